Context: an optimization exercise on an open-source flow, tuned for small area, a short achievable clock period and few clock cycles per item. The choices shown serve that exercise and are no tape-out recipe.
Where RTL was checked, it was by simulation tests only, not by an equivalence proof against the original.
The runs stand in the order in which they began. Some may have run side by side, so a run need not build on the results above it, and the first need not be the original design.
Some runs may be left out. An edit can pass the tests and still lose a function that they never use.
Only the layout flow was run in runs 3 to 6, 9, 18 to 20, 35 and 36; the RTL was not checked for function there.
Power and IR drop assume default switching activity.

--- constraint.sdc ---
create_clock -name core_clock -period 9.0 [get_ports {clk}]
set_input_delay 1.8000 -clock core_clock [delete_from_list [all_inputs] [get_ports {clk}]]
set_output_delay 1.8000 -clock core_clock [all_outputs]
set_load 0.01 [all_outputs]
--- run.sh ---
#!/bin/bash
# synth_recipe.tcl (not shown) runs the flow's synth.tcl, then flattens the netlist and writes it again
# the make line also repeats each setting of config.mk as NAME=value (left out here)
make -C /OpenROAD-flow-scripts/flow DESIGN_CONFIG=/design/flow/config.mk WORK_HOME=/design/flow/orfs CLKGATE_MAP_FILE= SYNTH_SCRIPT=/design/flow/synth_recipe.tcl finish
--- config.mk ---
export PLATFORM = sky130hd
export DESIGN_NAME = ws_frame_rx
export DESIGN_NICKNAME = ws_frame_rx
export VERILOG_FILES = /design/flow/design.v
export SDC_FILE = /design/flow/constraint.sdc
export NUM_CORES = 4
export LEC_CHECK = 0
export CAP_MARGIN = 20
export CORE_MARGIN = 2
export CORE_UTILIZATION = 30
export PLACE_DENSITY = 0.5
export SLEW_MARGIN = 20
--- design.v ---
module ws_crc16_byte (
  input  wire [15:0] crc_in,
  input  wire [7:0]  data,
  output reg  [15:0] crc_out
);
  integer i;
  always @* begin
    crc_out = crc_in ^ {data, 8'h00};
    for (i = 0; i < 8; i = i + 1) begin
      if (crc_out[15])
        crc_out = {crc_out[14:0], 1'b0} ^ 16'h1021;
      else
        crc_out = {crc_out[14:0], 1'b0};
    end
  end
endmodule
module ws_framer (
  input  wire        clk,
  input  wire        rst,
  input  wire        in_valid,
  input  wire [7:0]  in_data,
  output wire        in_ready,
  output reg         frm_valid,
  input  wire        frm_take,
  output reg  [1:0]  frm_tag,
  output reg  [7:0]  frm_command,
  output reg  [7:0]  frm_status,
  output reg  [7:0]  frm_length,
  output reg  [63:0] frm_raw,        
  output reg  [15:0] frm_stored,     
  output reg  [15:0] frm_computed    
);
  localparam [31:0] MARKER_NORMAL    = 32'hAA0155C3;
  localparam [31:0] MARKER_HIGHRANGE = 32'hAA0255C3;
  localparam [31:0] MARKER_TRACTION  = 32'hAA0355C3;
  reg  [23:0] win;        
  reg  [1:0]  win_cnt;    
  reg         armed;
  reg  [5:0]  idx;        
  wire        accept = in_valid && in_ready;
  wire [31:0] cand   = {win, in_data};
  wire        hit_n  = (win_cnt == 2'd3) && (cand == MARKER_NORMAL);
  wire        hit_h  = (win_cnt == 2'd3) && (cand == MARKER_HIGHRANGE);
  wire        hit_t  = (win_cnt == 2'd3) && (cand == MARKER_TRACTION);
  wire [15:0] crc_next;
  ws_crc16_byte u_crc (.crc_in(frm_computed), .data(in_data), .crc_out(crc_next));
  assign in_ready = !frm_valid;
  always @(posedge clk) begin
    if (rst) begin
      win       <= 24'd0;
      win_cnt   <= 2'd0;
      armed     <= 1'b0;
      idx       <= 6'd0;
      frm_valid <= 1'b0;
    end else begin
      if (frm_take)
        frm_valid <= 1'b0;
      if (accept) begin
        if (!armed) begin
          if (hit_n || hit_h || hit_t) begin
            armed        <= 1'b1;
            frm_tag      <= hit_n ? 2'd0 : (hit_h ? 2'd1 : 2'd2);
            idx          <= 6'd4;
            frm_computed <= 16'hFFFF;
            win_cnt      <= 2'd0;
          end else begin
            win     <= {win[15:0], in_data};
            win_cnt <= (win_cnt == 2'd3) ? 2'd3 : win_cnt + 2'd1;
          end
        end else begin
          if (idx <= 6'd61)
            frm_computed <= crc_next;
          if (idx == 6'd4) frm_command <= in_data;
          if (idx == 6'd5) frm_status  <= in_data;
          if (idx == 6'd6) frm_length  <= in_data;
          if (idx >= 6'd7 && idx <= 6'd14)
            frm_raw[(idx - 6'd7) * 8 +: 8] <= in_data;
          if (idx == 6'd62) frm_stored[15:8] <= in_data;
          if (idx == 6'd63) begin
            frm_stored[7:0] <= in_data;
            armed           <= 1'b0;
            frm_valid       <= 1'b1;
          end
          idx <= idx + 6'd1;
        end
      end
    end
  end
endmodule
module ws_div_f64 (
  input  wire        clk,
  input  wire        rst,
  input  wire        start,
  input  wire        neg,
  input  wire [15:0] mag,
  input  wire        by1000,        
  output reg         done,          
  output reg  [63:0] result
);
  localparam NB = 66;               
  reg          busy;
  reg  [6:0]   count;
  reg  [NB-1:0] num;                
  reg  [NB-1:0] quo;
  reg  [10:0]  rem;
  reg  [9:0]   dvs;
  reg          sgn;
  reg  [4:0]   shamt;               
  reg [4:0] lz;
  integer i;
  always @* begin
    lz = 5'd16;
    for (i = 0; i < 16; i = i + 1)
      if (mag[i]) lz = 5'd15 - i[4:0];
  end
  wire [10:0] rem_sh  = {rem[9:0], num[NB-1]};
  wire        q_bit   = (rem_sh >= {1'b0, dvs});
  wire [10:0] rem_nxt = q_bit ? rem_sh - {1'b0, dvs} : rem_sh;
  reg [6:0]    p;
  reg [NB-1:0] qn;
  reg [52:0]   mant;
  reg          guard, sticky, inc;
  reg [11:0]   expo;
  reg [63:0]   fp_word;
  integer j;
  always @* begin
    p = 7'd0;
    for (j = 0; j < NB; j = j + 1)
      if (quo[j]) p = j[6:0];
    qn     = quo << (NB - 1 - p);
    guard  = qn[NB-54];
    sticky = (|qn[NB-55:0]) || (rem != 11'd0);
    inc    = guard && (sticky || qn[NB-53]);
    mant   = {1'b0, qn[NB-2:NB-53]} + {52'd0, inc};
    expo   = 12'd1023 + {5'd0, p} - 12'd50 - {7'd0, shamt} + {11'd0, mant[52]};
    fp_word = {sgn, expo[10:0], mant[51:0]};
  end
  always @(posedge clk) begin
    if (rst) begin
      busy <= 1'b0;
      done <= 1'b0;
    end else begin
      done <= 1'b0;
      if (start) begin
        if (mag == 16'd0) begin
          result <= 64'd0;
          done   <= 1'b1;
        end else begin
          busy  <= 1'b1;
          count <= 7'd0;
          num   <= {mag << lz, 50'd0};
          quo   <= {NB{1'b0}};
          rem   <= 11'd0;
          dvs   <= by1000 ? 10'd1000 : 10'd100;
          sgn   <= neg;
          shamt <= lz;
        end
      end else if (busy) begin
        if (count == NB) begin
          busy   <= 1'b0;
          done   <= 1'b1;
          result <= fp_word;
        end else begin
          rem   <= rem_nxt;
          num   <= {num[NB-2:0], 1'b0};
          quo   <= {quo[NB-2:0], q_bit};
          count <= count + 7'd1;
        end
      end
    end
  end
endmodule
module ws_f32_to_f64 (
  input  wire [31:0] f,
  output reg  [63:0] d
);
  wire        s   = f[31];
  wire [7:0]  e   = f[30:23];
  wire [22:0] m   = f[22:0];
  reg [4:0]  p;           
  reg [22:0] ms;
  integer i;
  always @* begin
    p = 5'd0;
    for (i = 0; i < 23; i = i + 1)
      if (m[i]) p = i[4:0];
    ms = m << (5'd23 - p);      
    if (e == 8'hFF)
      d = {s, 11'h7FF, m, 29'd0};
    else if (e == 8'h00 && m == 23'd0)
      d = {s, 63'd0};
    else if (e == 8'h00)
      d = {s, 11'd874 + {6'd0, p}, ms, 29'd0};
    else
      d = {s, {3'd0, e} + 11'd896, m, 29'd0};
  end
endmodule
module ws_decoder (
  input  wire        clk,
  input  wire        rst,
  input  wire        frm_valid,
  output wire        frm_take,
  input  wire [1:0]  frm_tag,
  input  wire [7:0]  frm_command,
  input  wire [7:0]  frm_status,
  input  wire [7:0]  frm_length,
  input  wire [63:0] frm_raw,
  input  wire [15:0] frm_stored,
  input  wire [15:0] frm_computed,
  output reg         ev_valid,
  input  wire        ev_ready,
  output reg         ev_crc_err,
  output reg  [1:0]  ev_tag,
  output reg  [7:0]  ev_command,
  output reg  [7:0]  ev_status,
  output reg  [7:0]  ev_length,
  output reg  [63:0] ev_raw,
  output reg  [63:0] ev_value1,
  output reg  [63:0] ev_value2,
  output reg  [15:0] ev_stored,
  output reg  [15:0] ev_computed
);
  localparam S_IDLE = 2'd0, S_DIV1 = 2'd1, S_DIV2 = 2'd2;
  reg  [1:0]  state;
  wire        crc_bad = (frm_stored != frm_computed);
  assign frm_take = (state == S_IDLE) && frm_valid && !ev_valid;
  reg         div_start;
  reg         div_neg;
  reg  [15:0] div_mag;
  reg         div_by1000;
  wire        div_done;
  wire [63:0] div_result;
  always @* begin
    div_start  = 1'b0;
    div_neg    = 1'b0;
    div_mag    = 16'd0;
    div_by1000 = 1'b0;
    if (frm_take && !crc_bad && frm_tag == 2'd0) begin
      div_start = 1'b1;
      div_neg   = frm_raw[15];
      div_mag   = frm_raw[15] ? 16'd0 - frm_raw[15:0] : frm_raw[15:0];
    end else if (frm_take && !crc_bad && frm_tag == 2'd2) begin
      div_start  = 1'b1;
      div_mag    = frm_raw[31:16];
      div_by1000 = 1'b1;
    end else if (state == S_DIV1 && div_done) begin
      div_start = 1'b1;
      div_neg   = ev_raw[31];
      div_mag   = ev_raw[31] ? 16'd0 - ev_raw[31:16] : ev_raw[31:16];
    end
  end
  ws_div_f64 u_div (
    .clk(clk), .rst(rst), .start(div_start), .neg(div_neg), .mag(div_mag),
    .by1000(div_by1000), .done(div_done), .result(div_result)
  );
  wire [63:0] wide1, wide2;
  ws_f32_to_f64 u_wide1 (.f(frm_raw[31:0]),  .d(wide1));
  ws_f32_to_f64 u_wide2 (.f(frm_raw[63:32]), .d(wide2));
  always @(posedge clk) begin
    if (rst) begin
      state    <= S_IDLE;
      ev_valid <= 1'b0;
    end else begin
      if (ev_valid && ev_ready)
        ev_valid <= 1'b0;
      case (state)
        S_IDLE: begin
          if (frm_take) begin
            ev_crc_err  <= crc_bad;
            ev_tag      <= frm_tag;
            ev_command  <= frm_command;
            ev_status   <= frm_status;
            ev_length   <= frm_length;
            ev_raw      <= frm_raw;
            ev_stored   <= frm_stored;
            ev_computed <= frm_computed;
            ev_value1   <= wide1;
            ev_value2   <= wide2;
            if (crc_bad || frm_tag == 2'd1)
              ev_valid <= 1'b1;
            else if (frm_tag == 2'd0)
              state <= S_DIV1;
            else
              state <= S_DIV2;
          end
        end
        S_DIV1: begin
          if (div_done) begin
            ev_value1 <= div_result;
            state     <= S_DIV2;
          end
        end
        S_DIV2: begin
          if (div_done) begin
            if (ev_tag == 2'd0)
              ev_value2 <= div_result;
            else
              ev_value1 <= div_result;
            ev_valid <= 1'b1;
            state    <= S_IDLE;
          end
        end
        default: state <= S_IDLE;
      endcase
    end
  end
endmodule
module ws_frame_rx (
  input  wire        clk,
  input  wire        rst,
  input  wire        in_valid,
  input  wire [7:0]  in_data,
  output wire        in_ready,
  output wire        ev_valid,
  input  wire        ev_ready,
  output wire        ev_crc_err,
  output wire [1:0]  ev_tag,
  output wire [7:0]  ev_command,
  output wire [7:0]  ev_status,
  output wire [7:0]  ev_length,
  output wire [63:0] ev_raw,
  output wire [63:0] ev_value1,
  output wire [63:0] ev_value2,
  output wire [15:0] ev_stored,
  output wire [15:0] ev_computed
);
  wire        frm_valid, frm_take;
  wire [1:0]  frm_tag;
  wire [7:0]  frm_command, frm_status, frm_length;
  wire [63:0] frm_raw;
  wire [15:0] frm_stored, frm_computed;
  ws_framer u_framer (
    .clk(clk), .rst(rst),
    .in_valid(in_valid), .in_data(in_data), .in_ready(in_ready),
    .frm_valid(frm_valid), .frm_take(frm_take), .frm_tag(frm_tag),
    .frm_command(frm_command), .frm_status(frm_status), .frm_length(frm_length),
    .frm_raw(frm_raw), .frm_stored(frm_stored), .frm_computed(frm_computed)
  );
  ws_decoder u_decoder (
    .clk(clk), .rst(rst),
    .frm_valid(frm_valid), .frm_take(frm_take), .frm_tag(frm_tag),
    .frm_command(frm_command), .frm_status(frm_status), .frm_length(frm_length),
    .frm_raw(frm_raw), .frm_stored(frm_stored), .frm_computed(frm_computed),
    .ev_valid(ev_valid), .ev_ready(ev_ready), .ev_crc_err(ev_crc_err),
    .ev_tag(ev_tag), .ev_command(ev_command), .ev_status(ev_status),
    .ev_length(ev_length), .ev_raw(ev_raw), .ev_value1(ev_value1),
    .ev_value2(ev_value2), .ev_stored(ev_stored), .ev_computed(ev_computed)
  );
endmodule
==> flow_summary_export.csv, run 1 <==
group,metric,value,unit
drt,drcViolationCount,0,
worst_setup_path,slowest_stage,"a211oi_1",
logic_synthesis,synthTopCellsByCount,"edfxtp_1 (545), nand2_1 (367), nor2_1 (324)",
finish,multi_input_area,18060,um2
drt,finalWirelength,150400,um
sta,finalHoldViolations,0,
drt,viasPerCell,5.806,
power_and_ir_drop,p_leak,14.90,nW
cts,cts_tree,"done",
finish,design_area,43550,um2
logic_synthesis,syn_avg_cell_area,9.652,um2
sta,fmax,0.1158,GHz
drt,via_count,32776,
cts,numClockSinks,584,
worst_setup_path,crit_family,"compound AO/OA/AOI/OAI gates",
sta,worst_hold_slack,0.4062,ns
sta,fin_crit,8.632,ns
power_and_ir_drop,p_sw,1.936,mW
place,place_area,41270,um2
grt,overflow,0,
cts,post_cts_buffers,0,
finish,area_growth,19.52,%
logic_synthesis,synth.area.mux_share,5.714,%
finish,antenna_cells,0,
flow_run,drv_cap,0,
grt,grt_start_max_net_pins,101,
logic_synthesis,ys_ff_latch,584,
place,place.gp.congestion,1.025,
grt,antenna_found_initial,0,
drt,firstDrtPassIters,6,
finish,nFillCells,12223,
logic_synthesis,yosys.area_share.simple,19.66,%
logic_synthesis,synth_most_common_cell,"edfxtp_1",
logic_synthesis,yosys.area_share.adder,1.641,%
sta,slew_headroom,24.44,%
power_and_ir_drop,ir_drop,0.0001727,V
cts,clock_latency,0.67,ns
finish,fin_nets,4038,
place,hpwl,110600,um
worst_setup_path,cp.required,9.37,ns
power_and_ir_drop,clkPwrFrac,39.4,%
logic_synthesis,synth_fp_nets,3833,
cts,cts_made_buffers,68,
worst_setup_path,r2r_end,"u_decoder.u_div.result[59]",
power_and_ir_drop,switching_share,27.12,%
cts,clockBufferDepth,3,
grt,track_usage,23.41,%
logic_synthesis,ys.flop_type,"edfxtp_1",
power_and_ir_drop,power_density,163.9,nW/um2
sta,finClkSkew,0.04367,ns
finish,stdcell_count,5645,
worst_setup_path,cp-start-kind,"flip-flop",
drt,detail-route-antenna-nets,0,
sta,tns,0,ns
worst_setup_path,regToRegSetupSlack,0.37,ns
sta,rsz0062_at_grt,"false",
logic_synthesis,synth_xor_area_share,2.620,%
logic_synthesis,synth_comb_area_leader,"simple AND/OR/NAND/NOR gates",
worst_setup_path,cp-endpoint,"u_decoder.u_div.result[59]",
worst_setup_path,path_class,"reg2reg",
worst_setup_path,slowest_delay,0.64,ns
floorplan,dieArea,124300,um2
floorplan,die_w,352.5,um
floorplan,start_util,30.33,%
logic_synthesis,synth_edf_count,545,
cts,cts_root_buffer,"clkbuf_16",
logic_synthesis,yosysUniqueCellTypes,104,
worst_setup_path,cp-startpoint,"u_decoder.u_div.quo[15]",
place,place.detailed.instances,5522,
worst_setup_path,critPathCaptureType,"flip-flop",
cts,h-tree-depth,3,
min_path,hold_path_class,"reg2reg",
logic_synthesis,synth_area,36440,um2
floorplan,die_height,352.5,um
logic_synthesis,yosys-top-cells-area,"edfxtp_1 (45%), nand2_1 (3.8%), a21oi_1 (3.8%)",
status,status,"finished clean",
logic_synthesis,yosys.area.top_type,"edfxtp_1",
cts,clk_pin_slew,0.06,ns
grt,first_global_vias,31426,
power_and_ir_drop,combPwrFrac,15.1,%
floorplan,top_level_ports,265,
power_and_ir_drop,p_seq_share,45.4,%
logic_synthesis,syn_inst,3775,
worst_setup_path,worstRegToRegCells,27,
sta,fin_crit_sh,95.91,%
finish,seqCellArea,17150,um2
floorplan,core-area,120100,um2
worst_setup_path,crit_fanout,19,
drt,routedWlPerCell,26.64,um
place,port_buffers,264,
finish,drive_gt1_share,10.54,%
sta,setup_viol,0,
drt,drt_iter0_drc,3952,
logic_synthesis,synth-compound-area-share,19.35,%
sta,slew_violations,0,
sta,worst-slew-pin-transition,1.129,ns
worst_setup_path,cp.arrival,9.01,ns
worst_setup_path,critPathBufInv,3,
grt,grt_pass1_wl,220300,um
logic_synthesis,synth-async-reset-ratio,0,%
logic_synthesis,synth_top_area_share,44.91,%
worst_setup_path,r2r_start,"u_decoder.u_div.quo[15]",
logic_synthesis,ys_seq_area_share,47.06,%
floorplan,rows,127,
logic_synthesis,synth.yosys.warnings,5,
worst_setup_path,cp.depth,27,
power_and_ir_drop,internal-power,5.202,mW
## cells in the final DEF (no fill, tap or decap), drive strengths merged, types with 22 or more instances in the layout
cell           instances
edfxtp               545
nand2                367
nor2                 327
a21oi                275
clkdlybuf4s50        263
o21ai                187
nor3                 146
buf                  135
nand3                128
mux2i                109
and2                 103
inv                  101
mux2                  86
clkbuf                86
and3                  79
nor4                  66
xor2                  56
a211oi                56
xnor2                 53
o31ai                 44
ha                    43
o221ai                39
dfxtp                 39
a31oi                 38
nand4                 37
clkinv                32
nand2b                31
nor2b                 31
a21o                  31
or4                   31
a22oi                 30
o211ai                29
or3                   28
o22ai                 26
o21bai                23
or2                   22
## through the flow
stage / total power [mW] / setup WS (ns) / util, %
floorplan: 3.870 / 0.1366 / -
global placement: 4.388 / 0.2753 / 34.35
detailed placement: 4.394 / 0.4382 / 34.35
CTS: 7.231 / 0.4168 / 36.24
global route: 7.410 / 0.1043 / 36.25
finish: 7.138 / 0.3680 / 36.25
## state kept, by name, summed over array words and instances, names as in the netlist, 11 cells and up
register                count
u_decoder.u_div.num        16
u_decoder.ev_value1        64
u_decoder.ev_raw           64
u_framer.win               24
u_decoder.ev_stored        16
u_framer.frm_raw           64
u_framer.frm_computed      16
u_framer.frm_stored        16
u_decoder.u_div.quo        66
u_decoder.ev_computed      16
u_decoder.ev_value2        64
u_decoder.u_div.rem        11
u_decoder.u_div.result     64
## kinds of logic (layout without fill, tap and decap cells)
logic type      Yosys count  after routing
simple gates           1442           1442
compound gates         1031           1031
flops                   584            584
buf+inv                 367            625
mux                     196            196
xor+xnor                109            109
fa+ha+maj                46             46
## what timing repair did
| action | CTS | global route |
|---|---|---|
| hold buffers | 0 | 0 |
| setup endpoints to repair | 0 | 6 |
| resized for setup | 0 | 2 |
## power groups by stage
stage | clock [mW] | combinational [mW] | sequential, mW
5_1_grt | 2.99 | 1.17 | 3.26
3_3_place_gp | 0 | 1.09 | 3.30
3_5_place_dp | 0 | 1.09 | 3.30
2_1_floorplan | 0 | 0.504 | 3.37
4_1_cts | 2.89 | 1.09 | 3.25
6_report | 2.81 | 1.08 | 3.24
## worst min-delay path by stage
stage                            startpoint                 endpoint  cells after the start
global placement    u_framer.frm_command[1]  u_decoder.ev_command[1]                      0
detailed placement  u_framer.frm_command[0]  u_decoder.ev_command[0]                      0
floorplan           u_framer.frm_command[0]  u_decoder.ev_command[0]                      0
finish              u_framer.frm_command[0]  u_decoder.ev_command[0]                      0
CTS                 u_framer.frm_command[0]  u_decoder.ev_command[0]                      0
global route        u_framer.frm_command[7]  u_decoder.ev_command[7]                      0
## final cells by class
class / count / share of cell area (%)
timing repair buffer: 398 / 8.424
multi-input combinational: 2824 / 41.47
inverter: 104 / 0.8964
tap: 1612 / 4.631
sequential: 584 / 39.37
clock inverter: 37 / 1.049
clock buffer: 86 / 4.157
## metal layers
metal  routed length (um)  up-vias  GRT usage (%)
met5                    0        -              0
met1                64300    16112          31.40
li1                     -    14776              -
met4                 6110        0          9.103
met2                68400     1546          37.14
met3                11560      342          4.538
Testbench counts, summed over its fixed seeds: cycles 32,566, bytes 24,934.
==> run 2: changes to the inputs <==
==> design.v (replaced) <==
module ws_crc16_byte (
  input  wire [15:0] crc_in,
  input  wire [7:0]  data,
  output reg  [15:0] crc_out
);
  integer i;
  always @* begin
    crc_out = crc_in ^ {data, 8'h00};
    for (i = 0; i < 8; i = i + 1) begin
      if (crc_out[15])
        crc_out = {crc_out[14:0], 1'b0} ^ 16'h1021;
      else
        crc_out = {crc_out[14:0], 1'b0};
    end
  end
endmodule
module ws_framer (
  input  wire        clk,
  input  wire        rst,
  input  wire        in_valid,
  input  wire [7:0]  in_data,
  output wire        in_ready,
  input  wire        ev_take,
  output reg         ev_valid,
  output reg         ev_crc_err,
  output reg  [1:0]  ev_tag,
  output reg  [7:0]  ev_command,
  output reg  [7:0]  ev_status,
  output reg  [7:0]  ev_length,
  output reg  [63:0] ev_raw,
  output reg  [15:0] ev_stored,
  output reg  [15:0] ev_computed,
  output reg         start1,       
  output reg         start2        
);
  reg        bv;                   
  reg  [7:0] bd;
  reg  [5:0] pos;
  reg  [1:0] ctag;                 
  assign in_ready = !ev_valid || (pos < 6'd2) || (pos == 6'd2 && !bv);
  wire [15:0] crc_next;
  ws_crc16_byte u_crc (.crc_in(ev_computed), .data(bd), .crc_out(crc_next));
  wire is_aa  = (bd == 8'hAA);
  wire is_tag = (bd == 8'h01) || (bd == 8'h02) || (bd == 8'h03);
  always @(posedge clk) begin
    if (rst) begin
      bv       <= 1'b0;
      pos      <= 6'd0;
      ev_valid <= 1'b0;
      start1   <= 1'b0;
      start2   <= 1'b0;
    end else begin
      bv <= in_valid && in_ready;
      start1 <= 1'b0;
      start2 <= 1'b0;
      if (ev_take)
        ev_valid <= 1'b0;
      if (bv) begin
        case (pos)
          6'd0: pos <= is_aa ? 6'd1 : 6'd0;
          6'd1: if (is_tag) pos <= 6'd2; else pos <= is_aa ? 6'd1 : 6'd0;
          6'd2: if (bd == 8'h55) pos <= 6'd3; else pos <= is_aa ? 6'd1 : 6'd0;
          6'd3: if (bd == 8'hC3) pos <= 6'd4; else pos <= is_aa ? 6'd1 : 6'd0;
          default: pos <= pos + 6'd1;    
        endcase
        if (pos == 6'd3) begin
          ev_tag      <= ctag;
          ev_computed <= 16'hFFFF;
        end
        if (pos >= 6'd4 && pos <= 6'd61)
          ev_computed <= crc_next;
        if (pos == 6'd4) ev_command <= bd;
        if (pos == 6'd5) ev_status  <= bd;
        if (pos == 6'd6) ev_length  <= bd;
        if (pos >= 6'd7 && pos <= 6'd14)
          ev_raw[(pos - 6'd7) * 8 +: 8] <= bd;
        if (pos == 6'd62) ev_stored[15:8] <= bd;
        if (pos == 6'd63) begin
          ev_stored[7:0] <= bd;
          ev_crc_err     <= (ev_computed != {ev_stored[15:8], bd});
          ev_valid       <= 1'b1;
        end
        start1 <= (pos == 6'd8 && ev_tag == 2'd0) || (pos == 6'd10 && ev_tag != 2'd0);
        start2 <= (pos == 6'd10 && ev_tag == 2'd0) || (pos == 6'd14 && ev_tag == 2'd1);
      end
    end
  end
  always @(posedge clk)
    if (bv && pos == 6'd1) ctag <= bd[1:0] - 2'd1;
  always @(posedge clk)
    bd <= in_data;
endmodule
module ws_div_f64 #(
  parameter RW = 7                  
) (
  input  wire         clk,
  input  wire         rst,
  input  wire         start,
  input  wire [1:0]   dsel,         
  input  wire [23:0]  lv,
  input  wire [10:0]  ex0,
  output reg  [10:0]  expo,
  output reg  [51:0]  frac
);
  localparam S_IDLE = 2'd0, S_PRE = 2'd1, S_POST = 2'd2;
  reg [1:0]    state;
  reg [4:0]    cnt;
  reg [RW-1:0] rem;
  wire [7:0] dv = (dsel == 2'd0) ? 8'd25 : (dsel == 2'd2) ? 8'd125 : 8'd1;
  wire post    = (state == S_POST);
  wire tail_hi = post && ((dsel == 2'd0 && cnt == 5'd24) ||
                          (dsel == 2'd2 && (cnt == 5'd23 || cnt == 5'd24 || cnt == 5'd25)));
  wire tail_lo = post && ((dsel == 2'd0 && cnt == 5'd24) ||
                          (dsel == 2'd2 && (cnt == 5'd23 || cnt == 5'd24)));
  wire b_hi = frac[51] | tail_hi;
  wire b_lo = frac[50] | tail_lo;
  wire [7:0]    r1s = {rem, b_hi};
  wire          q_hi = (r1s >= dv);
  wire [7:0]    r1f = q_hi ? r1s - dv : r1s;
  wire [RW-1:0] r1  = r1f[RW-1:0];
  wire [7:0]    r2s = {r1, b_lo};
  wire          q_lo = (r2s >= dv);
  wire [7:0]    r2f = q_lo ? r2s - dv : r2s;
  wire [RW-1:0] r2  = r2f[RW-1:0];
  always @(posedge clk) begin
    if (rst) begin
      state <= S_IDLE;
    end else if (start) begin
      frac <= {lv, 28'd0};
      rem  <= {RW{1'b0}};
      cnt  <= 5'd0;
      if (lv == 24'd0) begin
        expo  <= 11'd0;
        state <= S_IDLE;
      end else begin
        expo  <= ex0;
        state <= S_PRE;
      end
    end else if (state == S_PRE) begin
      if (q_hi) begin
        frac  <= {frac[50:0], 1'b0};
        rem   <= r1;
        state <= S_POST;
      end else begin
        frac <= {frac[49:0], 2'b00};
        rem  <= r2;
        if (q_lo) begin
          expo  <= expo - 11'd1;
          state <= S_POST;
        end else begin
          expo <= expo - 11'd2;
        end
      end
    end else if (state == S_POST) begin
      frac <= {frac[49:0], q_hi, q_lo};
      rem  <= r2;
      cnt  <= cnt + 5'd1;
      if (cnt == 5'd25)
        state <= S_IDLE;
    end
  end
endmodule
module ws_f32_to_f64 (
  input  wire [1:0]  mode,       
  input  wire [31:0] f,          
  output reg  [23:0] lv,         
  output reg  [10:0] ex0         
);
  wire [7:0]  e   = f[30:23];
  wire [15:0] n   = f[15:0];
  wire [15:0] mag = n[15] ? (16'd0 - n) : n;
  always @* begin
    case (mode)
      2'd0: begin lv = {mag, 8'd0}; ex0 = 11'd1036; end
      2'd2: begin lv = {n, 8'd0};   ex0 = 11'd1035; end
      default: begin
        lv  = {(e != 8'd0), f[22:0]};
        ex0 = (e == 8'hFF) ? 11'h7FF : (e == 8'd0) ? 11'd897 : ({3'd0, e} + 11'd896);
      end
    endcase
  end
endmodule
module ws_decoder (
  input  wire [1:0]  tag,
  input  wire [63:0] raw,
  output wire        sign1,
  output wire        sign2
);
  assign sign1 = (tag == 2'd0) ? raw[15] : (tag == 2'd1) ? raw[31] : 1'b0;
  assign sign2 = (tag == 2'd0) ? raw[31] : raw[63];
endmodule
module ws_frame_rx (
  input  wire        clk,
  input  wire        rst,
  input  wire        in_valid,
  input  wire [7:0]  in_data,
  output wire        in_ready,
  output wire        ev_valid,
  input  wire        ev_ready,
  output wire        ev_crc_err,
  output wire [1:0]  ev_tag,
  output wire [7:0]  ev_command,
  output wire [7:0]  ev_status,
  output wire [7:0]  ev_length,
  output wire [63:0] ev_raw,
  output wire [63:0] ev_value1,
  output wire [63:0] ev_value2,
  output wire [15:0] ev_stored,
  output wire [15:0] ev_computed
);
  wire start1, start2;
  ws_framer u_framer (
    .clk(clk), .rst(rst),
    .in_valid(in_valid), .in_data(in_data), .in_ready(in_ready),
    .ev_take(ev_valid && ev_ready), .ev_valid(ev_valid),
    .ev_crc_err(ev_crc_err), .ev_tag(ev_tag), .ev_command(ev_command),
    .ev_status(ev_status), .ev_length(ev_length), .ev_raw(ev_raw),
    .ev_stored(ev_stored), .ev_computed(ev_computed),
    .start1(start1), .start2(start2)
  );
  wire [23:0] lv1;
  wire [10:0] ex1;
  ws_f32_to_f64 u_op1 (
    .mode(ev_tag),
    .f(ev_tag == 2'd2 ? {16'd0, ev_raw[31:16]} : ev_raw[31:0]),
    .lv(lv1), .ex0(ex1)
  );
  ws_div_f64 #(.RW(7)) u_eng1 (
    .clk(clk), .rst(rst), .start(start1), .dsel(ev_tag),
    .lv(lv1), .ex0(ex1), .expo(ev_value1[62:52]), .frac(ev_value1[51:0])
  );
  wire [23:0] lv2;
  wire [10:0] ex2;
  ws_f32_to_f64 u_op2 (
    .mode({1'b0, ev_tag[0]}),
    .f(ev_tag[0] ? ev_raw[63:32] : {16'd0, ev_raw[31:16]}),
    .lv(lv2), .ex0(ex2)
  );
  ws_div_f64 #(.RW(5)) u_eng2 (
    .clk(clk), .rst(rst), .start(start2), .dsel({1'b0, ev_tag[0]}),
    .lv(lv2), .ex0(ex2), .expo(ev_value2[62:52]), .frac(ev_value2[51:0])
  );
  ws_decoder u_sign (
    .tag(ev_tag), .raw(ev_raw),
    .sign1(ev_value1[63]), .sign2(ev_value2[63])
  );
endmodule
==> run 2 against run 1 <==
Compared with the run above: cell count down 54%; die area down 53%; core utilization up 2.7 points; critical path depth down 9; clock skew down 0.012 ns; register-to-register slack better by 2.0 ns; worst setup slack better by 2.0 ns; maximum frequency up 31%; first-iteration DRC count down 74%; non-clock buffer count down 108; sequential share of layout area up 0.75 points; critical endpoint is now u_eng1.expo[9]; largest cell class is now flip-flops and latches; highest routed layer unchanged.
==> flow_summary_export.csv, run 2 <==
group,metric,value,unit
place,place.gp.congestion,0.8379,
logic_synthesis,ys_seq_area_share,51.23,%
grt,track_usage,18.73,%
logic_synthesis,yosys.area.top_type,"edfxtp_1",
sta,slew_headroom,31.49,%
worst_setup_path,path_class,"reg2reg",
cts,numClockSinks,295,
cts,cts_made_buffers,38,
drt,firstDrtPassIters,5,
logic_synthesis,synth_top_area_share,48.62,%
drt,highest_layer,"met4",
floorplan,top_level_ports,265,
cts,hold_buffers,0,
worst_setup_path,critPathCaptureType,"flip-flop",
grt,grt_pass1_wl,82990,um
finish,mostFrequentLayoutCells,"edfxtp_1 (273), clkdlybuf4s50_1 (264), nand2_1 (248)",
sta,fin_crit,6.613,ns
worst_setup_path,crit_fanout,23,
logic_synthesis,synthTopCellsByCount,"edfxtp_1 (273), nand2_1 (249), a21oi_1 (113)",
grt,overflow,0,
drt,viasPerCell,5.154,
finish,largest_reg_flops,64,
sta,rsz0062_at_grt,"false",
worst_setup_path,cp-start-kind,"flip-flop",
finish,fin_nets,1900,
sta,fin_crit_sh,73.48,%
logic_synthesis,syn_inst,1615,
floorplan,rows,86,
cts,clockBufferDepth,3,
logic_synthesis,synth.yosys.warnings,5,
sta,worst-slew-pin-transition,1.028,ns
sta,slew_violations,0,
floorplan,die_height,241.1,um
sta,tns,0,ns
cts,cts_root_buffer,"clkbuf_16",
sta,setup_viol,0,
grt,grt_start_max_net_pins,100,
finish,regMostFlops,"u_framer.ev_raw",
finish,final_common_cell,"edfxtp_1",
min_path,hold_path_class,"reg2reg",
logic_synthesis,synth-async-reset-ratio,0,%
drt,via_count,13467,
drt,drcViolationCount,0,
drt,wl_met1,24660,um
logic_synthesis,synth_most_common_cell,"edfxtp_1",
floorplan,start_util,30.49,%
drt,drt_iter0_drc,1026,
logic_synthesis,synth_edf_count,273,
logic_synthesis,yosys-top-cells-area,"edfxtp_1 (49%), nand2_1 (5.5%), mux2_2 (4.7%)",
logic_synthesis,synth_area,16860,um2
sta,finalHoldViolations,0,
drt,routed-wl-met2,26460,um
grt,antenna_found_initial,0,
finish,antenna_cells,0,
place,hpwl,38290,um
worst_setup_path,cp.arrival,6.86,ns
logic_synthesis,synth_fp_nets,1678,
floorplan,dieArea,58120,um2
flow_run,drv_cap,0,
cts,clk_pin_slew,0.06,ns
cts,ctsResizeCount,0,
worst_setup_path,cp.required,9.25,ns
place,port_buffers,264,
drt,routedWlPerCell,21.30,um
status,status,"finished clean",
finish,reg.largest.list,"u_framer.ev_raw: 64 flops, u_eng1.frac: 52 flops, u_eng2.frac: 52 flops",
finish,drive_gt1_share,10.19,%
logic_synthesis,yosysUniqueCellTypes,77,
logic_synthesis,ys.flop_type,"edfxtp_1",
drt,finalWirelength,55660,um
finish,area_growth,27.75,%
grt,first_global_vias,13207,
cts,clock_latency,0.57,ns
drt,wl_met3,3007,um
sta,finClkSkew,0.03157,ns
cts,post_cts_buffers,0,
sta,fmax,0.1512,GHz
cts,h-tree-depth,2,
floorplan,core-area,55310,um2
cts,cts_tree,"done",
drt,detail-route-antenna-nets,0,
logic_synthesis,syn_avg_cell_area,10.44,um2
floorplan,die_w,241.1,um
logic_synthesis,ys_ff_latch,295,
[run 2: per-layer routing]
| metal | track usage [%] | up-vias |
|---|---|---|
| met5 | 0 | - |
| met4 | 6.098 | 0 |
| met3 | 4.118 | 83 |
| met2 | 30.37 | 345 |
| met1 | 24.80 | 6660 |
| li1 | - | 6379 |
[run 2: worst paths after layout]
kind | slack, ns | cells after the start | end | start
min reg2reg | 0.44 | 0 | u_framer.ev_tag[0] | u_framer.ctag[0]
min | 0.44 | 0 | u_framer.ev_tag[0] | u_framer.ctag[0]
max | 2.39 | 18 | u_eng1.expo[9] | u_framer.ev_tag[0]
max reg2reg | 2.39 | 18 | u_eng1.expo[9] | u_framer.ev_tag[0]
[run 2: area by class of cell]
type,instances,area [um2]
fillers,5414,33770
flip-flops and latches,295,8643
multi-input cells,1176,7719
repair buffers,290,2858
clock buffers,49,1012
well taps,748,935.9
clock inverters,19,234.0
inverters,36,140.1
[run 2: cells by family (layout without fill, tap and decap cells)]
family	Yosys count	after routing	share of synthesized area [%]
AOI/OAI and AO/OA	325	325	12.04
xor gates and xnor gates	107	107	5.558
adders and majority gates	51	51	3.784
buffers and inverters	144	394	3.473
DFF	295	295	51.23
muxes	121	121	7.709
and+or+nand+nor	572	572	16.21
[run 2: through the flow]
step                      cell area, um2  util (%)  hold WS (ns)  worst slack [ns]  std cells
after global placement             20260     36.63        0.4017             2.312       2544
after global routing               21540     38.95        0.4475             1.759       2613
final                              21540     38.95        0.4409             2.387       2613
after floorplan                    16860         -        0.4003             1.405       1615
after detailed placement           20260     36.63        0.4065             2.176       2544
after CTS                          21510     38.89        0.4388             2.117       2612
[run 2: critical path, cell delays in order (launching register included)]
cell and delay (ns):
edfxtp_1 0.76, nor2b_1 0.71, inv_6 0.22, ha_1 0.39
nand2b_1 0.14, a21o_1 0.15, a31oi_1 0.14, nor3_4 0.60
mux2_2 0.43, ha_1 0.34, o21a_1 0.19, o31a_1 0.12
o21ai_0 0.23, nand3b_1 0.13, a211oi_2 0.74, o21ai_0 0.38
nor4_1 0.36, xnor2_1 0.16, o22ai_1 0.09
Testbench counts for the RTL of run 2, summed over its fixed seeds: cycles 24,950, bytes 24,934.
Power of run 2 is not shown: the default activity estimate is doubtful for this run.
==> run 3: changes to the inputs <==
--- a/design.v
+++ b/design.v
@@ -37,32 +37,44 @@
   reg  [7:0] bd;
   reg  [5:0] pos;
   reg  [1:0] ctag;                 
-  assign in_ready = !ev_valid || (pos < 6'd2) || (pos == 6'd2 && !bv);
+  wire is_aa  = (bd == 8'hAA);
+  wire is_tag = (bd == 8'h01) || (bd == 8'h02) || (bd == 8'h03);
+  reg        rdy;
+  assign in_ready = rdy;
+  reg  [5:0] pos_n;
+  always @* begin
+    pos_n = pos;
+    if (bv)
+      case (pos)
+        6'd0: pos_n = is_aa ? 6'd1 : 6'd0;
+        6'd1: pos_n = is_tag ? 6'd2 : is_aa ? 6'd1 : 6'd0;
+        6'd2: pos_n = (bd == 8'h55) ? 6'd3 : is_aa ? 6'd1 : 6'd0;
+        6'd3: pos_n = (bd == 8'hC3) ? 6'd4 : is_aa ? 6'd1 : 6'd0;
+        default: pos_n = pos + 6'd1;    
+      endcase
+  end
+  wire bv_n  = in_valid && rdy;
+  wire evv_n = (ev_valid && !ev_take) || (bv && pos == 6'd63);
+  wire rdy_n = !evv_n || (pos_n < 6'd2) || (pos_n == 6'd2 && !bv_n);
   wire [15:0] crc_next;
   ws_crc16_byte u_crc (.crc_in(ev_computed), .data(bd), .crc_out(crc_next));
-  wire is_aa  = (bd == 8'hAA);
-  wire is_tag = (bd == 8'h01) || (bd == 8'h02) || (bd == 8'h03);
   always @(posedge clk) begin
     if (rst) begin
       bv       <= 1'b0;
       pos      <= 6'd0;
+      rdy      <= 1'b1;
       ev_valid <= 1'b0;
       start1   <= 1'b0;
       start2   <= 1'b0;
     end else begin
-      bv <= in_valid && in_ready;
+      bv  <= bv_n;
+      rdy <= rdy_n;
+      pos <= pos_n;
       start1 <= 1'b0;
       start2 <= 1'b0;
       if (ev_take)
         ev_valid <= 1'b0;
       if (bv) begin
-        case (pos)
-          6'd0: pos <= is_aa ? 6'd1 : 6'd0;
-          6'd1: if (is_tag) pos <= 6'd2; else pos <= is_aa ? 6'd1 : 6'd0;
-          6'd2: if (bd == 8'h55) pos <= 6'd3; else pos <= is_aa ? 6'd1 : 6'd0;
-          6'd3: if (bd == 8'hC3) pos <= 6'd4; else pos <= is_aa ? 6'd1 : 6'd0;
-          default: pos <= pos + 6'd1;    
-        endcase
         if (pos == 6'd3) begin
           ev_tag      <= ctag;
           ev_computed <= 16'hFFFF;
@@ -96,67 +108,89 @@
   input  wire         clk,
   input  wire         rst,
   input  wire         start,
-  input  wire [1:0]   dsel,         
+  input  wire         sel25,        
+  input  wire         sel125,       
+  input  wire         sgn,
   input  wire [23:0]  lv,
   input  wire [10:0]  ex0,
+  output reg          sign,
   output reg  [10:0]  expo,
   output reg  [51:0]  frac
 );
-  localparam S_IDLE = 2'd0, S_PRE = 2'd1, S_POST = 2'd2;
-  reg [1:0]    state;
-  reg [4:0]    cnt;
-  reg [RW-1:0] rem;
-  wire [7:0] dv = (dsel == 2'd0) ? 8'd25 : (dsel == 2'd2) ? 8'd125 : 8'd1;
-  wire post    = (state == S_POST);
-  wire tail_hi = post && ((dsel == 2'd0 && cnt == 5'd24) ||
-                          (dsel == 2'd2 && (cnt == 5'd23 || cnt == 5'd24 || cnt == 5'd25)));
-  wire tail_lo = post && ((dsel == 2'd0 && cnt == 5'd24) ||
-                          (dsel == 2'd2 && (cnt == 5'd23 || cnt == 5'd24)));
-  wire b_hi = frac[51] | tail_hi;
-  wire b_lo = frac[50] | tail_lo;
-  wire [7:0]    r1s = {rem, b_hi};
-  wire          q_hi = (r1s >= dv);
-  wire [7:0]    r1f = q_hi ? r1s - dv : r1s;
-  wire [RW-1:0] r1  = r1f[RW-1:0];
-  wire [7:0]    r2s = {r1, b_lo};
-  wire          q_lo = (r2s >= dv);
-  wire [7:0]    r2f = q_lo ? r2s - dv : r2s;
-  wire [RW-1:0] r2  = r2f[RW-1:0];
+  reg          pre, post;
+  reg          d25, d125;
+  reg  [4:0]   cnt;
+  reg  [RW-1:0] rem;
+  reg          t_hi, t_lo;          
+  function [RW:0] stp;              
+    input [RW-1:0] r;
+    input          b;
+    input          is25, is125;
+    reg   [7:0]    x, y1, y2;
+    begin
+      x  = {r, b};
+      y1 = x - 8'd125;
+      y2 = x - 8'd25;
+      if (is125 && x >= 8'd125)     stp = {1'b1, y1[RW-1:0]};
+      else if (is25 && x >= 8'd25)  stp = {1'b1, y2[RW-1:0]};
+      else if (!is25 && !is125)     stp = {b, {RW{1'b0}}};
+      else                          stp = {1'b0, x[RW-1:0]};
+    end
+  endfunction
+  wire          b_hi = frac[51] | t_hi;
+  wire          b_lo = frac[50] | t_lo;
+  wire [RW:0]   s1   = stp(rem, b_hi, d25, d125);
+  wire          q_hi = s1[RW];
+  wire [RW-1:0] r1   = s1[RW-1:0];
+  wire [RW:0]   s2   = stp(r1, b_lo, d25, d125);
+  wire          q_lo = s2[RW];
+  wire [RW-1:0] r2   = s2[RW-1:0];
+  wire [10:0] ex_m1 = expo - 11'd1;
+  wire [10:0] ex_m2 = expo - 11'd2;
+  wire [4:0]  cnt_n = cnt + 5'd1;
   always @(posedge clk) begin
     if (rst) begin
-      state <= S_IDLE;
+      pre  <= 1'b0;
+      post <= 1'b0;
     end else if (start) begin
+      pre  <= (lv != 24'd0);
+      post <= 1'b0;
+    end else if (pre) begin
+      if (q_hi || q_lo) begin
+        pre  <= 1'b0;
+        post <= 1'b1;
+      end
+    end else if (post) begin
+      if (cnt == 5'd25)
+        post <= 1'b0;
+    end
+  end
+  always @(posedge clk) begin
+    if (start) begin
+      d25  <= sel25;
+      d125 <= sel125;
+      sign <= sgn;
       frac <= {lv, 28'd0};
       rem  <= {RW{1'b0}};
       cnt  <= 5'd0;
-      if (lv == 24'd0) begin
-        expo  <= 11'd0;
-        state <= S_IDLE;
-      end else begin
-        expo  <= ex0;
-        state <= S_PRE;
-      end
-    end else if (state == S_PRE) begin
+      expo <= (lv == 24'd0) ? 11'd0 : ex0;
+      t_hi <= 1'b0;
+      t_lo <= 1'b0;
+    end else if (pre) begin
       if (q_hi) begin
-        frac  <= {frac[50:0], 1'b0};
-        rem   <= r1;
-        state <= S_POST;
+        frac <= {frac[50:0], 1'b0};
+        rem  <= r1;
       end else begin
         frac <= {frac[49:0], 2'b00};
         rem  <= r2;
-        if (q_lo) begin
-          expo  <= expo - 11'd1;
-          state <= S_POST;
-        end else begin
-          expo <= expo - 11'd2;
-        end
-      end
-    end else if (state == S_POST) begin
+        expo <= q_lo ? ex_m1 : ex_m2;
+      end
+    end else if (post) begin
       frac <= {frac[49:0], q_hi, q_lo};
       rem  <= r2;
-      cnt  <= cnt + 5'd1;
-      if (cnt == 5'd25)
-        state <= S_IDLE;
+      cnt  <= cnt_n;
+      t_hi <= (d25 && cnt_n == 5'd24) || (d125 && (cnt_n == 5'd23 || cnt_n == 5'd24 || cnt_n == 5'd25));
+      t_lo <= (d25 && cnt_n == 5'd24) || (d125 && (cnt_n == 5'd23 || cnt_n == 5'd24));
     end
   end
 endmodule
@@ -226,8 +260,10 @@
     .lv(lv1), .ex0(ex1)
   );
   ws_div_f64 #(.RW(7)) u_eng1 (
-    .clk(clk), .rst(rst), .start(start1), .dsel(ev_tag),
-    .lv(lv1), .ex0(ex1), .expo(ev_value1[62:52]), .frac(ev_value1[51:0])
+    .clk(clk), .rst(rst), .start(start1),
+    .sel25(ev_tag == 2'd0), .sel125(ev_tag == 2'd2), .sgn(sgn1),
+    .lv(lv1), .ex0(ex1),
+    .sign(ev_value1[63]), .expo(ev_value1[62:52]), .frac(ev_value1[51:0])
   );
   wire [23:0] lv2;
   wire [10:0] ex2;
@@ -237,11 +273,13 @@
     .lv(lv2), .ex0(ex2)
   );
   ws_div_f64 #(.RW(5)) u_eng2 (
-    .clk(clk), .rst(rst), .start(start2), .dsel({1'b0, ev_tag[0]}),
-    .lv(lv2), .ex0(ex2), .expo(ev_value2[62:52]), .frac(ev_value2[51:0])
-  );
+    .clk(clk), .rst(rst), .start(start2),
+    .sel25(ev_tag == 2'd0), .sel125(1'b0), .sgn(sgn2),
+    .lv(lv2), .ex0(ex2),
+    .sign(ev_value2[63]), .expo(ev_value2[62:52]), .frac(ev_value2[51:0])
+  );
+  wire sgn1, sgn2;
   ws_decoder u_sign (
-    .tag(ev_tag), .raw(ev_raw),
-    .sign1(ev_value1[63]), .sign2(ev_value2[63])
-  );
-endmodule
+    .tag(ev_tag), .raw(ev_raw), .sign1(sgn1), .sign2(sgn2)
+  );
+endmodule
--- a/config.mk
+++ b/config.mk
@@ -9,4 +9,5 @@
 export CORE_MARGIN = 2
 export CORE_UTILIZATION = 30
 export PLACE_DENSITY = 0.5
+export SETUP_SLACK_MARGIN = 5
 export SLEW_MARGIN = 20
==> run 3 against run 2 <==
Compared with the run above: die area up 2.3%; still clean; core utilization up 0.68 points; cell count up 5.8%; critical endpoint is now u_eng1.expo[4]; global-route usage up 0.16 points; non-clock buffer count up 25; flip-flop and latch count up 9.
==> flow_summary_export.csv, run 3 <==
group,metric,value,unit
sta,rsz0062_at_grt,"true",
drt,drt_iter0_drc,1129,
floorplan,start_util,30.49,%
worst_setup_path,cp.arrival,4.22,ns
sta,worst-slew-pin-transition,1.087,ns
floorplan,die_w,243.8,um
logic_synthesis,synth_comb_area_leader,"simple AND/OR/NAND/NOR gates",
logic_synthesis,synthTopCellsByCount,"nand2_1 (207), edfxtp_1 (200), nor2_1 (156)",
power_and_ir_drop,fin_total_pwr,3.655,mW
worst_setup_path,path_class,"reg2reg",
grt,first_global_vias,13975,
finish,design_area,22430,um2
floorplan,rows,87,
logic_synthesis,yosys.area_share.adder,2.828,%
finish,reg.largest.list,"u_framer.ev_raw: 64 flops, u_eng1.frac: 52 flops, u_eng2.frac: 52 flops",
finish,area_growth,29.97,%
finish,final_common_cell,"clkdlybuf4s50_1",
drt,firstDrtPassIters,7,
cts,hold_buffers,0,
logic_synthesis,synth_xor_area_share,5.329,%
drt,drcViolationCount,0,
sta,slew_headroom,27.54,%
finish,largest_reg_flops,64,
logic_synthesis,yosys.area.top_type,"edfxtp_1",
power_and_ir_drop,p_sw,921.6,uW
cts,cts_tree,"done",
power_and_ir_drop,p_leak,8.140,nW
worst_setup_path,cp-start-kind,"flip-flop",
cts,numClockSinks,304,
logic_synthesis,synth_most_common_cell,"nand2_1",
logic_synthesis,synth-compound-area-share,14.42,%
power_and_ir_drop,switching_share,25.22,%
logic_synthesis,synth-async-reset-ratio,0,%
worst_setup_path,crit_fanout,6,
logic_synthesis,synth_fp_nets,1804,
drt,detail-route-antenna-nets,0,
grt,antenna_found_initial,0,
grt,track_usage,18.89,%
sta,fin_crit,3.912,ns
logic_synthesis,syn_avg_cell_area,9.845,um2
floorplan,die_height,243.8,um
worst_setup_path,cp.required,9.31,ns
sta,setup_viol,0,
logic_synthesis,yosys.area_share.simple,17.25,%
grt,grt_start_max_net_pins,89,
power_and_ir_drop,p_seq_share,44.4,%
sta,tns,0,ns
cts,cts_made_buffers,38,
sta,finClkSkew,0.02106,ns
grt,overflow,0,
logic_synthesis,synth.yosys.warnings,5,
sta,fmax,0.2556,GHz
logic_synthesis,synth_area,17260,um2
power_and_ir_drop,combPwrFrac,12.7,%
logic_synthesis,synth_top_area_share,34.80,%
cts,h-tree-depth,2,
power_and_ir_drop,clkPwrFrac,43.0,%
finish,antenna_cells,0,
grt,grt_pass1_wl,87390,um
flow_run,drv_cap,0,
logic_synthesis,yosysUniqueCellTypes,96,
finish,mostFrequentLayoutCells,"clkdlybuf4s50_1 (264), nand2_1 (202), edfxtp_1 (200)",
logic_synthesis,yosys-top-cells-area,"edfxtp_1 (35%), dfxtp_1 (12%), mux2i_1 (4.9%)",
drt,finalWirelength,58700,um
sta,finalHoldViolations,0,
finish,regMostFlops,"u_framer.ev_raw",
sta,fin_crit_sh,43.47,%
logic_synthesis,ys_seq_area_share,46.86,%
logic_synthesis,syn_inst,1753,
place,port_buffers,264,
finish,fin_nets,2031,
finish,drive_gt1_share,13.69,%
cts,clock_latency,0.56,ns
cts,cts_root_buffer,"clkbuf_16",
power_and_ir_drop,ir_drop,0.0001367,V
drt,viasPerCell,5.235,
logic_synthesis,ys_ff_latch,304,
drt,routedWlPerCell,21.23,um
logic_synthesis,synth_edf_count,200,
drt,via_count,14476,
floorplan,dieArea,59460,um2
status,status,"finished clean",
worst_setup_path,critPathCaptureType,"flip-flop",
sta,slew_violations,0,
power_and_ir_drop,power_density,162.9,nW/um2
min_path,hold_path_class,"reg2reg",
place,place_area,20590,um2
floorplan,top_level_ports,265,
cts,clockBufferDepth,3,
place,hpwl,40450,um
place,place.gp.congestion,0.8904,
power_and_ir_drop,internal-power,2.733,mW
logic_synthesis,synth.area.mux_share,9.331,%
logic_synthesis,ys.flop_type,"edfxtp_1",
floorplan,core-area,56600,um2
cts,clk_pin_slew,0.06,ns
==> run 3: changes by cell type after synthesis, moves of 34 or more <==
cell	delta
nor2_1	+53
a21oi_1	-39
nand2_1	-42
dfxtp_1	+82
mux2i_1	+34
edfxtp_1	-73
==> run 3: final cells by class <==
class | instances | area, um2
fillers | 5636 | 34170
inverters | 42 | 172.7
repair buffers | 315 | 3063
well taps | 756 | 945.9
flip-flops and latches | 304 | 8109
multi-input cells | 1279 | 8865
clock inverters | 8 | 113.9
clock buffers | 61 | 1161
==> run 3: cells by family (layout without fill, tap and decap cells) <==
| logic type | after synthesis | in the layout |
|---|---|---|
| flip-flops | 304 | 304 |
| AND/OR/NAND/NOR | 618 | 618 |
| adder cells (fa/ha/maj) | 39 | 39 |
| multiplexers | 152 | 152 |
| buffers and inverters | 170 | 426 |
| AO/OA/AOI/OAI | 365 | 365 |
| XOR/XNOR | 105 | 105 |
==> run 3: path summary, 6_finish.rpt <==
kind / slack, ns / startpoint / depth (start not counted) / endpoint
setup / recovery: 5.09 / u_eng1.frac[51] / 15 / u_eng1.expo[4]
hold / removal: 0.43 / u_framer.ctag[0] / 0 / u_framer.ev_tag[0]
setup reg to reg: 5.09 / u_eng1.frac[51] / 15 / u_eng1.expo[4]
hold reg to reg: 0.43 / u_framer.ctag[0] / 0 / u_framer.ev_tag[0]
==> run 3: critical path, cell delays in order, from the launching register on <==
cell and delay, ns:
edfxtp_1 0.39, or2_4 0.27, ha_2 0.20, and2b_2 0.26, o31a_1 0.25, a21oi_4 0.10, a31oi_4 0.21, ha_2 0.20
nand2b_4 0.12, nand2_1 0.06, nand4bb_4 0.26, o41a_4 0.52, nand3_4 0.10, mux2i_4 0.34, nor3_1 0.08, a221o_1 0.30
==> run 3: layer usage <==
layer / track usage, % / vias up / part of all wire [%]
met3: 4.748 / 78 / 6.8
met4: 6.115 / 0 / 2.5
met2: 30.96 / 427 / 47
li1: - / 6906 / -
met1: 24.31 / 7065 / 43
met5: 0 / - / 0
==> run 3: repair_timing <==
action | 4_1_cts | 5_1_grt
setup buffers | 8 | 24
setup endpoints to repair | 97 | 95
pin swaps | 5 | 14
resized for setup | 26 | 42
gates cloned | 0 | 1
==> run 3: per-stage QoR <==
stage / utilization, % / worst slack (ns) / hold WS (ns) / cells
global placement: 36.37 / 4.360 / 0.4068 / 2662
floorplan: - / 4.954 / 0.4003 / 1753
CTS: 38.90 / 5.004 / 0.4254 / 2739
global route: 39.63 / 4.947 / 0.4390 / 2765
finish: 39.63 / 5.088 / 0.4252 / 2765
detailed placement: 36.37 / 4.369 / 0.4117 / 2662
==> run 3: power groups by stage <==
stage	sequential, mW	combinational, mW	clock (mW)
2_1_floorplan	1.63	0.281	0
3_3_place_gp	1.65	0.421	0
3_5_place_dp	1.65	0.426	0
4_1_cts	1.62	0.446	1.61
5_1_grt	1.63	0.506	1.66
6_report	1.62	0.463	1.57
==> run 4: changes to the inputs <==
--- a/config.mk
+++ b/config.mk
@@ -7,7 +7,8 @@
 export LEC_CHECK = 0
 export CAP_MARGIN = 20
 export CORE_MARGIN = 2
-export CORE_UTILIZATION = 30
-export PLACE_DENSITY = 0.5
+export CORE_UTILIZATION = 50
+export CTS_BUF_LIST = sky130_fd_sc_hd__clkbuf_4
+export PLACE_DENSITY = 0.6
 export SETUP_SLACK_MARGIN = 5
 export SLEW_MARGIN = 20
==> run 4 against run 3 <==
Compared with the run above: clock power shrank 17%; critical path depth grew 2; sequential share of layout area grew 0.77 points; wire length shrank 9.6%; highest routed layer is now met5; first-iteration DRC count grew 16%; cell count shrank 7.5%; synthesized cell count is the same; clock-buffer cell count grew 57; die area shrank 39%; power shrank 7.3%; sequential power is essentially flat.
==> flow_summary_export.csv, run 4 <==
group,metric,value,unit
logic_synthesis,synthTopCellsByCount,"nand2_1 (207), edfxtp_1 (200), nor2_1 (156)",
floorplan,die_w,189.8,um
worst_setup_path,worstRegToRegCells,17,
worst_setup_path,critPathCaptureType,"flip-flop",
cts,clk_pin_slew,0.07,ns
worst_setup_path,cp.arrival,4.46,ns
worst_setup_path,slowest_stage,"o41a_4",
logic_synthesis,syn_avg_cell_area,9.845,um2
min_path,min_from,"u_framer.ctag[1]",
place,place_area,20210,um2
cts,cts_made_buffers,85,
sta,fin_crit_sh,44.14,%
sta,tns,0,ns
finish,regMostFlops,"u_framer.ev_raw",
sta,setup_ws,5.027,ns
floorplan,dieArea,36020,um2
power_and_ir_drop,clkPwrFrac,38.7,%
logic_synthesis,yosys-top-cells-area,"edfxtp_1 (35%), dfxtp_1 (12%), mux2i_1 (4.9%)",
floorplan,rows,68,
logic_synthesis,synth_fp_nets,1804,
place,place.detailed.instances,2361,
power_and_ir_drop,fin_total_pwr,3.388,mW
place,place.gp.congestion,0.9333,
cts,cts_tree,"done",
logic_synthesis,syn_inst,1753,
finish,design_area,21960,um2
status,status,"finished clean",
worst_setup_path,regToRegSetupSlack,5.03,ns
sta,slew_violations,0,
drt,viasPerCell,5.863,
finish,largest_reg_flops,64,
power_and_ir_drop,p_seq_share,47.6,%
logic_synthesis,synth.yosys.warnings,5,
power_and_ir_drop,p_leak,8.218,nW
sta,setup_viol,0,
logic_synthesis,yosys.area.top_type,"edfxtp_1",
sta,fin_crit,3.973,ns
power_and_ir_drop,internal-power,2.462,mW
drt,firstDrtPassIters,6,
worst_setup_path,cp-start-kind,"flip-flop",
min_path,hold_path_depth,0,
power_and_ir_drop,ir_drop,0.0001158,V
worst_setup_path,cp.required,9.49,ns
grt,grt_pass1_wl,81240,um
power_and_ir_drop,p_sw,925.9,uW
drt,routedWlPerCell,20.74,um
worst_setup_path,r2r_start,"u_eng1.frac[51]",
cts,clock_latency,0.80,ns
place,port_buffers,264,
sta,finClkSkew,0.06317,ns
floorplan,start_util,50.33,%
flow_run,drv_cap,0,
logic_synthesis,yosysUniqueCellTypes,96,
drt,drt_iter0_drc,1313,
finish,final_common_cell,"clkdlybuf4s50_1",
finish,area_growth,27.25,%
finish,stdcell_count,2558,
sta,rsz0062_at_grt,"true",
floorplan,die_height,189.8,um
logic_synthesis,synth_top_area_share,34.80,%
sta,slew_headroom,22.87,%
drt,drcViolationCount,0,
finish,mostFrequentLayoutCells,"clkdlybuf4s50_1 (264), nand2_1 (201), edfxtp_1 (200)",
power_and_ir_drop,combPwrFrac,13.6,%
worst_setup_path,slowest_delay,0.51,ns
logic_synthesis,synth_edf_count,200,
place,hpwl,35410,um
sta,worst-slew-pin-transition,1.150,ns
grt,track_usage,28.73,%
grt,antenna_found_initial,2,
logic_synthesis,synth_most_common_cell,"nand2_1",
logic_synthesis,ys.flop_type,"edfxtp_1",
grt,grt_start_max_net_pins,94,
cts,clockBufferDepth,3,
cts,h-tree-depth,3,
drt,via_count,14998,
sta,worst_hold_slack,0.4308,ns
finish,reg.largest.list,"u_framer.ev_raw: 64 flops, u_eng1.frac: 52 flops, u_eng2.frac: 52 flops",
finish,finish.utilization,64.05,%
logic_synthesis,synth-async-reset-ratio,0,%
drt,finalWirelength,53060,um
worst_setup_path,crit_fanout,7,
cts,hold_buffers,0,
logic_synthesis,synth_area,17260,um2
drt,detail-route-antenna-nets,0,
power_and_ir_drop,switching_share,27.33,%
grt,first_global_vias,14307,
min_path,hold_path_class,"reg2reg",
worst_setup_path,crit_chain,"or2_4 > inv_4 > ha_4 > and2b_2 > o21a_4 > a21o_4 > a21oi_4 > a31oi_4 > ha_2 > nand2b_4 > nand2_2 > nand4bb_4 > o41a_4 > nand3_4 > mux2i_4 > nor3_2 > a221o_1",
sta,fmax,0.2517,GHz
sta,finalHoldViolations,0,
logic_synthesis,ys_ff_latch,304,
power_and_ir_drop,power_density,154.3,nW/um2
min_path,holdPathEnd,"u_framer.ev_tag[1]",
floorplan,core-area,34290,um2
finish,drive_gt1_share,16.65,%
place,pre_cts_ws,4.312,ns
finish,fin_nets,2087,
cts,numClockSinks,304,
logic_synthesis,ys_seq_area_share,46.86,%
grt,overflow,0,
worst_setup_path,r2r_end,"u_eng1.expo[6]",
cts,cts_root_buffer,"clkbuf_4",
floorplan,top_level_ports,265,
worst_setup_path,path_class,"reg2reg",
## run 4: cell counts after synthesis
No cell type changed its count.
## run 4: timing repair
action | CTS | global route
gates resized for setup | 24 | 34
setup buffers | 12 | 28
cloned | 1 | 1
pin swaps | 4 | 13
endpoints found under the setup margin | 101 | 91
## run 4: layout make-up
cell class,count,area [um2]
antenna,1,2.502
clock buffer,118,885.9
clock inverter,35,231.5
fill,2846,12330
inverter,42,168.9
multi-input combinational,1279,8825
sequential,304,8108
tap,455,569.3
timing repair buffer,324,3169
## run 4: cell families after synthesis
| kind of cell | synth area share, % |
|---|---|
| xor+xnor | 5.329 |
| buf+inv | 3.980 |
| compound gates | 14.42 |
| mux | 9.331 |
| flops | 46.86 |
| simple gates | 17.25 |
| fa+ha+maj | 2.828 |
## run 4: power by group through the flow
stage | Clock, mW | Combinational [mW] | Sequential (mW)
CTS | 1.35 | 0.437 | 1.61
global placement | 0 | 0.418 | 1.64
global route | 1.42 | 0.504 | 1.62
finish | 1.31 | 0.462 | 1.61
detailed placement | 0 | 0.424 | 1.64
floorplan | 0 | 0.281 | 1.63
## run 4: worst max-delay path by stage
stage	from	to	slack (ns)	depth (start not counted)
final	u_eng1.frac[51]	u_eng1.expo[6]	5.03	17
after detailed placement	u_eng1.frac[51]	u_eng1.expo[6]	4.31	15
after global routing	u_eng1.frac[51]	u_eng1.expo[6]	4.87	17
after floorplan	rst	u_framer.ev_raw[0]	4.95	3
after global placement	u_eng1.frac[51]	u_eng1.expo[4]	4.42	15
after CTS	u_eng1.t_hi	u_eng1.expo[6]	4.99	16
## run 4: critical path, delay by kind of cell, from the launching register on
family / cells / cell delay (ns)
flip-flops: 1 / 0.39
adder cells (fa/ha/maj): 2 / 0.37
buffers and inverters: 1 / 0.06
multiplexers: 1 / 0.32
AO/OA/AOI/OAI: 6 / 1.46
AND/OR/NAND/NOR: 7 / 1.11
## run 4: per-layer routing
layer / track usage [%] / part of all wire, % / up-vias / wire, um
li1: - / - / 7066 / -
met1: 38.95 / 42 / 7169 / 22420
met2: 44.94 / 46 / 655 / 24580
met4: 9.243 / 2.4 / 2 / 1285
met5: 0 / 0.025 / - / 13
met3: 7.674 / 9.0 / 106 / 4765
==> run 5: changes to the inputs <==
--- a/design.v
+++ b/design.v
@@ -74,26 +74,31 @@
       start2 <= 1'b0;
       if (ev_take)
         ev_valid <= 1'b0;
+      if (bv && pos == 6'd63)
+        ev_valid <= 1'b1;
       if (bv) begin
-        if (pos == 6'd3) begin
-          ev_tag      <= ctag;
-          ev_computed <= 16'hFFFF;
-        end
-        if (pos >= 6'd4 && pos <= 6'd61)
-          ev_computed <= crc_next;
-        if (pos == 6'd4) ev_command <= bd;
-        if (pos == 6'd5) ev_status  <= bd;
-        if (pos == 6'd6) ev_length  <= bd;
-        if (pos >= 6'd7 && pos <= 6'd14)
-          ev_raw[(pos - 6'd7) * 8 +: 8] <= bd;
-        if (pos == 6'd62) ev_stored[15:8] <= bd;
-        if (pos == 6'd63) begin
-          ev_stored[7:0] <= bd;
-          ev_crc_err     <= (ev_computed != {ev_stored[15:8], bd});
-          ev_valid       <= 1'b1;
-        end
         start1 <= (pos == 6'd8 && ev_tag == 2'd0) || (pos == 6'd10 && ev_tag != 2'd0);
         start2 <= (pos == 6'd10 && ev_tag == 2'd0) || (pos == 6'd14 && ev_tag == 2'd1);
+      end
+    end
+  end
+  always @(posedge clk) begin
+    if (bv) begin
+      if (pos == 6'd3) begin
+        ev_tag      <= ctag;
+        ev_computed <= 16'hFFFF;
+      end
+      if (pos >= 6'd4 && pos <= 6'd61)
+        ev_computed <= crc_next;
+      if (pos == 6'd4) ev_command <= bd;
+      if (pos == 6'd5) ev_status  <= bd;
+      if (pos == 6'd6) ev_length  <= bd;
+      if (pos >= 6'd7 && pos <= 6'd14)
+        ev_raw[(pos - 6'd7) * 8 +: 8] <= bd;
+      if (pos == 6'd62) ev_stored[15:8] <= bd;
+      if (pos == 6'd63) begin
+        ev_stored[7:0] <= bd;
+        ev_crc_err     <= (ev_computed != {ev_stored[15:8], bd});
       end
     end
   end
@@ -119,34 +124,29 @@
 );
   reg          pre, post;
   reg          d25, d125;
+  reg          odd;                 
+  reg          ext;                 
   reg  [4:0]   cnt;
   reg  [RW-1:0] rem;
   reg          t_hi, t_lo;          
-  function [RW:0] stp;              
-    input [RW-1:0] r;
-    input          b;
-    input          is25, is125;
-    reg   [7:0]    x, y1, y2;
-    begin
-      x  = {r, b};
-      y1 = x - 8'd125;
-      y2 = x - 8'd25;
-      if (is125 && x >= 8'd125)     stp = {1'b1, y1[RW-1:0]};
-      else if (is25 && x >= 8'd25)  stp = {1'b1, y2[RW-1:0]};
-      else if (!is25 && !is125)     stp = {b, {RW{1'b0}}};
-      else                          stp = {1'b0, x[RW-1:0]};
-    end
-  endfunction
-  wire          b_hi = frac[51] | t_hi;
-  wire          b_lo = frac[50] | t_lo;
-  wire [RW:0]   s1   = stp(rem, b_hi, d25, d125);
-  wire          q_hi = s1[RW];
-  wire [RW-1:0] r1   = s1[RW-1:0];
-  wire [RW:0]   s2   = stp(r1, b_lo, d25, d125);
-  wire          q_lo = s2[RW];
-  wire [RW-1:0] r2   = s2[RW-1:0];
-  wire [10:0] ex_m1 = expo - 11'd1;
-  wire [10:0] ex_m2 = expo - 11'd2;
+  wire b_hi = (odd ? ext      : frac[51]) | t_hi;
+  wire b_lo = (odd ? frac[51] : frac[50]) | t_lo;
+  wire [7:0] x1a = {3'd0, rem[4:0], b_hi};
+  wire       g1a = (x1a >= 8'd25);
+  wire [7:0] y1a = g1a ? x1a - 8'd25 : x1a;
+  wire [7:0] x2a = {2'd0, y1a[4:0], b_lo};
+  wire       g2a = (x2a >= 8'd25);
+  wire [7:0] y2a = g2a ? x2a - 8'd25 : x2a;
+  wire [7:0] x1b = {rem, b_hi};
+  wire       g1b = (x1b >= 8'd125);
+  wire [7:0] y1b = g1b ? x1b - 8'd125 : x1b;
+  wire [7:0] x2b = {y1b[RW-1:0], b_lo};
+  wire       g2b = (x2b >= 8'd125);
+  wire [7:0] y2b = g2b ? x2b - 8'd125 : x2b;
+  wire          q_hi = d25 ? g1a : d125 ? g1b : b_hi;
+  wire          q_lo = d25 ? g2a : d125 ? g2b : b_lo;
+  wire [RW-1:0] r1   = d125 ? y1b[RW-1:0] : d25 ? y1a[RW-1:0] : {RW{1'b0}};
+  wire [RW-1:0] r2   = d125 ? y2b[RW-1:0] : d25 ? y2a[RW-1:0] : {RW{1'b0}};
   wire [4:0]  cnt_n = cnt + 5'd1;
   always @(posedge clk) begin
     if (rst) begin
@@ -165,53 +165,59 @@
         post <= 1'b0;
     end
   end
+  always @(posedge clk)
+    ext <= frac[50];
   always @(posedge clk) begin
     if (start) begin
       d25  <= sel25;
-      d125 <= sel125;
+      d125 <= (RW == 7) && sel125;
       sign <= sgn;
       frac <= {lv, 28'd0};
       rem  <= {RW{1'b0}};
       cnt  <= 5'd0;
+      odd  <= 1'b0;
       expo <= (lv == 24'd0) ? 11'd0 : ex0;
       t_hi <= 1'b0;
       t_lo <= 1'b0;
     end else if (pre) begin
-      if (q_hi) begin
-        frac <= {frac[50:0], 1'b0};
-        rem  <= r1;
-      end else begin
-        frac <= {frac[49:0], 2'b00};
-        rem  <= r2;
-        expo <= q_lo ? ex_m1 : ex_m2;
-      end
+      frac <= {frac[49:0], 2'b00};
+      rem  <= (q_hi && !odd) ? r1 : r2;
+      odd  <= q_hi;
+      expo <= expo - 11'd2;
     end else if (post) begin
       frac <= {frac[49:0], q_hi, q_lo};
       rem  <= r2;
       cnt  <= cnt_n;
+      if (cnt == 5'd0)
+        expo <= expo + (odd ? 11'd2 : 11'd1);
       t_hi <= (d25 && cnt_n == 5'd24) || (d125 && (cnt_n == 5'd23 || cnt_n == 5'd24 || cnt_n == 5'd25));
       t_lo <= (d25 && cnt_n == 5'd24) || (d125 && (cnt_n == 5'd23 || cnt_n == 5'd24));
     end
   end
 endmodule
-module ws_f32_to_f64 (
-  input  wire [1:0]  mode,       
-  input  wire [31:0] f,          
-  output reg  [23:0] lv,         
-  output reg  [10:0] ex0         
+module ws_f32_to_f64 #(
+  parameter TRACTION = 1            
+) (
+  input  wire [1:0]  mode,
+  input  wire [15:0] n,             
+  input  wire [15:0] w,             
+  input  wire [31:0] f,             
+  output reg  [23:0] lv,            
+  output reg  [10:0] ex0            
 );
   wire [7:0]  e   = f[30:23];
-  wire [15:0] n   = f[15:0];
   wire [15:0] mag = n[15] ? (16'd0 - n) : n;
   always @* begin
-    case (mode)
-      2'd0: begin lv = {mag, 8'd0}; ex0 = 11'd1036; end
-      2'd2: begin lv = {n, 8'd0};   ex0 = 11'd1035; end
-      default: begin
-        lv  = {(e != 8'd0), f[22:0]};
-        ex0 = (e == 8'hFF) ? 11'h7FF : (e == 8'd0) ? 11'd897 : ({3'd0, e} + 11'd896);
-      end
-    endcase
+    if (mode[0]) begin
+      lv  = {(e != 8'd0), f[22:0]};
+      ex0 = (e == 8'hFF) ? 11'h7FF : (e == 8'd0) ? 11'd897 : ({3'd0, e} + 11'd896);
+    end else if (TRACTION && mode[1]) begin
+      lv  = {w, 8'd0};
+      ex0 = 11'd1035;
+    end else begin
+      lv  = {mag, 8'd0};
+      ex0 = 11'd1036;
+    end
   end
 endmodule
 module ws_decoder (
@@ -254,9 +260,8 @@
   );
   wire [23:0] lv1;
   wire [10:0] ex1;
-  ws_f32_to_f64 u_op1 (
-    .mode(ev_tag),
-    .f(ev_tag == 2'd2 ? {16'd0, ev_raw[31:16]} : ev_raw[31:0]),
+  ws_f32_to_f64 #(.TRACTION(1)) u_op1 (
+    .mode(ev_tag), .n(ev_raw[15:0]), .w(ev_raw[31:16]), .f(ev_raw[31:0]),
     .lv(lv1), .ex0(ex1)
   );
   ws_div_f64 #(.RW(7)) u_eng1 (
@@ -267,9 +272,8 @@
   );
   wire [23:0] lv2;
   wire [10:0] ex2;
-  ws_f32_to_f64 u_op2 (
-    .mode({1'b0, ev_tag[0]}),
-    .f(ev_tag[0] ? ev_raw[63:32] : {16'd0, ev_raw[31:16]}),
+  ws_f32_to_f64 #(.TRACTION(0)) u_op2 (
+    .mode(ev_tag), .n(ev_raw[31:16]), .w(16'd0), .f(ev_raw[63:32]),
     .lv(lv2), .ex0(ex2)
   );
   ws_div_f64 #(.RW(5)) u_eng2 (
==> flow/run.sh (new file) <==
#!/bin/bash
# Own flow: the standard layout (standard.sh, unchanged synthesis) with
# a tighter setup target for repair_timing and the smallest buffer on the
# ports. All tool output goes to logs in this folder.
set -euo pipefail
MARGIN=${MARGIN:-6.3}
sed -e "s/SETUP_SLACK_MARGIN=[0-9.]*/SETUP_SLACK_MARGIN=$MARGIN/" \
    -e "s|\"\${@:-finish}\"|BUFFER_PORTS_ARGS='-buffer_cell sky130_fd_sc_hd__buf_1' \"\${@:-finish}\"|" \
    standard.sh > standard_own.sh
bash standard_own.sh > standard_own.log 2>&1
==> standard.sh (new file) <==
#!/bin/bash
# synth_recipe.tcl (not shown) runs the flow's synth.tcl, then flattens the netlist and writes it again
# the make line also repeats each setting of config.mk as NAME=value (left out here)
make -C /OpenROAD-flow-scripts/flow DESIGN_CONFIG=/design/flow/config.mk WORK_HOME=/design/flow/orfs CLKGATE_MAP_FILE= SYNTH_SCRIPT=/design/flow/synth_recipe.tcl "${@:-finish}"
removed: run.sh
==> run 5 against run 4 <==
Compared with the run above: core utilization up 9.1 points; final area up 11%; maximum frequency up 20%; clock-buffer cell count up 22; first-iteration DRC count up 1.1%; register-to-register slack better by 0.68 ns; critical path type is now reg2out; highest routed layer is now met4.
==> flow_summary_export.csv, run 5 <==
group,metric,value,unit
status,status,"finished clean",
logic_synthesis,syn_inst,1648,
finish,final_common_cell,"buf_4",
drt,via_count,16025,
grt,grt_start_max_net_pins,79,
worst_setup_path,cp.arrival,1.50,ns
power_and_ir_drop,power_density,136.0,nW/um2
floorplan,die_w,187.4,um
floorplan,rows,67,
cts,clk_pin_slew,0.07,ns
finish,fin_nets,2341,
grt,antenna_found_initial,3,
logic_synthesis,synth-async-reset-ratio,0,%
finish,stdcell_count,2807,
floorplan,die_height,187.4,um
grt,met2_usage,50.34,%
drt,routedWlPerCell,20.73,um
cts,h-tree-depth,3,
place,hpwl,34020,um
grt,gr-usage-met1,40.91,%
drt,finalWirelength,58200,um
finish,drive_gt1_share,46.28,%
drt,drt_iter0_drc,1328,
logic_synthesis,yosys.area.top_type,"edfxtp_1",
min_path,hold_path_depth,0,
worst_setup_path,cp-start-kind,"flip-flop",
logic_synthesis,yosysUniqueCellTypes,85,
floorplan,top_level_ports,265,
cts,cts_made_buffers,86,
sta,rsz0062_at_grt,"true",
floorplan,core-area,33360,um2
sta,fin_crit,3.298,ns
logic_synthesis,synth_fp_nets,1704,
worst_setup_path,crit_fanout,4,
worst_setup_path,path_class,"reg2out",
place,pre_cts_ws,4.882,ns
logic_synthesis,synth_top_area_share,35.71,%
worst_setup_path,worstRegToRegCells,15,
cts,cts_tree,"done",
finish,largest_reg_flops,64,
worst_setup_path,regToRegSetupSlack,5.71,ns
cts,cts_root_buffer,"clkbuf_4",
finish,regMostFlops,"u_framer.ev_raw",
logic_synthesis,synthTopCellsByCount,"edfxtp_1 (200), nand2_1 (178), nor2_1 (118)",
sta,worst_hold_slack,0.4293,ns
sta,tns,0,ns
sta,finClkSkew,0.06061,ns
drt,detail-route-antenna-nets,0,
grt,grt_pass1_wl,86570,um
sta,finalHoldViolations,0,
sta,worst-slew-pin-transition,1.100,ns
grt,track_usage,31.37,%
sta,fin_crit_sh,36.65,%
sta,fmax,0.3032,GHz
floorplan,dieArea,35120,um2
logic_synthesis,synth_most_common_cell,"edfxtp_1",
logic_synthesis,ys_seq_area_share,48.57,%
power_and_ir_drop,p_leak,9.789,nW
finish,reg.largest.list,"u_framer.ev_raw: 64 flops, u_eng1.frac: 52 flops, u_eng2.frac: 52 flops",
finish,finish.utilization,73.17,%
place,place.gp.congestion,0.8771,
place,port_buffers,264,
sta,setup_ws,5.702,ns
flow_run,drv_cap,0,
grt,first_global_vias,15404,
logic_synthesis,ys_ff_latch,308,
sta,slew_headroom,26.56,%
logic_synthesis,synth_area,16820,um2
worst_setup_path,r2r_end,"u_eng1.post",
logic_synthesis,synth_edf_count,200,
logic_synthesis,yosys-top-cells-area,"edfxtp_1 (36%), dfxtp_1 (13%), nand2_1 (4.0%)",
finish,mostFrequentLayoutCells,"buf_4 (357), edfxtp_1 (200), nand2_1 (172)",
sta,setup_viol,0,
drt,firstDrtPassIters,11,
place,place.detailed.instances,2268,
min_path,min_from,"u_framer.ctag[1]",
drt,drcViolationCount,0,
grt,met3_usage,7.992,%
power_and_ir_drop,ir_drop,0.0001219,V
logic_synthesis,synth.yosys.warnings,6,
worst_setup_path,r2r_start,"u_eng1.frac[51]",
finish,area_growth,45.16,%
worst_setup_path,cp.required,7.20,ns
min_path,holdPathEnd,"u_framer.ev_tag[1]",
logic_synthesis,syn_avg_cell_area,10.20,um2
logic_synthesis,ys.flop_type,"edfxtp_1",
cts,numClockSinks,308,
min_path,hold_path_class,"reg2reg",
floorplan,start_util,50.41,%
cts,clock_latency,0.79,ns
cts,clockBufferDepth,3,
drt,viasPerCell,5.709,
worst_setup_path,critPathCaptureType,"output port",
grt,busiest_layer,"met2",
sta,slew_violations,0,
grt,overflow,0,
-- run 5: changes by cell type after synthesis, sizes merged, moves of 16 or more --
cell / previous run / this run
nand2: 209 / 178
a211oi: 37 / 6
nor2: 157 / 118
o21ai: 96 / 80
mux2i: 84 / 35
a22o: 4 / 39
a311oi: 32 / 6
-- run 5: area by class of cell --
type	instances	area (um2)
clock buffers	140	1051
diodes	4	10.01
repair buffers	660	5116
fillers	2472	8952
clock inverters	18	118.9
multi-input cells	1174	9055
well taps	448	560.5
inverters	55	222.7
flip-flops and latches	308	8278
-- run 5: power by group --
part | internal (mW) | switching [mW] | leakage, nW
Sequential | 1.51 | 0.0440 | 2.62
Combinational | 0.187 | 0.211 | 6.47
Clock | 0.734 | 0.635 | 0.695
-- run 5: kinds of logic (layout without fill, tap and decap cells) --
kind of cell / Yosys count / count (layout) / synth area share, %
AO/OA/AOI/OAI: 359 / 359 / 14.34
XOR/XNOR: 108 / 108 / 5.625
adder cells (fa/ha/maj): 44 / 44 / 3.363
buffers and inverters: 166 / 873 / 4.070
flip-flops: 308 / 308 / 48.57
multiplexers: 104 / 104 / 7.083
other: 0 / 4 / 0
AND/OR/NAND/NOR: 559 / 559 / 16.95
-- run 5: per-layer routing --
| layer | share of wire (%) | vias up | routed length (um) |
|---|---|---|---|
| li1 | - | 7405 | - |
| met2 | 48 | 723 | 27680 |
| met4 | 3.2 | 0 | 1851 |
| met3 | 8.3 | 121 | 4821 |
| met1 | 41 | 7776 | 23850 |
| met5 | 0 | - | 0 |
-- run 5: worst max-delay path, stage by stage, from the launching register on --
cell	delay [ns]
edfxtp_1	0.44
buf_12	0.16
buf_8	0.12
-- run 5: per-stage QoR --
step                power [mW]  area, um2
finish                   3.321      24410
global placement         1.866      18390
floorplan                1.800      17210
detailed placement       1.869      18400
CTS                      3.293      22970
global route             3.456      24410
-- run 5: how the worst max path moves through the flow --
stage	startpoint	endpoint	slack, ns	cells past startpoint
after floorplan	u_framer.pos[0]	u_framer.ev_raw[10]	5.61	16
after global placement	u_framer.pos[1]	u_framer.ev_raw[24]	4.95	12
after detailed placement	u_framer.pos[1]	u_framer.ev_raw[56]	4.88	12
after CTS	u_framer.ev_tag[0]	ev_tag[0]	5.65	2
after global routing	u_framer.pos[0]	u_framer.ev_raw[45]	5.61	11
final	u_framer.ev_tag[0]	ev_tag[0]	5.70	2
-- run 5: what timing repair did --
| action | 4_1_cts | 5_1_grt |
|---|---|---|
| endpoints found under the setup margin | 400 | 419 |
| cloned | 3 | 0 |
| setup buffers | 274 | 100 |
| hold buffers | 0 | 0 |
| pin swaps | 53 | 64 |
| resized for setup | 393 | 237 |
| endpoints found under the hold margin | 0 | 0 |
==> run 6: changes to the inputs <==
==> run.sh (new file) <==
#!/bin/bash
# synth_recipe.tcl (not shown) runs the flow's synth.tcl, then flattens the netlist and writes it again
# the make line also repeats each setting of config.mk as NAME=value (left out here)
make -C /OpenROAD-flow-scripts/flow DESIGN_CONFIG=/design/flow/config.mk WORK_HOME=/design/flow/orfs CLKGATE_MAP_FILE= SYNTH_SCRIPT=/design/flow/synth_recipe.tcl finish
removed: flow/run.sh
removed: standard.sh
==> run 6 against run 5 <==
Compared with the run above: via count down 11%; die area unchanged; synthesized area unchanged; critical endpoint is now ev_raw[25].
==> flow_summary_export.csv, run 6 <==
group,metric,value,unit
cts,numClockSinks,308,
finish,drive_gt1_share,14.90,%
logic_synthesis,ys.flop_type,"edfxtp_1",
sta,finClkSkew,0.03996,ns
logic_synthesis,synth.yosys.warnings,6,
sta,fin_crit_sh,43.27,%
worst_setup_path,crit_fanout,9,
worst_setup_path,crit_chain,"clkdlybuf4s50_1",
worst_setup_path,critPathBufInv,1,
worst_setup_path,crit_family,"buffers and inverters",
drt,via_count,14261,
drt,detail-route-antenna-nets,0,
sta,worst-slew-pin-transition,1.085,ns
logic_synthesis,synth_edf_count,200,
cts,clk_pin_slew,0.06,ns
flow_run,drv_cap,0,
finish,area_growth,25.24,%
finish,stdcell_count,2430,
cts,cts_root_buffer,"clkbuf_4",
drt,drt_iter0_drc,1082,
status,status,"finished clean",
finish,mostFrequentLayoutCells,"clkdlybuf4s50_1 (264), edfxtp_1 (200), nand2_1 (178)",
worst_setup_path,critPathCaptureType,"output port",
logic_synthesis,yosys-top-cells-area,"edfxtp_1 (36%), dfxtp_1 (13%), nand2_1 (4.0%)",
place,place.gp.congestion,0.9161,
place,port_buffers,264,
place,place_area,19740,um2
sta,slew_headroom,27.56,%
finish,largest_reg_flops,64,
worst_setup_path,slowest_stage,"clkdlybuf4s50_1",
drt,routedWlPerCell,20.99,um
drt,finalWirelength,51020,um
cts,cts_tree,"done",
place,hpwl,35340,um
sta,slew_violations,0,
floorplan,top_level_ports,265,
worst_setup_path,cp.arrival,2.09,ns
logic_synthesis,synth_area,16820,um2
floorplan,die_w,187.4,um
cts,clockBufferDepth,3,
sta,tns,0,ns
logic_synthesis,synth_most_common_cell,"edfxtp_1",
cts,clock_latency,0.76,ns
worst_setup_path,cp.required,7.20,ns
sta,rsz0062_at_grt,"false",
logic_synthesis,syn_avg_cell_area,10.20,um2
logic_synthesis,synthTopCellsByCount,"edfxtp_1 (200), nand2_1 (178), nor2_1 (118)",
logic_synthesis,yosysUniqueCellTypes,85,
floorplan,die_height,187.4,um
worst_setup_path,cp-startpoint,"u_framer.ev_raw[25]",
drt,routed-wl-met2,23250,um
logic_synthesis,syn_inst,1648,
drt,drcViolationCount,0,
worst_setup_path,path_class,"reg2out",
logic_synthesis,ys_ff_latch,308,
cts,h-tree-depth,3,
drt,firstDrtPassIters,6,
grt,grt_pass1_wl,78410,um
power_and_ir_drop,p_leak,7.398,nW
logic_synthesis,yosys.area.top_type,"edfxtp_1",
drt,highest_layer,"met4",
power_and_ir_drop,ir_drop,0.0001260,V
grt,first_global_vias,13668,
cts,cts_made_buffers,84,
sta,fin_crit,3.894,ns
worst_setup_path,cp-start-kind,"flip-flop",
logic_synthesis,synth_top_area_share,35.71,%
grt,grt_start_max_net_pins,81,
drt,viasPerCell,5.869,
sta,finalHoldViolations,0,
finish,regMostFlops,"u_framer.ev_raw",
finish,nFillCells,2885,
sta,fmax,0.2568,GHz
worst_setup_path,slowest_delay,0.69,ns
finish,design_area,21060,um2
min_path,min_from,"u_framer.ctag[0]",
finish,final_common_cell,"clkdlybuf4s50_1",
grt,overflow,0,
floorplan,core-area,33360,um2
grt,antenna_found_initial,3,
finish,reg.largest.list,"u_framer.ev_raw: 64 flops, u_eng1.frac: 52 flops, u_eng2.frac: 52 flops",
logic_synthesis,synth_fp_nets,1704,
grt,track_usage,28.39,%
finish,fin_nets,1976,
floorplan,dieArea,35120,um2
worst_setup_path,r2r_start,"u_framer.pos[0]",
drt,wl_met1,22090,um
logic_synthesis,synth-async-reset-ratio,0,%
power_and_ir_drop,power_density,150.6,nW/um2
floorplan,start_util,50.41,%
sta,setup_viol,0,
drt,wl_met3,3991,um
floorplan,rows,67,
min_path,hold_path_class,"reg2reg",
place,place.detailed.instances,2271,
logic_synthesis,ys_seq_area_share,48.57,%
power_and_ir_drop,fin_total_pwr,3.171,mW
run 6: cell counts after synthesis:
Identical to the previous run, type by type.
run 6: layer usage:
layer / GRT usage, % / vias up
met4: 11.81 / 0
met3: 7.749 / 117
met5: 0 / -
met1: 37.35 / 6911
met2: 44.34 / 580
li1: - / 6653
run 6: layout make-up:
type / instances / area [um2] / area share [%]
Antenna cell: 2 / 5.005 / 0.02376
Clock buffer: 136 / 1021 / 4.848
Clock inverter: 10 / 91.34 / 0.4337
Inverter: 55 / 206.4 / 0.9802
Multi-Input combinational cell: 1174 / 8088 / 38.40
Sequential cell: 308 / 8179 / 38.83
Tap cell: 448 / 560.5 / 2.661
Timing Repair Buffer: 297 / 2910 / 13.82
run 6: worst paths after layout:
path         depth (start not counted)             endpoint  slack [ns]
max reg2reg                         10  u_framer.ev_raw[44]        5.19
max                                  1           ev_raw[25]        5.11
min                                  0   u_framer.ev_tag[0]        0.42
min reg2reg                          0   u_framer.ev_tag[0]        0.42
run 6: report_power, final:
group          total (mW)  switching (mW)  internal [mW]
clock network        1.33           0.600          0.733
logic               0.283           0.165          0.119
registers            1.56          0.0445           1.51
total                3.17           0.809           2.36
run 6: what timing repair did:
action	CTS	global route
pin swaps	1	2
resized for setup	12	14
setup buffers	3	8
setup endpoints to repair	67	72
hold buffers	0	0
endpoints found under the hold margin	0	0
run 6: stage by stage:
stage	setup WS [ns]	hold WS, ns	utilization [%]
after floorplan	5.339	0.4003	-
after global placement	4.670	0.4027	59.15
after detailed placement	4.617	0.4093	59.15
after CTS	5.000	0.4237	62.76
after global routing	5.000	0.4425	63.13
final	5.106	0.4225	63.13
run 6: logic make-up after synthesis:
logic type                 Yosys count  synth area share, %
AOI/OAI and AO/OA                  359                14.34
xor gates and xnor gates           108                5.625
adders and majority gates           44                3.363
buffers and inverters              166                4.070
DFF                                308                48.57
muxes                              104                7.083
and+or+nand+nor                    559                16.95
==> run 7: changes to the inputs <==
--- a/design.v
+++ b/design.v
@@ -30,89 +30,74 @@
   output reg  [63:0] ev_raw,
   output reg  [15:0] ev_stored,
   output reg  [15:0] ev_computed,
-  output reg         start1,       
-  output reg         start2        
-);
-  reg        bv;                   
-  reg  [7:0] bd;
+  output wire        load1,        
+  output wire        load2         
+);
   reg  [5:0] pos;
-  reg  [1:0] ctag;                 
-  wire is_aa  = (bd == 8'hAA);
-  wire is_tag = (bd == 8'h01) || (bd == 8'h02) || (bd == 8'h03);
-  reg        rdy;
+  reg        rdy;                  
   assign in_ready = rdy;
+  wire acc    = in_valid && rdy;
+  wire is_aa  = (in_data == 8'hAA);
+  wire is_tag = (in_data == 8'h01) || (in_data == 8'h02) || (in_data == 8'h03);
   reg  [5:0] pos_n;
   always @* begin
     pos_n = pos;
-    if (bv)
+    if (acc)
       case (pos)
         6'd0: pos_n = is_aa ? 6'd1 : 6'd0;
         6'd1: pos_n = is_tag ? 6'd2 : is_aa ? 6'd1 : 6'd0;
-        6'd2: pos_n = (bd == 8'h55) ? 6'd3 : is_aa ? 6'd1 : 6'd0;
-        6'd3: pos_n = (bd == 8'hC3) ? 6'd4 : is_aa ? 6'd1 : 6'd0;
+        6'd2: pos_n = (in_data == 8'h55) ? 6'd3 : is_aa ? 6'd1 : 6'd0;
+        6'd3: pos_n = (in_data == 8'hC3) ? 6'd4 : is_aa ? 6'd1 : 6'd0;
         default: pos_n = pos + 6'd1;    
       endcase
   end
-  wire bv_n  = in_valid && rdy;
-  wire evv_n = (ev_valid && !ev_take) || (bv && pos == 6'd63);
-  wire rdy_n = !evv_n || (pos_n < 6'd2) || (pos_n == 6'd2 && !bv_n);
-  wire [15:0] crc_next;
-  ws_crc16_byte u_crc (.crc_in(ev_computed), .data(bd), .crc_out(crc_next));
+  wire evv_n = (ev_valid && !ev_take) || (acc && pos == 6'd63);
   always @(posedge clk) begin
     if (rst) begin
-      bv       <= 1'b0;
       pos      <= 6'd0;
       rdy      <= 1'b1;
       ev_valid <= 1'b0;
-      start1   <= 1'b0;
-      start2   <= 1'b0;
     end else begin
-      bv  <= bv_n;
-      rdy <= rdy_n;
-      pos <= pos_n;
-      start1 <= 1'b0;
-      start2 <= 1'b0;
-      if (ev_take)
-        ev_valid <= 1'b0;
-      if (bv && pos == 6'd63)
-        ev_valid <= 1'b1;
-      if (bv) begin
-        start1 <= (pos == 6'd8 && ev_tag == 2'd0) || (pos == 6'd10 && ev_tag != 2'd0);
-        start2 <= (pos == 6'd10 && ev_tag == 2'd0) || (pos == 6'd14 && ev_tag == 2'd1);
-      end
-    end
-  end
-  always @(posedge clk) begin
-    if (bv) begin
-      if (pos == 6'd3) begin
-        ev_tag      <= ctag;
-        ev_computed <= 16'hFFFF;
-      end
+      pos      <= pos_n;
+      rdy      <= !evv_n || (pos_n == 6'd0);
+      ev_valid <= evv_n;
+    end
+  end
+  assign load1 = (pos == 6'd9 && ev_tag == 2'd0) || (pos == 6'd11 && ev_tag != 2'd0);
+  assign load2 = (pos == 6'd11 && ev_tag == 2'd0) || (pos == 6'd15 && ev_tag == 2'd1);
+  wire [15:0] crc_next;
+  ws_crc16_byte u_crc (.crc_in(ev_computed), .data(in_data), .crc_out(crc_next));
+  always @(posedge clk) begin
+    if (acc) begin
+      if (pos == 6'd1) ev_tag <= in_data[1:0] - 2'd1;
+      if (pos == 6'd3) ev_computed <= 16'hFFFF;
       if (pos >= 6'd4 && pos <= 6'd61)
         ev_computed <= crc_next;
-      if (pos == 6'd4) ev_command <= bd;
-      if (pos == 6'd5) ev_status  <= bd;
-      if (pos == 6'd6) ev_length  <= bd;
-      if (pos >= 6'd7 && pos <= 6'd14)
-        ev_raw[(pos - 6'd7) * 8 +: 8] <= bd;
-      if (pos == 6'd62) ev_stored[15:8] <= bd;
+      if (pos == 6'd4)  ev_command    <= in_data;
+      if (pos == 6'd5)  ev_status     <= in_data;
+      if (pos == 6'd6)  ev_length     <= in_data;
+      if (pos == 6'd7)  ev_raw[7:0]   <= in_data;
+      if (pos == 6'd8)  ev_raw[15:8]  <= in_data;
+      if (pos == 6'd9)  ev_raw[23:16] <= in_data;
+      if (pos == 6'd10) ev_raw[31:24] <= in_data;
+      if (pos == 6'd11) ev_raw[39:32] <= in_data;
+      if (pos == 6'd12) ev_raw[47:40] <= in_data;
+      if (pos == 6'd13) ev_raw[55:48] <= in_data;
+      if (pos == 6'd14) ev_raw[63:56] <= in_data;
+      if (pos == 6'd62) ev_stored[15:8] <= in_data;
       if (pos == 6'd63) begin
-        ev_stored[7:0] <= bd;
-        ev_crc_err     <= (ev_computed != {ev_stored[15:8], bd});
+        ev_stored[7:0] <= in_data;
+        ev_crc_err     <= (ev_computed != {ev_stored[15:8], in_data});
       end
     end
   end
-  always @(posedge clk)
-    if (bv && pos == 6'd1) ctag <= bd[1:0] - 2'd1;
-  always @(posedge clk)
-    bd <= in_data;
 endmodule
 module ws_div_f64 #(
   parameter RW = 7                  
 ) (
   input  wire         clk,
   input  wire         rst,
-  input  wire         start,
+  input  wire         start,        
   input  wire         sel25,        
   input  wire         sel125,       
   input  wire         sgn,
@@ -123,12 +108,13 @@
   output reg  [51:0]  frac
 );
   reg          pre, post;
-  reg          d25, d125;
   reg          odd;                 
   reg          ext;                 
   reg  [4:0]   cnt;
   reg  [RW-1:0] rem;
   reg          t_hi, t_lo;          
+  wire d25  = sel25;
+  wire d125 = (RW == 7) && sel125;
   wire b_hi = (odd ? ext      : frac[51]) | t_hi;
   wire b_lo = (odd ? frac[51] : frac[50]) | t_lo;
   wire [7:0] x1a = {3'd0, rem[4:0], b_hi};
@@ -169,8 +155,6 @@
     ext <= frac[50];
   always @(posedge clk) begin
     if (start) begin
-      d25  <= sel25;
-      d125 <= (RW == 7) && sel125;
       sign <= sgn;
       frac <= {lv, 28'd0};
       rem  <= {RW{1'b0}};
@@ -248,7 +232,7 @@
   output wire [15:0] ev_stored,
   output wire [15:0] ev_computed
 );
-  wire start1, start2;
+  wire load1, load2;
   ws_framer u_framer (
     .clk(clk), .rst(rst),
     .in_valid(in_valid), .in_data(in_data), .in_ready(in_ready),
@@ -256,7 +240,7 @@
     .ev_crc_err(ev_crc_err), .ev_tag(ev_tag), .ev_command(ev_command),
     .ev_status(ev_status), .ev_length(ev_length), .ev_raw(ev_raw),
     .ev_stored(ev_stored), .ev_computed(ev_computed),
-    .start1(start1), .start2(start2)
+    .load1(load1), .load2(load2)
   );
   wire [23:0] lv1;
   wire [10:0] ex1;
@@ -265,7 +249,7 @@
     .lv(lv1), .ex0(ex1)
   );
   ws_div_f64 #(.RW(7)) u_eng1 (
-    .clk(clk), .rst(rst), .start(start1),
+    .clk(clk), .rst(rst), .start(load1),
     .sel25(ev_tag == 2'd0), .sel125(ev_tag == 2'd2), .sgn(sgn1),
     .lv(lv1), .ex0(ex1),
     .sign(ev_value1[63]), .expo(ev_value1[62:52]), .frac(ev_value1[51:0])
@@ -277,7 +261,7 @@
     .lv(lv2), .ex0(ex2)
   );
   ws_div_f64 #(.RW(5)) u_eng2 (
-    .clk(clk), .rst(rst), .start(start2),
+    .clk(clk), .rst(rst), .start(load2),
     .sel25(ev_tag == 2'd0), .sel125(1'b0), .sgn(sgn2),
     .lv(lv2), .ex0(ex2),
     .sign(ev_value2[63]), .expo(ev_value2[62:52]), .frac(ev_value2[51:0])
==> flow/run.sh (new file) <==
#!/bin/bash
# Own flow: the standard layout (standard.sh, unchanged synthesis) with
# a tighter setup target for repair_timing and the smallest buffer on the
# ports. All tool output goes to logs in this folder.
set -euo pipefail
MARGIN=${MARGIN:-5.8}
sed -e "s/SETUP_SLACK_MARGIN=[0-9.]*/SETUP_SLACK_MARGIN=$MARGIN/" \
    -e "s|\"\${@:-finish}\"|BUFFER_PORTS_ARGS='-buffer_cell sky130_fd_sc_hd__buf_1' \"\${@:-finish}\"|" \
    standard.sh > standard_own.sh
bash standard_own.sh > standard_own.log 2>&1
==> standard.sh (new file) <==
#!/bin/bash
# synth_recipe.tcl (not shown) runs the flow's synth.tcl, then flattens the netlist and writes it again
# the make line also repeats each setting of config.mk as NAME=value (left out here)
make -C /OpenROAD-flow-scripts/flow DESIGN_CONFIG=/design/flow/config.mk WORK_HOME=/design/flow/orfs CLKGATE_MAP_FILE= SYNTH_SCRIPT=/design/flow/synth_recipe.tcl "${@:-finish}"
--- a/config.mk
+++ b/config.mk
@@ -8,7 +8,9 @@
 export CAP_MARGIN = 20
 export CORE_MARGIN = 2
 export CORE_UTILIZATION = 50
-export CTS_BUF_LIST = sky130_fd_sc_hd__clkbuf_4
+export CTS_BUF_LIST = sky130_fd_sc_hd__clkbuf_8
+export CTS_CLUSTER_DIAMETER = 50
+export CTS_CLUSTER_SIZE = 20
 export PLACE_DENSITY = 0.6
 export SETUP_SLACK_MARGIN = 5
 export SLEW_MARGIN = 20
removed: run.sh
==> run 7 against run 6 <==
Compared with the run above: still clean on timing, DRC and antenna; first-iteration DRC count up 18%; die area shrank 11%; core utilization down 1.6 points; final area shrank 14%; clock-buffer cell count decreased by 101; sequential share of layout area is 4.1 points higher; combinational power shrank 33%; critical path type is now reg2reg; largest cell class unchanged; highest routed layer unchanged.
==> flow_summary_export.csv, run 7 <==
group,metric,value,unit
logic_synthesis,yosys-top-cells-area,"edfxtp_1 (39%), dfxtp_1 (13%), nand2_1 (4.0%)",
drt,via_count,13167,
sta,setup_viol,0,
worst_setup_path,critPathBufInv,2,
floorplan,die_height,177,um
sta,fin_crit,3.274,ns
finish,largest_reg_flops,64,
worst_setup_path,r2r_end,"u_eng1.pre",
floorplan,rows,63,
sta,finalHoldViolations,0,
floorplan,dieArea,31330,um2
min_path,min_from,"u_eng2.frac[50]",
logic_synthesis,synth_fp_nets,1517,
worst_setup_path,slowest_stage,"edfxtp_1",
worst_setup_path,path_class,"reg2reg",
place,pre_cts_ws,5.112,ns
status,status,"finished clean",
min_path,hold_path_class,"reg2reg",
drt,drcViolationCount,0,
worst_setup_path,crit_family,"simple AND/OR/NAND/NOR gates",
finish,area_growth,21.62,%
worst_setup_path,r2r_start,"u_framer.ev_raw[3]",
finish,finish.utilization,61.57,%
cts,numClockSinks,292,
min_path,holdPathEnd,"u_eng2.ext",
drt,drt_iter0_drc,1277,
logic_synthesis,synth_edf_count,195,
sta,worst-slew-pin-transition,0.9710,ns
cts,hold_buffers,0,
finish,nFillCells,2532,
logic_synthesis,synth_top_area_share,39.13,%
finish,fin_nets,1837,
finish,drive_gt1_share,15.91,%
logic_synthesis,ys_ff_latch,292,
grt,grt_pass1_wl,68880,um
finish,reg.largest.list,"u_framer.ev_raw: 64 flops, u_eng1.frac: 52 flops, u_eng2.frac: 52 flops",
cts,cts_tree,"done",
drt,firstDrtPassIters,8,
logic_synthesis,synth_area,14960,um2
sta,setup_ws,5.726,ns
logic_synthesis,synth.yosys.warnings,6,
sta,worst_hold_slack,0.4383,ns
finish,multi_input_area,7086,um2
grt,overflow,0,
worst_setup_path,crit_chain,"or4_4 > buf_4 > nor4_4 > mux2_2 > a21oi_1 > nand2_1 > nor4_4 > a21o_1 > buf_4 > a21oi_1",
cts,h-tree-depth,2,
logic_synthesis,ys.flop_type,"edfxtp_1",
cts,clk_pin_slew,0.09,ns
min_path,hold_path_depth,0,
power_and_ir_drop,power_density,146.3,nW/um2
cts,clockBufferDepth,3,
sta,slew_headroom,35.27,%
worst_setup_path,crit_fanout,7,
drt,detail-route-antenna-nets,0,
logic_synthesis,yosys.area.top_type,"edfxtp_1",
worst_setup_path,cp-start-kind,"flip-flop",
place,hpwl,31240,um
finish,mostFrequentLayoutCells,"buf_1 (261), edfxtp_1 (195), nand2_1 (158)",
logic_synthesis,synthTopCellsByCount,"edfxtp_1 (195), nand2_1 (160), nor2_1 (108)",
sta,fmax,0.3054,GHz
finish,antenna_cells,0,
sta,slew_violations,0,
worst_setup_path,critPathCaptureType,"flip-flop",
cts,clock_latency,0.57,ns
grt,antenna_found_initial,0,
floorplan,start_util,50.62,%
sta,rsz0062_at_grt,"true",
power_and_ir_drop,p_leak,6.331,nW
finish,final_common_cell,"buf_1",
worst_setup_path,cp.required,9.38,ns
worst_setup_path,regToRegSetupSlack,5.73,ns
cts,cts_root_buffer,"clkbuf_8",
logic_synthesis,yosysUniqueCellTypes,88,
floorplan,top_level_ports,265,
grt,grt_start_max_net_pins,69,
worst_setup_path,cp.arrival,3.66,ns
drt,finalWirelength,46530,um
grt,track_usage,28.22,%
sta,tns,0,ns
cts,cts_made_buffers,34,
place,place.gp.congestion,0.9225,
floorplan,die_w,177,um
logic_synthesis,ys_seq_area_share,52.11,%
finish,regMostFlops,"u_framer.ev_raw",
power_and_ir_drop,ir_drop,0.0001405,V
logic_synthesis,syn_avg_cell_area,10.17,um2
flow_run,drv_cap,0,
worst_setup_path,worstRegToRegCells,10,
sta,fin_crit_sh,36.38,%
finish,seqCellArea,7805,um2
worst_setup_path,slowest_delay,0.56,ns
drt,routedWlPerCell,21.08,um
logic_synthesis,synth-async-reset-ratio,0,%
logic_synthesis,syn_inst,1471,
drt,viasPerCell,5.966,
grt,first_global_vias,12066,
logic_synthesis,synth_most_common_cell,"edfxtp_1",
floorplan,core-area,29560,um2
sta,finClkSkew,0.02921,ns
place,port_buffers,264,
[run 7: repair_timing]
action,4_1_cts,5_1_grt
cloned,1,1
setup endpoints to repair,142,103
resized for setup,20,58
pin swaps,16,34
setup buffers,45,39
[run 7: metal layers]
layer,part of all wire (%),track usage [%]
met1,45,40.70
met5,0,0
met4,2.5,8.643
met2,45,42.49
met3,7.7,6.164
[run 7: logic make-up (layout without fill, tap and decap cells)]
logic type / after synthesis / count (layout) / share of synthesized area (%)
fa+ha+maj: 34 / 34 / 2.943
mux: 37 / 37 / 2.558
simple gates: 535 / 535 / 17.86
flops: 292 / 292 / 52.11
buf+inv: 140 / 485 / 3.696
compound gates: 338 / 339 / 15.23
xor+xnor: 95 / 95 / 5.610
[run 7: worst max path at each step]
stage | slack (ns) | endpoint | cells past startpoint | start
after CTS | 5.74 | u_eng2.pre | 13 | u_eng2.frac[51]
after global routing | 5.65 | u_eng1.expo[2] | 9 | u_framer.ev_raw[4]
after floorplan | 5.79 | u_eng2.pre | 13 | u_eng2.frac[51]
after detailed placement | 5.11 | u_eng2.frac[29] | 7 | u_framer.ev_tag[1]
after global placement | 5.17 | u_framer.pos[0] | 9 | in_data[5]
final | 5.73 | u_eng1.pre | 10 | u_framer.ev_raw[3]
[run 7: power breakdown]
part / leakage (nW) / internal, mW / switching [mW] / total [mW]
logic: 3.34 / 0.0836 / 0.106 / 0.190
registers: 2.60 / 1.43 / 0.0220 / 1.45
clock network: 0.386 / 0.422 / 0.598 / 1.02
total: 6.33 / 1.94 / 0.726 / 2.66
[run 7: cell type report]
type                       instances  area share, %
sequential                       292          42.88
multi-input combinational       1040          38.93
timing repair buffer             375          10.31
tap                              390          2.681
clock buffer                      35          2.647
clock inverter                    27          1.540
inverter                          48          1.011
[run 7: worst register-to-register path, cell delays in order, from the launching register on]
cell	delay [ns]
edfxtp_1	0.56
or4_4	0.53
buf_4	0.18
nor4_4	0.30
mux2_2	0.37
a21oi_1	0.26
nand2_1	0.14
nor4_4	0.27
a21o_1	0.29
buf_4	0.15
a21oi_1	0.05
[run 7: stage by stage]
step / power [mW] / cell area [um2] / cells
final: 2.663 / 18200 / 2207
after floorplan: 1.592 / 15070 / 1471
after detailed placement: 1.641 / 16380 / 2058
after global routing: 2.752 / 18200 / 2207
after CTS: 2.659 / 17580 / 2166
after global placement: 1.637 / 16380 / 2058
Testbench counts for the RTL of run 7, summed over its fixed seeds: cycles 24,942, bytes 24,934.
==> run 8: changes to the inputs <==
--- a/config.mk
+++ b/config.mk
@@ -8,9 +8,6 @@
 export CAP_MARGIN = 20
 export CORE_MARGIN = 2
 export CORE_UTILIZATION = 50
-export CTS_BUF_LIST = sky130_fd_sc_hd__clkbuf_8
-export CTS_CLUSTER_DIAMETER = 50
-export CTS_CLUSTER_SIZE = 20
 export PLACE_DENSITY = 0.6
 export SETUP_SLACK_MARGIN = 5
 export SLEW_MARGIN = 20
==> run 8 against run 7 <==
Compared with the run above: hold slack lost 0.0037 ns; combinational power is essentially flat; flip-flop and latch count is the same; synthesized area is the same; maximum frequency grew 2.2%; power grew 16%; worst setup slack gained 0.072 ns; largest cell class unchanged; critical path depth grew 3; register-to-register slack gained 0.07 ns; clock skew shrank 0.011 ns; die area is the same; synthesized cell count is the same.
==> flow_summary_export.csv, run 8 <==
group,metric,value,unit
floorplan,rows,63,
drt,drcViolationCount,0,
sta,finClkSkew,0.01858,ns
sta,finalHoldViolations,0,
worst_setup_path,crit_family,"simple AND/OR/NAND/NOR gates",
sta,slew_headroom,34.10,%
power_and_ir_drop,power_density,167.1,nW/um2
logic_synthesis,synth_most_common_cell,"edfxtp_1",
sta,fmax,0.3123,GHz
finish,reg.largest.list,"u_framer.ev_raw: 64 flops, u_eng1.frac: 52 flops, u_eng2.frac: 52 flops",
place,place_area,16380,um2
finish,regMostFlops,"u_framer.ev_raw",
finish,finish.utilization,62.74,%
floorplan,die_w,177,um
finish,final_common_cell,"buf_1",
sta,setup_viol,0,
cts,clock_latency,0.52,ns
min_path,hold_path_depth,0,
sta,worst-slew-pin-transition,0.9874,ns
sta,fin_crit,3.202,ns
drt,detail-route-antenna-nets,0,
drt,finalWirelength,46290,um
worst_setup_path,cp-start-kind,"flip-flop",
finish,drive_gt1_share,14.52,%
floorplan,top_level_ports,265,
logic_synthesis,synth.yosys.warnings,6,
drt,firstDrtPassIters,6,
logic_synthesis,yosysUniqueCellTypes,88,
logic_synthesis,syn_avg_cell_area,10.17,um2
floorplan,dieArea,31330,um2
finish,nFillCells,2488,
drt,drt_iter0_drc,1315,
place,port_buffers,264,
sta,slew_violations,0,
worst_setup_path,worstRegToRegCells,13,
cts,cts_root_buffer,"clkbuf_16",
grt,grt_pass1_wl,68790,um
sta,tns,0,ns
floorplan,die_height,177,um
finish,multi_input_area,7019,um2
worst_setup_path,r2r_end,"u_eng2.pre",
logic_synthesis,synth_area,14960,um2
logic_synthesis,yosys.area.top_type,"edfxtp_1",
finish,seqCellArea,7802,um2
sta,rsz0062_at_grt,"true",
finish,antenna_cells,0,
finish,mostFrequentLayoutCells,"buf_1 (260), edfxtp_1 (195), nand2_1 (158)",
cts,cts_made_buffers,34,
worst_setup_path,crit_top_cell,"ha_2",
place,hpwl,31240,um
power_and_ir_drop,ir_drop,0.0001420,V
cts,hold_buffers,0,
grt,antenna_found_initial,0,
grt,overflow,0,
min_path,holdPathEnd,"u_eng2.ext",
finish,area_growth,23.94,%
grt,grt_start_max_net_pins,69,
worst_setup_path,cp.arrival,3.63,ns
logic_synthesis,synth_top_area_share,39.13,%
logic_synthesis,synth_fp_nets,1517,
worst_setup_path,critPathCaptureType,"flip-flop",
cts,numClockSinks,292,
worst_setup_path,r2r_start,"u_eng2.frac[51]",
drt,viasPerCell,5.956,
floorplan,start_util,50.62,%
logic_synthesis,ys_ff_latch,292,
worst_setup_path,critPathBufInv,1,
place,place.gp.congestion,0.9225,
logic_synthesis,yosys-top-cells-area,"edfxtp_1 (39%), dfxtp_1 (13%), nand2_1 (4.0%)",
power_and_ir_drop,p_leak,6.490,nW
logic_synthesis,synth-async-reset-ratio,0,%
status,status,"finished clean",
drt,via_count,13110,
worst_setup_path,slowest_delay,0.40,ns
finish,largest_reg_flops,64,
logic_synthesis,synthTopCellsByCount,"edfxtp_1 (195), nand2_1 (160), nor2_1 (108)",
drt,routedWlPerCell,21.03,um
cts,clk_pin_slew,0.06,ns
worst_setup_path,crit_chain,"nor2b_4 > a211oi_4 > inv_1 > ha_2 > or3b_4 > a31oi_4 > xnor2_2 > ha_2 > and3_4 > o31ai_4 > mux2_4 > or3_4 > a21oi_2",
grt,first_global_vias,12035,
logic_synthesis,synth_edf_count,195,
sta,fin_crit_sh,35.58,%
grt,track_usage,28.23,%
finish,fin_nets,1831,
min_path,hold_path_class,"reg2reg",
cts,h-tree-depth,2,
finish,design_area,18550,um2
logic_synthesis,ys_seq_area_share,52.11,%
floorplan,core-area,29560,um2
cts,clockBufferDepth,3,
worst_setup_path,crit_fanout,5,
worst_setup_path,cp.required,9.43,ns
logic_synthesis,syn_inst,1471,
worst_setup_path,slowest_stage,"edfxtp_1",
min_path,min_from,"u_eng2.frac[50]",
cts,cts_tree,"done",
worst_setup_path,path_class,"reg2reg",
flow_run,drv_cap,0,
worst_setup_path,regToRegSetupSlack,5.80,ns
logic_synthesis,ys.flop_type,"edfxtp_1",
==> run 8: changes by cell type in the layout (fill, tap and decap cells not counted), sizes merged <==
cell,change
clkinv,+3
buf,-5
bufbuf,-1
bufinv,+7
clkbuf,+5
inv,-13
clkinvlp,-2
==> run 8: cell type report <==
class	instances	area share [%]
Tap cell	390	2.631
Timing Repair Buffer	369	10.10
Multi-Input combinational cell	1040	37.85
Inverter	48	0.9850
Clock buffer	40	4.763
Sequential cell	292	42.07
Clock inverter	22	1.606
==> run 8: logic make-up (layout without fill, tap and decap cells) <==
kind of cell | Yosys count | count (layout) | share of synthesized area (%)
flip-flops | 292 | 292 | 52.11
XOR/XNOR | 95 | 95 | 5.610
buffers and inverters | 140 | 479 | 3.696
AND/OR/NAND/NOR | 535 | 535 | 17.86
adder cells (fa/ha/maj) | 34 | 34 | 2.943
AO/OA/AOI/OAI | 338 | 339 | 15.23
multiplexers | 37 | 37 | 2.558
==> run 8: worst register-to-register path: stages, from the launching register on <==
cell and delay (ns):
edfxtp_1 0.40, nor2b_4 0.15, a211oi_4 0.22, inv_1 0.08, ha_2 0.18, or3b_4 0.38
a31oi_4 0.31, xnor2_2 0.20, ha_2 0.22, and3_4 0.18, o31ai_4 0.07, mux2_4 0.31
or3_4 0.33, a21oi_2 0.11
==> run 8: where the power goes <==
group	leakage, nW	total, mW	internal, mW	switching, mW
combinational	3.32	0.190	0.0849	0.105
sequential	2.60	1.46	1.43	0.0218
clock	0.572	1.45	0.907	0.547
total	6.49	3.10	2.43	0.674
==> run 8: stage by stage <==
stage / std cells / worst slack, ns / hold WS, ns / power, mW
after global placement: 2058 / 5.171 / 0.4057 / 1.637
final: 2201 / 5.798 / 0.4346 / 3.100
after CTS: 2149 / 5.756 / 0.4356 / 3.105
after global routing: 2201 / 5.640 / 0.4496 / 3.201
after floorplan: 1471 / 5.788 / 0.4284 / 1.592
after detailed placement: 2058 / 5.112 / 0.4218 / 1.641
==> run 8: how the worst max path moves through the flow <==
stage,slack (ns),start,to,cells after the start
global placement,5.17,in_data[5],u_framer.pos[0],9
finish,5.80,u_eng2.frac[51],u_eng2.pre,13
floorplan,5.79,u_eng2.frac[51],u_eng2.pre,13
detailed placement,5.11,u_framer.ev_tag[1],u_eng2.frac[29],7
global route,5.64,u_eng1.odd,u_eng1.frac[0],15
CTS,5.76,u_eng2.frac[51],u_eng2.pre,13
==> run 8: per-layer routing <==
| metal | track usage [%] | part of all wire [%] | up-vias |
|---|---|---|---|
| met5 | 1.603 | 0.14 | - |
| met4 | 8.747 | 2.7 | 2 |
| met3 | 5.477 | 8.3 | 82 |
| met2 | 42.61 | 45 | 585 |
| met1 | 40.88 | 44 | 6379 |
| li1 | - | - | 6062 |
==> run 8: what timing repair did <==
action / CTS / global route
gates cloned: 0 / 2
setup buffers: 29 / 49
setup endpoints to repair: 145 / 78
pin swaps: 13 / 34
gates resized for setup: 20 / 66
==> run 9: changes to the inputs <==
--- a/design.v
+++ b/design.v
@@ -109,31 +109,36 @@
 );
   reg          pre, post;
   reg          odd;                 
-  reg          ext;                 
+  reg          bh, bl;              
   reg  [4:0]   cnt;
   reg  [RW-1:0] rem;
-  reg          t_hi, t_lo;          
   wire d25  = sel25;
   wire d125 = (RW == 7) && sel125;
-  wire b_hi = (odd ? ext      : frac[51]) | t_hi;
-  wire b_lo = (odd ? frac[51] : frac[50]) | t_lo;
-  wire [7:0] x1a = {3'd0, rem[4:0], b_hi};
-  wire       g1a = (x1a >= 8'd25);
-  wire [7:0] y1a = g1a ? x1a - 8'd25 : x1a;
-  wire [7:0] x2a = {2'd0, y1a[4:0], b_lo};
-  wire       g2a = (x2a >= 8'd25);
-  wire [7:0] y2a = g2a ? x2a - 8'd25 : x2a;
-  wire [7:0] x1b = {rem, b_hi};
-  wire       g1b = (x1b >= 8'd125);
-  wire [7:0] y1b = g1b ? x1b - 8'd125 : x1b;
-  wire [7:0] x2b = {y1b[RW-1:0], b_lo};
-  wire       g2b = (x2b >= 8'd125);
-  wire [7:0] y2b = g2b ? x2b - 8'd125 : x2b;
-  wire          q_hi = d25 ? g1a : d125 ? g1b : b_hi;
-  wire          q_lo = d25 ? g2a : d125 ? g2b : b_lo;
-  wire [RW-1:0] r1   = d125 ? y1b[RW-1:0] : d25 ? y1a[RW-1:0] : {RW{1'b0}};
-  wire [RW-1:0] r2   = d125 ? y2b[RW-1:0] : d25 ? y2a[RW-1:0] : {RW{1'b0}};
+  wire [6:0] o25;
+  wire [4:0] p25;
+  ws_step25   u_s25 (.r(rem[4:0]), .b_hi(bh), .b_lo(bl), .o(o25));
+  ws_step1_25 u_t25 (.r(rem[4:0]), .b(bh), .o(p25));
+  wire [RW+1:0] o125;
+  wire [RW-1:0] p125;
+  generate
+    if (RW == 7) begin : g125
+      ws_step125   u_s125 (.r(rem), .b_hi(bh), .b_lo(bl), .o(o125));
+      ws_step1_125 u_t125 (.r(rem), .b(bh), .o(p125));
+    end else begin : g1
+      assign o125 = {RW+2{1'b0}};
+      assign p125 = {RW{1'b0}};
+    end
+  endgenerate
+  wire          q_hi = d125 ? o125[RW+1] : d25 ? o25[6] : bh;
+  wire          q_lo = d125 ? o125[RW]   : d25 ? o25[5] : bl;
+  wire [RW-1:0] r2   = d125 ? o125[RW-1:0] : d25 ? o25[4:0] : {RW{1'b0}};
+  wire [RW-1:0] r1   = d125 ? p125 : d25 ? p25 : {RW{1'b0}};
   wire [4:0]  cnt_n = cnt + 5'd1;
+  wire t_hi = post && ((d25 && cnt_n == 5'd24) ||
+                       (d125 && (cnt_n == 5'd23 || cnt_n == 5'd24 || cnt_n == 5'd25)));
+  wire t_lo = post && ((d25 && cnt_n == 5'd24) ||
+                       (d125 && (cnt_n == 5'd23 || cnt_n == 5'd24)));
+  wire odd_n = pre ? q_hi : odd;
   always @(posedge clk) begin
     if (rst) begin
       pre  <= 1'b0;
@@ -151,8 +156,6 @@
         post <= 1'b0;
     end
   end
-  always @(posedge clk)
-    ext <= frac[50];
   always @(posedge clk) begin
     if (start) begin
       sign <= sgn;
@@ -160,22 +163,21 @@
       rem  <= {RW{1'b0}};
       cnt  <= 5'd0;
       odd  <= 1'b0;
+      bh   <= lv[23];
+      bl   <= lv[22];
       expo <= (lv == 24'd0) ? 11'd0 : ex0;
-      t_hi <= 1'b0;
-      t_lo <= 1'b0;
-    end else if (pre) begin
-      frac <= {frac[49:0], 2'b00};
-      rem  <= (q_hi && !odd) ? r1 : r2;
-      odd  <= q_hi;
-      expo <= expo - 11'd2;
-    end else if (post) begin
-      frac <= {frac[49:0], q_hi, q_lo};
-      rem  <= r2;
-      cnt  <= cnt_n;
-      if (cnt == 5'd0)
+    end else if (pre || post) begin
+      frac <= {frac[49:0], post & q_hi, post & q_lo};
+      rem  <= (pre && q_hi) ? r1 : r2;
+      odd  <= odd_n;
+      bh   <= (odd_n ? frac[50] : frac[49]) | t_hi;
+      bl   <= (odd_n ? frac[49] : frac[48]) | t_lo;
+      if (pre)
+        expo <= expo - 11'd2;
+      if (post)
+        cnt <= cnt_n;
+      if (post && cnt == 5'd0)
         expo <= expo + (odd ? 11'd2 : 11'd1);
-      t_hi <= (d25 && cnt_n == 5'd24) || (d125 && (cnt_n == 5'd23 || cnt_n == 5'd24 || cnt_n == 5'd25));
-      t_lo <= (d25 && cnt_n == 5'd24) || (d125 && (cnt_n == 5'd23 || cnt_n == 5'd24));
     end
   end
 endmodule
@@ -213,6 +215,950 @@
   assign sign1 = (tag == 2'd0) ? raw[15] : (tag == 2'd1) ? raw[31] : 1'b0;
   assign sign2 = (tag == 2'd0) ? raw[31] : raw[63];
 endmodule
+module ws_step25 (   
+  input  wire [4:0] r,
+  input  wire b_hi, b_lo,
+  output reg  [6:0] o    
+);
+  always @* begin
+    case ({r, b_hi, b_lo})
+      7'd0: o = {1'b0, 1'b0, 5'd0};
+      7'd1: o = {1'b0, 1'b0, 5'd1};
+      7'd2: o = {1'b0, 1'b0, 5'd2};
+      7'd3: o = {1'b0, 1'b0, 5'd3};
+      7'd4: o = {1'b0, 1'b0, 5'd4};
+      7'd5: o = {1'b0, 1'b0, 5'd5};
+      7'd6: o = {1'b0, 1'b0, 5'd6};
+      7'd7: o = {1'b0, 1'b0, 5'd7};
+      7'd8: o = {1'b0, 1'b0, 5'd8};
+      7'd9: o = {1'b0, 1'b0, 5'd9};
+      7'd10: o = {1'b0, 1'b0, 5'd10};
+      7'd11: o = {1'b0, 1'b0, 5'd11};
+      7'd12: o = {1'b0, 1'b0, 5'd12};
+      7'd13: o = {1'b0, 1'b0, 5'd13};
+      7'd14: o = {1'b0, 1'b0, 5'd14};
+      7'd15: o = {1'b0, 1'b0, 5'd15};
+      7'd16: o = {1'b0, 1'b0, 5'd16};
+      7'd17: o = {1'b0, 1'b0, 5'd17};
+      7'd18: o = {1'b0, 1'b0, 5'd18};
+      7'd19: o = {1'b0, 1'b0, 5'd19};
+      7'd20: o = {1'b0, 1'b0, 5'd20};
+      7'd21: o = {1'b0, 1'b0, 5'd21};
+      7'd22: o = {1'b0, 1'b0, 5'd22};
+      7'd23: o = {1'b0, 1'b0, 5'd23};
+      7'd24: o = {1'b0, 1'b0, 5'd24};
+      7'd25: o = {1'b0, 1'b1, 5'd0};
+      7'd26: o = {1'b0, 1'b1, 5'd1};
+      7'd27: o = {1'b0, 1'b1, 5'd2};
+      7'd28: o = {1'b0, 1'b1, 5'd3};
+      7'd29: o = {1'b0, 1'b1, 5'd4};
+      7'd30: o = {1'b0, 1'b1, 5'd5};
+      7'd31: o = {1'b0, 1'b1, 5'd6};
+      7'd32: o = {1'b0, 1'b1, 5'd7};
+      7'd33: o = {1'b0, 1'b1, 5'd8};
+      7'd34: o = {1'b0, 1'b1, 5'd9};
+      7'd35: o = {1'b0, 1'b1, 5'd10};
+      7'd36: o = {1'b0, 1'b1, 5'd11};
+      7'd37: o = {1'b0, 1'b1, 5'd12};
+      7'd38: o = {1'b0, 1'b1, 5'd13};
+      7'd39: o = {1'b0, 1'b1, 5'd14};
+      7'd40: o = {1'b0, 1'b1, 5'd15};
+      7'd41: o = {1'b0, 1'b1, 5'd16};
+      7'd42: o = {1'b0, 1'b1, 5'd17};
+      7'd43: o = {1'b0, 1'b1, 5'd18};
+      7'd44: o = {1'b0, 1'b1, 5'd19};
+      7'd45: o = {1'b0, 1'b1, 5'd20};
+      7'd46: o = {1'b0, 1'b1, 5'd21};
+      7'd47: o = {1'b0, 1'b1, 5'd22};
+      7'd48: o = {1'b0, 1'b1, 5'd23};
+      7'd49: o = {1'b0, 1'b1, 5'd24};
+      7'd50: o = {1'b1, 1'b0, 5'd0};
+      7'd51: o = {1'b1, 1'b0, 5'd1};
+      7'd52: o = {1'b1, 1'b0, 5'd2};
+      7'd53: o = {1'b1, 1'b0, 5'd3};
+      7'd54: o = {1'b1, 1'b0, 5'd4};
+      7'd55: o = {1'b1, 1'b0, 5'd5};
+      7'd56: o = {1'b1, 1'b0, 5'd6};
+      7'd57: o = {1'b1, 1'b0, 5'd7};
+      7'd58: o = {1'b1, 1'b0, 5'd8};
+      7'd59: o = {1'b1, 1'b0, 5'd9};
+      7'd60: o = {1'b1, 1'b0, 5'd10};
+      7'd61: o = {1'b1, 1'b0, 5'd11};
+      7'd62: o = {1'b1, 1'b0, 5'd12};
+      7'd63: o = {1'b1, 1'b0, 5'd13};
+      7'd64: o = {1'b1, 1'b0, 5'd14};
+      7'd65: o = {1'b1, 1'b0, 5'd15};
+      7'd66: o = {1'b1, 1'b0, 5'd16};
+      7'd67: o = {1'b1, 1'b0, 5'd17};
+      7'd68: o = {1'b1, 1'b0, 5'd18};
+      7'd69: o = {1'b1, 1'b0, 5'd19};
+      7'd70: o = {1'b1, 1'b0, 5'd20};
+      7'd71: o = {1'b1, 1'b0, 5'd21};
+      7'd72: o = {1'b1, 1'b0, 5'd22};
+      7'd73: o = {1'b1, 1'b0, 5'd23};
+      7'd74: o = {1'b1, 1'b0, 5'd24};
+      7'd75: o = {1'b1, 1'b1, 5'd0};
+      7'd76: o = {1'b1, 1'b1, 5'd1};
+      7'd77: o = {1'b1, 1'b1, 5'd2};
+      7'd78: o = {1'b1, 1'b1, 5'd3};
+      7'd79: o = {1'b1, 1'b1, 5'd4};
+      7'd80: o = {1'b1, 1'b1, 5'd5};
+      7'd81: o = {1'b1, 1'b1, 5'd6};
+      7'd82: o = {1'b1, 1'b1, 5'd7};
+      7'd83: o = {1'b1, 1'b1, 5'd8};
+      7'd84: o = {1'b1, 1'b1, 5'd9};
+      7'd85: o = {1'b1, 1'b1, 5'd10};
+      7'd86: o = {1'b1, 1'b1, 5'd11};
+      7'd87: o = {1'b1, 1'b1, 5'd12};
+      7'd88: o = {1'b1, 1'b1, 5'd13};
+      7'd89: o = {1'b1, 1'b1, 5'd14};
+      7'd90: o = {1'b1, 1'b1, 5'd15};
+      7'd91: o = {1'b1, 1'b1, 5'd16};
+      7'd92: o = {1'b1, 1'b1, 5'd17};
+      7'd93: o = {1'b1, 1'b1, 5'd18};
+      7'd94: o = {1'b1, 1'b1, 5'd19};
+      7'd95: o = {1'b1, 1'b1, 5'd20};
+      7'd96: o = {1'b1, 1'b1, 5'd21};
+      7'd97: o = {1'b1, 1'b1, 5'd22};
+      7'd98: o = {1'b1, 1'b1, 5'd23};
+      7'd99: o = {1'b1, 1'b1, 5'd24};
+      default: o = {7{1'b0}};
+    endcase
+  end
+endmodule
+module ws_step125 (   
+  input  wire [6:0] r,
+  input  wire b_hi, b_lo,
+  output reg  [8:0] o    
+);
+  always @* begin
+    case ({r, b_hi, b_lo})
+      9'd0: o = {1'b0, 1'b0, 7'd0};
+      9'd1: o = {1'b0, 1'b0, 7'd1};
+      9'd2: o = {1'b0, 1'b0, 7'd2};
+      9'd3: o = {1'b0, 1'b0, 7'd3};
+      9'd4: o = {1'b0, 1'b0, 7'd4};
+      9'd5: o = {1'b0, 1'b0, 7'd5};
+      9'd6: o = {1'b0, 1'b0, 7'd6};
+      9'd7: o = {1'b0, 1'b0, 7'd7};
+      9'd8: o = {1'b0, 1'b0, 7'd8};
+      9'd9: o = {1'b0, 1'b0, 7'd9};
+      9'd10: o = {1'b0, 1'b0, 7'd10};
+      9'd11: o = {1'b0, 1'b0, 7'd11};
+      9'd12: o = {1'b0, 1'b0, 7'd12};
+      9'd13: o = {1'b0, 1'b0, 7'd13};
+      9'd14: o = {1'b0, 1'b0, 7'd14};
+      9'd15: o = {1'b0, 1'b0, 7'd15};
+      9'd16: o = {1'b0, 1'b0, 7'd16};
+      9'd17: o = {1'b0, 1'b0, 7'd17};
+      9'd18: o = {1'b0, 1'b0, 7'd18};
+      9'd19: o = {1'b0, 1'b0, 7'd19};
+      9'd20: o = {1'b0, 1'b0, 7'd20};
+      9'd21: o = {1'b0, 1'b0, 7'd21};
+      9'd22: o = {1'b0, 1'b0, 7'd22};
+      9'd23: o = {1'b0, 1'b0, 7'd23};
+      9'd24: o = {1'b0, 1'b0, 7'd24};
+      9'd25: o = {1'b0, 1'b0, 7'd25};
+      9'd26: o = {1'b0, 1'b0, 7'd26};
+      9'd27: o = {1'b0, 1'b0, 7'd27};
+      9'd28: o = {1'b0, 1'b0, 7'd28};
+      9'd29: o = {1'b0, 1'b0, 7'd29};
+      9'd30: o = {1'b0, 1'b0, 7'd30};
+      9'd31: o = {1'b0, 1'b0, 7'd31};
+      9'd32: o = {1'b0, 1'b0, 7'd32};
+      9'd33: o = {1'b0, 1'b0, 7'd33};
+      9'd34: o = {1'b0, 1'b0, 7'd34};
+      9'd35: o = {1'b0, 1'b0, 7'd35};
+      9'd36: o = {1'b0, 1'b0, 7'd36};
+      9'd37: o = {1'b0, 1'b0, 7'd37};
+      9'd38: o = {1'b0, 1'b0, 7'd38};
+      9'd39: o = {1'b0, 1'b0, 7'd39};
+      9'd40: o = {1'b0, 1'b0, 7'd40};
+      9'd41: o = {1'b0, 1'b0, 7'd41};
+      9'd42: o = {1'b0, 1'b0, 7'd42};
+      9'd43: o = {1'b0, 1'b0, 7'd43};
+      9'd44: o = {1'b0, 1'b0, 7'd44};
+      9'd45: o = {1'b0, 1'b0, 7'd45};
+      9'd46: o = {1'b0, 1'b0, 7'd46};
+      9'd47: o = {1'b0, 1'b0, 7'd47};
+      9'd48: o = {1'b0, 1'b0, 7'd48};
+      9'd49: o = {1'b0, 1'b0, 7'd49};
+      9'd50: o = {1'b0, 1'b0, 7'd50};
+      9'd51: o = {1'b0, 1'b0, 7'd51};
+      9'd52: o = {1'b0, 1'b0, 7'd52};
+      9'd53: o = {1'b0, 1'b0, 7'd53};
+      9'd54: o = {1'b0, 1'b0, 7'd54};
+      9'd55: o = {1'b0, 1'b0, 7'd55};
+      9'd56: o = {1'b0, 1'b0, 7'd56};
+      9'd57: o = {1'b0, 1'b0, 7'd57};
+      9'd58: o = {1'b0, 1'b0, 7'd58};
+      9'd59: o = {1'b0, 1'b0, 7'd59};
+      9'd60: o = {1'b0, 1'b0, 7'd60};
+      9'd61: o = {1'b0, 1'b0, 7'd61};
+      9'd62: o = {1'b0, 1'b0, 7'd62};
+      9'd63: o = {1'b0, 1'b0, 7'd63};
+      9'd64: o = {1'b0, 1'b0, 7'd64};
+      9'd65: o = {1'b0, 1'b0, 7'd65};
+      9'd66: o = {1'b0, 1'b0, 7'd66};
+      9'd67: o = {1'b0, 1'b0, 7'd67};
+      9'd68: o = {1'b0, 1'b0, 7'd68};
+      9'd69: o = {1'b0, 1'b0, 7'd69};
+      9'd70: o = {1'b0, 1'b0, 7'd70};
+      9'd71: o = {1'b0, 1'b0, 7'd71};
+      9'd72: o = {1'b0, 1'b0, 7'd72};
+      9'd73: o = {1'b0, 1'b0, 7'd73};
+      9'd74: o = {1'b0, 1'b0, 7'd74};
+      9'd75: o = {1'b0, 1'b0, 7'd75};
+      9'd76: o = {1'b0, 1'b0, 7'd76};
+      9'd77: o = {1'b0, 1'b0, 7'd77};
+      9'd78: o = {1'b0, 1'b0, 7'd78};
+      9'd79: o = {1'b0, 1'b0, 7'd79};
+      9'd80: o = {1'b0, 1'b0, 7'd80};
+      9'd81: o = {1'b0, 1'b0, 7'd81};
+      9'd82: o = {1'b0, 1'b0, 7'd82};
+      9'd83: o = {1'b0, 1'b0, 7'd83};
+      9'd84: o = {1'b0, 1'b0, 7'd84};
+      9'd85: o = {1'b0, 1'b0, 7'd85};
+      9'd86: o = {1'b0, 1'b0, 7'd86};
+      9'd87: o = {1'b0, 1'b0, 7'd87};
+      9'd88: o = {1'b0, 1'b0, 7'd88};
+      9'd89: o = {1'b0, 1'b0, 7'd89};
+      9'd90: o = {1'b0, 1'b0, 7'd90};
+      9'd91: o = {1'b0, 1'b0, 7'd91};
+      9'd92: o = {1'b0, 1'b0, 7'd92};
+      9'd93: o = {1'b0, 1'b0, 7'd93};
+      9'd94: o = {1'b0, 1'b0, 7'd94};
+      9'd95: o = {1'b0, 1'b0, 7'd95};
+      9'd96: o = {1'b0, 1'b0, 7'd96};
+      9'd97: o = {1'b0, 1'b0, 7'd97};
+      9'd98: o = {1'b0, 1'b0, 7'd98};
+      9'd99: o = {1'b0, 1'b0, 7'd99};
+      9'd100: o = {1'b0, 1'b0, 7'd100};
+      9'd101: o = {1'b0, 1'b0, 7'd101};
+      9'd102: o = {1'b0, 1'b0, 7'd102};
+      9'd103: o = {1'b0, 1'b0, 7'd103};
+      9'd104: o = {1'b0, 1'b0, 7'd104};
+      9'd105: o = {1'b0, 1'b0, 7'd105};
+      9'd106: o = {1'b0, 1'b0, 7'd106};
+      9'd107: o = {1'b0, 1'b0, 7'd107};
+      9'd108: o = {1'b0, 1'b0, 7'd108};
+      9'd109: o = {1'b0, 1'b0, 7'd109};
+      9'd110: o = {1'b0, 1'b0, 7'd110};
+      9'd111: o = {1'b0, 1'b0, 7'd111};
+      9'd112: o = {1'b0, 1'b0, 7'd112};
+      9'd113: o = {1'b0, 1'b0, 7'd113};
+      9'd114: o = {1'b0, 1'b0, 7'd114};
+      9'd115: o = {1'b0, 1'b0, 7'd115};
+      9'd116: o = {1'b0, 1'b0, 7'd116};
+      9'd117: o = {1'b0, 1'b0, 7'd117};
+      9'd118: o = {1'b0, 1'b0, 7'd118};
+      9'd119: o = {1'b0, 1'b0, 7'd119};
+      9'd120: o = {1'b0, 1'b0, 7'd120};
+      9'd121: o = {1'b0, 1'b0, 7'd121};
+      9'd122: o = {1'b0, 1'b0, 7'd122};
+      9'd123: o = {1'b0, 1'b0, 7'd123};
+      9'd124: o = {1'b0, 1'b0, 7'd124};
+      9'd125: o = {1'b0, 1'b1, 7'd0};
+      9'd126: o = {1'b0, 1'b1, 7'd1};
+      9'd127: o = {1'b0, 1'b1, 7'd2};
+      9'd128: o = {1'b0, 1'b1, 7'd3};
+      9'd129: o = {1'b0, 1'b1, 7'd4};
+      9'd130: o = {1'b0, 1'b1, 7'd5};
+      9'd131: o = {1'b0, 1'b1, 7'd6};
+      9'd132: o = {1'b0, 1'b1, 7'd7};
+      9'd133: o = {1'b0, 1'b1, 7'd8};
+      9'd134: o = {1'b0, 1'b1, 7'd9};
+      9'd135: o = {1'b0, 1'b1, 7'd10};
+      9'd136: o = {1'b0, 1'b1, 7'd11};
+      9'd137: o = {1'b0, 1'b1, 7'd12};
+      9'd138: o = {1'b0, 1'b1, 7'd13};
+      9'd139: o = {1'b0, 1'b1, 7'd14};
+      9'd140: o = {1'b0, 1'b1, 7'd15};
+      9'd141: o = {1'b0, 1'b1, 7'd16};
+      9'd142: o = {1'b0, 1'b1, 7'd17};
+      9'd143: o = {1'b0, 1'b1, 7'd18};
+      9'd144: o = {1'b0, 1'b1, 7'd19};
+      9'd145: o = {1'b0, 1'b1, 7'd20};
+      9'd146: o = {1'b0, 1'b1, 7'd21};
+      9'd147: o = {1'b0, 1'b1, 7'd22};
+      9'd148: o = {1'b0, 1'b1, 7'd23};
+      9'd149: o = {1'b0, 1'b1, 7'd24};
+      9'd150: o = {1'b0, 1'b1, 7'd25};
+      9'd151: o = {1'b0, 1'b1, 7'd26};
+      9'd152: o = {1'b0, 1'b1, 7'd27};
+      9'd153: o = {1'b0, 1'b1, 7'd28};
+      9'd154: o = {1'b0, 1'b1, 7'd29};
+      9'd155: o = {1'b0, 1'b1, 7'd30};
+      9'd156: o = {1'b0, 1'b1, 7'd31};
+      9'd157: o = {1'b0, 1'b1, 7'd32};
+      9'd158: o = {1'b0, 1'b1, 7'd33};
+      9'd159: o = {1'b0, 1'b1, 7'd34};
+      9'd160: o = {1'b0, 1'b1, 7'd35};
+      9'd161: o = {1'b0, 1'b1, 7'd36};
+      9'd162: o = {1'b0, 1'b1, 7'd37};
+      9'd163: o = {1'b0, 1'b1, 7'd38};
+      9'd164: o = {1'b0, 1'b1, 7'd39};
+      9'd165: o = {1'b0, 1'b1, 7'd40};
+      9'd166: o = {1'b0, 1'b1, 7'd41};
+      9'd167: o = {1'b0, 1'b1, 7'd42};
+      9'd168: o = {1'b0, 1'b1, 7'd43};
+      9'd169: o = {1'b0, 1'b1, 7'd44};
+      9'd170: o = {1'b0, 1'b1, 7'd45};
+      9'd171: o = {1'b0, 1'b1, 7'd46};
+      9'd172: o = {1'b0, 1'b1, 7'd47};
+      9'd173: o = {1'b0, 1'b1, 7'd48};
+      9'd174: o = {1'b0, 1'b1, 7'd49};
+      9'd175: o = {1'b0, 1'b1, 7'd50};
+      9'd176: o = {1'b0, 1'b1, 7'd51};
+      9'd177: o = {1'b0, 1'b1, 7'd52};
+      9'd178: o = {1'b0, 1'b1, 7'd53};
+      9'd179: o = {1'b0, 1'b1, 7'd54};
+      9'd180: o = {1'b0, 1'b1, 7'd55};
+      9'd181: o = {1'b0, 1'b1, 7'd56};
+      9'd182: o = {1'b0, 1'b1, 7'd57};
+      9'd183: o = {1'b0, 1'b1, 7'd58};
+      9'd184: o = {1'b0, 1'b1, 7'd59};
+      9'd185: o = {1'b0, 1'b1, 7'd60};
+      9'd186: o = {1'b0, 1'b1, 7'd61};
+      9'd187: o = {1'b0, 1'b1, 7'd62};
+      9'd188: o = {1'b0, 1'b1, 7'd63};
+      9'd189: o = {1'b0, 1'b1, 7'd64};
+      9'd190: o = {1'b0, 1'b1, 7'd65};
+      9'd191: o = {1'b0, 1'b1, 7'd66};
+      9'd192: o = {1'b0, 1'b1, 7'd67};
+      9'd193: o = {1'b0, 1'b1, 7'd68};
+      9'd194: o = {1'b0, 1'b1, 7'd69};
+      9'd195: o = {1'b0, 1'b1, 7'd70};
+      9'd196: o = {1'b0, 1'b1, 7'd71};
+      9'd197: o = {1'b0, 1'b1, 7'd72};
+      9'd198: o = {1'b0, 1'b1, 7'd73};
+      9'd199: o = {1'b0, 1'b1, 7'd74};
+      9'd200: o = {1'b0, 1'b1, 7'd75};
+      9'd201: o = {1'b0, 1'b1, 7'd76};
+      9'd202: o = {1'b0, 1'b1, 7'd77};
+      9'd203: o = {1'b0, 1'b1, 7'd78};
+      9'd204: o = {1'b0, 1'b1, 7'd79};
+      9'd205: o = {1'b0, 1'b1, 7'd80};
+      9'd206: o = {1'b0, 1'b1, 7'd81};
+      9'd207: o = {1'b0, 1'b1, 7'd82};
+      9'd208: o = {1'b0, 1'b1, 7'd83};
+      9'd209: o = {1'b0, 1'b1, 7'd84};
+      9'd210: o = {1'b0, 1'b1, 7'd85};
+      9'd211: o = {1'b0, 1'b1, 7'd86};
+      9'd212: o = {1'b0, 1'b1, 7'd87};
+      9'd213: o = {1'b0, 1'b1, 7'd88};
+      9'd214: o = {1'b0, 1'b1, 7'd89};
+      9'd215: o = {1'b0, 1'b1, 7'd90};
+      9'd216: o = {1'b0, 1'b1, 7'd91};
+      9'd217: o = {1'b0, 1'b1, 7'd92};
+      9'd218: o = {1'b0, 1'b1, 7'd93};
+      9'd219: o = {1'b0, 1'b1, 7'd94};
+      9'd220: o = {1'b0, 1'b1, 7'd95};
+      9'd221: o = {1'b0, 1'b1, 7'd96};
+      9'd222: o = {1'b0, 1'b1, 7'd97};
+      9'd223: o = {1'b0, 1'b1, 7'd98};
+      9'd224: o = {1'b0, 1'b1, 7'd99};
+      9'd225: o = {1'b0, 1'b1, 7'd100};
+      9'd226: o = {1'b0, 1'b1, 7'd101};
+      9'd227: o = {1'b0, 1'b1, 7'd102};
+      9'd228: o = {1'b0, 1'b1, 7'd103};
+      9'd229: o = {1'b0, 1'b1, 7'd104};
+      9'd230: o = {1'b0, 1'b1, 7'd105};
+      9'd231: o = {1'b0, 1'b1, 7'd106};
+      9'd232: o = {1'b0, 1'b1, 7'd107};
+      9'd233: o = {1'b0, 1'b1, 7'd108};
+      9'd234: o = {1'b0, 1'b1, 7'd109};
+      9'd235: o = {1'b0, 1'b1, 7'd110};
+      9'd236: o = {1'b0, 1'b1, 7'd111};
+      9'd237: o = {1'b0, 1'b1, 7'd112};
+      9'd238: o = {1'b0, 1'b1, 7'd113};
+      9'd239: o = {1'b0, 1'b1, 7'd114};
+      9'd240: o = {1'b0, 1'b1, 7'd115};
+      9'd241: o = {1'b0, 1'b1, 7'd116};
+      9'd242: o = {1'b0, 1'b1, 7'd117};
+      9'd243: o = {1'b0, 1'b1, 7'd118};
+      9'd244: o = {1'b0, 1'b1, 7'd119};
+      9'd245: o = {1'b0, 1'b1, 7'd120};
+      9'd246: o = {1'b0, 1'b1, 7'd121};
+      9'd247: o = {1'b0, 1'b1, 7'd122};
+      9'd248: o = {1'b0, 1'b1, 7'd123};
+      9'd249: o = {1'b0, 1'b1, 7'd124};
+      9'd250: o = {1'b1, 1'b0, 7'd0};
+      9'd251: o = {1'b1, 1'b0, 7'd1};
+      9'd252: o = {1'b1, 1'b0, 7'd2};
+      9'd253: o = {1'b1, 1'b0, 7'd3};
+      9'd254: o = {1'b1, 1'b0, 7'd4};
+      9'd255: o = {1'b1, 1'b0, 7'd5};
+      9'd256: o = {1'b1, 1'b0, 7'd6};
+      9'd257: o = {1'b1, 1'b0, 7'd7};
+      9'd258: o = {1'b1, 1'b0, 7'd8};
+      9'd259: o = {1'b1, 1'b0, 7'd9};
+      9'd260: o = {1'b1, 1'b0, 7'd10};
+      9'd261: o = {1'b1, 1'b0, 7'd11};
+      9'd262: o = {1'b1, 1'b0, 7'd12};
+      9'd263: o = {1'b1, 1'b0, 7'd13};
+      9'd264: o = {1'b1, 1'b0, 7'd14};
+      9'd265: o = {1'b1, 1'b0, 7'd15};
+      9'd266: o = {1'b1, 1'b0, 7'd16};
+      9'd267: o = {1'b1, 1'b0, 7'd17};
+      9'd268: o = {1'b1, 1'b0, 7'd18};
+      9'd269: o = {1'b1, 1'b0, 7'd19};
+      9'd270: o = {1'b1, 1'b0, 7'd20};
+      9'd271: o = {1'b1, 1'b0, 7'd21};
+      9'd272: o = {1'b1, 1'b0, 7'd22};
+      9'd273: o = {1'b1, 1'b0, 7'd23};
+      9'd274: o = {1'b1, 1'b0, 7'd24};
+      9'd275: o = {1'b1, 1'b0, 7'd25};
+      9'd276: o = {1'b1, 1'b0, 7'd26};
+      9'd277: o = {1'b1, 1'b0, 7'd27};
+      9'd278: o = {1'b1, 1'b0, 7'd28};
+      9'd279: o = {1'b1, 1'b0, 7'd29};
+      9'd280: o = {1'b1, 1'b0, 7'd30};
+      9'd281: o = {1'b1, 1'b0, 7'd31};
+      9'd282: o = {1'b1, 1'b0, 7'd32};
+      9'd283: o = {1'b1, 1'b0, 7'd33};
+      9'd284: o = {1'b1, 1'b0, 7'd34};
+      9'd285: o = {1'b1, 1'b0, 7'd35};
+      9'd286: o = {1'b1, 1'b0, 7'd36};
+      9'd287: o = {1'b1, 1'b0, 7'd37};
+      9'd288: o = {1'b1, 1'b0, 7'd38};
+      9'd289: o = {1'b1, 1'b0, 7'd39};
+      9'd290: o = {1'b1, 1'b0, 7'd40};
+      9'd291: o = {1'b1, 1'b0, 7'd41};
+      9'd292: o = {1'b1, 1'b0, 7'd42};
+      9'd293: o = {1'b1, 1'b0, 7'd43};
+      9'd294: o = {1'b1, 1'b0, 7'd44};
+      9'd295: o = {1'b1, 1'b0, 7'd45};
+      9'd296: o = {1'b1, 1'b0, 7'd46};
+      9'd297: o = {1'b1, 1'b0, 7'd47};
+      9'd298: o = {1'b1, 1'b0, 7'd48};
+      9'd299: o = {1'b1, 1'b0, 7'd49};
+      9'd300: o = {1'b1, 1'b0, 7'd50};
+      9'd301: o = {1'b1, 1'b0, 7'd51};
+      9'd302: o = {1'b1, 1'b0, 7'd52};
+      9'd303: o = {1'b1, 1'b0, 7'd53};
+      9'd304: o = {1'b1, 1'b0, 7'd54};
+      9'd305: o = {1'b1, 1'b0, 7'd55};
+      9'd306: o = {1'b1, 1'b0, 7'd56};
+      9'd307: o = {1'b1, 1'b0, 7'd57};
+      9'd308: o = {1'b1, 1'b0, 7'd58};
+      9'd309: o = {1'b1, 1'b0, 7'd59};
+      9'd310: o = {1'b1, 1'b0, 7'd60};
+      9'd311: o = {1'b1, 1'b0, 7'd61};
+      9'd312: o = {1'b1, 1'b0, 7'd62};
+      9'd313: o = {1'b1, 1'b0, 7'd63};
+      9'd314: o = {1'b1, 1'b0, 7'd64};
+      9'd315: o = {1'b1, 1'b0, 7'd65};
+      9'd316: o = {1'b1, 1'b0, 7'd66};
+      9'd317: o = {1'b1, 1'b0, 7'd67};
+      9'd318: o = {1'b1, 1'b0, 7'd68};
+      9'd319: o = {1'b1, 1'b0, 7'd69};
+      9'd320: o = {1'b1, 1'b0, 7'd70};
+      9'd321: o = {1'b1, 1'b0, 7'd71};
+      9'd322: o = {1'b1, 1'b0, 7'd72};
+      9'd323: o = {1'b1, 1'b0, 7'd73};
+      9'd324: o = {1'b1, 1'b0, 7'd74};
+      9'd325: o = {1'b1, 1'b0, 7'd75};
+      9'd326: o = {1'b1, 1'b0, 7'd76};
+      9'd327: o = {1'b1, 1'b0, 7'd77};
+      9'd328: o = {1'b1, 1'b0, 7'd78};
+      9'd329: o = {1'b1, 1'b0, 7'd79};
+      9'd330: o = {1'b1, 1'b0, 7'd80};
+      9'd331: o = {1'b1, 1'b0, 7'd81};
+      9'd332: o = {1'b1, 1'b0, 7'd82};
+      9'd333: o = {1'b1, 1'b0, 7'd83};
+      9'd334: o = {1'b1, 1'b0, 7'd84};
+      9'd335: o = {1'b1, 1'b0, 7'd85};
+      9'd336: o = {1'b1, 1'b0, 7'd86};
+      9'd337: o = {1'b1, 1'b0, 7'd87};
+      9'd338: o = {1'b1, 1'b0, 7'd88};
+      9'd339: o = {1'b1, 1'b0, 7'd89};
+      9'd340: o = {1'b1, 1'b0, 7'd90};
+      9'd341: o = {1'b1, 1'b0, 7'd91};
+      9'd342: o = {1'b1, 1'b0, 7'd92};
+      9'd343: o = {1'b1, 1'b0, 7'd93};
+      9'd344: o = {1'b1, 1'b0, 7'd94};
+      9'd345: o = {1'b1, 1'b0, 7'd95};
+      9'd346: o = {1'b1, 1'b0, 7'd96};
+      9'd347: o = {1'b1, 1'b0, 7'd97};
+      9'd348: o = {1'b1, 1'b0, 7'd98};
+      9'd349: o = {1'b1, 1'b0, 7'd99};
+      9'd350: o = {1'b1, 1'b0, 7'd100};
+      9'd351: o = {1'b1, 1'b0, 7'd101};
+      9'd352: o = {1'b1, 1'b0, 7'd102};
+      9'd353: o = {1'b1, 1'b0, 7'd103};
+      9'd354: o = {1'b1, 1'b0, 7'd104};
+      9'd355: o = {1'b1, 1'b0, 7'd105};
+      9'd356: o = {1'b1, 1'b0, 7'd106};
+      9'd357: o = {1'b1, 1'b0, 7'd107};
+      9'd358: o = {1'b1, 1'b0, 7'd108};
+      9'd359: o = {1'b1, 1'b0, 7'd109};
+      9'd360: o = {1'b1, 1'b0, 7'd110};
+      9'd361: o = {1'b1, 1'b0, 7'd111};
+      9'd362: o = {1'b1, 1'b0, 7'd112};
+      9'd363: o = {1'b1, 1'b0, 7'd113};
+      9'd364: o = {1'b1, 1'b0, 7'd114};
+      9'd365: o = {1'b1, 1'b0, 7'd115};
+      9'd366: o = {1'b1, 1'b0, 7'd116};
+      9'd367: o = {1'b1, 1'b0, 7'd117};
+      9'd368: o = {1'b1, 1'b0, 7'd118};
+      9'd369: o = {1'b1, 1'b0, 7'd119};
+      9'd370: o = {1'b1, 1'b0, 7'd120};
+      9'd371: o = {1'b1, 1'b0, 7'd121};
+      9'd372: o = {1'b1, 1'b0, 7'd122};
+      9'd373: o = {1'b1, 1'b0, 7'd123};
+      9'd374: o = {1'b1, 1'b0, 7'd124};
+      9'd375: o = {1'b1, 1'b1, 7'd0};
+      9'd376: o = {1'b1, 1'b1, 7'd1};
+      9'd377: o = {1'b1, 1'b1, 7'd2};
+      9'd378: o = {1'b1, 1'b1, 7'd3};
+      9'd379: o = {1'b1, 1'b1, 7'd4};
+      9'd380: o = {1'b1, 1'b1, 7'd5};
+      9'd381: o = {1'b1, 1'b1, 7'd6};
+      9'd382: o = {1'b1, 1'b1, 7'd7};
+      9'd383: o = {1'b1, 1'b1, 7'd8};
+      9'd384: o = {1'b1, 1'b1, 7'd9};
+      9'd385: o = {1'b1, 1'b1, 7'd10};
+      9'd386: o = {1'b1, 1'b1, 7'd11};
+      9'd387: o = {1'b1, 1'b1, 7'd12};
+      9'd388: o = {1'b1, 1'b1, 7'd13};
+      9'd389: o = {1'b1, 1'b1, 7'd14};
+      9'd390: o = {1'b1, 1'b1, 7'd15};
+      9'd391: o = {1'b1, 1'b1, 7'd16};
+      9'd392: o = {1'b1, 1'b1, 7'd17};
+      9'd393: o = {1'b1, 1'b1, 7'd18};
+      9'd394: o = {1'b1, 1'b1, 7'd19};
+      9'd395: o = {1'b1, 1'b1, 7'd20};
+      9'd396: o = {1'b1, 1'b1, 7'd21};
+      9'd397: o = {1'b1, 1'b1, 7'd22};
+      9'd398: o = {1'b1, 1'b1, 7'd23};
+      9'd399: o = {1'b1, 1'b1, 7'd24};
+      9'd400: o = {1'b1, 1'b1, 7'd25};
+      9'd401: o = {1'b1, 1'b1, 7'd26};
+      9'd402: o = {1'b1, 1'b1, 7'd27};
+      9'd403: o = {1'b1, 1'b1, 7'd28};
+      9'd404: o = {1'b1, 1'b1, 7'd29};
+      9'd405: o = {1'b1, 1'b1, 7'd30};
+      9'd406: o = {1'b1, 1'b1, 7'd31};
+      9'd407: o = {1'b1, 1'b1, 7'd32};
+      9'd408: o = {1'b1, 1'b1, 7'd33};
+      9'd409: o = {1'b1, 1'b1, 7'd34};
+      9'd410: o = {1'b1, 1'b1, 7'd35};
+      9'd411: o = {1'b1, 1'b1, 7'd36};
+      9'd412: o = {1'b1, 1'b1, 7'd37};
+      9'd413: o = {1'b1, 1'b1, 7'd38};
+      9'd414: o = {1'b1, 1'b1, 7'd39};
+      9'd415: o = {1'b1, 1'b1, 7'd40};
+      9'd416: o = {1'b1, 1'b1, 7'd41};
+      9'd417: o = {1'b1, 1'b1, 7'd42};
+      9'd418: o = {1'b1, 1'b1, 7'd43};
+      9'd419: o = {1'b1, 1'b1, 7'd44};
+      9'd420: o = {1'b1, 1'b1, 7'd45};
+      9'd421: o = {1'b1, 1'b1, 7'd46};
+      9'd422: o = {1'b1, 1'b1, 7'd47};
+      9'd423: o = {1'b1, 1'b1, 7'd48};
+      9'd424: o = {1'b1, 1'b1, 7'd49};
+      9'd425: o = {1'b1, 1'b1, 7'd50};
+      9'd426: o = {1'b1, 1'b1, 7'd51};
+      9'd427: o = {1'b1, 1'b1, 7'd52};
+      9'd428: o = {1'b1, 1'b1, 7'd53};
+      9'd429: o = {1'b1, 1'b1, 7'd54};
+      9'd430: o = {1'b1, 1'b1, 7'd55};
+      9'd431: o = {1'b1, 1'b1, 7'd56};
+      9'd432: o = {1'b1, 1'b1, 7'd57};
+      9'd433: o = {1'b1, 1'b1, 7'd58};
+      9'd434: o = {1'b1, 1'b1, 7'd59};
+      9'd435: o = {1'b1, 1'b1, 7'd60};
+      9'd436: o = {1'b1, 1'b1, 7'd61};
+      9'd437: o = {1'b1, 1'b1, 7'd62};
+      9'd438: o = {1'b1, 1'b1, 7'd63};
+      9'd439: o = {1'b1, 1'b1, 7'd64};
+      9'd440: o = {1'b1, 1'b1, 7'd65};
+      9'd441: o = {1'b1, 1'b1, 7'd66};
+      9'd442: o = {1'b1, 1'b1, 7'd67};
+      9'd443: o = {1'b1, 1'b1, 7'd68};
+      9'd444: o = {1'b1, 1'b1, 7'd69};
+      9'd445: o = {1'b1, 1'b1, 7'd70};
+      9'd446: o = {1'b1, 1'b1, 7'd71};
+      9'd447: o = {1'b1, 1'b1, 7'd72};
+      9'd448: o = {1'b1, 1'b1, 7'd73};
+      9'd449: o = {1'b1, 1'b1, 7'd74};
+      9'd450: o = {1'b1, 1'b1, 7'd75};
+      9'd451: o = {1'b1, 1'b1, 7'd76};
+      9'd452: o = {1'b1, 1'b1, 7'd77};
+      9'd453: o = {1'b1, 1'b1, 7'd78};
+      9'd454: o = {1'b1, 1'b1, 7'd79};
+      9'd455: o = {1'b1, 1'b1, 7'd80};
+      9'd456: o = {1'b1, 1'b1, 7'd81};
+      9'd457: o = {1'b1, 1'b1, 7'd82};
+      9'd458: o = {1'b1, 1'b1, 7'd83};
+      9'd459: o = {1'b1, 1'b1, 7'd84};
+      9'd460: o = {1'b1, 1'b1, 7'd85};
+      9'd461: o = {1'b1, 1'b1, 7'd86};
+      9'd462: o = {1'b1, 1'b1, 7'd87};
+      9'd463: o = {1'b1, 1'b1, 7'd88};
+      9'd464: o = {1'b1, 1'b1, 7'd89};
+      9'd465: o = {1'b1, 1'b1, 7'd90};
+      9'd466: o = {1'b1, 1'b1, 7'd91};
+      9'd467: o = {1'b1, 1'b1, 7'd92};
+      9'd468: o = {1'b1, 1'b1, 7'd93};
+      9'd469: o = {1'b1, 1'b1, 7'd94};
+      9'd470: o = {1'b1, 1'b1, 7'd95};
+      9'd471: o = {1'b1, 1'b1, 7'd96};
+      9'd472: o = {1'b1, 1'b1, 7'd97};
+      9'd473: o = {1'b1, 1'b1, 7'd98};
+      9'd474: o = {1'b1, 1'b1, 7'd99};
+      9'd475: o = {1'b1, 1'b1, 7'd100};
+      9'd476: o = {1'b1, 1'b1, 7'd101};
+      9'd477: o = {1'b1, 1'b1, 7'd102};
+      9'd478: o = {1'b1, 1'b1, 7'd103};
+      9'd479: o = {1'b1, 1'b1, 7'd104};
+      9'd480: o = {1'b1, 1'b1, 7'd105};
+      9'd481: o = {1'b1, 1'b1, 7'd106};
+      9'd482: o = {1'b1, 1'b1, 7'd107};
+      9'd483: o = {1'b1, 1'b1, 7'd108};
+      9'd484: o = {1'b1, 1'b1, 7'd109};
+      9'd485: o = {1'b1, 1'b1, 7'd110};
+      9'd486: o = {1'b1, 1'b1, 7'd111};
+      9'd487: o = {1'b1, 1'b1, 7'd112};
+      9'd488: o = {1'b1, 1'b1, 7'd113};
+      9'd489: o = {1'b1, 1'b1, 7'd114};
+      9'd490: o = {1'b1, 1'b1, 7'd115};
+      9'd491: o = {1'b1, 1'b1, 7'd116};
+      9'd492: o = {1'b1, 1'b1, 7'd117};
+      9'd493: o = {1'b1, 1'b1, 7'd118};
+      9'd494: o = {1'b1, 1'b1, 7'd119};
+      9'd495: o = {1'b1, 1'b1, 7'd120};
+      9'd496: o = {1'b1, 1'b1, 7'd121};
+      9'd497: o = {1'b1, 1'b1, 7'd122};
+      9'd498: o = {1'b1, 1'b1, 7'd123};
+      9'd499: o = {1'b1, 1'b1, 7'd124};
+      default: o = {9{1'b0}};
+    endcase
+  end
+endmodule
+module ws_step1_25 (   
+  input  wire [4:0] r,
+  input  wire b,
+  output reg  [4:0] o    
+);
+  always @* begin
+    case ({r, b})
+      6'd0: o = 5'd0;
+      6'd1: o = 5'd1;
+      6'd2: o = 5'd2;
+      6'd3: o = 5'd3;
+      6'd4: o = 5'd4;
+      6'd5: o = 5'd5;
+      6'd6: o = 5'd6;
+      6'd7: o = 5'd7;
+      6'd8: o = 5'd8;
+      6'd9: o = 5'd9;
+      6'd10: o = 5'd10;
+      6'd11: o = 5'd11;
+      6'd12: o = 5'd12;
+      6'd13: o = 5'd13;
+      6'd14: o = 5'd14;
+      6'd15: o = 5'd15;
+      6'd16: o = 5'd16;
+      6'd17: o = 5'd17;
+      6'd18: o = 5'd18;
+      6'd19: o = 5'd19;
+      6'd20: o = 5'd20;
+      6'd21: o = 5'd21;
+      6'd22: o = 5'd22;
+      6'd23: o = 5'd23;
+      6'd24: o = 5'd24;
+      6'd25: o = 5'd0;
+      6'd26: o = 5'd1;
+      6'd27: o = 5'd2;
+      6'd28: o = 5'd3;
+      6'd29: o = 5'd4;
+      6'd30: o = 5'd5;
+      6'd31: o = 5'd6;
+      6'd32: o = 5'd7;
+      6'd33: o = 5'd8;
+      6'd34: o = 5'd9;
+      6'd35: o = 5'd10;
+      6'd36: o = 5'd11;
+      6'd37: o = 5'd12;
+      6'd38: o = 5'd13;
+      6'd39: o = 5'd14;
+      6'd40: o = 5'd15;
+      6'd41: o = 5'd16;
+      6'd42: o = 5'd17;
+      6'd43: o = 5'd18;
+      6'd44: o = 5'd19;
+      6'd45: o = 5'd20;
+      6'd46: o = 5'd21;
+      6'd47: o = 5'd22;
+      6'd48: o = 5'd23;
+      6'd49: o = 5'd24;
+      default: o = 5'd0;
+    endcase
+  end
+endmodule
+module ws_step1_125 (   
+  input  wire [6:0] r,
+  input  wire b,
+  output reg  [6:0] o    
+);
+  always @* begin
+    case ({r, b})
+      8'd0: o = 7'd0;
+      8'd1: o = 7'd1;
+      8'd2: o = 7'd2;
+      8'd3: o = 7'd3;
+      8'd4: o = 7'd4;
+      8'd5: o = 7'd5;
+      8'd6: o = 7'd6;
+      8'd7: o = 7'd7;
+      8'd8: o = 7'd8;
+      8'd9: o = 7'd9;
+      8'd10: o = 7'd10;
+      8'd11: o = 7'd11;
+      8'd12: o = 7'd12;
+      8'd13: o = 7'd13;
+      8'd14: o = 7'd14;
+      8'd15: o = 7'd15;
+      8'd16: o = 7'd16;
+      8'd17: o = 7'd17;
+      8'd18: o = 7'd18;
+      8'd19: o = 7'd19;
+      8'd20: o = 7'd20;
+      8'd21: o = 7'd21;
+      8'd22: o = 7'd22;
+      8'd23: o = 7'd23;
+      8'd24: o = 7'd24;
+      8'd25: o = 7'd25;
+      8'd26: o = 7'd26;
+      8'd27: o = 7'd27;
+      8'd28: o = 7'd28;
+      8'd29: o = 7'd29;
+      8'd30: o = 7'd30;
+      8'd31: o = 7'd31;
+      8'd32: o = 7'd32;
+      8'd33: o = 7'd33;
+      8'd34: o = 7'd34;
+      8'd35: o = 7'd35;
+      8'd36: o = 7'd36;
+      8'd37: o = 7'd37;
+      8'd38: o = 7'd38;
+      8'd39: o = 7'd39;
+      8'd40: o = 7'd40;
+      8'd41: o = 7'd41;
+      8'd42: o = 7'd42;
+      8'd43: o = 7'd43;
+      8'd44: o = 7'd44;
+      8'd45: o = 7'd45;
+      8'd46: o = 7'd46;
+      8'd47: o = 7'd47;
+      8'd48: o = 7'd48;
+      8'd49: o = 7'd49;
+      8'd50: o = 7'd50;
+      8'd51: o = 7'd51;
+      8'd52: o = 7'd52;
+      8'd53: o = 7'd53;
+      8'd54: o = 7'd54;
+      8'd55: o = 7'd55;
+      8'd56: o = 7'd56;
+      8'd57: o = 7'd57;
+      8'd58: o = 7'd58;
+      8'd59: o = 7'd59;
+      8'd60: o = 7'd60;
+      8'd61: o = 7'd61;
+      8'd62: o = 7'd62;
+      8'd63: o = 7'd63;
+      8'd64: o = 7'd64;
+      8'd65: o = 7'd65;
+      8'd66: o = 7'd66;
+      8'd67: o = 7'd67;
+      8'd68: o = 7'd68;
+      8'd69: o = 7'd69;
+      8'd70: o = 7'd70;
+      8'd71: o = 7'd71;
+      8'd72: o = 7'd72;
+      8'd73: o = 7'd73;
+      8'd74: o = 7'd74;
+      8'd75: o = 7'd75;
+      8'd76: o = 7'd76;
+      8'd77: o = 7'd77;
+      8'd78: o = 7'd78;
+      8'd79: o = 7'd79;
+      8'd80: o = 7'd80;
+      8'd81: o = 7'd81;
+      8'd82: o = 7'd82;
+      8'd83: o = 7'd83;
+      8'd84: o = 7'd84;
+      8'd85: o = 7'd85;
+      8'd86: o = 7'd86;
+      8'd87: o = 7'd87;
+      8'd88: o = 7'd88;
+      8'd89: o = 7'd89;
+      8'd90: o = 7'd90;
+      8'd91: o = 7'd91;
+      8'd92: o = 7'd92;
+      8'd93: o = 7'd93;
+      8'd94: o = 7'd94;
+      8'd95: o = 7'd95;
+      8'd96: o = 7'd96;
+      8'd97: o = 7'd97;
+      8'd98: o = 7'd98;
+      8'd99: o = 7'd99;
+      8'd100: o = 7'd100;
+      8'd101: o = 7'd101;
+      8'd102: o = 7'd102;
+      8'd103: o = 7'd103;
+      8'd104: o = 7'd104;
+      8'd105: o = 7'd105;
+      8'd106: o = 7'd106;
+      8'd107: o = 7'd107;
+      8'd108: o = 7'd108;
+      8'd109: o = 7'd109;
+      8'd110: o = 7'd110;
+      8'd111: o = 7'd111;
+      8'd112: o = 7'd112;
+      8'd113: o = 7'd113;
+      8'd114: o = 7'd114;
+      8'd115: o = 7'd115;
+      8'd116: o = 7'd116;
+      8'd117: o = 7'd117;
+      8'd118: o = 7'd118;
+      8'd119: o = 7'd119;
+      8'd120: o = 7'd120;
+      8'd121: o = 7'd121;
+      8'd122: o = 7'd122;
+      8'd123: o = 7'd123;
+      8'd124: o = 7'd124;
+      8'd125: o = 7'd0;
+      8'd126: o = 7'd1;
+      8'd127: o = 7'd2;
+      8'd128: o = 7'd3;
+      8'd129: o = 7'd4;
+      8'd130: o = 7'd5;
+      8'd131: o = 7'd6;
+      8'd132: o = 7'd7;
+      8'd133: o = 7'd8;
+      8'd134: o = 7'd9;
+      8'd135: o = 7'd10;
+      8'd136: o = 7'd11;
+      8'd137: o = 7'd12;
+      8'd138: o = 7'd13;
+      8'd139: o = 7'd14;
+      8'd140: o = 7'd15;
+      8'd141: o = 7'd16;
+      8'd142: o = 7'd17;
+      8'd143: o = 7'd18;
+      8'd144: o = 7'd19;
+      8'd145: o = 7'd20;
+      8'd146: o = 7'd21;
+      8'd147: o = 7'd22;
+      8'd148: o = 7'd23;
+      8'd149: o = 7'd24;
+      8'd150: o = 7'd25;
+      8'd151: o = 7'd26;
+      8'd152: o = 7'd27;
+      8'd153: o = 7'd28;
+      8'd154: o = 7'd29;
+      8'd155: o = 7'd30;
+      8'd156: o = 7'd31;
+      8'd157: o = 7'd32;
+      8'd158: o = 7'd33;
+      8'd159: o = 7'd34;
+      8'd160: o = 7'd35;
+      8'd161: o = 7'd36;
+      8'd162: o = 7'd37;
+      8'd163: o = 7'd38;
+      8'd164: o = 7'd39;
+      8'd165: o = 7'd40;
+      8'd166: o = 7'd41;
+      8'd167: o = 7'd42;
+      8'd168: o = 7'd43;
+      8'd169: o = 7'd44;
+      8'd170: o = 7'd45;
+      8'd171: o = 7'd46;
+      8'd172: o = 7'd47;
+      8'd173: o = 7'd48;
+      8'd174: o = 7'd49;
+      8'd175: o = 7'd50;
+      8'd176: o = 7'd51;
+      8'd177: o = 7'd52;
+      8'd178: o = 7'd53;
+      8'd179: o = 7'd54;
+      8'd180: o = 7'd55;
+      8'd181: o = 7'd56;
+      8'd182: o = 7'd57;
+      8'd183: o = 7'd58;
+      8'd184: o = 7'd59;
+      8'd185: o = 7'd60;
+      8'd186: o = 7'd61;
+      8'd187: o = 7'd62;
+      8'd188: o = 7'd63;
+      8'd189: o = 7'd64;
+      8'd190: o = 7'd65;
+      8'd191: o = 7'd66;
+      8'd192: o = 7'd67;
+      8'd193: o = 7'd68;
+      8'd194: o = 7'd69;
+      8'd195: o = 7'd70;
+      8'd196: o = 7'd71;
+      8'd197: o = 7'd72;
+      8'd198: o = 7'd73;
+      8'd199: o = 7'd74;
+      8'd200: o = 7'd75;
+      8'd201: o = 7'd76;
+      8'd202: o = 7'd77;
+      8'd203: o = 7'd78;
+      8'd204: o = 7'd79;
+      8'd205: o = 7'd80;
+      8'd206: o = 7'd81;
+      8'd207: o = 7'd82;
+      8'd208: o = 7'd83;
+      8'd209: o = 7'd84;
+      8'd210: o = 7'd85;
+      8'd211: o = 7'd86;
+      8'd212: o = 7'd87;
+      8'd213: o = 7'd88;
+      8'd214: o = 7'd89;
+      8'd215: o = 7'd90;
+      8'd216: o = 7'd91;
+      8'd217: o = 7'd92;
+      8'd218: o = 7'd93;
+      8'd219: o = 7'd94;
+      8'd220: o = 7'd95;
+      8'd221: o = 7'd96;
+      8'd222: o = 7'd97;
+      8'd223: o = 7'd98;
+      8'd224: o = 7'd99;
+      8'd225: o = 7'd100;
+      8'd226: o = 7'd101;
+      8'd227: o = 7'd102;
+      8'd228: o = 7'd103;
+      8'd229: o = 7'd104;
+      8'd230: o = 7'd105;
+      8'd231: o = 7'd106;
+      8'd232: o = 7'd107;
+      8'd233: o = 7'd108;
+      8'd234: o = 7'd109;
+      8'd235: o = 7'd110;
+      8'd236: o = 7'd111;
+      8'd237: o = 7'd112;
+      8'd238: o = 7'd113;
+      8'd239: o = 7'd114;
+      8'd240: o = 7'd115;
+      8'd241: o = 7'd116;
+      8'd242: o = 7'd117;
+      8'd243: o = 7'd118;
+      8'd244: o = 7'd119;
+      8'd245: o = 7'd120;
+      8'd246: o = 7'd121;
+      8'd247: o = 7'd122;
+      8'd248: o = 7'd123;
+      8'd249: o = 7'd124;
+      default: o = 7'd0;
+    endcase
+  end
+endmodule
 module ws_frame_rx (
   input  wire        clk,
   input  wire        rst,
==> run 9 against run 8 <==
Compared with the run above: the run now fails in 1_2_yosys.
==> flow_summary_export.csv, run 9 <==
group,metric,value,unit
status,status,"stopped before the end",
logic_synthesis,synth.yosys.warnings,10,
status,tool.error,"ERROR: TCL interpreter returned an error: Source files actually used in the design:",
status,haltStage,"1_2_yosys",
==> run 10: changes to the inputs <==
==> design.v: back to that of run 7 <==
--- a/flow/run.sh
+++ b/flow/run.sh
@@ -3,7 +3,7 @@
 # a tighter setup target for repair_timing and the smallest buffer on the
 # ports. All tool output goes to logs in this folder.
 set -euo pipefail
-MARGIN=${MARGIN:-5.8}
+MARGIN=${MARGIN:-6.0}
 sed -e "s/SETUP_SLACK_MARGIN=[0-9.]*/SETUP_SLACK_MARGIN=$MARGIN/" \
     -e "s|\"\${@:-finish}\"|BUFFER_PORTS_ARGS='-buffer_cell sky130_fd_sc_hd__buf_1' \"\${@:-finish}\"|" \
     standard.sh > standard_own.sh
==> run 10 against run 9 <==
Compared with the run above: now clean on timing, DRC and antenna.
==> flow_summary_export.csv, run 10 <==
group,metric,value,unit
status,status,"finished clean",
finish,final_common_cell,"buf_1",
finish,finish.utilization,67.26,%
floorplan,start_util,50.62,%
drt,detail-route-antenna-nets,0,
logic_synthesis,synth.yosys.warnings,6,
power_and_ir_drop,power_density,154.2,nW/um2
worst_setup_path,cp.required,9.43,ns
logic_synthesis,syn_inst,1471,
logic_synthesis,synth_most_common_cell,"edfxtp_1",
sta,worst-slew-pin-transition,0.9932,ns
place,port_buffers,264,
cts,clock_latency,0.57,ns
sta,finClkSkew,0.02020,ns
cts,h-tree-depth,1,
sta,slew_violations,0,
grt,grt_pass1_wl,72370,um
drt,wl_met3,4353,um
worst_setup_path,cp.depth,15,
drt,drt_iter0_drc,1414,
sta,setup_ws,5.799,ns
worst_setup_path,worstRegToRegCells,15,
worst_setup_path,crit_fanout,4,
cts,numClockSinks,292,
drt,routed-wl-met2,22040,um
grt,grt_start_max_net_pins,69,
logic_synthesis,synth_xor_area_share,5.610,%
power_and_ir_drop,p_leak,7.250,nW
worst_setup_path,r2r_end,"u_eng1.frac[0]",
drt,viasPerCell,5.931,
drt,via_count,13683,
sta,fmax,0.3124,GHz
drt,firstDrtPassIters,6,
min_path,hold_path_class,"reg2reg",
finish,mostFrequentLayoutCells,"buf_1 (238), edfxtp_1 (195), buf_4 (182)",
worst_setup_path,r2r_start,"u_eng1.frac[51]",
cts,clockBufferDepth,3,
grt,first_global_vias,12705,
finish,seqCellArea,7809,um2
cts,hold_buffers,0,
finish,drive_gt1_share,23.32,%
grt,track_usage,29.65,%
logic_synthesis,ys_seq_area_share,52.11,%
sta,rsz0062_at_grt,"true",
logic_synthesis,yosys.area_share.simple,17.86,%
grt,overflow,0,
worst_setup_path,cp-endpoint,"u_eng1.frac[0]",
place,hpwl,30720,um
sta,tns,0,ns
logic_synthesis,ys_ff_latch,292,
logic_synthesis,yosys-top-cells-area,"edfxtp_1 (39%), dfxtp_1 (13%), nand2_1 (4.0%)",
worst_setup_path,path_class,"reg2reg",
grt,antenna_found_initial,0,
flow_run,drv_cap,0,
logic_synthesis,yosys.area_share.adder,2.943,%
floorplan,die_height,177,um
finish,multi_input_area,7375,um2
logic_synthesis,synth_edf_count,195,
place,pre_cts_ws,5.158,ns
floorplan,dieArea,31330,um2
power_and_ir_drop,ir_drop,0.0001648,V
drt,highest_layer,"met4",
logic_synthesis,yosysUniqueCellTypes,88,
sta,fin_crit_sh,35.56,%
drt,drcViolationCount,0,
worst_setup_path,regToRegSetupSlack,5.80,ns
worst_setup_path,slowest_stage,"edfxtp_1",
worst_setup_path,crit_family,"compound AO/OA/AOI/OAI gates",
drt,finalWirelength,48360,um
power_and_ir_drop,fin_total_pwr,3.066,mW
logic_synthesis,synth_fp_nets,1517,
place,place.gp.congestion,0.9238,
sta,fin_crit,3.201,ns
floorplan,top_level_ports,265,
sta,slew_headroom,33.24,%
drt,routedWlPerCell,20.96,um
floorplan,core-area,29560,um2
worst_setup_path,cp.arrival,3.64,ns
logic_synthesis,ys.flop_type,"edfxtp_1",
cts,cts_root_buffer,"clkbuf_16",
cts,clk_pin_slew,0.07,ns
worst_setup_path,critPathCaptureType,"flip-flop",
finish,regMostFlops,"u_framer.ev_raw",
worst_setup_path,critPathBufInv,2,
worst_setup_path,slowest_delay,0.44,ns
logic_synthesis,synth-compound-area-share,15.23,%
sta,finalHoldViolations,0,
worst_setup_path,crit_chain,"mux2_4 > nor2_4 > inv_2 > ha_4 > nand2b_4 > a31oi_4 > xnor2_4 > ha_4 > nor2b_4 > nor3_4 > a311oi_2 > a311oi_2 > buf_4 > mux2i_1 > nor3_1",
worst_setup_path,cp-start-kind,"flip-flop",
finish,reg.largest.list,"u_framer.ev_raw: 64 flops, u_eng1.frac: 52 flops, u_eng2.frac: 52 flops",
logic_synthesis,synth.area.mux_share,2.559,%
cts,cts_tree,"done",
cts,cts_made_buffers,31,
finish,antenna_cells,0,
min_path,hold_path_depth,0,
worst_setup_path,cp-startpoint,"u_eng1.frac[51]",
floorplan,rows,63,
finish,fin_nets,1938,
logic_synthesis,synth_comb_area_leader,"simple AND/OR/NAND/NOR gates",
logic_synthesis,syn_avg_cell_area,10.17,um2
logic_synthesis,synth_top_area_share,39.13,%
finish,nFillCells,2346,
floorplan,die_w,177,um
logic_synthesis,synth-async-reset-ratio,0,%
drt,wl_met1,20160,um
finish,area_growth,32.87,%
finish,largest_reg_flops,64,
sta,setup_viol,0,
logic_synthesis,synthTopCellsByCount,"edfxtp_1 (195), nand2_1 (160), nor2_1 (108)",
logic_synthesis,yosys.area.top_type,"edfxtp_1",
logic_synthesis,synth_area,14960,um2
[run 10: how the worst min path moves through the flow]
stage,startpoint,to,slack (ns)
after floorplan,u_eng1.frac[50],u_eng1.ext,0.43
after global placement,u_eng2.frac[50],u_eng2.ext,0.43
after detailed placement,u_eng2.frac[50],u_eng2.ext,0.42
after CTS,u_eng2.frac[50],u_eng2.ext,0.43
after global routing,u_eng2.frac[50],u_eng2.ext,0.46
final,u_eng2.frac[50],u_eng2.ext,0.44
[run 10: repair_timing]
item                                   in CTS  in global routing
endpoints found under the hold margin       0                  0
cloned                                      5                  0
pin swaps                                  28                 52
setup buffers                             136                 53
gates resized for setup                    68                115
setup endpoints to repair                 228                160
[run 10: per-stage QoR]
| step | std cells | hold WS [ns] | instance area, um2 |
|---|---|---|---|
| final | 2307 | 0.4368 | 19880 |
| after global placement | 2055 | 0.4288 | 16420 |
| after global routing | 2307 | 0.4574 | 19880 |
| after CTS | 2254 | 0.4342 | 18990 |
| after floorplan | 1471 | 0.4284 | 15140 |
| after detailed placement | 2055 | 0.4180 | 16420 |
[run 10: per-layer routing]
metal	global-route usage [%]	vias to the layer above
met3	5.606	124
met4	10.02	0
met2	46.40	706
met5	0	-
li1	-	6280
met1	41.42	6573
[run 10: kinds of logic (layout without fill, tap and decap cells)]
kind of cell	count (synthesis)	in the layout
buf+inv	140	585
xor+xnor	95	95
simple gates	535	535
flops	292	292
fa+ha+maj	34	34
mux	37	37
compound gates	338	339
[run 10: cell type report]
cell class                 count  share of cell area [%]
multi-input combinational   1040                   37.09
timing repair buffer         478                   14.54
tap                          390                   2.454
clock inverter                22                   1.479
timing repair inverter         1                 0.03776
inverter                      48                  0.9691
sequential                   292                   39.27
clock buffer                  36                   4.160
[run 10: power by group]
group	internal [mW]	total [mW]	leakage, nW	switching (mW)
clock network	0.858	1.41	0.552	0.547
logic	0.0914	0.206	4.10	0.115
registers	1.43	1.45	2.60	0.0219
total	2.38	3.07	7.25	0.684
Testbench counts for the RTL of run 10, summed over its fixed seeds: cycles 24,942, bytes 24,934.
==> run 11: changes to the inputs <==
--- a/flow/run.sh
+++ b/flow/run.sh
@@ -3,7 +3,7 @@
 # a tighter setup target for repair_timing and the smallest buffer on the
 # ports. All tool output goes to logs in this folder.
 set -euo pipefail
-MARGIN=${MARGIN:-6.0}
+MARGIN=${MARGIN:-5.8}
 sed -e "s/SETUP_SLACK_MARGIN=[0-9.]*/SETUP_SLACK_MARGIN=$MARGIN/" \
     -e "s|\"\${@:-finish}\"|BUFFER_PORTS_ARGS='-buffer_cell sky130_fd_sc_hd__buf_1' \"\${@:-finish}\"|" \
     standard.sh > standard_own.sh
--- a/config.mk
+++ b/config.mk
@@ -5,9 +5,13 @@
 export SDC_FILE = /design/flow/constraint.sdc
 export NUM_CORES = 4
 export LEC_CHECK = 0
+export ABC_AREA = 1
 export CAP_MARGIN = 20
 export CORE_MARGIN = 2
 export CORE_UTILIZATION = 50
+export CTS_BUF_LIST = sky130_fd_sc_hd__clkbuf_8
+export CTS_CLUSTER_DIAMETER = 50
+export CTS_CLUSTER_SIZE = 20
 export PLACE_DENSITY = 0.6
 export SETUP_SLACK_MARGIN = 5
 export SLEW_MARGIN = 20
==> run 11 against run 10 <==
Compared with the run above: flip-flop and latch count did not move; critical endpoint is now ev_tag[0]; cell count rose by 4.7%; clock-buffer cell count rose by 1; core utilization fell by 8.0 points; wire length fell by 8.2%; final area fell by 12%; power fell by 6.0%; non-clock buffer count fell by 180.
==> flow_summary_export.csv, run 11 <==
group,metric,value,unit
min_path,hold_path_class,"reg2reg",
status,status,"finished clean",
power_and_ir_drop,p_seq_share,51.5,%
cts,numClockSinks,292,
grt,antenna_found_initial,0,
sta,fin_crit,3.132,ns
logic_synthesis,synth_area,14900,um2
drt,viasPerCell,5.515,
place,pre_cts_ws,4.850,ns
cts,clk_pin_slew,0.09,ns
cts,clockBufferDepth,3,
logic_synthesis,ys_ff_latch,292,
logic_synthesis,yosysUniqueCellTypes,52,
worst_setup_path,r2r_end,"u_eng1.rem[5]",
drt,routedWlPerCell,18.39,um
cts,cts_root_buffer,"clkbuf_8",
floorplan,dieArea,31190,um2
logic_synthesis,synth_top_area_share,39.30,%
logic_synthesis,ys.flop_type,"edfxtp_1",
power_and_ir_drop,p_sw,796.1,uW
worst_setup_path,path_class,"reg2out",
cts,clock_latency,0.57,ns
power_and_ir_drop,ir_drop,0.0001391,V
logic_synthesis,syn_avg_cell_area,8.637,um2
logic_synthesis,synthTopCellsByCount,"nand2_1 (355), inv_1 (202), edfxtp_1 (195)",
power_and_ir_drop,switching_share,27.61,%
logic_synthesis,synth.yosys.warnings,6,
logic_synthesis,synth_most_common_cell,"nand2_1",
finish,largest_reg_flops,64,
grt,track_usage,27.46,%
sta,fmax,0.3193,GHz
finish,nFillCells,2791,
worst_setup_path,crit_family,"flip-flops",
drt,highest_layer,"met4",
logic_synthesis,yosys-top-cells-area,"edfxtp_1 (39%), dfxtp_1 (13%), nand2_1 (8.9%)",
finish,area_growth,17.21,%
sta,worst_hold_slack,0.4604,ns
sta,fin_crit_sh,34.80,%
worst_setup_path,r2r_start,"u_eng1.frac[51]",
grt,first_global_vias,12184,
drt,drt_iter0_drc,974,
sta,worst-slew-pin-transition,0.9402,ns
cts,cts_made_buffers,36,
worst_setup_path,slowest_stage,"edfxtp_1",
cts,h-tree-depth,2,
logic_synthesis,synth-async-reset-ratio,0,%
worst_setup_path,critPathBufInv,2,
place,place.gp.congestion,0.9227,
drt,finalWirelength,44420,um
worst_setup_path,cp-startpoint,"u_framer.ev_tag[0]",
logic_synthesis,syn_inst,1725,
sta,rsz0062_at_grt,"false",
cts,cts_tree,"done",
worst_setup_path,crit_chain,"buf_12 > clkbuf_2",
grt,grt_start_max_net_pins,63,
finish,reg.largest.list,"u_framer.ev_raw: 64 flops, u_eng1.frac: 52 flops, u_eng2.frac: 52 flops",
finish,regMostFlops,"u_framer.ev_raw",
drt,via_count,13318,
drt,routed-wl-met2,21270,um
finish,fin_nets,2045,
worst_setup_path,critPathCaptureType,"output port",
sta,finalHoldViolations,0,
floorplan,die_height,176.6,um
power_and_ir_drop,combPwrFrac,9.5,%
finish,multi_input_area,6170,um2
floorplan,start_util,50.54,%
sta,setup_ws,5.868,ns
sta,slew_violations,0,
grt,overflow,0,
finish,seqCellArea,7802,um2
floorplan,rows,63,
finish,mostFrequentLayoutCells,"nand2_1 (350), buf_1 (259), inv_1 (199)",
power_and_ir_drop,clkPwrFrac,38.9,%
logic_synthesis,synth_edf_count,195,
floorplan,die_w,176.6,um
finish,stdcell_count,2415,
sta,finClkSkew,0.04336,ns
worst_setup_path,cp.depth,2,
min_path,min_from,"u_eng1.rem[6]",
drt,firstDrtPassIters,8,
sta,setup_viol,0,
sta,tns,0,ns
power_and_ir_drop,p_leak,6.608,nW
worst_setup_path,cp-endpoint,"ev_tag[0]",
logic_synthesis,yosys.area.top_type,"edfxtp_1",
floorplan,core-area,29480,um2
worst_setup_path,crit_fanout,23,
logic_synthesis,ys_seq_area_share,52.33,%
finish,drive_gt1_share,8.099,%
floorplan,top_level_ports,265,
drt,wl_met3,3316,um
worst_setup_path,slowest_delay,0.44,ns
grt,grt_pass1_wl,67170,um
drt,detail-route-antenna-nets,0,
place,place.detailed.instances,2336,
logic_synthesis,synth_fp_nets,1771,
drt,drcViolationCount,0,
power_and_ir_drop,power_density,165.1,nW/um2
cts,hold_buffers,0,
worst_setup_path,worstRegToRegCells,19,
finish,final_common_cell,"nand2_1",
place,port_buffers,264,
worst_setup_path,regToRegSetupSlack,6.03,ns
drt,wl_met1,18570,um
worst_setup_path,cp-start-kind,"flip-flop",
worst_setup_path,cp.required,7.20,ns
place,hpwl,31560,um
finish,antenna_cells,0,
sta,slew_headroom,37.32,%
power_and_ir_drop,internal-power,2.087,mW
worst_setup_path,cp.arrival,1.33,ns
flow_run,drv_cap,0,
==> run 11: worst min path at each step <==
| stage | to | cells after the start |
|---|---|---|
| global placement | u_eng2.ext | 0 |
| detailed placement | u_eng1.rem[6] | 2 |
| CTS | u_eng1.rem[6] | 2 |
| global route | u_eng2.ext | 0 |
| finish | u_eng1.rem[6] | 2 |
| floorplan | u_eng1.rem[5] | 2 |
==> run 11: power groups by stage <==
stage / registers (mW) / logic, mW / clock network [mW]
5_1_grt: 1.49 / 0.308 / 1.19
3_3_place_gp: 1.52 / 0.256 / 0
2_1_floorplan: 1.51 / 0.175 / 0
3_5_place_dp: 1.52 / 0.258 / 0
4_1_cts: 1.49 / 0.264 / 1.14
6_report: 1.49 / 0.275 / 1.12
==> run 11: per-layer routing <==
metal,vias to the layer above,global-route usage [%]
met1,6317,36.56
met2,483,45.12
li1,6436,-
met3,82,5.777
met4,0,8.437
met5,-,0
==> run 11: cell type report <==
class	instances	share of cell area [%]
sequential	292	44.68
multi-input combinational	1157	35.33
timing repair buffer	298	7.537
inverter	213	4.700
clock buffer	37	2.916
tap	390	2.794
clock inverter	27	2.013
timing repair inverter	1	0.02866
==> run 11: worst register-to-register path: cells and delay by family, from the launching register on <==
family                   cells  cell delay [ns]
AND/OR/NAND/NOR             10             1.12
adder cells (fa/ha/maj)      2             0.47
flip-flops                   1             0.45
AO/OA/AOI/OAI                3             0.33
buffers and inverters        3             0.30
XOR/XNOR                     1             0.19
==> run 11: stage by stage <==
stage               area [um2]  utilization (%)  total power, mW
detailed placement       16270            55.17            1.774
floorplan                14900                -            1.687
finish                   17460            59.24            2.883
global placement         16270            55.17            1.772
CTS                      17280            58.60            2.892
global route             17460            59.24            2.989
==> run 11: kinds of logic after synthesis <==
kind of cell | synth area share [%]
simple gates | 21.99
compound gates | 11.58
flops | 52.33
buf+inv | 7.146
xor+xnor | 3.989
fa+ha+maj | 2.956
==> run 11: repair_timing <==
item,4_1_cts,5_1_grt
resized for setup,24,32
endpoints found under the setup margin,122,117
gates cloned,1,1
setup buffers,5,8
pin swaps,1,5
hold endpoints to repair,0,0
==> run 12: changes to the inputs <==
--- a/flow/run.sh
+++ b/flow/run.sh
@@ -3,7 +3,7 @@
 # a tighter setup target for repair_timing and the smallest buffer on the
 # ports. All tool output goes to logs in this folder.
 set -euo pipefail
-MARGIN=${MARGIN:-5.8}
+MARGIN=${MARGIN:-6.0}
 sed -e "s/SETUP_SLACK_MARGIN=[0-9.]*/SETUP_SLACK_MARGIN=$MARGIN/" \
     -e "s|\"\${@:-finish}\"|BUFFER_PORTS_ARGS='-buffer_cell sky130_fd_sc_hd__buf_1' \"\${@:-finish}\"|" \
     standard.sh > standard_own.sh
==> run 12 against run 11 <==
Compared with the run above: still clean; critical path depth is 1 lower; sequential share of layout area is 2.3 points lower; clock skew is 0.010 ns lower; register-to-register slack better by 0.15 ns; final area is 5.5% higher; largest cell class unchanged.
==> flow_summary_export.csv, run 12 <==
group,metric,value,unit
logic_synthesis,synth-async-reset-ratio,0,%
grt,first_global_vias,12783,
logic_synthesis,synth.yosys.warnings,6,
finish,nFillCells,2707,
min_path,hold_path_depth,2,
finish,seqCellArea,7804,um2
cts,cts_made_buffers,35,
worst_setup_path,regToRegSetupSlack,6.18,ns
flow_run,drv_cap,0,
sta,tns,0,ns
status,status,"finished clean",
grt,grt_start_max_net_pins,63,
worst_setup_path,crit_family,"flip-flops",
place,pre_cts_ws,4.840,ns
worst_setup_path,r2r_end,"u_eng2.expo[8]",
worst_setup_path,cp.required,7.20,ns
logic_synthesis,synth_area,14900,um2
worst_setup_path,path_class,"reg2out",
sta,fin_crit_sh,34.47,%
place,port_buffers,264,
power_and_ir_drop,p_leak,7.209,nW
power_and_ir_drop,power_density,154.9,nW/um2
sta,slew_violations,0,
drt,viasPerCell,5.490,
drt,routedWlPerCell,18.27,um
place,place_area,16280,um2
logic_synthesis,yosys.area.top_type,"edfxtp_1",
cts,clockBufferDepth,3,
sta,rsz0062_at_grt,"true",
sta,worst-slew-pin-transition,0.9702,ns
grt,antenna_found_initial,1,
power_and_ir_drop,ir_drop,0.0001365,V
floorplan,dieArea,31190,um2
grt,overflow,0,
cts,h-tree-depth,2,
worst_setup_path,cp-start-kind,"flip-flop",
finish,fin_nets,2145,
worst_setup_path,cp.arrival,1.30,ns
floorplan,start_util,50.54,%
worst_setup_path,critPathCaptureType,"output port",
cts,cts_root_buffer,"clkbuf_8",
finish,multi_input_area,6262,um2
floorplan,core-area,29480,um2
worst_setup_path,r2r_start,"u_framer.ev_raw[18]",
logic_synthesis,ys.flop_type,"edfxtp_1",
worst_setup_path,crit_chain,"buf_1",
cts,numClockSinks,292,
finish,largest_reg_flops,64,
logic_synthesis,yosys-top-cells-area,"edfxtp_1 (39%), dfxtp_1 (13%), nand2_1 (8.9%)",
grt,track_usage,28.51,%
sta,fin_crit,3.102,ns
place,place.gp.congestion,0.9270,
floorplan,rows,63,
finish,regMostFlops,"u_framer.ev_raw",
place,hpwl,31390,um
drt,via_count,13802,
logic_synthesis,syn_avg_cell_area,8.637,um2
sta,finalHoldViolations,0,
floorplan,top_level_ports,265,
sta,finClkSkew,0.03323,ns
cts,clock_latency,0.57,ns
logic_synthesis,synth_edf_count,195,
min_path,holdPathEnd,"u_eng1.rem[6]",
finish,drive_gt1_share,14.92,%
drt,detail-route-antenna-nets,0,
finish,design_area,18430,um2
floorplan,die_height,176.6,um
sta,setup_ws,5.898,ns
logic_synthesis,synthTopCellsByCount,"nand2_1 (355), inv_1 (202), edfxtp_1 (195)",
finish,antenna_cells,0,
logic_synthesis,synth_fp_nets,1771,
worst_setup_path,worstRegToRegCells,16,
grt,grt_pass1_wl,69610,um
finish,mostFrequentLayoutCells,"nand2_1 (348), buf_1 (224), inv_1 (196)",
worst_setup_path,slowest_delay,0.55,ns
finish,final_common_cell,"nand2_1",
cts,cts_tree,"done",
logic_synthesis,yosysUniqueCellTypes,52,
worst_setup_path,critPathBufInv,1,
logic_synthesis,syn_inst,1725,
logic_synthesis,synth_most_common_cell,"nand2_1",
logic_synthesis,synth_top_area_share,39.30,%
finish,reg.largest.list,"u_framer.ev_raw: 64 flops, u_eng1.frac: 52 flops, u_eng2.frac: 52 flops",
worst_setup_path,slowest_stage,"edfxtp_1",
drt,finalWirelength,45940,um
min_path,hold_path_class,"reg2reg",
min_path,min_from,"u_eng1.rem[6]",
logic_synthesis,ys_ff_latch,292,
drt,drt_iter0_drc,1158,
worst_setup_path,crit_fanout,6,
sta,fmax,0.3224,GHz
finish,area_growth,23.67,%
cts,clk_pin_slew,0.10,ns
sta,slew_headroom,35.32,%
drt,firstDrtPassIters,5,
sta,setup_viol,0,
drt,drcViolationCount,0,
logic_synthesis,ys_seq_area_share,52.33,%
floorplan,die_w,176.6,um
run 12: cell counts after synthesis:
Identical to the previous run, type by type.
run 12: metrics by stage:
step	total power, mW	util (%)	instances	hold WS [ns]
3_5_place_dp	1.773	55.22	2336	0.4491
6_report	2.853	62.50	2514	0.4694
2_1_floorplan	1.687	-	1725	0.4258
3_3_place_gp	1.771	55.22	2336	0.4450
5_1_grt	2.958	62.50	2514	0.4901
4_1_cts	2.848	60.56	2473	0.4629
run 12: worst max-delay path by stage:
stage / startpoint / endpoint / slack, ns / depth (start not counted)
floorplan: in_valid / u_framer.ev_stored[10] / 6.03 / 2
global placement: u_framer.ev_tag[1] / u_eng2.frac[30] / 4.95 / 8
global route: u_framer.ev_tag[0] / ev_tag[0] / 5.87 / 2
finish: u_framer.ev_raw[28] / ev_raw[28] / 5.90 / 1
detailed placement: u_framer.ev_tag[1] / u_eng2.frac[39] / 4.84 / 8
CTS: u_framer.ev_raw[28] / ev_raw[28] / 5.86 / 1
run 12: repair_timing:
item,4_1_cts,5_1_grt
gates resized for setup,43,95
cloned,3,4
setup buffers,72,37
setup endpoints to repair,217,213
pin swaps,4,11
hold buffers,0,0
run 12: cells by family (layout without fill, tap and decap cells):
kind of cell / after synthesis / in the layout / synth area share, %
adder cells (fa/ha/maj): 34 / 34 / 2.956
AND/OR/NAND/NOR: 753 / 755 / 21.99
buffers and inverters: 276 / 673 / 7.146
flip-flops: 292 / 292 / 52.33
AO/OA/AOI/OAI: 303 / 303 / 11.58
XOR/XNOR: 67 / 67 / 3.989
run 12: per-layer routing:
layer	vias up	GRT usage (%)	wire (um)
li1	6630	-	-
met1	6575	36.92	18750
met2	517	47.92	22280
met3	80	6.701	3821
met4	0	7.886	1088
met5	-	0	0
run 12: area by class of cell:
type	instances	share of cell area (%)
Sequential cell	292	42.35
Clock buffer	37	2.764
Clock inverter	25	1.596
Timing Repair inverter	2	0.08827
Multi-Input combinational cell	1159	33.99
Timing Repair Buffer	396	11.96
Tap cell	390	2.648
Inverter	213	4.611
run 12: power breakdown:
group	switching [mW]	total (mW)	leakage (nW)	internal [mW]
logic	0.195	0.302	4.25	0.107
clock network	0.585	1.07	0.398	0.484
registers	0.0279	1.48	2.56	1.45
total	0.808	2.85	7.21	2.05
==> run 13: changes to the inputs <==
--- a/flow/run.sh
+++ b/flow/run.sh
@@ -3,7 +3,7 @@
 # a tighter setup target for repair_timing and the smallest buffer on the
 # ports. All tool output goes to logs in this folder.
 set -euo pipefail
-MARGIN=${MARGIN:-6.0}
+MARGIN=${MARGIN:-6.2}
 sed -e "s/SETUP_SLACK_MARGIN=[0-9.]*/SETUP_SLACK_MARGIN=$MARGIN/" \
     -e "s|\"\${@:-finish}\"|BUFFER_PORTS_ARGS='-buffer_cell sky130_fd_sc_hd__buf_1' \"\${@:-finish}\"|" \
     standard.sh > standard_own.sh
==> run 13 against run 12 <==
Compared with the run above: still clean; worst setup slack improved by 0.012 ns; critical path depth increased by 1; flip-flop and latch count unchanged; clock skew decreased by 0.0053 ns; largest cell class unchanged.
==> flow_summary_export.csv, run 13 <==
group,metric,value,unit
status,status,"finished clean",
worst_setup_path,cp-start-kind,"flip-flop",
cts,h-tree-depth,2,
sta,slew_violations,0,
logic_synthesis,ys_ff_latch,292,
sta,slew_headroom,37.72,%
finish,reg.largest.list,"u_framer.ev_raw: 64 flops, u_eng1.frac: 52 flops, u_eng2.frac: 52 flops",
floorplan,rows,63,
worst_setup_path,path_class,"reg2out",
place,hpwl,32000,um
cts,numClockSinks,292,
sta,worst_hold_slack,0.4679,ns
worst_setup_path,crit_top_cell,"buf_6",
power_and_ir_drop,p_leak,8.906,nW
sta,fin_crit_sh,34.33,%
finish,largest_reg_flops,64,
worst_setup_path,cp.required,7.20,ns
floorplan,core-area,29480,um2
floorplan,start_util,50.54,%
drt,firstDrtPassIters,5,
sta,finClkSkew,0.02794,ns
logic_synthesis,syn_inst,1725,
floorplan,top_level_ports,265,
logic_synthesis,synth_fp_nets,1771,
sta,rsz0062_at_grt,"true",
logic_synthesis,synth_most_common_cell,"nand2_1",
drt,routedWlPerCell,18.63,um
sta,fmax,0.3236,GHz
sta,finalHoldViolations,0,
grt,overflow,0,
grt,antenna_found_initial,1,
grt,first_global_vias,13672,
floorplan,die_w,176.6,um
power_and_ir_drop,power_density,142.8,nW/um2
cts,cts_root_buffer,"clkbuf_8",
drt,viasPerCell,5.459,
floorplan,dieArea,31190,um2
worst_setup_path,slowest_delay,0.47,ns
cts,hold_buffers,0,
finish,antenna_cells,0,
logic_synthesis,yosys-top-cells-area,"edfxtp_1 (39%), dfxtp_1 (13%), nand2_1 (8.9%)",
logic_synthesis,yosysUniqueCellTypes,52,
finish,design_area,21000,um2
cts,cts_made_buffers,37,
place,place_area,16410,um2
finish,drive_gt1_share,35.61,%
sta,fin_crit,3.090,ns
place,place.gp.congestion,0.9491,
flow_run,drv_cap,0,
worst_setup_path,crit_chain,"buf_6 > buf_6",
cts,cts_tree,"done",
drt,drt_iter0_drc,1113,
drt,finalWirelength,49750,um
worst_setup_path,cp.arrival,1.29,ns
logic_synthesis,synthTopCellsByCount,"nand2_1 (355), inv_1 (202), edfxtp_1 (195)",
logic_synthesis,ys.flop_type,"edfxtp_1",
worst_setup_path,critPathCaptureType,"output port",
cts,clockBufferDepth,3,
grt,grt_pass1_wl,72960,um
place,port_buffers,264,
logic_synthesis,synth_top_area_share,39.30,%
finish,final_common_cell,"nand2_1",
logic_synthesis,synth_edf_count,195,
cts,clock_latency,0.56,ns
finish,fin_nets,2297,
logic_synthesis,ys_seq_area_share,52.33,%
finish,mostFrequentLayoutCells,"nand2_1 (329), buf_4 (258), edfxtp_1 (195)",
power_and_ir_drop,ir_drop,0.0001504,V
finish,area_growth,40.97,%
grt,grt_start_max_net_pins,63,
logic_synthesis,synth.yosys.warnings,6,
drt,via_count,14576,
floorplan,die_height,176.6,um
logic_synthesis,syn_avg_cell_area,8.637,um2
sta,worst-slew-pin-transition,0.9343,ns
power_and_ir_drop,fin_total_pwr,2.999,mW
logic_synthesis,yosys.area.top_type,"edfxtp_1",
worst_setup_path,crit_fanout,2,
sta,setup_viol,0,
drt,detail-route-antenna-nets,0,
sta,tns,0,ns
worst_setup_path,slowest_stage,"edfxtp_1",
grt,track_usage,29.96,%
drt,drcViolationCount,0,
finish,regMostFlops,"u_framer.ev_raw",
logic_synthesis,synth-async-reset-ratio,0,%
cts,clk_pin_slew,0.08,ns
logic_synthesis,synth_area,14900,um2
min_path,hold_path_class,"reg2reg",
[run 13: per-stage QoR]
| step | setup slack, ns | utilization, % | std cells |
|---|---|---|---|
| after global routing | 5.893 | 71.25 | 2670 |
| after CTS | 5.920 | 66.13 | 2575 |
| final | 5.910 | 71.25 | 2670 |
| after detailed placement | 5.108 | 55.67 | 2339 |
| after global placement | 5.165 | 55.67 | 2339 |
| after floorplan | 6.059 | - | 1725 |
[run 13: logic make-up after synthesis]
logic type      Yosys count  synth area share, %
buf+inv                 276                7.146
flops                   292                52.33
compound gates          303                11.58
xor+xnor                 67                3.989
fa+ha+maj                34                2.956
simple gates            753                21.99
[run 13: timing repair]
| action | CTS | global route |
|---|---|---|
| gates resized for setup | 281 | 307 |
| pin swaps | 10 | 52 |
| gates cloned | 4 | 7 |
| setup endpoints to repair | 440 | 396 |
| setup buffers | 164 | 88 |
[run 13: routing by layer]
layer | up-vias | part of all wire (%) | global-route usage, %
li1 | 6948 | - | -
met1 | 6923 | 40 | 38.06
met2 | 588 | 49 | 51.12
met3 | 117 | 7.6 | 5.649
met4 | 0 | 3.5 | 10.74
met5 | - | 0 | 0
[run 13: final cells by class]
class                           count  area (um2)
Clock inverter                     29       360.3
Timing Repair inverter              4       43.79
Sequential cell                   292        7875
Fill cell                        2331        8477
Timing Repair Buffer              546        4159
Clock buffer                       39       536.8
Tap cell                          390       488.0
Inverter                          213       897.1
Multi-Input combinational cell   1157        6644
[run 13: worst paths after layout]
| kind | slack [ns] | depth (start not counted) | to | from |
|---|---|---|---|---|
| hold / removal | 0.47 | 2 | u_eng1.rem[5] | u_eng1.rem[5] |
| hold reg to reg | 0.47 | 2 | u_eng1.rem[5] | u_eng1.rem[5] |
| setup / recovery | 5.91 | 2 | ev_value1[51] | u_eng1.frac[51] |
| setup reg to reg | 6.07 | 21 | u_eng1.rem[5] | u_eng1.frac[51] |
[run 13: where the power goes]
part / internal [mW] / total (mW) / switching, mW / leakage, nW
sequential: 1.45 / 1.48 / 0.0282 / 2.59
combinational: 0.145 / 0.361 / 0.216 / 5.88
clock: 0.561 / 1.15 / 0.593 / 0.433
total: 2.16 / 3.00 / 0.838 / 8.91
[run 13: worst max-delay path: cells and delay by family (launching register included)]
family,cells,cell delay (ns)
flops,1,0.47
buf+inv,2,0.27
==> run 14: changes to the inputs <==
--- a/flow/run.sh
+++ b/flow/run.sh
@@ -3,7 +3,7 @@
 # a tighter setup target for repair_timing and the smallest buffer on the
 # ports. All tool output goes to logs in this folder.
 set -euo pipefail
-MARGIN=${MARGIN:-6.2}
+MARGIN=${MARGIN:-5.8}
 sed -e "s/SETUP_SLACK_MARGIN=[0-9.]*/SETUP_SLACK_MARGIN=$MARGIN/" \
     -e "s|\"\${@:-finish}\"|BUFFER_PORTS_ARGS='-buffer_cell sky130_fd_sc_hd__buf_1' \"\${@:-finish}\"|" \
     standard.sh > standard_own.sh
--- a/config.mk
+++ b/config.mk
@@ -9,9 +9,9 @@
 export CAP_MARGIN = 20
 export CORE_MARGIN = 2
 export CORE_UTILIZATION = 50
-export CTS_BUF_LIST = sky130_fd_sc_hd__clkbuf_8
-export CTS_CLUSTER_DIAMETER = 50
-export CTS_CLUSTER_SIZE = 20
+export CTS_BUF_LIST = sky130_fd_sc_hd__clkbuf_16
+export CTS_CLUSTER_DIAMETER = 60
+export CTS_CLUSTER_SIZE = 30
 export PLACE_DENSITY = 0.6
 export SETUP_SLACK_MARGIN = 5
 export SLEW_MARGIN = 20
==> run 14 against run 13 <==
Compared with the run above: still clean; core utilization down 12 points; cell count is 10% lower; first-iteration DRC count fell by 13%; clock-buffer cell count shrank 10; combinational power fell by 24%; maximum frequency down 1.7%; sequential share of layout area up 7.0 points; non-clock buffer count down 252; critical endpoint is now ev_tag[0].
==> flow_summary_export.csv, run 14 <==
group,metric,value,unit
finish,fin_nets,2033,
drt,routedWlPerCell,18.44,um
cts,cts_root_buffer,"clkbuf_16",
worst_setup_path,cp.required,7.20,ns
power_and_ir_drop,ir_drop,0.0001228,V
worst_setup_path,slowest_delay,0.44,ns
finish,area_growth,17.74,%
place,hpwl,31560,um
power_and_ir_drop,p_seq_share,49.5,%
worst_setup_path,cp-start-kind,"flip-flop",
sta,tns,0,ns
sta,rsz0062_at_grt,"true",
floorplan,die_height,176.6,um
worst_setup_path,cp.depth,2,
sta,finalHoldViolations,0,
power_and_ir_drop,internal-power,2.193,mW
logic_synthesis,synth_fp_nets,1771,
sta,setup_ws,5.857,ns
worst_setup_path,crit_fanout,23,
sta,finClkSkew,0.01493,ns
logic_synthesis,synth.yosys.warnings,6,
logic_synthesis,synth-async-reset-ratio,0,%
logic_synthesis,synthTopCellsByCount,"nand2_1 (355), inv_1 (202), edfxtp_1 (195)",
finish,reg.largest.list,"u_framer.ev_raw: 64 flops, u_eng1.frac: 52 flops, u_eng2.frac: 52 flops",
logic_synthesis,yosysUniqueCellTypes,52,
logic_synthesis,ys_ff_latch,292,
drt,finalWirelength,44250,um
grt,met3_usage,5.391,%
sta,worst_hold_slack,0.4597,ns
logic_synthesis,synth_top_area_share,39.30,%
cts,numClockSinks,292,
power_and_ir_drop,p_sw,808.4,uW
cts,cts_tree,"done",
worst_setup_path,cp-endpoint,"ev_tag[0]",
logic_synthesis,ys_seq_area_share,52.33,%
worst_setup_path,cp.arrival,1.34,ns
worst_setup_path,slowest_stage,"edfxtp_1",
sta,setup_viol,0,
grt,first_global_vias,12213,
floorplan,dieArea,31190,um2
drt,via_count,13238,
power_and_ir_drop,p_leak,6.622,nW
logic_synthesis,yosys.area.top_type,"edfxtp_1",
floorplan,die_w,176.6,um
drt,viasPerCell,5.518,
cts,h-tree-depth,1,
worst_setup_path,crit_chain,"buf_12 > clkbuf_2",
finish,mostFrequentLayoutCells,"nand2_1 (351), buf_1 (259), inv_1 (198)",
worst_setup_path,critPathBufInv,2,
logic_synthesis,ys.flop_type,"edfxtp_1",
worst_setup_path,cp-startpoint,"u_framer.ev_tag[0]",
logic_synthesis,synth_most_common_cell,"nand2_1",
sta,fin_crit,3.143,ns
power_and_ir_drop,switching_share,26.94,%
logic_synthesis,synth_edf_count,195,
drt,detail-route-antenna-nets,0,
sta,slew_violations,0,
grt,busiest_layer,"met2",
finish,drive_gt1_share,7.267,%
power_and_ir_drop,clkPwrFrac,41.3,%
grt,met2_usage,45.67,%
finish,final_common_cell,"nand2_1",
finish,regMostFlops,"u_framer.ev_raw",
logic_synthesis,yosys-top-cells-area,"edfxtp_1 (39%), dfxtp_1 (13%), nand2_1 (8.9%)",
grt,grt_start_max_net_pins,63,
place,port_buffers,264,
floorplan,rows,63,
sta,worst-slew-pin-transition,0.9270,ns
grt,overflow,0,
grt,antenna_found_initial,0,
power_and_ir_drop,combPwrFrac,9.2,%
worst_setup_path,regToRegSetupSlack,6.04,ns
floorplan,start_util,50.54,%
finish,antenna_cells,0,
worst_setup_path,worstRegToRegCells,16,
cts,clk_pin_slew,0.07,ns
worst_setup_path,crit_family,"flip-flops",
finish,nFillCells,2767,
cts,clockBufferDepth,3,
logic_synthesis,syn_avg_cell_area,8.637,um2
cts,clock_latency,0.56,ns
min_path,hold_path_class,"reg2reg",
floorplan,top_level_ports,265,
worst_setup_path,r2r_end,"u_eng2.rem[1]",
finish,finish.utilization,59.50,%
sta,fmax,0.3182,GHz
worst_setup_path,critPathCaptureType,"output port",
power_and_ir_drop,fin_total_pwr,3.001,mW
sta,fin_crit_sh,34.92,%
drt,drt_iter0_drc,973,
sta,slew_headroom,38.20,%
power_and_ir_drop,power_density,171.1,nW/um2
grt,grt_pass1_wl,67300,um
flow_run,drv_cap,0,
floorplan,core-area,29480,um2
drt,drcViolationCount,0,
place,pre_cts_ws,4.850,ns
grt,track_usage,27.45,%
finish,largest_reg_flops,64,
cts,cts_made_buffers,28,
worst_setup_path,r2r_start,"u_eng2.frac[51]",
place,place.gp.congestion,0.9227,
status,status,"finished clean",
logic_synthesis,syn_inst,1725,
drt,firstDrtPassIters,5,
logic_synthesis,synth_area,14900,um2
worst_setup_path,path_class,"reg2out",
grt,gr-usage-met1,36.63,%
run 14: cell counts after synthesis:
Identical to the previous run, type by type.
run 14: tightest hold or removal path, stage by stage (launching register included):
cell and delay (ns):
dfxtp_1 0.32, nand2_1 0.06, nand2_1 0.04
run 14: repair_timing:
item / CTS / global route
pin swaps: 1 / 4
gates cloned: 1 / 1
setup buffers: 5 / 4
setup endpoints to repair: 122 / 117
hold buffers: 0 / 0
resized for setup: 26 / 27
run 14: area by class of cell:
class / count / area, um2 / area share [%]
flip-flops and latches: 292 / 7800 / 44.47
multi-input cells: 1157 / 6173 / 35.19
repair buffers: 294 / 1286 / 7.332
inverters: 213 / 818.3 / 4.665
clock buffers: 29 / 725.7 / 4.137
well taps: 390 / 488.0 / 2.782
clock inverters: 23 / 245.2 / 1.398
repair inverters: 1 / 5.005 / 0.02853
run 14: through the flow:
| step | cells | instance area (um2) |
|---|---|---|
| after floorplan | 1725 | 14900 |
| after global placement | 2336 | 16270 |
| after detailed placement | 2336 | 16270 |
| after CTS | 2394 | 17400 |
| after global routing | 2399 | 17540 |
| final | 2399 | 17540 |
run 14: cell families after synthesis:
kind of cell	Yosys count	share of synthesized area, %
buffers and inverters	276	7.146
DFF	292	52.33
adders and majority gates	34	2.956
and+or+nand+nor	753	21.99
AOI/OAI and AO/OA	303	11.58
xor gates and xnor gates	67	3.989
run 14: worst min path at each step:
stage | start | endpoint | slack [ns] | cells after the start
4_1_cts | u_eng1.rem[6] | u_eng1.rem[6] | 0.46 | 2
3_5_place_dp | u_eng1.rem[6] | u_eng1.rem[6] | 0.45 | 2
5_1_grt | u_eng2.frac[50] | u_eng2.ext | 0.47 | 0
2_1_floorplan | u_eng1.rem[5] | u_eng1.rem[5] | 0.43 | 2
6_report | u_eng1.rem[6] | u_eng1.rem[6] | 0.46 | 2
3_3_place_gp | u_eng2.frac[50] | u_eng2.ext | 0.44 | 0
run 14: power groups by stage:
stage | Clock [mW] | Sequential (mW) | Combinational, mW
after CTS | 1.25 | 1.49 | 0.266
after global placement | 0 | 1.52 | 0.256
final | 1.24 | 1.49 | 0.275
after detailed placement | 0 | 1.52 | 0.258
after floorplan | 0 | 1.51 | 0.175
after global routing | 1.30 | 1.49 | 0.308
run 14: layer usage:
metal | wire length, um | vias to the layer above | share of wire [%]
li1 | - | 6425 | -
met1 | 18420 | 6288 | 42
met2 | 21350 | 445 | 48
met3 | 3331 | 80 | 7.5
met4 | 1146 | 0 | 2.6
met5 | 0 | - | 0
==> run 15: changes to the inputs <==
==> config.mk (replaced) <==
export PLATFORM = sky130hd
export DESIGN_NAME = ws_frame_rx
export DESIGN_NICKNAME = ws_frame_rx
export VERILOG_FILES = /design/flow/design.v
export SDC_FILE = /design/flow/constraint.sdc
export NUM_CORES = 4
export LEC_CHECK = 0
export ABC_AREA = 1
export CAP_MARGIN = 20
export CORE_MARGIN = 2
export CORE_UTILIZATION = 65
export CTS_BUF_LIST = sky130_fd_sc_hd__clkbuf_8
export CTS_CLUSTER_DIAMETER = 50
export CTS_CLUSTER_SIZE = 20
export PLACE_DENSITY = 0.75
export SETUP_SLACK_MARGIN = 5
export SLEW_MARGIN = 20
==> run 15 against run 14 <==
Compared with the run above: largest power group unchanged; critical path depth is the same; hold slack worse by 0.039 ns; largest cell class unchanged; critical endpoint unchanged; sequential power is essentially flat; clock-buffer cell count grew 4.
==> flow_summary_export.csv, run 15 <==
group,metric,value,unit
finish,antenna_cells,0,
power_and_ir_drop,clkPwrFrac,37.1,%
cts,cts_root_buffer,"clkbuf_8",
logic_synthesis,synth_area,14900,um2
drt,firstDrtPassIters,6,
sta,setup_viol,0,
sta,worst_hold_slack,0.4207,ns
floorplan,rows,55,
drt,drcViolationCount,0,
floorplan,dieArea,24150,um2
logic_synthesis,syn_inst,1725,
logic_synthesis,ys_seq_area_share,52.33,%
logic_synthesis,synth-async-reset-ratio,0,%
logic_synthesis,yosys.area.top_type,"edfxtp_1",
power_and_ir_drop,p_seq_share,53.1,%
cts,h-tree-depth,1,
logic_synthesis,synthTopCellsByCount,"nand2_1 (355), inv_1 (202), edfxtp_1 (195)",
grt,grt_pass1_wl,64570,um
sta,fmax,0.3150,GHz
grt,overflow,0,
power_and_ir_drop,p_sw,741.1,uW
drt,via_count,13589,
place,place.detailed.instances,2229,
finish,nFillCells,1669,
floorplan,die_w,155.4,um
finish,final_common_cell,"nand2_1",
worst_setup_path,path_class,"reg2out",
finish,reg.largest.list,"u_framer.ev_raw: 64 flops, u_eng1.frac: 52 flops, u_eng2.frac: 52 flops",
drt,routedWlPerCell,18.27,um
status,status,"finished clean",
logic_synthesis,synth.yosys.warnings,6,
sta,finalHoldViolations,0,
sta,tns,0,ns
power_and_ir_drop,combPwrFrac,9.8,%
worst_setup_path,crit_fanout,4,
cts,cts_made_buffers,31,
finish,fin_nets,2046,
sta,rsz0062_at_grt,"true",
min_path,hold_path_class,"reg2reg",
worst_setup_path,regToRegSetupSlack,5.93,ns
cts,cts_tree,"done",
sta,worst-slew-pin-transition,0.9702,ns
logic_synthesis,synth_edf_count,195,
floorplan,top_level_ports,265,
grt,met3_usage,6.964,%
grt,antenna_found_initial,0,
logic_synthesis,synth_most_common_cell,"nand2_1",
power_and_ir_drop,power_density,161.8,nW/um2
logic_synthesis,synth_top_area_share,39.30,%
finish,finish.utilization,76.56,%
place,pre_cts_ws,4.367,ns
sta,finClkSkew,0.02594,ns
worst_setup_path,critPathBufInv,2,
worst_setup_path,crit_family,"flip-flops",
grt,busiest_layer,"met2",
cts,clk_pin_slew,0.09,ns
grt,gr-usage-met1,43.98,%
worst_setup_path,critPathCaptureType,"output port",
grt,track_usage,33.43,%
drt,drt_iter0_drc,1372,
power_and_ir_drop,p_leak,6.603,nW
place,place.gp.congestion,0.9604,
worst_setup_path,crit_chain,"buf_12 > buf_2",
logic_synthesis,yosys-top-cells-area,"edfxtp_1 (39%), dfxtp_1 (13%), nand2_1 (8.9%)",
logic_synthesis,syn_avg_cell_area,8.637,um2
sta,slew_headroom,35.32,%
floorplan,core-area,22570,um2
floorplan,die_height,155.4,um
cts,hold_buffers,0,
worst_setup_path,slowest_delay,0.46,ns
finish,drive_gt1_share,7.757,%
worst_setup_path,cp.required,7.20,ns
flow_run,drv_cap,0,
grt,grt_start_max_net_pins,63,
finish,largest_reg_flops,64,
cts,numClockSinks,292,
sta,fin_crit_sh,35.27,%
logic_synthesis,ys_ff_latch,292,
grt,met2_usage,54.87,%
cts,clock_latency,0.62,ns
power_and_ir_drop,switching_share,26.50,%
finish,regMostFlops,"u_framer.ev_raw",
worst_setup_path,cp-start-kind,"flip-flop",
place,port_buffers,264,
grt,first_global_vias,12608,
sta,slew_violations,0,
power_and_ir_drop,ir_drop,0.0001709,V
finish,stdcell_count,2309,
finish,mostFrequentLayoutCells,"nand2_1 (349), buf_1 (260), inv_1 (202)",
finish,area_growth,15.99,%
power_and_ir_drop,internal-power,2.055,mW
cts,clockBufferDepth,3,
sta,fin_crit,3.174,ns
logic_synthesis,yosysUniqueCellTypes,52,
floorplan,start_util,66.01,%
worst_setup_path,cp.arrival,1.37,ns
worst_setup_path,slowest_stage,"edfxtp_1",
logic_synthesis,ys.flop_type,"edfxtp_1",
drt,detail-route-antenna-nets,0,
logic_synthesis,synth_fp_nets,1771,
drt,finalWirelength,42190,um
place,hpwl,29700,um
sta,setup_ws,5.826,ns
drt,viasPerCell,5.885,
-- run 15: power by group through the flow --
| stage | Clock, mW | Combinational (mW) | Sequential, mW |
|---|---|---|---|
| after global placement | 0 | 0.250 | 1.51 |
| after detailed placement | 0 | 0.255 | 1.51 |
| after global routing | 1.09 | 0.306 | 1.49 |
| after CTS | 1.04 | 0.262 | 1.48 |
| final | 1.04 | 0.275 | 1.49 |
| after floorplan | 0 | 0.175 | 1.51 |
-- run 15: worst reg2reg max path: stages, from the launching register on --
cell      delay [ns]
edfxtp_1        0.46
buf_4           0.18
buf_4           0.14
nor2_4          0.17
clkinv_4        0.22
o22ai_1         0.19
nand2_1         0.06
buf_4           0.26
inv_2           0.11
clkbuf_8        0.37
nor2_1          0.26
nand2_4         0.32
-- run 15: path summary, 6_finish.rpt --
check,start,endpoint,cells past startpoint
hold reg to reg,u_eng2.frac[50],u_eng2.ext,0
setup / recovery,u_framer.ev_tag[0],ev_tag[0],2
hold / removal,u_eng2.frac[50],u_eng2.ext,0
setup reg to reg,u_framer.ev_tag[0],u_eng2.frac[39],11
-- run 15: stage by stage --
stage	cell area, um2	total power, mW
after detailed placement	16120	1.770
final	17280	2.796
after floorplan	14900	1.687
after global placement	16120	1.765
after CTS	17060	2.789
after global routing	17280	2.884
-- run 15: area by class of cell --
type	count	area (um2)	area share (%)
clock buffer	33	454.2	2.628
clock inverter	24	324.1	1.875
inverter	213	817.0	4.728
multi-input combinational	1158	6161	35.65
sequential	292	7800	45.13
tap	285	356.6	2.063
timing repair buffer	304	1369	7.921
-- run 15: logic make-up (layout without fill, tap and decap cells) --
kind of cell             count (synthesis)  after routing  synth area share, %
AND/OR/NAND/NOR                        753            754                21.99
AO/OA/AOI/OAI                          303            303                11.58
flip-flops                             292            292                52.33
buffers and inverters                  276            574                7.146
XOR/XNOR                                67             67                3.989
adder cells (fa/ha/maj)                 34             34                2.956
-- run 15: what timing repair did --
item,CTS,global route
endpoints found under the setup margin,216,108
cloned,2,1
pin swaps,2,4
resized for setup,22,27
setup buffers,7,12
-- run 15: metal layers --
| metal | vias to the layer above | routed length [um] |
|---|---|---|
| met5 | - | 0 |
| met4 | 0 | 1591 |
| met3 | 115 | 4206 |
| met2 | 705 | 19980 |
| met1 | 6335 | 16400 |
| li1 | 6434 | - |
==> run 16: changes to the inputs <==
--- a/design.v
+++ b/design.v
@@ -1,18 +1,11 @@
 module ws_crc16_byte (
   input  wire [15:0] crc_in,
   input  wire [7:0]  data,
-  output reg  [15:0] crc_out
-);
-  integer i;
-  always @* begin
-    crc_out = crc_in ^ {data, 8'h00};
-    for (i = 0; i < 8; i = i + 1) begin
-      if (crc_out[15])
-        crc_out = {crc_out[14:0], 1'b0} ^ 16'h1021;
-      else
-        crc_out = {crc_out[14:0], 1'b0};
-    end
-  end
+  output wire [15:0] crc_out
+);
+  wire [7:0]  x0 = crc_in[15:8] ^ data;
+  wire [7:0]  x  = x0 ^ {4'd0, x0[7:4]};
+  assign crc_out = {crc_in[7:0], 8'd0} ^ {x[3:0], 12'd0} ^ {3'd0, x, 5'd0} ^ {8'd0, x};
 endmodule
 module ws_framer (
   input  wire        clk,
--- a/flow/run.sh
+++ b/flow/run.sh
@@ -3,7 +3,7 @@
 # a tighter setup target for repair_timing and the smallest buffer on the
 # ports. All tool output goes to logs in this folder.
 set -euo pipefail
-MARGIN=${MARGIN:-5.8}
+MARGIN=${MARGIN:-5.6}
 sed -e "s/SETUP_SLACK_MARGIN=[0-9.]*/SETUP_SLACK_MARGIN=$MARGIN/" \
     -e "s|\"\${@:-finish}\"|BUFFER_PORTS_ARGS='-buffer_cell sky130_fd_sc_hd__buf_1' \"\${@:-finish}\"|" \
     standard.sh > standard_own.sh
--- a/config.mk
+++ b/config.mk
@@ -8,10 +8,10 @@
 export ABC_AREA = 1
 export CAP_MARGIN = 20
 export CORE_MARGIN = 2
-export CORE_UTILIZATION = 65
+export CORE_UTILIZATION = 50
 export CTS_BUF_LIST = sky130_fd_sc_hd__clkbuf_8
 export CTS_CLUSTER_DIAMETER = 50
 export CTS_CLUSTER_SIZE = 20
-export PLACE_DENSITY = 0.75
+export PLACE_DENSITY = 0.6
 export SETUP_SLACK_MARGIN = 5
 export SLEW_MARGIN = 20
==> run 16 against run 15 <==
Compared with the run above: still clean; flip-flop and latch count stayed put; core utilization is 19 points lower; synthesized cell count is 0.52% higher; via count is 1.8% lower; first-iteration DRC count is 9.2% lower; sequential power hardly changed; largest power group unchanged; highest routed layer unchanged.
==> flow_summary_export.csv, run 16 <==
group,metric,value,unit
finish,reg.largest.list,"u_framer.ev_raw: 64 flops, u_eng1.frac: 52 flops, u_eng2.frac: 52 flops",
logic_synthesis,yosys-top-cells-area,"edfxtp_1 (39%), dfxtp_1 (13%), nand2_1 (9.6%)",
logic_synthesis,synth_area,14950,um2
sta,setup_viol,0,
logic_synthesis,synth.yosys.warnings,5,
grt,met3_usage,3.995,%
finish,regMostFlops,"u_framer.ev_raw",
flow_run,drv_cap,0,
logic_synthesis,synthTopCellsByCount,"nand2_1 (381), edfxtp_1 (195), inv_1 (181)",
floorplan,core-area,29560,um2
drt,viasPerCell,5.546,
drt,via_count,13349,
grt,track_usage,27.73,%
cts,cts_made_buffers,35,
drt,drcViolationCount,0,
drt,firstDrtPassIters,6,
place,pre_cts_ws,5.122,ns
logic_synthesis,syn_inst,1734,
sta,worst-slew-pin-transition,1.062,ns
status,status,"finished clean",
logic_synthesis,yosys.area.top_type,"edfxtp_1",
finish,final_common_cell,"nand2_1",
floorplan,die_height,176.9,um
finish,fin_nets,2038,
worst_setup_path,crit_family,"flip-flops",
logic_synthesis,synth_edf_count,195,
logic_synthesis,syn_avg_cell_area,8.622,um2
finish,antenna_cells,0,
grt,first_global_vias,12311,
grt,overflow,0,
sta,setup_ws,5.670,ns
worst_setup_path,cp.required,7.20,ns
drt,finalWirelength,44390,um
power_and_ir_drop,ir_drop,0.0001273,V
sta,tns,0,ns
logic_synthesis,synth_fp_nets,1780,
power_and_ir_drop,power_density,159.7,nW/um2
finish,mostFrequentLayoutCells,"nand2_1 (379), buf_1 (262), edfxtp_1 (195)",
logic_synthesis,synth-async-reset-ratio,0,%
worst_setup_path,critPathCaptureType,"output port",
floorplan,start_util,50.58,%
sta,slew_headroom,28.70,%
cts,numClockSinks,292,
sta,slew_violations,0,
drt,drt_iter0_drc,1246,
sta,finalHoldViolations,0,
grt,busiest_layer,"met2",
worst_setup_path,slowest_delay,0.76,ns
floorplan,rows,63,
worst_setup_path,critPathBufInv,1,
logic_synthesis,synth_top_area_share,39.17,%
grt,antenna_found_initial,0,
logic_synthesis,ys.flop_type,"edfxtp_1",
sta,finClkSkew,0.03934,ns
drt,detail-route-antenna-nets,0,
grt,met2_usage,44.03,%
cts,h-tree-depth,2,
finish,largest_reg_flops,64,
place,place.gp.congestion,0.9114,
floorplan,top_level_ports,265,
power_and_ir_drop,p_leak,6.469,nW
cts,clockBufferDepth,3,
logic_synthesis,yosysUniqueCellTypes,53,
cts,cts_root_buffer,"clkbuf_8",
place,port_buffers,264,
drt,routedWlPerCell,18.44,um
sta,fin_crit,3.330,ns
logic_synthesis,ys_seq_area_share,52.15,%
worst_setup_path,cp.arrival,1.53,ns
cts,cts_tree,"done",
floorplan,die_w,176.9,um
worst_setup_path,crit_chain,"buf_1",
cts,hold_buffers,0,
worst_setup_path,crit_fanout,18,
min_path,hold_path_class,"reg2reg",
worst_setup_path,slowest_stage,"edfxtp_1",
worst_setup_path,path_class,"reg2out",
logic_synthesis,ys_ff_latch,292,
grt,gr-usage-met1,39.37,%
sta,rsz0062_at_grt,"true",
cts,clk_pin_slew,0.08,ns
sta,fin_crit_sh,37.00,%
sta,fmax,0.3003,GHz
place,hpwl,31660,um
grt,grt_pass1_wl,67860,um
cts,clock_latency,0.56,ns
finish,area_growth,14.57,%
worst_setup_path,cp-start-kind,"flip-flop",
floorplan,dieArea,31300,um2
grt,grt_start_max_net_pins,58,
logic_synthesis,synth_most_common_cell,"nand2_1",
finish,drive_gt1_share,7.189,%
-- run 16: cell types whose count changed after synthesis, sizes merged, moves of 4 or more --
cell	before	now
nand2	365	391
nor2	139	148
nand3	167	151
o21ai	102	106
o211ai	11	17
nor3	28	21
o22ai	44	25
xor2	37	50
inv	208	187
xnor2	30	18
buf	16	30
a21oi	94	119
clkbuf	47	38
a31oi	21	15
-- run 16: what timing repair did --
action / 4_1_cts / 5_1_grt
setup endpoints to repair: 32 / 51
setup buffers: 1 / 2
hold endpoints to repair: 0 / 0
gates resized for setup: 4 / 17
gates cloned: 1 / 1
pin swaps: 0 / 1
-- run 16: layout make-up --
type                       instances  area, um2
timing repair inverter             1      7.507
tap                              390      488.0
sequential                       292       7799
clock buffer                      36      495.5
timing repair buffer             287       1200
clock inverter                    26      217.7
inverter                         190      720.7
fill                            2813      12430
multi-input combinational       1185       6201
-- run 16: cells by family after synthesis --
group,Yosys count,synth area share [%]
AO/OA/AOI/OAI,317,12.11
adder cells (fa/ha/maj),34,2.946
buffers and inverters,258,6.729
XOR/XNOR,68,4.034
flip-flops,292,52.16
AND/OR/NAND/NOR,765,22.03
-- run 16: path summary, 6_finish.rpt --
path                                           from             to  slack [ns]  depth (start not counted)
worst max-delay path            u_framer.ev_raw[15]     ev_raw[15]        5.67                          1
worst min-delay path                    u_eng1.t_lo    u_eng1.t_lo        0.47                          2
worst max register to register   u_framer.ev_tag[0]  u_eng1.rem[1]        5.83                         11
worst min register to register          u_eng1.t_lo    u_eng1.t_lo        0.47                          2
-- run 16: metal layers --
metal  wire length, um  vias to the layer above
li1                  -                     6420
met3              2892                       73
met5                 0                        -
met2             20270                      466
met4              1086                        0
met1             20150                     6390
-- run 16: worst min-delay path, cell delays in order, from the launching register on --
cell and delay [ns]:
dfxtp_1 0.31, nand2_1 0.06, a21oi_1 0.05
-- run 16: power by group --
part	total (mW)	switching [mW]	internal [mW]
combinational	0.284	0.194	0.0897
sequential	1.49	0.0295	1.46
clock	0.965	0.537	0.429
-- run 16: through the flow --
step / instance area, um2 / power, mW / instances / util (%) / hold WS (ns)
after floorplan: 14950 / 1.702 / 1734 / - / 0.4259
after global placement: 16280 / 1.789 / 2339 / 55.09 / 0.4325
after detailed placement: 16280 / 1.792 / 2339 / 55.09 / 0.4563
after CTS: 17020 / 2.748 / 2403 / 57.59 / 0.4560
after global routing: 17130 / 2.838 / 2407 / 57.95 / 0.4676
final: 17130 / 2.735 / 2407 / 57.95 / 0.4668
Testbench counts for the RTL of run 16, summed over its fixed seeds: cycles 24,942, bytes 24,934.
==> run 17: changes to the inputs <==
--- a/flow/run.sh
+++ b/flow/run.sh
@@ -3,7 +3,7 @@
 # a tighter setup target for repair_timing and the smallest buffer on the
 # ports. All tool output goes to logs in this folder.
 set -euo pipefail
-MARGIN=${MARGIN:-5.6}
+MARGIN=${MARGIN:-5.8}
 sed -e "s/SETUP_SLACK_MARGIN=[0-9.]*/SETUP_SLACK_MARGIN=$MARGIN/" \
     -e "s|\"\${@:-finish}\"|BUFFER_PORTS_ARGS='-buffer_cell sky130_fd_sc_hd__buf_1' \"\${@:-finish}\"|" \
     standard.sh > standard_own.sh
==> run 17 against run 16 <==
Compared with the run above: wire length rose by 1.3%; final area increased by 1.6%; first-iteration DRC count shrank 3.0%; flip-flop and latch count unchanged; highest routed layer unchanged; maximum frequency increased by 6.1%; global-route usage increased by 0.22 points; largest power group unchanged; clock power up 0.4%; via count is 0.55% higher; cell count rose by 0.66%; clock skew decreased by 0.0059 ns; sequential power about the same.
==> flow_summary_export.csv, run 17 <==
group,metric,value,unit
floorplan,start_util,50.58,%
sta,fin_crit_sh,34.87,%
worst_setup_path,r2r_end,"u_eng1.frac[50]",
sta,setup_viol,0,
drt,finalWirelength,44960,um
sta,worst_hold_slack,0.4676,ns
floorplan,die_height,176.9,um
finish,fin_nets,2054,
logic_synthesis,syn_avg_cell_area,8.622,um2
worst_setup_path,critPathBufInv,2,
power_and_ir_drop,clkPwrFrac,35.2,%
logic_synthesis,synth_fp_nets,1780,
worst_setup_path,regToRegSetupSlack,5.98,ns
worst_setup_path,crit_fanout,4,
finish,reg.largest.list,"u_framer.ev_raw: 64 flops, u_eng1.frac: 52 flops, u_eng2.frac: 52 flops",
worst_setup_path,slowest_stage,"edfxtp_1",
floorplan,core-area,29560,um2
floorplan,dieArea,31300,um2
min_path,hold_path_depth,2,
power_and_ir_drop,p_leak,6.589,nW
logic_synthesis,synth_most_common_cell,"nand2_1",
status,status,"finished clean",
logic_synthesis,ys_ff_latch,292,
floorplan,die_w,176.9,um
grt,grt_start_max_net_pins,58,
worst_setup_path,worstRegToRegCells,11,
logic_synthesis,ys_seq_area_share,52.15,%
cts,clock_latency,0.56,ns
place,place.gp.congestion,0.9114,
logic_synthesis,yosysUniqueCellTypes,53,
floorplan,rows,63,
worst_setup_path,critPathCaptureType,"output port",
finish,seqCellArea,7800,um2
place,port_buffers,264,
finish,mostFrequentLayoutCells,"nand2_1 (379), buf_1 (261), edfxtp_1 (195)",
drt,via_count,13422,
worst_setup_path,slowest_delay,0.49,ns
cts,cts_made_buffers,35,
cts,cts_root_buffer,"clkbuf_8",
logic_synthesis,synth.yosys.warnings,5,
logic_synthesis,yosys-top-cells-area,"edfxtp_1 (39%), dfxtp_1 (13%), nand2_1 (9.6%)",
drt,drt_iter0_drc,1209,
worst_setup_path,crit_family,"flip-flops",
logic_synthesis,synthTopCellsByCount,"nand2_1 (381), edfxtp_1 (195), inv_1 (181)",
cts,clockBufferDepth,3,
power_and_ir_drop,power_density,158.0,nW/um2
sta,slew_headroom,28.24,%
floorplan,top_level_ports,265,
sta,worst-slew-pin-transition,1.069,ns
finish,regMostFlops,"u_framer.ev_raw",
worst_setup_path,cp-start-kind,"flip-flop",
drt,firstDrtPassIters,6,
grt,overflow,0,
finish,area_growth,16.38,%
power_and_ir_drop,ir_drop,0.0001279,V
power_and_ir_drop,p_seq_share,54.1,%
logic_synthesis,syn_inst,1734,
logic_synthesis,synth_area,14950,um2
power_and_ir_drop,switching_share,27.93,%
logic_synthesis,synth_top_area_share,39.17,%
place,hpwl,31660,um
sta,slew_violations,0,
min_path,hold_path_class,"reg2reg",
power_and_ir_drop,internal-power,1.981,mW
logic_synthesis,synth-async-reset-ratio,0,%
worst_setup_path,cp.required,7.20,ns
finish,drive_gt1_share,8.460,%
finish,final_common_cell,"nand2_1",
grt,grt_pass1_wl,68300,um
min_path,min_from,"u_eng1.t_lo",
drt,routedWlPerCell,18.55,um
sta,fin_crit,3.138,ns
worst_setup_path,cp.arrival,1.34,ns
logic_synthesis,synth_edf_count,195,
worst_setup_path,path_class,"reg2out",
finish,largest_reg_flops,64,
cts,clk_pin_slew,0.08,ns
sta,fmax,0.3187,GHz
worst_setup_path,crit_chain,"buf_12 > clkbuf_2",
cts,numClockSinks,292,
sta,tns,0,ns
logic_synthesis,ys.flop_type,"edfxtp_1",
finish,antenna_cells,0,
sta,finClkSkew,0.03341,ns
power_and_ir_drop,combPwrFrac,10.7,%
cts,h-tree-depth,2,
finish,nFillCells,2786,
flow_run,drv_cap,0,
worst_setup_path,r2r_start,"u_framer.ev_tag[0]",
grt,first_global_vias,12359,
grt,antenna_found_initial,0,
drt,detail-route-antenna-nets,0,
power_and_ir_drop,p_sw,767.7,uW
drt,viasPerCell,5.539,
drt,drcViolationCount,0,
logic_synthesis,yosys.area.top_type,"edfxtp_1",
sta,rsz0062_at_grt,"true",
finish,multi_input_area,6259,um2
sta,finalHoldViolations,0,
cts,cts_tree,"done",
min_path,holdPathEnd,"u_eng1.t_lo",
grt,track_usage,27.94,%
==> run 17: changes by cell type in the layout (fill, tap and decap cells not counted), moves of 2 or more <==
cell             change
clkinvlp_4           +2
nor3_1               -2
clkdlybuf4s15_2      +2
buf_4                +9
buf_6                +2
nor2_1               -2
buf_12               +3
nor3_2               +2
==> run 17: worst max-delay path by stage <==
| stage | startpoint | endpoint | depth (start not counted) |
|---|---|---|---|
| floorplan | in_data[6] | u_framer.ev_computed[7] | 5 |
| global placement | in_data[4] | u_framer.ev_computed[5] | 6 |
| global route | u_eng1.frac[51] | u_eng1.rem[5] | 18 |
| CTS | u_framer.ev_tag[0] | ev_tag[0] | 2 |
| finish | u_framer.ev_tag[0] | ev_tag[0] | 2 |
| detailed placement | in_data[4] | u_framer.ev_computed[5] | 6 |
==> run 17: final cells by class <==
cell class	instances	area share [%]
tap	390	2.805
clock inverter	26	1.251
timing repair inverter	2	0.08629
timing repair buffer	302	8.032
inverter	190	4.178
multi-input combinational	1185	35.97
sequential	292	44.83
clock buffer	36	2.848
==> run 17: power groups by stage <==
stage	logic (mW)	registers (mW)	clock network (mW)
3_5_place_dp	0.275	1.52	0
6_report	0.294	1.49	0.969
3_3_place_gp	0.273	1.52	0
4_1_cts	0.283	1.49	0.984
5_1_grt	0.331	1.49	1.03
2_1_floorplan	0.189	1.51	0
==> run 17: logic make-up (layout without fill, tap and decap cells) <==
| logic type | count (synthesis) | after routing | share of synthesized area (%) |
|---|---|---|---|
| XOR/XNOR | 68 | 68 | 4.034 |
| buffers and inverters | 258 | 556 | 6.729 |
| AND/OR/NAND/NOR | 765 | 766 | 22.03 |
| AO/OA/AOI/OAI | 317 | 317 | 12.11 |
| flip-flops | 292 | 292 | 52.16 |
| adder cells (fa/ha/maj) | 34 | 34 | 2.946 |
==> run 17: routing by layer <==
layer  GRT usage, %  routed length, um
met3          3.909               2959
met5              0                  0
met4          8.368               1086
met2          44.55              20690
met1          39.71              20220
==> run 17: what timing repair did <==
item / in CTS / in global routing
hold buffers: 0 / 0
pin swaps: 0 / 6
gates resized for setup: 15 / 29
gates cloned: 2 / 3
endpoints found under the setup margin: 73 / 72
setup buffers: 6 / 10
==> run 17: worst min-delay path, cell delays in order (launching register included) <==
cell     delay, ns
dfxtp_1       0.31
nand2_1       0.06
a21oi_1       0.05
==> run 17: through the flow <==
step	total power, mW	utilization (%)	cell area, um2	setup WS (ns)	std cells
floorplan	1.702	-	14950	5.896	1734
global placement	1.789	55.09	16280	5.262	2339
detailed placement	1.792	55.09	16280	5.122	2339
CTS	2.752	57.98	17140	5.804	2409
global route	2.849	58.86	17400	5.743	2423
finish	2.749	58.86	17400	5.862	2423
==> run 18: changes to the inputs <==
--- a/design.v
+++ b/design.v
@@ -179,23 +179,30 @@
   input  wire [15:0] n,             
   input  wire [15:0] w,             
   input  wire [31:0] f,             
-  output reg  [23:0] lv,            
-  output reg  [10:0] ex0            
-);
-  wire [7:0]  e   = f[30:23];
-  wire [15:0] mag = n[15] ? (16'd0 - n) : n;
-  always @* begin
-    if (mode[0]) begin
-      lv  = {(e != 8'd0), f[22:0]};
-      ex0 = (e == 8'hFF) ? 11'h7FF : (e == 8'd0) ? 11'd897 : ({3'd0, e} + 11'd896);
-    end else if (TRACTION && mode[1]) begin
-      lv  = {w, 8'd0};
-      ex0 = 11'd1035;
-    end else begin
-      lv  = {mag, 8'd0};
-      ex0 = 11'd1036;
-    end
-  end
+  output wire [23:0] lv,            
+  output wire [10:0] ex0            
+);
+  wire [7:0] e    = f[30:23];
+  wire       e_z  = (e == 8'd0);
+  wire       e_ff = (e == 8'hFF);
+  wire [15:0] low_set;
+  assign low_set[0] = 1'b0;
+  genvar i;
+  generate
+    for (i = 1; i < 16; i = i + 1) begin : g_abs
+      assign low_set[i] = low_set[i-1] | n[i-1];
+    end
+  endgenerate
+  wire [15:0] mag = n ^ ({16{n[15]}} & low_set);
+  wire hr = mode[0];
+  wire tr = (TRACTION != 0) && mode[1] && !mode[0];
+  wire nm = !hr && !tr;
+  assign lv = ({24{hr}} & {!e_z, f[22:0]})
+            | ({24{tr}} & {w, 8'd0})
+            | ({24{nm}} & {mag, 8'd0});
+  wire [10:0] ex_hr = e_ff ? 11'h7FF : e_z ? 11'd897 :
+                      {e[7], {3{!e[7]}}, e[6:0]};
+  assign ex0 = hr ? ex_hr : tr ? 11'd1035 : 11'd1036;
 endmodule
 module ws_decoder (
   input  wire [1:0]  tag,
==> run 18 against run 17 <==
Compared with the run above: worst setup slack got worse by 0.0097 ns; core utilization did not move; synthesized area rose by 0.18%; flip-flop and latch count did not move; hold slack got worse by 0.057 ns; die area rose by 0.17%; clock skew fell by 0.0094 ns; sequential power barely moved; largest cell class unchanged; still clean; maximum frequency fell by 0.31%; clock-buffer cell count fell by 5; largest power group unchanged; highest routed layer unchanged; first-iteration DRC count fell by 0.83%; global-route usage fell by 0.45 points.
==> flow_summary_export.csv, run 18 <==
group,metric,value,unit
logic_synthesis,synth-compound-area-share,12.77,%
logic_synthesis,ys.flop_type,"edfxtp_1",
worst_setup_path,crit_chain,"buf_4 > buf_1",
worst_setup_path,path_class,"reg2out",
worst_setup_path,r2r_end,"u_eng2.pre",
worst_setup_path,regToRegSetupSlack,5.99,ns
sta,fin_crit_sh,34.97,%
grt,antenna_found_initial,0,
sta,setup_viol,0,
place,pre_cts_ws,5.257,ns
cts,cts_tree,"done",
grt,grt_pass1_wl,67580,um
logic_synthesis,synth_edf_count,195,
status,status,"finished clean",
power_and_ir_drop,combPwrFrac,9.4,%
finish,final_common_cell,"nand2_1",
logic_synthesis,synth_top_area_share,39.10,%
cts,h-tree-depth,1,
floorplan,start_util,50.67,%
floorplan,core-area,29560,um2
logic_synthesis,synth_area,14980,um2
flow_run,drv_cap,0,
drt,finalWirelength,44190,um
sta,finClkSkew,0.02405,ns
place,place.detailed.instances,2317,
worst_setup_path,slowest_stage,"edfxtp_1",
worst_setup_path,critPathCaptureType,"output port",
min_path,holdPathEnd,"u_eng1.ext",
sta,finalHoldViolations,0,
sta,setup_ws,5.852,ns
finish,reg.largest.list,"u_framer.ev_raw: 64 flops, u_eng1.frac: 52 flops, u_eng2.frac: 52 flops",
logic_synthesis,yosys.area_share.simple,20.58,%
worst_setup_path,critPathBufInv,2,
finish,regMostFlops,"u_framer.ev_raw",
logic_synthesis,synth_most_common_cell,"nand2_1",
logic_synthesis,synth.yosys.warnings,3,
logic_synthesis,synth.area.mux_share,0,%
sta,rsz0062_at_grt,"true",
worst_setup_path,cp-start-kind,"flip-flop",
logic_synthesis,synth-async-reset-ratio,0,%
drt,via_count,13153,
cts,clock_latency,0.62,ns
drt,drt_iter0_drc,1199,
power_and_ir_drop,ir_drop,0.0001502,V
power_and_ir_drop,p_sw,749.6,uW
floorplan,die_w,177.1,um
worst_setup_path,r2r_start,"u_eng2.frac[51]",
finish,nFillCells,2727,
drt,detail-route-antenna-nets,0,
finish,stdcell_count,2400,
drt,drcViolationCount,0,
finish,largest_reg_flops,64,
power_and_ir_drop,power_density,157.1,nW/um2
power_and_ir_drop,p_leak,6.566,nW
floorplan,dieArea,31350,um2
sta,fmax,0.3177,GHz
finish,area_growth,16.17,%
cts,clk_pin_slew,0.10,ns
logic_synthesis,yosys.area.top_type,"edfxtp_1",
cts,clockBufferDepth,3,
cts,cts_made_buffers,30,
power_and_ir_drop,internal-power,1.984,mW
floorplan,rows,63,
drt,viasPerCell,5.480,
floorplan,top_level_ports,265,
worst_setup_path,worstRegToRegCells,19,
grt,overflow,0,
drt,routedWlPerCell,18.41,um
cts,cts_root_buffer,"clkbuf_8",
sta,worst-slew-pin-transition,0.9755,ns
grt,first_global_vias,12201,
finish,mostFrequentLayoutCells,"nand2_1 (334), buf_1 (260), inv_1 (205)",
finish,seqCellArea,7799,um2
logic_synthesis,ys_seq_area_share,52.06,%
power_and_ir_drop,clkPwrFrac,36.5,%
logic_synthesis,synth_xor_area_share,4.185,%
sta,slew_violations,0,
worst_setup_path,cp.required,7.20,ns
cts,numClockSinks,292,
worst_setup_path,slowest_delay,0.46,ns
logic_synthesis,yosysUniqueCellTypes,55,
finish,multi_input_area,6137,um2
min_path,hold_path_depth,0,
grt,grt_start_max_net_pins,56,
sta,tns,0,ns
min_path,min_from,"u_eng1.frac[50]",
finish,fin_nets,2032,
finish,drive_gt1_share,8.259,%
logic_synthesis,synth_comb_area_leader,"simple AND/OR/NAND/NOR gates",
logic_synthesis,yosys.area_share.adder,2.941,%
power_and_ir_drop,switching_share,27.42,%
logic_synthesis,synth_fp_nets,1755,
place,port_buffers,264,
place,hpwl,31190,um
logic_synthesis,syn_inst,1709,
sta,slew_headroom,34.47,%
floorplan,die_height,177.1,um
logic_synthesis,yosys-top-cells-area,"edfxtp_1 (39%), dfxtp_1 (13%), nand2_1 (8.4%)",
sta,fin_crit,3.148,ns
drt,firstDrtPassIters,5,
grt,track_usage,27.50,%
worst_setup_path,crit_family,"flip-flops",
worst_setup_path,crit_fanout,3,
power_and_ir_drop,p_seq_share,54.1,%
logic_synthesis,ys_ff_latch,292,
min_path,hold_path_class,"reg2reg",
logic_synthesis,syn_avg_cell_area,8.764,um2
place,place.gp.congestion,0.8658,
worst_setup_path,cp.arrival,1.35,ns
logic_synthesis,synthTopCellsByCount,"nand2_1 (336), inv_1 (208), edfxtp_1 (195)",
finish,antenna_cells,0,
[run 18: power by group through the flow]
| stage | sequential, mW | combinational, mW | clock, mW |
|---|---|---|---|
| 4_1_cts | 1.48 | 0.252 | 1.01 |
| 5_1_grt | 1.48 | 0.290 | 1.07 |
| 6_report | 1.48 | 0.257 | 0.998 |
| 2_1_floorplan | 1.51 | 0.171 | 0 |
| 3_3_place_gp | 1.51 | 0.243 | 0 |
| 3_5_place_dp | 1.51 | 0.245 | 0 |
[run 18: layout make-up]
| class | count | share of cell area [%] |
|---|---|---|
| flip-flops and latches | 292 | 44.82 |
| multi-input cells | 1135 | 35.27 |
| repair buffers | 308 | 8.133 |
| inverters | 219 | 4.825 |
| well taps | 390 | 2.805 |
| clock buffers | 31 | 2.452 |
| clock inverters | 25 | 1.690 |
[run 18: worst register-to-register path, delay by kind of cell, from the launching register on]
kind	cells	cell delay (ns)
compound gates	3	0.50
simple gates	10	1.18
buf+inv	3	0.29
flops	1	0.44
fa+ha+maj	2	0.38
xor+xnor	1	0.16
[run 18: worst max-delay path by stage]
stage	startpoint	to	slack (ns)	cells after the start
2_1_floorplan	in_data[6]	u_framer.ev_computed[7]	5.94	5
3_3_place_gp	in_data[4]	u_framer.rdy	5.30	10
3_5_place_dp	in_data[5]	u_framer.ev_computed[13]	5.26	5
4_1_cts	u_framer.ev_tag[0]	u_eng2.frac[35]	5.78	10
5_1_grt	u_eng2.frac[51]	u_eng2.pre	5.74	19
6_report	u_eng1.frac[51]	ev_value1[51]	5.85	2
[run 18: logic make-up (layout without fill, tap and decap cells)]
group / Yosys count / in the layout
simple gates: 697 / 698
compound gates: 334 / 334
flops: 292 / 292
buf+inv: 283 / 583
xor+xnor: 69 / 69
fa+ha+maj: 34 / 34
[run 18: timing repair]
item | CTS | global route
setup buffers | 17 | 7
endpoints found under the setup margin | 95 | 116
hold buffers | 0 | 0
pin swaps | 3 | 7
cloned | 1 | 2
gates resized for setup | 12 | 31
[run 18: through the flow]
stage / cell area [um2] / total power, mW / util (%) / hold WS (ns)
CTS: 17230 / 2.744 / 58.29 / 0.4206
floorplan: 14980 / 1.677 / - / 0.4357
detailed placement: 16300 / 1.753 / 55.15 / 0.3971
global route: 17400 / 2.838 / 58.86 / 0.4319
finish: 17400 / 2.734 / 58.86 / 0.4107
global placement: 16300 / 1.751 / 55.15 / 0.3879
[run 18: metal layers]
layer / vias up / wire (um) / track usage (%)
met1: 6209 / 18500 / 37.17
met2: 497 / 20730 / 44.42
met4: 0 / 1336 / 8.540
li1: 6361 / - / -
met5: - / 0 / 0
met3: 86 / 3622 / 5.692
==> run 19: changes to the inputs <==
--- a/design.v
+++ b/design.v
@@ -56,8 +56,9 @@
       ev_valid <= evv_n;
     end
   end
-  assign load1 = (pos == 6'd9 && ev_tag == 2'd0) || (pos == 6'd11 && ev_tag != 2'd0);
-  assign load2 = (pos == 6'd11 && ev_tag == 2'd0) || (pos == 6'd15 && ev_tag == 2'd1);
+  wire   ld    = (ev_tag == 2'd1) ? (pos == 6'd15) : (pos == 6'd11);
+  assign load1 = ld;
+  assign load2 = ld && (ev_tag != 2'd2);
   wire [15:0] crc_next;
   ws_crc16_byte u_crc (.crc_in(ev_computed), .data(in_data), .crc_out(crc_next));
   always @(posedge clk) begin
@@ -96,79 +97,65 @@
   input  wire         sgn,
   input  wire [23:0]  lv,
   input  wire [10:0]  ex0,
+  input  wire         post,         
+  input  wire         post_first,   
+  input  wire         t_hi,         
+  input  wire         t_lo,
+  output reg          pre,          
   output reg          sign,
   output reg  [10:0]  expo,
   output reg  [51:0]  frac
 );
-  reg          pre, post;
   reg          odd;                 
-  reg          ext;                 
-  reg  [4:0]   cnt;
+  reg          bh, bl;              
   reg  [RW-1:0] rem;
-  reg          t_hi, t_lo;          
   wire d25  = sel25;
   wire d125 = (RW == 7) && sel125;
-  wire b_hi = (odd ? ext      : frac[51]) | t_hi;
-  wire b_lo = (odd ? frac[51] : frac[50]) | t_lo;
-  wire [7:0] x1a = {3'd0, rem[4:0], b_hi};
+  wire [7:0] x1a = {3'd0, rem[4:0], bh};
   wire       g1a = (x1a >= 8'd25);
   wire [7:0] y1a = g1a ? x1a - 8'd25 : x1a;
-  wire [7:0] x2a = {2'd0, y1a[4:0], b_lo};
+  wire [7:0] x2a = {2'd0, y1a[4:0], bl};
   wire       g2a = (x2a >= 8'd25);
   wire [7:0] y2a = g2a ? x2a - 8'd25 : x2a;
-  wire [7:0] x1b = {rem, b_hi};
+  wire [7:0] x1b = {rem, bh};
   wire       g1b = (x1b >= 8'd125);
   wire [7:0] y1b = g1b ? x1b - 8'd125 : x1b;
-  wire [7:0] x2b = {y1b[RW-1:0], b_lo};
+  wire [7:0] x2b = {y1b[RW-1:0], bl};
   wire       g2b = (x2b >= 8'd125);
   wire [7:0] y2b = g2b ? x2b - 8'd125 : x2b;
-  wire          q_hi = d25 ? g1a : d125 ? g1b : b_hi;
-  wire          q_lo = d25 ? g2a : d125 ? g2b : b_lo;
+  wire          q_hi = d25 ? g1a : d125 ? g1b : bh;
+  wire          q_lo = d25 ? g2a : d125 ? g2b : bl;
   wire [RW-1:0] r1   = d125 ? y1b[RW-1:0] : d25 ? y1a[RW-1:0] : {RW{1'b0}};
   wire [RW-1:0] r2   = d125 ? y2b[RW-1:0] : d25 ? y2a[RW-1:0] : {RW{1'b0}};
-  wire [4:0]  cnt_n = cnt + 5'd1;
-  always @(posedge clk) begin
-    if (rst) begin
-      pre  <= 1'b0;
-      post <= 1'b0;
-    end else if (start) begin
-      pre  <= (lv != 24'd0);
-      post <= 1'b0;
-    end else if (pre) begin
-      if (q_hi || q_lo) begin
-        pre  <= 1'b0;
-        post <= 1'b1;
-      end
-    end else if (post) begin
-      if (cnt == 5'd25)
-        post <= 1'b0;
-    end
-  end
-  always @(posedge clk)
-    ext <= frac[50];
+  wire odd_n = pre ? q_hi : odd;
+  wire lvz   = (lv == 24'd0);
+  always @(posedge clk) begin
+    if (rst)
+      pre <= 1'b0;
+    else if (start)
+      pre <= !lvz;
+    else if (pre && (q_hi || q_lo))
+      pre <= 1'b0;
+  end
   always @(posedge clk) begin
     if (start) begin
       sign <= sgn;
       frac <= {lv, 28'd0};
       rem  <= {RW{1'b0}};
-      cnt  <= 5'd0;
       odd  <= 1'b0;
-      expo <= (lv == 24'd0) ? 11'd0 : ex0;
-      t_hi <= 1'b0;
-      t_lo <= 1'b0;
-    end else if (pre) begin
-      frac <= {frac[49:0], 2'b00};
-      rem  <= (q_hi && !odd) ? r1 : r2;
-      odd  <= q_hi;
-      expo <= expo - 11'd2;
-    end else if (post) begin
-      frac <= {frac[49:0], q_hi, q_lo};
-      rem  <= r2;
-      cnt  <= cnt_n;
-      if (cnt == 5'd0)
+      bh   <= lv[23];
+      bl   <= lv[22];
+      expo <= lvz ? 11'h7FF : ex0;
+    end else if (pre || post) begin
+      frac <= {frac[49:0], post & q_hi, post & q_lo};
+      rem  <= (pre && q_hi) ? r1 : r2;
+      odd  <= odd_n;
+      bh   <= (odd_n ? frac[50] : frac[49]) | t_hi;
+      bl   <= (odd_n ? frac[49] : frac[48]) | t_lo;
+      if (pre)
+        expo <= expo - 11'd2;
+      if (post_first)
         expo <= expo + (odd ? 11'd2 : 11'd1);
-      t_hi <= (d25 && cnt_n == 5'd24) || (d125 && (cnt_n == 5'd23 || cnt_n == 5'd24 || cnt_n == 5'd25));
-      t_lo <= (d25 && cnt_n == 5'd24) || (d125 && (cnt_n == 5'd23 || cnt_n == 5'd24));
     end
   end
 endmodule
@@ -233,6 +220,32 @@
   output wire [15:0] ev_computed
 );
   wire load1, load2;
+  wire pre1, pre2;
+  reg        busy, post;
+  reg  [4:0] cnt;
+  wire [4:0] cnt_n  = cnt + 5'd1;
+  wire       d25    = (ev_tag == 2'd0);
+  wire       d125   = (ev_tag == 2'd2);
+  wire       t_hi   = post && ((d25 && cnt_n == 5'd24) ||
+                               (d125 && (cnt_n == 5'd23 || cnt_n == 5'd24 || cnt_n == 5'd25)));
+  wire       t_lo   = post && ((d25 && cnt_n == 5'd24) ||
+                               (d125 && (cnt_n == 5'd23 || cnt_n == 5'd24)));
+  always @(posedge clk) begin
+    if (rst) begin
+      busy <= 1'b0;
+      post <= 1'b0;
+    end else if (load1 || load2) begin
+      busy <= 1'b1;
+      post <= 1'b0;
+    end else if (busy && !post && !pre1 && !pre2) begin
+      post <= 1'b1;
+    end else if (post && cnt == 5'd25) begin
+      busy <= 1'b0;
+      post <= 1'b0;
+    end
+  end
+  always @(posedge clk)
+    cnt <= post ? cnt_n : 5'd0;
   ws_framer u_framer (
     .clk(clk), .rst(rst),
     .in_valid(in_valid), .in_data(in_data), .in_ready(in_ready),
@@ -252,7 +265,8 @@
     .clk(clk), .rst(rst), .start(load1),
     .sel25(ev_tag == 2'd0), .sel125(ev_tag == 2'd2), .sgn(sgn1),
     .lv(lv1), .ex0(ex1),
-    .sign(ev_value1[63]), .expo(ev_value1[62:52]), .frac(ev_value1[51:0])
+    .post(post), .post_first(post && cnt == 5'd0), .t_hi(t_hi), .t_lo(t_lo),
+    .pre(pre1), .sign(ev_value1[63]), .expo(ev_value1[62:52]), .frac(ev_value1[51:0])
   );
   wire [23:0] lv2;
   wire [10:0] ex2;
@@ -264,7 +278,8 @@
     .clk(clk), .rst(rst), .start(load2),
     .sel25(ev_tag == 2'd0), .sel125(1'b0), .sgn(sgn2),
     .lv(lv2), .ex0(ex2),
-    .sign(ev_value2[63]), .expo(ev_value2[62:52]), .frac(ev_value2[51:0])
+    .post(post), .post_first(post && cnt == 5'd0), .t_hi(t_hi), .t_lo(t_lo),
+    .pre(pre2), .sign(ev_value2[63]), .expo(ev_value2[62:52]), .frac(ev_value2[51:0])
   );
   wire sgn1, sgn2;
   ws_decoder u_sign (
==> run 19 against run 18 <==
Compared with the run above: cell count fell by 4.3%; wire length fell by 5.2%; largest power group unchanged; still clean on timing, DRC and antenna; sequential power is essentially flat; die area is 2.8% lower; critical path depth fell by 1; flip-flop and latch count decreased by 6; clock power hardly changed; critical path type unchanged; critical endpoint is now ev_raw[24]; highest routed layer unchanged.
==> flow_summary_export.csv, run 19 <==
group,metric,value,unit
power_and_ir_drop,clkPwrFrac,33.9,%
power_and_ir_drop,ir_drop,0.0001476,V
logic_synthesis,syn_inst,1621,
sta,slew_headroom,32.19,%
finish,regMostFlops,"u_framer.ev_raw",
worst_setup_path,cp.arrival,1.33,ns
floorplan,dieArea,30460,um2
sta,fin_crit,3.128,ns
cts,clock_latency,0.55,ns
worst_setup_path,crit_family,"flip-flops",
floorplan,rows,62,
grt,overflow,0,
drt,firstDrtPassIters,6,
grt,first_global_vias,11753,
drt,viasPerCell,5.461,
logic_synthesis,ys_ff_latch,286,
finish,seqCellArea,7717,um2
grt,grt_start_max_net_pins,62,
cts,clk_pin_slew,0.08,ns
sta,worst-slew-pin-transition,1.016,ns
min_path,hold_path_class,"reg2reg",
logic_synthesis,synthTopCellsByCount,"nand2_1 (350), edfxtp_1 (199), inv_1 (171)",
finish,drive_gt1_share,8.046,%
grt,grt_pass1_wl,63960,um
worst_setup_path,slowest_stage,"edfxtp_1",
sta,finClkSkew,0.03699,ns
logic_synthesis,yosysUniqueCellTypes,58,
floorplan,die_height,174.5,um
cts,cts_root_buffer,"clkbuf_8",
drt,finalWirelength,41870,um
floorplan,start_util,50.66,%
worst_setup_path,slowest_delay,0.60,ns
status,status,"finished clean",
power_and_ir_drop,combPwrFrac,15.5,%
cts,cts_made_buffers,34,
power_and_ir_drop,power_density,176.6,nW/um2
logic_synthesis,ys_seq_area_share,53.08,%
drt,drt_iter0_drc,1176,
cts,hold_buffers,0,
worst_setup_path,cp.required,7.20,ns
grt,track_usage,26.62,%
sta,rsz0062_at_grt,"true",
place,hpwl,30020,um
sta,slew_violations,0,
sta,fmax,0.3197,GHz
sta,finalHoldViolations,0,
sta,worst_hold_slack,0.4699,ns
logic_synthesis,synth-async-reset-ratio,0,%
floorplan,top_level_ports,265,
sta,fin_crit_sh,34.76,%
logic_synthesis,synth_area,14540,um2
finish,mostFrequentLayoutCells,"nand2_1 (350), buf_1 (262), edfxtp_1 (199)",
power_and_ir_drop,p_leak,6.632,nW
finish,nFillCells,2698,
worst_setup_path,crit_fanout,6,
worst_setup_path,path_class,"reg2out",
place,port_buffers,264,
finish,largest_reg_flops,64,
logic_synthesis,syn_avg_cell_area,8.970,um2
finish,reg.largest.list,"u_framer.ev_raw: 64 flops, u_eng1.frac: 52 flops, u_eng2.frac: 52 flops",
logic_synthesis,synth.yosys.warnings,4,
logic_synthesis,yosys.area.top_type,"edfxtp_1",
power_and_ir_drop,internal-power,2.105,mW
cts,clockBufferDepth,3,
worst_setup_path,crit_chain,"buf_1",
logic_synthesis,yosys-top-cells-area,"edfxtp_1 (41%), dfxtp_1 (12%), nand2_1 (9.0%)",
cts,cts_tree,"done",
drt,detail-route-antenna-nets,0,
worst_setup_path,cp-start-kind,"flip-flop",
worst_setup_path,critPathBufInv,1,
finish,fin_nets,1932,
finish,finish.utilization,58.51,%
cts,h-tree-depth,2,
floorplan,core-area,28700,um2
flow_run,drv_cap,0,
power_and_ir_drop,switching_share,29.05,%
finish,antenna_cells,0,
logic_synthesis,ys.flop_type,"edfxtp_1",
drt,routedWlPerCell,18.22,um
logic_synthesis,synth_fp_nets,1663,
cts,numClockSinks,286,
finish,area_growth,15.51,%
sta,setup_viol,0,
logic_synthesis,synth_top_area_share,41.10,%
finish,multi_input_area,5877,um2
worst_setup_path,critPathCaptureType,"output port",
place,place.gp.congestion,0.9163,
drt,drcViolationCount,0,
sta,tns,0,ns
finish,final_common_cell,"nand2_1",
power_and_ir_drop,p_sw,861.7,uW
grt,antenna_found_initial,0,
power_and_ir_drop,p_seq_share,50.6,%
floorplan,die_w,174.5,um
logic_synthesis,synth_most_common_cell,"nand2_1",
logic_synthesis,synth_edf_count,199,
drt,via_count,12550,
run 19: cell types whose count changed after synthesis, sizes merged, moves of 11 or more:
cell,change
o22ai,-34
nand3,-31
a22oi,+26
inv,-24
a21oi,-23
nand2,+15
nor2,-12
o21ai,-11
run 19: cells by family after synthesis:
logic type               Yosys count  share of synthesized area, %
AND/OR/NAND/NOR                  681                         20.77
AO/OA/AOI/OAI                    294                         12.02
flip-flops                       286                         53.08
buffers and inverters            255                         6.815
XOR/XNOR                          74                         4.561
adder cells (fa/ha/maj)           30                         2.685
multiplexers                       1                       0.06884
run 19: final cells by class:
type	count	area share [%]
clock buffer	36	2.950
clock inverter	24	1.490
inverter	193	4.343
multi-input combinational	1080	34.99
sequential	286	45.95
tap	384	2.861
timing repair buffer	295	7.413
run 19: power groups by stage:
| stage | combinational, mW | clock [mW] | sequential [mW] |
|---|---|---|---|
| after global placement | 0.446 | 0 | 1.53 |
| after floorplan | 0.325 | 0 | 1.53 |
| after global routing | 0.514 | 1.07 | 1.51 |
| after detailed placement | 0.450 | 0 | 1.53 |
| final | 0.458 | 1.01 | 1.50 |
| after CTS | 0.455 | 1.02 | 1.50 |
run 19: worst register-to-register path: stages (launching register included):
cell and delay, ns:
edfxtp_1 0.51, inv_1 0.21, ha_1 0.27, nand2_1 0.09
nand4_2 0.11, nand2_4 0.11, o21ai_0 0.25, a21oi_1 0.09
nand2_1 0.35, o21ai_0 0.32, o21ai_0 0.22, a21oi_1 0.06
o21ai_0 0.29
run 19: metal layers:
metal / up-vias / track usage, % / part of all wire (%) / wire length [um]
li1: 6064 / - / - / -
met1: 5918 / 37.16 / 44 / 18250
met2: 503 / 42.18 / 46 / 19120
met3: 65 / 5.577 / 8.4 / 3519
met4: 0 / 7.500 / 2.3 / 976
met5: - / 0 / 0 / 0
run 19: final timing paths:
| kind | from | to | slack [ns] | cells past startpoint |
|---|---|---|---|---|
| worst max register to register | u_eng1.bh | u_eng1.bh | 5.91 | 12 |
| worst min-delay path | busy | busy | 0.47 | 2 |
| worst min register to register | busy | busy | 0.47 | 2 |
| worst max-delay path | u_framer.ev_raw[24] | ev_raw[24] | 5.87 | 1 |
run 19: timing repair:
action                     in CTS  in global routing
pin swaps                       0                  1
resized for setup               7                 13
hold endpoints to repair        0                  0
setup buffers                   5                  5
setup endpoints to repair     151                 63
run 19: per-stage QoR:
step | instances | instance area [um2] | setup slack, ns | power, mW
5_1_grt | 2298 | 16790 | 5.750 | 3.093
6_report | 2298 | 16790 | 5.872 | 2.966
3_3_place_gp | 2228 | 15910 | 4.999 | 1.977
3_5_place_dp | 2228 | 15910 | 4.967 | 1.981
2_1_floorplan | 1621 | 14540 | 5.742 | 1.856
4_1_cts | 2293 | 16720 | 5.802 | 2.979
==> run 20: changes to the inputs <==
==> flow/run.sh (replaced) <==
#!/bin/bash
# Own flow: the standard layout (standard.sh, unchanged synthesis) with
# a tighter setup target for repair_timing, the smallest buffer on the
# ports and clock tree synthesis without dummy loads. All tool output goes
# to logs in this folder (standard_own.log, and ORFS's logs under orfs/).
set -euo pipefail
MARGIN=${MARGIN:-5.8}
CTS="-sink_clustering_enable -repair_clock_nets -buf_list sky130_fd_sc_hd__clkbuf_8 -sink_clustering_size 20 -sink_clustering_max_diameter 50 -dont_use_dummy_load"
sed -e "s/SETUP_SLACK_MARGIN=[0-9.]*/SETUP_SLACK_MARGIN=$MARGIN/" \
    -e "s|\"\${@:-finish}\"|BUFFER_PORTS_ARGS='-buffer_cell sky130_fd_sc_hd__buf_1' CTS_ARGS='$CTS' \"\${@:-finish}\"|" \
    standard.sh > standard_own.sh
bash standard_own.sh > standard_own.log 2>&1
==> run 20 against run 19 <==
Compared with the run above: register-to-register slack improved by 0.03 ns; non-clock buffer count increased by 1; sequential share of layout area increased by 0.74 points; global-route usage decreased by 0.086 points; first-iteration DRC count decreased by 1.8%; combinational power about the same; die area unchanged; critical path type unchanged; largest cell class unchanged; highest routed layer unchanged.
==> flow_summary_export.csv, run 20 <==
group,metric,value,unit
status,status,"finished clean",
cts,cts_root_buffer,"clkbuf_8",
grt,busiest_layer,"met2",
logic_synthesis,synth_area,14540,um2
grt,grt_pass1_wl,63790,um
drt,drcViolationCount,0,
floorplan,dieArea,30460,um2
drt,detail-route-antenna-nets,0,
sta,setup_viol,0,
sta,fin_crit_sh,35.18,%
floorplan,rows,62,
worst_setup_path,critPathBufInv,1,
sta,finClkSkew,0.05342,ns
worst_setup_path,critPathCaptureType,"output port",
sta,tns,0,ns
worst_setup_path,cp-start-kind,"flip-flop",
floorplan,core-area,28700,um2
flow_run,drv_cap,0,
cts,cts_tree,"done",
power_and_ir_drop,clkPwrFrac,28.2,%
sta,fin_crit,3.166,ns
logic_synthesis,yosys.area.top_type,"edfxtp_1",
worst_setup_path,cp.arrival,1.37,ns
floorplan,die_height,174.5,um
grt,first_global_vias,11696,
drt,drt_iter0_drc,1155,
cts,hold_buffers,0,
worst_setup_path,cp-startpoint,"u_framer.ev_raw[25]",
finish,regMostFlops,"u_framer.ev_raw",
finish,mostFrequentLayoutCells,"nand2_1 (350), buf_1 (262), edfxtp_1 (199)",
drt,firstDrtPassIters,5,
sta,slew_violations,0,
worst_setup_path,crit_chain,"buf_1",
logic_synthesis,ys_ff_latch,286,
logic_synthesis,syn_inst,1621,
logic_synthesis,synth.yosys.warnings,4,
worst_setup_path,crit_family,"flip-flops",
place,place.detailed.instances,2228,
finish,area_growth,13.67,%
worst_setup_path,slowest_stage,"edfxtp_1",
finish,antenna_cells,0,
sta,finalHoldViolations,0,
power_and_ir_drop,p_seq_share,55.0,%
drt,via_count,12569,
cts,clk_pin_slew,0.08,ns
worst_setup_path,crit_fanout,6,
min_path,hold_path_class,"reg2reg",
min_path,holdPathEnd,"busy",
finish,drive_gt1_share,7.464,%
power_and_ir_drop,ir_drop,0.0001258,V
power_and_ir_drop,switching_share,28.93,%
logic_synthesis,syn_avg_cell_area,8.970,um2
grt,met2_usage,41.91,%
grt,antenna_found_initial,0,
worst_setup_path,worstRegToRegCells,12,
logic_synthesis,synth_fp_nets,1663,
grt,track_usage,26.53,%
cts,h-tree-depth,2,
grt,overflow,0,
worst_setup_path,r2r_end,"u_eng1.bh",
logic_synthesis,yosysUniqueCellTypes,58,
logic_synthesis,yosys-top-cells-area,"edfxtp_1 (41%), dfxtp_1 (12%), nand2_1 (9.0%)",
worst_setup_path,regToRegSetupSlack,5.94,ns
place,hpwl,30020,um
power_and_ir_drop,fin_total_pwr,2.732,mW
power_and_ir_drop,internal-power,1.942,mW
logic_synthesis,synthTopCellsByCount,"nand2_1 (350), edfxtp_1 (199), inv_1 (171)",
power_and_ir_drop,power_density,165.3,nW/um2
logic_synthesis,synth_most_common_cell,"nand2_1",
drt,viasPerCell,5.530,
power_and_ir_drop,combPwrFrac,16.8,%
drt,finalWirelength,41900,um
place,place.gp.congestion,0.9163,
logic_synthesis,synth_edf_count,199,
grt,grt_start_max_net_pins,62,
drt,routedWlPerCell,18.44,um
finish,fin_nets,1933,
logic_synthesis,synth_top_area_share,41.10,%
min_path,min_from,"busy",
logic_synthesis,ys.flop_type,"edfxtp_1",
worst_setup_path,slowest_delay,0.63,ns
finish,largest_reg_flops,64,
cts,clock_latency,0.54,ns
floorplan,start_util,50.66,%
logic_synthesis,ys_seq_area_share,53.08,%
cts,clockBufferDepth,3,
worst_setup_path,r2r_start,"u_eng1.bh",
floorplan,die_w,174.5,um
place,port_buffers,264,
sta,rsz0062_at_grt,"true",
finish,stdcell_count,2273,
worst_setup_path,path_class,"reg2out",
min_path,hold_path_depth,2,
logic_synthesis,synth-async-reset-ratio,0,%
finish,reg.largest.list,"u_framer.ev_raw: 64 flops, u_eng1.frac: 52 flops, u_eng2.frac: 52 flops",
finish,final_common_cell,"nand2_1",
sta,worst-slew-pin-transition,1.008,ns
power_and_ir_drop,p_leak,6.480,nW
grt,met3_usage,5.687,%
grt,gr-usage-met1,37.23,%
sta,slew_headroom,32.75,%
sta,fmax,0.3158,GHz
floorplan,top_level_ports,265,
worst_setup_path,cp.required,7.20,ns
cts,cts_made_buffers,34,
cts,numClockSinks,286,
power_and_ir_drop,p_sw,790.4,uW
-- run 20: cell types whose count changed in the layout (fill, tap and decap cells not counted), moves of 2 or more --
cell,before,now
inv_1,178,169
bufinv_16,4,0
clkinv_1,4,1
buf_4,26,28
clkbuf_8,36,34
clkinv_8,2,0
clkinvlp_4,3,1
inv_8,2,0
-- run 20: routing by layer --
layer	vias to the layer above	wire length, um
met2	514	19190
met5	-	0
li1	6040	-
met3	72	3633
met4	0	994
met1	5943	18080
-- run 20: metrics by stage --
stage                     setup WS [ns]  hold WS (ns)  utilization (%)  instance area [um2]
after floorplan                   5.742        0.4413                -                14540
after global placement            4.999        0.4530            55.44                15910
after detailed placement          4.967        0.4601            55.44                15910
after CTS                         5.827        0.4687            57.27                16440
after global routing              5.704        0.4847            57.58                16530
final                             5.834        0.4690            57.58                16530
-- run 20: logic make-up (layout without fill, tap and decap cells) --
| group | Yosys count | count (layout) | synth area share (%) |
|---|---|---|---|
| AND/OR/NAND/NOR | 681 | 681 | 20.77 |
| AO/OA/AOI/OAI | 294 | 294 | 12.02 |
| flip-flops | 286 | 286 | 53.08 |
| buffers and inverters | 255 | 523 | 6.815 |
| XOR/XNOR | 74 | 74 | 4.561 |
| adder cells (fa/ha/maj) | 30 | 30 | 2.685 |
| multiplexers | 1 | 1 | 0.06884 |
-- run 20: timing repair --
| action | 4_1_cts | 5_1_grt |
|---|---|---|
| setup buffers | 4 | 7 |
| gates resized for setup | 8 | 14 |
| setup endpoints to repair | 152 | 60 |
| cloned | 0 | 0 |
| pin swaps | 0 | 1 |
-- run 20: cell type report --
type	instances	area, um2
Inverter	193	733.2
Timing Repair Buffer	296	1252
Sequential cell	286	7717
Fill cell	2734	12170
Tap cell	384	480.5
Clock buffer	34	467.9
Multi-Input combinational cell	1080	5877
-- run 20: worst max-delay path by stage --
stage	end	slack (ns)	depth (start not counted)
3_5_place_dp	u_framer.rdy	4.97	13
5_1_grt	u_framer.rdy	5.70	12
4_1_cts	ev_raw[25]	5.83	1
3_3_place_gp	u_eng2.frac[42]	5.00	9
2_1_floorplan	u_framer.ev_raw[0]	5.74	2
6_report	ev_raw[25]	5.83	1
-- run 20: power by group through the flow --
stage	logic, mW	registers (mW)	clock network (mW)
final	0.459	1.50	0.770
after global routing	0.515	1.51	0.831
after CTS	0.455	1.50	0.789
after detailed placement	0.450	1.53	0
after global placement	0.446	1.53	0
after floorplan	0.325	1.53	0
==> run 21: changes to the inputs <==
--- a/design.v
+++ b/design.v
@@ -52,7 +52,8 @@
       ev_valid <= 1'b0;
     end else begin
       pos      <= pos_n;
-      rdy      <= !evv_n || (pos_n == 6'd0);
+      rdy      <= !evv_n || (acc ? (pos == 6'd63 || (pos == 6'd0 && !is_aa))
+                                 : (pos == 6'd0));
       ev_valid <= evv_n;
     end
   end
--- a/config.mk
+++ b/config.mk
@@ -8,10 +8,10 @@
 export ABC_AREA = 1
 export CAP_MARGIN = 20
 export CORE_MARGIN = 2
-export CORE_UTILIZATION = 50
+export CORE_UTILIZATION = 60
 export CTS_BUF_LIST = sky130_fd_sc_hd__clkbuf_8
 export CTS_CLUSTER_DIAMETER = 50
 export CTS_CLUSTER_SIZE = 20
-export PLACE_DENSITY = 0.6
+export PLACE_DENSITY = 0.7
 export SETUP_SLACK_MARGIN = 5
 export SLEW_MARGIN = 20
==> run 21 against run 20 <==
Compared with the run above: flip-flop and latch count is the same; clock-buffer cell count fell by 4; clock power is 8.4% lower; sequential share of layout area shrank 0.26 points; synthesized area grew 0.64%; die area is 16% lower; core utilization up 11 points; sequential power decreased by 3%; largest power group unchanged.
==> flow_summary_export.csv, run 21 <==
group,metric,value,unit
status,status,"finished clean",
worst_setup_path,cp-start-kind,"flip-flop",
sta,finClkSkew,0.04476,ns
worst_setup_path,cp.required,7.20,ns
cts,clockBufferDepth,3,
logic_synthesis,ys_ff_latch,286,
logic_synthesis,yosys.area_share.adder,2.668,%
logic_synthesis,synth.area.mux_share,0.06841,%
floorplan,rows,57,
sta,rsz0062_at_grt,"true",
logic_synthesis,synth_area,14630,um2
finish,largest_reg_flops,64,
drt,routedWlPerCell,18.21,um
place,place.gp.congestion,0.8922,
power_and_ir_drop,p_leak,6.547,nW
worst_setup_path,critPathCaptureType,"output port",
sta,tns,0,ns
sta,slew_headroom,29.10,%
logic_synthesis,yosys.area.top_type,"edfxtp_1",
cts,numClockSinks,286,
sta,setup_viol,0,
logic_synthesis,yosysUniqueCellTypes,53,
sta,slew_violations,0,
drt,finalWirelength,40530,um
drt,viasPerCell,5.676,
finish,antenna_cells,0,
cts,h-tree-depth,1,
power_and_ir_drop,clkPwrFrac,28.5,%
floorplan,start_util,60.70,%
logic_synthesis,synth-compound-area-share,10.75,%
grt,track_usage,30.64,%
logic_synthesis,ys_seq_area_share,52.74,%
logic_synthesis,yosys-top-cells-area,"edfxtp_1 (41%), dfxtp_1 (12%), nand2_1 (9.8%)",
worst_setup_path,cp.arrival,1.35,ns
drt,drt_iter0_drc,1154,
finish,regMostFlops,"u_framer.ev_raw",
sta,fin_crit,3.150,ns
sta,fmax,0.3174,GHz
finish,final_common_cell,"nand2_1",
logic_synthesis,yosys.area_share.simple,21.79,%
floorplan,die_w,160.2,um
place,place_area,15910,um2
floorplan,top_level_ports,265,
place,pre_cts_ws,4.927,ns
logic_synthesis,synthTopCellsByCount,"nand2_1 (381), edfxtp_1 (199), inv_1 (189)",
power_and_ir_drop,combPwrFrac,12.6,%
drt,drcViolationCount,0,
finish,design_area,16620,um2
finish,drive_gt1_share,7.150,%
place,port_buffers,264,
logic_synthesis,synth-async-reset-ratio,0,%
logic_synthesis,synth.yosys.warnings,4,
cts,clk_pin_slew,0.08,ns
logic_synthesis,ys.flop_type,"edfxtp_1",
cts,cts_tree,"done",
cts,cts_made_buffers,30,
drt,firstDrtPassIters,6,
logic_synthesis,synth_comb_area_leader,"simple AND/OR/NAND/NOR gates",
floorplan,core-area,24110,um2
logic_synthesis,synth_edf_count,199,
sta,fin_crit_sh,35.00,%
cts,cts_root_buffer,"clkbuf_8",
finish,mostFrequentLayoutCells,"nand2_1 (380), buf_1 (263), edfxtp_1 (199)",
logic_synthesis,synth_most_common_cell,"nand2_1",
logic_synthesis,synth_fp_nets,1676,
finish,reg.largest.list,"u_framer.ev_raw: 64 flops, u_eng1.frac: 52 flops, u_eng2.frac: 52 flops",
drt,via_count,12634,
sta,finalHoldViolations,0,
power_and_ir_drop,p_sw,646.1,uW
cts,hold_buffers,0,
grt,first_global_vias,11901,
sta,worst-slew-pin-transition,1.064,ns
power_and_ir_drop,p_seq_share,58.8,%
logic_synthesis,synth_xor_area_share,5.011,%
worst_setup_path,crit_fanout,26,
power_and_ir_drop,switching_share,26.13,%
min_path,hold_path_class,"reg2reg",
logic_synthesis,synth_top_area_share,40.84,%
flow_run,drv_cap,0,
place,hpwl,28890,um
grt,grt_start_max_net_pins,66,
power_and_ir_drop,ir_drop,0.0001784,V
grt,grt_pass1_wl,62900,um
power_and_ir_drop,power_density,148.7,nW/um2
finish,area_growth,13.60,%
grt,antenna_found_initial,0,
floorplan,dieArea,25650,um2
logic_synthesis,syn_avg_cell_area,8.955,um2
logic_synthesis,syn_inst,1634,
finish,fin_nets,1946,
cts,clock_latency,0.59,ns
sta,setup_ws,5.850,ns
worst_setup_path,path_class,"reg2out",
grt,overflow,0,
power_and_ir_drop,internal-power,1.826,mW
drt,detail-route-antenna-nets,0,
floorplan,die_height,160.2,um
-- run 21: changes by cell type after synthesis, sizes merged, moves of 6 or more --
cell and delta:
nand4 -9, a31oi -10, nand2 +29, o22ai +6, o21ai -39, o211ai +7
nor4 +7, xor2 +20, nand3 +23, xnor2 -12
-- run 21: final cells by class --
cell class	count	area, um2
Clock buffer	30	412.9
Timing Repair Buffer	300	1326
Tap cell	324	405.4
Timing Repair inverter	1	5.005
Multi-Input combinational cell	1089	6000
Sequential cell	286	7717
Inverter	196	755.7
Fill cell	2070	7483
-- run 21: logic make-up after synthesis --
family	after synthesis
and+or+nand+nor	719
DFF	286
buffers and inverters	259
AOI/OAI and AO/OA	257
xor gates and xnor gates	82
adders and majority gates	30
muxes	1
-- run 21: through the flow --
stage                     power, mW  std cells  hold slack, ns  utilization [%]
final                         2.472       2226          0.4561            68.96
after global routing          2.563       2226          0.4713            68.96
after CTS                     2.470       2215          0.4583            68.18
after detailed placement      1.781       2178          0.4420            66.01
after global placement        1.778       2178          0.4418            66.01
after floorplan               1.700       1634          0.4258                -
-- run 21: final timing paths --
check | to | cells after the start | slack, ns | start
max reg2reg | u_eng2.frac[37] | 11 | 6.04 | u_framer.ev_tag[0]
max | ev_tag[0] | 2 | 5.85 | u_framer.ev_tag[0]
min reg2reg | u_eng1.rem[0] | 2 | 0.46 | u_eng1.rem[0]
min | u_eng1.rem[0] | 2 | 0.46 | u_eng1.rem[0]
-- run 21: worst max-delay path: stages, from the launching register on --
cell and delay [ns]:
edfxtp_1 0.39, buf_12 0.21, buf_1 0.18
-- run 21: what timing repair did --
action / CTS / global route
resized for setup: 9 / 22
setup endpoints to repair: 84 / 129
setup buffers: 6 / 10
cloned: 1 / 1
-- run 21: layer usage --
| metal | wire, um | global-route usage, % |
|---|---|---|
| met1 | 16400 | 39.40 |
| met2 | 19270 | 51.02 |
| met3 | 3584 | 7.584 |
| met4 | 1278 | 10.40 |
| met5 | 0 | 0 |
-- run 21: power by group through the flow --
stage	Sequential (mW)	Clock (mW)	Combinational, mW
final	1.45	0.705	0.312
after global routing	1.46	0.756	0.350
after CTS	1.45	0.714	0.303
after detailed placement	1.48	0	0.299
after global placement	1.48	0	0.296
after floorplan	1.48	0	0.218
Testbench counts for the RTL of run 21, summed over its fixed seeds: cycles 24,942, bytes 24,934.
==> run 22: changes to the inputs <==
--- a/config.mk
+++ b/config.mk
@@ -8,10 +8,10 @@
 export ABC_AREA = 1
 export CAP_MARGIN = 20
 export CORE_MARGIN = 2
-export CORE_UTILIZATION = 60
+export CORE_UTILIZATION = 50
 export CTS_BUF_LIST = sky130_fd_sc_hd__clkbuf_8
 export CTS_CLUSTER_DIAMETER = 50
 export CTS_CLUSTER_SIZE = 20
-export PLACE_DENSITY = 0.7
+export PLACE_DENSITY = 0.6
 export SETUP_SLACK_MARGIN = 5
 export SLEW_MARGIN = 20
==> run 22 against run 21 <==
Compared with the run above: critical path type unchanged; non-clock buffer count rose by 4; highest routed layer unchanged; still clean on timing, DRC and antenna; via count down 0.17%; critical path depth fell by 1; critical endpoint is now ev_raw[23].
==> flow_summary_export.csv, run 22 <==
group,metric,value,unit
cts,cts_tree,"done",
worst_setup_path,crit_chain,"buf_2",
worst_setup_path,critPathBufInv,1,
logic_synthesis,synth_fp_nets,1676,
worst_setup_path,crit_family,"flip-flops",
grt,met3_usage,4.199,%
logic_synthesis,synth.area.mux_share,0.06841,%
floorplan,core-area,28780,um2
place,hpwl,29760,um
logic_synthesis,synth-compound-area-share,10.75,%
grt,grt_start_max_net_pins,66,
power_and_ir_drop,clkPwrFrac,29.0,%
logic_synthesis,synth.yosys.warnings,4,
flow_run,drv_cap,0,
cts,clock_latency,0.66,ns
finish,largest_reg_flops,64,
logic_synthesis,ys_ff_latch,286,
logic_synthesis,yosysUniqueCellTypes,53,
power_and_ir_drop,power_density,148.6,nW/um2
logic_synthesis,yosys.area.top_type,"edfxtp_1",
floorplan,top_level_ports,265,
cts,cts_made_buffers,30,
finish,area_growth,14.13,%
grt,antenna_found_initial,0,
logic_synthesis,synth_area,14630,um2
drt,viasPerCell,5.508,
finish,fin_nets,1950,
logic_synthesis,syn_avg_cell_area,8.955,um2
power_and_ir_drop,combPwrFrac,12.4,%
worst_setup_path,crit_fanout,5,
grt,met2_usage,42.05,%
drt,routedWlPerCell,18.43,um
sta,finClkSkew,0.1343,ns
sta,setup_viol,0,
power_and_ir_drop,p_leak,6.575,nW
drt,detail-route-antenna-nets,0,
sta,tns,0,ns
cts,numClockSinks,286,
sta,fmax,0.3156,GHz
place,port_buffers,264,
logic_synthesis,yosys-top-cells-area,"edfxtp_1 (41%), dfxtp_1 (12%), nand2_1 (9.8%)",
worst_setup_path,cp-start-kind,"flip-flop",
worst_setup_path,cp.depth,1,
sta,finalHoldViolations,0,
grt,overflow,0,
logic_synthesis,ys.flop_type,"edfxtp_1",
worst_setup_path,regToRegSetupSlack,6.03,ns
drt,via_count,12613,
logic_synthesis,synth_comb_area_leader,"simple AND/OR/NAND/NOR gates",
worst_setup_path,critPathCaptureType,"output port",
logic_synthesis,syn_inst,1634,
power_and_ir_drop,switching_share,26.47,%
logic_synthesis,yosys.area_share.simple,21.79,%
min_path,hold_path_class,"reg2reg",
drt,firstDrtPassIters,6,
finish,regMostFlops,"u_framer.ev_raw",
power_and_ir_drop,internal-power,1.825,mW
drt,drcViolationCount,0,
min_path,hold_path_depth,2,
floorplan,start_util,50.84,%
logic_synthesis,synth_most_common_cell,"nand2_1",
grt,busiest_layer,"met2",
worst_setup_path,path_class,"reg2out",
logic_synthesis,synth-async-reset-ratio,0,%
cts,cts_root_buffer,"clkbuf_8",
power_and_ir_drop,p_sw,656.8,uW
floorplan,die_w,175.1,um
sta,slew_violations,0,
floorplan,rows,62,
power_and_ir_drop,p_seq_share,58.6,%
place,place_area,15990,um2
worst_setup_path,slowest_stage,"edfxtp_1",
logic_synthesis,synth_top_area_share,40.84,%
floorplan,die_height,175.1,um
worst_setup_path,cp.required,7.20,ns
finish,mostFrequentLayoutCells,"nand2_1 (379), buf_1 (261), edfxtp_1 (199)",
place,place.gp.congestion,0.9322,
grt,gr-usage-met1,38.35,%
logic_synthesis,synth_xor_area_share,5.011,%
cts,clk_pin_slew,0.08,ns
floorplan,dieArea,30650,um2
worst_setup_path,cp.arrival,1.37,ns
logic_synthesis,ys_seq_area_share,52.74,%
grt,track_usage,26.75,%
status,status,"finished clean",
finish,antenna_cells,0,
grt,first_global_vias,11536,
sta,fin_crit,3.168,ns
finish,design_area,16700,um2
finish,final_common_cell,"nand2_1",
grt,grt_pass1_wl,64470,um
sta,slew_headroom,30.53,%
finish,reg.largest.list,"u_framer.ev_raw: 64 flops, u_eng1.frac: 52 flops, u_eng2.frac: 52 flops",
logic_synthesis,synth_edf_count,199,
cts,h-tree-depth,1,
sta,rsz0062_at_grt,"false",
worst_setup_path,worstRegToRegCells,12,
power_and_ir_drop,ir_drop,0.0001310,V
sta,fin_crit_sh,35.20,%
worst_setup_path,slowest_delay,0.52,ns
logic_synthesis,yosys.area_share.adder,2.668,%
logic_synthesis,synthTopCellsByCount,"nand2_1 (381), edfxtp_1 (199), inv_1 (189)",
finish,drive_gt1_share,7.030,%
power_and_ir_drop,fin_total_pwr,2.481,mW
drt,drt_iter0_drc,1176,
cts,clockBufferDepth,3,
sta,worst-slew-pin-transition,1.033,ns
drt,finalWirelength,42210,um
## run 22: cell counts after synthesis
Identical to the previous run, type by type.
## run 22: worst paths after layout
| check | endpoint | from |
|---|---|---|
| max reg2reg | u_eng1.bh | u_framer.ev_tag[0] |
| min reg2reg | u_eng1.rem[0] | u_eng1.rem[0] |
| max | ev_raw[23] | u_framer.ev_raw[23] |
| min | u_eng1.rem[0] | u_eng1.rem[0] |
## run 22: final cells by class
class,instances,area [um2]
Fill cell,2674,12080
Clock buffer,30,412.9
Sequential cell,286,7717
Inverter,196,752.0
Multi-Input combinational cell,1089,5951
Timing Repair inverter,1,7.507
Tap cell,384,480.5
Timing Repair Buffer,304,1379
## run 22: cells by family after synthesis
logic type,after synthesis
AND/OR/NAND/NOR,719
flip-flops,286
buffers and inverters,259
AO/OA/AOI/OAI,257
XOR/XNOR,82
adder cells (fa/ha/maj),30
multiplexers,1
## run 22: repair_timing
item,CTS,global route
endpoints found under the setup margin,148,84
resized for setup,15,8
gates cloned,3,0
hold buffers,0,0
setup buffers,9,10
## run 22: power by group through the flow
stage	combinational [mW]	sequential [mW]	clock, mW
2_1_floorplan	0.218	1.48	0
3_3_place_gp	0.296	1.48	0
3_5_place_dp	0.298	1.48	0
4_1_cts	0.303	1.45	0.736
5_1_grt	0.344	1.46	0.782
6_report	0.307	1.45	0.720
## run 22: stage by stage
step	worst slack, ns	utilization, %	cells	hold slack (ns)
final	5.832	58.03	2290	0.4526
after global routing	5.801	58.03	2290	0.4694
after CTS	5.803	57.64	2280	0.4560
after detailed placement	4.622	55.55	2238	0.4498
after global placement	4.748	55.55	2238	0.4454
after floorplan	5.824	-	1634	0.4258
## run 22: metal layers
metal  part of all wire (%)  wire length [um]
met3                    7.2              3036
met2                     46             19580
met5                      0                 0
met1                     44             18410
met4                    2.8              1187
==> run 23: changes to the inputs <==
--- a/flow/run.sh
+++ b/flow/run.sh
@@ -4,7 +4,7 @@
 # ports and clock tree synthesis without dummy loads. All tool output goes
 # to logs in this folder (standard_own.log, and ORFS's logs under orfs/).
 set -euo pipefail
-MARGIN=${MARGIN:-5.8}
+MARGIN=${MARGIN:-5.7}
 CTS="-sink_clustering_enable -repair_clock_nets -buf_list sky130_fd_sc_hd__clkbuf_8 -sink_clustering_size 20 -sink_clustering_max_diameter 50 -dont_use_dummy_load"
 sed -e "s/SETUP_SLACK_MARGIN=[0-9.]*/SETUP_SLACK_MARGIN=$MARGIN/" \
     -e "s|\"\${@:-finish}\"|BUFFER_PORTS_ARGS='-buffer_cell sky130_fd_sc_hd__buf_1' CTS_ARGS='$CTS' \"\${@:-finish}\"|" \
==> run 23 against run 22 <==
Compared with the run above: synthesized area is the same; maximum frequency fell by 2.7%; clock-buffer cell count is the same; wire length is 0.77% lower; non-clock buffer count decreased by 8; first-iteration DRC count rose by 11%; clock skew down 0.0057 ns; core utilization fell by 0.31 points; global-route usage down 0.18 points; die area did not move; sequential share of layout area grew 0.25 points; critical path type unchanged; critical endpoint is now ev_raw[24]; largest power group unchanged.
==> flow_summary_export.csv, run 23 <==
group,metric,value,unit
worst_setup_path,cp-startpoint,"u_framer.ev_raw[24]",
worst_setup_path,r2r_start,"u_eng1.bh",
worst_setup_path,path_class,"reg2out",
logic_synthesis,synthTopCellsByCount,"nand2_1 (381), edfxtp_1 (199), inv_1 (189)",
logic_synthesis,syn_inst,1634,
finish,seqCellArea,7717,um2
cts,clk_pin_slew,0.08,ns
logic_synthesis,synth_area,14630,um2
sta,rsz0062_at_grt,"false",
logic_synthesis,yosys.area_share.adder,2.668,%
min_path,hold_path_class,"reg2reg",
logic_synthesis,ys.flop_type,"edfxtp_1",
finish,nFillCells,2682,
worst_setup_path,slowest_delay,0.56,ns
finish,regMostFlops,"u_framer.ev_raw",
logic_synthesis,synth_edf_count,199,
floorplan,rows,62,
cts,hold_buffers,0,
worst_setup_path,cp.arrival,1.46,ns
logic_synthesis,yosysUniqueCellTypes,53,
logic_synthesis,synth_most_common_cell,"nand2_1",
logic_synthesis,synth_top_area_share,40.84,%
floorplan,die_w,175.1,um
finish,finish.utilization,57.71,%
logic_synthesis,synth-async-reset-ratio,0,%
logic_synthesis,synth_fp_nets,1676,
drt,routedWlPerCell,18.35,um
finish,fin_nets,1942,
power_and_ir_drop,ir_drop,0.0001304,V
logic_synthesis,synth.area.mux_share,0.06841,%
logic_synthesis,yosys.area_share.simple,21.79,%
logic_synthesis,syn_avg_cell_area,8.955,um2
worst_setup_path,cp-endpoint,"ev_raw[24]",
worst_setup_path,cp.required,7.20,ns
worst_setup_path,crit_family,"flip-flops",
finish,mostFrequentLayoutCells,"nand2_1 (379), buf_1 (262), edfxtp_1 (199)",
place,pre_cts_ws,4.622,ns
worst_setup_path,regToRegSetupSlack,5.97,ns
floorplan,top_level_ports,265,
place,hpwl,29760,um
cts,clockBufferDepth,3,
worst_setup_path,critPathBufInv,1,
power_and_ir_drop,power_density,149.2,nW/um2
sta,fin_crit,3.256,ns
logic_synthesis,synth-compound-area-share,10.75,%
place,port_buffers,264,
floorplan,dieArea,30650,um2
logic_synthesis,synth_comb_area_leader,"simple AND/OR/NAND/NOR gates",
finish,largest_reg_flops,64,
status,status,"finished clean",
sta,slew_violations,0,
flow_run,drv_cap,0,
drt,via_count,12540,
logic_synthesis,synth_xor_area_share,5.011,%
sta,setup_ws,5.744,ns
cts,numClockSinks,286,
grt,track_usage,26.57,%
worst_setup_path,worstRegToRegCells,17,
sta,fmax,0.3071,GHz
logic_synthesis,ys_ff_latch,286,
cts,cts_made_buffers,30,
worst_setup_path,crit_chain,"buf_1",
sta,setup_viol,0,
worst_setup_path,cp-start-kind,"flip-flop",
logic_synthesis,yosys.area.top_type,"edfxtp_1",
floorplan,die_height,175.1,um
power_and_ir_drop,p_leak,6.518,nW
floorplan,core-area,28780,um2
logic_synthesis,ys_seq_area_share,52.74,%
floorplan,start_util,50.84,%
grt,antenna_found_initial,0,
logic_synthesis,yosys-top-cells-area,"edfxtp_1 (41%), dfxtp_1 (12%), nand2_1 (9.8%)",
sta,slew_headroom,32.74,%
worst_setup_path,crit_fanout,6,
place,place.gp.congestion,0.9322,
sta,finalHoldViolations,0,
drt,drt_iter0_drc,1306,
worst_setup_path,r2r_end,"u_eng1.rem[5]",
sta,finClkSkew,0.1286,ns
worst_setup_path,cp.depth,1,
drt,firstDrtPassIters,5,
grt,first_global_vias,11486,
worst_setup_path,critPathCaptureType,"output port",
cts,clock_latency,0.65,ns
sta,tns,0,ns
grt,grt_pass1_wl,64140,um
worst_setup_path,slowest_stage,"edfxtp_1",
finish,reg.largest.list,"u_framer.ev_raw: 64 flops, u_eng1.frac: 52 flops, u_eng2.frac: 52 flops",
grt,overflow,0,
drt,viasPerCell,5.495,
sta,worst_hold_slack,0.4530,ns
finish,final_common_cell,"nand2_1",
finish,antenna_cells,0,
sta,fin_crit_sh,36.18,%
finish,drive_gt1_share,6.586,%
cts,cts_root_buffer,"clkbuf_8",
sta,worst-slew-pin-transition,1.001,ns
drt,finalWirelength,41890,um
drt,drcViolationCount,0,
finish,area_growth,13.51,%
drt,detail-route-antenna-nets,0,
cts,h-tree-depth,1,
logic_synthesis,synth.yosys.warnings,4,
grt,grt_start_max_net_pins,66,
cts,cts_tree,"done",
finish,multi_input_area,5951,um2
-- run 23: cell counts after synthesis --
No cell type changed its count.
-- run 23: kinds of logic after synthesis --
family | count (synthesis)
mux | 1
simple gates | 719
xor+xnor | 82
fa+ha+maj | 30
compound gates | 257
buf+inv | 259
flops | 286
-- run 23: timing repair --
item / CTS / global route
setup endpoints to repair: 145 / 93
cloned: 2 / 0
gates resized for setup: 13 / 8
setup buffers: 2 / 10
-- run 23: worst min path at each step --
| stage | end | from | cells past startpoint |
|---|---|---|---|
| floorplan | u_eng1.rem[5] | u_eng1.rem[5] | 2 |
| global placement | u_eng1.rem[0] | u_eng1.rem[0] | 2 |
| detailed placement | u_eng1.rem[0] | u_eng1.rem[0] | 2 |
| CTS | u_eng1.rem[0] | u_eng1.rem[0] | 2 |
| global route | u_eng1.rem[0] | u_eng1.rem[0] | 2 |
| finish | u_eng1.rem[0] | u_eng1.rem[0] | 2 |
-- run 23: cell type report --
type	count	area share [%]
clock buffer	30	2.486
inverter	196	4.527
multi-input combinational	1089	35.83
sequential	286	46.46
tap	384	2.893
timing repair buffer	296	7.759
timing repair inverter	1	0.04520
-- run 23: power breakdown --
| group | internal, mW | switching (mW) | total [mW] |
|---|---|---|---|
| Combinational | 0.102 | 0.202 | 0.304 |
| Clock | 0.293 | 0.426 | 0.719 |
| Sequential | 1.43 | 0.0270 | 1.45 |
-- run 23: routing by layer --
layer  wire [um]  GRT usage (%)  up-vias
li1            -              -     6033
met1       18280          38.05     5956
met2       19550          41.98      490
met3        3038          4.134       61
met4        1009          7.674        0
met5           0              0        -
-- run 23: through the flow --
| step | cells | area, um2 | total power, mW |
|---|---|---|---|
| final | 2282 | 16610 | 2.478 |
| after global routing | 2282 | 16610 | 2.582 |
| after CTS | 2272 | 16500 | 2.491 |
| after detailed placement | 2238 | 15990 | 1.781 |
| after global placement | 2238 | 15990 | 1.778 |
| after floorplan | 1634 | 14650 | 1.700 |
==> run 24: changes to the inputs <==
--- a/flow/run.sh
+++ b/flow/run.sh
@@ -4,7 +4,7 @@
 # ports and clock tree synthesis without dummy loads. All tool output goes
 # to logs in this folder (standard_own.log, and ORFS's logs under orfs/).
 set -euo pipefail
-MARGIN=${MARGIN:-5.7}
+MARGIN=${MARGIN:-5.9}
 CTS="-sink_clustering_enable -repair_clock_nets -buf_list sky130_fd_sc_hd__clkbuf_8 -sink_clustering_size 20 -sink_clustering_max_diameter 50 -dont_use_dummy_load"
 sed -e "s/SETUP_SLACK_MARGIN=[0-9.]*/SETUP_SLACK_MARGIN=$MARGIN/" \
     -e "s|\"\${@:-finish}\"|BUFFER_PORTS_ARGS='-buffer_cell sky130_fd_sc_hd__buf_1' CTS_ARGS='$CTS' \"\${@:-finish}\"|" \
==> run 24 against run 23 <==
Compared with the run above: first-iteration DRC count up 12%; largest power group unchanged; critical endpoint is now ev_tag[0]; cell count up 1.9%; largest cell class unchanged; sequential power about the same; clock-buffer cell count up 1; hold slack worse by 0.00090 ns; sequential share of layout area down 1.2 points.
==> flow_summary_export.csv, run 24 <==
group,metric,value,unit
finish,fin_nets,1985,
place,place.gp.congestion,0.9230,
power_and_ir_drop,p_sw,666.8,uW
worst_setup_path,r2r_start,"u_framer.ev_raw[16]",
min_path,min_from,"u_eng1.rem[0]",
cts,clk_pin_slew,0.08,ns
sta,finalHoldViolations,0,
power_and_ir_drop,p_seq_share,58.0,%
finish,mostFrequentLayoutCells,"nand2_1 (379), buf_1 (249), edfxtp_1 (199)",
grt,overflow,0,
floorplan,core-area,28780,um2
grt,grt_start_max_net_pins,66,
finish,design_area,17060,um2
worst_setup_path,cp.arrival,1.35,ns
finish,largest_reg_flops,64,
finish,drive_gt1_share,9.840,%
place,port_buffers,264,
worst_setup_path,cp-start-kind,"flip-flop",
place,pre_cts_ws,5.081,ns
floorplan,top_level_ports,265,
logic_synthesis,synth_area,14630,um2
grt,track_usage,27.26,%
logic_synthesis,yosys-top-cells-area,"edfxtp_1 (41%), dfxtp_1 (12%), nand2_1 (9.8%)",
finish,finish.utilization,59.29,%
power_and_ir_drop,combPwrFrac,12.8,%
cts,cts_root_buffer,"clkbuf_8",
worst_setup_path,critPathBufInv,2,
worst_setup_path,slowest_stage,"edfxtp_1",
drt,routedWlPerCell,18.61,um
logic_synthesis,synthTopCellsByCount,"nand2_1 (381), edfxtp_1 (199), inv_1 (189)",
worst_setup_path,worstRegToRegCells,16,
finish,area_growth,16.61,%
finish,antenna_cells,0,
cts,h-tree-depth,1,
worst_setup_path,cp.required,7.20,ns
logic_synthesis,synth-async-reset-ratio,0,%
logic_synthesis,ys.flop_type,"edfxtp_1",
cts,hold_buffers,0,
logic_synthesis,yosys.area.top_type,"edfxtp_1",
status,status,"finished clean",
worst_setup_path,crit_family,"flip-flops",
sta,setup_ws,5.849,ns
sta,setup_viol,0,
cts,cts_tree,"done",
sta,worst-slew-pin-transition,0.9662,ns
logic_synthesis,syn_avg_cell_area,8.955,um2
logic_synthesis,ys_seq_area_share,52.74,%
floorplan,die_w,175.1,um
worst_setup_path,r2r_end,"u_eng2.expo[7]",
grt,first_global_vias,11860,
drt,finalWirelength,43260,um
drt,viasPerCell,5.505,
min_path,hold_path_depth,2,
drt,detail-route-antenna-nets,0,
logic_synthesis,synth_fp_nets,1676,
sta,rsz0062_at_grt,"true",
power_and_ir_drop,clkPwrFrac,29.2,%
logic_synthesis,synth_most_common_cell,"nand2_1",
power_and_ir_drop,ir_drop,0.0001061,V
logic_synthesis,yosysUniqueCellTypes,53,
sta,fmax,0.3174,GHz
worst_setup_path,path_class,"reg2out",
power_and_ir_drop,power_density,147.0,nW/um2
finish,regMostFlops,"u_framer.ev_raw",
place,hpwl,30150,um
cts,clockBufferDepth,3,
grt,antenna_found_initial,0,
sta,tns,0,ns
sta,fin_crit,3.151,ns
drt,via_count,12798,
sta,slew_headroom,35.05,%
floorplan,dieArea,30650,um2
min_path,hold_path_class,"reg2reg",
worst_setup_path,crit_chain,"buf_12 > buf_6",
worst_setup_path,crit_fanout,3,
power_and_ir_drop,p_leak,6.808,nW
logic_synthesis,synth_top_area_share,40.84,%
finish,final_common_cell,"nand2_1",
cts,numClockSinks,286,
logic_synthesis,syn_inst,1634,
sta,fin_crit_sh,35.01,%
cts,cts_made_buffers,31,
floorplan,die_height,175.1,um
power_and_ir_drop,internal-power,1.841,mW
drt,firstDrtPassIters,6,
worst_setup_path,regToRegSetupSlack,6.07,ns
logic_synthesis,synth_edf_count,199,
sta,slew_violations,0,
logic_synthesis,ys_ff_latch,286,
sta,finClkSkew,0.1009,ns
floorplan,start_util,50.84,%
drt,drt_iter0_drc,1465,
drt,drcViolationCount,0,
flow_run,drv_cap,0,
floorplan,rows,62,
worst_setup_path,slowest_delay,0.46,ns
power_and_ir_drop,switching_share,26.59,%
worst_setup_path,critPathCaptureType,"output port",
place,place_area,15970,um2
grt,grt_pass1_wl,65900,um
finish,reg.largest.list,"u_framer.ev_raw: 64 flops, u_eng1.frac: 52 flops, u_eng2.frac: 52 flops",
min_path,holdPathEnd,"u_eng1.rem[0]",
cts,clock_latency,0.62,ns
logic_synthesis,synth.yosys.warnings,4,
## run 24: cell type report
class                      instances  area, um2
fill                            2692      11720
sequential                       286       7717
multi-input combinational       1089       6013
timing repair buffer             338       1663
inverter                         196      754.5
tap                              384      480.5
clock buffer                      31      426.7
timing repair inverter             1      7.507
## run 24: worst max-delay path by stage
stage,startpoint,endpoint,cells past startpoint
floorplan,in_valid,u_framer.rdy,5
global placement,u_framer.ev_tag[1],u_eng2.frac[28],7
detailed placement,u_framer.ev_tag[1],u_eng2.frac[29],7
CTS,u_framer.ev_tag[0],u_eng1.frac[10],11
global route,u_framer.ev_tag[0],ev_tag[0],2
finish,u_framer.ev_tag[0],ev_tag[0],2
## run 24: kinds of logic after synthesis
group / count (synthesis) / synth area share (%)
multiplexers: 1 / 0.06841
buffers and inverters: 259 / 6.977
adder cells (fa/ha/maj): 30 / 2.668
AND/OR/NAND/NOR: 719 / 21.79
AO/OA/AOI/OAI: 257 / 10.75
flip-flops: 286 / 52.74
XOR/XNOR: 82 / 5.011
## run 24: power groups by stage
stage                     Sequential, mW  Clock (mW)  Combinational (mW)
after floorplan                     1.48           0               0.218
after detailed placement            1.48           0               0.300
after CTS                           1.45       0.747               0.306
after global routing                1.46       0.793               0.358
final                               1.46       0.732               0.321
after global placement              1.48           0               0.297
## run 24: tightest hold or removal path, stage by stage (launching register included)
cell     delay (ns)
dfxtp_1        0.31
nand2_1        0.06
nand2_1        0.05
## run 24: what timing repair did
item | 4_1_cts | 5_1_grt
setup endpoints to repair | 105 | 156
setup buffers | 25 | 29
pin swaps | 0 | 1
cloned | 2 | 1
gates resized for setup | 18 | 35
## run 24: metal layers
layer	global-route usage (%)	vias up	share of wire, %	routed length (um)
li1	-	6126	-	-
met1	38.44	6120	44	18990
met2	43.91	485	46	20060
met3	4.678	67	7.4	3209
met4	6.771	0	2.3	998
met5	0	-	0	0
## run 24: metrics by stage
step | std cells | hold slack, ns | total power [mW]
after floorplan | 1634 | 0.4258 | 1.700
after global placement | 2235 | 0.4441 | 1.780
after detailed placement | 2235 | 0.4427 | 1.784
after CTS | 2293 | 0.4552 | 2.507
after global routing | 2325 | 0.4927 | 2.611
final | 2325 | 0.4521 | 2.508
==> run 25: changes to the inputs <==
==> flow/run.sh (replaced) <==
#!/bin/bash
# Own flow: the standard layout (standard.sh, unchanged synthesis) with
# a tighter setup target for repair_timing, the smallest buffer on the
# ports and clock tree synthesis without dummy loads. All tool output goes
# to logs in this folder (standard_own.log, and ORFS's logs under orfs/).
set -euo pipefail
MARGIN=${MARGIN:-5.8}
CTS="-sink_clustering_enable -repair_clock_nets -buf_list sky130_fd_sc_hd__clkbuf_16 -sink_clustering_size 30 -sink_clustering_max_diameter 60 -dont_use_dummy_load"
sed -e "s/SETUP_SLACK_MARGIN=[0-9.]*/SETUP_SLACK_MARGIN=$MARGIN/" \
    -e "s|\"\${@:-finish}\"|BUFFER_PORTS_ARGS='-buffer_cell sky130_fd_sc_hd__buf_1' CTS_ARGS='$CTS' \"\${@:-finish}\"|" \
    standard.sh > standard_own.sh
bash standard_own.sh > standard_own.log 2>&1
==> run 25 against run 24 <==
Compared with the run above: still clean; via count down 2.0%; non-clock buffer count shrank 39; flip-flop and latch count unchanged; first-iteration DRC count shrank 9.8%; combinational power decreased by 4%; power grew 10%; final area is 0.67% lower; wire length decreased by 2.6%; worst setup slack got worse by 0.0099 ns; largest power group unchanged; highest routed layer unchanged.
==> flow_summary_export.csv, run 25 <==
group,metric,value,unit
drt,drcViolationCount,0,
sta,worst-slew-pin-transition,1.018,ns
worst_setup_path,cp-start-kind,"flip-flop",
logic_synthesis,yosys.area.top_type,"edfxtp_1",
place,place.gp.congestion,0.9322,
logic_synthesis,yosys-top-cells-area,"edfxtp_1 (41%), dfxtp_1 (12%), nand2_1 (9.8%)",
min_path,hold_path_depth,2,
sta,setup_ws,5.839,ns
min_path,hold_path_class,"reg2reg",
sta,finalHoldViolations,0,
grt,met3_usage,4.373,%
grt,first_global_vias,11497,
floorplan,start_util,50.84,%
worst_setup_path,crit_family,"flip-flops",
logic_synthesis,synth_edf_count,199,
drt,via_count,12539,
logic_synthesis,yosysUniqueCellTypes,53,
sta,finClkSkew,0.08884,ns
finish,nFillCells,2629,
worst_setup_path,critPathBufInv,1,
power_and_ir_drop,ir_drop,0.0001488,V
logic_synthesis,syn_inst,1634,
logic_synthesis,synth-async-reset-ratio,0,%
drt,viasPerCell,5.492,
floorplan,die_height,175.1,um
power_and_ir_drop,clkPwrFrac,36.1,%
grt,track_usage,26.66,%
drt,finalWirelength,42130,um
cts,cts_root_buffer,"clkbuf_16",
worst_setup_path,cp.required,7.20,ns
floorplan,die_w,175.1,um
cts,h-tree-depth,1,
drt,drt_iter0_drc,1322,
worst_setup_path,worstRegToRegCells,12,
finish,mostFrequentLayoutCells,"nand2_1 (379), buf_1 (262), edfxtp_1 (199)",
sta,slew_violations,0,
logic_synthesis,ys.flop_type,"edfxtp_1",
grt,gr-usage-met1,37.98,%
sta,setup_viol,0,
finish,drive_gt1_share,6.635,%
worst_setup_path,cp.depth,1,
worst_setup_path,path_class,"reg2out",
logic_synthesis,synthTopCellsByCount,"nand2_1 (381), edfxtp_1 (199), inv_1 (189)",
cts,cts_tree,"done",
grt,antenna_found_initial,0,
place,pre_cts_ws,4.622,ns
power_and_ir_drop,combPwrFrac,11.1,%
sta,fmax,0.3164,GHz
grt,met2_usage,42.41,%
drt,detail-route-antenna-nets,0,
floorplan,dieArea,30650,um2
place,hpwl,29760,um
worst_setup_path,cp.arrival,1.36,ns
logic_synthesis,ys_ff_latch,286,
cts,clk_pin_slew,0.05,ns
floorplan,core-area,28780,um2
worst_setup_path,critPathCaptureType,"output port",
logic_synthesis,synth_top_area_share,40.84,%
sta,rsz0062_at_grt,"false",
grt,grt_start_max_net_pins,66,
logic_synthesis,synth_area,14630,um2
finish,regMostFlops,"u_framer.ev_raw",
finish,antenna_cells,0,
worst_setup_path,crit_chain,"buf_1",
sta,fin_crit,3.161,ns
cts,clockBufferDepth,3,
power_and_ir_drop,power_density,162.8,nW/um2
finish,area_growth,15.83,%
grt,busiest_layer,"met2",
logic_synthesis,ys_seq_area_share,52.74,%
logic_synthesis,synth.yosys.warnings,4,
place,port_buffers,264,
finish,reg.largest.list,"u_framer.ev_raw: 64 flops, u_eng1.frac: 52 flops, u_eng2.frac: 52 flops",
worst_setup_path,slowest_stage,"edfxtp_1",
power_and_ir_drop,switching_share,24.90,%
cts,numClockSinks,286,
grt,grt_pass1_wl,64360,um
sta,slew_headroom,31.56,%
sta,tns,0,ns
power_and_ir_drop,internal-power,2.073,mW
cts,cts_made_buffers,28,
worst_setup_path,crit_fanout,6,
flow_run,drv_cap,0,
finish,fin_nets,1943,
power_and_ir_drop,p_sw,687.1,uW
status,status,"finished clean",
cts,hold_buffers,0,
logic_synthesis,syn_avg_cell_area,8.955,um2
floorplan,top_level_ports,265,
power_and_ir_drop,p_seq_share,52.7,%
power_and_ir_drop,p_leak,6.675,nW
finish,largest_reg_flops,64,
grt,overflow,0,
finish,final_common_cell,"nand2_1",
drt,routedWlPerCell,18.45,um
sta,fin_crit_sh,35.12,%
power_and_ir_drop,fin_total_pwr,2.760,mW
floorplan,rows,62,
logic_synthesis,synth_fp_nets,1676,
worst_setup_path,slowest_delay,0.55,ns
drt,firstDrtPassIters,9,
logic_synthesis,synth_most_common_cell,"nand2_1",
cts,clock_latency,0.58,ns
[run 25: changes by cell type in the layout (fill, tap and decap cells not counted), sizes merged]
cell | previous run | this run
buf | 326 | 295
clkbuf | 41 | 31
bufbuf | 2 | 1
[run 25: final timing paths]
| kind | startpoint | to | slack, ns |
|---|---|---|---|
| min reg2reg | u_eng1.rem[0] | u_eng1.rem[0] | 0.46 |
| min | u_eng1.rem[0] | u_eng1.rem[0] | 0.46 |
| max reg2reg | u_framer.ev_tag[0] | u_eng2.expo[6] | 6.06 |
| max | u_framer.ev_raw[24] | ev_raw[24] | 5.84 |
[run 25: kinds of logic after synthesis]
logic type,count (synthesis),share of synthesized area [%]
flip-flops,286,52.74
AO/OA/AOI/OAI,257,10.75
XOR/XNOR,82,5.011
multiplexers,1,0.06841
adder cells (fa/ha/maj),30,2.668
AND/OR/NAND/NOR,719,21.79
buffers and inverters,259,6.977
[run 25: stage by stage]
step | area, um2 | utilization [%] | instances | hold WS, ns
6_report | 16950 | 58.89 | 2283 | 0.4560
5_1_grt | 16950 | 58.89 | 2283 | 0.4702
4_1_cts | 16790 | 58.34 | 2270 | 0.4570
3_5_place_dp | 15990 | 55.55 | 2238 | 0.4498
3_3_place_gp | 15990 | 55.55 | 2238 | 0.4454
2_1_floorplan | 14650 | - | 1634 | 0.4258
[run 25: routing by layer]
metal / wire length, um / share of wire, % / vias to the layer above
met2: 19670 / 47 / 480
li1: - / - / 6052
met5: 0 / 0 / -
met3: 2701 / 6.4 / 67
met4: 1002 / 2.4 / 0
met1: 18760 / 45 / 5940
[run 25: timing repair]
| item | 4_1_cts | 5_1_grt |
|---|---|---|
| setup buffers | 2 | 12 |
| gates cloned | 2 | 1 |
| resized for setup | 14 | 10 |
| endpoints found under the setup margin | 145 | 95 |
[run 25: cell type report]
type	instances	area, um2	share of cell area [%]
flip-flops and latches	286	7717	45.53
multi-input cells	1089	5952	35.12
repair buffers	299	1336	7.884
inverters	196	754.5	4.451
clock buffers	28	700.7	4.134
well taps	384	480.5	2.835
repair inverters	1	7.507	0.04429
[run 25: power groups by stage]
stage | registers [mW] | logic (mW) | clock network, mW
final | 1.46 | 0.307 | 0.998
after global routing | 1.46 | 0.344 | 1.06
after CTS | 1.45 | 0.302 | 1.01
after detailed placement | 1.48 | 0.298 | 0
after global placement | 1.48 | 0.296 | 0
after floorplan | 1.48 | 0.218 | 0
==> run 26: changes to the inputs <==
--- a/flow/run.sh
+++ b/flow/run.sh
@@ -5,7 +5,7 @@
 # to logs in this folder (standard_own.log, and ORFS's logs under orfs/).
 set -euo pipefail
 MARGIN=${MARGIN:-5.8}
-CTS="-sink_clustering_enable -repair_clock_nets -buf_list sky130_fd_sc_hd__clkbuf_16 -sink_clustering_size 30 -sink_clustering_max_diameter 60 -dont_use_dummy_load"
+CTS="-sink_clustering_enable -repair_clock_nets -buf_list sky130_fd_sc_hd__clkbuf_8 -sink_clustering_size 20 -sink_clustering_max_diameter 50 -dont_use_dummy_load"
 sed -e "s/SETUP_SLACK_MARGIN=[0-9.]*/SETUP_SLACK_MARGIN=$MARGIN/" \
     -e "s|\"\${@:-finish}\"|BUFFER_PORTS_ARGS='-buffer_cell sky130_fd_sc_hd__buf_1' CTS_ARGS='$CTS' \"\${@:-finish}\"|" \
     standard.sh > standard_own.sh
--- a/config.mk
+++ b/config.mk
@@ -12,6 +12,7 @@
 export CTS_BUF_LIST = sky130_fd_sc_hd__clkbuf_8
 export CTS_CLUSTER_DIAMETER = 50
 export CTS_CLUSTER_SIZE = 20
+export GPL_TIMING_DRIVEN = 0
 export PLACE_DENSITY = 0.6
 export SETUP_SLACK_MARGIN = 5
 export SLEW_MARGIN = 20
==> run 26 against run 25 <==
Compared with the run above: final area fell by 1.3%; cell count is 1.6% higher; via count increased by 2.0%; register-to-register slack lost 0.25 ns; sequential share of layout area up 0.62 points; combinational power grew 3%; first-iteration DRC count decreased by 6.2%; critical endpoint is now u_eng2.expo[7].
==> flow_summary_export.csv, run 26 <==
group,metric,value,unit
logic_synthesis,synth_comb_area_leader,"simple AND/OR/NAND/NOR gates",
worst_setup_path,cp-start-kind,"flip-flop",
finish,area_growth,14.28,%
logic_synthesis,synth_area,14630,um2
logic_synthesis,syn_inst,1634,
drt,viasPerCell,5.517,
cts,clock_latency,0.55,ns
sta,worst-slew-pin-transition,0.9697,ns
sta,slew_violations,0,
finish,largest_reg_flops,64,
sta,slew_headroom,34.81,%
logic_synthesis,ys_seq_area_share,52.74,%
power_and_ir_drop,power_density,153.2,nW/um2
grt,track_usage,28.10,%
worst_setup_path,critPathCaptureType,"flip-flop",
logic_synthesis,synth-compound-area-share,10.75,%
finish,antenna_cells,0,
grt,grt_start_max_net_pins,34,
grt,overflow,0,
drt,drcViolationCount,0,
sta,finClkSkew,0.06941,ns
logic_synthesis,synth_most_common_cell,"nand2_1",
finish,regMostFlops,"u_framer.ev_raw",
place,port_buffers,264,
logic_synthesis,synth-async-reset-ratio,0,%
sta,fin_crit,3.190,ns
finish,final_common_cell,"nand2_1",
logic_synthesis,yosys.area.top_type,"edfxtp_1",
grt,grt_pass1_wl,66780,um
floorplan,dieArea,30650,um2
grt,antenna_found_initial,1,
sta,fin_crit_sh,35.45,%
flow_run,drv_cap,0,
worst_setup_path,path_class,"reg2reg",
cts,cts_tree,"done",
worst_setup_path,cp.required,9.14,ns
cts,numClockSinks,286,
status,status,"finished clean",
cts,h-tree-depth,2,
floorplan,core-area,28780,um2
cts,cts_root_buffer,"clkbuf_8",
floorplan,start_util,50.84,%
sta,tns,0,ns
power_and_ir_drop,fin_total_pwr,2.562,mW
sta,rsz0062_at_grt,"true",
worst_setup_path,cp.arrival,3.33,ns
min_path,hold_path_class,"reg2reg",
cts,ctsResizeCount,12,
place,hpwl,32720,um
logic_synthesis,synth_fp_nets,1676,
sta,setup_viol,0,
drt,drt_iter0_drc,1240,
sta,fmax,0.3135,GHz
logic_synthesis,synth.yosys.warnings,4,
cts,post_cts_buffers,0,
logic_synthesis,synth_edf_count,199,
cts,hold_buffers,0,
power_and_ir_drop,ir_drop,0.0001073,V
cts,clockBufferDepth,3,
floorplan,die_height,175.1,um
logic_synthesis,synth_xor_area_share,5.011,%
drt,routedWlPerCell,18.93,um
floorplan,rows,62,
logic_synthesis,synth_top_area_share,40.84,%
logic_synthesis,yosysUniqueCellTypes,53,
worst_setup_path,crit_fanout,10,
drt,firstDrtPassIters,7,
logic_synthesis,ys_ff_latch,286,
drt,detail-route-antenna-nets,0,
finish,drive_gt1_share,6.512,%
logic_synthesis,yosys-top-cells-area,"edfxtp_1 (41%), dfxtp_1 (12%), nand2_1 (9.8%)",
logic_synthesis,yosys.area_share.simple,21.79,%
grt,first_global_vias,11934,
finish,nFillCells,2729,
place,place.gp.congestion,0.9175,
logic_synthesis,synthTopCellsByCount,"nand2_1 (381), edfxtp_1 (199), inv_1 (189)",
sta,finalHoldViolations,0,
finish,multi_input_area,5976,um2
finish,reg.largest.list,"u_framer.ev_raw: 64 flops, u_eng1.frac: 52 flops, u_eng2.frac: 52 flops",
finish,mostFrequentLayoutCells,"nand2_1 (379), buf_1 (271), edfxtp_1 (199)",
logic_synthesis,ys.flop_type,"edfxtp_1",
cts,cts_made_buffers,36,
logic_synthesis,synth.area.mux_share,0.06841,%
logic_synthesis,syn_avg_cell_area,8.955,um2
cts,clk_pin_slew,0.09,ns
floorplan,top_level_ports,265,
power_and_ir_drop,p_leak,6.576,nW
finish,fin_nets,1979,
logic_synthesis,yosys.area_share.adder,2.668,%
floorplan,die_w,175.1,um
drt,via_count,12794,
drt,finalWirelength,43890,um
finish,seqCellArea,7717,um2
[run 26: cell count changes in the layout (fill, tap and decap cells not counted), moves of 9 or more]
cell	previous run	this run
clkbuf_8	0	37
buf_4	27	3
clkbuf_1	0	29
buf_2	1	17
buf_1	262	271
clkbuf_16	29	0
[run 26: report_power, final]
group | internal, mW | leakage [nW] | switching [mW] | total [mW]
sequential | 1.43 | 2.51 | 0.0228 | 1.45
combinational | 0.103 | 3.81 | 0.212 | 0.315
clock | 0.355 | 0.259 | 0.441 | 0.796
total | 1.89 | 6.58 | 0.676 | 2.56
[run 26: critical path: stages, from the launching register on]
cell and delay, ns:
dfxtp_1 0.63, clkinvlp_4 0.38, nor2_1 0.20, inv_1 0.09
nor4_4 0.21, inv_1 0.16, clkbuf_1 0.28, clkbuf_1 0.35
nand3_1 0.51
[run 26: kinds of logic (layout without fill, tap and decap cells)]
group | count (synthesis) | after routing
fa+ha+maj | 30 | 30
buf+inv | 259 | 560
flops | 286 | 286
xor+xnor | 82 | 82
mux | 1 | 1
simple gates | 719 | 719
compound gates | 257 | 257
[run 26: per-layer routing]
metal | GRT usage (%) | part of all wire [%]
met3 | 4.983 | 6.7
met4 | 9.931 | 3.6
met2 | 44.40 | 46
met1 | 39.05 | 44
met5 | 0 | 0
[run 26: cell type report]
cell class,count,area share (%)
Buffer,63,1.713
Timing Repair Buffer,265,6.143
Clock buffer,36,2.963
Multi-Input combinational cell,1089,35.74
Inverter,196,4.422
Sequential cell,286,46.15
Tap cell,384,2.873
[run 26: metrics by stage]
step	cells	hold slack, ns	worst slack (ns)	utilization (%)	instance area (um2)
floorplan	1634	0.4258	5.824	-	14650
finish	2319	0.4605	5.810	58.10	16720
global route	2319	0.4893	5.626	58.10	16720
detailed placement	2283	0.4458	5.016	56.10	16150
CTS	2319	0.4630	5.751	58.02	16700
global placement	2282	0.4401	4.954	56.01	16120
[run 26: worst paths after layout]
| kind | startpoint | end | slack, ns | cells past startpoint |
|---|---|---|---|---|
| max reg2reg | post | u_eng2.expo[7] | 5.81 | 8 |
| min reg2reg | u_eng1.rem[5] | u_eng1.rem[5] | 0.46 | 2 |
| max | post | u_eng2.expo[7] | 5.81 | 8 |
| min | u_eng1.rem[5] | u_eng1.rem[5] | 0.46 | 2 |
==> run 27: changes to the inputs <==
--- a/config.mk
+++ b/config.mk
@@ -12,7 +12,7 @@
 export CTS_BUF_LIST = sky130_fd_sc_hd__clkbuf_8
 export CTS_CLUSTER_DIAMETER = 50
 export CTS_CLUSTER_SIZE = 20
-export GPL_TIMING_DRIVEN = 0
 export PLACE_DENSITY = 0.6
 export SETUP_SLACK_MARGIN = 5
 export SLEW_MARGIN = 20
+export TNS_END_PERCENT = 0
==> run 27 against run 26 <==
Compared with the run above: power decreased by 1.2%; via count fell by 2.4%; register-to-register slack worse by 0.10 ns; die area is the same.
==> flow_summary_export.csv, run 27 <==
group,metric,value,unit
status,status,"finished clean",
cts,cts_made_buffers,35,
power_and_ir_drop,power_density,153.3,nW/um2
worst_setup_path,slowest_stage,"edfxtp_1",
finish,nFillCells,2691,
logic_synthesis,synthTopCellsByCount,"nand2_1 (381), edfxtp_1 (199), inv_1 (189)",
grt,track_usage,26.51,%
finish,area_growth,12.83,%
logic_synthesis,synth_area,14630,um2
logic_synthesis,synth.area.mux_share,0.06841,%
logic_synthesis,synth_edf_count,199,
sta,fmax,0.2995,GHz
drt,firstDrtPassIters,6,
cts,h-tree-depth,2,
min_path,holdPathEnd,"post",
min_path,min_from,"busy",
logic_synthesis,ys_ff_latch,286,
logic_synthesis,yosysUniqueCellTypes,53,
grt,grt_start_max_net_pins,66,
drt,drcViolationCount,0,
drt,routedWlPerCell,18.23,um
floorplan,dieArea,30650,um2
floorplan,die_height,175.1,um
cts,clk_pin_slew,0.06,ns
logic_synthesis,syn_inst,1634,
worst_setup_path,r2r_end,"u_eng2.frac[30]",
logic_synthesis,yosys.area_share.simple,21.79,%
grt,first_global_vias,11467,
finish,largest_reg_flops,64,
finish,mostFrequentLayoutCells,"nand2_1 (380), buf_1 (264), edfxtp_1 (199)",
cts,numClockSinks,286,
floorplan,core-area,28780,um2
sta,rsz0062_at_grt,"true",
logic_synthesis,ys_seq_area_share,52.74,%
place,place.detailed.instances,2239,
place,place.gp.congestion,0.9168,
sta,worst-slew-pin-transition,1.086,ns
floorplan,die_w,175.1,um
cts,clockBufferDepth,3,
finish,regMostFlops,"u_framer.ev_raw",
logic_synthesis,synth.yosys.warnings,4,
worst_setup_path,crit_fanout,20,
sta,setup_viol,0,
sta,slew_violations,0,
logic_synthesis,synth_most_common_cell,"nand2_1",
finish,stdcell_count,2276,
min_path,hold_path_class,"reg2reg",
cts,hold_buffers,0,
worst_setup_path,cp-start-kind,"flip-flop",
sta,finalHoldViolations,0,
logic_synthesis,yosys.area_share.adder,2.668,%
min_path,hold_path_depth,2,
worst_setup_path,r2r_start,"u_framer.ev_tag[0]",
finish,fin_nets,1936,
drt,drt_iter0_drc,1198,
flow_run,drv_cap,0,
worst_setup_path,critPathBufInv,1,
drt,detail-route-antenna-nets,0,
place,port_buffers,264,
logic_synthesis,yosys.area.top_type,"edfxtp_1",
worst_setup_path,regToRegSetupSlack,5.71,ns
floorplan,rows,62,
drt,via_count,12483,
grt,grt_pass1_wl,63790,um
drt,viasPerCell,5.485,
logic_synthesis,synth-async-reset-ratio,0,%
cts,cts_tree,"done",
worst_setup_path,worstRegToRegCells,13,
drt,finalWirelength,41490,um
sta,finClkSkew,0.06021,ns
floorplan,start_util,50.84,%
sta,fin_crit,3.339,ns
grt,antenna_found_initial,0,
logic_synthesis,synth_xor_area_share,5.011,%
sta,fin_crit_sh,37.10,%
worst_setup_path,crit_chain,"buf_1",
logic_synthesis,synth_top_area_share,40.84,%
worst_setup_path,path_class,"reg2out",
logic_synthesis,synth-compound-area-share,10.75,%
logic_synthesis,yosys-top-cells-area,"edfxtp_1 (41%), dfxtp_1 (12%), nand2_1 (9.8%)",
worst_setup_path,crit_family,"flip-flops",
power_and_ir_drop,fin_total_pwr,2.531,mW
worst_setup_path,cp.required,7.20,ns
cts,clock_latency,0.55,ns
finish,drive_gt1_share,5.867,%
sta,slew_headroom,27.59,%
floorplan,top_level_ports,265,
logic_synthesis,synth_comb_area_leader,"simple AND/OR/NAND/NOR gates",
cts,cts_root_buffer,"clkbuf_8",
logic_synthesis,ys.flop_type,"edfxtp_1",
finish,antenna_cells,0,
grt,overflow,0,
finish,reg.largest.list,"u_framer.ev_raw: 64 flops, u_eng1.frac: 52 flops, u_eng2.frac: 52 flops",
worst_setup_path,slowest_delay,0.77,ns
finish,final_common_cell,"nand2_1",
logic_synthesis,syn_avg_cell_area,8.955,um2
power_and_ir_drop,ir_drop,0.0001123,V
sta,tns,0,ns
place,hpwl,29870,um
worst_setup_path,critPathCaptureType,"output port",
power_and_ir_drop,p_leak,6.487,nW
worst_setup_path,cp.arrival,1.54,ns
logic_synthesis,synth_fp_nets,1676,
## run 27: cell type report
type / count / area [um2] / area share (%)
Inverter: 196 / 744.5 / 4.509
Multi-Input combinational cell: 1089 / 5918 / 35.84
Tap cell: 384 / 480.5 / 2.910
Timing Repair Buffer: 285 / 1161 / 7.032
Clock buffer: 35 / 481.7 / 2.918
Timing Repair inverter: 1 / 7.507 / 0.04547
Sequential cell: 286 / 7717 / 46.74
## run 27: cells by family after synthesis
group           count (synthesis)
fa+ha+maj                      30
buf+inv                       259
flops                         286
xor+xnor                       82
simple gates                  719
compound gates                257
mux                             1
## run 27: where the power goes
group	switching, mW	internal, mW	total, mW
Sequential	0.0266	1.43	1.45
Combinational	0.204	0.0991	0.303
Clock	0.429	0.345	0.774
Total	0.659	1.87	2.53
## run 27: how the worst max path moves through the flow
stage	start	to	slack (ns)	cells past startpoint
final	u_framer.ev_raw[15]	ev_raw[15]	5.66	1
after global routing	u_framer.ev_tag[0]	u_eng2.frac[30]	5.52	13
after CTS	u_framer.ev_tag[0]	u_eng2.frac[30]	5.63	13
after detailed placement	u_framer.ev_tag[0]	u_eng2.frac[28]	5.02	9
after global placement	u_framer.ev_tag[0]	u_eng2.frac[28]	5.12	9
after floorplan	in_valid	u_framer.ev_stored[10]	5.61	3
## run 27: repair_timing
item | in CTS | in global routing
resized for setup | 6 | 5
pin swaps | 0 | 0
endpoints found under the setup margin | 144 | 135
cloned | 0 | 1
setup buffers | 1 | 0
## run 27: worst min-delay path, cell delays in order (launching register included)
cell      delay (ns)
dfxtp_1         0.30
nand3_1         0.07
a211oi_1        0.06
## run 27: metrics by stage
stage	cell area, um2	hold slack [ns]	util, %	worst slack [ns]
2_1_floorplan	14640	0.4258	-	5.608
3_3_place_gp	15980	0.4465	55.52	5.118
3_5_place_dp	15980	0.4539	55.53	5.018
4_1_cts	16490	0.4524	57.31	5.632
5_1_grt	16510	0.4796	57.37	5.524
6_report	16510	0.4523	57.37	5.661
## run 27: per-layer routing
| layer | part of all wire [%] | vias to the layer above | wire, um | track usage (%) |
|---|---|---|---|---|
| met4 | 2.8 | 0 | 1174 | 7.882 |
| met3 | 7.4 | 86 | 3077 | 4.199 |
| met1 | 44 | 5875 | 18220 | 37.46 |
| met2 | 46 | 504 | 19020 | 42.26 |
| li1 | - | 6018 | - | - |
| met5 | 0 | - | 0 | 0 |
==> run 28: changes to the inputs <==
--- a/flow/run.sh
+++ b/flow/run.sh
@@ -5,7 +5,7 @@
 # to logs in this folder (standard_own.log, and ORFS's logs under orfs/).
 set -euo pipefail
 MARGIN=${MARGIN:-5.8}
-CTS="-sink_clustering_enable -repair_clock_nets -buf_list sky130_fd_sc_hd__clkbuf_8 -sink_clustering_size 20 -sink_clustering_max_diameter 50 -dont_use_dummy_load"
+CTS="-sink_clustering_enable -repair_clock_nets -buf_list sky130_fd_sc_hd__clkbuf_8 -sink_clustering_size 30 -sink_clustering_max_diameter 40 -dont_use_dummy_load"
 sed -e "s/SETUP_SLACK_MARGIN=[0-9.]*/SETUP_SLACK_MARGIN=$MARGIN/" \
     -e "s|\"\${@:-finish}\"|BUFFER_PORTS_ARGS='-buffer_cell sky130_fd_sc_hd__buf_1' CTS_ARGS='$CTS' \"\${@:-finish}\"|" \
     standard.sh > standard_own.sh
--- a/config.mk
+++ b/config.mk
@@ -15,4 +15,3 @@
 export PLACE_DENSITY = 0.6
 export SETUP_SLACK_MARGIN = 5
 export SLEW_MARGIN = 20
-export TNS_END_PERCENT = 0
==> run 28 against run 27 <==
Compared with the run above: via count is 0.86% higher; worst setup slack better by 0.22 ns; synthesized cell count unchanged; maximum frequency increased by 7.0%; register-to-register slack improved by 0.31 ns; combinational power hardly changed.
==> flow_summary_export.csv, run 28 <==
group,metric,value,unit
status,status,"finished clean",
worst_setup_path,critPathBufInv,1,
finish,finish.utilization,58.49,%
floorplan,top_level_ports,265,
finish,regMostFlops,"u_framer.ev_raw",
floorplan,start_util,50.84,%
logic_synthesis,yosysUniqueCellTypes,53,
power_and_ir_drop,p_leak,6.635,nW
logic_synthesis,yosys.area.top_type,"edfxtp_1",
finish,final_common_cell,"nand2_1",
logic_synthesis,ys.flop_type,"edfxtp_1",
sta,setup_viol,0,
logic_synthesis,synth-async-reset-ratio,0,%
power_and_ir_drop,power_density,155.4,nW/um2
grt,first_global_vias,11484,
worst_setup_path,crit_family,"flip-flops",
sta,finClkSkew,0.07246,ns
logic_synthesis,synth.yosys.warnings,4,
finish,reg.largest.list,"u_framer.ev_raw: 64 flops, u_eng1.frac: 52 flops, u_eng2.frac: 52 flops",
sta,worst-slew-pin-transition,1.035,ns
logic_synthesis,syn_inst,1634,
sta,tns,0,ns
grt,antenna_found_initial,0,
sta,slew_violations,0,
logic_synthesis,ys_ff_latch,286,
logic_synthesis,synth_most_common_cell,"nand2_1",
sta,fmax,0.3204,GHz
cts,cts_root_buffer,"clkbuf_8",
grt,grt_pass1_wl,64050,um
sta,rsz0062_at_grt,"false",
logic_synthesis,yosys-top-cells-area,"edfxtp_1 (41%), dfxtp_1 (12%), nand2_1 (9.8%)",
sta,slew_headroom,30.41,%
sta,fin_crit,3.122,ns
flow_run,drv_cap,0,
worst_setup_path,slowest_delay,0.50,ns
drt,routedWlPerCell,18.30,um
finish,area_growth,15.05,%
worst_setup_path,cp.arrival,1.32,ns
logic_synthesis,ys_seq_area_share,52.74,%
drt,via_count,12590,
floorplan,core-area,28780,um2
drt,drcViolationCount,0,
cts,cts_made_buffers,42,
place,port_buffers,264,
finish,nFillCells,2658,
cts,cts_tree,"done",
grt,overflow,0,
grt,grt_start_max_net_pins,66,
cts,clock_latency,0.56,ns
logic_synthesis,synth_area,14630,um2
worst_setup_path,cp-start-kind,"flip-flop",
sta,fin_crit_sh,34.68,%
worst_setup_path,critPathCaptureType,"output port",
sta,finalHoldViolations,0,
floorplan,dieArea,30650,um2
cts,numClockSinks,286,
finish,drive_gt1_share,7.463,%
logic_synthesis,synthTopCellsByCount,"nand2_1 (381), edfxtp_1 (199), inv_1 (189)",
floorplan,die_w,175.1,um
drt,finalWirelength,42090,um
finish,fin_nets,1960,
worst_setup_path,crit_fanout,5,
cts,hold_buffers,0,
power_and_ir_drop,ir_drop,0.00009724,V
logic_synthesis,synth_edf_count,199,
drt,viasPerCell,5.474,
drt,firstDrtPassIters,5,
floorplan,die_height,175.1,um
drt,drt_iter0_drc,1275,
finish,mostFrequentLayoutCells,"nand2_1 (379), buf_1 (262), edfxtp_1 (199)",
worst_setup_path,crit_chain,"buf_1",
floorplan,rows,62,
worst_setup_path,path_class,"reg2out",
place,place.gp.congestion,0.9322,
grt,track_usage,26.59,%
logic_synthesis,synth_fp_nets,1676,
cts,clk_pin_slew,0.07,ns
worst_setup_path,cp.required,7.20,ns
logic_synthesis,syn_avg_cell_area,8.955,um2
finish,antenna_cells,0,
logic_synthesis,synth_top_area_share,40.84,%
cts,clockBufferDepth,3,
worst_setup_path,slowest_stage,"edfxtp_1",
place,hpwl,29760,um
drt,detail-route-antenna-nets,0,
min_path,hold_path_class,"reg2reg",
finish,largest_reg_flops,64,
cts,h-tree-depth,2,
[run 28: cell types whose count changed in the layout (fill, tap and decap cells not counted), moves of 2 or more]
cell,previous run,this run
buf_1,264,262
clkbuf_2,0,2
clkbuf_16,0,2
clkbuf_8,35,42
clkinvlp_4,2,4
buf_12,0,2
inv_1,188,186
buf_4,17,30
[run 28: metal layers]
| layer | routed length [um] | up-vias | GRT usage (%) |
|---|---|---|---|
| met1 | 18480 | 5939 | 37.81 |
| met2 | 19350 | 498 | 41.63 |
| met5 | 0 | - | 0 |
| met3 | 3028 | 72 | 4.656 |
| li1 | - | 6081 | - |
| met4 | 1226 | 0 | 8.299 |
[run 28: timing repair]
item / in CTS / in global routing
setup buffers: 3 / 14
endpoints found under the setup margin: 146 / 84
gates resized for setup: 14 / 7
cloned: 1 / 2
[run 28: kinds of logic (layout without fill, tap and decap cells)]
| group | count (synthesis) | after routing | share of synthesized area [%] |
|---|---|---|---|
| buf+inv | 259 | 541 | 6.977 |
| mux | 1 | 1 | 0.06841 |
| simple gates | 719 | 719 | 21.79 |
| fa+ha+maj | 30 | 30 | 2.668 |
| compound gates | 257 | 257 | 10.75 |
| xor+xnor | 82 | 82 | 5.011 |
| flops | 286 | 286 | 52.74 |
[run 28: worst paths after layout]
kind / from / end / slack, ns / cells after the start
worst max register to register: u_eng1.bh / u_eng1.rem[4] / 6.02 / 17
worst min-delay path: u_eng1.rem[0] / u_eng1.rem[0] / 0.45 / 2
worst max-delay path: u_framer.ev_raw[23] / ev_raw[23] / 5.88 / 1
worst min register to register: u_eng1.rem[0] / u_eng1.rem[0] / 0.45 / 2
[run 28: report_power, final]
part | switching [mW] | leakage (nW) | internal (mW)
logic | 0.202 | 3.83 | 0.102
clock network | 0.445 | 0.302 | 0.411
registers | 0.0268 | 2.51 | 1.43
total | 0.673 | 6.64 | 1.94
[run 28: layout make-up]
class	instances	area, um2	share of cell area (%)
clock buffer	42	578.1	3.434
inverter	196	752.0	4.467
multi-input combinational	1089	5952	35.35
sequential	286	7717	45.84
tap	384	480.5	2.854
timing repair buffer	302	1348	8.004
timing repair inverter	1	7.507	0.04459
[run 28: per-stage QoR]
stage / setup slack (ns) / cells / hold WS [ns] / power, mW / area [um2]
after floorplan: 5.824 / 1634 / 0.4258 / 1.700 / 14650
after global placement: 4.748 / 2238 / 0.4454 / 1.778 / 15990
after detailed placement: 4.622 / 2238 / 0.4498 / 1.781 / 15990
after CTS: 5.818 / 2284 / 0.4557 / 2.629 / 16640
after global routing: 5.801 / 2300 / 0.4693 / 2.728 / 16830
final: 5.878 / 2300 / 0.4511 / 2.615 / 16830
==> run 29: changes to the inputs <==
--- a/config.mk
+++ b/config.mk
@@ -12,6 +12,6 @@
 export CTS_BUF_LIST = sky130_fd_sc_hd__clkbuf_8
 export CTS_CLUSTER_DIAMETER = 50
 export CTS_CLUSTER_SIZE = 20
-export PLACE_DENSITY = 0.6
+export PLACE_DENSITY = 0.5
 export SETUP_SLACK_MARGIN = 5
 export SLEW_MARGIN = 20
==> run 29 against run 28 <==
Compared with the run above: clock-buffer cell count stayed put; core utilization is 0.18 points lower; first-iteration DRC count down 18%; via count decreased by 1.0%; critical endpoint is now ev_tag[0]; worst setup slack got worse by 0.062 ns.
==> flow_summary_export.csv, run 29 <==
group,metric,value,unit
finish,stdcell_count,2292,
sta,worst-slew-pin-transition,1.046,ns
grt,first_global_vias,11681,
min_path,hold_path_depth,2,
logic_synthesis,synthTopCellsByCount,"nand2_1 (381), edfxtp_1 (199), inv_1 (189)",
logic_synthesis,synth_most_common_cell,"nand2_1",
power_and_ir_drop,clkPwrFrac,32.6,%
sta,slew_violations,0,
logic_synthesis,ys_seq_area_share,52.74,%
grt,grt_start_max_net_pins,66,
grt,antenna_found_initial,0,
flow_run,drv_cap,0,
floorplan,core-area,28780,um2
finish,finish.utilization,58.31,%
sta,setup_viol,0,
drt,viasPerCell,5.436,
logic_synthesis,ys.flop_type,"edfxtp_1",
logic_synthesis,synth_edf_count,199,
logic_synthesis,syn_avg_cell_area,8.955,um2
grt,grt_pass1_wl,64920,um
logic_synthesis,synth_area,14630,um2
sta,rsz0062_at_grt,"true",
sta,fmax,0.3141,GHz
floorplan,die_w,175.1,um
finish,final_common_cell,"nand2_1",
drt,via_count,12459,
place,place.gp.congestion,0.9337,
drt,drt_iter0_drc,1050,
sta,finClkSkew,0.09385,ns
logic_synthesis,synth.yosys.warnings,4,
min_path,hold_path_class,"reg2reg",
logic_synthesis,syn_inst,1634,
logic_synthesis,synth-async-reset-ratio,0,%
sta,fin_crit_sh,35.37,%
sta,worst_hold_slack,0.4541,ns
cts,h-tree-depth,2,
logic_synthesis,yosys.area.top_type,"edfxtp_1",
sta,tns,0,ns
drt,firstDrtPassIters,5,
status,status,"finished clean",
worst_setup_path,cp.required,7.20,ns
power_and_ir_drop,p_seq_share,55.6,%
floorplan,rows,62,
finish,mostFrequentLayoutCells,"nand2_1 (379), buf_1 (263), edfxtp_1 (199)",
logic_synthesis,ys_ff_latch,286,
worst_setup_path,worstRegToRegCells,18,
finish,fin_nets,1952,
worst_setup_path,path_class,"reg2out",
cts,hold_buffers,0,
drt,detail-route-antenna-nets,0,
place,hpwl,30170,um
power_and_ir_drop,internal-power,1.941,mW
cts,cts_made_buffers,42,
finish,regMostFlops,"u_framer.ev_raw",
finish,largest_reg_flops,64,
drt,routedWlPerCell,18.44,um
sta,finalHoldViolations,0,
worst_setup_path,crit_fanout,26,
place,place.detailed.instances,2237,
power_and_ir_drop,p_sw,671.7,uW
sta,setup_ws,5.816,ns
grt,overflow,0,
worst_setup_path,cp.arrival,1.38,ns
cts,clockBufferDepth,3,
cts,cts_tree,"done",
place,pre_cts_ws,4.924,ns
finish,reg.largest.list,"u_framer.ev_raw: 64 flops, u_eng1.frac: 52 flops, u_eng2.frac: 52 flops",
power_and_ir_drop,switching_share,25.71,%
cts,numClockSinks,286,
sta,fin_crit,3.184,ns
power_and_ir_drop,ir_drop,0.00009529,V
drt,drcViolationCount,0,
worst_setup_path,critPathCaptureType,"output port",
drt,finalWirelength,42260,um
finish,area_growth,14.69,%
logic_synthesis,yosysUniqueCellTypes,53,
cts,clock_latency,0.58,ns
logic_synthesis,yosys-top-cells-area,"edfxtp_1 (41%), dfxtp_1 (12%), nand2_1 (9.8%)",
floorplan,start_util,50.84,%
floorplan,top_level_ports,265,
finish,drive_gt1_share,7.128,%
power_and_ir_drop,power_density,155.7,nW/um2
floorplan,dieArea,30650,um2
cts,cts_root_buffer,"clkbuf_8",
finish,antenna_cells,0,
logic_synthesis,synth_fp_nets,1676,
floorplan,die_height,175.1,um
logic_synthesis,synth_top_area_share,40.84,%
grt,track_usage,27.01,%
place,port_buffers,264,
sta,slew_headroom,29.67,%
cts,clk_pin_slew,0.07,ns
worst_setup_path,cp-start-kind,"flip-flop",
power_and_ir_drop,combPwrFrac,11.7,%
power_and_ir_drop,p_leak,6.610,nW
[run 29: final cells by class]
| class | count | area [um2] |
|---|---|---|
| flip-flops and latches | 286 | 7717 |
| repair buffers | 295 | 1300 |
| multi-input cells | 1089 | 5958 |
| inverters | 196 | 748.2 |
| fillers | 2692 | 12000 |
| well taps | 384 | 480.5 |
| clock buffers | 42 | 578.1 |
[run 29: layer usage]
layer,track usage [%],part of all wire (%),up-vias
met2,42.98,46,452
met1,37.03,43,5875
met3,5.244,7.2,80
met4,9.410,3.1,0
li1,-,-,6052
met5,0,0,-
[run 29: path summary, 6_finish.rpt]
kind / from / to / slack (ns)
max: u_framer.ev_tag[0] / ev_tag[0] / 5.82
min: u_eng1.rem[0] / u_eng1.rem[0] / 0.45
max reg2reg: u_framer.ev_tag[0] / u_eng1.expo[9] / 6.01
min reg2reg: u_eng1.rem[0] / u_eng1.rem[0] / 0.45
[run 29: power groups by stage]
stage / Combinational [mW] / Clock, mW / Sequential [mW]
floorplan: 0.218 / 0 / 1.48
global placement: 0.296 / 0 / 1.48
detailed placement: 0.301 / 0 / 1.48
CTS: 0.305 / 0.877 / 1.45
global route: 0.344 / 0.927 / 1.46
finish: 0.307 / 0.852 / 1.45
[run 29: cell families after synthesis]
kind of cell,Yosys count,synth area share [%]
simple gates,719,21.79
xor+xnor,82,5.011
compound gates,257,10.75
flops,286,52.74
mux,1,0.06841
buf+inv,259,6.977
fa+ha+maj,30,2.668
[run 29: metrics by stage]
| step | instance area (um2) | power (mW) |
|---|---|---|
| after floorplan | 14650 | 1.700 |
| after global placement | 15980 | 1.778 |
| after detailed placement | 15980 | 1.783 |
| after CTS | 16660 | 2.637 |
| after global routing | 16780 | 2.729 |
| final | 16780 | 2.613 |
[run 29: repair_timing]
item	CTS	global route
gates cloned	1	0
endpoints found under the hold margin	0	0
endpoints found under the setup margin	85	112
setup buffers	4	7
resized for setup	10	13
[run 29: worst max-delay path, cell delays in order, from the launching register on]
cell and delay (ns):
edfxtp_1 0.43, buf_12 0.22, buf_1 0.17
==> run 30: changes to the inputs <==
--- a/flow/run.sh
+++ b/flow/run.sh
@@ -4,7 +4,7 @@
 # ports and clock tree synthesis without dummy loads. All tool output goes
 # to logs in this folder (standard_own.log, and ORFS's logs under orfs/).
 set -euo pipefail
-MARGIN=${MARGIN:-5.8}
+MARGIN=${MARGIN:-5.85}
 CTS="-sink_clustering_enable -repair_clock_nets -buf_list sky130_fd_sc_hd__clkbuf_8 -sink_clustering_size 30 -sink_clustering_max_diameter 40 -dont_use_dummy_load"
 sed -e "s/SETUP_SLACK_MARGIN=[0-9.]*/SETUP_SLACK_MARGIN=$MARGIN/" \
     -e "s|\"\${@:-finish}\"|BUFFER_PORTS_ARGS='-buffer_cell sky130_fd_sc_hd__buf_1' CTS_ARGS='$CTS' \"\${@:-finish}\"|" \
--- a/config.mk
+++ b/config.mk
@@ -12,6 +12,6 @@
 export CTS_BUF_LIST = sky130_fd_sc_hd__clkbuf_8
 export CTS_CLUSTER_DIAMETER = 50
 export CTS_CLUSTER_SIZE = 20
-export PLACE_DENSITY = 0.5
+export PLACE_DENSITY = 0.6
 export SETUP_SLACK_MARGIN = 5
 export SLEW_MARGIN = 20
==> run 30 against run 29 <==
Compared with the run above: wire length decreased by 0.35%; synthesized area unchanged; via count increased by 0.85%; critical path depth decreased by 1; final area increased by 0.41%; combinational power about the same; maximum frequency increased by 3.4%; synthesized cell count unchanged; global-route usage decreased by 0.098 points; clock skew decreased by 0.031 ns; critical endpoint is now ev_raw[27]; largest power group unchanged.
==> flow_summary_export.csv, run 30 <==
group,metric,value,unit
place,pre_cts_ws,4.622,ns
logic_synthesis,yosysUniqueCellTypes,53,
floorplan,core-area,28780,um2
logic_synthesis,synth_comb_area_leader,"simple AND/OR/NAND/NOR gates",
logic_synthesis,synth_fp_nets,1676,
sta,tns,0,ns
finish,stdcell_count,2299,
worst_setup_path,critPathBufInv,1,
worst_setup_path,crit_chain,"buf_1",
sta,fmax,0.3249,GHz
logic_synthesis,synth_xor_area_share,5.011,%
drt,finalWirelength,42110,um
logic_synthesis,syn_inst,1634,
logic_synthesis,ys_seq_area_share,52.74,%
sta,rsz0062_at_grt,"true",
finish,antenna_cells,0,
finish,reg.largest.list,"u_framer.ev_raw: 64 flops, u_eng1.frac: 52 flops, u_eng2.frac: 52 flops",
finish,fin_nets,1959,
grt,first_global_vias,11578,
cts,cts_tree,"done",
worst_setup_path,slowest_delay,0.57,ns
place,place.gp.congestion,0.9322,
logic_synthesis,yosys.area_share.adder,2.668,%
logic_synthesis,synth-compound-area-share,10.75,%
finish,area_growth,15.16,%
worst_setup_path,slowest_stage,"edfxtp_1",
finish,multi_input_area,5952,um2
cts,clock_latency,0.56,ns
floorplan,start_util,50.84,%
place,place.detailed.instances,2238,
sta,setup_ws,5.922,ns
sta,setup_viol,0,
min_path,hold_path_class,"reg2reg",
cts,cts_root_buffer,"clkbuf_8",
worst_setup_path,cp.arrival,1.28,ns
worst_setup_path,crit_family,"flip-flops",
logic_synthesis,synth_most_common_cell,"nand2_1",
cts,clk_pin_slew,0.04,ns
drt,routedWlPerCell,18.32,um
logic_synthesis,synth_area,14630,um2
worst_setup_path,cp.required,7.20,ns
power_and_ir_drop,power_density,155.2,nW/um2
place,hpwl,29760,um
finish,nFillCells,2651,
drt,viasPerCell,5.465,
finish,design_area,16850,um2
logic_synthesis,yosys-top-cells-area,"edfxtp_1 (41%), dfxtp_1 (12%), nand2_1 (9.8%)",
logic_synthesis,synth_top_area_share,40.84,%
floorplan,die_w,175.1,um
sta,slew_headroom,33.05,%
sta,finClkSkew,0.06277,ns
status,status,"finished clean",
flow_run,drv_cap,0,
logic_synthesis,yosys.area.top_type,"edfxtp_1",
cts,h-tree-depth,2,
drt,drcViolationCount,0,
sta,worst-slew-pin-transition,0.9959,ns
logic_synthesis,synth_edf_count,199,
grt,grt_start_max_net_pins,66,
finish,final_common_cell,"nand2_1",
sta,fin_crit,3.078,ns
floorplan,rows,62,
floorplan,top_level_ports,265,
grt,track_usage,26.91,%
logic_synthesis,ys_ff_latch,286,
worst_setup_path,critPathCaptureType,"output port",
logic_synthesis,syn_avg_cell_area,8.955,um2
place,port_buffers,264,
worst_setup_path,crit_fanout,6,
cts,numClockSinks,286,
logic_synthesis,yosys.area_share.simple,21.79,%
finish,largest_reg_flops,64,
cts,hold_buffers,0,
grt,grt_pass1_wl,64570,um
cts,clockBufferDepth,3,
grt,overflow,0,
logic_synthesis,synth.area.mux_share,0.06841,%
place,place_area,15990,um2
sta,worst_hold_slack,0.4518,ns
logic_synthesis,synth-async-reset-ratio,0,%
finish,seqCellArea,7717,um2
finish,mostFrequentLayoutCells,"nand2_1 (379), buf_1 (262), edfxtp_1 (199)",
grt,antenna_found_initial,0,
floorplan,die_height,175.1,um
sta,finalHoldViolations,0,
power_and_ir_drop,p_leak,6.647,nW
power_and_ir_drop,ir_drop,0.00009803,V
finish,regMostFlops,"u_framer.ev_raw",
logic_synthesis,synthTopCellsByCount,"nand2_1 (381), edfxtp_1 (199), inv_1 (189)",
drt,firstDrtPassIters,6,
finish,drive_gt1_share,7.415,%
drt,detail-route-antenna-nets,0,
worst_setup_path,path_class,"reg2out",
floorplan,dieArea,30650,um2
sta,fin_crit_sh,34.20,%
cts,cts_made_buffers,42,
sta,slew_violations,0,
worst_setup_path,cp-start-kind,"flip-flop",
logic_synthesis,ys.flop_type,"edfxtp_1",
drt,via_count,12565,
drt,drt_iter0_drc,1319,
logic_synthesis,synth.yosys.warnings,4,
run 30: layout make-up:
cell class                 instances  area share [%]
tap                              384           2.851
timing repair buffer             301           8.078
inverter                         196           4.477
clock buffer                      42           3.430
sequential                       286           45.80
timing repair inverter             1         0.04455
multi-input combinational       1089           35.32
run 30: kinds of logic after synthesis:
family,count (synthesis)
adders and majority gates,30
muxes,1
AOI/OAI and AO/OA,257
DFF,286
and+or+nand+nor,719
xor gates and xnor gates,82
buffers and inverters,259
run 30: where the power goes:
group / internal (mW) / switching [mW] / total (mW)
sequential: 1.43 / 0.0270 / 1.46
clock: 0.411 / 0.442 / 0.853
combinational: 0.103 / 0.202 / 0.305
run 30: repair_timing:
action                                 CTS  global route
endpoints found under the hold margin    0             0
gates resized for setup                 17            11
pin swaps                                0             0
setup buffers                            6            10
cloned                                   3             0
setup endpoints to repair              152           103
run 30: worst paths after layout:
path	startpoint	endpoint	slack, ns	cells after the start
setup / recovery	u_framer.ev_raw[27]	ev_raw[27]	5.92	1
hold reg to reg	u_eng1.rem[0]	u_eng1.rem[0]	0.45	2
hold / removal	u_eng1.rem[0]	u_eng1.rem[0]	0.45	2
setup reg to reg	u_framer.ev_tag[0]	u_eng2.expo[4]	6.13	12
run 30: worst reg2reg max path: stages (launching register included):
cell and delay [ns]:
edfxtp_1 0.42, buf_12 0.18, inv_1 0.11, buf_8 0.25, nor2_1 0.08, inv_1 0.08, nand2_1 0.05, nand3_1 0.06
buf_4 0.35, nor2_4 0.07, buf_12 0.19, inv_6 0.33, nand3_2 0.33
run 30: through the flow:
stage | utilization (%) | power [mW]
after global routing | 58.55 | 2.729
after floorplan | - | 1.700
after CTS | 58.18 | 2.632
final | 58.55 | 2.615
after detailed placement | 55.55 | 1.781
after global placement | 55.55 | 1.778
run 30: metal layers:
layer  vias to the layer above  part of all wire (%)  global-route usage (%)
li1                       6079                     -                       -
met1                      5942                    44                   37.98
met2                       462                    46                   42.06
met3                        82                   7.1                   4.787
met4                         0                   3.2                   9.097
met5                         -                     0                       0
==> run 31: changes to the inputs <==
--- a/flow/run.sh
+++ b/flow/run.sh
@@ -4,7 +4,7 @@
 # ports and clock tree synthesis without dummy loads. All tool output goes
 # to logs in this folder (standard_own.log, and ORFS's logs under orfs/).
 set -euo pipefail
-MARGIN=${MARGIN:-5.85}
+MARGIN=${MARGIN:-5.9}
 CTS="-sink_clustering_enable -repair_clock_nets -buf_list sky130_fd_sc_hd__clkbuf_8 -sink_clustering_size 30 -sink_clustering_max_diameter 40 -dont_use_dummy_load"
 sed -e "s/SETUP_SLACK_MARGIN=[0-9.]*/SETUP_SLACK_MARGIN=$MARGIN/" \
     -e "s|\"\${@:-finish}\"|BUFFER_PORTS_ARGS='-buffer_cell sky130_fd_sc_hd__buf_1' CTS_ARGS='$CTS' \"\${@:-finish}\"|" \
==> run 31 against run 30 <==
Compared with the run above: wire length up 2.2%; first-iteration DRC count down 4.9%; power down 0.46%; clock power down 3.0%; register-to-register slack worse by 0.07 ns; worst setup slack worse by 0.0067 ns; non-clock buffer count up 7; core utilization up 0.39 points; flip-flop and latch count unchanged; critical endpoint is now ev_tag[0]; largest power group unchanged.
==> flow_summary_export.csv, run 31 <==
group,metric,value,unit
finish,fin_nets,1963,
grt,first_global_vias,11789,
drt,firstDrtPassIters,6,
place,pre_cts_ws,5.081,ns
power_and_ir_drop,power_density,153.4,nW/um2
logic_synthesis,yosys-top-cells-area,"edfxtp_1 (41%), dfxtp_1 (12%), nand2_1 (9.8%)",
cts,cts_root_buffer,"clkbuf_8",
logic_synthesis,yosys.area_share.simple,21.79,%
logic_synthesis,synth-async-reset-ratio,0,%
grt,grt_pass1_wl,65700,um
logic_synthesis,syn_avg_cell_area,8.955,um2
sta,setup_viol,0,
finish,design_area,16960,um2
grt,antenna_found_initial,0,
floorplan,die_height,175.1,um
logic_synthesis,synthTopCellsByCount,"nand2_1 (381), edfxtp_1 (199), inv_1 (189)",
cts,numClockSinks,286,
finish,area_growth,15.92,%
logic_synthesis,synth-compound-area-share,10.75,%
worst_setup_path,cp.required,7.20,ns
drt,drcViolationCount,0,
logic_synthesis,synth_fp_nets,1676,
finish,antenna_cells,0,
sta,worst-slew-pin-transition,0.9652,ns
power_and_ir_drop,p_leak,6.705,nW
sta,fin_crit,3.085,ns
logic_synthesis,synth_comb_area_leader,"simple AND/OR/NAND/NOR gates",
logic_synthesis,ys.flop_type,"edfxtp_1",
drt,finalWirelength,43040,um
grt,busiest_layer,"met2",
sta,worst_hold_slack,0.4518,ns
drt,drt_iter0_drc,1254,
worst_setup_path,crit_fanout,3,
floorplan,die_w,175.1,um
status,status,"finished clean",
place,place_area,15970,um2
drt,routedWlPerCell,18.69,um
finish,final_common_cell,"nand2_1",
logic_synthesis,yosys.area_share.adder,2.668,%
cts,clock_latency,0.57,ns
grt,overflow,0,
worst_setup_path,path_class,"reg2out",
sta,finalHoldViolations,0,
sta,slew_headroom,35.12,%
floorplan,top_level_ports,265,
drt,detail-route-antenna-nets,0,
finish,nFillCells,2685,
place,port_buffers,264,
finish,largest_reg_flops,64,
sta,setup_ws,5.915,ns
drt,via_count,12710,
logic_synthesis,syn_inst,1634,
worst_setup_path,critPathCaptureType,"output port",
finish,finish.utilization,58.94,%
logic_synthesis,yosysUniqueCellTypes,53,
logic_synthesis,yosys.area.top_type,"edfxtp_1",
floorplan,rows,62,
grt,grt_start_max_net_pins,66,
floorplan,core-area,28780,um2
flow_run,drv_cap,0,
finish,reg.largest.list,"u_framer.ev_raw: 64 flops, u_eng1.frac: 52 flops, u_eng2.frac: 52 flops",
cts,cts_made_buffers,39,
logic_synthesis,synth_xor_area_share,5.011,%
finish,drive_gt1_share,8.598,%
cts,clk_pin_slew,0.07,ns
cts,hold_buffers,0,
sta,fin_crit_sh,34.27,%
sta,rsz0062_at_grt,"true",
sta,fmax,0.3242,GHz
sta,finClkSkew,0.08650,ns
place,hpwl,30150,um
grt,met2_usage,43.84,%
grt,met3_usage,5.026,%
logic_synthesis,ys_seq_area_share,52.74,%
min_path,hold_path_class,"reg2reg",
logic_synthesis,synth_area,14630,um2
sta,slew_violations,0,
finish,regMostFlops,"u_framer.ev_raw",
sta,tns,0,ns
logic_synthesis,synth_edf_count,199,
floorplan,dieArea,30650,um2
power_and_ir_drop,ir_drop,0.0001211,V
grt,gr-usage-met1,38.16,%
drt,viasPerCell,5.519,
logic_synthesis,synth.yosys.warnings,4,
worst_setup_path,cp.arrival,1.28,ns
cts,clockBufferDepth,3,
floorplan,start_util,50.84,%
finish,mostFrequentLayoutCells,"nand2_1 (379), buf_1 (256), edfxtp_1 (199)",
logic_synthesis,synth.area.mux_share,0.06841,%
place,place.gp.congestion,0.9230,
logic_synthesis,synth_most_common_cell,"nand2_1",
cts,h-tree-depth,2,
cts,cts_tree,"done",
logic_synthesis,synth_top_area_share,40.84,%
grt,track_usage,27.28,%
worst_setup_path,cp-start-kind,"flip-flop",
logic_synthesis,ys_ff_latch,286,
-- run 31: cell counts after synthesis --
Identical to the previous run, type by type.
-- run 31: worst paths after layout --
| path | start | endpoint | slack, ns | cells after the start |
|---|---|---|---|---|
| setup / recovery | u_framer.ev_tag[0] | ev_tag[0] | 5.92 | 2 |
| hold / removal | u_eng1.rem[0] | u_eng1.rem[0] | 0.45 | 2 |
| hold reg to reg | u_eng1.rem[0] | u_eng1.rem[0] | 0.45 | 2 |
| setup reg to reg | u_eng2.bh | u_eng2.bl | 6.06 | 17 |
-- run 31: kinds of logic (layout without fill, tap and decap cells) --
| kind of cell | after synthesis | after routing |
|---|---|---|
| fa+ha+maj | 30 | 30 |
| simple gates | 719 | 719 |
| xor+xnor | 82 | 82 |
| mux | 1 | 1 |
| buf+inv | 259 | 544 |
| flops | 286 | 286 |
| compound gates | 257 | 257 |
-- run 31: metrics by stage --
| stage | std cells | power (mW) |
|---|---|---|
| 6_report | 2303 | 2.603 |
| 5_1_grt | 2303 | 2.709 |
| 4_1_cts | 2285 | 2.605 |
| 3_5_place_dp | 2235 | 1.784 |
| 3_3_place_gp | 2235 | 1.780 |
| 2_1_floorplan | 1634 | 1.700 |
-- run 31: area by class of cell --
| cell class | count | area (um2) | area share (%) |
|---|---|---|---|
| multi-input cells | 1089 | 6022 | 35.50 |
| flip-flops and latches | 286 | 7717 | 45.50 |
| clock buffers | 39 | 536.8 | 3.164 |
| repair inverters | 1 | 7.507 | 0.04426 |
| inverters | 196 | 754.5 | 4.448 |
| well taps | 384 | 480.5 | 2.832 |
| repair buffers | 308 | 1444 | 8.512 |
-- run 31: worst max-delay path, cell delays in order, from the launching register on --
cell	delay, ns
edfxtp_1	0.46
buf_12	0.17
buf_6	0.11
-- run 31: timing repair --
item / CTS / global route
pin swaps: 0 / 1
setup buffers: 9 / 16
gates cloned: 2 / 1
resized for setup: 16 / 35
setup endpoints to repair: 86 / 149
-- run 31: layer usage --
metal | routed length, um | vias to the layer above
met1 | 18440 | 6038
met4 | 1081 | 0
met2 | 19950 | 511
li1 | - | 6085
met5 | 0 | -
met3 | 3566 | 76
-- run 31: power breakdown --
part,switching (mW),internal (mW)
registers,0.0279,1.43
clock network,0.445,0.383
logic,0.209,0.110
total,0.682,1.92
==> run 32: changes to the inputs <==
--- a/flow/run.sh
+++ b/flow/run.sh
@@ -4,7 +4,7 @@
 # ports and clock tree synthesis without dummy loads. All tool output goes
 # to logs in this folder (standard_own.log, and ORFS's logs under orfs/).
 set -euo pipefail
-MARGIN=${MARGIN:-5.9}
+MARGIN=${MARGIN:-5.95}
 CTS="-sink_clustering_enable -repair_clock_nets -buf_list sky130_fd_sc_hd__clkbuf_8 -sink_clustering_size 30 -sink_clustering_max_diameter 40 -dont_use_dummy_load"
 sed -e "s/SETUP_SLACK_MARGIN=[0-9.]*/SETUP_SLACK_MARGIN=$MARGIN/" \
     -e "s|\"\${@:-finish}\"|BUFFER_PORTS_ARGS='-buffer_cell sky130_fd_sc_hd__buf_1' CTS_ARGS='$CTS' \"\${@:-finish}\"|" \
==> run 32 against run 31 <==
Compared with the run above: still clean on timing, DRC and antenna; global-route usage shrank 0.21 points; non-clock buffer count up 22; via count is 0.58% higher; synthesized area unchanged; hold slack improved by 0.011 ns; core utilization is 0.76 points higher; worst setup slack better by 0.0088 ns; maximum frequency grew 0.29%; synthesized cell count is the same; highest routed layer unchanged.
==> flow_summary_export.csv, run 32 <==
group,metric,value,unit
worst_setup_path,worstRegToRegCells,15,
sta,fmax,0.3251,GHz
sta,slew_violations,0,
logic_synthesis,synthTopCellsByCount,"nand2_1 (381), edfxtp_1 (199), inv_1 (189)",
finish,largest_reg_flops,64,
sta,setup_viol,0,
floorplan,die_height,175.1,um
logic_synthesis,synth.yosys.warnings,4,
floorplan,core-area,28780,um2
drt,finalWirelength,42950,um
min_path,hold_path_class,"reg2reg",
drt,wl_met1,18590,um
logic_synthesis,syn_avg_cell_area,8.955,um2
finish,regMostFlops,"u_framer.ev_raw",
status,status,"finished clean",
grt,antenna_found_initial,1,
sta,slew_headroom,31.44,%
finish,reg.largest.list,"u_framer.ev_raw: 64 flops, u_eng1.frac: 52 flops, u_eng2.frac: 52 flops",
worst_setup_path,path_class,"reg2out",
finish,design_area,17180,um2
worst_setup_path,slowest_stage,"edfxtp_1",
sta,rsz0062_at_grt,"true",
power_and_ir_drop,power_density,152.5,nW/um2
grt,grt_start_max_net_pins,66,
logic_synthesis,synth-async-reset-ratio,0,%
logic_synthesis,synth_most_common_cell,"nand2_1",
place,port_buffers,264,
logic_synthesis,syn_inst,1634,
logic_synthesis,synth_edf_count,199,
cts,clock_latency,0.58,ns
drt,routedWlPerCell,18.45,um
place,hpwl,29890,um
floorplan,start_util,50.84,%
finish,final_common_cell,"nand2_1",
drt,viasPerCell,5.491,
place,place_area,15990,um2
floorplan,die_w,175.1,um
logic_synthesis,ys_seq_area_share,52.74,%
sta,finalHoldViolations,0,
cts,cts_made_buffers,41,
grt,grt_pass1_wl,64780,um
drt,firstDrtPassIters,6,
sta,worst_hold_slack,0.4628,ns
floorplan,top_level_ports,265,
worst_setup_path,cp-start-kind,"flip-flop",
finish,drive_gt1_share,10.13,%
finish,antenna_cells,0,
cts,clk_pin_slew,0.08,ns
finish,area_growth,17.42,%
logic_synthesis,yosys-top-cells-area,"edfxtp_1 (41%), dfxtp_1 (12%), nand2_1 (9.8%)",
power_and_ir_drop,ir_drop,0.00009588,V
sta,tns,0,ns
power_and_ir_drop,p_leak,6.830,nW
cts,clockBufferDepth,3,
worst_setup_path,regToRegSetupSlack,6.11,ns
logic_synthesis,synth_area,14630,um2
sta,worst-slew-pin-transition,1.020,ns
worst_setup_path,crit_chain,"buf_12 > buf_6",
grt,track_usage,27.07,%
sta,setup_ws,5.924,ns
logic_synthesis,synth_top_area_share,40.84,%
grt,overflow,0,
sta,fin_crit_sh,34.18,%
drt,drt_iter0_drc,1203,
finish,stdcell_count,2328,
place,pre_cts_ws,5.130,ns
logic_synthesis,yosys.area.top_type,"edfxtp_1",
finish,finish.utilization,59.70,%
cts,cts_root_buffer,"clkbuf_8",
finish,fin_nets,1988,
worst_setup_path,cp.arrival,1.28,ns
drt,drcViolationCount,0,
logic_synthesis,ys.flop_type,"edfxtp_1",
drt,via_count,12784,
drt,detail-route-antenna-nets,0,
logic_synthesis,synth_fp_nets,1676,
worst_setup_path,crit_fanout,3,
finish,mostFrequentLayoutCells,"nand2_1 (378), buf_1 (252), edfxtp_1 (199)",
cts,cts_tree,"done",
worst_setup_path,slowest_delay,0.46,ns
cts,hold_buffers,0,
floorplan,dieArea,30650,um2
place,place.detailed.instances,2236,
grt,first_global_vias,11583,
drt,highest_layer,"met4",
power_and_ir_drop,fin_total_pwr,2.621,mW
cts,h-tree-depth,2,
floorplan,rows,62,
worst_setup_path,cp.required,7.20,ns
worst_setup_path,critPathCaptureType,"output port",
sta,fin_crit,3.076,ns
min_path,hold_path_depth,2,
cts,numClockSinks,286,
sta,finClkSkew,0.08428,ns
flow_run,drv_cap,0,
drt,wl_met3,3281,um
place,place.gp.congestion,0.9055,
logic_synthesis,yosysUniqueCellTypes,53,
drt,routed-wl-met2,20040,um
logic_synthesis,ys_ff_latch,286,
==> run 32: cell counts after synthesis <==
No cell type changed its count.
==> run 32: report_power, final <==
group | switching, mW | internal, mW | total (mW)
Combinational | 0.204 | 0.106 | 0.310
Sequential | 0.0270 | 1.43 | 1.46
Clock | 0.453 | 0.402 | 0.855
==> run 32: layout make-up <==
| class | count | area [um2] |
|---|---|---|
| inverters | 196 | 765.7 |
| multi-input cells | 1089 | 6033 |
| flip-flops and latches | 286 | 7717 |
| fillers | 2701 | 11600 |
| repair inverters | 2 | 12.51 |
| repair buffers | 330 | 1608 |
| clock buffers | 41 | 564.3 |
| well taps | 384 | 480.5 |
==> run 32: critical path, delay by kind of cell, from the launching register on <==
family | cells | cell delay [ns]
buffers and inverters | 2 | 0.28
flip-flops | 1 | 0.46
==> run 32: layer usage <==
metal	track usage (%)	vias up
li1	-	6137
met1	38.09	6046
met2	43.33	518
met3	4.482	83
met4	7.778	0
met5	0	-
==> run 32: what timing repair did <==
action / CTS / global route
pin swaps: 0 / 1
endpoints found under the setup margin: 137 / 206
setup buffers: 23 / 24
gates resized for setup: 23 / 37
cloned: 2 / 2
==> run 32: worst paths after layout <==
check | to | from
min reg2reg | u_eng1.rem[5] | u_eng1.rem[5]
min | u_eng1.rem[5] | u_eng1.rem[5]
max reg2reg | u_eng2.bl | u_framer.ev_tag[0]
max | ev_tag[0] | u_framer.ev_tag[0]
==> run 32: logic make-up (layout without fill, tap and decap cells) <==
logic type      after synthesis  in the layout  synth area share [%]
flops                       286            286                 52.74
buf+inv                     259            569                 6.977
simple gates                719            719                 21.79
mux                           1              1               0.06841
fa+ha+maj                    30             30                 2.668
compound gates              257            257                 10.75
xor+xnor                     82             82                 5.011
==> run 33: changes to the inputs <==
--- a/design.v
+++ b/design.v
@@ -68,22 +68,22 @@
       if (pos == 6'd3) ev_computed <= 16'hFFFF;
       if (pos >= 6'd4 && pos <= 6'd61)
         ev_computed <= crc_next;
-      if (pos == 6'd4)  ev_command    <= in_data;
-      if (pos == 6'd5)  ev_status     <= in_data;
-      if (pos == 6'd6)  ev_length     <= in_data;
-      if (pos == 6'd7)  ev_raw[7:0]   <= in_data;
-      if (pos == 6'd8)  ev_raw[15:8]  <= in_data;
-      if (pos == 6'd9)  ev_raw[23:16] <= in_data;
-      if (pos == 6'd10) ev_raw[31:24] <= in_data;
-      if (pos == 6'd11) ev_raw[39:32] <= in_data;
-      if (pos == 6'd12) ev_raw[47:40] <= in_data;
-      if (pos == 6'd13) ev_raw[55:48] <= in_data;
-      if (pos == 6'd14) ev_raw[63:56] <= in_data;
-      if (pos == 6'd62) ev_stored[15:8] <= in_data;
-      if (pos == 6'd63) begin
-        ev_stored[7:0] <= in_data;
-        ev_crc_err     <= (ev_computed != {ev_stored[15:8], in_data});
-      end
+    end
+    if (pos == 6'd4)  ev_command    <= in_data;
+    if (pos == 6'd5)  ev_status     <= in_data;
+    if (pos == 6'd6)  ev_length     <= in_data;
+    if (pos == 6'd7)  ev_raw[7:0]   <= in_data;
+    if (pos == 6'd8)  ev_raw[15:8]  <= in_data;
+    if (pos == 6'd9)  ev_raw[23:16] <= in_data;
+    if (pos == 6'd10) ev_raw[31:24] <= in_data;
+    if (pos == 6'd11) ev_raw[39:32] <= in_data;
+    if (pos == 6'd12) ev_raw[47:40] <= in_data;
+    if (pos == 6'd13) ev_raw[55:48] <= in_data;
+    if (pos == 6'd14) ev_raw[63:56] <= in_data;
+    if (pos == 6'd62) ev_stored[15:8] <= in_data;
+    if (pos == 6'd63) begin
+      ev_stored[7:0] <= in_data;
+      ev_crc_err     <= (ev_computed != {ev_stored[15:8], in_data});
     end
   end
 endmodule
==> run 33 against run 32 <==
Compared with the run above: critical path type unchanged; combinational power down 16%; synthesized area shrank 0.50%; register-to-register slack improved by 0.03 ns; critical endpoint unchanged; via count up 0.45%; maximum frequency grew 0.13%; cell count decreased by 0.43%; clock power shrank 1%; core utilization decreased by 0.75 points; power shrank 2.8%; clock skew down 0.023 ns; die area down 0.49%; non-clock buffer count decreased by 9; still clean on timing, DRC and antenna.
==> flow_summary_export.csv, run 33 <==
group,metric,value,unit
status,status,"finished clean",
flow_run,drv_cap,0,
worst_setup_path,crit_fanout,3,
floorplan,rows,62,
logic_synthesis,syn_inst,1635,
cts,h-tree-depth,2,
min_path,hold_path_class,"reg2reg",
finish,antenna_cells,0,
drt,detail-route-antenna-nets,0,
grt,track_usage,27.70,%
floorplan,top_level_ports,265,
logic_synthesis,synth_edf_count,199,
cts,hold_buffers,0,
drt,drt_iter0_drc,1157,
sta,slew_headroom,35.88,%
worst_setup_path,cp.arrival,1.27,ns
power_and_ir_drop,p_leak,6.700,nW
cts,clock_latency,0.55,ns
cts,cts_tree,"done",
power_and_ir_drop,ir_drop,0.0001241,V
drt,finalWirelength,43490,um
finish,reg.largest.list,"u_framer.ev_raw: 64 flops, u_eng1.frac: 52 flops, u_eng2.frac: 52 flops",
sta,fmax,0.3255,GHz
logic_synthesis,yosys-top-cells-area,"edfxtp_1 (41%), dfxtp_1 (12%), nand2_1 (9.5%)",
sta,tns,0,ns
grt,antenna_found_initial,1,
floorplan,die_height,174.6,um
power_and_ir_drop,p_sw,646.3,uW
power_and_ir_drop,power_density,150.5,nW/um2
logic_synthesis,yosysUniqueCellTypes,57,
grt,grt_start_max_net_pins,61,
drt,via_count,12841,
grt,grt_pass1_wl,66100,um
place,place.detailed.instances,2239,
logic_synthesis,synth_area,14560,um2
sta,fin_crit_sh,34.13,%
drt,routedWlPerCell,18.76,um
grt,first_global_vias,11716,
logic_synthesis,ys_seq_area_share,53.01,%
worst_setup_path,cp.required,7.20,ns
logic_synthesis,synth-compound-area-share,11.87,%
cts,clockBufferDepth,3,
sta,slew_violations,0,
floorplan,start_util,50.72,%
sta,fin_crit,3.072,ns
worst_setup_path,path_class,"reg2out",
floorplan,core-area,28700,um2
worst_setup_path,cp-start-kind,"flip-flop",
logic_synthesis,synth_xor_area_share,4.125,%
logic_synthesis,synth.yosys.warnings,4,
logic_synthesis,yosys.area_share.simple,21.17,%
sta,finClkSkew,0.06114,ns
finish,largest_reg_flops,64,
power_and_ir_drop,switching_share,25.38,%
logic_synthesis,ys_ff_latch,286,
place,place.gp.congestion,0.9085,
logic_synthesis,syn_avg_cell_area,8.905,um2
sta,setup_viol,0,
cts,cts_made_buffers,40,
logic_synthesis,yosys.area.top_type,"edfxtp_1",
finish,drive_gt1_share,8.325,%
logic_synthesis,yosys.area_share.adder,2.767,%
logic_synthesis,synth-async-reset-ratio,0,%
finish,fin_nets,1979,
cts,numClockSinks,286,
drt,drcViolationCount,0,
power_and_ir_drop,internal-power,1.901,mW
logic_synthesis,synth_comb_area_leader,"simple AND/OR/NAND/NOR gates",
drt,viasPerCell,5.540,
finish,nFillCells,2689,
logic_synthesis,synth.area.mux_share,0,%
finish,finish.utilization,58.95,%
sta,finalHoldViolations,0,
place,port_buffers,264,
finish,stdcell_count,2318,
logic_synthesis,ys.flop_type,"edfxtp_1",
finish,mostFrequentLayoutCells,"nand2_1 (366), buf_1 (259), edfxtp_1 (199)",
finish,regMostFlops,"u_framer.ev_raw",
finish,area_growth,16.22,%
finish,final_common_cell,"nand2_1",
logic_synthesis,synth_fp_nets,1678,
cts,cts_root_buffer,"clkbuf_8",
floorplan,die_w,174.6,um
logic_synthesis,synthTopCellsByCount,"nand2_1 (367), edfxtp_1 (199), inv_1 (190)",
sta,rsz0062_at_grt,"true",
grt,overflow,0,
place,hpwl,30900,um
power_and_ir_drop,p_seq_share,56.7,%
floorplan,dieArea,30500,um2
logic_synthesis,synth_top_area_share,41.05,%
power_and_ir_drop,clkPwrFrac,33.1,%
worst_setup_path,critPathCaptureType,"output port",
cts,clk_pin_slew,0.08,ns
drt,firstDrtPassIters,6,
power_and_ir_drop,combPwrFrac,10.2,%
sta,worst-slew-pin-transition,0.9618,ns
logic_synthesis,synth_most_common_cell,"nand2_1",
[run 33: changes by cell type after synthesis, sizes merged, moves of 3 or more]
cell    before  now
clkinv       3    9
nand2      388  371
o31ai        5   11
o22ai       19   25
nand3      136  126
xor2        63   48
a31oi        7   13
o41ai        4    1
buf         33   26
nor4        19   16
clkbuf      30   36
nor2       126  138
o21ai       85   92
[run 33: cell type report]
class | count | area [um2] | area share, %
Sequential cell | 286 | 7717 | 45.61
Multi-Input combinational cell | 1084 | 5879 | 34.75
Timing Repair Buffer | 321 | 1518 | 8.970
Inverter | 203 | 774.5 | 4.577
Clock buffer | 40 | 550.5 | 3.254
Tap cell | 384 | 480.5 | 2.840
[run 33: kinds of logic (layout without fill, tap and decap cells)]
kind of cell | after synthesis | count (layout)
compound gates | 282 | 282
xor+xnor | 66 | 66
fa+ha+maj | 31 | 31
buf+inv | 265 | 564
flops | 286 | 286
simple gates | 705 | 705
[run 33: repair_timing]
item / 4_1_cts / 5_1_grt
cloned: 2 / 0
setup buffers: 22 / 15
pin swaps: 0 / 1
gates resized for setup: 17 / 14
endpoints found under the setup margin: 136 / 110
[run 33: final timing paths]
check,startpoint,endpoint,slack (ns),cells after the start
worst max-delay path,u_framer.ev_tag[0],ev_tag[0],5.93,2
worst min-delay path,u_eng1.rem[6],u_eng1.rem[6],0.45,2
worst max register to register,u_framer.ev_tag[0],u_eng2.bl,6.14,13
worst min register to register,u_eng1.rem[6],u_eng1.rem[6],0.45,2
[run 33: critical path, cell delays in order, from the launching register on]
cell and delay [ns]:
edfxtp_1 0.44, buf_12 0.16, buf_6 0.11
[run 33: metrics by stage]
step / area (um2) / setup WS, ns / hold slack [ns] / total power [mW]
after floorplan: 14560 / 5.994 / 0.4259 / 1.648
after global placement: 15920 / 5.269 / 0.4401 / 1.716
after detailed placement: 15920 / 5.181 / 0.4462 / 1.718
after CTS: 16760 / 5.894 / 0.4554 / 2.555
after global routing: 16920 / 5.817 / 0.4989 / 2.643
final: 16920 / 5.928 / 0.4525 / 2.547
[run 33: layer usage]
layer | global-route usage, % | vias up | wire [um]
met5 | 0 | - | 0
met4 | 8.715 | 0 | 1117
met3 | 4.526 | 72 | 3593
met2 | 42.90 | 579 | 19890
met1 | 39.96 | 6045 | 18890
li1 | - | 6145 | -
[run 33: power by group through the flow]
stage               Combinational, mW  Sequential [mW]  Clock, mW
finish                          0.260             1.44      0.843
CTS                             0.252             1.44      0.859
global route                    0.292             1.45      0.905
floorplan                       0.177             1.47          0
global placement                0.244             1.47          0
detailed placement              0.246             1.47          0
Testbench counts for the RTL of run 33, summed over its fixed seeds: cycles 24,942, bytes 24,934.
==> run 34: changes to the inputs <==
--- a/flow/run.sh
+++ b/flow/run.sh
@@ -4,7 +4,7 @@
 # ports and clock tree synthesis without dummy loads. All tool output goes
 # to logs in this folder (standard_own.log, and ORFS's logs under orfs/).
 set -euo pipefail
-MARGIN=${MARGIN:-5.95}
+MARGIN=${MARGIN:-5.85}
 CTS="-sink_clustering_enable -repair_clock_nets -buf_list sky130_fd_sc_hd__clkbuf_8 -sink_clustering_size 30 -sink_clustering_max_diameter 40 -dont_use_dummy_load"
 sed -e "s/SETUP_SLACK_MARGIN=[0-9.]*/SETUP_SLACK_MARGIN=$MARGIN/" \
     -e "s|\"\${@:-finish}\"|BUFFER_PORTS_ARGS='-buffer_cell sky130_fd_sc_hd__buf_1' CTS_ARGS='$CTS' \"\${@:-finish}\"|" \
==> run 34 against run 33 <==
Compared with the run above: still clean; wire length shrank 0.73%; clock power hardly changed; via count fell by 0.80%; hold slack got worse by 0.00058 ns; largest cell class unchanged; largest power group unchanged.
==> flow_summary_export.csv, run 34 <==
group,metric,value,unit
cts,clockBufferDepth,3,
logic_synthesis,synth_most_common_cell,"nand2_1",
finish,regMostFlops,"u_framer.ev_raw",
grt,antenna_found_initial,1,
cts,cts_tree,"done",
logic_synthesis,yosys.area.top_type,"edfxtp_1",
floorplan,start_util,50.72,%
floorplan,die_height,174.6,um
place,place.detailed.instances,2239,
logic_synthesis,synth_edf_count,199,
sta,fmax,0.3210,GHz
finish,final_common_cell,"nand2_1",
sta,rsz0062_at_grt,"false",
logic_synthesis,yosys-top-cells-area,"edfxtp_1 (41%), dfxtp_1 (12%), nand2_1 (9.5%)",
worst_setup_path,cp.depth,1,
floorplan,core-area,28700,um2
power_and_ir_drop,combPwrFrac,10.2,%
drt,drt_iter0_drc,1141,
place,hpwl,30900,um
sta,setup_viol,0,
drt,firstDrtPassIters,5,
sta,fin_crit_sh,34.61,%
worst_setup_path,crit_chain,"buf_1",
power_and_ir_drop,p_sw,646.4,uW
worst_setup_path,cp.required,7.20,ns
floorplan,top_level_ports,265,
finish,antenna_cells,0,
place,port_buffers,264,
floorplan,die_w,174.6,um
worst_setup_path,cp.arrival,1.31,ns
place,place.gp.congestion,0.9085,
logic_synthesis,syn_avg_cell_area,8.905,um2
sta,worst-slew-pin-transition,0.9527,ns
finish,stdcell_count,2297,
cts,clock_latency,0.56,ns
grt,track_usage,27.55,%
grt,grt_start_max_net_pins,61,
power_and_ir_drop,p_leak,6.598,nW
worst_setup_path,slowest_delay,0.57,ns
sta,finClkSkew,0.05908,ns
status,status,"finished clean",
worst_setup_path,worstRegToRegCells,15,
power_and_ir_drop,switching_share,25.39,%
worst_setup_path,r2r_start,"u_eng2.bh",
worst_setup_path,critPathBufInv,1,
sta,fin_crit,3.115,ns
worst_setup_path,crit_family,"flip-flops",
logic_synthesis,synth_top_area_share,41.05,%
finish,fin_nets,1958,
finish,area_growth,14.91,%
finish,nFillCells,2701,
worst_setup_path,crit_fanout,5,
flow_run,drv_cap,0,
sta,finalHoldViolations,0,
worst_setup_path,regToRegSetupSlack,6.11,ns
place,place_area,15920,um2
worst_setup_path,path_class,"reg2out",
finish,drive_gt1_share,7.214,%
worst_setup_path,r2r_end,"u_eng2.bl",
logic_synthesis,synth.yosys.warnings,4,
floorplan,dieArea,30500,um2
logic_synthesis,synth-async-reset-ratio,0,%
cts,numClockSinks,286,
worst_setup_path,slowest_stage,"edfxtp_1",
cts,hold_buffers,0,
grt,grt_pass1_wl,65830,um
drt,via_count,12738,
drt,viasPerCell,5.545,
cts,cts_made_buffers,40,
min_path,hold_path_class,"reg2reg",
cts,clk_pin_slew,0.08,ns
logic_synthesis,ys_seq_area_share,53.01,%
sta,slew_violations,0,
drt,drcViolationCount,0,
logic_synthesis,ys.flop_type,"edfxtp_1",
logic_synthesis,synth_fp_nets,1678,
power_and_ir_drop,power_density,152.2,nW/um2
floorplan,rows,62,
grt,first_global_vias,11659,
power_and_ir_drop,internal-power,1.900,mW
drt,finalWirelength,43170,um
drt,detail-route-antenna-nets,0,
worst_setup_path,cp-start-kind,"flip-flop",
logic_synthesis,syn_inst,1635,
cts,h-tree-depth,2,
power_and_ir_drop,ir_drop,0.0001232,V
power_and_ir_drop,clkPwrFrac,33.1,%
sta,tns,0,ns
logic_synthesis,synth_area,14560,um2
cts,cts_root_buffer,"clkbuf_8",
logic_synthesis,yosysUniqueCellTypes,57,
worst_setup_path,critPathCaptureType,"output port",
finish,largest_reg_flops,64,
sta,slew_headroom,36.49,%
finish,multi_input_area,5871,um2
grt,overflow,0,
drt,routedWlPerCell,18.79,um
finish,seqCellArea,7717,um2
finish,design_area,16730,um2
power_and_ir_drop,p_seq_share,56.7,%
worst_setup_path,cp-startpoint,"u_framer.ev_raw[17]",
finish,mostFrequentLayoutCells,"nand2_1 (366), buf_1 (261), edfxtp_1 (199)",
logic_synthesis,synthTopCellsByCount,"nand2_1 (367), edfxtp_1 (199), inv_1 (190)",
logic_synthesis,ys_ff_latch,286,
worst_setup_path,cp-endpoint,"ev_raw[17]",
finish,reg.largest.list,"u_framer.ev_raw: 64 flops, u_eng1.frac: 52 flops, u_eng2.frac: 52 flops",
## run 34: routing by layer
layer	share of wire, %	global-route usage (%)	wire length, um
met5	0	0	0
met4	2.5	8.194	1073
met3	8.6	4.656	3723
met2	46	42.67	19710
met1	43	39.86	18670
## run 34: layout make-up
type | instances | share of cell area (%)
sequential | 286 | 46.13
inverter | 203 | 4.607
clock buffer | 40 | 3.291
tap | 384 | 2.872
multi-input combinational | 1084 | 35.09
timing repair buffer | 300 | 8.010
## run 34: power groups by stage
stage	Sequential [mW]	Combinational [mW]	Clock, mW
4_1_cts	1.44	0.250	0.859
5_1_grt	1.45	0.291	0.905
2_1_floorplan	1.47	0.177	0
3_5_place_dp	1.47	0.246	0
6_report	1.44	0.259	0.844
3_3_place_gp	1.47	0.244	0
## run 34: worst min path at each step
| stage | start | endpoint | slack, ns | depth (start not counted) |
|---|---|---|---|---|
| finish | u_eng1.rem[6] | u_eng1.rem[6] | 0.45 | 2 |
| global route | u_eng2.frac[22] | u_eng2.frac[24] | 0.50 | 2 |
| CTS | u_eng1.rem[6] | u_eng1.rem[6] | 0.46 | 2 |
| detailed placement | u_eng1.rem[6] | u_eng1.rem[6] | 0.45 | 2 |
| global placement | u_eng1.rem[6] | u_eng1.rem[6] | 0.44 | 2 |
| floorplan | u_eng1.rem[6] | u_eng1.rem[6] | 0.43 | 2 |
## run 34: timing repair
| item | 4_1_cts | 5_1_grt |
|---|---|---|
| endpoints found under the hold margin | 0 | 0 |
| pin swaps | 0 | 1 |
| cloned | 2 | 0 |
| setup endpoints to repair | 122 | 64 |
| setup buffers | 8 | 8 |
| gates resized for setup | 9 | 15 |
## run 34: cells by family (layout without fill, tap and decap cells)
family / Yosys count / in the layout / share of synthesized area (%)
XOR/XNOR: 66 / 66 / 4.125
adder cells (fa/ha/maj): 31 / 31 / 2.767
flip-flops: 286 / 286 / 53.01
buffers and inverters: 265 / 543 / 7.064
AO/OA/AOI/OAI: 282 / 282 / 11.87
AND/OR/NAND/NOR: 705 / 705 / 21.17
## run 34: metrics by stage
| step | util, % | total power [mW] | setup slack [ns] | hold slack, ns |
|---|---|---|---|---|
| final | 58.29 | 2.546 | 5.885 | 0.4520 |
| after global routing | 58.29 | 2.642 | 5.832 | 0.4989 |
| after CTS | 57.91 | 2.553 | 5.836 | 0.4554 |
| after detailed placement | 55.46 | 1.718 | 5.181 | 0.4462 |
| after global placement | 55.46 | 1.716 | 5.269 | 0.4401 |
| after floorplan | - | 1.648 | 5.994 | 0.4259 |
==> run 35: changes to the inputs <==
--- a/design.v
+++ b/design.v
@@ -23,6 +23,8 @@
   output reg  [63:0] ev_raw,
   output reg  [15:0] ev_stored,
   output reg  [15:0] ev_computed,
+  output reg         m_hr,         
+  output reg         m_tr,         
   output wire        load1,        
   output wire        load2         
 );
@@ -57,14 +59,18 @@
       ev_valid <= evv_n;
     end
   end
-  wire   ld    = (ev_tag == 2'd1) ? (pos == 6'd15) : (pos == 6'd11);
+  wire   ld    = m_hr ? (pos == 6'd15) : (pos == 6'd11);
   assign load1 = ld;
-  assign load2 = ld && (ev_tag != 2'd2);
+  assign load2 = ld && !m_tr;
   wire [15:0] crc_next;
   ws_crc16_byte u_crc (.crc_in(ev_computed), .data(in_data), .crc_out(crc_next));
   always @(posedge clk) begin
     if (acc) begin
-      if (pos == 6'd1) ev_tag <= in_data[1:0] - 2'd1;
+      if (pos == 6'd1) begin
+        ev_tag <= in_data[1:0] - 2'd1;
+        m_hr   <= (in_data[1:0] == 2'd2);
+        m_tr   <= (in_data[1:0] == 2'd3);
+      end
       if (pos == 6'd3) ev_computed <= 16'hFFFF;
       if (pos >= 6'd4 && pos <= 6'd61)
         ev_computed <= crc_next;
@@ -225,8 +231,9 @@
   reg        busy, post;
   reg  [4:0] cnt;
   wire [4:0] cnt_n  = cnt + 5'd1;
-  wire       d25    = (ev_tag == 2'd0);
-  wire       d125   = (ev_tag == 2'd2);
+  wire       m_hr, m_tr;           
+  wire       d25    = !m_hr && !m_tr;
+  wire       d125   = m_tr;
   wire       t_hi   = post && ((d25 && cnt_n == 5'd24) ||
                                (d125 && (cnt_n == 5'd23 || cnt_n == 5'd24 || cnt_n == 5'd25)));
   wire       t_lo   = post && ((d25 && cnt_n == 5'd24) ||
@@ -254,17 +261,17 @@
     .ev_crc_err(ev_crc_err), .ev_tag(ev_tag), .ev_command(ev_command),
     .ev_status(ev_status), .ev_length(ev_length), .ev_raw(ev_raw),
     .ev_stored(ev_stored), .ev_computed(ev_computed),
-    .load1(load1), .load2(load2)
+    .m_hr(m_hr), .m_tr(m_tr), .load1(load1), .load2(load2)
   );
   wire [23:0] lv1;
   wire [10:0] ex1;
   ws_f32_to_f64 #(.TRACTION(1)) u_op1 (
-    .mode(ev_tag), .n(ev_raw[15:0]), .w(ev_raw[31:16]), .f(ev_raw[31:0]),
+    .mode({m_tr, m_hr}), .n(ev_raw[15:0]), .w(ev_raw[31:16]), .f(ev_raw[31:0]),
     .lv(lv1), .ex0(ex1)
   );
   ws_div_f64 #(.RW(7)) u_eng1 (
     .clk(clk), .rst(rst), .start(load1),
-    .sel25(ev_tag == 2'd0), .sel125(ev_tag == 2'd2), .sgn(sgn1),
+    .sel25(d25), .sel125(d125), .sgn(sgn1),
     .lv(lv1), .ex0(ex1),
     .post(post), .post_first(post && cnt == 5'd0), .t_hi(t_hi), .t_lo(t_lo),
     .pre(pre1), .sign(ev_value1[63]), .expo(ev_value1[62:52]), .frac(ev_value1[51:0])
@@ -272,18 +279,18 @@
   wire [23:0] lv2;
   wire [10:0] ex2;
   ws_f32_to_f64 #(.TRACTION(0)) u_op2 (
-    .mode(ev_tag), .n(ev_raw[31:16]), .w(16'd0), .f(ev_raw[63:32]),
+    .mode({1'b0, m_hr}), .n(ev_raw[31:16]), .w(16'd0), .f(ev_raw[63:32]),
     .lv(lv2), .ex0(ex2)
   );
   ws_div_f64 #(.RW(5)) u_eng2 (
     .clk(clk), .rst(rst), .start(load2),
-    .sel25(ev_tag == 2'd0), .sel125(1'b0), .sgn(sgn2),
+    .sel25(d25), .sel125(1'b0), .sgn(sgn2),
     .lv(lv2), .ex0(ex2),
     .post(post), .post_first(post && cnt == 5'd0), .t_hi(t_hi), .t_lo(t_lo),
     .pre(pre2), .sign(ev_value2[63]), .expo(ev_value2[62:52]), .frac(ev_value2[51:0])
   );
   wire sgn1, sgn2;
   ws_decoder u_sign (
-    .tag(ev_tag), .raw(ev_raw), .sign1(sgn1), .sign2(sgn2)
-  );
-endmodule
+    .tag({m_tr, m_hr}), .raw(ev_raw), .sign1(sgn1), .sign2(sgn2)
+  );
+endmodule
--- a/flow/run.sh
+++ b/flow/run.sh
@@ -4,7 +4,7 @@
 # ports and clock tree synthesis without dummy loads. All tool output goes
 # to logs in this folder (standard_own.log, and ORFS's logs under orfs/).
 set -euo pipefail
-MARGIN=${MARGIN:-5.85}
+MARGIN=${MARGIN:-5.9}
 CTS="-sink_clustering_enable -repair_clock_nets -buf_list sky130_fd_sc_hd__clkbuf_8 -sink_clustering_size 30 -sink_clustering_max_diameter 40 -dont_use_dummy_load"
 sed -e "s/SETUP_SLACK_MARGIN=[0-9.]*/SETUP_SLACK_MARGIN=$MARGIN/" \
     -e "s|\"\${@:-finish}\"|BUFFER_PORTS_ARGS='-buffer_cell sky130_fd_sc_hd__buf_1' CTS_ARGS='$CTS' \"\${@:-finish}\"|" \
==> run 35 against run 34 <==
Compared with the run above: still clean on timing, DRC and antenna; critical path depth did not move; hold slack better by 0.017 ns; sequential share of layout area down 0.79 points; global-route usage shrank 0.91 points; die area up 2.7%; clock power grew 2%; synthesized area up 2.7%; power rose by 0.69%; maximum frequency is 1.9% higher; largest power group unchanged.
==> flow_summary_export.csv, run 35 <==
group,metric,value,unit
logic_synthesis,yosysUniqueCellTypes,66,
sta,setup_ws,5.944,ns
sta,tns,0,ns
grt,grt_pass1_wl,65150,um
floorplan,die_height,176.9,um
drt,via_count,12718,
logic_synthesis,syn_avg_cell_area,8.907,um2
logic_synthesis,synth_comb_area_leader,"simple AND/OR/NAND/NOR gates",
sta,fin_crit_sh,33.96,%
place,hpwl,30100,um
finish,drive_gt1_share,9.230,%
finish,design_area,17160,um2
grt,overflow,0,
cts,cts_tree,"done",
power_and_ir_drop,power_density,149.5,nW/um2
place,pre_cts_ws,5.065,ns
status,status,"finished clean",
logic_synthesis,synth_area,14950,um2
min_path,min_from,"u_eng1.rem[0]",
logic_synthesis,syn_inst,1679,
worst_setup_path,path_class,"reg2out",
finish,regMostFlops,"u_framer.ev_raw",
drt,routed-wl-met2,19200,um
finish,finish.utilization,58.04,%
worst_setup_path,critPathCaptureType,"output port",
finish,mostFrequentLayoutCells,"nand2_1 (396), buf_1 (259), inv_1 (203)",
worst_setup_path,crit_chain,"buf_1",
power_and_ir_drop,fin_total_pwr,2.564,mW
drt,wl_met1,18940,um
logic_synthesis,ys_seq_area_share,52.01,%
drt,wl_met3,3156,um
min_path,hold_path_class,"reg2reg",
floorplan,core-area,29560,um2
grt,grt_start_max_net_pins,85,
worst_setup_path,slowest_delay,0.50,ns
logic_synthesis,synth.yosys.warnings,4,
worst_setup_path,r2r_start,"u_eng1.bh",
logic_synthesis,synth.area.mux_share,0.06693,%
logic_synthesis,synth_top_area_share,40.36,%
sta,fin_crit,3.056,ns
worst_setup_path,critPathBufInv,1,
min_path,holdPathEnd,"u_eng1.rem[0]",
sta,slew_violations,0,
drt,drcViolationCount,0,
finish,final_common_cell,"nand2_1",
worst_setup_path,cp.required,7.20,ns
logic_synthesis,ys_ff_latch,288,
cts,clk_pin_slew,0.08,ns
logic_synthesis,yosys-top-cells-area,"edfxtp_1 (40%), dfxtp_1 (12%), nand2_1 (10%)",
logic_synthesis,synth_most_common_cell,"nand2_1",
flow_run,drv_cap,0,
logic_synthesis,synthTopCellsByCount,"nand2_1 (398), inv_1 (206), edfxtp_1 (201)",
place,place_area,16290,um2
finish,antenna_cells,0,
sta,rsz0062_at_grt,"true",
drt,finalWirelength,42330,um
logic_synthesis,ys.flop_type,"edfxtp_1",
sta,worst_hold_slack,0.4690,ns
logic_synthesis,synth_xor_area_share,4.426,%
logic_synthesis,synth_fp_nets,1722,
worst_setup_path,worstRegToRegCells,18,
cts,numClockSinks,288,
drt,highest_layer,"met4",
finish,largest_reg_flops,64,
floorplan,start_util,50.59,%
sta,worst-slew-pin-transition,0.9638,ns
logic_synthesis,yosys.area_share.simple,22.30,%
finish,stdcell_count,2351,
grt,track_usage,26.64,%
power_and_ir_drop,p_leak,7.103,nW
cts,clockBufferDepth,3,
worst_setup_path,crit_fanout,4,
worst_setup_path,cp-start-kind,"flip-flop",
drt,viasPerCell,5.410,
worst_setup_path,regToRegSetupSlack,6.05,ns
worst_setup_path,slowest_stage,"edfxtp_1",
power_and_ir_drop,ir_drop,0.00009736,V
drt,routedWlPerCell,18.01,um
worst_setup_path,cp.arrival,1.26,ns
sta,slew_headroom,35.75,%
sta,fmax,0.3272,GHz
place,place.gp.congestion,0.8943,
grt,antenna_found_initial,0,
finish,area_growth,14.72,%
sta,finalHoldViolations,0,
cts,clock_latency,0.58,ns
grt,first_global_vias,11658,
logic_synthesis,yosys.area.top_type,"edfxtp_1",
logic_synthesis,synth_edf_count,201,
sta,finClkSkew,0.1025,ns
cts,h-tree-depth,2,
floorplan,die_w,176.9,um
logic_synthesis,synth-async-reset-ratio,0,%
finish,nFillCells,2765,
finish,reg.largest.list,"u_framer.ev_raw: 64 flops, u_eng1.frac: 52 flops, u_eng2.frac: 52 flops",
worst_setup_path,r2r_end,"u_eng1.rem[4]",
finish,fin_nets,2006,
floorplan,top_level_ports,265,
drt,firstDrtPassIters,5,
sta,setup_viol,0,
place,place.detailed.instances,2287,
place,port_buffers,264,
min_path,hold_path_depth,2,
drt,drt_iter0_drc,1217,
logic_synthesis,synth-compound-area-share,10.98,%
drt,detail-route-antenna-nets,0,
logic_synthesis,yosys.area_share.adder,2.694,%
floorplan,dieArea,31310,um2
cts,hold_buffers,0,
floorplan,rows,63,
worst_setup_path,crit_family,"flip-flops",
cts,cts_root_buffer,"clkbuf_8",
cts,cts_made_buffers,42,
==> run 35: cell count changes in the layout (fill, tap and decap cells not counted), moves of 11 or more <==
| cell | previous run | this run |
|---|---|---|
| a21oi_1 | 65 | 49 |
| inv_1 | 190 | 203 |
| nand2_1 | 366 | 396 |
| nand2_2 | 3 | 14 |
| nor2_1 | 127 | 116 |
| o22ai_1 | 25 | 13 |
==> run 35: kinds of logic (layout without fill, tap and decap cells) <==
family | count (synthesis) | count (layout)
and+or+nand+nor | 739 | 742
adders and majority gates | 31 | 31
xor gates and xnor gates | 70 | 70
DFF | 288 | 288
AOI/OAI and AO/OA | 265 | 265
buffers and inverters | 285 | 564
muxes | 1 | 1
==> run 35: worst max-delay path by stage <==
stage	cells after the start	end	start	slack, ns
2_1_floorplan	5	u_framer.ev_computed[15]	in_data[7]	6.04
3_3_place_gp	13	u_eng2.frac[30]	u_framer.m_hr	5.07
5_1_grt	18	u_eng1.rem[4]	u_eng1.bh	5.90
6_report	1	ev_raw[57]	u_framer.ev_raw[57]	5.94
3_5_place_dp	13	u_eng2.frac[30]	u_framer.m_hr	5.07
4_1_cts	5	u_framer.ev_computed[8]	in_data[7]	5.90
==> run 35: metal layers <==
| layer | global-route usage, % | vias to the layer above |
|---|---|---|
| met4 | 7.610 | 0 |
| met1 | 37.95 | 5990 |
| met2 | 41.78 | 470 |
| li1 | - | 6191 |
| met3 | 4.704 | 67 |
| met5 | 0 | - |
==> run 35: what timing repair did <==
| action | 4_1_cts | 5_1_grt |
|---|---|---|
| resized for setup | 10 | 26 |
| setup buffers | 8 | 11 |
| setup endpoints to repair | 146 | 104 |
| gates cloned | 2 | 1 |
| pin swaps | 1 | 0 |
==> run 35: area by class of cell <==
| cell class | count | area [um2] | area share [%] |
|---|---|---|---|
| repair buffers | 302 | 1321 | 7.702 |
| flip-flops and latches | 288 | 7777 | 45.34 |
| well taps | 390 | 488.0 | 2.844 |
| clock buffers | 42 | 578.1 | 3.370 |
| multi-input cells | 1109 | 6151 | 35.85 |
| inverters | 220 | 839.6 | 4.894 |
==> run 35: report_power, final <==
group / internal (mW) / switching, mW
combinational: 0.0812 / 0.165
clock: 0.412 / 0.452
sequential: 1.43 / 0.0226
total: 1.92 / 0.639
==> run 36: changes to the inputs <==
--- a/flow/run.sh
+++ b/flow/run.sh
@@ -4,7 +4,7 @@
 # ports and clock tree synthesis without dummy loads. All tool output goes
 # to logs in this folder (standard_own.log, and ORFS's logs under orfs/).
 set -euo pipefail
-MARGIN=${MARGIN:-5.9}
+MARGIN=${MARGIN:-5.95}
 CTS="-sink_clustering_enable -repair_clock_nets -buf_list sky130_fd_sc_hd__clkbuf_8 -sink_clustering_size 30 -sink_clustering_max_diameter 40 -dont_use_dummy_load"
 sed -e "s/SETUP_SLACK_MARGIN=[0-9.]*/SETUP_SLACK_MARGIN=$MARGIN/" \
     -e "s|\"\${@:-finish}\"|BUFFER_PORTS_ARGS='-buffer_cell sky130_fd_sc_hd__buf_1' CTS_ARGS='$CTS' \"\${@:-finish}\"|" \
==> run 36 against run 35 <==
Compared with the run above: synthesized cell count unchanged; combinational power grew 2%; largest cell class unchanged; global-route usage rose by 0.20 points; critical path depth unchanged; critical path type unchanged.
==> flow_summary_export.csv, run 36 <==
group,metric,value,unit
status,status,"finished clean",
grt,gr-usage-met1,38.31,%
power_and_ir_drop,p_leak,7.289,nW
finish,regMostFlops,"u_framer.ev_raw",
sta,slew_violations,0,
worst_setup_path,slowest_stage,"edfxtp_1",
cts,cts_root_buffer,"clkbuf_8",
grt,overflow,0,
logic_synthesis,synth_top_area_share,40.36,%
worst_setup_path,slowest_delay,0.50,ns
drt,finalWirelength,42940,um
finish,largest_reg_flops,64,
logic_synthesis,yosys.area.top_type,"edfxtp_1",
power_and_ir_drop,ir_drop,0.00009737,V
drt,via_count,12908,
finish,reg.largest.list,"u_framer.ev_raw: 64 flops, u_eng1.frac: 52 flops, u_eng2.frac: 52 flops",
logic_synthesis,synth_area,14950,um2
finish,antenna_cells,0,
place,port_buffers,264,
sta,fin_crit_sh,33.71,%
grt,grt_start_max_net_pins,85,
power_and_ir_drop,fin_total_pwr,2.567,mW
sta,setup_viol,0,
finish,mostFrequentLayoutCells,"nand2_1 (396), buf_1 (252), inv_1 (203)",
logic_synthesis,ys.flop_type,"edfxtp_1",
grt,met2_usage,42.28,%
worst_setup_path,cp-start-kind,"flip-flop",
worst_setup_path,r2r_start,"u_eng1.bh",
floorplan,die_height,176.9,um
floorplan,start_util,50.59,%
sta,slew_headroom,34.57,%
worst_setup_path,cp.required,7.20,ns
drt,drcViolationCount,0,
floorplan,rows,63,
logic_synthesis,ys_seq_area_share,52.01,%
finish,area_growth,16.69,%
worst_setup_path,crit_family,"flip-flops",
logic_synthesis,yosys-top-cells-area,"edfxtp_1 (40%), dfxtp_1 (12%), nand2_1 (10%)",
cts,clock_latency,0.58,ns
place,hpwl,30100,um
sta,finalHoldViolations,0,
logic_synthesis,synthTopCellsByCount,"nand2_1 (398), inv_1 (206), edfxtp_1 (201)",
min_path,min_from,"u_eng1.rem[0]",
drt,routedWlPerCell,18.02,um
cts,h-tree-depth,2,
sta,fin_crit,3.034,ns
cts,numClockSinks,288,
grt,met3_usage,4.403,%
min_path,hold_path_class,"reg2reg",
logic_synthesis,yosysUniqueCellTypes,66,
cts,clockBufferDepth,3,
grt,busiest_layer,"met2",
worst_setup_path,path_class,"reg2out",
sta,fmax,0.3296,GHz
logic_synthesis,syn_inst,1679,
drt,viasPerCell,5.417,
worst_setup_path,cp.arrival,1.23,ns
place,place.detailed.instances,2287,
sta,finClkSkew,0.1026,ns
worst_setup_path,worstRegToRegCells,19,
drt,detail-route-antenna-nets,0,
sta,worst-slew-pin-transition,0.9815,ns
cts,clk_pin_slew,0.06,ns
logic_synthesis,syn_avg_cell_area,8.907,um2
power_and_ir_drop,power_density,147.1,nW/um2
logic_synthesis,synth_edf_count,201,
logic_synthesis,synth.yosys.warnings,4,
cts,cts_tree,"done",
finish,fin_nets,2038,
grt,first_global_vias,11733,
min_path,hold_path_depth,2,
min_path,holdPathEnd,"u_eng1.rem[0]",
finish,drive_gt1_share,11.04,%
floorplan,die_w,176.9,um
cts,cts_made_buffers,42,
worst_setup_path,crit_chain,"buf_2",
logic_synthesis,synth_most_common_cell,"nand2_1",
grt,grt_pass1_wl,65590,um
place,place.gp.congestion,0.8943,
grt,track_usage,26.84,%
floorplan,top_level_ports,265,
finish,stdcell_count,2383,
sta,tns,0,ns
drt,firstDrtPassIters,5,
worst_setup_path,critPathCaptureType,"output port",
cts,hold_buffers,0,
floorplan,dieArea,31310,um2
logic_synthesis,synth_fp_nets,1722,
worst_setup_path,r2r_end,"u_eng1.rem[3]",
logic_synthesis,synth-async-reset-ratio,0,%
sta,rsz0062_at_grt,"true",
flow_run,drv_cap,0,
drt,drt_iter0_drc,1334,
logic_synthesis,ys_ff_latch,288,
worst_setup_path,regToRegSetupSlack,6.11,ns
worst_setup_path,critPathBufInv,1,
worst_setup_path,crit_fanout,5,
floorplan,core-area,29560,um2
finish,nFillCells,2729,
finish,finish.utilization,59.03,%
grt,antenna_found_initial,0,
finish,final_common_cell,"nand2_1",
## run 36: how the worst max path moves through the flow
stage | slack, ns | cells past startpoint | start | to
6_report | 5.97 | 1 | u_framer.ev_raw[27] | ev_raw[27]
5_1_grt | 5.90 | 1 | u_framer.ev_raw[52] | ev_raw[52]
4_1_cts | 5.95 | 1 | u_framer.ev_raw[7] | ev_raw[7]
3_5_place_dp | 5.07 | 13 | u_framer.m_hr | u_eng2.frac[30]
3_3_place_gp | 5.07 | 13 | u_framer.m_hr | u_eng2.frac[30]
2_1_floorplan | 6.04 | 5 | in_data[7] | u_framer.ev_computed[15]
## run 36: through the flow
step	hold WS, ns	setup WS [ns]	area, um2
floorplan	0.4392	6.041	14960
global placement	0.4562	5.065	16290
detailed placement	0.4593	5.065	16290
CTS	0.4695	5.951	17090
global route	0.4818	5.904	17450
finish	0.4691	5.966	17450
## run 36: cell families (layout without fill, tap and decap cells)
| family | after synthesis | after routing | share of synthesized area, % |
|---|---|---|---|
| DFF | 288 | 288 | 52.01 |
| adders and majority gates | 31 | 31 | 2.694 |
| AOI/OAI and AO/OA | 265 | 265 | 10.98 |
| muxes | 1 | 1 | 0.06694 |
| buffers and inverters | 285 | 597 | 7.530 |
| xor gates and xnor gates | 70 | 70 | 4.426 |
| and+or+nand+nor | 739 | 741 | 22.30 |
## run 36: area by class of cell
class	count	area, um2	area share (%)
Timing Repair Buffer	335	1613	9.242
Clock buffer	42	578.1	3.313
Multi-Input combinational cell	1108	6155	35.27
Inverter	220	839.6	4.811
Tap cell	390	488.0	2.796
Sequential cell	288	7777	44.57
## run 36: where the power goes
group | internal, mW | total [mW] | switching, mW
Clock | 0.412 | 0.862 | 0.450
Combinational | 0.0847 | 0.251 | 0.166
Sequential | 1.43 | 1.45 | 0.0223
## run 36: worst register-to-register path: cells and delay by family (launching register included)
family                     cells  cell delay (ns)
DFF                            1             0.54
xor gates and xnor gates       1             0.18
buffers and inverters          4             0.48
adders and majority gates      2             0.40
and+or+nand+nor               12             1.15
## run 36: layer usage
layer | up-vias | share of wire (%)
met3 | 70 | 7.6
met1 | 6054 | 44
met5 | - | 0
met4 | 0 | 2.5
met2 | 517 | 46
li1 | 6267 | -
## run 36: timing repair
item,CTS,global route
setup endpoints to repair,168,132
pin swaps,1,2
gates resized for setup,20,28
hold endpoints to repair,0,0
cloned,2,1
setup buffers,18,33
==> run 37: changes to the inputs <==
==> design.v: back to that of run 33 <==
--- a/flow/run.sh
+++ b/flow/run.sh
@@ -4,7 +4,7 @@
 # ports and clock tree synthesis without dummy loads. All tool output goes
 # to logs in this folder (standard_own.log, and ORFS's logs under orfs/).
 set -euo pipefail
-MARGIN=${MARGIN:-5.95}
+MARGIN=${MARGIN:-5.85}
 CTS="-sink_clustering_enable -repair_clock_nets -buf_list sky130_fd_sc_hd__clkbuf_8 -sink_clustering_size 30 -sink_clustering_max_diameter 40 -dont_use_dummy_load"
 sed -e "s/SETUP_SLACK_MARGIN=[0-9.]*/SETUP_SLACK_MARGIN=$MARGIN/" \
     -e "s|\"\${@:-finish}\"|BUFFER_PORTS_ARGS='-buffer_cell sky130_fd_sc_hd__buf_1' CTS_ARGS='$CTS' \"\${@:-finish}\"|" \
--- a/config.mk
+++ b/config.mk
@@ -5,7 +5,7 @@
 export SDC_FILE = /design/flow/constraint.sdc
 export NUM_CORES = 4
 export LEC_CHECK = 0
-export ABC_AREA = 1
+export ABC_AREA = 0
 export CAP_MARGIN = 20
 export CORE_MARGIN = 2
 export CORE_UTILIZATION = 50
==> run 37 against run 36 <==
Compared with the run above: clock-buffer cell count decreased by 2; register-to-register slack got worse by 0.29 ns; via count increased by 2.2%; clock power decreased by 3.0%; die area decreased by 1.0%; flip-flop and latch count decreased by 2; critical path type unchanged; highest routed layer unchanged.
==> flow_summary_export.csv, run 37 <==
group,metric,value,unit
finish,antenna_cells,0,
worst_setup_path,cp-start-kind,"flip-flop",
sta,tns,0,ns
drt,firstDrtPassIters,5,
logic_synthesis,synth_most_common_cell,"nand2_1",
cts,cts_tree,"done",
finish,finish.utilization,61.91,%
cts,numClockSinks,286,
logic_synthesis,synth_fp_nets,1542,
finish,regMostFlops,"u_framer.ev_raw",
worst_setup_path,critPathCaptureType,"output port",
cts,clk_pin_slew,0.10,ns
logic_synthesis,syn_avg_cell_area,9.874,um2
sta,setup_viol,0,
place,hpwl,30490,um
sta,worst_hold_slack,0.4490,ns
sta,finClkSkew,0.06074,ns
grt,first_global_vias,12231,
power_and_ir_drop,power_density,139.0,nW/um2
logic_synthesis,synth_top_area_share,40.38,%
grt,grt_pass1_wl,69050,um
power_and_ir_drop,internal-power,1.890,mW
place,pre_cts_ws,4.953,ns
finish,fin_nets,1872,
floorplan,dieArea,30990,um2
place,place.gp.congestion,0.9218,
logic_synthesis,syn_inst,1499,
drt,detail-route-antenna-nets,0,
logic_synthesis,synth_area,14800,um2
sta,slew_headroom,31.96,%
logic_synthesis,synth_edf_count,199,
sta,fin_crit,3.181,ns
power_and_ir_drop,ir_drop,0.0001199,V
cts,clock_latency,0.56,ns
worst_setup_path,cp.arrival,1.38,ns
place,port_buffers,264,
logic_synthesis,ys_seq_area_share,52.14,%
sta,rsz0062_at_grt,"true",
finish,drive_gt1_share,13.36,%
worst_setup_path,crit_fanout,3,
logic_synthesis,synth.yosys.warnings,4,
sta,worst-slew-pin-transition,0.9949,ns
worst_setup_path,path_class,"reg2out",
logic_synthesis,yosys.area.top_type,"edfxtp_1",
floorplan,die_height,176.1,um
grt,overflow,0,
floorplan,die_w,176.1,um
drt,finalWirelength,46520,um
flow_run,drv_cap,0,
finish,reg.largest.list,"u_framer.ev_raw: 64 flops, u_eng1.frac: 52 flops, u_eng2.frac: 52 flops",
floorplan,start_util,51.15,%
finish,mostFrequentLayoutCells,"buf_1 (260), nand2_1 (225), edfxtp_1 (199)",
drt,drcViolationCount,0,
power_and_ir_drop,clkPwrFrac,33.6,%
cts,h-tree-depth,2,
logic_synthesis,yosys-top-cells-area,"edfxtp_1 (40%), dfxtp_1 (12%), nand2_1 (5.7%)",
sta,setup_ws,5.819,ns
grt,track_usage,28.39,%
cts,clockBufferDepth,3,
power_and_ir_drop,fin_total_pwr,2.491,mW
logic_synthesis,yosysUniqueCellTypes,76,
drt,via_count,13190,
logic_synthesis,synth-async-reset-ratio,0,%
sta,fin_crit_sh,35.34,%
drt,routedWlPerCell,21.04,um
status,status,"finished clean",
cts,cts_made_buffers,40,
logic_synthesis,synthTopCellsByCount,"nand2_1 (226), edfxtp_1 (199), a21oi_1 (114)",
finish,area_growth,21.03,%
power_and_ir_drop,combPwrFrac,8.6,%
finish,final_common_cell,"buf_1",
logic_synthesis,ys_ff_latch,286,
power_and_ir_drop,p_seq_share,57.8,%
power_and_ir_drop,p_sw,600.3,uW
sta,slew_violations,0,
power_and_ir_drop,switching_share,24.10,%
floorplan,top_level_ports,265,
min_path,hold_path_class,"reg2reg",
power_and_ir_drop,p_leak,6.333,nW
worst_setup_path,cp.required,7.20,ns
cts,cts_root_buffer,"clkbuf_8",
floorplan,core-area,28940,um2
cts,hold_buffers,0,
drt,drt_iter0_drc,1266,
finish,largest_reg_flops,64,
logic_synthesis,ys.flop_type,"edfxtp_1",
grt,grt_start_max_net_pins,62,
sta,finalHoldViolations,0,
floorplan,rows,62,
grt,antenna_found_initial,0,
drt,viasPerCell,5.966,
sta,fmax,0.3144,GHz
finish,nFillCells,2508,
==> run 37: changes by cell type after synthesis, moves of 23 or more <==
cell and delta:
nor3_1 +23, inv_1 -167, nand3_1 -33, nor2_1 -42, a21oi_1 +64, nand2_1 -172, clkbuf_1 +37
==> run 37: metrics by stage <==
step / instance area [um2] / instances
2_1_floorplan: 14860 / 1499
3_3_place_gp: 16120 / 2075
3_5_place_dp: 16120 / 2075
4_1_cts: 17360 / 2168
5_1_grt: 17910 / 2211
6_report: 17910 / 2211
==> run 37: routing by layer <==
layer | GRT usage (%) | up-vias | wire length, um | part of all wire, %
met5 | 0 | - | 0 | 0
met4 | 9.022 | 0 | 1222 | 2.6
met3 | 7.278 | 89 | 4071 | 8.8
met2 | 45.70 | 571 | 21890 | 47
met1 | 37.69 | 6380 | 19340 | 42
li1 | - | 6150 | - | -
==> run 37: worst paths after layout <==
| check | cells past startpoint | end | startpoint | slack (ns) |
|---|---|---|---|---|
| setup reg to reg | 7 | u_eng1.expo[2] | u_framer.ev_raw[10] | 5.82 |
| hold / removal | 2 | busy | busy | 0.45 |
| hold reg to reg | 2 | busy | busy | 0.45 |
| setup / recovery | 2 | ev_raw[28] | u_framer.ev_raw[28] | 5.82 |
==> run 37: final cells by class <==
cell class	instances	area, um2	area share, %
flip-flops and latches	286	7721	43.10
multi-input cells	1079	6848	38.23
repair buffers	379	2133	11.91
clock buffers	40	550.5	3.073
well taps	384	480.5	2.682
inverters	41	165.2	0.9220
repair inverters	2	15.01	0.08382
==> run 37: worst max-delay path, stage by stage, from the launching register on <==
cell      delay (ns)
edfxtp_1        0.43
buf_4           0.15
buf_1           0.23
==> run 37: power by group through the flow <==
| stage | combinational [mW] | sequential, mW | clock (mW) |
|---|---|---|---|
| floorplan | 0.143 | 1.45 | 0 |
| global placement | 0.189 | 1.47 | 0 |
| detailed placement | 0.189 | 1.47 | 0 |
| CTS | 0.200 | 1.44 | 0.854 |
| global route | 0.233 | 1.44 | 0.903 |
| finish | 0.214 | 1.44 | 0.836 |
==> run 37: kinds of logic (layout without fill, tap and decap cells) <==
kind of cell             Yosys count  in the layout  synth area share (%)
AND/OR/NAND/NOR                  575            576                 18.79
adder cells (fa/ha/maj)           31             31                 2.722
AO/OA/AOI/OAI                    352            352                 15.30
buffers and inverters            135            462                 3.559
flip-flops                       286            286                 52.14
multiplexers                      34             34                 2.392
XOR/XNOR                          86             86                 5.089
==> run 37: repair_timing <==
action | CTS | global route
gates cloned | 6 | 5
setup buffers | 47 | 38
endpoints found under the setup margin | 156 | 104
pin swaps | 5 | 16
resized for setup | 44 | 51
Testbench counts for the RTL of run 37, summed over its fixed seeds: cycles 24,942, bytes 24,934.
==> run 38: changes to the inputs <==
==> config.mk (replaced) <==
export PLATFORM = sky130hd
export DESIGN_NAME = ws_frame_rx
export DESIGN_NICKNAME = ws_frame_rx
export VERILOG_FILES = /design/flow/design.v
export SDC_FILE = /design/flow/constraint.sdc
export NUM_CORES = 4
export LEC_CHECK = 0
export ABC_AREA = 1
export CAP_MARGIN = 20
export CORE_MARGIN = 2
export CORE_UTILIZATION = 40
export CTS_BUF_LIST = sky130_fd_sc_hd__clkbuf_8
export CTS_CLUSTER_DIAMETER = 50
export CTS_CLUSTER_SIZE = 20
export PLACE_DENSITY = 0.55
export SETUP_SLACK_MARGIN = 5
export SLEW_MARGIN = 20
==> run 38 against run 37 <==
Compared with the run above: largest cell class unchanged; clock-buffer cell count grew 2; die area grew 22%; power grew 3.4%; final area shrank 5.9%; core utilization shrank 15 points; worst setup slack gained 0.063 ns; critical path depth shrank 1; global-route usage shrank 4.8 points; flip-flop and latch count is the same; combinational power grew 21%; hold slack gained 0.0051 ns.
==> flow_summary_export.csv, run 38 <==
group,metric,value,unit
drt,viasPerCell,5.347,
worst_setup_path,cp.arrival,1.32,ns
drt,via_count,12699,
cts,numClockSinks,286,
finish,reg.largest.list,"u_framer.ev_raw: 64 flops, u_eng1.frac: 52 flops, u_eng2.frac: 52 flops",
worst_setup_path,path_class,"reg2out",
power_and_ir_drop,internal-power,1.916,mW
worst_setup_path,cp.depth,1,
sta,slew_headroom,38.17,%
drt,finalWirelength,45920,um
finish,largest_reg_flops,64,
logic_synthesis,synth_fp_nets,1678,
logic_synthesis,synth_top_area_share,41.05,%
worst_setup_path,slowest_stage,"edfxtp_1",
power_and_ir_drop,switching_share,25.60,%
cts,h-tree-depth,2,
finish,drive_gt1_share,7.053,%
finish,mostFrequentLayoutCells,"nand2_1 (366), buf_1 (262), edfxtp_1 (199)",
drt,drt_iter0_drc,1017,
place,hpwl,32670,um
worst_setup_path,r2r_start,"u_framer.ev_raw[0]",
logic_synthesis,yosys-top-cells-area,"edfxtp_1 (41%), dfxtp_1 (12%), nand2_1 (9.5%)",
cts,clock_latency,0.58,ns
sta,fin_crit,3.118,ns
worst_setup_path,crit_chain,"buf_1",
sta,fin_crit_sh,34.64,%
floorplan,rows,69,
grt,grt_start_max_net_pins,61,
sta,tns,0,ns
floorplan,dieArea,37940,um2
logic_synthesis,synth_area,14560,um2
grt,antenna_found_initial,1,
sta,setup_viol,0,
finish,final_common_cell,"nand2_1",
logic_synthesis,ys_ff_latch,286,
logic_synthesis,synthTopCellsByCount,"nand2_1 (367), edfxtp_1 (199), inv_1 (190)",
sta,rsz0062_at_grt,"true",
place,place.gp.congestion,0.9112,
logic_synthesis,ys.flop_type,"edfxtp_1",
logic_synthesis,synth.yosys.warnings,4,
worst_setup_path,critPathBufInv,1,
grt,grt_pass1_wl,69810,um
place,place_area,16020,um2
drt,routedWlPerCell,19.34,um
worst_setup_path,crit_family,"flip-flops",
logic_synthesis,yosys.area.top_type,"edfxtp_1",
worst_setup_path,slowest_delay,0.52,ns
floorplan,die_height,194.8,um
flow_run,drv_cap,0,
grt,overflow,0,
place,port_buffers,264,
drt,drcViolationCount,0,
logic_synthesis,ys_seq_area_share,53.01,%
sta,worst-slew-pin-transition,0.9275,ns
finish,antenna_cells,0,
finish,area_growth,15.81,%
worst_setup_path,r2r_end,"u_eng1.expo[8]",
floorplan,start_util,40.73,%
logic_synthesis,yosysUniqueCellTypes,57,
sta,fmax,0.3208,GHz
sta,finClkSkew,0.07240,ns
worst_setup_path,cp.required,7.20,ns
floorplan,core-area,35740,um2
finish,regMostFlops,"u_framer.ev_raw",
cts,cts_root_buffer,"clkbuf_8",
power_and_ir_drop,p_sw,659.2,uW
finish,fin_nets,1959,
sta,finalHoldViolations,0,
min_path,hold_path_class,"reg2reg",
floorplan,die_w,194.8,um
logic_synthesis,syn_avg_cell_area,8.905,um2
worst_setup_path,cp-startpoint,"u_framer.ev_raw[27]",
drt,firstDrtPassIters,5,
cts,cts_made_buffers,42,
cts,clk_pin_slew,0.07,ns
power_and_ir_drop,ir_drop,0.0001042,V
grt,first_global_vias,12135,
power_and_ir_drop,power_density,152.7,nW/um2
floorplan,top_level_ports,265,
finish,design_area,16860,um2
status,status,"finished clean",
power_and_ir_drop,p_seq_share,56.0,%
logic_synthesis,syn_inst,1635,
worst_setup_path,cp-endpoint,"ev_raw[27]",
grt,track_usage,23.64,%
cts,clockBufferDepth,3,
power_and_ir_drop,p_leak,6.592,nW
power_and_ir_drop,clkPwrFrac,33.9,%
worst_setup_path,cp-start-kind,"flip-flop",
logic_synthesis,synth_edf_count,199,
worst_setup_path,critPathCaptureType,"output port",
sta,slew_violations,0,
power_and_ir_drop,combPwrFrac,10.1,%
worst_setup_path,regToRegSetupSlack,6.02,ns
logic_synthesis,synth-async-reset-ratio,0,%
drt,detail-route-antenna-nets,0,
cts,cts_tree,"done",
logic_synthesis,synth_most_common_cell,"nand2_1",
worst_setup_path,worstRegToRegCells,15,
worst_setup_path,crit_fanout,5,
-- run 38: power by group through the flow --
| stage | registers (mW) | clock network (mW) | logic, mW |
|---|---|---|---|
| after CTS | 1.44 | 0.901 | 0.256 |
| after global routing | 1.45 | 0.945 | 0.291 |
| after detailed placement | 1.47 | 0 | 0.250 |
| final | 1.44 | 0.872 | 0.260 |
| after floorplan | 1.47 | 0 | 0.177 |
| after global placement | 1.47 | 0 | 0.249 |
-- run 38: worst min path at each step --
stage                              from            end  slack [ns]  cells past startpoint
after detailed placement  u_eng1.rem[6]  u_eng1.rem[6]        0.45                      2
final                     u_eng1.rem[6]  u_eng1.rem[6]        0.45                      2
after CTS                 u_eng1.rem[6]  u_eng1.rem[6]        0.46                      2
after global placement    u_eng1.rem[6]  u_eng1.rem[6]        0.44                      2
after floorplan           u_eng1.rem[6]  u_eng1.rem[6]        0.43                      2
after global routing      u_eng1.rem[6]  u_eng1.rem[6]        0.50                      2
-- run 38: metrics by stage --
step	cells	setup WS [ns]	power [mW]	hold WS (ns)	utilization, %
after CTS	2372	5.853	2.600	0.4599	47.01
after detailed placement	2317	4.731	1.721	0.4482	44.83
after global routing	2375	5.805	2.681	0.5010	47.18
final	2375	5.882	2.575	0.4541	47.18
after floorplan	1635	5.994	1.648	0.4259	-
after global placement	2317	4.778	1.720	0.4409	44.83
-- run 38: cells by family (layout without fill, tap and decap cells) --
family,Yosys count,count (layout),synth area share [%]
AND/OR/NAND/NOR,705,705,21.17
flip-flops,286,286,53.01
AO/OA/AOI/OAI,282,282,11.87
buffers and inverters,265,544,7.064
XOR/XNOR,66,66,4.125
adder cells (fa/ha/maj),31,31,2.767
-- run 38: final cells by class --
class                   instances  area [um2]
clock buffers                  42       578.1
fillers                      3583       18880
inverters                     203       773.2
multi-input cells            1084        5867
flip-flops and latches        286        7717
well taps                     461       576.8
repair buffers                299        1349
-- run 38: metal layers --
metal / share of wire [%] / global-route usage, % / up-vias / wire length, um
met1: 44 / 32.38 / 6056 / 20120
met2: 46 / 37.70 / 466 / 21180
met3: 7.5 / 4.737 / 69 / 3467
li1: - / - / 6108 / -
met5: 0 / 0 / - / 0
met4: 2.5 / 7.520 / 0 / 1164
-- run 38: worst register-to-register path, stage by stage (launching register included) --
cell	delay, ns
edfxtp_1	0.52
nor2_2	0.23
nand4_2	0.16
nor2_4	0.17
nand4_2	0.11
nor2_2	0.12
nand3_1	0.12
a21oi_1	0.16
nor2_1	0.07
nor2_1	0.27
nand2_1	0.09
nor2_1	0.12
nand3_2	0.27
nand2_1	0.17
nand2_1	0.10
nand2_1	0.09
-- run 38: what timing repair did --
action	in CTS	in global routing
setup buffers	11	3
hold buffers	0	0
cloned	2	0
pin swaps	0	0
setup endpoints to repair	140	91
gates resized for setup	15	10
==> run 39: changes to the inputs <==
==> run.sh (new file) <==
#!/bin/bash
# synth_recipe.tcl (not shown) runs the flow's synth.tcl, then flattens the netlist and writes it again
# the make line also repeats each setting of config.mk as NAME=value (left out here)
make -C /OpenROAD-flow-scripts/flow DESIGN_CONFIG=/design/flow/config.mk WORK_HOME=/design/flow/orfs CLKGATE_MAP_FILE= SYNTH_SCRIPT=/design/flow/synth_recipe.tcl finish
--- a/config.mk
+++ b/config.mk
@@ -8,10 +8,10 @@
 export ABC_AREA = 1
 export CAP_MARGIN = 20
 export CORE_MARGIN = 2
-export CORE_UTILIZATION = 40
+export CORE_UTILIZATION = 50
 export CTS_BUF_LIST = sky130_fd_sc_hd__clkbuf_8
 export CTS_CLUSTER_DIAMETER = 50
 export CTS_CLUSTER_SIZE = 20
-export PLACE_DENSITY = 0.55
+export PLACE_DENSITY = 0.6
 export SETUP_SLACK_MARGIN = 5
 export SLEW_MARGIN = 20
removed: flow/run.sh
removed: standard.sh
==> run 39 against run 38 <==
Compared with the run above: synthesized area unchanged; clock power up 13%; highest routed layer unchanged; register-to-register slack worse by 0.69 ns; critical path depth up 1.
==> flow_summary_export.csv, run 39 <==
group,metric,value,unit
cts,clockBufferDepth,3,
worst_setup_path,path_class,"reg2out",
sta,rsz0062_at_grt,"false",
logic_synthesis,synth_xor_area_share,4.125,%
worst_setup_path,crit_fanout,48,
finish,regMostFlops,"u_framer.ev_raw",
finish,antenna_cells,0,
cts,clock_latency,0.63,ns
grt,overflow,0,
grt,grt_start_max_net_pins,61,
drt,drcViolationCount,0,
place,hpwl,31070,um
drt,routedWlPerCell,18.98,um
grt,first_global_vias,11906,
cts,cts_root_buffer,"clkbuf_8",
cts,clk_pin_slew,0.10,ns
drt,detail-route-antenna-nets,0,
finish,drive_gt1_share,6.485,%
logic_synthesis,yosys.area.top_type,"edfxtp_1",
finish,mostFrequentLayoutCells,"nand2_1 (367), clkdlybuf4s50_1 (264), edfxtp_1 (199)",
logic_synthesis,synth_edf_count,199,
finish,area_growth,25.68,%
logic_synthesis,synth.yosys.warnings,4,
sta,setup_viol,0,
sta,slew_headroom,29.18,%
finish,nFillCells,2478,
worst_setup_path,critPathCaptureType,"output port",
floorplan,rows,62,
logic_synthesis,synth-async-reset-ratio,0,%
worst_setup_path,cp.required,7.20,ns
logic_synthesis,synth-compound-area-share,11.87,%
logic_synthesis,synth_top_area_share,41.05,%
finish,final_common_cell,"nand2_1",
floorplan,die_w,174.6,um
floorplan,dieArea,30500,um2
sta,fmax,0.2620,GHz
finish,largest_reg_flops,64,
drt,finalWirelength,43570,um
drt,drt_iter0_drc,1246,
sta,setup_ws,5.183,ns
cts,hold_buffers,0,
logic_synthesis,yosys.area_share.simple,21.17,%
status,status,"finished clean",
logic_synthesis,synth_most_common_cell,"nand2_1",
sta,tns,0,ns
logic_synthesis,ys_ff_latch,286,
sta,worst_hold_slack,0.4624,ns
grt,grt_pass1_wl,66720,um
logic_synthesis,yosys-top-cells-area,"edfxtp_1 (41%), dfxtp_1 (12%), nand2_1 (9.5%)",
cts,cts_made_buffers,31,
floorplan,core-area,28700,um2
power_and_ir_drop,ir_drop,0.0001338,V
min_path,hold_path_class,"reg2reg",
place,pre_cts_ws,4.890,ns
worst_setup_path,cp-start-kind,"flip-flop",
flow_run,drv_cap,0,
sta,slew_violations,0,
finish,reg.largest.list,"u_framer.ev_raw: 64 flops, u_eng1.frac: 52 flops, u_eng2.frac: 52 flops",
power_and_ir_drop,p_leak,7.202,nW
logic_synthesis,synth_fp_nets,1678,
sta,worst-slew-pin-transition,1.059,ns
logic_synthesis,synth_area,14560,um2
place,port_buffers,264,
worst_setup_path,cp.arrival,2.02,ns
floorplan,top_level_ports,265,
place,place.gp.congestion,0.9315,
power_and_ir_drop,power_density,147.0,nW/um2
logic_synthesis,ys_seq_area_share,53.01,%
sta,finClkSkew,0.02002,ns
logic_synthesis,syn_avg_cell_area,8.905,um2
drt,firstDrtPassIters,5,
sta,fin_crit_sh,42.41,%
cts,numClockSinks,286,
logic_synthesis,synth_comb_area_leader,"simple AND/OR/NAND/NOR gates",
sta,fin_crit,3.817,ns
logic_synthesis,ys.flop_type,"edfxtp_1",
floorplan,die_height,174.6,um
sta,finalHoldViolations,0,
grt,track_usage,27.72,%
drt,viasPerCell,5.509,
floorplan,start_util,50.72,%
logic_synthesis,synth.area.mux_share,0,%
cts,cts_tree,"done",
logic_synthesis,syn_inst,1635,
logic_synthesis,yosys.area_share.adder,2.767,%
logic_synthesis,yosysUniqueCellTypes,57,
grt,antenna_found_initial,0,
logic_synthesis,synthTopCellsByCount,"nand2_1 (367), edfxtp_1 (199), inv_1 (190)",
finish,fin_nets,1930,
cts,h-tree-depth,1,
drt,via_count,12648,
[run 39: cell counts after synthesis]
No cell type changed its count.
[run 39: per-layer routing]
metal  global-route usage [%]  part of all wire [%]  wire length [um]
met1                    39.44                    43             18850
met2                    43.74                    46             19840
met3                    5.287                   8.9              3865
met4                    7.292                   2.3              1016
met5                        0                     0                 0
[run 39: stage by stage]
stage          util [%]  area, um2  instances  total power [mW]
2_1_floorplan         -      14560       1635             1.648
3_3_place_gp      61.09      17540       2235             1.731
3_5_place_dp      61.09      17540       2235             1.734
4_1_cts           63.62      18260       2293             2.700
5_1_grt           63.75      18300       2296             2.784
6_report          63.75      18300       2296             2.689
[run 39: final cells by class]
type,count,area [um2],area share [%]
flip-flops and latches,286,7717,42.18
clock buffers,31,426.7,2.332
multi-input cells,1084,5828,31.85
clock inverters,27,297.8,1.627
inverters,203,769.5,4.205
repair buffers,281,2778,15.18
well taps,384,480.5,2.626
[run 39: kinds of logic (layout without fill, tap and decap cells)]
logic type | Yosys count | in the layout
xor gates and xnor gates | 66 | 66
and+or+nand+nor | 705 | 705
adders and majority gates | 31 | 31
buffers and inverters | 265 | 542
AOI/OAI and AO/OA | 282 | 282
DFF | 286 | 286
[run 39: critical path, stage by stage (launching register included)]
cell,delay [ns]
edfxtp_1,0.38
buf_6,0.38
clkdlybuf4s50_1,0.63
[run 39: power breakdown]
part / total [mW] / switching, mW / internal [mW]
sequential: 1.44 / 0.0223 / 1.42
clock: 0.981 / 0.558 / 0.423
combinational: 0.265 / 0.171 / 0.0944
[run 39: repair_timing]
| item | in CTS | in global routing |
|---|---|---|
| setup buffers | 0 | 3 |
| endpoints found under the setup margin | 0 | 33 |
| resized for setup | 0 | 4 |
[run 39: final timing paths]
kind                                          from  depth (start not counted)               to  slack, ns
worst max-delay path            u_framer.ev_tag[0]                          2        ev_tag[0]       5.18
worst max register to register  u_framer.ev_tag[1]                          8  u_eng2.frac[44]       5.33
worst min-delay path                 u_eng1.rem[6]                          2    u_eng1.rem[6]       0.46
worst min register to register       u_eng1.rem[6]                          2    u_eng1.rem[6]       0.46
==> run 40: changes to the inputs <==
==> flow/run.sh (new file) <==
#!/bin/bash
# Own flow: the standard layout (standard.sh, unchanged synthesis) with
# a tighter setup target for repair_timing, the smallest buffer on the
# ports and clock tree synthesis without dummy loads. All tool output goes
# to logs in this folder (standard_own.log, and ORFS's logs under orfs/).
set -euo pipefail
MARGIN=${MARGIN:-5.9}
CTS="-sink_clustering_enable -repair_clock_nets -buf_list sky130_fd_sc_hd__clkbuf_8 -sink_clustering_size 30 -sink_clustering_max_diameter 40 -dont_use_dummy_load"
sed -e "s/SETUP_SLACK_MARGIN=[0-9.]*/SETUP_SLACK_MARGIN=$MARGIN/" \
    -e "s|\"\${@:-finish}\"|BUFFER_PORTS_ARGS='-buffer_cell sky130_fd_sc_hd__buf_1' CTS_ARGS='$CTS' \"\${@:-finish}\"|" \
    standard.sh > standard_own.sh
bash standard_own.sh > standard_own.log 2>&1
==> standard.sh (new file) <==
#!/bin/bash
# synth_recipe.tcl (not shown) runs the flow's synth.tcl, then flattens the netlist and writes it again
# the make line also repeats each setting of config.mk as NAME=value (left out here)
make -C /OpenROAD-flow-scripts/flow DESIGN_CONFIG=/design/flow/config.mk WORK_HOME=/design/flow/orfs CLKGATE_MAP_FILE= SYNTH_SCRIPT=/design/flow/synth_recipe.tcl "${@:-finish}"
--- a/config.mk
+++ b/config.mk
@@ -8,10 +8,10 @@
 export ABC_AREA = 1
 export CAP_MARGIN = 20
 export CORE_MARGIN = 2
-export CORE_UTILIZATION = 50
+export CORE_UTILIZATION = 55
 export CTS_BUF_LIST = sky130_fd_sc_hd__clkbuf_8
 export CTS_CLUSTER_DIAMETER = 50
 export CTS_CLUSTER_SIZE = 20
-export PLACE_DENSITY = 0.6
+export PLACE_DENSITY = 0.65
 export SETUP_SLACK_MARGIN = 5
 export SLEW_MARGIN = 20
removed: run.sh
==> run 40 against run 39 <==
Compared with the run above: still clean; sequential power about the same; register-to-register slack better by 0.71 ns; die area down 8.9%; via count up 1.4%; non-clock buffer count up 23; hold slack worse by 0.0078 ns; maximum frequency up 23%; synthesized cell count unchanged; combinational power down 2%; clock skew up 0.056 ns; critical endpoint unchanged; largest cell class unchanged; highest routed layer unchanged.
==> flow_summary_export.csv, run 40 <==
group,metric,value,unit
logic_synthesis,synthTopCellsByCount,"nand2_1 (367), edfxtp_1 (199), inv_1 (190)",
logic_synthesis,synth_most_common_cell,"nand2_1",
power_and_ir_drop,ir_drop,0.0001335,V
worst_setup_path,r2r_start,"u_framer.ev_tag[0]",
place,place.gp.congestion,0.9083,
floorplan,die_height,166.7,um
power_and_ir_drop,p_leak,6.613,nW
logic_synthesis,yosys-top-cells-area,"edfxtp_1 (41%), dfxtp_1 (12%), nand2_1 (9.5%)",
flow_run,drv_cap,0,
sta,setup_viol,0,
floorplan,rows,59,
worst_setup_path,cp.arrival,1.31,ns
worst_setup_path,path_class,"reg2out",
cts,hold_buffers,0,
cts,numClockSinks,286,
finish,drive_gt1_share,7.512,%
sta,worst-slew-pin-transition,0.9306,ns
drt,drt_iter0_drc,1267,
finish,multi_input_area,5892,um2
worst_setup_path,crit_fanout,3,
sta,finalHoldViolations,0,
min_path,min_from,"u_eng2.frac[9]",
cts,cts_tree,"done",
cts,cts_made_buffers,39,
floorplan,dieArea,27790,um2
sta,setup_ws,5.889,ns
grt,grt_start_max_net_pins,61,
logic_synthesis,synth_area,14560,um2
sta,rsz0062_at_grt,"true",
cts,h-tree-depth,2,
cts,cts_root_buffer,"clkbuf_8",
drt,drcViolationCount,0,
drt,finalWirelength,42760,um
logic_synthesis,syn_inst,1635,
finish,regMostFlops,"u_framer.ev_raw",
finish,reg.largest.list,"u_framer.ev_raw: 64 flops, u_eng1.frac: 52 flops, u_eng2.frac: 52 flops",
sta,fin_crit,3.111,ns
finish,mostFrequentLayoutCells,"nand2_1 (367), buf_1 (259), edfxtp_1 (199)",
sta,fin_crit_sh,34.57,%
drt,routedWlPerCell,18.99,um
worst_setup_path,crit_chain,"buf_12 > buf_6",
finish,antenna_cells,0,
min_path,hold_path_depth,2,
status,status,"finished clean",
grt,grt_pass1_wl,65230,um
logic_synthesis,ys.flop_type,"edfxtp_1",
logic_synthesis,ys_seq_area_share,53.01,%
grt,first_global_vias,11818,
sta,tns,0,ns
logic_synthesis,synth_top_area_share,41.05,%
logic_synthesis,yosysUniqueCellTypes,57,
min_path,hold_path_class,"reg2reg",
worst_setup_path,cp-start-kind,"flip-flop",
floorplan,start_util,55.87,%
logic_synthesis,synth-async-reset-ratio,0,%
finish,finish.utilization,64.19,%
worst_setup_path,cp-startpoint,"u_framer.ev_tag[0]",
logic_synthesis,synth.yosys.warnings,4,
finish,final_common_cell,"nand2_1",
sta,slew_headroom,37.73,%
worst_setup_path,critPathCaptureType,"output port",
cts,clock_latency,0.56,ns
logic_synthesis,syn_avg_cell_area,8.905,um2
grt,track_usage,29.65,%
place,pre_cts_ws,5.195,ns
finish,nFillCells,2268,
place,port_buffers,264,
cts,clockBufferDepth,3,
logic_synthesis,synth_fp_nets,1678,
floorplan,core-area,26060,um2
floorplan,die_w,166.7,um
grt,overflow,0,
worst_setup_path,slowest_stage,"edfxtp_1",
sta,slew_violations,0,
logic_synthesis,synth_edf_count,199,
drt,detail-route-antenna-nets,0,
sta,finClkSkew,0.07640,ns
place,hpwl,29720,um
worst_setup_path,cp.required,7.20,ns
drt,via_count,12826,
floorplan,top_level_ports,265,
power_and_ir_drop,power_density,151.4,nW/um2
worst_setup_path,slowest_delay,0.47,ns
drt,firstDrtPassIters,5,
finish,area_growth,14.88,%
sta,fmax,0.3214,GHz
finish,seqCellArea,7717,um2
logic_synthesis,ys_ff_latch,286,
sta,worst_hold_slack,0.4546,ns
finish,fin_nets,1962,
grt,antenna_found_initial,0,
worst_setup_path,worstRegToRegCells,11,
drt,viasPerCell,5.695,
finish,largest_reg_flops,64,
cts,clk_pin_slew,0.09,ns
logic_synthesis,yosys.area.top_type,"edfxtp_1",
run 40: layout make-up:
cell class              count  share of cell area (%)
flip-flops and latches    286                   46.14
clock buffers              39                   3.209
repair buffers            304                   8.311
multi-input cells        1085                   35.23
inverters                 203                   4.608
well taps                 335                   2.506
run 40: power by group:
| part | leakage (nW) | switching [mW] | internal [mW] |
|---|---|---|---|
| logic | 3.83 | 0.176 | 0.0823 |
| registers | 2.50 | 0.0214 | 1.42 |
| clock network | 0.280 | 0.446 | 0.384 |
run 40: through the flow:
| step | std cells | area [um2] | total power [mW] |
|---|---|---|---|
| after global placement | 2190 | 15850 | 1.715 |
| after CTS | 2242 | 16580 | 2.543 |
| after floorplan | 1635 | 14560 | 1.648 |
| after global routing | 2252 | 16730 | 2.633 |
| final | 2252 | 16730 | 2.532 |
| after detailed placement | 2190 | 15850 | 1.718 |
run 40: routing by layer:
metal  routed length [um]  track usage [%]
met5                    0                0
met4                 1451            11.28
met3                 4048            6.084
met2                19210            45.44
met1                18050            41.80
run 40: path summary, 6_finish.rpt:
check | to | slack (ns)
max | ev_tag[0] | 5.89
min | u_eng2.frac[11] | 0.45
max reg2reg | u_eng1.frac[50] | 6.04
min reg2reg | u_eng2.frac[11] | 0.45
run 40: what timing repair did:
action | CTS | global route
hold endpoints to repair | 0 | 0
setup buffers | 11 | 9
setup endpoints to repair | 127 | 76
resized for setup | 14 | 21
cloned | 2 | 1
run 40: logic make-up (layout without fill, tap and decap cells):
group	Yosys count	in the layout	share of synthesized area, %
and+or+nand+nor	705	706	21.17
AOI/OAI and AO/OA	282	282	11.87
xor gates and xnor gates	66	66	4.125
buffers and inverters	265	546	7.064
adders and majority gates	31	31	2.767
DFF	286	286	53.01
run 40: critical path, delay by kind of cell, from the launching register on:
kind,cells,cell delay (ns)
DFF,1,0.47
buffers and inverters,2,0.28
==> run 41: changes to the inputs <==
--- a/config.mk
+++ b/config.mk
@@ -8,10 +8,10 @@
 export ABC_AREA = 1
 export CAP_MARGIN = 20
 export CORE_MARGIN = 2
-export CORE_UTILIZATION = 55
+export CORE_UTILIZATION = 50
 export CTS_BUF_LIST = sky130_fd_sc_hd__clkbuf_8
 export CTS_CLUSTER_DIAMETER = 50
 export CTS_CLUSTER_SIZE = 20
-export PLACE_DENSITY = 0.65
+export PLACE_DENSITY = 0.6
 export SETUP_SLACK_MARGIN = 5
 export SLEW_MARGIN = 20
==> run 41 against run 40 <==
Compared with the run above: still clean; hold slack lost 0.0030 ns; synthesized cell count unchanged; clock-buffer cell count is 1 higher; highest routed layer unchanged.
==> flow_summary_export.csv, run 41 <==
group,metric,value,unit
power_and_ir_drop,power_density,151.6,nW/um2
finish,area_growth,15.43,%
grt,track_usage,27.59,%
worst_setup_path,critPathCaptureType,"output port",
cts,clock_latency,0.55,ns
grt,grt_pass1_wl,65890,um
worst_setup_path,slowest_delay,0.44,ns
worst_setup_path,r2r_start,"u_framer.ev_tag[0]",
worst_setup_path,cp.arrival,1.27,ns
place,port_buffers,264,
worst_setup_path,crit_chain,"buf_12 > buf_6",
drt,drt_iter0_drc,1171,
logic_synthesis,synthTopCellsByCount,"nand2_1 (367), edfxtp_1 (199), inv_1 (190)",
cts,hold_buffers,0,
logic_synthesis,ys_ff_latch,286,
drt,via_count,12815,
status,status,"finished clean",
sta,fin_crit_sh,34.14,%
finish,drive_gt1_share,7.608,%
cts,cts_root_buffer,"clkbuf_8",
finish,fin_nets,1964,
cts,h-tree-depth,2,
finish,final_common_cell,"nand2_1",
worst_setup_path,critPathBufInv,2,
logic_synthesis,synth_area,14560,um2
sta,fin_crit,3.073,ns
finish,regMostFlops,"u_framer.ev_raw",
worst_setup_path,cp-start-kind,"flip-flop",
logic_synthesis,yosys-top-cells-area,"edfxtp_1 (41%), dfxtp_1 (12%), nand2_1 (9.5%)",
sta,slew_violations,0,
worst_setup_path,path_class,"reg2out",
worst_setup_path,slowest_stage,"edfxtp_1",
floorplan,rows,62,
drt,routedWlPerCell,18.79,um
sta,fmax,0.3255,GHz
power_and_ir_drop,p_seq_share,56.7,%
min_path,min_from,"u_eng1.rem[6]",
logic_synthesis,syn_inst,1635,
power_and_ir_drop,clkPwrFrac,33.1,%
drt,detail-route-antenna-nets,0,
min_path,holdPathEnd,"u_eng1.rem[6]",
logic_synthesis,synth_top_area_share,41.05,%
drt,drcViolationCount,0,
floorplan,top_level_ports,265,
power_and_ir_drop,p_leak,6.630,nW
sta,rsz0062_at_grt,"true",
min_path,hold_path_depth,2,
worst_setup_path,cp.required,7.20,ns
cts,clk_pin_slew,0.08,ns
place,hpwl,30900,um
cts,clockBufferDepth,3,
grt,first_global_vias,11688,
logic_synthesis,synth-async-reset-ratio,0,%
worst_setup_path,r2r_end,"u_eng2.bl",
power_and_ir_drop,internal-power,1.902,mW
floorplan,start_util,50.72,%
flow_run,drv_cap,0,
cts,cts_tree,"done",
finish,mostFrequentLayoutCells,"nand2_1 (365), buf_1 (260), edfxtp_1 (199)",
sta,tns,0,ns
logic_synthesis,synth_fp_nets,1678,
worst_setup_path,cp.depth,2,
drt,finalWirelength,43270,um
grt,overflow,0,
logic_synthesis,syn_avg_cell_area,8.905,um2
floorplan,die_w,174.6,um
logic_synthesis,synth_edf_count,199,
floorplan,core-area,28700,um2
finish,reg.largest.list,"u_framer.ev_raw: 64 flops, u_eng1.frac: 52 flops, u_eng2.frac: 52 flops",
drt,viasPerCell,5.564,
floorplan,dieArea,30500,um2
logic_synthesis,yosysUniqueCellTypes,57,
power_and_ir_drop,combPwrFrac,10.2,%
sta,finalHoldViolations,0,
power_and_ir_drop,p_sw,646.2,uW
drt,firstDrtPassIters,5,
finish,largest_reg_flops,64,
sta,worst-slew-pin-transition,0.9634,ns
grt,antenna_found_initial,1,
finish,antenna_cells,0,
cts,cts_made_buffers,40,
logic_synthesis,synth_most_common_cell,"nand2_1",
cts,numClockSinks,286,
worst_setup_path,crit_family,"flip-flops",
worst_setup_path,worstRegToRegCells,13,
worst_setup_path,regToRegSetupSlack,6.08,ns
place,place.gp.congestion,0.9085,
logic_synthesis,synth.yosys.warnings,4,
grt,grt_start_max_net_pins,61,
power_and_ir_drop,switching_share,25.36,%
logic_synthesis,ys.flop_type,"edfxtp_1",
sta,finClkSkew,0.05650,ns
sta,slew_headroom,35.77,%
floorplan,die_height,174.6,um
finish,finish.utilization,58.55,%
worst_setup_path,crit_fanout,3,
logic_synthesis,ys_seq_area_share,53.01,%
min_path,hold_path_class,"reg2reg",
sta,setup_viol,0,
power_and_ir_drop,ir_drop,0.0001238,V
logic_synthesis,yosys.area.top_type,"edfxtp_1",
==> run 41: power by group through the flow <==
stage	logic (mW)	registers, mW	clock network, mW
5_1_grt	0.293	1.45	0.905
4_1_cts	0.252	1.44	0.859
3_5_place_dp	0.246	1.47	0
2_1_floorplan	0.177	1.47	0
3_3_place_gp	0.244	1.47	0
6_report	0.261	1.44	0.844
==> run 41: per-layer routing <==
layer / vias to the layer above / wire length [um] / global-route usage [%]
li1: 6108 / - / -
met1: 6028 / 18810 / 39.86
met2: 596 / 19540 / 42.65
met3: 83 / 3651 / 4.591
met4: 0 / 1271 / 8.611
met5: - / 0 / 0
==> run 41: timing repair <==
item | 4_1_cts | 5_1_grt
cloned | 2 | 0
hold endpoints to repair | 0 | 0
endpoints found under the setup margin | 127 | 77
pin swaps | 0 | 1
resized for setup | 15 | 16
setup buffers | 13 | 9
==> run 41: worst min-delay path: stages (launching register included) <==
cell	delay, ns
dfxtp_1	0.30
nand2_1	0.06
nand2_1	0.05
==> run 41: logic make-up after synthesis <==
logic type	synth area share (%)
AO/OA/AOI/OAI	11.87
XOR/XNOR	4.125
adder cells (fa/ha/maj)	2.767
buffers and inverters	7.064
flip-flops	53.01
AND/OR/NAND/NOR	21.17
==> run 41: cell type report <==
cell class | count | area (um2)
fillers | 2688 | 11900
flip-flops and latches | 286 | 7717
multi-input cells | 1084 | 5871
repair buffers | 306 | 1408
inverters | 203 | 779.5
clock buffers | 40 | 550.5
well taps | 384 | 480.5
==> run 41: worst max path at each step <==
stage | startpoint | end | slack [ns]
5_1_grt | u_eng2.bh | u_eng2.bl | 5.87
3_3_place_gp | u_framer.ev_tag[0] | u_eng2.frac[35] | 5.27
2_1_floorplan | in_data[7] | u_framer.ev_computed[15] | 5.99
6_report | u_framer.ev_tag[0] | ev_tag[0] | 5.93
3_5_place_dp | u_framer.ev_tag[0] | u_eng2.frac[37] | 5.18
4_1_cts | u_framer.ev_tag[0] | u_eng2.frac[28] | 5.84
==> run 41: through the flow <==
step	instance area, um2	power, mW	instances	hold WS (ns)	setup slack [ns]
global route	16810	2.645	2303	0.4989	5.868
finish	16810	2.548	2303	0.4516	5.927
CTS	16680	2.555	2294	0.4554	5.838
global placement	15920	1.716	2239	0.4401	5.269
floorplan	14560	1.648	1635	0.4259	5.994
detailed placement	15920	1.718	2239	0.4462	5.181

## static timing again, ports no longer ideal
No port has a modelled driver above. Below, the same layouts with a new extraction and two added sets of constraints.
Step 1, drivers: a clkbuf_16 drives clk and a buf_2 each remaining input, both assumed.
Step 2, shift: input delay + t, output delay - t, t = (earliest + latest rising clock arrival at the registers) / 2. This alone moves slack from input paths to output paths.
Three values: no drivers, after step 1, after step 2; two values: the first two.
| run | t, ns | setup WS [ns] | clock arrival spread, ns | slew at the worst register clock pin (ns) | pins driven straight from the clock port |
|---|---|---|---|---|---|
| run 1 | 0.718 | 0.368 / 0.368 / 0.368 | 0.044 / 0.044 | 0.07 / 0.07 | 1 |
| run 2 | 0.612 | 2.387 / 2.387 / 2.387 | 0.032 / 0.032 | 0.06 / 0.06 | 1 |
| run 3 | 0.611 | 5.088 / 5.031 / 4.644 | 0.024 / 0.023 | 0.06 / 0.06 | 1 |
| run 4 | 0.812 | 5.027 / 4.983 / 4.964 | 0.063 / 0.063 | 0.08 / 0.08 | 1 |
| run 5 | 0.812 | 5.702 / 5.651 / 5.707 | 0.061 / 0.061 | 0.07 / 0.07 | 1 |
| run 6 | 0.796 | 5.106 / 5.057 / 5.188 | 0.048 / 0.048 | 0.08 / 0.08 | 1 |
| run 7 | 0.607 | 5.726 / 5.707 / 5.357 | 0.040 / 0.040 | 0.11 / 0.11 | 1 |
| run 8 | 0.561 | 5.798 / 5.749 / 5.297 | 0.020 / 0.021 | 0.06 / 0.06 | 1 |
| run 10 | 0.614 | 5.799 / 5.751 / 5.343 | 0.023 / 0.022 | 0.07 / 0.07 | 1 |
| run 11 | 0.593 | 5.868 / 5.819 / 5.496 | 0.043 / 0.043 | 0.11 / 0.11 | 1 |
| run 12 | 0.602 | 5.898 / 5.852 / 5.521 | 0.038 / 0.038 | 0.11 / 0.11 | 1 |
| run 13 | 0.600 | 5.910 / 5.858 / 5.583 | 0.033 / 0.034 | 0.10 / 0.10 | 1 |
| run 14 | 0.607 | 5.857 / 5.805 / 5.455 | 0.016 / 0.017 | 0.08 / 0.08 | 1 |
| run 15 | 0.649 | 5.826 / 5.781 / 5.377 | 0.031 / 0.030 | 0.10 / 0.10 | 1 |
| run 16 | 0.582 | 5.670 / 5.625 / 5.355 | 0.039 / 0.040 | 0.09 / 0.09 | 1 |
| run 17 | 0.585 | 5.862 / 5.817 / 5.392 | 0.034 / 0.034 | 0.09 / 0.09 | 1 |
| run 18 | 0.651 | 5.852 / 5.805 / 5.505 | 0.025 / 0.025 | 0.11 / 0.11 | 1 |
| run 19 | 0.575 | 5.872 / 5.827 / 5.341 | 0.040 / 0.040 | 0.10 / 0.10 | 1 |
| run 20 | 0.562 | 5.834 / 5.786 / 5.348 | 0.056 / 0.057 | 0.09 / 0.09 | 1 |
| run 21 | 0.615 | 5.850 / 5.800 / 5.294 | 0.047 / 0.047 | 0.11 / 0.11 | 1 |
| run 22 | 0.637 | 5.832 / 5.783 / 5.369 | 0.145 / 0.144 | 0.11 / 0.11 | 1 |
| run 23 | 0.634 | 5.744 / 5.695 / 5.388 | 0.140 / 0.141 | 0.11 / 0.11 | 1 |
| run 24 | 0.627 | 5.849 / 5.803 / 5.438 | 0.117 / 0.117 | 0.11 / 0.11 | 1 |
| run 25 | 0.588 | 5.839 / 5.792 / 5.379 | 0.089 / 0.089 | 0.09 / 0.09 | 1 |
| run 26 | 0.568 | 5.810 / 5.791 / 5.368 | 0.078 / 0.078 | 0.10 / 0.10 | 1 |
| run 27 | 0.561 | 5.661 / 5.614 / 5.138 | 0.066 / 0.066 | 0.09 / 0.09 | 1 |
| run 28 | 0.574 | 5.878 / 5.834 / 5.423 | 0.076 / 0.076 | 0.08 / 0.08 | 1 |
| run 29 | 0.578 | 5.816 / 5.767 / 5.384 | 0.094 / 0.094 | 0.09 / 0.09 | 1 |
| run 30 | 0.571 | 5.922 / 5.877 / 5.435 | 0.067 / 0.067 | 0.08 / 0.08 | 1 |
| run 31 | 0.578 | 5.915 / 5.870 / 5.435 | 0.090 / 0.091 | 0.10 / 0.10 | 1 |
| run 32 | 0.585 | 5.924 / 5.875 / 5.396 | 0.096 / 0.097 | 0.10 / 0.10 | 1 |
| run 33 | 0.580 | 5.928 / 5.879 / 5.546 | 0.077 / 0.077 | 0.09 / 0.09 | 1 |
| run 34 | 0.584 | 5.885 / 5.836 / 5.591 | 0.076 / 0.076 | 0.09 / 0.09 | 1 |
| run 35 | 0.586 | 5.944 / 5.894 / 5.511 | 0.117 / 0.116 | 0.09 / 0.09 | 1 |
| run 36 | 0.588 | 5.966 / 5.916 / 5.510 | 0.118 / 0.118 | 0.09 / 0.09 | 1 |
| run 37 | 0.582 | 5.819 / 5.770 / 5.396 | 0.067 / 0.066 | 0.10 / 0.10 | 1 |
| run 38 | 0.595 | 5.882 / 5.834 / 5.366 | 0.075 / 0.075 | 0.08 / 0.08 | 1 |
| run 39 | 0.669 | 5.183 / 5.135 / 4.872 | 0.025 / 0.025 | 0.10 / 0.10 | 1 |
| run 40 | 0.573 | 5.889 / 5.843 / 5.518 | 0.083 / 0.083 | 0.09 / 0.09 | 1 |
| run 41 | 0.581 | 5.927 / 5.880 / 5.563 | 0.073 / 0.073 | 0.09 / 0.09 | 1 |
After both steps every run listed still meets setup and hold. For run 21, which loses most, drivers alone change the setup slack by -0.050 ns; drivers and shift together by -0.556 ns.
